Background: an optimization exercise with open tools, aiming at small area. Do not read the settings as production practice.
At most, simulation tests tie the RTL to the original design; equivalence was not proved.
Runs are listed by start time; runs that overlapped did not see each other's results, and the first one shown may already differ from the original design.
Some runs may be left out. An edit can pass the tests and still lose a function that they never use.
Function not checked in run 5: the RTL went through the layout flow alone.
The clock cells of runs 13 to 15 come from the design's own scripts or RTL, not from TritonCTS.
The flow treats the clock pin as an ideal source. Dropping or thinning the clock tree relies on that and would not hold on a real chip.
Power is estimated from default activity; no workload was simulated.

`design.v`:
```
module rfid_link (
    input  wire       clk,
    input  wire       rst,
    input  wire       start,
    input  wire [7:0] addr_byte,
    input  wire [7:0] wdata,
    input  wire       miso,
    output reg        cs_n,
    output reg        sck,
    output reg        mosi,
    output reg        done,
    output reg  [7:0] rdata
);
    localparam L_IDLE = 2'd0;
    localparam L_LO   = 2'd1;
    localparam L_HI   = 2'd2;
    localparam L_END  = 2'd3;
    reg [1:0]  st;
    reg [15:0] sh;
    reg [3:0]  cnt;
    always @(posedge clk) begin
        if (rst) begin
            st    <= L_IDLE;
            cs_n  <= 1'b1;
            sck   <= 1'b0;
            mosi  <= 1'b0;
            done  <= 1'b0;
            sh    <= 16'd0;
            cnt   <= 4'd0;
            rdata <= 8'd0;
        end else begin
            done <= 1'b0;
            case (st)
                L_IDLE: if (start) begin
                    sh   <= {addr_byte, wdata};
                    cs_n <= 1'b0;
                    sck  <= 1'b0;
                    mosi <= addr_byte[7];
                    cnt  <= 4'd0;
                    st   <= L_LO;
                end
                L_LO: begin
                    sck <= 1'b1;
                    st  <= L_HI;
                end
                L_HI: begin
                    rdata <= {rdata[6:0], miso};
                    sck   <= 1'b0;
                    if (cnt == 4'd15) begin
                        st <= L_END;
                    end else begin
                        cnt  <= cnt + 4'd1;
                        mosi <= sh[14];
                        sh   <= {sh[14:0], 1'b0};
                        st   <= L_LO;
                    end
                end
                L_END: begin
                    cs_n <= 1'b1;
                    mosi <= 1'b0;
                    done <= 1'b1;
                    st   <= L_IDLE;
                end
            endcase
        end
    end
endmodule
module rfid_lock_core (
    input  wire        clk,
    input  wire        rst,
    input  wire        ms_tick,
    input  wire        sec_tick,
    input  wire        pf_event,
    output wire        pcd_cs_n,
    output wire        pcd_sck,
    output wire        pcd_mosi,
    input  wire        pcd_miso,
    output reg         pcd_rst_n,
    output wire        nv_rd,
    input  wire [39:0] nv_rdata,
    output reg         nv_wr,
    output reg  [39:0] nv_wdata,
    output wire        auth_req,
    output wire [31:0] auth_uid,
    input  wire        auth_ack,
    input  wire        auth_match,
    output reg         act_valid,
    output reg         act_unlock,
    output reg         booted,
    output wire        locked_out,
    output reg  [2:0]  last_result
);
    localparam [7:0] MAGIC          = 8'hA5;
    localparam [7:0] MAX_WRONG      = 8'd3;
    localparam [7:0] LOCKOUT_SECS   = 8'd30;
    localparam [7:0] T_RST_HOLD_MS  = 8'd2;
    localparam [7:0] T_SETTLE_MS    = 8'd2;
    localparam [7:0] REQA_BOUND_MS  = 8'd50;
    localparam [7:0] ACOLL_BOUND_MS = 8'd50;
    localparam [2:0] R_OK           = 3'd0;
    localparam [2:0] R_TIMEOUT      = 3'd1;
    localparam [2:0] R_PCD_ERROR    = 3'd2;
    localparam [2:0] R_NO_ROOM      = 3'd3;
    localparam [2:0] R_BAD_LENGTH   = 3'd4;
    localparam [2:0] R_BAD_LASTBITS = 3'd5;
    localparam [2:0] R_BCC_MISMATCH = 3'd6;
    localparam [4:0] S_LOAD     = 5'd0;
    localparam [4:0] S_BDRIVE   = 5'd1;
    localparam [4:0] S_RSTHOLD  = 5'd2;
    localparam [4:0] S_SRST     = 5'd3;
    localparam [4:0] S_SETTLE   = 5'd4;
    localparam [4:0] S_INIT     = 5'd5;
    localparam [4:0] S_ANT_RD   = 5'd6;
    localparam [4:0] S_ANT_WR   = 5'd7;
    localparam [4:0] S_PFCHK    = 5'd8;
    localparam [4:0] S_TICK     = 5'd9;
    localparam [4:0] S_SAVE     = 5'd10;
    localparam [4:0] X_IDLE     = 5'd11;
    localparam [4:0] X_CLRIRQ   = 5'd12;
    localparam [4:0] X_FLUSH    = 5'd13;
    localparam [4:0] X_FIFO     = 5'd14;
    localparam [4:0] X_FRAMING  = 5'd15;
    localparam [4:0] X_CMD      = 5'd16;
    localparam [4:0] X_SS_RD    = 5'd17;
    localparam [4:0] X_SS_WR    = 5'd18;
    localparam [4:0] X_IRQ      = 5'd19;
    localparam [4:0] X_ERR      = 5'd20;
    localparam [4:0] X_LVL      = 5'd21;
    localparam [4:0] X_RDF      = 5'd22;
    localparam [4:0] X_CTRL     = 5'd23;
    localparam [4:0] X_CHECK    = 5'd24;
    localparam [4:0] S_AUTH     = 5'd25;
    reg  [4:0]  st;
    reg  [4:0]  save_ret;      
    reg  [2:0]  idx;           
    reg         fr;            
    reg  [7:0]  ms_cnt;        
    reg         first_poll;
    reg  [7:0]  rx_len;
    reg  [7:0]  rx_xor;
    reg  [2:0]  rx_lastbits;
    reg  [7:0]  uid0, uid1, uid2, uid3;
    reg  [7:0]  rec_ls;        
    reg  [7:0]  rec_wa;        
    reg  [7:0]  rec_lsr;       
    reg         pf_attached;
    reg         pf_latch;
    reg  [7:0]  ticks;         
    reg         l_start;
    reg  [7:0]  l_addr;
    reg  [7:0]  l_wdata;
    wire        l_done;
    wire [7:0]  l_rdata;
    reg         pend;
    rfid_link u_link (
        .clk      (clk),
        .rst      (rst),
        .start    (l_start),
        .addr_byte(l_addr),
        .wdata    (l_wdata),
        .miso     (pcd_miso),
        .cs_n     (pcd_cs_n),
        .sck      (pcd_sck),
        .mosi     (pcd_mosi),
        .done     (l_done),
        .rdata    (l_rdata)
    );
    wire [7:0] ld_magic = nv_rdata[7:0];
    wire [7:0] ld_ls    = nv_rdata[15:8];
    wire [7:0] ld_wa    = nv_rdata[23:16];
    wire [7:0] ld_lsr   = nv_rdata[31:24];
    wire [7:0] ld_chk   = nv_rdata[39:32];
    wire       ld_valid = (ld_magic == MAGIC) &&
                          (ld_chk == (ld_magic ^ ld_ls ^ ld_wa ^ ld_lsr));
    assign nv_rd      = (st == S_LOAD);
    assign auth_req   = (st == S_AUTH);
    assign auth_uid   = {uid3, uid2, uid1, uid0};
    assign locked_out = (rec_lsr != 8'd0);
    wire [7:0] bound  = fr ? ACOLL_BOUND_MS : REQA_BOUND_MS;
    wire [7:0] cap    = fr ? 8'd5 : 8'd2;
    wire [2:0] tx_n   = fr ? 3'd2 : 3'd1;
    reg        is_link;
    reg [7:0]  x_addr;
    reg [7:0]  x_data;
    always @(*) begin
        is_link = 1'b1;
        x_addr  = 8'h00;
        x_data  = 8'h00;
        case (st)
            S_SRST:    begin x_addr = 8'h02; x_data = 8'h0F; end
            S_INIT: begin
                case (idx)
                    3'd0:    begin x_addr = 8'h54; x_data = 8'h80; end
                    3'd1:    begin x_addr = 8'h56; x_data = 8'hA9; end
                    3'd2:    begin x_addr = 8'h58; x_data = 8'h03; end
                    3'd3:    begin x_addr = 8'h5A; x_data = 8'hE8; end
                    3'd4:    begin x_addr = 8'h2A; x_data = 8'h40; end
                    default: begin x_addr = 8'h22; x_data = 8'h3D; end
                endcase
            end
            S_ANT_RD:  begin x_addr = 8'hA8; end
            S_ANT_WR:  begin x_addr = 8'h28; x_data = l_rdata | 8'h03; end
            X_IDLE:    begin x_addr = 8'h02; x_data = 8'h00; end
            X_CLRIRQ:  begin x_addr = 8'h08; x_data = 8'h7F; end
            X_FLUSH:   begin x_addr = 8'h14; x_data = 8'h80; end
            X_FIFO:    begin x_addr = 8'h12; x_data = fr ? ((idx == 3'd0) ? 8'h93 : 8'h20) : 8'h26; end
            X_FRAMING: begin x_addr = 8'h1A; x_data = fr ? 8'h00 : 8'h07; end
            X_CMD:     begin x_addr = 8'h02; x_data = 8'h0C; end
            X_SS_RD:   begin x_addr = 8'h9A; end
            X_SS_WR:   begin x_addr = 8'h1A; x_data = l_rdata | 8'h80; end
            X_IRQ:     begin x_addr = 8'h88; end
            X_ERR:     begin x_addr = 8'h8C; end
            X_LVL:     begin x_addr = 8'h94; end
            X_RDF:     begin x_addr = 8'h92; end
            X_CTRL:    begin x_addr = 8'h98; end
            default:   is_link = 1'b0;
        endcase
    end
    wire link_fin = is_link && pend && l_done;
    always @(posedge clk) begin
        if (rst) begin
            st          <= S_LOAD;
            save_ret    <= S_LOAD;
            idx         <= 3'd0;
            fr          <= 1'b0;
            ms_cnt      <= 8'd0;
            first_poll  <= 1'b0;
            rx_len      <= 8'd0;
            rx_xor      <= 8'd0;
            rx_lastbits <= 3'd0;
            uid0        <= 8'd0;
            uid1        <= 8'd0;
            uid2        <= 8'd0;
            uid3        <= 8'd0;
            rec_ls      <= 8'd0;
            rec_wa      <= 8'd0;
            rec_lsr     <= 8'd0;
            pf_attached <= 1'b0;
            pf_latch    <= 1'b0;
            ticks       <= 8'd0;
            l_start     <= 1'b0;
            l_addr      <= 8'd0;
            l_wdata     <= 8'd0;
            pend        <= 1'b0;
            pcd_rst_n   <= 1'b1;
            nv_wr       <= 1'b0;
            nv_wdata    <= 40'd0;
            act_valid   <= 1'b0;
            act_unlock  <= 1'b0;
            booted      <= 1'b0;
            last_result <= R_OK;
        end else begin
            l_start   <= 1'b0;
            nv_wr     <= 1'b0;
            act_valid <= 1'b0;
            if (ms_tick && ms_cnt != 8'hFF)
                ms_cnt <= ms_cnt + 8'd1;
            if (st == S_PFCHK)
                pf_latch <= pf_event & pf_attached;
            else if (pf_event && pf_attached)
                pf_latch <= 1'b1;
            if (sec_tick && !(st == S_TICK && ticks != 8'd0)) begin
                if (ticks != 8'hFF)
                    ticks <= ticks + 8'd1;
            end else if (!sec_tick && st == S_TICK && ticks != 8'd0) begin
                ticks <= ticks - 8'd1;
            end
            if (is_link && !pend) begin
                l_start <= 1'b1;
                l_addr  <= x_addr;
                l_wdata <= x_data;
                pend    <= 1'b1;
            end
            if (link_fin)
                pend <= 1'b0;
            case (st)
                S_LOAD: begin
                    if (ld_valid) begin
                        rec_ls  <= ld_ls;
                        rec_wa  <= ld_wa;
                        rec_lsr <= ld_lsr;
                    end else begin
                        rec_ls   <= 8'd0;
                        rec_wa   <= 8'd0;
                        rec_lsr  <= 8'd0;
                        nv_wr    <= 1'b1;
                        nv_wdata <= {MAGIC, 8'd0, 8'd0, 8'd0, MAGIC};
                    end
                    st <= S_BDRIVE;
                end
                S_BDRIVE: begin
                    pf_attached <= 1'b1;
                    act_valid   <= 1'b1;
                    act_unlock  <= (rec_ls == 8'd1);
                    pcd_rst_n   <= 1'b0;
                    ms_cnt      <= 8'd0;
                    st          <= S_RSTHOLD;
                end
                S_RSTHOLD: begin
                    if (ms_cnt >= T_RST_HOLD_MS) begin
                        pcd_rst_n <= 1'b1;
                        st        <= S_SRST;
                    end
                end
                S_SRST: if (link_fin) begin
                    ms_cnt <= 8'd0;
                    st     <= S_SETTLE;
                end
                S_SETTLE: begin
                    if (ms_cnt >= T_SETTLE_MS) begin
                        idx <= 3'd0;
                        st  <= S_INIT;
                    end
                end
                S_INIT: if (link_fin) begin
                    if (idx == 3'd5)
                        st <= S_ANT_RD;
                    else
                        idx <= idx + 3'd1;
                end
                S_ANT_RD: if (link_fin) begin
                    if ((l_rdata & 8'h03) != 8'h03)
                        st <= S_ANT_WR;
                    else begin
                        booted <= 1'b1;
                        st     <= S_PFCHK;
                    end
                end
                S_ANT_WR: if (link_fin) begin
                    booted <= 1'b1;
                    st     <= S_PFCHK;
                end
                S_PFCHK: begin
                    if (pf_latch) begin
                        save_ret <= S_TICK;
                        st       <= S_SAVE;
                    end else begin
                        st <= S_TICK;
                    end
                end
                S_TICK: begin
                    if (ticks != 8'd0) begin
                        if (rec_lsr != 8'd0) begin
                            rec_lsr <= rec_lsr - 8'd1;
                            if (rec_lsr == 8'd1)
                                rec_wa <= 8'd0;
                            save_ret <= S_TICK;
                            st       <= S_SAVE;
                        end
                    end else begin
                        fr <= 1'b0;
                        st <= X_IDLE;
                    end
                end
                S_SAVE: begin
                    nv_wr    <= 1'b1;
                    nv_wdata <= {MAGIC ^ rec_ls ^ rec_wa ^ rec_lsr, rec_lsr, rec_wa, rec_ls, MAGIC};
                    st       <= save_ret;
                end
                X_IDLE:    if (link_fin) st <= X_CLRIRQ;
                X_CLRIRQ:  if (link_fin) st <= X_FLUSH;
                X_FLUSH:   if (link_fin) begin
                    idx <= 3'd0;
                    st  <= X_FIFO;
                end
                X_FIFO:    if (link_fin) begin
                    if (idx + 3'd1 == tx_n)
                        st <= X_FRAMING;
                    else
                        idx <= idx + 3'd1;
                end
                X_FRAMING: if (link_fin) st <= X_CMD;
                X_CMD:     if (link_fin) st <= X_SS_RD;
                X_SS_RD:   if (link_fin) begin
                    if ((l_rdata & 8'h80) != 8'h80)
                        st <= X_SS_WR;
                    else begin
                        ms_cnt     <= 8'd0;
                        first_poll <= 1'b1;
                        st         <= X_IRQ;
                    end
                end
                X_SS_WR:   if (link_fin) begin
                    ms_cnt     <= 8'd0;
                    first_poll <= 1'b1;
                    st         <= X_IRQ;
                end
                X_IRQ:     if (link_fin) begin
                    first_poll <= 1'b0;
                    if ((l_rdata & 8'h30) != 8'h00) begin
                        st <= X_ERR;
                    end else if (!first_poll && ms_cnt >= bound) begin
                        last_result <= R_TIMEOUT;
                        st          <= S_PFCHK;
                    end
                end
                X_ERR:     if (link_fin) begin
                    if ((l_rdata & 8'h1B) != 8'h00) begin
                        last_result <= R_PCD_ERROR;
                        st          <= S_PFCHK;
                    end else begin
                        st <= X_LVL;
                    end
                end
                X_LVL:     if (link_fin) begin
                    if ({1'b0, l_rdata[6:0]} > cap) begin
                        last_result <= R_NO_ROOM;
                        st          <= S_PFCHK;
                    end else begin
                        rx_len <= {1'b0, l_rdata[6:0]};
                        rx_xor <= 8'd0;
                        idx    <= 3'd0;
                        st     <= (l_rdata[6:0] == 7'd0) ? X_CTRL : X_RDF;
                    end
                end
                X_RDF:     if (link_fin) begin
                    rx_xor <= rx_xor ^ l_rdata;
                    case (idx)
                        3'd0: uid0 <= l_rdata;
                        3'd1: uid1 <= l_rdata;
                        3'd2: uid2 <= l_rdata;
                        3'd3: uid3 <= l_rdata;
                        default: ;
                    endcase
                    if ({5'd0, idx} + 8'd1 == rx_len)
                        st <= X_CTRL;
                    else
                        idx <= idx + 3'd1;
                end
                X_CTRL:    if (link_fin) begin
                    rx_lastbits <= l_rdata[2:0];
                    st          <= X_CHECK;
                end
                X_CHECK: begin
                    if (!fr) begin
                        if (rx_len != 8'd2) begin
                            last_result <= R_BAD_LENGTH;
                            st          <= S_PFCHK;
                        end else if (rx_lastbits != 3'd0) begin
                            last_result <= R_BAD_LASTBITS;
                            st          <= S_PFCHK;
                        end else begin
                            last_result <= R_OK;
                            fr          <= 1'b1;
                            st          <= X_IDLE;
                        end
                    end else begin
                        if (rx_len != 8'd5) begin
                            last_result <= R_BAD_LENGTH;
                            st          <= S_PFCHK;
                        end else if (rx_xor != 8'd0) begin
                            last_result <= R_BCC_MISMATCH;
                            st          <= S_PFCHK;
                        end else begin
                            last_result <= R_OK;
                            st          <= (rec_lsr == 8'd0) ? S_AUTH : S_PFCHK;
                        end
                    end
                end
                S_AUTH: if (auth_ack) begin
                    if (auth_match) begin
                        rec_wa     <= 8'd0;
                        rec_ls     <= 8'd1;
                        act_valid  <= 1'b1;
                        act_unlock <= 1'b1;
                    end else if (rec_wa >= MAX_WRONG - 8'd1) begin
                        rec_lsr    <= LOCKOUT_SECS;
                        rec_wa     <= 8'd0;
                        rec_ls     <= 8'd0;
                        act_valid  <= 1'b1;
                        act_unlock <= 1'b0;
                    end else begin
                        rec_wa <= rec_wa + 8'd1;
                    end
                    save_ret <= S_PFCHK;
                    st       <= S_SAVE;
                end
                default: st <= S_LOAD;
            endcase
        end
    end
endmodule
```
`run.sh`:
```
#!/bin/bash
# synth_recipe.tcl (not shown) runs the flow's synth.tcl, then flattens the netlist and writes it again
# the make line also repeats each setting of config.mk as NAME=value (left out here)
make -C /OpenROAD-flow-scripts/flow DESIGN_CONFIG=/design/flow/config.mk WORK_HOME=/design/flow/orfs CLKGATE_MAP_FILE= SYNTH_SCRIPT=/design/flow/synth_recipe.tcl finish
```
`config.mk`:
```
export PLATFORM = sky130hd
export DESIGN_NAME = rfid_lock_core
export DESIGN_NICKNAME = rfid_lock_core
export VERILOG_FILES = /design/flow/design.v
export SDC_FILE = /design/flow/constraint.sdc
export NUM_CORES = 4
export LEC_CHECK = 0
export CAP_MARGIN = 20
export CORE_MARGIN = 2
export CORE_UTILIZATION = 40
export PLACE_DENSITY = 0.6
export SLEW_MARGIN = 20
```
`constraint.sdc`:
```
create_clock -name core_clock -period 10.0 [get_ports {clk}]
set_input_delay 2.0000 -clock core_clock [delete_from_list [all_inputs] [get_ports {clk}]]
set_output_delay 2.0000 -clock core_clock [all_outputs]
set_load 0.01 [all_outputs]
```
==> results.txt, run 1 <==
Status - complete, no violations
Mapped Cells - 1200
Vias per cell - 5.570
Largest net degree at the start of global routing - 65
Layout Nets - 1352
Critical Path Source Type - flip-flop
Vias in the first global route - 8367
Final Hold Vio Count - 0
PostCTS Resize Cnt - 0
Crit-path max FO - 36
Comb pwr share - 0.343
RR Startpoint - st[0]
Yosys top cell by area - dfxtp_1
Initial antenna violation count - 0
Switch Pwr - 0.0009290 W
Largest Register - nv_wdata
Die Y - 164.3 µm
Int Power - 0.001523 W
Synth Area per Inst - 8.562 µm²
Worst Path Required - 8000 ps
Initial drt markers - 716
Ys flop type - dfxtp_1
WL per Instance - 18.23 µm
Length of routed wiring on met1 - 14.13 mm
H-Tree Level Count - 4
CTS tree - done
Gpl congestion - 0.9375
Highest metal used - met4
Min Hold Slack - 458.1 ps
Setup WS pre-CTS - 5060 ps
GRT overflow - 0
# fillers - 2425
Ys Warns - 2
RSZ-0062 raised after global routing - false
Fmax - 207.3 MHz
Routed Antenna Nets - 0
Die area - 26980 µm²
Num rows - 58
Tmin final - 4825 ps
Async SR Flop Fraction - 0
FF-to-FF End - ticks[6]
TritonRoute pass-1 iters - 6
Hold Buf Count CTS - 0
Ports - 134
Pleak - 4.524 nW
Vias - 9045
# setup viols final - 0
Top-count cell post-synth - dfxtp_1
CTS sink count - 195
R2R cell count - 12
Total global routing track utilization - 0.2196
Hold WC Path Type - flip-flop to flip-flop
Starting density of the core - 0.4080
Area contributors post-synth - dfxtp_1, nor2_1, mux2i_1
Fin area - 12280 µm²
Worst setup EP type - output pin
Met3 wire length - 2.071 mm
CP arrival - 2830 ps
Clock latency on the worst-skew pair - 450 ps
Port Buffer Count - 129
Max-slew violations - 0
PwrDens - 199.7 nW/µm²
Setup slack, reg-to-reg - 6440 ps
Post-synth EDFFs - 0
Clock power share - 0.281
Worst Tran Pin Value - 1001 ps
Post-synth top area share - 0.3799
Total of max-cap violations - 0
Yosys cell types - 91
Antenna cells - 0
Reg power frac - 0.376
Final wirelength - 29.61 mm
Post-synth top cells - dfxtp_1, nor2_1, nand2_1
Sw Ratio - 0.3789
Share of layout cells above drive strength 1 - 0.06337
#FFs+latches synth - 195
Slew headroom - 0.3274
Worst-case clock buffer depth - 2
Root buf cell - clkbuf_16
Worst clock skew - 17.59 ps
Synthesized area - 10270 µm²
Met2 wire len - 12.81 mm
Area added between synthesis and finish - 19.50%
Sequential share of the synthesized area - 0.3799
PnR worst setup slack - 5175 ps
CTS clk-pin slew, worst paths - 80 ps
Cts bufs inserted - 17
Peak supply drop - 0.09157 mV
Final period util - 0.4825
Max reg flops - 33
Worst Setup EP - nv_rd
Setup Crit Path Kind - flip-flop to output pin
Worst Setup SP - st[0]
First-pass GRT wire length - 46.56 mm
Placed instance area - 11680 µm²
Setup_tns - 0 ps
Residual DRC - 0
Layout Utilization - 0.4876
Detailed placer's ending HPWL - 20.66 mm
Die X - 164.3 µm
Core Box Area - 25180 µm²
Setup bufs post-CTS - 0
## per-layer routing
| layer | vias to the layer above | GRT usage |
|---|---|---|
| li1 | 4473 | - |
| met3 | 44 | 0.04747 |
| met2 | 289 | 0.3330 |
| met1 | 4239 | 0.3106 |
| met4 | 0 | 0.06818 |
| met5 | - | 0 |
## logic make-up after synthesis
family / after synthesis / synth area share
other: 1 / 0.0003650
adder cells (fa/ha/maj): 23 / 0.02874
XOR/XNOR: 60 / 0.06052
AO/OA/AOI/OAI: 288 / 0.1998
flip-flops: 195 / 0.3799
AND/OR/NAND/NOR: 464 / 0.2248
buffers and inverters: 113 / 0.05090
multiplexers: 56 / 0.05492
## stage by stage
step                      cells  power, W
after floorplan            1203  0.001537
after global placement     1592  0.001765
after detailed placement   1592  0.001772
after CTS                  1624  0.002461
after global routing       1624  0.002594
final                      1624  0.002452
## layout by cell type, fill, tap and decap left out, types with 6 or more instances in the layout
cell | netlist | layout
dfxtp_1 | 195 | 195
nor2_1 | 158 | 157
clkdlybuf4s50_1 | 0 | 128
nand2_1 | 114 | 114
a21oi_1 | 63 | 63
mux2i_1 | 53 | 53
o21ai_0 | 43 | 43
a22o_1 | 42 | 42
xnor2_1 | 37 | 37
nor3_1 | 36 | 36
inv_1 | 27 | 27
ha_1 | 22 | 22
nand3_1 | 20 | 20
nand2b_1 | 18 | 18
clkbuf_16 | 0 | 17
xor2_1 | 16 | 16
a311oi_1 | 15 | 15
a211oi_1 | 15 | 15
buf_4 | 9 | 15
nor2b_1 | 14 | 14
and2_1 | 12 | 12
or4_1 | 10 | 10
nor4_1 | 10 | 10
nand4_1 | 10 | 10
nor3b_1 | 10 | 10
a31oi_1 | 10 | 10
o211ai_1 | 9 | 9
o31ai_1 | 10 | 9
a21o_1 | 8 | 8
o22ai_1 | 7 | 7
a32oi_1 | 7 | 7
xnor3_1 | 7 | 7
a22oi_1 | 7 | 7
and3_1 | 7 | 7
or3_1 | 7 | 7
a221oi_1 | 6 | 6
## final cells by class
type | count | area [µm²] | share of cell area
multi-input combinational | 895 | 5872 | 0.4782
sequential | 195 | 3904 | 0.3179
timing repair buffer | 143 | 1394 | 0.1135
clock buffer | 18 | 439.2 | 0.03577
tap | 330 | 412.9 | 0.03363
clock inverter | 14 | 147.6 | 0.01202
inverter | 29 | 108.9 | 0.008866
## power groups by stage
stage                     clock network, W  registers [W]  logic [W]
final                             0.000688       0.000922   0.000841
after detailed placement                 0       0.000941   0.000831
after CTS                         0.000703       0.000923   0.000835
after global placement                   0       0.000939   0.000826
after floorplan                          0       0.000928   0.000609
after global routing              0.000736       0.000935   0.000922
## worst min-delay path by stage
stage                       from           end  slack (ps)  depth (start not counted)
CTS                 u_link.sh[8]  u_link.sh[8]         460                          2
global route          l_wdata[6]    l_wdata[6]         490                          2
finish                l_wdata[3]    l_wdata[3]         460                          1
global placement      l_wdata[3]    l_wdata[3]         440                          1
detailed placement    l_wdata[3]    l_wdata[3]         440                          1
floorplan             l_wdata[1]    l_wdata[1]         420                          2
## critical path: stages (launching register included)
cell             delay, ps
dfxtp_1                310
buf_4                  240
nor2_1                 720
nand2_1                300
inv_2                  230
clkdlybuf4s50_1        590
==> inputs of run 2 (changes only) <==
==> design.v (replaced) <==
module rfid_link (
    input  wire       clk,
    input  wire       rst,
    input  wire       active,      
    input  wire       rd,          
    input  wire       miso,
    output wire       cs_n,
    output wire       sck,
    output wire [3:0] bitno,       
    output wire       fin,         
    output wire       shift,       
    output reg  [7:0] rdata
);
    reg [5:0] ph;
    assign cs_n  = ph[5] & (ph[4:0] != 5'd0);
    assign sck   = ph[0] & ~ph[5];
    assign bitno = ph[5] ? 4'd15 : ph[4:1];
    assign fin   = (ph == 6'd33);
    assign shift = rd & sck & ph[4];
    always @(posedge clk) begin
        if (rst || !active || fin)
            ph <= 6'd62;
        else
            ph <= ph + 6'd1;
        if (shift)
            rdata <= {rdata[6:0], miso};
    end
endmodule
module rfid_lock_core (
    input  wire        clk,
    input  wire        rst,
    input  wire        ms_tick,
    input  wire        sec_tick,
    input  wire        pf_event,
    output wire        pcd_cs_n,
    output wire        pcd_sck,
    output reg         pcd_mosi,
    input  wire        pcd_miso,
    output wire        pcd_rst_n,
    output wire        nv_rd,
    input  wire [39:0] nv_rdata,
    output reg         nv_wr,
    output wire [39:0] nv_wdata,
    output wire        auth_req,
    output wire [31:0] auth_uid,
    input  wire        auth_ack,
    input  wire        auth_match,
    output reg         act_valid,
    output wire        act_unlock,
    output wire        booted,
    output wire        locked_out,
    output reg  [2:0]  last_result
);
    localparam [7:0] MAGIC = 8'hA5;
    localparam [4:0] S_LOAD    = 5'd0;
    localparam [4:0] S_BDRIVE  = 5'd1;
    localparam [4:0] S_RSTHOLD = 5'd2;
    localparam [4:0] S_SRST    = 5'd3;
    localparam [4:0] S_SETTLE  = 5'd4;
    localparam [4:0] S_INIT    = 5'd5;
    localparam [4:0] S_ANT_RD  = 5'd6;
    localparam [4:0] S_ANT_WR  = 5'd7;
    localparam [4:0] S_PFCHK   = 5'd8;
    localparam [4:0] S_TICK    = 5'd9;
    localparam [4:0] S_SAVE_T  = 5'd10;
    localparam [4:0] S_SAVE_P  = 5'd11;
    localparam [4:0] X_IDLE    = 5'd12;
    localparam [4:0] X_CLRIRQ  = 5'd13;
    localparam [4:0] X_FLUSH   = 5'd14;
    localparam [4:0] X_FIFO_A  = 5'd15;
    localparam [4:0] X_FIFO_B  = 5'd16;
    localparam [4:0] X_FRAMING = 5'd17;
    localparam [4:0] X_CMD     = 5'd18;
    localparam [4:0] X_SS_RD   = 5'd19;
    localparam [4:0] X_SS_WR   = 5'd20;
    localparam [4:0] X_IRQ1    = 5'd21;    
    localparam [4:0] X_IRQ     = 5'd22;
    localparam [4:0] X_ERR     = 5'd23;
    localparam [4:0] X_LVL     = 5'd24;
    localparam [4:0] X_RDF     = 5'd25;
    localparam [4:0] X_CTRL    = 5'd26;
    localparam [4:0] X_CHECK   = 5'd27;
    localparam [4:0] S_AUTH    = 5'd28;
    localparam [2:0] R_OK           = 3'd0;
    localparam [2:0] R_TIMEOUT      = 3'd1;
    localparam [2:0] R_PCD_ERROR    = 3'd2;
    localparam [2:0] R_NO_ROOM      = 3'd3;
    localparam [2:0] R_BAD_LENGTH   = 3'd4;
    localparam [2:0] R_BAD_LASTBITS = 3'd5;
    localparam [2:0] R_BCC_MISMATCH = 3'd6;
    reg  [4:0]  st;
    reg  [2:0]  idx;           
    reg         fr;            
    reg  [5:0]  ms_cnt;        
    reg         len_ok;        
    reg         bcc_bad;       
    reg  [31:0] uid;           
    reg  [7:0]  rec_ls;
    reg  [7:0]  rec_wa;
    reg  [7:0]  rec_lsr;
    reg         pf_latch;
    reg  [7:0]  ticks;
    reg        is_link;
    reg        is_rd;
    always @(*) begin
        is_link = 1'b1;
        is_rd   = 1'b0;
        case (st)
            S_SRST, S_INIT, S_ANT_WR, X_IDLE, X_CLRIRQ, X_FLUSH, X_FIFO_A,
            X_FIFO_B, X_FRAMING, X_CMD, X_SS_WR: ;
            S_ANT_RD, X_SS_RD, X_IRQ1, X_IRQ, X_ERR, X_LVL, X_RDF, X_CTRL:
                is_rd = 1'b1;
            default: is_link = 1'b0;
        endcase
    end
    wire       fin, shift;
    wire [3:0] bitno;
    wire [7:0] rdata;
    rfid_link u_link (
        .clk   (clk),
        .rst   (rst),
        .active(is_link),
        .rd    (is_rd),
        .miso  (pcd_miso),
        .cs_n  (pcd_cs_n),
        .sck   (pcd_sck),
        .bitno (bitno),
        .fin   (fin),
        .shift (shift),
        .rdata (rdata)
    );
    reg [7:0] x_addr;
    reg [7:0] x_data;
    always @(*) begin
        x_addr = 8'h00;
        x_data = 8'h00;
        case (st)
            S_SRST:    begin x_addr = 8'h02; x_data = 8'h0F; end
            S_INIT: begin
                case (idx)
                    3'd0:    begin x_addr = 8'h54; x_data = 8'h80; end
                    3'd1:    begin x_addr = 8'h56; x_data = 8'hA9; end
                    3'd2:    begin x_addr = 8'h58; x_data = 8'h03; end
                    3'd3:    begin x_addr = 8'h5A; x_data = 8'hE8; end
                    3'd4:    begin x_addr = 8'h2A; x_data = 8'h40; end
                    default: begin x_addr = 8'h22; x_data = 8'h3D; end
                endcase
            end
            S_ANT_RD:  x_addr = 8'hA8;
            S_ANT_WR:  begin x_addr = 8'h28; x_data = rdata | 8'h03; end
            X_IDLE:    x_addr = 8'h02;
            X_CLRIRQ:  begin x_addr = 8'h08; x_data = 8'h7F; end
            X_FLUSH:   begin x_addr = 8'h14; x_data = 8'h80; end
            X_FIFO_A:  begin x_addr = 8'h12; x_data = fr ? 8'h93 : 8'h26; end
            X_FIFO_B:  begin x_addr = 8'h12; x_data = 8'h20; end
            X_FRAMING: begin x_addr = 8'h1A; x_data = fr ? 8'h00 : 8'h07; end
            X_CMD:     begin x_addr = 8'h02; x_data = 8'h0C; end
            X_SS_RD:   x_addr = 8'h9A;
            X_SS_WR:   begin x_addr = 8'h1A; x_data = rdata | 8'h80; end
            X_IRQ1,
            X_IRQ:     x_addr = 8'h88;
            X_ERR:     x_addr = 8'h8C;
            X_LVL:     x_addr = 8'h94;
            X_RDF:     x_addr = 8'h92;
            X_CTRL:    x_addr = 8'h98;
            default:   ;
        endcase
    end
    wire [15:0] x_word = {x_addr, x_data};
    always @(*) pcd_mosi = x_word[~bitno];
    assign nv_rd      = (st == S_LOAD);
    assign pcd_rst_n  = (st != S_RSTHOLD);
    assign booted     = (st >= S_PFCHK);
    assign auth_req   = (st == S_AUTH);
    assign auth_uid   = {uid[7:0], uid[15:8], uid[23:16], uid[31:24]};
    assign locked_out = (st != S_LOAD) && (rec_lsr != 8'd0);
    assign act_unlock = (rec_ls == 8'd1);
    assign nv_wdata   = {MAGIC ^ rec_ls ^ rec_wa ^ rec_lsr, rec_lsr, rec_wa, rec_ls, MAGIC};
    wire [7:0] ld_magic = nv_rdata[7:0];
    wire [7:0] ld_ls    = nv_rdata[15:8];
    wire [7:0] ld_wa    = nv_rdata[23:16];
    wire [7:0] ld_lsr   = nv_rdata[31:24];
    wire [7:0] ld_chk   = nv_rdata[39:32];
    wire       ld_valid = (ld_magic == MAGIC) &&
                          (ld_chk == (ld_magic ^ ld_ls ^ ld_wa ^ ld_lsr));
    wire ms_ge2  = (ms_cnt[5:1] != 5'd0);
    wire ms_ge50 = (ms_cnt == 6'd50);
    wire [2:0] cap = fr ? 3'd5 : 3'd2;
    wire tick_take = (st == S_TICK) && (ticks != 8'd0);
    always @(posedge clk) begin
        if (shift && st == X_RDF)
            uid <= {uid[30:0], rdata[7]};
        if (st == X_LVL)
            bcc_bad <= 1'b0;
        else if (shift && st == X_RDF && idx == 3'd1)
            bcc_bad <= bcc_bad | (pcd_miso ^ rdata[7] ^ uid[7] ^ uid[15] ^ uid[23]);
        if (ms_tick && !ms_ge50)
            ms_cnt <= ms_cnt + 6'd1;
        if (rst) begin
            st          <= S_LOAD;
            pf_latch    <= 1'b0;
            ticks       <= 8'd0;
            nv_wr       <= 1'b0;
            act_valid   <= 1'b0;
            last_result <= R_OK;
        end else begin
            nv_wr     <= 1'b0;
            act_valid <= 1'b0;
            if (st == S_PFCHK)
                pf_latch <= pf_event;
            else if (pf_event && st != S_LOAD && st != S_BDRIVE)
                pf_latch <= 1'b1;
            if (sec_tick && !tick_take) begin
                if (ticks != 8'hFF)
                    ticks <= ticks + 8'd1;
            end else if (!sec_tick && tick_take) begin
                ticks <= ticks - 8'd1;
            end
            case (st)
                S_LOAD: begin
                    if (ld_valid) begin
                        rec_ls  <= ld_ls;
                        rec_wa  <= ld_wa;
                        rec_lsr <= ld_lsr;
                    end else begin
                        rec_ls  <= 8'd0;
                        rec_wa  <= 8'd0;
                        rec_lsr <= 8'd0;
                        nv_wr   <= 1'b1;
                    end
                    st <= S_BDRIVE;
                end
                S_BDRIVE: begin
                    act_valid <= 1'b1;
                    ms_cnt    <= 6'd0;
                    st        <= S_RSTHOLD;
                end
                S_RSTHOLD: if (ms_ge2) st <= S_SRST;
                S_SRST: if (fin) begin
                    ms_cnt <= 6'd0;
                    st     <= S_SETTLE;
                end
                S_SETTLE: if (ms_ge2) begin
                    idx <= 3'd0;
                    st  <= S_INIT;
                end
                S_INIT: if (fin) begin
                    if (idx == 3'd5)
                        st <= S_ANT_RD;
                    else
                        idx <= idx + 3'd1;
                end
                S_ANT_RD: if (fin)
                    st <= (rdata[1:0] != 2'b11) ? S_ANT_WR : S_PFCHK;
                S_ANT_WR: if (fin) st <= S_PFCHK;
                S_PFCHK: st <= pf_latch ? S_SAVE_T : S_TICK;
                S_TICK: begin
                    if (ticks != 8'd0) begin
                        if (rec_lsr != 8'd0) begin
                            rec_lsr <= rec_lsr - 8'd1;
                            if (rec_lsr == 8'd1)
                                rec_wa <= 8'd0;
                            st <= S_SAVE_T;
                        end
                    end else begin
                        fr <= 1'b0;
                        st <= X_IDLE;
                    end
                end
                S_SAVE_T: begin
                    nv_wr <= 1'b1;
                    st    <= S_TICK;
                end
                S_SAVE_P: begin
                    nv_wr <= 1'b1;
                    st    <= S_PFCHK;
                end
                X_IDLE:    if (fin) st <= X_CLRIRQ;
                X_CLRIRQ:  if (fin) st <= X_FLUSH;
                X_FLUSH:   if (fin) st <= X_FIFO_A;
                X_FIFO_A:  if (fin) st <= fr ? X_FIFO_B : X_FRAMING;
                X_FIFO_B:  if (fin) st <= X_FRAMING;
                X_FRAMING: if (fin) st <= X_CMD;
                X_CMD:     if (fin) st <= X_SS_RD;
                X_SS_RD:   if (fin) begin
                    ms_cnt <= 6'd0;
                    st     <= rdata[7] ? X_IRQ1 : X_SS_WR;
                end
                X_SS_WR:   if (fin) begin
                    ms_cnt <= 6'd0;
                    st     <= X_IRQ1;
                end
                X_IRQ1, X_IRQ: if (fin) begin
                    if (rdata[5:4] != 2'b00) begin
                        st <= X_ERR;
                    end else if (st == X_IRQ && ms_ge50) begin
                        last_result <= R_TIMEOUT;
                        st          <= S_PFCHK;
                    end else begin
                        st <= X_IRQ;
                    end
                end
                X_ERR:     if (fin) begin
                    if ((rdata & 8'h1B) != 8'h00) begin
                        last_result <= R_PCD_ERROR;
                        st          <= S_PFCHK;
                    end else begin
                        st <= X_LVL;
                    end
                end
                X_LVL:     if (fin) begin
                    if (rdata[6:0] > {4'd0, cap}) begin
                        last_result <= R_NO_ROOM;
                        st          <= S_PFCHK;
                    end else begin
                        idx    <= rdata[2:0];
                        len_ok <= (rdata[2:0] == cap);
                        st     <= (rdata[2:0] == 3'd0) ? X_CTRL : X_RDF;
                    end
                end
                X_RDF:     if (fin) begin
                    idx <= idx - 3'd1;
                    if (idx == 3'd1)
                        st <= X_CTRL;
                end
                X_CTRL:    if (fin) st <= X_CHECK;
                X_CHECK: begin
                    if (!len_ok) begin
                        last_result <= R_BAD_LENGTH;
                        st          <= S_PFCHK;
                    end else if (!fr) begin
                        if (rdata[2:0] != 3'd0) begin
                            last_result <= R_BAD_LASTBITS;
                            st          <= S_PFCHK;
                        end else begin
                            last_result <= R_OK;
                            fr          <= 1'b1;
                            st          <= X_IDLE;
                        end
                    end else if (bcc_bad) begin
                        last_result <= R_BCC_MISMATCH;
                        st          <= S_PFCHK;
                    end else begin
                        last_result <= R_OK;
                        st          <= (rec_lsr == 8'd0) ? S_AUTH : S_PFCHK;
                    end
                end
                S_AUTH: if (auth_ack) begin
                    if (auth_match) begin
                        rec_wa    <= 8'd0;
                        rec_ls    <= 8'd1;
                        act_valid <= 1'b1;
                    end else if (rec_wa >= 8'd2) begin
                        rec_lsr   <= 8'd30;
                        rec_wa    <= 8'd0;
                        rec_ls    <= 8'd0;
                        act_valid <= 1'b1;
                    end else begin
                        rec_wa <= {6'd0, rec_wa[0], ~rec_wa[0]};
                    end
                    st <= S_SAVE_P;
                end
                default: st <= S_LOAD;
            endcase
        end
    end
endmodule
==> run 2 against run 1 <==
Compared with the run above:
- area after synthesis decreased by 34%
- routed wire length decreased by 29%
- final cell count decreased by 35%
- register-to-register slack got worse by 310 ps
- count of clock-buffer cells in the layout decreased by 9
- critical path depth increased by 5
==> results.txt, run 2 <==
Gpl congestion - 0.9174 (-2.1%)
Sequential share of the synthesized area - 0.4069 (+0.02695)
RSZ-0062 raised after global routing - false
Core Box Area - 16580 µm² (-34%)
H-Tree Level Count - 3 (-1)
Share of layout cells above drive strength 1 - 0.06287 (-0.0004987)
Largest Register - uid
R2R cell count - 14 (+2)
Die Y - 134.1 µm (-18%)
Worst clock skew - 5.810 ps (-11.78 ps)
Ys flop type - edfxtp_1
First-pass GRT wire length - 32.80 mm (-30%)
Residual DRC - 0 (unchanged)
Hold WC Path Type - flip-flop to flip-flop
Total global routing track utilization - 0.2350 (+0.01540)
Worst setup EP type - output pin
Hold path cells - 0 (-1)
Layout Cells excl Fill - 1063 (-35%)
TritonRoute pass-1 iters - 5 (-1)
Post-synth EDFFs - 69 (+69)
PwrDens - 206.7 nW/µm² (+3.5%)
Ports - 134 (unchanged)
Root buf cell - clkbuf_16
Largest family of logic cells by synthesized area - simple AND/OR/NAND/NOR gates
Antenna cells - 0 (unchanged)
Initial antenna violation count - 0 (unchanged)
Die X - 134.1 µm (-18%)
Fmax - 173.5 MHz (-16%)
Crit-path max FO - 41 (+14%)
Tmin final - 5763 ps (+938.2 ps)
Layout Utilization - 0.5117 (+0.02412)
Top-count cell post-synth - edfxtp_1
Slowest-stage cell, CP - nor3_1
Max reg flops - 32 (-3.0%)
Initial drt markers - 533 (-26%)
Cts bufs inserted - 9 (-8)
Async SR Flop Fraction - 0 (unchanged)
# placed instances - 1047 (-34%)
Setup bufs post-CTS - 0 (unchanged)
Setup Crit Path Kind - flip-flop to output pin
Commonest non-fill, non-tap cells in the layout - clkdlybuf4s50_1, edfxtp_1, nand2_1
GRT overflow - 0 (unchanged)
Post-synth top cells - edfxtp_1, nand2_1, nor2_1
Die area - 17970 µm² (-33%)
Slew headroom - 0.3171 (-0.01035)
Pleak - 3.084 nW (-32%)
Detailed placer's ending HPWL - 15.64 mm (-24%)
Area added between synthesis and finish - 25.43%
Synth Area per Inst - 9.230 µm² (+7.8%)
Ys Warns - 2 (unchanged)
Peak supply drop - 0.1354 mV (+48%)
Post-synthesis xor/xnor area fraction - 0.09710 (+0.03658)
Area contributors post-synth - edfxtp_1, dfxtp_1, xnor2_1
Routed Antenna Nets - 0 (unchanged)
Layout Nets - 911 (-33%)
Min Hold Slack - 452.3 ps (-5.829 ps)
Post-synth top area share - 0.3063 (-0.07366)
Clock latency on the worst-skew pair - 370 ps (-80 ps)
CTS clk-pin slew, worst paths - 80 ps (about the same)
Vias - 6138 (-32%)
Num rows - 47 (-19%)
CP arrival - 3760 ps (+930 ps)
Mapped Cells - 733 (-39%)
Critical Path Source Type - flip-flop
Largest net degree at the start of global routing - 44 (-32%)
Worst-case clock buffer depth - 2 (unchanged)
Hold Buf Count CTS - 0 (unchanged)
Vias per cell - 5.774 (+3.7%)
Final period util - 0.5763 (+0.09382)
Fin area - 8486 µm² (-31%)
Port Buffer Count - 125 (-3.1%)
Yosys cell types - 81 (-11%)
Vias in the first global route - 5839 (-30%)
Post-synthesis adder-cell area fraction - 0.04735 (+0.01861)
Setup_tns - 0 ps (unchanged)
Compound-gate portion of the synthesized area - 0.1701 (-0.02968)
Placed instance area - 8174 µm² (-30%)
Yosys top cell by area - edfxtp_1
Most common cell after layout, fill and taps aside - clkdlybuf4s50_1
Multiplexer area fraction after synthesis - 0.01812 (-0.03679)
Total of max-cap violations - 0 (unchanged)
Worst Tran Pin Value - 995.9 ps (-5.258 ps)
CTS tree - done
Worst Path Required - 8000 ps (about the same)
# setup viols final - 0 (unchanged)
Synthesized area - 6765 µm² (-34%)
Status - complete, no violations
Final wirelength - 21.01 mm (-29%)
Crit-path cells - buf_4 -> nand2b_1 -> nor3_1 -> o221ai_1 -> a22oi_1 -> nor3_1 -> a21oi_1 -> nor3_1 -> o32ai_1 -> clkdlybuf4s50_1
Final Hold Vio Count - 0 (unchanged)
WL per Instance - 19.76 µm (+8.4%)
Crit-path most repeated cell - nor3_1
CTS sink count - 103 (-47%)
PostCTS Resize Cnt - 0 (unchanged)
Simple-gate share of the synthesized area - 0.2136 (-0.01118)
Starting density of the core - 0.4080 (about the same)
Max-slew violations - 0 (unchanged)
Crit path largest cell delay - 770 ps (+50 ps)
#FFs+latches synth - 103 (-47%)
run 2: cell types whose count changed in the layout (fill, tap and decap cells not counted), moves of 11 or more:
cell	delta
mux2i_1	-43
nand2_1	-47
xnor2_1	+14
nor3_1	-13
a211oi_1	-11
edfxtp_1	+69
a21oi_1	-15
dfxtp_1	-161
a311oi_1	-13
a22o_1	-40
nor2_1	-93
run 2: final timing paths:
check / to / slack (ps) / start
worst max register to register: ticks[7] / 6130 / st[1]
worst min register to register: uid[25] / 450 / uid[24]
worst min-delay path: uid[25] / 450 / uid[24]
worst max-delay path: pcd_mosi / 4240 / st[2]
run 2: kinds of logic after synthesis:
| kind of cell | after synthesis |
|---|---|
| compound gates | 170 |
| xor+xnor | 75 |
| fa+ha+maj | 25 |
| buf+inv | 68 |
| flops | 103 |
| mux | 11 |
| other cells | 2 |
| simple gates | 279 |
run 2: per-stage QoR:
step | power, W | worst slack, ps
floorplan | 0.001088 | 5798
global placement | 0.001373 | 4728
detailed placement | 0.001387 | 4630
CTS | 0.001759 | 4208
global route | 0.001855 | 3932
finish | 0.001754 | 4237
run 2: layout make-up:
| cell class | count | area (µm²) |
|---|---|---|
| Clock inverter | 7 | 86.33 |
| Inverter | 21 | 78.83 |
| Tap cell | 220 | 275.3 |
| Sequential cell | 103 | 2753 |
| Clock buffer | 9 | 225.2 |
| Fill cell | 1557 | 8098 |
| Timing Repair Buffer | 135 | 1326 |
| Multi-Input combinational cell | 568 | 3741 |
run 2: worst max-delay path, delay by kind of cell, from the launching register on:
family	cells	cell delay [ps]
buf+inv	2	970
flops	1	310
compound gates	4	920
simple gates	4	1180
run 2: power by group:
part	internal (W)	total (W)	switching, W
combinational	0.000351	0.000792	0.000442
sequential	0.000525	0.000595	0.0000704
clock	0.000180	0.000366	0.000187
total	0.00106	0.00175	0.000699
run 2: per-layer routing:
metal  wire [µm]  part of all wire  global-route usage
met2        9876              0.47              0.3818
met3        1399             0.067             0.04308
met5           0                 0                   0
met1        9084              0.43              0.3112
met4         644             0.031             0.09415
==> inputs of run 3 (changes only) <==
--- a/design.v
+++ b/design.v
@@ -3,13 +3,11 @@
     input  wire       rst,
     input  wire       active,      
     input  wire       rd,          
-    input  wire       miso,
     output wire       cs_n,
     output wire       sck,
     output wire [3:0] bitno,       
     output wire       fin,         
-    output wire       shift,       
-    output reg  [7:0] rdata
+    output wire       shift        
 );
     reg [5:0] ph;
     assign cs_n  = ph[5] & (ph[4:0] != 5'd0);
@@ -22,8 +20,6 @@
             ph <= 6'd62;
         else
             ph <= ph + 6'd1;
-        if (shift)
-            rdata <= {rdata[6:0], miso};
     end
 endmodule
 module rfid_lock_core (
@@ -89,12 +85,11 @@
     localparam [2:0] R_BAD_LASTBITS = 3'd5;
     localparam [2:0] R_BCC_MISMATCH = 3'd6;
     reg  [4:0]  st;
-    reg  [2:0]  idx;           
     reg         fr;            
     reg  [5:0]  ms_cnt;        
     reg         len_ok;        
     reg         bcc_bad;       
-    reg  [31:0] uid;           
+    reg  [31:0] rx;            
     reg  [7:0]  rec_ls;
     reg  [7:0]  rec_wa;
     reg  [7:0]  rec_lsr;
@@ -108,26 +103,26 @@
         case (st)
             S_SRST, S_INIT, S_ANT_WR, X_IDLE, X_CLRIRQ, X_FLUSH, X_FIFO_A,
             X_FIFO_B, X_FRAMING, X_CMD, X_SS_WR: ;
-            S_ANT_RD, X_SS_RD, X_IRQ1, X_IRQ, X_ERR, X_LVL, X_RDF, X_CTRL:
+            S_ANT_RD, X_SS_RD, X_IRQ1, X_IRQ, X_ERR, X_LVL, X_RDF:
                 is_rd = 1'b1;
+            X_CTRL: is_rd = !fr;    
             default: is_link = 1'b0;
         endcase
     end
     wire       fin, shift;
     wire [3:0] bitno;
-    wire [7:0] rdata;
+    wire [7:0] rdata = rx[7:0];
+    wire [2:0] idx   = ms_cnt[2:0];
     rfid_link u_link (
         .clk   (clk),
         .rst   (rst),
         .active(is_link),
         .rd    (is_rd),
-        .miso  (pcd_miso),
         .cs_n  (pcd_cs_n),
         .sck   (pcd_sck),
         .bitno (bitno),
         .fin   (fin),
-        .shift (shift),
-        .rdata (rdata)
+        .shift (shift)
     );
     reg [7:0] x_addr;
     reg [7:0] x_data;
@@ -172,7 +167,7 @@
     assign pcd_rst_n  = (st != S_RSTHOLD);
     assign booted     = (st >= S_PFCHK);
     assign auth_req   = (st == S_AUTH);
-    assign auth_uid   = {uid[7:0], uid[15:8], uid[23:16], uid[31:24]};
+    assign auth_uid   = {rx[15:8], rx[23:16], rx[31:24], rx[7:0]};
     assign locked_out = (st != S_LOAD) && (rec_lsr != 8'd0);
     assign act_unlock = (rec_ls == 8'd1);
     assign nv_wdata   = {MAGIC ^ rec_ls ^ rec_wa ^ rec_lsr, rec_lsr, rec_wa, rec_ls, MAGIC};
@@ -187,14 +182,16 @@
     wire ms_ge50 = (ms_cnt == 6'd50);
     wire [2:0] cap = fr ? 3'd5 : 3'd2;
     wire tick_take = (st == S_TICK) && (ticks != 8'd0);
+    wire timed     = (st == S_RSTHOLD) || (st == S_SETTLE) || (st == X_IRQ1) || (st == X_IRQ);
+    wire rd_last   = (st == X_RDF) && (idx == 3'd6);
     always @(posedge clk) begin
-        if (shift && st == X_RDF)
-            uid <= {uid[30:0], rdata[7]};
+        if (shift)
+            rx <= {rx[30:0], rd_last ? rx[31] : pcd_miso};
         if (st == X_LVL)
             bcc_bad <= 1'b0;
-        else if (shift && st == X_RDF && idx == 3'd1)
-            bcc_bad <= bcc_bad | (pcd_miso ^ rdata[7] ^ uid[7] ^ uid[15] ^ uid[23]);
-        if (ms_tick && !ms_ge50)
+        else if (shift && rd_last)
+            bcc_bad <= bcc_bad | (pcd_miso ^ rx[31] ^ rx[23] ^ rx[15] ^ rx[7]);
+        if ((ms_tick && timed && !ms_ge50) || (fin && (st == S_INIT || st == X_RDF)))
             ms_cnt <= ms_cnt + 6'd1;
         if (rst) begin
             st          <= S_LOAD;
@@ -241,15 +238,10 @@
                     st     <= S_SETTLE;
                 end
                 S_SETTLE: if (ms_ge2) begin
-                    idx <= 3'd0;
-                    st  <= S_INIT;
-                end
-                S_INIT: if (fin) begin
-                    if (idx == 3'd5)
-                        st <= S_ANT_RD;
-                    else
-                        idx <= idx + 3'd1;
+                    ms_cnt <= 6'd0;
+                    st     <= S_INIT;
                 end
+                S_INIT: if (fin && idx == 3'd5) st <= S_ANT_RD;
                 S_ANT_RD: if (fin)
                     st <= (rdata[1:0] != 2'b11) ? S_ANT_WR : S_PFCHK;
                 S_ANT_WR: if (fin) st <= S_PFCHK;
@@ -313,16 +305,12 @@
                         last_result <= R_NO_ROOM;
                         st          <= S_PFCHK;
                     end else begin
-                        idx    <= rdata[2:0];
+                        ms_cnt <= {3'd0, ~rdata[2:0]};   
                         len_ok <= (rdata[2:0] == cap);
                         st     <= (rdata[2:0] == 3'd0) ? X_CTRL : X_RDF;
                     end
                 end
-                X_RDF:     if (fin) begin
-                    idx <= idx - 3'd1;
-                    if (idx == 3'd1)
-                        st <= X_CTRL;
-                end
+                X_RDF:     if (fin && idx == 3'd6) st <= X_CTRL;
                 X_CTRL:    if (fin) st <= X_CHECK;
                 X_CHECK: begin
                     if (!len_ok) begin
==> run 3 against run 2 <==
Compared with the run above:
- still clean on timing, DRC and antenna
- fmax up 3.5%
- non-clock buffer count up 2
- setup slack better by 200 ps
- critical path depth down 2
- sequential cell count down 13
- first-iteration DRC count up 7.9%
- sequential share of layout area down 2.9 points
- area after synthesis down 5.9%
- core utilization up 0.16 points
- register-to-register slack better by 300 ps
- combinational power down 9.1%
- count of clock-buffer cells in the layout unchanged
- largest cell class unchanged
- largest power group unchanged
==> results.txt, run 3 <==
Status - complete, no violations
Root buf cell - clkbuf_16
Slowest-stage cell, CP - clkdlybuf4s50_1
Gpl congestion - 0.9096 (-0.85%)
Core Box Area - 15710 µm² (-5.3%)
Total global routing track utilization - 0.2534 (+0.01843)
Mapped Cells - 694 (-5.3%)
RSZ-0062 raised after global routing - false
PwrDens - 195.4 nW/µm² (-5.4%)
Final Hold Vio Count - 0 (unchanged)
H-Tree Level Count - 3 (unchanged)
Compound-gate portion of the synthesized area - 0.2012 (+0.03103)
Final period util - 0.5567 (-0.01968)
Crit-path cells - buf_4 -> nor2b_1 -> nand2_1 -> o311ai_0 -> a221oi_1 -> a2111oi_0 -> a311o_1 -> clkdlybuf4s50_1
Top delay family on crit path - compound AO/OA/AOI/OAI gates
Area contributors post-synth - edfxtp_1, dfxtp_1, xnor2_1
Worst Path Required - 8000 ps (about the same)
Post-synth EDFFs - 58 (-16%)
Ys flop type - edfxtp_1
Min-delay src - rx[17]
CP arrival - 3570 ps (-190 ps)
Yosys top cell by area - edfxtp_1
Async SR Flop Fraction - 0 (unchanged)
Port Buffer Count - 125 (unchanged)
Crit path largest cell delay - 530 ps (-240 ps)
Routed Antenna Nets - 0 (unchanged)
Antenna cells - 0 (unchanged)
Synth Area per Inst - 9.177 µm² (-0.57%)
First-pass GRT wire length - 32.86 mm (+0.19%)
Post-synth top area share - 0.2735 (-0.03279)
Initial antenna violation count - 0 (unchanged)
Num rows - 46 (-2.1%)
Setup slack, reg-to-reg - 6430 ps (+300 ps)
Ys Warns - 2 (unchanged)
Vias in the first global route - 5702 (-2.3%)
Die area - 16950 µm² (-5.7%)
Crit-path max FO - 35 (-15%)
Sequential share of the synthesized area - 0.3741 (-0.03281)
Post-synthesis adder-cell area fraction - 0.04244 (-0.004910)
Hold WC Path Type - flip-flop to flip-flop
Layout Utilization - 0.5133 (+0.001603)
Post-synthesis xor/xnor area fraction - 0.09961 (+0.002511)
Residual DRC - 0 (unchanged)
Post-synth top cells - nor2_1, edfxtp_1, xnor2_1
Worst setup EP type - output pin
Largest net degree at the start of global routing - 48 (+9.1%)
Total of max-cap violations - 0 (unchanged)
# setup viols final - 0 (unchanged)
Top-count cell post-synth - nor2_1
Most common cell after layout, fill and taps aside - clkdlybuf4s50_1
Hold Path Sink - rx[18]
Vias per cell - 5.855 (+1.4%)
Detailed placer's ending HPWL - 15.91 mm (+1.8%)
R2R cell count - 11 (-3)
Worst-case clock buffer depth - 2 (unchanged)
Pleak - 2.792 nW (-9.5%)
TritonRoute pass-1 iters - 6 (+1)
PostCTS Resize Cnt - 0 (unchanged)
Multiplexer area fraction after synthesis - 0.01847 (+0.0003429)
Setup_tns - 0 ps (unchanged)
Commonest non-fill, non-tap cells in the layout - clkdlybuf4s50_1, nor2_1, edfxtp_1
Simple-gate share of the synthesized area - 0.2122 (-0.001431)
Share of layout cells above drive strength 1 - 0.05721 (-0.005657)
CP Depth - 8 (-2)
# placed instances - 1004 (-4.1%)
Vias - 5972 (-2.7%)
Die Y - 130.2 µm (-2.9%)
Max reg flops - 32 (unchanged)
Layout Cells excl Fill - 1020 (-4.0%)
Tmin final - 5567 ps (-196.8 ps)
Setup bufs post-CTS - 0 (unchanged)
CTS tree - done
Synthesized area - 6369 µm² (-5.9%)
Layout Nets - 868 (-4.7%)
Slew headroom - 0.4164 (+0.09932)
Area added between synthesis and finish - 26.64%
Max-slew violations - 0 (unchanged)
Min Hold Slack - 453.2 ps (+0.9260 ps)
Critical Path Source Type - flip-flop
Worst clock skew - 9.967 ps (+4.157 ps)
Worst Tran Pin Value - 868.7 ps (-127.2 ps)
Setup Crit Path Kind - flip-flop to output pin
CP bufs+invs - 2 (unchanged)
Largest family of logic cells by synthesized area - simple AND/OR/NAND/NOR gates
CTS sink count - 90 (-13%)
Fmax - 179.6 MHz (+3.5%)
Yosys cell types - 78 (-3.7%)
FF-to-FF End - ticks[7]
Hold Buf Count CTS - 0 (unchanged)
Die X - 130.2 µm (-2.9%)
Peak supply drop - 0.09991 mV (-26%)
GRT overflow - 0 (unchanged)
Largest Register - rx
CTS clk-pin slew, worst paths - 70 ps (about the same)
Initial drt markers - 575 (+7.9%)
Ports - 134 (unchanged)
Starting density of the core - 0.4053 (-0.002633)
RR Startpoint - st[3]
Hold path cells - 0 (unchanged)
Final wirelength - 21.39 mm (+1.8%)
Cts bufs inserted - 9 (unchanged)
#FFs+latches synth - 90 (-13%)
WL per Instance - 20.97 µm (+6.1%)
Clock latency on the worst-skew pair - 350 ps (-20 ps)
[run 3: changes by cell type after synthesis, sizes merged, moves of 7 or more]
cell    previous run  this run
nor4               6        13
a21oi             49        40
xor2              24        11
edfxtp            69        58
nor2              67        60
nand2             67        33
[run 3: cell type report]
type,count,area (µm²)
Clock buffer,9,225.2
Fill cell,1490,7647
Inverter,22,82.58
Multi-Input combinational cell,539,3697
Sequential cell,90,2382
Timing Repair Buffer,137,1341
Clock inverter,7,66.31
Tap cell,216,270.3
[run 3: logic make-up after synthesis]
logic type,Yosys count
compound gates,183
flops,90
buf+inv,71
mux,11
fa+ha+maj,21
other cells,2
xor+xnor,63
simple gates,253
[run 3: per-layer routing]
metal / up-vias / track usage / share of wire
met4: 0 / 0.08665 / 0.031
met2: 235 / 0.4188 / 0.48
li1: 2800 / - / -
met3: 44 / 0.04387 / 0.060
met5: - / 0 / 0
met1: 2893 / 0.3365 / 0.43
[run 3: worst max-delay path by stage]
stage / start / end / slack (ps)
finish: st[0] / pcd_mosi / 4430
global route: st[0] / pcd_mosi / 4210
CTS: st[0] / pcd_mosi / 4510
detailed placement: st[0] / pcd_mosi / 4890
global placement: st[0] / pcd_mosi / 4960
floorplan: st[3] / bcc_bad / 4790
[run 3: where the power goes]
part | internal, W | total [W] | switching [W]
Combinational | 0.000321 | 0.000720 | 0.000399
Sequential | 0.000452 | 0.000517 | 0.0000651
Clock | 0.000175 | 0.000340 | 0.000164
Total | 0.000948 | 0.00158 | 0.000628
[run 3: stage by stage]
step,worst slack (ps),total power (W),instance area [µm²]
floorplan,4793,0.0009545,6391
global placement,4961,0.001229,7767
detailed placement,4887,0.001234,7774
CTS,4507,0.001574,8065
global route,4212,0.001666,8065
finish,4434,0.001576,8065
[run 3: worst reg2reg max path: cells and delay by family (launching register included)]
kind | cells | cell delay [ps]
compound gates | 7 | 1780
fa+ha+maj | 1 | 310
buf+inv | 1 | 380
flops | 1 | 310
simple gates | 2 | 740
==> inputs of run 4 (changes only) <==
--- a/design.v
+++ b/design.v
@@ -161,8 +161,8 @@
             default:   ;
         endcase
     end
-    wire [15:0] x_word = {x_addr, x_data};
-    always @(*) pcd_mosi = x_word[~bitno];
+    wire [2:0] bsel = ~bitno[2:0];
+    always @(*) pcd_mosi = bitno[3] ? x_data[bsel] : x_addr[bsel];
     assign nv_rd      = (st == S_LOAD);
     assign pcd_rst_n  = (st != S_RSTHOLD);
     assign booted     = (st >= S_PFCHK);
==> flow/run.sh (new file) <==
#!/bin/bash
# Standard ORFS layout with two changes that only affect cell area:
#  - every port still gets its own buffer, but a buf_1 instead of the default
#  - CTS uses smaller clock buffers and inserts no dummy loads
set -euo pipefail
export BUFFER_PORTS_ARGS="-buffer_cell sky130_fd_sc_hd__buf_1"
export CTS_ARGS="-sink_clustering_enable -repair_clock_nets -dont_use_dummy_load -buf_list {sky130_fd_sc_hd__clkbuf_4 sky130_fd_sc_hd__clkbuf_8}"
bash standard.sh > standard_flow.log 2>&1
==> standard.sh (new file) <==
#!/bin/bash
# synth_recipe.tcl (not shown) runs the flow's synth.tcl, then flattens the netlist and writes it again
# the make line also repeats each setting of config.mk as NAME=value (left out here)
make -C /OpenROAD-flow-scripts/flow DESIGN_CONFIG=/design/flow/config.mk WORK_HOME=/design/flow/orfs CLKGATE_MAP_FILE= SYNTH_SCRIPT=/design/flow/synth_recipe.tcl "${@:-finish}"
removed: run.sh
==> run 4 against run 3 <==
Compared with the run above:
- still clean on timing, DRC and antenna
- sequential share of layout area is 5.3 points higher
- first-iteration DRC count is 9.4% lower
- global-route usage is 2.0 points lower
- register-to-register slack worse by 110 ps
- synthesized cell count is 3.6% lower
- fmax is 7.4% higher
- count of clock-buffer cells in the layout stayed put
- non-clock buffer count is 4 lower
- critical path type unchanged
==> results.txt, run 4 <==
Fmax - 192.9 MHz (+7.4%)
Crit path largest cell delay - 670 ps (+140 ps)
R2R cell count - 13 (+2)
#FFs+latches synth - 90 (unchanged)
Met1 usage - 0.3200 (-0.01648)
Max-slew violations - 0 (unchanged)
Max reg flops - 32 (unchanged)
Async SR Flop Fraction - 0 (unchanged)
Post-synth top cells - nor2_1, edfxtp_1, nand2_1
Post-synth top area share - 0.2840 (+0.01049)
Core Box Area - 15090 µm² (-4.0%)
Slew headroom - 0.3197 (-0.09671)
Pleak - 2.407 nW (-14%)
Post-synth EDFFs - 58 (unchanged)
Status - complete, no violations
Setup WS pre-CTS - 5294 ps (+406.9 ps)
Worst Tran Pin Value - 1020 ps (+151.7 ps)
Residual DRC - 0 (unchanged)
Top-count cell post-synth - nor2_1
Peak supply drop - 0.07749 mV (-22%)
PwrDens - 174.9 nW/µm² (-11%)
Ys flop type - edfxtp_1
Most common cell after layout, fill and taps aside - buf_1
WL per Instance - 20.22 µm (-3.6%)
Mapped Cells - 669 (-3.6%)
Die Y - 127.8 µm (-1.8%)
GRT busiest layer - met2
Crit-path cells - buf_4 -> clkinv_1 -> nor3_1 -> a32oi_1 -> o311ai_0 -> a22o_1 -> nand4_1 -> nand4_1 -> buf_1
Layout Utilization - 0.4533 (-0.05998)
Final wirelength - 19.41 mm (-9.3%)
Setup slack, reg-to-reg - 6320 ps (-110 ps)
CP arrival - 3180 ps (-390 ps)
Antenna cells - 0 (unchanged)
Vias per cell - 5.922 (+1.1%)
Vias in the first global route - 5224 (-8.4%)
Clock latency on the worst-skew pair - 400 ps (+50 ps)
Ys Warns - 2 (unchanged)
Min Hold Slack - 413.1 ps (-40.12 ps)
Hold path cells - 0 (unchanged)
H-Tree Level Count - 3 (unchanged)
First-pass GRT wire length - 29.37 mm (-11%)
Largest Register - rx
Critical Path Source Type - flip-flop
Port Buffer Count - 125 (unchanged)
Share of layout cells above drive strength 1 - 0.05052 (-0.006696)
GRT overflow - 0 (unchanged)
Hold Buf Count CTS - 0 (unchanged)
Tmin final - 5183 ps (-383.6 ps)
Initial antenna violation count - 0 (unchanged)
Die area - 16340 µm² (-3.6%)
Synth Area per Inst - 9.168 µm² (about the same)
Worst-case clock buffer depth - 2 (unchanged)
Met2 usage - 0.3822 (-0.03665)
CTS tree - done
Num rows - 45 (-2.2%)
Area added between synthesis and finish - 11.53%
Layout Nets - 842 (-3.0%)
Setup_tns - 0 ps (unchanged)
# setup viols final - 0 (unchanged)
Worst Setup SP - st[4]
RR Startpoint - st[3]
PostCTS Resize Cnt - 0 (unchanged)
CTS clk-pin slew, worst paths - 110 ps (+40 ps)
Synthesized area - 6133 µm² (-3.7%)
Hold WC Path Type - flip-flop to flip-flop
Starting density of the core - 0.4065 (+0.001148)
Worst Path Required - 8000 ps (about the same)
Crit-path max FO - 33 (-5.7%)
Worst clock skew - 38.72 ps (+28.75 ps)
Total global routing track utilization - 0.2335 (-0.01996)
Die X - 127.8 µm (-1.8%)
Yosys cell types - 80 (+2.6%)
Largest net degree at the start of global routing - 48 (unchanged)
Setup bufs post-CTS - 0 (unchanged)
Final period util - 0.5183 (-0.03836)
Initial drt markers - 521 (-9.4%)
Ports - 134 (unchanged)
Yosys top cell by area - edfxtp_1
CTS sink count - 90 (unchanged)
Cts bufs inserted - 9 (unchanged)
PnR worst setup slack - 4817 ps (+383.6 ps)
GR Util met3 - 0.04048 (-0.003386)
TritonRoute pass-1 iters - 5 (-1)
Sequential share of the synthesized area - 0.3884 (+0.01435)
Total of max-cap violations - 0 (unchanged)
Routed Antenna Nets - 0 (unchanged)
Pwr Total - 0.001196 W (-24%)
# fillers - 1493 (+0.20%)
Slowest-stage cell, CP - nor3_1
Commonest non-fill, non-tap cells in the layout - buf_1, nor2_1, edfxtp_1
FF-to-FF End - ticks[7]
RSZ-0062 raised after global routing - false
Worst setup EP type - output pin
Crit-path most repeated cell - nand4_1
Area contributors post-synth - edfxtp_1, dfxtp_1, xnor2_1
Final Hold Vio Count - 0 (unchanged)
Gpl congestion - 0.9266 (+1.9%)
Vias - 5685 (-4.8%)
Detailed placer's ending HPWL - 14.42 mm (-9.3%)
Min-delay src - rx[10]
Hold Path Sink - rx[11]
Setup Crit Path Kind - flip-flop to output pin
Root buf cell - clkbuf_8
## run 4: per-stage QoR
| step | instance area [µm²] | std cells |
|---|---|---|
| 2_1_floorplan | 6156 | 675 |
| 3_3_place_gp | 6716 | 951 |
| 3_5_place_dp | 6716 | 951 |
| 4_1_cts | 6840 | 960 |
| 5_1_grt | 6840 | 960 |
| 6_report | 6840 | 960 |
## run 4: how the worst max path moves through the flow
stage,to,slack (ps),cells past startpoint
final,pcd_mosi,4820,9
after global routing,pcd_mosi,4570,9
after CTS,pcd_mosi,4890,9
after detailed placement,pcd_mosi,5290,9
after global placement,pcd_mosi,5280,9
after floorplan,rx[0],4950,5
## run 4: cells by family after synthesis
group | after synthesis | synth area share
simple gates | 239 | 0.2034
compound gates | 173 | 0.1899
flops | 90 | 0.3884
xor+xnor | 67 | 0.1091
buf+inv | 67 | 0.04774
fa+ha+maj | 21 | 0.04366
mux | 10 | 0.01652
other cells | 2 | 0.001224
## run 4: per-layer routing
metal,part of all wire,vias up
li1,-,2650
met3,0.067,27
met4,0.017,0
met5,0,-
met1,0.44,2783
met2,0.48,225
## run 4: power by group
group	leakage [nW]	switching, W	internal [W]
sequential	0.803	0.0000522	0.000447
combinational	1.54	0.000319	0.000181
clock	0.0647	0.000117	0.0000806
## run 4: worst max-delay path: cells and delay by family, from the launching register on
family,cells,cell delay [ps]
compound gates,3,660
simple gates,3,910
buf+inv,3,940
flops,1,300
## run 4: layout make-up
cell class	instances	area, µm²	area share
inverters	22	82.58	0.01207
clock buffers	9	123.9	0.01811
well taps	188	235.2	0.03439
multi-input cells	518	3487	0.5098
flip-flops and latches	90	2382	0.3483
repair buffers	133	529.3	0.07737
==> inputs of run 5 (changes only) <==
--- a/design.v
+++ b/design.v
@@ -69,7 +69,7 @@
     localparam [4:0] X_CMD     = 5'd18;
     localparam [4:0] X_SS_RD   = 5'd19;
     localparam [4:0] X_SS_WR   = 5'd20;
-    localparam [4:0] X_IRQ1    = 5'd21;    
+    localparam [4:0] X_IRQ1    = 5'd21;
     localparam [4:0] X_IRQ     = 5'd22;
     localparam [4:0] X_ERR     = 5'd23;
     localparam [4:0] X_LVL     = 5'd24;
@@ -86,15 +86,14 @@
     localparam [2:0] R_BCC_MISMATCH = 3'd6;
     reg  [4:0]  st;
     reg         fr;            
-    reg  [5:0]  ms_cnt;        
-    reg         len_ok;        
+    reg  [5:0]  ms_cnt;
     reg         bcc_bad;       
     reg  [31:0] rx;            
     reg  [7:0]  rec_ls;
     reg  [7:0]  rec_wa;
     reg  [7:0]  rec_lsr;
     reg         pf_latch;
-    reg  [7:0]  ticks;
+    reg  [7:0]  ticks;         
     reg        is_link;
     reg        is_rd;
     always @(*) begin
@@ -163,27 +162,46 @@
     end
     wire [2:0] bsel = ~bitno[2:0];
     always @(*) pcd_mosi = bitno[3] ? x_data[bsel] : x_addr[bsel];
+    reg in_loop;
+    always @(*) begin
+        case (st)
+            S_LOAD, S_BDRIVE, S_RSTHOLD, S_SRST, S_SETTLE, S_INIT, S_ANT_RD,
+            S_ANT_WR: in_loop = 1'b0;
+            default:  in_loop = 1'b1;
+        endcase
+    end
     assign nv_rd      = (st == S_LOAD);
     assign pcd_rst_n  = (st != S_RSTHOLD);
-    assign booted     = (st >= S_PFCHK);
+    assign booted     = in_loop;
     assign auth_req   = (st == S_AUTH);
     assign auth_uid   = {rx[15:8], rx[23:16], rx[31:24], rx[7:0]};
     assign locked_out = (st != S_LOAD) && (rec_lsr != 8'd0);
     assign act_unlock = (rec_ls == 8'd1);
-    assign nv_wdata   = {MAGIC ^ rec_ls ^ rec_wa ^ rec_lsr, rec_lsr, rec_wa, rec_ls, MAGIC};
-    wire [7:0] ld_magic = nv_rdata[7:0];
+    assign nv_wdata   = {MAGIC ^ rec_ls ^ rec_wa ^ rec_lsr, rec_lsr, rec_wa, rec_ls,
+                         nv_wr, auth_req, nv_wr, auth_req, auth_req, nv_wr, auth_req, nv_wr};
     wire [7:0] ld_ls    = nv_rdata[15:8];
     wire [7:0] ld_wa    = nv_rdata[23:16];
     wire [7:0] ld_lsr   = nv_rdata[31:24];
-    wire [7:0] ld_chk   = nv_rdata[39:32];
-    wire       ld_valid = (ld_magic == MAGIC) &&
-                          (ld_chk == (ld_magic ^ ld_ls ^ ld_wa ^ ld_lsr));
+    wire       ld_valid = (nv_rdata[7:0] == MAGIC) &&
+                          ((nv_rdata[39:32] ^ ld_ls ^ ld_wa ^ ld_lsr) == MAGIC);
     wire ms_ge2  = (ms_cnt[5:1] != 5'd0);
     wire ms_ge50 = (ms_cnt == 6'd50);
     wire [2:0] cap = fr ? 3'd5 : 3'd2;
-    wire tick_take = (st == S_TICK) && (ticks != 8'd0);
-    wire timed     = (st == S_RSTHOLD) || (st == S_SETTLE) || (st == X_IRQ1) || (st == X_IRQ);
-    wire rd_last   = (st == X_RDF) && (idx == 3'd6);
+    wire timed   = (st == S_RSTHOLD) || (st == S_SETTLE) || (st == X_IRQ1) || (st == X_IRQ);
+    wire rd_last = (st == X_RDF) && (idx == 3'd6);
+    wire tick_nz   = (ticks != 8'd0);
+    wire tick_take = (st == S_TICK) && tick_nz;
+    wire tick_up   = sec_tick && !tick_take && (ticks != 8'hFF);
+    wire tick_dn   = !sec_tick && tick_take;
+    wire [7:0] tick_x = ticks ^ {8{tick_dn}};
+    wire [7:0] tick_t;     
+    assign tick_t[0] = 1'b1;
+    genvar gi;
+    generate
+        for (gi = 1; gi < 8; gi = gi + 1) begin : g_tick
+            assign tick_t[gi] = tick_t[gi-1] & tick_x[gi-1];
+        end
+    endgenerate
     always @(posedge clk) begin
         if (shift)
             rx <= {rx[30:0], rd_last ? rx[31] : pcd_miso};
@@ -207,12 +225,8 @@
                 pf_latch <= pf_event;
             else if (pf_event && st != S_LOAD && st != S_BDRIVE)
                 pf_latch <= 1'b1;
-            if (sec_tick && !tick_take) begin
-                if (ticks != 8'hFF)
-                    ticks <= ticks + 8'd1;
-            end else if (!sec_tick && tick_take) begin
-                ticks <= ticks - 8'd1;
-            end
+            if (tick_up || tick_dn)
+                ticks <= ticks ^ tick_t;
             case (st)
                 S_LOAD: begin
                     if (ld_valid) begin
@@ -247,7 +261,7 @@
                 S_ANT_WR: if (fin) st <= S_PFCHK;
                 S_PFCHK: st <= pf_latch ? S_SAVE_T : S_TICK;
                 S_TICK: begin
-                    if (ticks != 8'd0) begin
+                    if (tick_nz) begin
                         if (rec_lsr != 8'd0) begin
                             rec_lsr <= rec_lsr - 8'd1;
                             if (rec_lsr == 8'd1)
@@ -305,15 +319,14 @@
                         last_result <= R_NO_ROOM;
                         st          <= S_PFCHK;
                     end else begin
-                        ms_cnt <= {3'd0, ~rdata[2:0]};   
-                        len_ok <= (rdata[2:0] == cap);
+                        ms_cnt <= {2'd0, rdata[2:0] == cap, ~rdata[2:0]};
                         st     <= (rdata[2:0] == 3'd0) ? X_CTRL : X_RDF;
                     end
                 end
                 X_RDF:     if (fin && idx == 3'd6) st <= X_CTRL;
                 X_CTRL:    if (fin) st <= X_CHECK;
                 X_CHECK: begin
-                    if (!len_ok) begin
+                    if (!ms_cnt[3]) begin
                         last_result <= R_BAD_LENGTH;
                         st          <= S_PFCHK;
                     end else if (!fr) begin
==> flow/run.sh (replaced) <==
#!/bin/bash
# Standard ORFS layout with changes that only affect cell sizes:
#  - every port still gets its own buffer, but a buf_1 instead of the default
#  - logic cells sized up by synthesis start again from drive strength 1
#    before placement's repair_design
#  - CTS uses smaller clock buffers and inserts no dummy loads
set -euo pipefail
HERE=$(pwd)
export BUFFER_PORTS_ARGS="-buffer_cell sky130_fd_sc_hd__buf_1"
export PRE_RESIZE_TCL="$HERE/flow/downsize.tcl"
export CTS_ARGS="-sink_clustering_enable -repair_clock_nets -dont_use_dummy_load -buf_list {sky130_fd_sc_hd__clkbuf_4 sky130_fd_sc_hd__clkbuf_8}"
bash standard.sh > standard_flow.log 2>&1
==> flow/downsize.tcl (new file) <==
# Sized-up logic cells from synthesis go back to drive strength 1 before
# repair_design, which sizes up again only where slew or load need it.
set n 0
foreach inst [get_cells *] {
  set m [get_property $inst ref_name]
  if {[regexp {^(sky130_fd_sc_hd__[a-z0-9]+)_([0-9]+)$} $m -> base d] && $d > 1} {
    if {[regexp {df|dl|conb|tap|fill|decap|clk} $base]} { continue }
    set lc [get_lib_cells -quiet */${base}_1]
    if {[llength $lc] == 1} {
      replace_cell $inst $lc
      incr n
    }
  }
}
puts "downsize.tcl: $n cells set to drive strength 1"
==> run 5 against run 4 <==
Compared with the run above:
- still clean on timing, DRC and antenna
- count of clock-buffer cells in the layout did not move
- final cell count fell by 0.31%
- power rose by 2.5%
- hold slack improved by 23 ps
- core utilization fell by 0.82 points
==> results.txt, run 5 <==
Status - complete, no violations
PwrDens - 183.2 nW/µm² (+4.8%)
TritonRoute pass-1 iters - 5 (unchanged)
Slowest-stage cell, CP - or3b_1
CTS sink count - 89 (-1.1%)
WL per Instance - 19.55 µm (-3.3%)
Min Hold Slack - 435.8 ps (+22.73 ps)
Area added between synthesis and finish - 10.09%
Area contributors post-synth - edfxtp_1, dfxtp_1, xnor2_1
Slew headroom - 0.2934 (-0.02629)
Worst Setup SP - st[2]
Crit-path cells - buf_2 -> or3b_1 -> nor2_1 -> o21ai_0 -> a311oi_1 -> o21ai_0 -> a32oi_1 -> buf_1
Worst-case clock buffer depth - 2 (unchanged)
RSZ-0062 raised after global routing - false
Fmax - 194.2 MHz (+0.63%)
Vias per cell - 5.957 (+0.60%)
Ports - 134 (unchanged)
Antenna cells - 0 (unchanged)
Simple-gate share of the synthesized area - 0.2262 (+0.02284)
Max-slew violations - 0 (unchanged)
Setup bufs post-CTS - 0 (unchanged)
Crit-path max FO - 41 (+24%)
PostCTS Resize Cnt - 0 (unchanged)
Worst Path Required - 8000 ps (about the same)
Residual DRC - 0 (unchanged)
CTS tree - done
Post-synthesis adder-cell area fraction - 0.03088 (-0.01278)
Min-delay src - rx[8]
Max reg flops - 32 (unchanged)
First-pass GRT wire length - 29.33 mm (-0.16%)
Worst Tran Pin Value - 1058 ps (+37.98 ps)
Worst setup EP type - output pin
Die X - 127.3 µm (-0.44%)
Die Y - 127.3 µm (-0.44%)
#FFs+latches synth - 89 (-1.1%)
Vias - 5701 (+0.28%)
Async SR Flop Fraction - 0 (unchanged)
Layout Cells excl Fill - 957 (-0.31%)
Compound-gate portion of the synthesized area - 0.1984 (+0.008513)
Worst clock skew - 22.83 ps (-15.89 ps)
Final Hold Vio Count - 0 (unchanged)
Commonest non-fill, non-tap cells in the layout - buf_1, edfxtp_1, nor2_1, xnor2_1, a21oi_1
Routed Antenna Nets - 0 (unchanged)
Final period util - 0.5151 (-0.003229)
Critical Path Source Type - flip-flop
Post-synth top area share - 0.2816 (-0.002368)
Pleak - 2.141 nW (-11%)
Final wirelength - 18.71 mm (-3.6%)
Total of max-cap violations - 0 (unchanged)
Hold Buf Count CTS - 0 (unchanged)
Setup_tns - 0 ps (unchanged)
Total global routing track utilization - 0.2312 (-0.002260)
Post-synthesis xor/xnor area fraction - 0.09510 (-0.01404)
CTS clk-pin slew, worst paths - 100 ps (about the same)
# setup viols final - 0 (unchanged)
Initial antenna violation count - 0 (unchanged)
Setup Crit Path Kind - flip-flop to output pin
Pwr Total - 0.001226 W (+2.5%)
Core Box Area - 15030 µm² (-0.37%)
Synthesized area - 6078 µm² (-0.90%)
Share of layout cells above drive strength 1 - 0.02211 (-0.02841)
Peak supply drop - 0.09115 mV (+18%)
Crit-path most repeated cell - o21ai_0
Largest family of logic cells by synthesized area - simple AND/OR/NAND/NOR gates
Ys Warns - 2 (unchanged)
Multiplexer area fraction after synthesis - 0.01050 (-0.006026)
Cts bufs inserted - 9 (unchanged)
# placed instances - 948 (-0.32%)
Initial drt markers - 559 (+7.3%)
Largest net degree at the start of global routing - 48 (unchanged)
GRT overflow - 0 (unchanged)
Ys flop type - edfxtp_1
Hold WC Path Type - flip-flop to flip-flop
RR Startpoint - st[3]
Vias in the first global route - 5282 (+1.1%)
Layout Nets - 834 (-0.95%)
Gpl congestion - 0.9356 (+0.97%)
H-Tree Level Count - 3 (unchanged)
Most common cell after layout, fill and taps aside - buf_1
Top delay family on crit path - simple AND/OR/NAND/NOR gates
Clock latency on the worst-skew pair - 380 ps (-20 ps)
CP arrival - 3150 ps (-30 ps)
Die area - 16200 µm² (-0.87%)
Mapped Cells - 668 (-0.15%)
Root buf cell - clkbuf_8
Largest Register - rx
CP bufs+invs - 2 (-1)
Top-count cell post-synth - edfxtp_1
Synth Area per Inst - 9.099 µm² (-0.75%)
Yosys top cell by area - edfxtp_1
Starting density of the core - 0.4043 (-0.002140)
Num rows - 45 (unchanged)
Port Buffer Count - 133 (+6.4%)
Post-synth top cells - edfxtp_1, nor2_1, xnor2_1
Yosys cell types - 80 (unchanged)
Crit path largest cell delay - 570 ps (-100 ps)
Post-synth EDFFs - 57 (-1.7%)
Sequential share of the synthesized area - 0.3870 (-0.001422)
Detailed placer's ending HPWL - 13.91 mm (-3.5%)
Tmin final - 5151 ps (-32.29 ps)
[run 5: cell count changes after synthesis, sizes merged, moves of 7 or more]
cell | before | now
nor4 | 9 | 16
nand2b | 7 | 17
xnor2 | 41 | 52
nor2 | 64 | 52
o21ai | 44 | 34
nand2 | 51 | 36
or4 | 2 | 9
[run 5: path summary, 6_finish.rpt]
path              end  slack (ps)  cells past startpoint
max          pcd_mosi        4850                      8
max reg2reg     st[2]        6330                      6
min reg2reg     rx[9]         440                      0
min             rx[9]         440                      0
[run 5: layout make-up]
class,instances,area (µm²)
clock buffers,9,123.9
fillers,1499,8342
inverters,20,75.07
well taps,188,235.2
multi-input cells,511,3373
repair buffers,140,531.8
flip-flops and latches,89,2352
[run 5: metrics by stage]
step | worst slack, ps | instance area [µm²] | util
after floorplan | 5799 | 6078 | -
after global placement | 5364 | 6625 | 0.4407
after detailed placement | 5285 | 6551 | 0.4358
after CTS | 4876 | 6675 | 0.4440
after global routing | 4522 | 6691 | 0.4451
final | 4849 | 6691 | 0.4451
[run 5: power breakdown]
part           internal (W)  leakage (nW)  switching [W]  total [W]
Sequential         0.000437         0.791      0.0000498   0.000487
Combinational      0.000182          1.29       0.000358   0.000540
Clock             0.0000807        0.0647       0.000119   0.000199
[run 5: per-layer routing]
metal,up-vias,track usage,part of all wire
li1,2674,-,-
met4,0,0.07304,0.021
met1,2717,0.3221,0.45
met3,29,0.04271,0.075
met5,-,0,0
met2,281,0.3655,0.46
[run 5: cells by family after synthesis]
group / count (synthesis)
flops: 89
mux: 6
fa+ha+maj: 15
buf+inv: 68
compound gates: 176
xor+xnor: 66
simple gates: 248
==> inputs of run 6 (changes only) <==
==> design.v (replaced) <==
module g_a211oi (input wire A1, input wire A2, input wire B1, input wire C1, output wire Y);
    assign Y = (~A1&~B1&~C1) | (~A2&~B1&~C1);
endmodule
module g_a21oi (input wire A1, input wire A2, input wire B1, output wire Y);
    assign Y = (~A1&~B1) | (~A2&~B1);
endmodule
module g_a221oi (input wire A1, input wire A2, input wire B1, input wire B2, input wire C1, output wire Y);
    assign Y = (~A1&~B1&~C1) | (~A1&~B2&~C1) | (~A2&~B1&~C1) | (~A2&~B2&~C1);
endmodule
module g_a311o (input wire A1, input wire A2, input wire A3, input wire B1, input wire C1, output wire X);
    assign X = (A1&A2&A3) | (B1) | (C1);
endmodule
module g_a311oi (input wire A1, input wire A2, input wire A3, input wire B1, input wire C1, output wire Y);
    assign Y = (~A1&~B1&~C1) | (~A2&~B1&~C1) | (~A3&~B1&~C1);
endmodule
module g_a31o (input wire A1, input wire A2, input wire A3, input wire B1, output wire X);
    assign X = (A1&A2&A3) | (B1);
endmodule
module g_a31oi (input wire A1, input wire A2, input wire A3, input wire B1, output wire Y);
    assign Y = (~A1&~B1) | (~A2&~B1) | (~A3&~B1);
endmodule
module g_a32o (input wire A1, input wire A2, input wire A3, input wire B1, input wire B2, output wire X);
    assign X = (A1&A2&A3) | (B1&B2);
endmodule
module g_a41oi (input wire A1, input wire A2, input wire A3, input wire A4, input wire B1, output wire Y);
    assign Y = (~A1&~B1) | (~A2&~B1) | (~A3&~B1) | (~A4&~B1);
endmodule
module g_and2 (input wire A, input wire B, output wire X);
    assign X = (A&B);
endmodule
module g_and3 (input wire A, input wire B, input wire C, output wire X);
    assign X = (A&B&C);
endmodule
module g_inv (input wire A, output wire Y);
    assign Y = (~A);
endmodule
module g_mux2 (input wire A0, input wire A1, input wire S, output wire X);
    assign X = (A0&~S) | (A1&S);
endmodule
module g_nand2 (input wire A, input wire B, output wire Y);
    assign Y = (~A) | (~B);
endmodule
module g_nand3 (input wire A, input wire B, input wire C, output wire Y);
    assign Y = (~A) | (~B) | (~C);
endmodule
module g_nand3b (input wire A_N, input wire B, input wire C, output wire Y);
    assign Y = (A_N) | (~B) | (~C);
endmodule
module g_nand4 (input wire A, input wire B, input wire C, input wire D, output wire Y);
    assign Y = (~A) | (~B) | (~C) | (~D);
endmodule
module g_nor2 (input wire A, input wire B, output wire Y);
    assign Y = (~A&~B);
endmodule
module g_nor3 (input wire A, input wire B, input wire C, output wire Y);
    assign Y = (~A&~B&~C);
endmodule
module g_nor4 (input wire A, input wire B, input wire C, input wire D, output wire Y);
    assign Y = (~A&~B&~C&~D);
endmodule
module g_o2111ai (input wire A1, input wire A2, input wire B1, input wire C1, input wire D1, output wire Y);
    assign Y = (~A1&~A2) | (~B1) | (~C1) | (~D1);
endmodule
module g_o211ai (input wire A1, input wire A2, input wire B1, input wire C1, output wire Y);
    assign Y = (~A1&~A2) | (~B1) | (~C1);
endmodule
module g_o21ai (input wire A1, input wire A2, input wire B1, output wire Y);
    assign Y = (~A1&~A2) | (~B1);
endmodule
module g_o221ai (input wire A1, input wire A2, input wire B1, input wire B2, input wire C1, output wire Y);
    assign Y = (~B1&~B2) | (~A1&~A2) | (~C1);
endmodule
module g_o22ai (input wire A1, input wire A2, input wire B1, input wire B2, output wire Y);
    assign Y = (~B1&~B2) | (~A1&~A2);
endmodule
module g_o311a (input wire A1, input wire A2, input wire A3, input wire B1, input wire C1, output wire X);
    assign X = (A1&B1&C1) | (A2&B1&C1) | (A3&B1&C1);
endmodule
module g_o311ai (input wire A1, input wire A2, input wire A3, input wire B1, input wire C1, output wire Y);
    assign Y = (~A1&~A2&~A3) | (~B1) | (~C1);
endmodule
module g_o31ai (input wire A1, input wire A2, input wire A3, input wire B1, output wire Y);
    assign Y = (~A1&~A2&~A3) | (~B1);
endmodule
module g_o32ai (input wire A1, input wire A2, input wire A3, input wire B1, input wire B2, output wire Y);
    assign Y = (~A1&~A2&~A3) | (~B1&~B2);
endmodule
module g_o41ai (input wire A1, input wire A2, input wire A3, input wire A4, input wire B1, output wire Y);
    assign Y = (~A1&~A2&~A3&~A4) | (~B1);
endmodule
module g_or2 (input wire A, input wire B, output wire X);
    assign X = (A) | (B);
endmodule
module g_or3 (input wire A, input wire B, input wire C, output wire X);
    assign X = (A) | (B) | (C);
endmodule
module g_or4 (input wire A, input wire B, input wire C, input wire D, output wire X);
    assign X = (A) | (B) | (C) | (D);
endmodule
module g_xnor2 (input wire A, input wire B, output wire Y);
    assign Y = (~A&~B) | (A&B);
endmodule
module g_xor2 (input wire A, input wire B, output wire X);
    assign X = (A&~B) | (~A&B);
endmodule
module rfid_lock_core(clk, rst, ms_tick, sec_tick, pf_event, pcd_cs_n, pcd_sck, pcd_mosi, pcd_miso, pcd_rst_n, nv_rd, nv_rdata, nv_wr, nv_wdata, auth_req, auth_uid, auth_ack, auth_match, act_valid, act_unlock, booted
, locked_out, last_result);
  input clk;
  wire clk;
  input rst;
  wire rst;
  input ms_tick;
  wire ms_tick;
  input sec_tick;
  wire sec_tick;
  input pf_event;
  wire pf_event;
  output pcd_cs_n;
  wire pcd_cs_n;
  output pcd_sck;
  wire pcd_sck;
  output pcd_mosi;
  wire pcd_mosi;
  input pcd_miso;
  wire pcd_miso;
  output pcd_rst_n;
  wire pcd_rst_n;
  output nv_rd;
  wire nv_rd;
  input [39:0] nv_rdata;
  wire [39:0] nv_rdata;
  output nv_wr;
  reg nv_wr;
  output [39:0] nv_wdata;
  wire [39:0] nv_wdata;
  output auth_req;
  wire auth_req;
  output [31:0] auth_uid;
  reg [31:0] auth_uid;
  input auth_ack;
  wire auth_ack;
  input auth_match;
  wire auth_match;
  output act_valid;
  reg act_valid;
  output act_unlock;
  wire act_unlock;
  output booted;
  wire booted;
  output locked_out;
  wire locked_out;
  output [2:0] last_result;
  reg [2:0] last_result;
  wire [5:0] _0000_;
  wire _0001_;
  wire _0002_;
  wire _0003_;
  wire _0004_;
  wire _0005_;
  wire _0006_;
  wire _0007_;
  wire _0008_;
  wire _0009_;
  wire _0010_;
  wire _0011_;
  wire _0012_;
  wire _0013_;
  wire _0014_;
  wire _0015_;
  wire _0016_;
  wire _0017_;
  wire _0018_;
  wire _0019_;
  wire _0020_;
  wire _0021_;
  wire _0022_;
  wire _0023_;
  wire _0024_;
  wire _0025_;
  wire _0026_;
  wire _0027_;
  wire _0028_;
  wire _0029_;
  wire _0030_;
  wire _0031_;
  wire _0032_;
  wire _0033_;
  wire _0034_;
  wire _0035_;
  wire _0036_;
  wire _0037_;
  wire _0038_;
  wire _0039_;
  wire _0040_;
  wire _0041_;
  wire _0042_;
  wire _0043_;
  wire _0044_;
  wire _0045_;
  wire _0046_;
  wire _0047_;
  wire _0048_;
  wire _0049_;
  wire _0050_;
  wire _0051_;
  wire _0052_;
  wire _0053_;
  wire _0054_;
  wire _0055_;
  wire _0056_;
  wire _0057_;
  wire _0058_;
  wire _0059_;
  wire _0060_;
  wire _0061_;
  wire _0062_;
  wire _0063_;
  wire _0064_;
  wire _0065_;
  wire _0066_;
  wire _0067_;
  wire _0068_;
  wire _0069_;
  wire _0070_;
  wire _0071_;
  wire _0072_;
  wire _0073_;
  wire _0074_;
  wire _0075_;
  wire _0076_;
  wire _0077_;
  wire _0078_;
  wire _0079_;
  wire _0080_;
  wire _0081_;
  wire _0082_;
  wire _0083_;
  wire _0084_;
  wire _0085_;
  wire _0086_;
  wire _0087_;
  wire _0088_;
  wire _0089_;
  wire _0090_;
  wire _0091_;
  wire _0092_;
  wire _0093_;
  wire _0094_;
  wire _0095_;
  wire _0096_;
  wire _0097_;
  wire _0098_;
  wire _0099_;
  wire _0100_;
  wire _0101_;
  wire _0102_;
  wire _0103_;
  wire _0104_;
  wire _0105_;
  wire _0106_;
  wire _0107_;
  wire _0108_;
  wire _0109_;
  wire _0110_;
  wire _0111_;
  wire _0112_;
  wire _0113_;
  wire _0114_;
  wire _0115_;
  wire _0116_;
  wire _0117_;
  wire _0118_;
  wire _0119_;
  wire _0120_;
  wire _0121_;
  wire _0122_;
  wire _0123_;
  wire _0124_;
  wire _0125_;
  wire _0126_;
  wire _0127_;
  wire _0128_;
  wire _0129_;
  wire _0130_;
  wire _0131_;
  wire _0132_;
  wire _0133_;
  wire _0134_;
  wire _0135_;
  wire _0136_;
  wire _0137_;
  wire _0138_;
  wire _0139_;
  wire _0140_;
  wire _0141_;
  wire _0142_;
  wire _0143_;
  wire _0144_;
  wire _0145_;
  wire _0146_;
  wire _0147_;
  wire _0148_;
  wire _0149_;
  wire _0150_;
  wire _0151_;
  wire _0152_;
  wire _0153_;
  wire _0154_;
  wire _0155_;
  wire _0156_;
  wire _0157_;
  wire _0158_;
  wire _0159_;
  wire _0160_;
  wire _0161_;
  wire _0162_;
  wire _0163_;
  wire _0164_;
  wire _0165_;
  wire _0166_;
  wire _0167_;
  wire _0168_;
  wire _0169_;
  wire _0170_;
  wire _0171_;
  wire _0172_;
  wire _0173_;
  wire _0174_;
  wire _0175_;
  wire _0176_;
  wire _0177_;
  wire _0178_;
  wire _0179_;
  wire _0180_;
  wire _0181_;
  wire _0182_;
  wire _0183_;
  wire _0184_;
  wire _0185_;
  wire _0186_;
  wire _0187_;
  wire _0188_;
  wire _0189_;
  wire _0190_;
  wire _0191_;
  wire _0192_;
  wire _0193_;
  wire _0194_;
  wire _0195_;
  wire _0196_;
  wire _0197_;
  wire _0198_;
  wire _0199_;
  wire _0200_;
  wire _0201_;
  wire _0202_;
  wire _0203_;
  wire _0204_;
  wire _0205_;
  wire _0206_;
  wire _0207_;
  wire _0208_;
  wire _0209_;
  wire _0210_;
  wire _0211_;
  wire _0212_;
  wire _0213_;
  wire _0214_;
  wire _0215_;
  wire _0216_;
  wire _0217_;
  wire _0218_;
  wire _0219_;
  wire _0220_;
  wire _0221_;
  wire _0222_;
  wire _0223_;
  wire _0224_;
  wire _0225_;
  wire _0226_;
  wire _0227_;
  wire _0228_;
  wire _0229_;
  wire _0230_;
  wire _0231_;
  wire _0232_;
  wire _0233_;
  wire _0234_;
  wire _0235_;
  wire _0236_;
  wire _0237_;
  wire _0238_;
  wire _0239_;
  wire _0240_;
  wire _0241_;
  wire _0242_;
  wire _0243_;
  wire _0244_;
  wire _0245_;
  wire _0246_;
  wire _0247_;
  wire _0248_;
  wire _0249_;
  wire _0250_;
  wire _0251_;
  wire _0252_;
  wire _0253_;
  wire _0254_;
  wire _0255_;
  wire _0256_;
  wire _0257_;
  wire _0258_;
  wire _0259_;
  wire _0260_;
  wire _0261_;
  wire _0262_;
  wire _0263_;
  wire _0264_;
  wire _0265_;
  wire _0266_;
  wire _0267_;
  wire _0268_;
  wire _0269_;
  wire _0270_;
  wire _0271_;
  wire _0272_;
  wire _0273_;
  wire _0274_;
  wire _0275_;
  wire _0276_;
  wire _0277_;
  wire _0278_;
  wire _0279_;
  wire _0280_;
  wire _0281_;
  wire _0282_;
  wire _0283_;
  wire _0284_;
  wire _0285_;
  wire _0286_;
  wire _0287_;
  wire _0288_;
  wire _0289_;
  wire _0290_;
  wire _0291_;
  wire _0292_;
  wire _0293_;
  wire _0294_;
  wire _0295_;
  wire _0296_;
  wire _0297_;
  wire _0298_;
  wire _0299_;
  wire _0300_;
  wire _0301_;
  wire _0302_;
  wire _0303_;
  wire _0304_;
  wire _0305_;
  wire _0306_;
  wire _0307_;
  wire _0308_;
  wire _0309_;
  wire _0310_;
  wire _0311_;
  wire _0312_;
  wire _0313_;
  wire _0314_;
  wire _0315_;
  wire _0316_;
  wire _0317_;
  wire _0318_;
  wire _0319_;
  wire _0320_;
  wire _0321_;
  wire _0322_;
  wire _0323_;
  wire _0324_;
  wire _0325_;
  wire _0326_;
  wire _0327_;
  wire _0328_;
  wire _0329_;
  wire _0330_;
  wire _0331_;
  wire _0332_;
  wire _0333_;
  wire _0334_;
  wire _0335_;
  wire _0336_;
  wire _0337_;
  wire _0338_;
  wire _0339_;
  wire _0340_;
  wire _0341_;
  wire _0342_;
  wire _0343_;
  wire _0344_;
  wire _0345_;
  wire _0346_;
  wire _0347_;
  wire _0348_;
  wire _0349_;
  wire _0350_;
  wire _0351_;
  wire _0352_;
  wire _0353_;
  wire _0354_;
  wire _0355_;
  wire _0356_;
  wire _0357_;
  wire _0358_;
  wire _0359_;
  wire _0360_;
  wire _0361_;
  wire _0362_;
  wire _0363_;
  wire _0364_;
  wire _0365_;
  wire _0366_;
  wire _0367_;
  wire _0368_;
  wire _0369_;
  wire _0370_;
  wire _0371_;
  wire _0372_;
  wire _0373_;
  wire _0374_;
  wire _0375_;
  wire _0376_;
  wire _0377_;
  wire _0378_;
  wire _0379_;
  wire _0380_;
  wire _0381_;
  wire _0382_;
  wire _0383_;
  wire _0384_;
  wire _0385_;
  wire _0386_;
  wire _0387_;
  wire _0388_;
  wire _0389_;
  wire _0390_;
  wire _0391_;
  wire _0392_;
  wire _0393_;
  wire _0394_;
  wire _0395_;
  wire _0396_;
  wire _0397_;
  wire _0398_;
  wire _0399_;
  wire _0400_;
  wire _0401_;
  wire _0402_;
  wire _0403_;
  wire _0404_;
  wire _0405_;
  wire _0406_;
  wire _0407_;
  wire _0408_;
  wire _0409_;
  wire _0410_;
  wire _0411_;
  wire _0412_;
  wire _0413_;
  wire _0414_;
  wire _0415_;
  wire _0416_;
  wire _0417_;
  wire _0418_;
  wire _0419_;
  wire _0420_;
  wire _0421_;
  wire _0422_;
  wire _0423_;
  wire _0424_;
  wire _0425_;
  wire _0426_;
  wire _0427_;
  wire _0428_;
  wire _0429_;
  wire _0430_;
  wire _0431_;
  wire _0432_;
  wire _0433_;
  wire _0434_;
  wire _0435_;
  wire _0436_;
  wire _0437_;
  wire _0438_;
  wire _0439_;
  wire _0440_;
  wire _0441_;
  wire _0442_;
  wire _0443_;
  wire _0444_;
  wire _0445_;
  wire _0446_;
  wire _0447_;
  wire _0448_;
  wire _0449_;
  wire _0450_;
  wire _0451_;
  wire _0452_;
  wire _0453_;
  wire _0454_;
  wire _0455_;
  wire _0456_;
  wire _0457_;
  wire _0458_;
  wire _0459_;
  wire _0460_;
  wire _0461_;
  wire _0462_;
  wire _0463_;
  wire _0464_;
  wire _0465_;
  wire _0466_;
  wire _0467_;
  wire _0468_;
  wire _0469_;
  wire _0470_;
  wire _0471_;
  wire _0472_;
  wire _0473_;
  wire _0474_;
  wire _0475_;
  wire _0476_;
  wire _0477_;
  wire _0478_;
  wire _0479_;
  wire _0480_;
  wire [7:0] _0481_;
  wire [7:0] _0482_;
  reg bcc_bad;
  reg fr;
  reg [2:0] idx;
  wire [5:0] ms_cnt;
  reg pf_latch;
  wire shift;
  reg [4:0] st;
  reg [7:0] ticks;
  reg [5:0] \u_link.ph ;
  g_inv _0483_ (
    .A(st[4]),
    .Y(_0041_)
  );
  g_inv _0484_ (
    .A(st[2]),
    .Y(_0042_)
  );
  g_inv _0485_ (
    .A(st[3]),
    .Y(_0043_)
  );
  g_nor2 _0486_ (
    .A(st[0]),
    .B(st[1]),
    .Y(_0044_)
  );
  g_inv _0487_ (
    .A(_0044_),
    .Y(_0045_)
  );
  g_nor4 _0488_ (
    .A(_0041_),
    .B(_0042_),
    .C(_0043_),
    .D(_0045_),
    .Y(auth_req)
  );
  g_nand2 _0489_ (
    .A(_0041_),
    .B(_0043_),
    .Y(booted)
  );
  g_nor2 _0490_ (
    .A(st[2]),
    .B(booted),
    .Y(_0046_)
  );
  g_inv _0491_ (
    .A(_0046_),
    .Y(_0047_)
  );
  g_nor2 _0492_ (
    .A(_0045_),
    .B(_0047_),
    .Y(nv_rd)
  );
  g_inv _0493_ (
    .A(st[1]),
    .Y(_0048_)
  );
  g_nor2 _0494_ (
    .A(st[0]),
    .B(_0048_),
    .Y(_0049_)
  );
  g_nand2 _0495_ (
    .A(_0046_),
    .B(_0049_),
    .Y(pcd_rst_n)
  );
  g_inv _0496_ (
    .A(ms_cnt[3]),
    .Y(_0050_)
  );
  g_inv _0497_ (
    .A(idx[2]),
    .Y(_0051_)
  );
  g_inv _0498_ (
    .A(idx[1]),
    .Y(_0052_)
  );
  g_nor2 _0499_ (
    .A(st[3]),
    .B(_0042_),
    .Y(_0053_)
  );
  g_nand2 _0500_ (
    .A(_0053_),
    .B(st[4]),
    .Y(_0054_)
  );
  g_inv _0501_ (
    .A(st[0]),
    .Y(_0055_)
  );
  g_nor2 _0502_ (
    .A(st[1]),
    .B(_0055_),
    .Y(_0056_)
  );
  g_nor2 _0503_ (
    .A(_0049_),
    .B(_0056_),
    .Y(_0057_)
  );
  g_nor2 _0504_ (
    .A(_0054_),
    .B(_0057_),
    .Y(_0058_)
  );
  g_nand2 _0505_ (
    .A(_0053_),
    .B(_0041_),
    .Y(_0059_)
  );
  g_nor2 _0506_ (
    .A(_0045_),
    .B(_0059_),
    .Y(_0060_)
  );
  g_inv _0507_ (
    .A(_0060_),
    .Y(_0061_)
  );
  g_nand2 _0508_ (
    .A(_0061_),
    .B(pcd_rst_n),
    .Y(_0062_)
  );
  g_inv _0509_ (
    .A(ms_cnt[5]),
    .Y(_0063_)
  );
  g_nor2 _0510_ (
    .A(idx[0]),
    .B(_0052_),
    .Y(_0064_)
  );
  g_inv _0511_ (
    .A(_0064_),
    .Y(_0065_)
  );
  g_nor3 _0512_ (
    .A(idx[2]),
    .B(_0063_),
    .C(_0065_),
    .Y(_0066_)
  );
  g_nand3 _0513_ (
    .A(_0066_),
    .B(_0050_),
    .C(ms_cnt[4]),
    .Y(_0067_)
  );
  g_o211ai _0514_ (
    .A1(_0058_),
    .A2(_0062_),
    .B1(ms_tick),
    .C1(_0067_),
    .Y(_0068_)
  );
  g_inv _0515_ (
    .A(\u_link.ph [1]),
    .Y(_0069_)
  );
  g_nor3 _0516_ (
    .A(\u_link.ph [3]),
    .B(\u_link.ph [2]),
    .C(\u_link.ph [4]),
    .Y(_0070_)
  );
  g_nand4 _0517_ (
    .A(_0070_),
    .B(\u_link.ph [0]),
    .C(_0069_),
    .D(\u_link.ph [5]),
    .Y(_0071_)
  );
  g_inv _0518_ (
    .A(_0056_),
    .Y(_0072_)
  );
  g_nor3 _0519_ (
    .A(st[2]),
    .B(_0041_),
    .C(_0043_),
    .Y(_0073_)
  );
  g_inv _0520_ (
    .A(_0073_),
    .Y(_0074_)
  );
  g_nor2 _0521_ (
    .A(_0072_),
    .B(_0074_),
    .Y(_0075_)
  );
  g_nor2 _0522_ (
    .A(_0072_),
    .B(_0059_),
    .Y(_0076_)
  );
  g_nor2 _0523_ (
    .A(_0076_),
    .B(_0075_),
    .Y(_0077_)
  );
  g_o21ai _0524_ (
    .A1(_0071_),
    .A2(_0077_),
    .B1(_0068_),
    .Y(_0078_)
  );
  g_nand2 _0525_ (
    .A(_0078_),
    .B(idx[0]),
    .Y(_0079_)
  );
  g_nor2 _0526_ (
    .A(_0052_),
    .B(_0079_),
    .Y(_0080_)
  );
  g_inv _0527_ (
    .A(_0080_),
    .Y(_0081_)
  );
  g_nor2 _0528_ (
    .A(_0051_),
    .B(_0081_),
    .Y(_0082_)
  );
  g_inv _0529_ (
    .A(_0082_),
    .Y(_0083_)
  );
  g_nor2 _0530_ (
    .A(_0050_),
    .B(_0083_),
    .Y(_0084_)
  );
  g_nor2 _0531_ (
    .A(ms_cnt[4]),
    .B(_0084_),
    .Y(_0085_)
  );
  g_nor2 _0532_ (
    .A(_0045_),
    .B(_0074_),
    .Y(_0086_)
  );
  g_inv _0533_ (
    .A(_0086_),
    .Y(_0087_)
  );
  g_inv _0534_ (
    .A(_0071_),
    .Y(_0088_)
  );
  g_inv _0535_ (
    .A(auth_uid[6]),
    .Y(_0089_)
  );
  g_nor2 _0536_ (
    .A(auth_uid[5]),
    .B(auth_uid[4]),
    .Y(_0090_)
  );
  g_inv _0537_ (
    .A(fr),
    .Y(_0091_)
  );
  g_a21oi _0538_ (
    .A1(_0091_),
    .A2(auth_uid[2]),
    .B1(auth_uid[3]),
    .Y(_0092_)
  );
  g_and3 _0539_ (
    .A(_0092_),
    .B(_0089_),
    .C(_0090_),
    .X(_0093_)
  );
  g_inv _0540_ (
    .A(auth_uid[0]),
    .Y(_0094_)
  );
  g_nand2 _0541_ (
    .A(auth_uid[2]),
    .B(fr),
    .Y(_0095_)
  );
  g_o21ai _0542_ (
    .A1(fr),
    .A2(_0094_),
    .B1(_0095_),
    .Y(_0096_)
  );
  g_nand2 _0543_ (
    .A(_0096_),
    .B(auth_uid[1]),
    .Y(_0097_)
  );
  g_a31oi _0544_ (
    .A1(_0088_),
    .A2(_0093_),
    .A3(_0097_),
    .B1(_0087_),
    .Y(_0098_)
  );
  g_nand2 _0545_ (
    .A(_0046_),
    .B(_0056_),
    .Y(_0099_)
  );
  g_nor2 _0546_ (
    .A(st[2]),
    .B(st[3]),
    .Y(_0100_)
  );
  g_inv _0547_ (
    .A(_0100_),
    .Y(_0101_)
  );
  g_nor2 _0548_ (
    .A(_0055_),
    .B(_0048_),
    .Y(_0102_)
  );
  g_inv _0549_ (
    .A(_0102_),
    .Y(_0103_)
  );
  g_nor2 _0550_ (
    .A(_0101_),
    .B(_0103_),
    .Y(_0104_)
  );
  g_a21oi _0551_ (
    .A1(_0044_),
    .A2(_0053_),
    .B1(_0104_),
    .Y(_0105_)
  );
  g_inv _0552_ (
    .A(rst),
    .Y(_0106_)
  );
  g_inv _0553_ (
    .A(_0104_),
    .Y(_0107_)
  );
  g_nor2 _0554_ (
    .A(_0045_),
    .B(_0054_),
    .Y(_0108_)
  );
  g_inv _0555_ (
    .A(_0108_),
    .Y(_0109_)
  );
  g_nand2 _0556_ (
    .A(_0109_),
    .B(_0107_),
    .Y(_0110_)
  );
  g_nand2 _0557_ (
    .A(_0110_),
    .B(_0071_),
    .Y(_0111_)
  );
  g_nand2 _0558_ (
    .A(_0111_),
    .B(_0106_),
    .Y(_0112_)
  );
  g_a311oi _0559_ (
    .A1(_0087_),
    .A2(_0099_),
    .A3(_0105_),
    .B1(_0098_),
    .C1(_0112_),
    .Y(_0113_)
  );
  g_and3 _0560_ (
    .A(_0082_),
    .B(ms_cnt[3]),
    .C(ms_cnt[4]),
    .X(_0114_)
  );
  g_nor3 _0561_ (
    .A(_0113_),
    .B(_0114_),
    .C(_0085_),
    .Y(_0000_[4])
  );
  g_inv _0562_ (
    .A(auth_uid[1]),
    .Y(_0115_)
  );
  g_o21ai _0563_ (
    .A1(fr),
    .A2(_0115_),
    .B1(_0095_),
    .Y(_0116_)
  );
  g_nor2 _0564_ (
    .A(auth_uid[1]),
    .B(auth_uid[0]),
    .Y(_0117_)
  );
  g_nand3b _0565_ (
    .A_N(_0117_),
    .B(_0116_),
    .C(_0092_),
    .Y(_0118_)
  );
  g_nor2 _0566_ (
    .A(ms_cnt[3]),
    .B(_0082_),
    .Y(_0119_)
  );
  g_nand2 _0567_ (
    .A(_0093_),
    .B(_0097_),
    .Y(_0120_)
  );
  g_nor2 _0568_ (
    .A(_0120_),
    .B(_0087_),
    .Y(_0121_)
  );
  g_nand3 _0569_ (
    .A(_0121_),
    .B(_0106_),
    .C(_0088_),
    .Y(_0122_)
  );
  g_o32ai _0570_ (
    .A1(_0113_),
    .A2(_0119_),
    .A3(_0084_),
    .B1(_0118_),
    .B2(_0122_),
    .Y(_0000_[3])
  );
  g_nor2 _0571_ (
    .A(idx[2]),
    .B(_0080_),
    .Y(_0123_)
  );
  g_o32ai _0572_ (
    .A1(_0113_),
    .A2(_0123_),
    .A3(_0082_),
    .B1(auth_uid[2]),
    .B2(_0122_),
    .Y(_0000_[2])
  );
  g_nand2 _0573_ (
    .A(_0079_),
    .B(_0052_),
    .Y(_0124_)
  );
  g_nor2 _0574_ (
    .A(idx[1]),
    .B(idx[2]),
    .Y(_0125_)
  );
  g_inv _0575_ (
    .A(_0125_),
    .Y(_0126_)
  );
  g_nor4 _0576_ (
    .A(ms_cnt[3]),
    .B(ms_cnt[5]),
    .C(ms_cnt[4]),
    .D(_0126_),
    .Y(_0127_)
  );
  g_nand2 _0577_ (
    .A(_0127_),
    .B(_0060_),
    .Y(_0128_)
  );
  g_nand2 _0578_ (
    .A(_0113_),
    .B(_0128_),
    .Y(_0129_)
  );
  g_nand3 _0579_ (
    .A(_0081_),
    .B(_0124_),
    .C(_0129_),
    .Y(_0130_)
  );
  g_o21ai _0580_ (
    .A1(auth_uid[1]),
    .A2(_0122_),
    .B1(_0130_),
    .Y(_0000_[1])
  );
  g_inv _0581_ (
    .A(_0079_),
    .Y(_0131_)
  );
  g_o21ai _0582_ (
    .A1(idx[0]),
    .A2(_0078_),
    .B1(_0129_),
    .Y(_0132_)
  );
  g_o22ai _0583_ (
    .A1(auth_uid[0]),
    .A2(_0122_),
    .B1(_0131_),
    .B2(_0132_),
    .Y(_0000_[0])
  );
  g_inv _0584_ (
    .A(\u_link.ph [3]),
    .Y(_0133_)
  );
  g_inv _0585_ (
    .A(\u_link.ph [5]),
    .Y(_0134_)
  );
  g_nand2 _0586_ (
    .A(_0133_),
    .B(_0134_),
    .Y(_0135_)
  );
  g_nor2 _0587_ (
    .A(\u_link.ph [4]),
    .B(\u_link.ph [5]),
    .Y(_0136_)
  );
  g_inv _0588_ (
    .A(_0136_),
    .Y(_0137_)
  );
  g_inv _0589_ (
    .A(_0076_),
    .Y(_0138_)
  );
  g_nor2 _0590_ (
    .A(idx[2]),
    .B(_0138_),
    .Y(_0139_)
  );
  g_o21ai _0591_ (
    .A1(idx[0]),
    .A2(idx[2]),
    .B1(_0076_),
    .Y(_0140_)
  );
  g_inv _0592_ (
    .A(_0140_),
    .Y(_0141_)
  );
  g_o21ai _0593_ (
    .A1(idx[0]),
    .A2(idx[1]),
    .B1(idx[2]),
    .Y(_0142_)
  );
  g_nand3 _0594_ (
    .A(_0141_),
    .B(_0126_),
    .C(_0142_),
    .Y(_0143_)
  );
  g_nor3 _0595_ (
    .A(st[4]),
    .B(_0042_),
    .C(_0043_),
    .Y(_0144_)
  );
  g_inv _0596_ (
    .A(_0144_),
    .Y(_0145_)
  );
  g_nor2 _0597_ (
    .A(_0072_),
    .B(_0145_),
    .Y(_0146_)
  );
  g_nor2 _0598_ (
    .A(_0136_),
    .B(_0146_),
    .Y(_0147_)
  );
  g_nor2 _0599_ (
    .A(_0103_),
    .B(_0059_),
    .Y(_0148_)
  );
  g_nor2 _0600_ (
    .A(_0108_),
    .B(_0148_),
    .Y(_0149_)
  );
  g_o211ai _0601_ (
    .A1(_0089_),
    .A2(_0149_),
    .B1(_0147_),
    .C1(_0143_),
    .Y(_0150_)
  );
  g_o21ai _0602_ (
    .A1(_0137_),
    .A2(_0139_),
    .B1(_0150_),
    .Y(_0151_)
  );
  g_nor2 _0603_ (
    .A(\u_link.ph [1]),
    .B(\u_link.ph [5]),
    .Y(_0152_)
  );
  g_nor2 _0604_ (
    .A(\u_link.ph [2]),
    .B(\u_link.ph [5]),
    .Y(_0153_)
  );
  g_inv _0605_ (
    .A(auth_uid[7]),
    .Y(_0154_)
  );
  g_inv _0606_ (
    .A(_0148_),
    .Y(_0155_)
  );
  g_nor2 _0607_ (
    .A(_0103_),
    .B(_0145_),
    .Y(_0156_)
  );
  g_inv _0608_ (
    .A(_0156_),
    .Y(_0157_)
  );
  g_nor2 _0609_ (
    .A(_0091_),
    .B(_0157_),
    .Y(_0158_)
  );
  g_inv _0610_ (
    .A(_0158_),
    .Y(_0159_)
  );
  g_inv _0611_ (
    .A(_0049_),
    .Y(_0160_)
  );
  g_nor2 _0612_ (
    .A(_0160_),
    .B(_0145_),
    .Y(_0161_)
  );
  g_nor2 _0613_ (
    .A(_0108_),
    .B(_0161_),
    .Y(_0162_)
  );
  g_a21oi _0614_ (
    .A1(_0139_),
    .A2(_0065_),
    .B1(_0136_),
    .Y(_0163_)
  );
  g_o2111ai _0615_ (
    .A1(_0154_),
    .A2(_0155_),
    .B1(_0162_),
    .C1(_0159_),
    .D1(_0163_),
    .Y(_0164_)
  );
  g_inv _0616_ (
    .A(_0058_),
    .Y(_0165_)
  );
  g_nor2 _0617_ (
    .A(_0057_),
    .B(_0074_),
    .Y(_0166_)
  );
  g_nor2 _0618_ (
    .A(_0103_),
    .B(_0054_),
    .Y(_0167_)
  );
  g_nor2 _0619_ (
    .A(_0167_),
    .B(_0086_),
    .Y(_0168_)
  );
  g_inv _0620_ (
    .A(_0168_),
    .Y(_0169_)
  );
  g_nor2 _0621_ (
    .A(_0166_),
    .B(_0169_),
    .Y(_0170_)
  );
  g_nor2 _0622_ (
    .A(_0041_),
    .B(_0101_),
    .Y(_0171_)
  );
  g_inv _0623_ (
    .A(_0171_),
    .Y(_0172_)
  );
  g_nor2 _0624_ (
    .A(_0103_),
    .B(_0172_),
    .Y(_0173_)
  );
  g_nor2 _0625_ (
    .A(_0137_),
    .B(_0173_),
    .Y(_0174_)
  );
  g_nor2 _0626_ (
    .A(_0160_),
    .B(_0059_),
    .Y(_0175_)
  );
  g_inv _0627_ (
    .A(_0175_),
    .Y(_0176_)
  );
  g_nand4 _0628_ (
    .A(_0170_),
    .B(_0165_),
    .C(_0174_),
    .D(_0176_),
    .Y(_0177_)
  );
  g_nand3 _0629_ (
    .A(_0164_),
    .B(_0177_),
    .C(_0152_),
    .Y(_0178_)
  );
  g_o211ai _0630_ (
    .A1(_0152_),
    .A2(_0151_),
    .B1(_0153_),
    .C1(_0178_),
    .Y(_0179_)
  );
  g_inv _0631_ (
    .A(_0174_),
    .Y(_0180_)
  );
  g_inv _0632_ (
    .A(_0152_),
    .Y(_0181_)
  );
  g_inv _0633_ (
    .A(auth_uid[4]),
    .Y(_0182_)
  );
  g_or3 _0634_ (
    .A(_0142_),
    .B(_0072_),
    .C(_0059_),
    .X(_0183_)
  );
  g_o2111ai _0635_ (
    .A1(_0182_),
    .A2(_0149_),
    .B1(_0147_),
    .C1(_0183_),
    .D1(_0159_),
    .Y(_0184_)
  );
  g_inv _0636_ (
    .A(_0139_),
    .Y(_0185_)
  );
  g_nor2 _0637_ (
    .A(_0045_),
    .B(_0172_),
    .Y(_0186_)
  );
  g_a21oi _0638_ (
    .A1(st[1]),
    .A2(_0144_),
    .B1(_0186_),
    .Y(_0187_)
  );
  g_a21oi _0639_ (
    .A1(_0056_),
    .A2(_0171_),
    .B1(_0108_),
    .Y(_0188_)
  );
  g_nand4 _0640_ (
    .A(_0185_),
    .B(_0187_),
    .C(_0087_),
    .D(_0188_),
    .Y(_0189_)
  );
  g_o311ai _0641_ (
    .A1(_0166_),
    .A2(_0180_),
    .A3(_0189_),
    .B1(_0181_),
    .C1(_0184_),
    .Y(_0190_)
  );
  g_nor2 _0642_ (
    .A(_0048_),
    .B(_0059_),
    .Y(_0191_)
  );
  g_inv _0643_ (
    .A(_0191_),
    .Y(_0192_)
  );
  g_o211ai _0644_ (
    .A1(_0051_),
    .A2(_0138_),
    .B1(_0136_),
    .C1(_0192_),
    .Y(_0193_)
  );
  g_o21ai _0645_ (
    .A1(idx[0]),
    .A2(idx[1]),
    .B1(_0141_),
    .Y(_0194_)
  );
  g_nor2 _0646_ (
    .A(fr),
    .B(_0157_),
    .Y(_0195_)
  );
  g_inv _0647_ (
    .A(_0195_),
    .Y(_0196_)
  );
  g_inv _0648_ (
    .A(_0149_),
    .Y(_0197_)
  );
  g_a21oi _0649_ (
    .A1(_0197_),
    .A2(auth_uid[5]),
    .B1(_0186_),
    .Y(_0198_)
  );
  g_nand4 _0650_ (
    .A(_0198_),
    .B(_0147_),
    .C(_0194_),
    .D(_0196_),
    .Y(_0199_)
  );
  g_nand3 _0651_ (
    .A(_0199_),
    .B(_0152_),
    .C(_0193_),
    .Y(_0200_)
  );
  g_nand3 _0652_ (
    .A(_0190_),
    .B(_0200_),
    .C(\u_link.ph [2]),
    .Y(_0201_)
  );
  g_nand2 _0653_ (
    .A(_0201_),
    .B(_0179_),
    .Y(_0202_)
  );
  g_and2 _0654_ (
    .A(_0188_),
    .B(_0165_),
    .X(_0203_)
  );
  g_nand3 _0655_ (
    .A(_0049_),
    .B(_0042_),
    .C(st[3]),
    .Y(_0204_)
  );
  g_nor2 _0656_ (
    .A(_0041_),
    .B(_0204_),
    .Y(_0205_)
  );
  g_nor4 _0657_ (
    .A(_0191_),
    .B(_0167_),
    .C(_0205_),
    .D(_0180_),
    .Y(_0206_)
  );
  g_o2111ai _0658_ (
    .A1(_0065_),
    .A2(_0185_),
    .B1(_0143_),
    .C1(_0203_),
    .D1(_0206_),
    .Y(_0207_)
  );
  g_inv _0659_ (
    .A(auth_uid[3]),
    .Y(_0208_)
  );
  g_nor2 _0660_ (
    .A(_0103_),
    .B(_0047_),
    .Y(_0209_)
  );
  g_nor2 _0661_ (
    .A(_0160_),
    .B(_0172_),
    .Y(_0210_)
  );
  g_nor2 _0662_ (
    .A(_0209_),
    .B(_0210_),
    .Y(_0211_)
  );
  g_o2111ai _0663_ (
    .A1(_0208_),
    .A2(_0149_),
    .B1(_0147_),
    .C1(_0211_),
    .D1(_0194_),
    .Y(_0212_)
  );
  g_o211ai _0664_ (
    .A1(_0146_),
    .A2(_0207_),
    .B1(_0152_),
    .C1(_0212_),
    .Y(_0213_)
  );
  g_nor3 _0665_ (
    .A(fr),
    .B(_0072_),
    .C(_0172_),
    .Y(_0214_)
  );
  g_inv _0666_ (
    .A(auth_uid[2]),
    .Y(_0215_)
  );
  g_o2111ai _0667_ (
    .A1(_0215_),
    .A2(_0149_),
    .B1(_0147_),
    .C1(_0183_),
    .D1(_0196_),
    .Y(_0216_)
  );
  g_a21oi _0668_ (
    .A1(_0076_),
    .A2(_0125_),
    .B1(_0161_),
    .Y(_0217_)
  );
  g_a31oi _0669_ (
    .A1(_0217_),
    .A2(_0136_),
    .A3(_0168_),
    .B1(_0152_),
    .Y(_0218_)
  );
  g_o41ai _0670_ (
    .A1(_0209_),
    .A2(_0210_),
    .A3(_0214_),
    .A4(_0216_),
    .B1(_0218_),
    .Y(_0219_)
  );
  g_nand3 _0671_ (
    .A(_0213_),
    .B(_0153_),
    .C(_0219_),
    .Y(_0220_)
  );
  g_o21ai _0672_ (
    .A1(_0094_),
    .A2(_0109_),
    .B1(_0183_),
    .Y(_0221_)
  );
  g_nand2 _0673_ (
    .A(_0221_),
    .B(_0181_),
    .Y(_0222_)
  );
  g_a21oi _0674_ (
    .A1(_0108_),
    .A2(auth_uid[1]),
    .B1(_0156_),
    .Y(_0223_)
  );
  g_nor4 _0675_ (
    .A(_0146_),
    .B(_0148_),
    .C(_0209_),
    .D(_0214_),
    .Y(_0224_)
  );
  g_nand2 _0676_ (
    .A(_0052_),
    .B(idx[0]),
    .Y(_0225_)
  );
  g_o21ai _0677_ (
    .A1(_0152_),
    .A2(_0225_),
    .B1(_0065_),
    .Y(_0226_)
  );
  g_a21oi _0678_ (
    .A1(_0139_),
    .A2(_0226_),
    .B1(_0158_),
    .Y(_0227_)
  );
  g_o2111ai _0679_ (
    .A1(_0181_),
    .A2(_0223_),
    .B1(_0224_),
    .C1(_0222_),
    .D1(_0227_),
    .Y(_0228_)
  );
  g_nand2 _0680_ (
    .A(_0228_),
    .B(_0137_),
    .Y(_0229_)
  );
  g_nor3 _0681_ (
    .A(_0075_),
    .B(_0156_),
    .C(_0186_),
    .Y(_0230_)
  );
  g_nand2 _0682_ (
    .A(_0144_),
    .B(_0044_),
    .Y(_0231_)
  );
  g_o21ai _0683_ (
    .A1(_0160_),
    .A2(_0172_),
    .B1(_0231_),
    .Y(_0232_)
  );
  g_nor2 _0684_ (
    .A(_0104_),
    .B(_0232_),
    .Y(_0233_)
  );
  g_nand4 _0685_ (
    .A(_0233_),
    .B(_0230_),
    .C(_0140_),
    .D(_0188_),
    .Y(_0234_)
  );
  g_a31oi _0686_ (
    .A1(_0234_),
    .A2(_0069_),
    .A3(_0136_),
    .B1(_0153_),
    .Y(_0235_)
  );
  g_nand2 _0687_ (
    .A(_0229_),
    .B(_0235_),
    .Y(_0236_)
  );
  g_nand3 _0688_ (
    .A(_0220_),
    .B(_0135_),
    .C(_0236_),
    .Y(_0237_)
  );
  g_o21ai _0689_ (
    .A1(_0135_),
    .A2(_0202_),
    .B1(_0237_),
    .Y(pcd_mosi)
  );
  g_inv _0690_ (
    .A(auth_req),
    .Y(_0238_)
  );
  g_inv _0691_ (
    .A(auth_match),
    .Y(_0239_)
  );
  g_nor2 _0692_ (
    .A(_0239_),
    .B(_0238_),
    .Y(_0240_)
  );
  g_xor2 _0693_ (
    .A(nv_rdata[37]),
    .B(nv_rdata[21]),
    .X(_0241_)
  );
  g_xor2 _0694_ (
    .A(nv_rdata[13]),
    .B(_0241_),
    .X(_0242_)
  );
  g_nand2 _0695_ (
    .A(_0242_),
    .B(nv_rdata[29]),
    .Y(_0243_)
  );
  g_or2 _0696_ (
    .A(nv_rdata[29]),
    .B(_0242_),
    .X(_0244_)
  );
  g_xor2 _0697_ (
    .A(nv_rdata[39]),
    .B(nv_rdata[23]),
    .X(_0245_)
  );
  g_xor2 _0698_ (
    .A(nv_rdata[15]),
    .B(_0245_),
    .X(_0246_)
  );
  g_or2 _0699_ (
    .A(nv_rdata[31]),
    .B(_0246_),
    .X(_0247_)
  );
  g_nand2 _0700_ (
    .A(_0246_),
    .B(nv_rdata[31]),
    .Y(_0248_)
  );
  g_nand4 _0701_ (
    .A(_0244_),
    .B(_0247_),
    .C(_0243_),
    .D(_0248_),
    .Y(_0249_)
  );
  g_xor2 _0702_ (
    .A(nv_rdata[32]),
    .B(nv_rdata[8]),
    .X(_0250_)
  );
  g_xor2 _0703_ (
    .A(nv_rdata[16]),
    .B(nv_rdata[24]),
    .X(_0251_)
  );
  g_xor2 _0704_ (
    .A(_0250_),
    .B(_0251_),
    .X(_0252_)
  );
  g_xor2 _0705_ (
    .A(nv_rdata[17]),
    .B(nv_rdata[25]),
    .X(_0253_)
  );
  g_xnor2 _0706_ (
    .A(nv_rdata[9]),
    .B(nv_rdata[33]),
    .Y(_0254_)
  );
  g_xor2 _0707_ (
    .A(_0253_),
    .B(_0254_),
    .X(_0255_)
  );
  g_xor2 _0708_ (
    .A(nv_rdata[38]),
    .B(nv_rdata[30]),
    .X(_0256_)
  );
  g_xnor2 _0709_ (
    .A(nv_rdata[22]),
    .B(nv_rdata[14]),
    .Y(_0257_)
  );
  g_xor2 _0710_ (
    .A(_0256_),
    .B(_0257_),
    .X(_0258_)
  );
  g_xor2 _0711_ (
    .A(nv_rdata[36]),
    .B(nv_rdata[28]),
    .X(_0259_)
  );
  g_xnor2 _0712_ (
    .A(nv_rdata[20]),
    .B(nv_rdata[12]),
    .Y(_0260_)
  );
  g_nor2 _0713_ (
    .A(_0259_),
    .B(_0260_),
    .Y(_0261_)
  );
  g_nand2 _0714_ (
    .A(_0260_),
    .B(_0259_),
    .Y(_0262_)
  );
  g_xnor2 _0715_ (
    .A(nv_rdata[18]),
    .B(nv_rdata[26]),
    .Y(_0263_)
  );
  g_xnor2 _0716_ (
    .A(nv_rdata[10]),
    .B(nv_rdata[34]),
    .Y(_0264_)
  );
  g_o21ai _0717_ (
    .A1(_0263_),
    .A2(_0264_),
    .B1(_0262_),
    .Y(_0265_)
  );
  g_nor2 _0718_ (
    .A(nv_rdata[4]),
    .B(nv_rdata[6]),
    .Y(_0266_)
  );
  g_nand3 _0719_ (
    .A(_0266_),
    .B(nv_rdata[5]),
    .C(nv_rdata[7]),
    .Y(_0267_)
  );
  g_nand2 _0720_ (
    .A(nv_rdata[0]),
    .B(nv_rdata[2]),
    .Y(_0268_)
  );
  g_nor4 _0721_ (
    .A(nv_rdata[1]),
    .B(nv_rdata[3]),
    .C(_0268_),
    .D(_0267_),
    .Y(_0269_)
  );
  g_xor2 _0722_ (
    .A(nv_rdata[35]),
    .B(nv_rdata[27]),
    .X(_0270_)
  );
  g_xnor2 _0723_ (
    .A(nv_rdata[19]),
    .B(nv_rdata[11]),
    .Y(_0271_)
  );
  g_or2 _0724_ (
    .A(_0270_),
    .B(_0271_),
    .X(_0272_)
  );
  g_nand2 _0725_ (
    .A(_0271_),
    .B(_0270_),
    .Y(_0273_)
  );
  g_nand2 _0726_ (
    .A(_0263_),
    .B(_0264_),
    .Y(_0274_)
  );
  g_nand4 _0727_ (
    .A(_0272_),
    .B(_0269_),
    .C(_0273_),
    .D(_0274_),
    .Y(_0275_)
  );
  g_nor3 _0728_ (
    .A(_0261_),
    .B(_0265_),
    .C(_0275_),
    .Y(_0276_)
  );
  g_nand4 _0729_ (
    .A(_0276_),
    .B(_0252_),
    .C(_0255_),
    .D(_0258_),
    .Y(_0277_)
  );
  g_nor2 _0730_ (
    .A(_0249_),
    .B(_0277_),
    .Y(_0278_)
  );
  g_a31o _0731_ (
    .A1(_0278_),
    .A2(nv_rdata[8]),
    .A3(_0238_),
    .B1(_0240_),
    .X(_0005_)
  );
  g_nor3 _0732_ (
    .A(st[4]),
    .B(st[2]),
    .C(_0043_),
    .Y(_0279_)
  );
  g_inv _0733_ (
    .A(_0279_),
    .Y(_0280_)
  );
  g_nor2 _0734_ (
    .A(_0072_),
    .B(_0280_),
    .Y(_0281_)
  );
  g_nor2 _0735_ (
    .A(auth_req),
    .B(_0281_),
    .Y(_0282_)
  );
  g_and3 _0736_ (
    .A(_0278_),
    .B(nv_rdata[23]),
    .C(_0282_),
    .X(_0482_[7])
  );
  g_inv _0737_ (
    .A(nv_wdata[31]),
    .Y(_0283_)
  );
  g_inv _0738_ (
    .A(_0281_),
    .Y(_0284_)
  );
  g_inv _0739_ (
    .A(nv_wdata[29]),
    .Y(_0285_)
  );
  g_nor2 _0740_ (
    .A(nv_wdata[25]),
    .B(nv_wdata[24]),
    .Y(_0286_)
  );
  g_inv _0741_ (
    .A(_0286_),
    .Y(_0287_)
  );
  g_nor2 _0742_ (
    .A(nv_wdata[26]),
    .B(_0287_),
    .Y(_0288_)
  );
  g_inv _0743_ (
    .A(_0288_),
    .Y(_0289_)
  );
  g_nor2 _0744_ (
    .A(nv_wdata[27]),
    .B(_0289_),
    .Y(_0290_)
  );
  g_inv _0745_ (
    .A(_0290_),
    .Y(_0291_)
  );
  g_nor2 _0746_ (
    .A(nv_wdata[28]),
    .B(_0291_),
    .Y(_0292_)
  );
  g_nand2 _0747_ (
    .A(_0292_),
    .B(_0285_),
    .Y(_0293_)
  );
  g_nor2 _0748_ (
    .A(nv_wdata[30]),
    .B(_0293_),
    .Y(_0294_)
  );
  g_nor3 _0749_ (
    .A(_0283_),
    .B(_0284_),
    .C(_0294_),
    .Y(_0295_)
  );
  g_nor4 _0750_ (
    .A(nv_wdata[28]),
    .B(nv_wdata[29]),
    .C(nv_wdata[31]),
    .D(nv_wdata[30]),
    .Y(_0296_)
  );
  g_nand2 _0751_ (
    .A(_0290_),
    .B(_0296_),
    .Y(_0297_)
  );
  g_nor2 _0752_ (
    .A(_0284_),
    .B(_0297_),
    .Y(_0298_)
  );
  g_a311o _0753_ (
    .A1(_0278_),
    .A2(nv_rdata[31]),
    .A3(_0282_),
    .B1(_0298_),
    .C1(_0295_),
    .X(_0481_[7])
  );
  g_xor2 _0754_ (
    .A(nv_wdata[22]),
    .B(nv_wdata[14]),
    .X(_0299_)
  );
  g_xor2 _0755_ (
    .A(nv_wdata[30]),
    .B(_0299_),
    .X(nv_wdata[38])
  );
  g_xor2 _0756_ (
    .A(nv_wdata[21]),
    .B(nv_wdata[13]),
    .X(_0300_)
  );
  g_xor2 _0757_ (
    .A(_0285_),
    .B(_0300_),
    .X(nv_wdata[37])
  );
  g_xor2 _0758_ (
    .A(nv_wdata[20]),
    .B(nv_wdata[12]),
    .X(_0301_)
  );
  g_xor2 _0759_ (
    .A(nv_wdata[28]),
    .B(_0301_),
    .X(nv_wdata[36])
  );
  g_xor2 _0760_ (
    .A(nv_wdata[19]),
    .B(nv_wdata[11]),
    .X(_0302_)
  );
  g_xor2 _0761_ (
    .A(nv_wdata[27]),
    .B(_0302_),
    .X(nv_wdata[35])
  );
  g_inv _0762_ (
    .A(nv_wdata[18]),
    .Y(_0303_)
  );
  g_xor2 _0763_ (
    .A(nv_wdata[26]),
    .B(nv_wdata[10]),
    .X(_0304_)
  );
  g_xor2 _0764_ (
    .A(_0303_),
    .B(_0304_),
    .X(nv_wdata[34])
  );
  g_xor2 _0765_ (
    .A(nv_wdata[17]),
    .B(nv_wdata[9]),
    .X(_0305_)
  );
  g_xor2 _0766_ (
    .A(nv_wdata[25]),
    .B(_0305_),
    .X(nv_wdata[33])
  );
  g_inv _0767_ (
    .A(nv_wdata[24]),
    .Y(_0306_)
  );
  g_xor2 _0768_ (
    .A(nv_wdata[16]),
    .B(nv_wdata[8]),
    .X(_0307_)
  );
  g_xor2 _0769_ (
    .A(_0306_),
    .B(_0307_),
    .X(nv_wdata[32])
  );
  g_and2 _0770_ (
    .A(_0293_),
    .B(nv_wdata[30]),
    .X(_0308_)
  );
  g_o21ai _0771_ (
    .A1(_0294_),
    .A2(_0308_),
    .B1(_0281_),
    .Y(_0309_)
  );
  g_nand3 _0772_ (
    .A(_0278_),
    .B(nv_rdata[30]),
    .C(_0282_),
    .Y(_0310_)
  );
  g_nand2 _0773_ (
    .A(_0310_),
    .B(_0309_),
    .Y(_0481_[6])
  );
  g_inv _0774_ (
    .A(_0293_),
    .Y(_0311_)
  );
  g_nor2 _0775_ (
    .A(_0285_),
    .B(_0292_),
    .Y(_0312_)
  );
  g_o21ai _0776_ (
    .A1(_0312_),
    .A2(_0311_),
    .B1(_0281_),
    .Y(_0313_)
  );
  g_nand3 _0777_ (
    .A(_0278_),
    .B(nv_rdata[29]),
    .C(_0282_),
    .Y(_0314_)
  );
  g_nand2 _0778_ (
    .A(_0314_),
    .B(_0313_),
    .Y(_0481_[5])
  );
  g_o21ai _0779_ (
    .A1(nv_wdata[28]),
    .A2(_0291_),
    .B1(_0238_),
    .Y(_0315_)
  );
  g_a21oi _0780_ (
    .A1(nv_wdata[28]),
    .A2(_0291_),
    .B1(_0315_),
    .Y(_0316_)
  );
  g_nand3 _0781_ (
    .A(_0278_),
    .B(nv_rdata[28]),
    .C(_0284_),
    .Y(_0317_)
  );
  g_o21ai _0782_ (
    .A1(_0282_),
    .A2(_0316_),
    .B1(_0317_),
    .Y(_0481_[4])
  );
  g_inv _0783_ (
    .A(_0282_),
    .Y(_0318_)
  );
  g_nand2 _0784_ (
    .A(_0289_),
    .B(nv_wdata[27]),
    .Y(_0319_)
  );
  g_nand3 _0785_ (
    .A(_0291_),
    .B(_0238_),
    .C(_0319_),
    .Y(_0320_)
  );
  g_a32o _0786_ (
    .A1(_0278_),
    .A2(nv_rdata[27]),
    .A3(_0284_),
    .B1(_0318_),
    .B2(_0320_),
    .X(_0481_[3])
  );
  g_a21oi _0787_ (
    .A1(_0278_),
    .A2(nv_rdata[26]),
    .B1(_0318_),
    .Y(_0321_)
  );
  g_nand2 _0788_ (
    .A(_0287_),
    .B(nv_wdata[26]),
    .Y(_0322_)
  );
  g_a31oi _0789_ (
    .A1(_0281_),
    .A2(_0289_),
    .A3(_0322_),
    .B1(_0321_),
    .Y(_0481_[2])
  );
  g_a21oi _0790_ (
    .A1(_0278_),
    .A2(nv_rdata[25]),
    .B1(_0318_),
    .Y(_0323_)
  );
  g_nand2 _0791_ (
    .A(nv_wdata[25]),
    .B(nv_wdata[24]),
    .Y(_0324_)
  );
  g_a31oi _0792_ (
    .A1(_0281_),
    .A2(_0287_),
    .A3(_0324_),
    .B1(_0323_),
    .Y(_0481_[1])
  );
  g_nand3 _0793_ (
    .A(_0278_),
    .B(nv_rdata[24]),
    .C(_0282_),
    .Y(_0325_)
  );
  g_o21ai _0794_ (
    .A1(nv_wdata[24]),
    .A2(_0284_),
    .B1(_0325_),
    .Y(_0481_[0])
  );
  g_and3 _0795_ (
    .A(_0278_),
    .B(nv_rdata[22]),
    .C(_0282_),
    .X(_0482_[6])
  );
  g_and3 _0796_ (
    .A(_0278_),
    .B(nv_rdata[21]),
    .C(_0282_),
    .X(_0482_[5])
  );
  g_and3 _0797_ (
    .A(_0278_),
    .B(nv_rdata[20]),
    .C(_0282_),
    .X(_0482_[4])
  );
  g_inv _0798_ (
    .A(\u_link.ph [0]),
    .Y(_0326_)
  );
  g_nor2 _0799_ (
    .A(\u_link.ph [5]),
    .B(_0326_),
    .Y(pcd_sck)
  );
  g_nor2 _0800_ (
    .A(_0044_),
    .B(_0054_),
    .Y(_0327_)
  );
  g_a21oi _0801_ (
    .A1(_0048_),
    .A2(_0073_),
    .B1(_0327_),
    .Y(_0328_)
  );
  g_a21oi _0802_ (
    .A1(_0091_),
    .A2(_0205_),
    .B1(_0173_),
    .Y(_0329_)
  );
  g_nand2 _0803_ (
    .A(pcd_sck),
    .B(\u_link.ph [4]),
    .Y(_0330_)
  );
  g_a31oi _0804_ (
    .A1(_0329_),
    .A2(_0176_),
    .A3(_0328_),
    .B1(_0330_),
    .Y(shift)
  );
  g_inv _0805_ (
    .A(ticks[0]),
    .Y(_0331_)
  );
  g_inv _0806_ (
    .A(ticks[5]),
    .Y(_0332_)
  );
  g_nor2 _0807_ (
    .A(ticks[3]),
    .B(ticks[4]),
    .Y(_0333_)
  );
  g_inv _0808_ (
    .A(_0333_),
    .Y(_0334_)
  );
  g_nor4 _0809_ (
    .A(ticks[1]),
    .B(ticks[2]),
    .C(ticks[6]),
    .D(_0334_),
    .Y(_0335_)
  );
  g_nand3b _0810_ (
    .A_N(ticks[7]),
    .B(_0335_),
    .C(_0332_),
    .Y(_0336_)
  );
  g_nor2 _0811_ (
    .A(_0331_),
    .B(_0336_),
    .Y(_0337_)
  );
  g_nand2 _0812_ (
    .A(_0337_),
    .B(_0281_),
    .Y(_0338_)
  );
  g_o21ai _0813_ (
    .A1(auth_ack),
    .A2(_0238_),
    .B1(_0106_),
    .Y(_0339_)
  );
  g_nor2 _0814_ (
    .A(_0339_),
    .B(_0298_),
    .Y(_0340_)
  );
  g_o211ai _0815_ (
    .A1(nv_rd),
    .A2(_0318_),
    .B1(_0338_),
    .C1(_0340_),
    .Y(_0341_)
  );
  g_or4 _0816_ (
    .A(nv_wdata[17]),
    .B(nv_wdata[19]),
    .C(nv_wdata[18]),
    .D(nv_wdata[21]),
    .X(_0342_)
  );
  g_nor4 _0817_ (
    .A(nv_wdata[20]),
    .B(nv_wdata[23]),
    .C(nv_wdata[22]),
    .D(_0342_),
    .Y(_0343_)
  );
  g_a211oi _0818_ (
    .A1(auth_req),
    .A2(_0343_),
    .B1(_0240_),
    .C1(_0341_),
    .Y(_0001_)
  );
  g_and3 _0819_ (
    .A(_0278_),
    .B(nv_rdata[19]),
    .C(_0282_),
    .X(_0482_[3])
  );
  g_and3 _0820_ (
    .A(_0278_),
    .B(nv_rdata[18]),
    .C(_0282_),
    .X(_0482_[2])
  );
  g_nand2 _0821_ (
    .A(_0343_),
    .B(auth_req),
    .Y(_0344_)
  );
  g_nor2 _0822_ (
    .A(auth_match),
    .B(_0344_),
    .Y(_0345_)
  );
  g_a32o _0823_ (
    .A1(_0278_),
    .A2(nv_rdata[17]),
    .A3(_0282_),
    .B1(nv_wdata[16]),
    .B2(_0345_),
    .X(_0482_[1])
  );
  g_nand3 _0824_ (
    .A(_0278_),
    .B(nv_rdata[16]),
    .C(_0282_),
    .Y(_0346_)
  );
  g_o31ai _0825_ (
    .A1(auth_match),
    .A2(nv_wdata[16]),
    .A3(_0344_),
    .B1(_0346_),
    .Y(_0482_[0])
  );
  g_or2 _0826_ (
    .A(_0063_),
    .B(_0114_),
    .X(_0347_)
  );
  g_nand2 _0827_ (
    .A(_0114_),
    .B(_0063_),
    .Y(_0348_)
  );
  g_a21oi _0828_ (
    .A1(_0347_),
    .A2(_0348_),
    .B1(_0113_),
    .Y(_0000_[5])
  );
  g_nor2 _0829_ (
    .A(auth_req),
    .B(nv_rd),
    .Y(_0349_)
  );
  g_nor3 _0830_ (
    .A(_0349_),
    .B(_0339_),
    .C(_0345_),
    .Y(_0003_)
  );
  g_nor4 _0831_ (
    .A(nv_wdata[25]),
    .B(nv_wdata[27]),
    .C(nv_wdata[26]),
    .D(_0306_),
    .Y(_0350_)
  );
  g_a21oi _0832_ (
    .A1(_0296_),
    .A2(_0350_),
    .B1(_0284_),
    .Y(_0351_)
  );
  g_nor2 _0833_ (
    .A(_0351_),
    .B(_0341_),
    .Y(_0004_)
  );
  g_nor2 _0834_ (
    .A(\u_link.ph [0]),
    .B(\u_link.ph [1]),
    .Y(_0352_)
  );
  g_a21oi _0835_ (
    .A1(_0070_),
    .A2(_0352_),
    .B1(_0134_),
    .Y(pcd_cs_n)
  );
  g_nor4 _0836_ (
    .A(_0051_),
    .B(_0072_),
    .C(_0065_),
    .D(_0074_),
    .Y(_0353_)
  );
  g_mux2 _0837_ (
    .A0(pcd_miso),
    .A1(auth_uid[15]),
    .S(_0353_),
    .X(_0006_)
  );
  g_xor2 _0838_ (
    .A(nv_wdata[23]),
    .B(nv_wdata[15]),
    .X(_0354_)
  );
  g_xor2 _0839_ (
    .A(_0283_),
    .B(_0354_),
    .X(nv_wdata[39])
  );
  g_or4 _0840_ (
    .A(nv_wdata[13]),
    .B(nv_wdata[12]),
    .C(nv_wdata[10]),
    .D(nv_wdata[9]),
    .X(_0355_)
  );
  g_nor2 _0841_ (
    .A(nv_wdata[11]),
    .B(nv_wdata[15]),
    .Y(_0356_)
  );
  g_nand2 _0842_ (
    .A(_0356_),
    .B(nv_wdata[8]),
    .Y(_0357_)
  );
  g_nor3 _0843_ (
    .A(nv_wdata[14]),
    .B(_0357_),
    .C(_0355_),
    .Y(act_unlock)
  );
  g_a21oi _0844_ (
    .A1(_0290_),
    .A2(_0296_),
    .B1(nv_rd),
    .Y(locked_out)
  );
  g_nor2 _0845_ (
    .A(_0103_),
    .B(_0074_),
    .Y(_0358_)
  );
  g_inv _0846_ (
    .A(_0358_),
    .Y(_0359_)
  );
  g_nor2 _0847_ (
    .A(_0050_),
    .B(_0359_),
    .Y(_0360_)
  );
  g_inv _0848_ (
    .A(_0360_),
    .Y(_0361_)
  );
  g_a21oi _0849_ (
    .A1(_0338_),
    .A2(_0361_),
    .B1(rst),
    .Y(_0002_)
  );
  g_and3 _0850_ (
    .A(_0278_),
    .B(nv_rdata[14]),
    .C(_0238_),
    .X(_0007_)
  );
  g_and3 _0851_ (
    .A(_0278_),
    .B(nv_rdata[13]),
    .C(_0238_),
    .X(_0008_)
  );
  g_and3 _0852_ (
    .A(_0278_),
    .B(nv_rdata[12]),
    .C(_0238_),
    .X(_0009_)
  );
  g_and3 _0853_ (
    .A(_0278_),
    .B(nv_rdata[11]),
    .C(_0238_),
    .X(_0010_)
  );
  g_and3 _0854_ (
    .A(_0278_),
    .B(nv_rdata[10]),
    .C(_0238_),
    .X(_0011_)
  );
  g_and3 _0855_ (
    .A(_0278_),
    .B(nv_rdata[9]),
    .C(_0238_),
    .X(_0012_)
  );
  g_nand2 _0856_ (
    .A(_0117_),
    .B(_0215_),
    .Y(_0362_)
  );
  g_nand2 _0857_ (
    .A(_0362_),
    .B(_0091_),
    .Y(_0363_)
  );
  g_inv _0858_ (
    .A(_0363_),
    .Y(_0364_)
  );
  g_o22ai _0859_ (
    .A1(st[0]),
    .A2(_0074_),
    .B1(_0044_),
    .B2(_0145_),
    .Y(_0365_)
  );
  g_o41ai _0860_ (
    .A1(_0327_),
    .A2(_0171_),
    .A3(_0365_),
    .A4(_0110_),
    .B1(_0071_),
    .Y(_0366_)
  );
  g_inv _0861_ (
    .A(_0090_),
    .Y(_0367_)
  );
  g_nor4 _0862_ (
    .A(_0160_),
    .B(_0054_),
    .C(_0367_),
    .D(_0067_),
    .Y(_0368_)
  );
  g_or3 _0863_ (
    .A(_0169_),
    .B(_0358_),
    .C(_0368_),
    .X(_0369_)
  );
  g_a41oi _0864_ (
    .A1(_0182_),
    .A2(_0208_),
    .A3(_0117_),
    .A4(_0167_),
    .B1(_0121_),
    .Y(_0370_)
  );
  g_nand3 _0865_ (
    .A(_0369_),
    .B(_0366_),
    .C(_0370_),
    .Y(_0371_)
  );
  g_inv _0866_ (
    .A(_0371_),
    .Y(_0372_)
  );
  g_o21ai _0867_ (
    .A1(_0167_),
    .A2(_0358_),
    .B1(_0372_),
    .Y(_0373_)
  );
  g_a21oi _0868_ (
    .A1(_0360_),
    .A2(_0364_),
    .B1(_0373_),
    .Y(_0374_)
  );
  g_o21ai _0869_ (
    .A1(last_result[0]),
    .A2(_0372_),
    .B1(_0106_),
    .Y(_0375_)
  );
  g_nor2 _0870_ (
    .A(_0375_),
    .B(_0374_),
    .Y(_0013_)
  );
  g_o311a _0871_ (
    .A1(st[4]),
    .A2(_0042_),
    .A3(_0072_),
    .B1(_0192_),
    .C1(_0187_),
    .X(_0376_)
  );
  g_nand4 _0872_ (
    .A(_0376_),
    .B(_0170_),
    .C(_0203_),
    .D(_0233_),
    .Y(_0377_)
  );
  g_nand3 _0873_ (
    .A(_0377_),
    .B(_0106_),
    .C(_0071_),
    .Y(_0378_)
  );
  g_inv _0874_ (
    .A(_0378_),
    .Y(_0379_)
  );
  g_nor2 _0875_ (
    .A(_0326_),
    .B(_0069_),
    .Y(_0380_)
  );
  g_nand2 _0876_ (
    .A(_0380_),
    .B(\u_link.ph [2]),
    .Y(_0381_)
  );
  g_inv _0877_ (
    .A(_0381_),
    .Y(_0382_)
  );
  g_and3 _0878_ (
    .A(_0382_),
    .B(\u_link.ph [3]),
    .C(\u_link.ph [4]),
    .X(_0383_)
  );
  g_a21oi _0879_ (
    .A1(_0382_),
    .A2(\u_link.ph [3]),
    .B1(\u_link.ph [4]),
    .Y(_0384_)
  );
  g_o21ai _0880_ (
    .A1(_0383_),
    .A2(_0384_),
    .B1(_0379_),
    .Y(_0014_)
  );
  g_nor2 _0881_ (
    .A(_0133_),
    .B(_0381_),
    .Y(_0385_)
  );
  g_nor2 _0882_ (
    .A(\u_link.ph [3]),
    .B(_0382_),
    .Y(_0386_)
  );
  g_o21ai _0883_ (
    .A1(_0385_),
    .A2(_0386_),
    .B1(_0379_),
    .Y(_0015_)
  );
  g_nor2 _0884_ (
    .A(\u_link.ph [2]),
    .B(_0380_),
    .Y(_0387_)
  );
  g_o21ai _0885_ (
    .A1(_0382_),
    .A2(_0387_),
    .B1(_0379_),
    .Y(_0016_)
  );
  g_o21ai _0886_ (
    .A1(_0352_),
    .A2(_0380_),
    .B1(_0379_),
    .Y(_0017_)
  );
  g_nor2 _0887_ (
    .A(\u_link.ph [0]),
    .B(_0378_),
    .Y(_0018_)
  );
  g_inv _0888_ (
    .A(_0337_),
    .Y(_0388_)
  );
  g_nand2 _0889_ (
    .A(_0336_),
    .B(_0284_),
    .Y(_0389_)
  );
  g_nand2 _0890_ (
    .A(_0388_),
    .B(_0389_),
    .Y(_0390_)
  );
  g_nand2 _0891_ (
    .A(_0390_),
    .B(sec_tick),
    .Y(_0391_)
  );
  g_inv _0892_ (
    .A(_0391_),
    .Y(_0392_)
  );
  g_nor2 _0893_ (
    .A(_0284_),
    .B(_0337_),
    .Y(_0393_)
  );
  g_inv _0894_ (
    .A(_0393_),
    .Y(_0394_)
  );
  g_nor2 _0895_ (
    .A(sec_tick),
    .B(_0394_),
    .Y(_0395_)
  );
  g_inv _0896_ (
    .A(_0395_),
    .Y(_0396_)
  );
  g_nor2 _0897_ (
    .A(_0395_),
    .B(_0392_),
    .Y(_0397_)
  );
  g_inv _0898_ (
    .A(_0397_),
    .Y(_0398_)
  );
  g_o22ai _0899_ (
    .A1(ticks[7]),
    .A2(_0396_),
    .B1(ticks[6]),
    .B2(_0398_),
    .Y(_0399_)
  );
  g_a211oi _0900_ (
    .A1(_0332_),
    .A2(_0392_),
    .B1(rst),
    .C1(_0399_),
    .Y(_0019_)
  );
  g_inv _0901_ (
    .A(ticks[4]),
    .Y(_0400_)
  );
  g_o21ai _0902_ (
    .A1(ticks[6]),
    .A2(_0396_),
    .B1(_0106_),
    .Y(_0401_)
  );
  g_a221oi _0903_ (
    .A1(_0400_),
    .A2(_0392_),
    .B1(_0332_),
    .B2(_0397_),
    .C1(_0401_),
    .Y(_0020_)
  );
  g_o221ai _0904_ (
    .A1(ticks[3]),
    .A2(_0391_),
    .B1(ticks[5]),
    .B2(_0396_),
    .C1(_0106_),
    .Y(_0402_)
  );
  g_a21oi _0905_ (
    .A1(_0400_),
    .A2(_0397_),
    .B1(_0402_),
    .Y(_0021_)
  );
  g_o22ai _0906_ (
    .A1(ticks[2]),
    .A2(_0391_),
    .B1(ticks[3]),
    .B2(_0398_),
    .Y(_0403_)
  );
  g_a211oi _0907_ (
    .A1(_0400_),
    .A2(_0395_),
    .B1(rst),
    .C1(_0403_),
    .Y(_0022_)
  );
  g_o21ai _0908_ (
    .A1(ticks[1]),
    .A2(_0391_),
    .B1(_0106_),
    .Y(_0404_)
  );
  g_o22ai _0909_ (
    .A1(ticks[3]),
    .A2(_0396_),
    .B1(ticks[2]),
    .B2(_0398_),
    .Y(_0405_)
  );
  g_nor2 _0910_ (
    .A(_0404_),
    .B(_0405_),
    .Y(_0023_)
  );
  g_o22ai _0911_ (
    .A1(ticks[2]),
    .A2(_0396_),
    .B1(ticks[1]),
    .B2(_0398_),
    .Y(_0406_)
  );
  g_a211oi _0912_ (
    .A1(_0331_),
    .A2(_0392_),
    .B1(rst),
    .C1(_0406_),
    .Y(_0024_)
  );
  g_a21oi _0913_ (
    .A1(_0395_),
    .A2(ticks[1]),
    .B1(rst),
    .Y(_0407_)
  );
  g_nand3 _0914_ (
    .A(_0335_),
    .B(_0331_),
    .C(_0332_),
    .Y(_0408_)
  );
  g_xnor2 _0915_ (
    .A(ticks[7]),
    .B(ticks[5]),
    .Y(_0409_)
  );
  g_nand2 _0916_ (
    .A(ticks[3]),
    .B(ticks[4]),
    .Y(_0410_)
  );
  g_nand2 _0917_ (
    .A(_0334_),
    .B(_0410_),
    .Y(_0411_)
  );
  g_xor2 _0918_ (
    .A(_0411_),
    .B(_0409_),
    .X(_0412_)
  );
  g_nand3 _0919_ (
    .A(_0392_),
    .B(_0408_),
    .C(_0412_),
    .Y(_0413_)
  );
  g_o211ai _0920_ (
    .A1(_0331_),
    .A2(_0398_),
    .B1(_0407_),
    .C1(_0413_),
    .Y(_0025_)
  );
  g_o21ai _0921_ (
    .A1(_0051_),
    .A2(_0065_),
    .B1(_0075_),
    .Y(_0414_)
  );
  g_nand3 _0922_ (
    .A(_0052_),
    .B(idx[0]),
    .C(idx[2]),
    .Y(_0415_)
  );
  g_a21oi _0923_ (
    .A1(_0076_),
    .A2(_0415_),
    .B1(_0071_),
    .Y(_0416_)
  );
  g_a32o _0924_ (
    .A1(_0077_),
    .A2(_0192_),
    .A3(_0231_),
    .B1(_0414_),
    .B2(_0416_),
    .X(_0417_)
  );
  g_nor2 _0925_ (
    .A(auth_ack),
    .B(_0238_),
    .Y(_0418_)
  );
  g_a221oi _0926_ (
    .A1(_0062_),
    .A2(_0127_),
    .B1(_0388_),
    .B2(_0298_),
    .C1(_0418_),
    .Y(_0419_)
  );
  g_nand3 _0927_ (
    .A(_0419_),
    .B(_0366_),
    .C(_0417_),
    .Y(_0420_)
  );
  g_nor2 _0928_ (
    .A(_0166_),
    .B(_0420_),
    .Y(_0421_)
  );
  g_nand2 _0929_ (
    .A(_0103_),
    .B(_0144_),
    .Y(_0422_)
  );
  g_o311ai _0930_ (
    .A1(_0115_),
    .A2(_0094_),
    .A3(_0176_),
    .B1(_0155_),
    .C1(_0422_),
    .Y(_0423_)
  );
  g_nor3 _0931_ (
    .A(_0279_),
    .B(_0423_),
    .C(_0369_),
    .Y(_0424_)
  );
  g_o21ai _0932_ (
    .A1(st[3]),
    .A2(_0421_),
    .B1(_0106_),
    .Y(_0425_)
  );
  g_a31oi _0933_ (
    .A1(_0238_),
    .A2(_0421_),
    .A3(_0424_),
    .B1(_0425_),
    .Y(_0026_)
  );
  g_inv _0934_ (
    .A(_0420_),
    .Y(_0426_)
  );
  g_nor4 _0935_ (
    .A(bcc_bad),
    .B(_0091_),
    .C(_0297_),
    .D(_0361_),
    .Y(_0427_)
  );
  g_nor2 _0936_ (
    .A(_0165_),
    .B(_0368_),
    .Y(_0428_)
  );
  g_nor3 _0937_ (
    .A(_0108_),
    .B(_0428_),
    .C(_0427_),
    .Y(_0429_)
  );
  g_a21oi _0938_ (
    .A1(auth_uid[1]),
    .A2(auth_uid[0]),
    .B1(_0176_),
    .Y(_0430_)
  );
  g_or2 _0939_ (
    .A(_0076_),
    .B(_0430_),
    .X(_0431_)
  );
  g_nand3 _0940_ (
    .A(_0061_),
    .B(_0107_),
    .C(_0422_),
    .Y(_0432_)
  );
  g_nor3 _0941_ (
    .A(fr),
    .B(_0362_),
    .C(_0361_),
    .Y(_0433_)
  );
  g_nor3 _0942_ (
    .A(_0431_),
    .B(_0432_),
    .C(_0433_),
    .Y(_0434_)
  );
  g_o21ai _0943_ (
    .A1(st[2]),
    .A2(_0426_),
    .B1(_0106_),
    .Y(_0435_)
  );
  g_a41oi _0944_ (
    .A1(_0338_),
    .A2(_0426_),
    .A3(_0429_),
    .A4(_0434_),
    .B1(_0435_),
    .Y(_0027_)
  );
  g_xor2 _0945_ (
    .A(_0134_),
    .B(_0383_),
    .X(_0436_)
  );
  g_nand2 _0946_ (
    .A(_0379_),
    .B(_0436_),
    .Y(_0028_)
  );
  g_and3 _0947_ (
    .A(_0278_),
    .B(nv_rdata[15]),
    .C(_0238_),
    .X(_0029_)
  );
  g_inv _0948_ (
    .A(bcc_bad),
    .Y(_0437_)
  );
  g_xor2 _0949_ (
    .A(auth_uid[23]),
    .B(auth_uid[31]),
    .X(_0438_)
  );
  g_xor2 _0950_ (
    .A(auth_uid[7]),
    .B(auth_uid[15]),
    .X(_0439_)
  );
  g_xor2 _0951_ (
    .A(pcd_miso),
    .B(_0439_),
    .X(_0440_)
  );
  g_xor2 _0952_ (
    .A(_0438_),
    .B(_0440_),
    .X(_0441_)
  );
  g_nand3 _0953_ (
    .A(_0441_),
    .B(shift),
    .C(_0353_),
    .Y(_0442_)
  );
  g_a21oi _0954_ (
    .A1(_0442_),
    .A2(_0437_),
    .B1(_0086_),
    .Y(_0030_)
  );
  g_nor2 _0955_ (
    .A(_0364_),
    .B(_0359_),
    .Y(_0031_)
  );
  g_nor2 _0956_ (
    .A(_0171_),
    .B(_0156_),
    .Y(_0443_)
  );
  g_o21ai _0957_ (
    .A1(st[4]),
    .A2(_0426_),
    .B1(_0106_),
    .Y(_0444_)
  );
  g_a41oi _0958_ (
    .A1(_0370_),
    .A2(_0421_),
    .A3(_0429_),
    .A4(_0443_),
    .B1(_0444_),
    .Y(_0032_)
  );
  g_nand2 _0959_ (
    .A(_0371_),
    .B(last_result[2]),
    .Y(_0445_)
  );
  g_o21ai _0960_ (
    .A1(_0437_),
    .A2(_0091_),
    .B1(ms_cnt[3]),
    .Y(_0446_)
  );
  g_o21ai _0961_ (
    .A1(_0364_),
    .A2(_0446_),
    .B1(_0358_),
    .Y(_0447_)
  );
  g_a21oi _0962_ (
    .A1(_0445_),
    .A2(_0447_),
    .B1(rst),
    .Y(_0033_)
  );
  g_nand2 _0963_ (
    .A(_0343_),
    .B(_0239_),
    .Y(_0448_)
  );
  g_nand3 _0964_ (
    .A(_0448_),
    .B(auth_ack),
    .C(auth_req),
    .Y(_0449_)
  );
  g_a21oi _0965_ (
    .A1(_0449_),
    .A2(_0099_),
    .B1(rst),
    .Y(_0034_)
  );
  g_o21ai _0966_ (
    .A1(_0249_),
    .A2(_0277_),
    .B1(nv_rd),
    .Y(_0450_)
  );
  g_nand2 _0967_ (
    .A(_0279_),
    .B(st[1]),
    .Y(_0451_)
  );
  g_a21oi _0968_ (
    .A1(_0450_),
    .A2(_0451_),
    .B1(rst),
    .Y(_0035_)
  );
  g_nor2 _0969_ (
    .A(_0100_),
    .B(_0144_),
    .Y(_0452_)
  );
  g_nor2 _0970_ (
    .A(_0045_),
    .B(_0280_),
    .Y(_0453_)
  );
  g_a21oi _0971_ (
    .A1(pf_latch),
    .A2(_0453_),
    .B1(_0428_),
    .Y(_0454_)
  );
  g_o21ai _0972_ (
    .A1(_0057_),
    .A2(_0452_),
    .B1(_0454_),
    .Y(_0455_)
  );
  g_nor3 _0973_ (
    .A(_0362_),
    .B(_0120_),
    .C(_0087_),
    .Y(_0456_)
  );
  g_nor4 _0974_ (
    .A(_0393_),
    .B(_0431_),
    .C(_0456_),
    .D(_0455_),
    .Y(_0457_)
  );
  g_o21ai _0975_ (
    .A1(st[1]),
    .A2(_0426_),
    .B1(_0106_),
    .Y(_0458_)
  );
  g_a31oi _0976_ (
    .A1(_0457_),
    .A2(_0238_),
    .A3(_0421_),
    .B1(_0458_),
    .Y(_0036_)
  );
  g_nand2 _0977_ (
    .A(_0196_),
    .B(_0162_),
    .Y(_0459_)
  );
  g_nor3 _0978_ (
    .A(_0232_),
    .B(_0430_),
    .C(_0459_),
    .Y(_0460_)
  );
  g_nand3 _0979_ (
    .A(_0061_),
    .B(pcd_rst_n),
    .C(_0204_),
    .Y(_0461_)
  );
  g_nor4 _0980_ (
    .A(auth_req),
    .B(nv_rd),
    .C(_0186_),
    .D(_0461_),
    .Y(_0462_)
  );
  g_nand2 _0981_ (
    .A(_0121_),
    .B(_0362_),
    .Y(_0463_)
  );
  g_inv _0982_ (
    .A(_0453_),
    .Y(_0464_)
  );
  g_nor2 _0983_ (
    .A(pf_latch),
    .B(_0464_),
    .Y(_0465_)
  );
  g_a221oi _0984_ (
    .A1(auth_uid[7]),
    .A2(_0173_),
    .B1(_0058_),
    .B2(_0367_),
    .C1(_0465_),
    .Y(_0466_)
  );
  g_nand4 _0985_ (
    .A(_0460_),
    .B(_0462_),
    .C(_0463_),
    .D(_0466_),
    .Y(_0467_)
  );
  g_o21ai _0986_ (
    .A1(_0467_),
    .A2(_0420_),
    .B1(_0106_),
    .Y(_0468_)
  );
  g_a21oi _0987_ (
    .A1(_0055_),
    .A2(_0420_),
    .B1(_0468_),
    .Y(_0037_)
  );
  g_a31oi _0988_ (
    .A1(_0360_),
    .A2(bcc_bad),
    .A3(fr),
    .B1(_0169_),
    .Y(_0469_)
  );
  g_o21ai _0989_ (
    .A1(last_result[1]),
    .A2(_0372_),
    .B1(_0106_),
    .Y(_0470_)
  );
  g_a21oi _0990_ (
    .A1(_0372_),
    .A2(_0469_),
    .B1(_0470_),
    .Y(_0038_)
  );
  g_nand2 _0991_ (
    .A(_0464_),
    .B(pf_latch),
    .Y(_0471_)
  );
  g_o21ai _0992_ (
    .A1(st[1]),
    .A2(_0047_),
    .B1(pf_event),
    .Y(_0472_)
  );
  g_a21oi _0993_ (
    .A1(_0471_),
    .A2(_0472_),
    .B1(rst),
    .Y(_0039_)
  );
  g_nand2 _0994_ (
    .A(_0397_),
    .B(ticks[7]),
    .Y(_0473_)
  );
  g_xor2 _0995_ (
    .A(ticks[5]),
    .B(ticks[6]),
    .X(_0474_)
  );
  g_or2 _0996_ (
    .A(_0400_),
    .B(_0474_),
    .X(_0475_)
  );
  g_nand2 _0997_ (
    .A(_0474_),
    .B(_0400_),
    .Y(_0476_)
  );
  g_nand3 _0998_ (
    .A(_0336_),
    .B(_0475_),
    .C(_0476_),
    .Y(_0477_)
  );
  g_xor2 _0999_ (
    .A(ticks[0]),
    .B(_0477_),
    .X(_0478_)
  );
  g_nand2 _1000_ (
    .A(_0395_),
    .B(_0478_),
    .Y(_0479_)
  );
  g_nand2 _1001_ (
    .A(_0392_),
    .B(ticks[6]),
    .Y(_0480_)
  );
  g_a31oi _1002_ (
    .A1(_0473_),
    .A2(_0479_),
    .A3(_0480_),
    .B1(rst),
    .Y(_0040_)
  );
  always @(posedge clk)
    if (shift) auth_uid[16] <= auth_uid[31];
  always @(posedge clk)
    if (shift) auth_uid[17] <= auth_uid[16];
  always @(posedge clk)
    if (shift) auth_uid[18] <= auth_uid[17];
  always @(posedge clk)
    if (shift) auth_uid[19] <= auth_uid[18];
  always @(posedge clk)
    if (shift) auth_uid[20] <= auth_uid[19];
  always @(posedge clk)
    if (shift) auth_uid[21] <= auth_uid[20];
  always @(posedge clk)
    if (shift) auth_uid[22] <= auth_uid[21];
  always @(posedge clk)
    if (shift) auth_uid[23] <= auth_uid[22];
  always @(posedge clk)
    if (shift) auth_uid[8] <= auth_uid[23];
  always @(posedge clk)
    if (shift) auth_uid[9] <= auth_uid[8];
  always @(posedge clk)
    if (shift) auth_uid[10] <= auth_uid[9];
  always @(posedge clk)
    if (shift) auth_uid[11] <= auth_uid[10];
  always @(posedge clk)
    if (shift) auth_uid[12] <= auth_uid[11];
  always @(posedge clk)
    if (shift) auth_uid[13] <= auth_uid[12];
  always @(posedge clk)
    if (shift) auth_uid[14] <= auth_uid[13];
  always @(posedge clk)
    if (shift) auth_uid[15] <= auth_uid[14];
  always @(posedge clk)
    bcc_bad <= _0030_;
  always @(posedge clk)
    st[0] <= _0037_;
  always @(posedge clk)
    st[1] <= _0036_;
  always @(posedge clk)
    st[2] <= _0027_;
  always @(posedge clk)
    st[3] <= _0026_;
  always @(posedge clk)
    st[4] <= _0032_;
  always @(posedge clk)
    last_result[0] <= _0013_;
  always @(posedge clk)
    last_result[1] <= _0038_;
  always @(posedge clk)
    last_result[2] <= _0033_;
  always @(posedge clk)
    act_valid <= _0034_;
  always @(posedge clk)
    nv_wr <= _0035_;
  reg \nv_wdata_reg[24] ;
  always @(posedge clk)
    if (_0001_) \nv_wdata_reg[24]  <= _0481_[0];
  assign nv_wdata[24] = \nv_wdata_reg[24] ;
  reg \nv_wdata_reg[25] ;
  always @(posedge clk)
    if (_0001_) \nv_wdata_reg[25]  <= _0481_[1];
  assign nv_wdata[25] = \nv_wdata_reg[25] ;
  reg \nv_wdata_reg[26] ;
  always @(posedge clk)
    if (_0001_) \nv_wdata_reg[26]  <= _0481_[2];
  assign nv_wdata[26] = \nv_wdata_reg[26] ;
  reg \nv_wdata_reg[27] ;
  always @(posedge clk)
    if (_0001_) \nv_wdata_reg[27]  <= _0481_[3];
  assign nv_wdata[27] = \nv_wdata_reg[27] ;
  reg \nv_wdata_reg[28] ;
  always @(posedge clk)
    if (_0001_) \nv_wdata_reg[28]  <= _0481_[4];
  assign nv_wdata[28] = \nv_wdata_reg[28] ;
  reg \nv_wdata_reg[29] ;
  always @(posedge clk)
    if (_0001_) \nv_wdata_reg[29]  <= _0481_[5];
  assign nv_wdata[29] = \nv_wdata_reg[29] ;
  reg \nv_wdata_reg[30] ;
  always @(posedge clk)
    if (_0001_) \nv_wdata_reg[30]  <= _0481_[6];
  assign nv_wdata[30] = \nv_wdata_reg[30] ;
  reg \nv_wdata_reg[31] ;
  always @(posedge clk)
    if (_0001_) \nv_wdata_reg[31]  <= _0481_[7];
  assign nv_wdata[31] = \nv_wdata_reg[31] ;
  always @(posedge clk)
    pf_latch <= _0039_;
  always @(posedge clk)
    ticks[0] <= _0025_;
  always @(posedge clk)
    ticks[1] <= _0024_;
  always @(posedge clk)
    ticks[2] <= _0023_;
  always @(posedge clk)
    ticks[3] <= _0022_;
  always @(posedge clk)
    ticks[4] <= _0021_;
  always @(posedge clk)
    ticks[5] <= _0020_;
  always @(posedge clk)
    ticks[6] <= _0019_;
  always @(posedge clk)
    ticks[7] <= _0040_;
  always @(posedge clk)
    idx[0] <= _0000_[0];
  always @(posedge clk)
    idx[1] <= _0000_[1];
  always @(posedge clk)
    idx[2] <= _0000_[2];
  reg \ms_cnt_reg[3] ;
  always @(posedge clk)
    \ms_cnt_reg[3]  <= _0000_[3];
  assign ms_cnt[3] = \ms_cnt_reg[3] ;
  reg \ms_cnt_reg[4] ;
  always @(posedge clk)
    \ms_cnt_reg[4]  <= _0000_[4];
  assign ms_cnt[4] = \ms_cnt_reg[4] ;
  reg \ms_cnt_reg[5] ;
  always @(posedge clk)
    \ms_cnt_reg[5]  <= _0000_[5];
  assign ms_cnt[5] = \ms_cnt_reg[5] ;
  reg \nv_wdata_reg[8] ;
  always @(posedge clk)
    if (_0003_) \nv_wdata_reg[8]  <= _0005_;
  assign nv_wdata[8] = \nv_wdata_reg[8] ;
  reg \nv_wdata_reg[9] ;
  always @(posedge clk)
    if (_0003_) \nv_wdata_reg[9]  <= _0012_;
  assign nv_wdata[9] = \nv_wdata_reg[9] ;
  reg \nv_wdata_reg[10] ;
  always @(posedge clk)
    if (_0003_) \nv_wdata_reg[10]  <= _0011_;
  assign nv_wdata[10] = \nv_wdata_reg[10] ;
  reg \nv_wdata_reg[11] ;
  always @(posedge clk)
    if (_0003_) \nv_wdata_reg[11]  <= _0010_;
  assign nv_wdata[11] = \nv_wdata_reg[11] ;
  reg \nv_wdata_reg[12] ;
  always @(posedge clk)
    if (_0003_) \nv_wdata_reg[12]  <= _0009_;
  assign nv_wdata[12] = \nv_wdata_reg[12] ;
  reg \nv_wdata_reg[13] ;
  always @(posedge clk)
    if (_0003_) \nv_wdata_reg[13]  <= _0008_;
  assign nv_wdata[13] = \nv_wdata_reg[13] ;
  reg \nv_wdata_reg[14] ;
  always @(posedge clk)
    if (_0003_) \nv_wdata_reg[14]  <= _0007_;
  assign nv_wdata[14] = \nv_wdata_reg[14] ;
  reg \nv_wdata_reg[15] ;
  always @(posedge clk)
    if (_0003_) \nv_wdata_reg[15]  <= _0029_;
  assign nv_wdata[15] = \nv_wdata_reg[15] ;
  always @(posedge clk)
    if (_0002_) fr <= _0031_;
  always @(posedge clk)
    \u_link.ph [0] <= _0018_;
  always @(posedge clk)
    \u_link.ph [1] <= _0017_;
  always @(posedge clk)
    \u_link.ph [2] <= _0016_;
  always @(posedge clk)
    \u_link.ph [3] <= _0015_;
  always @(posedge clk)
    \u_link.ph [4] <= _0014_;
  always @(posedge clk)
    \u_link.ph [5] <= _0028_;
  reg \nv_wdata_reg[16] ;
  always @(posedge clk)
    if (_0004_) \nv_wdata_reg[16]  <= _0482_[0];
  assign nv_wdata[16] = \nv_wdata_reg[16] ;
  reg \nv_wdata_reg[17] ;
  always @(posedge clk)
    if (_0004_) \nv_wdata_reg[17]  <= _0482_[1];
  assign nv_wdata[17] = \nv_wdata_reg[17] ;
  reg \nv_wdata_reg[18] ;
  always @(posedge clk)
    if (_0004_) \nv_wdata_reg[18]  <= _0482_[2];
  assign nv_wdata[18] = \nv_wdata_reg[18] ;
  reg \nv_wdata_reg[19] ;
  always @(posedge clk)
    if (_0004_) \nv_wdata_reg[19]  <= _0482_[3];
  assign nv_wdata[19] = \nv_wdata_reg[19] ;
  reg \nv_wdata_reg[20] ;
  always @(posedge clk)
    if (_0004_) \nv_wdata_reg[20]  <= _0482_[4];
  assign nv_wdata[20] = \nv_wdata_reg[20] ;
  reg \nv_wdata_reg[21] ;
  always @(posedge clk)
    if (_0004_) \nv_wdata_reg[21]  <= _0482_[5];
  assign nv_wdata[21] = \nv_wdata_reg[21] ;
  reg \nv_wdata_reg[22] ;
  always @(posedge clk)
    if (_0004_) \nv_wdata_reg[22]  <= _0482_[6];
  assign nv_wdata[22] = \nv_wdata_reg[22] ;
  reg \nv_wdata_reg[23] ;
  always @(posedge clk)
    if (_0004_) \nv_wdata_reg[23]  <= _0482_[7];
  assign nv_wdata[23] = \nv_wdata_reg[23] ;
  always @(posedge clk)
    if (shift) auth_uid[0] <= _0006_;
  always @(posedge clk)
    if (shift) auth_uid[1] <= auth_uid[0];
  always @(posedge clk)
    if (shift) auth_uid[2] <= auth_uid[1];
  always @(posedge clk)
    if (shift) auth_uid[3] <= auth_uid[2];
  always @(posedge clk)
    if (shift) auth_uid[4] <= auth_uid[3];
  always @(posedge clk)
    if (shift) auth_uid[5] <= auth_uid[4];
  always @(posedge clk)
    if (shift) auth_uid[6] <= auth_uid[5];
  always @(posedge clk)
    if (shift) auth_uid[7] <= auth_uid[6];
  always @(posedge clk)
    if (shift) auth_uid[24] <= auth_uid[7];
  always @(posedge clk)
    if (shift) auth_uid[25] <= auth_uid[24];
  always @(posedge clk)
    if (shift) auth_uid[26] <= auth_uid[25];
  always @(posedge clk)
    if (shift) auth_uid[27] <= auth_uid[26];
  always @(posedge clk)
    if (shift) auth_uid[28] <= auth_uid[27];
  always @(posedge clk)
    if (shift) auth_uid[29] <= auth_uid[28];
  always @(posedge clk)
    if (shift) auth_uid[30] <= auth_uid[29];
  always @(posedge clk)
    if (shift) auth_uid[31] <= auth_uid[30];
  assign ms_cnt[2:0] = idx;
  assign nv_wdata[7:0] = { nv_wr, auth_req, nv_wr, auth_req, auth_req, nv_wr, auth_req, nv_wr };
endmodule
--- a/config.mk
+++ b/config.mk
@@ -10,3 +10,5 @@
 export CORE_UTILIZATION = 40
 export PLACE_DENSITY = 0.6
 export SLEW_MARGIN = 20
+export SYNTH_HIERARCHICAL = 1
+export SYNTH_MINIMUM_KEEP_SIZE = 0
==> run 6 against run 5 <==
Compared with the run above:
- still clean
- synthesized cell count decreased by 4.0%
- count of clock-buffer cells in the layout stayed put
- fmax down 0.64%
- setup slack lost 33 ps
- sequential cell count is the same
- clock power about the same
- hold slack improved by 13 ps
- sequential share of layout area increased by 4.4 points
- combinational power shrank 5.0%
- routed wire length is 9.1% lower
==> results.txt, run 6 <==
Setup bufs post-CTS - 0 (unchanged)
Synth Area per Inst - 8.991 µm² (-1.2%)
Layout Nets - 805 (-3.5%)
Die area - 15380 µm² (-5.0%)
CTS tree - done
WL per Instance - 18.19 µm (-6.9%)
Async SR Flop Fraction - 0 (unchanged)
Peak supply drop - 0.09004 mV (-1.2%)
Yosys cell types - 38 (-53%)
Post-synth top area share - 0.2970 (+0.01541)
First-pass GRT wire length - 25.60 mm (-13%)
Hold Buf Count CTS - 0 (unchanged)
Gpl congestion - 0.9576 (+2.4%)
Vias in the first global route - 4798 (-9.2%)
Most common cell after layout, fill and taps aside - buf_1
Final period util - 0.5184 (+0.003311)
Clock power share - 0.162 (about the same)
Max reg flops - 32 (unchanged)
Area added between synthesis and finish - 3.322%
Yosys top cell by area - edfxtp_1
Post-synth EDFFs - 57 (unchanged)
TritonRoute pass-1 iters - 5 (unchanged)
CTS clk-pin slew, worst paths - 100 ps (about the same)
Critical Path Source Type - flip-flop
Total of max-cap violations - 0 (unchanged)
PwrDens - 209.4 nW/µm² (+14%)
Die X - 124.0 µm (-2.5%)
Commonest non-fill, non-tap cells in the layout - buf_1, nor2_1, inv_1
Max-slew violations - 0 (unchanged)
RSZ-0062 raised after global routing - false
Top-count cell post-synth - nor2_1
Root buf cell - clkbuf_8
Routed Antenna Nets - 0 (unchanged)
Worst setup EP type - output pin
Int Power - 0.0007087 W (+1.3%)
Detailed placer's ending HPWL - 13.31 mm (-4.4%)
#FFs+latches synth - 89 (unchanged)
Layout Cells excl Fill - 935 (-2.3%)
CTS sink count - 89 (unchanged)
Setup Crit Path Kind - flip-flop to output pin
Starting density of the core - 0.4120 (+0.007658)
Ys flop type - edfxtp_1
Final Hold Vio Count - 0 (unchanged)
Worst clock skew - 31.06 ps (+8.230 ps)
Setup_tns - 0 ps (unchanged)
Total global routing track utilization - 0.2216 (-0.009576)
Top delay family on crit path - simple AND/OR/NAND/NOR gates
PostCTS Resize Cnt - 0 (unchanged)
Initial drt markers - 486 (-13%)
Num rows - 43 (-4.4%)
# setup viols final - 0 (unchanged)
Pleak - 2.207 nW (+3.1%)
Largest net degree at the start of global routing - 26 (-46%)
Cts bufs inserted - 9 (unchanged)
Hold WC Path Type - flip-flop to flip-flop
Crit-path most repeated cell - inv_1
Area contributors post-synth - edfxtp_1, dfxtp_1, nor2_1
CP bufs+invs - 5 (+3)
Core Box Area - 13990 µm² (-6.9%)
Antenna cells - 0 (unchanged)
Residual DRC - 0 (unchanged)
Min Hold Slack - 448.4 ps (+12.64 ps)
Crit-path max FO - 6 (-85%)
Fmax - 192.9 MHz (-0.64%)
Initial antenna violation count - 0 (unchanged)
Port Buffer Count - 133 (unchanged)
Slowest-stage cell, CP - nor3_1
Vias - 5108 (-10%)
H-Tree Level Count - 3 (unchanged)
Post-synth top cells - nor2_1, inv_1, nand2_1
Slew headroom - 0.3467 (+0.05334)
# placed instances - 926 (-2.3%)
Clock latency on the worst-skew pair - 390 ps (about the same)
Fin area - 5954 µm² (-11%)
CP arrival - 3180 ps (+30 ps)
Worst Path Required - 8000 ps (about the same)
Reg power frac - 0.427 (+0.030)
Ys Warns - 7 (+5)
Worst Tran Pin Value - 976.3 ps (-82.17 ps)
Ports - 134 (unchanged)
Crit-path cells - inv_1 -> nor3_1 -> inv_1 -> nor2_1 -> inv_1 -> nor2_1 -> inv_1 -> o2111ai_1 -> o311ai_1 -> nand3_1 -> nand2_1 -> o21ai_1 -> buf_1
Vias per cell - 5.463 (-8.3%)
Pwr Total - 0.001247 W (+1.7%)
Status - complete, no violations
Final wirelength - 17.01 mm (-9.1%)
Crit path largest cell delay - 580 ps (about the same)
Tmin final - 5184 ps (+33.11 ps)
# fillers - 1465 (-2.3%)
Worst-case clock buffer depth - 2 (unchanged)
Share of layout cells above drive strength 1 - 0.01722 (-0.004888)
Mapped Cells - 641 (-4.0%)
Placed instance area - 5831 µm² (-11%)
Die Y - 124.0 µm (-2.5%)
Synthesized area - 5763 µm² (-5.2%)
Comb pwr share - 0.411 (-0.029)
GRT overflow - 0 (unchanged)
Sequential share of the synthesized area - 0.4082 (+0.02117)
Switch Pwr - 0.0005380 W (+2.2%)
Sw Ratio - 0.4315 (+0.002259)
==> run 6: cell types whose count changed in the layout (fill, tap and decap cells not counted), sizes merged, moves of 10 or more <==
cell    change
xnor2      -45
nand2      +25
ha         -15
nor2b      -14
a21oi      -10
and3       +10
xor2       +23
inv        +69
nand3      +13
nand2b     -17
nor2       +47
and2       -13
==> run 6: Yosys stat by module, one instance, submodules excluded, excerpt <==
module          times used  area [µm²]
g_o21ai                 40       5.005
g_a41oi                  3       16.27
g_o31ai                  1       12.51
rfid_lock_core           1        2592
g_nor2                  99       3.754
g_a32o                   3       10.01
g_a311oi                 1       8.758
g_nand3                 28       5.005
g_a31o                   1       8.758
==> run 6: power groups by stage <==
stage          logic, W  clock network (W)  registers (W)
5_1_grt        0.000574           0.000217       0.000541
3_3_place_gp   0.000573                  0       0.000542
3_5_place_dp   0.000507                  0       0.000538
6_report       0.000513           0.000202       0.000532
4_1_cts        0.000509           0.000207       0.000530
2_1_floorplan  0.000451                  0       0.000524
==> run 6: cells by family after synthesis <==
kind of cell,synth area share
and+or+nand+nor,0.2345
AOI/OAI and AO/OA,0.1889
buffers and inverters,0.09900
DFF,0.4082
xor gates and xnor gates,0.06687
muxes,0.002605
==> run 6: per-stage QoR <==
| stage | worst slack, ps | utilization |
|---|---|---|
| global route | 4609 | 0.4257 |
| detailed placement | 5328 | 0.4168 |
| global placement | 5196 | 0.4493 |
| floorplan | 5785 | - |
| CTS | 4896 | 0.4257 |
| finish | 4816 | 0.4257 |
==> run 6: worst paths after layout <==
path,startpoint,to,slack [ps],depth (start not counted)
worst max-delay path,st[2],pcd_mosi,4820,13
worst min-delay path,auth_uid[27],auth_uid[28],450,0
worst max register to register,st[1],nv_wdata_reg[31],6290,8
worst min register to register,auth_uid[27],auth_uid[28],450,0
==> run 6: routing by layer <==
metal  vias up  wire, µm  GRT usage
met5         -         0          0
met4         0       446    0.07865
met3        37      1090    0.04625
met2       203      8022     0.3702
met1      2434      7451     0.2841
li1       2434         -          -
==> run 6: area by class of cell <==
type | instances | area [µm²] | area share
multi-input combinational | 432 | 2385 | 0.4005
tap | 180 | 225.2 | 0.03782
sequential | 89 | 2352 | 0.3950
clock buffer | 9 | 123.9 | 0.02080
timing repair buffer | 137 | 538.0 | 0.09036
inverter | 88 | 330.3 | 0.05547
--- run 7: outline of the changes from run 6 ---
design.v: 3717 -> 4531 lines; modules unchanged: 31
  g_a22oi: new, 3 lines
  g_mux2i: new, 3 lines
  rfid_lock_core: edited, 3612 -> 4432 lines, shown in part
  removed: g_a311o, g_mux2, g_nand3b, g_o311a
==> module g_a22oi as of run 7 <==
module g_a22oi (input wire A1, input wire A2, input wire B1, input wire B2, output wire Y);
    assign Y = (~A1&~B1) | (~A1&~B2) | (~A2&~B1) | (~A2&~B2);
endmodule
==> module g_mux2i as of run 7 <==
module g_mux2i (input wire A0, input wire A1, input wire S, output wire Y);
    assign Y = (~A0&~S) | (~A1&S);
endmodule
==> module rfid_lock_core, changes in run 7, first 111 of 6073 lines <==
@@ -527,2958 +527,3778 @@
   wire _0478_;
   wire _0479_;
   wire _0480_;
-  wire [7:0] _0481_;
-  wire [7:0] _0482_;
+  wire _0481_;
+  wire _0482_;
+  wire _0483_;
+  wire _0484_;
+  wire _0485_;
+  wire _0486_;
+  wire _0487_;
+  wire _0488_;
+  wire _0489_;
+  wire _0490_;
+  wire _0491_;
+  wire _0492_;
+  wire _0493_;
+  wire _0494_;
+  wire _0495_;
+  wire _0496_;
+  wire _0497_;
+  wire _0498_;
+  wire _0499_;
+  wire _0500_;
+  wire _0501_;
+  wire _0502_;
+  wire _0503_;
+  wire _0504_;
+  wire _0505_;
+  wire _0506_;
+  wire _0507_;
+  wire _0508_;
+  wire _0509_;
+  wire _0510_;
+  wire _0511_;
+  wire _0512_;
+  wire _0513_;
+  wire _0514_;
+  wire _0515_;
+  wire _0516_;
+  wire _0517_;
+  wire _0518_;
+  wire _0519_;
+  wire _0520_;
+  wire _0521_;
+  wire _0522_;
+  wire _0523_;
+  wire _0524_;
+  wire _0525_;
+  wire _0526_;
+  wire _0527_;
+  wire _0528_;
+  wire _0529_;
+  wire _0530_;
+  wire _0531_;
+  wire _0532_;
+  wire _0533_;
+  wire _0534_;
+  wire _0535_;
+  wire _0536_;
+  wire _0537_;
+  wire _0538_;
+  wire _0539_;
+  wire _0540_;
+  wire _0541_;
+  wire _0542_;
+  wire _0543_;
+  wire _0544_;
+  wire _0545_;
+  wire _0546_;
+  wire _0547_;
+  wire _0548_;
+  wire _0549_;
+  wire _0550_;
+  wire _0551_;
+  wire _0552_;
+  wire _0553_;
+  wire _0554_;
+  wire _0555_;
+  wire _0556_;
+  wire _0557_;
+  wire _0558_;
+  wire _0559_;
+  wire _0560_;
+  wire _0561_;
+  wire _0562_;
+  wire _0563_;
+  wire _0564_;
+  wire _0565_;
+  wire _0566_;
+  wire _0567_;
+  wire _0568_;
+  wire _0569_;
+  wire _0570_;
+  wire _0571_;
+  wire _0572_;
+  wire _0573_;
+  wire _0574_;
+  wire _0575_;
+  wire _0576_;
+  wire _0577_;
+  wire _0578_;
+  wire _0579_;
+  wire _0580_;
+  wire _0581_;
+  wire _0582_;
+  wire _0583_;
+  wire _0584_;
+  wire _0585_;
--- a/flow/run.sh
+++ b/flow/run.sh
@@ -8,5 +8,5 @@
 HERE=$(pwd)
 export BUFFER_PORTS_ARGS="-buffer_cell sky130_fd_sc_hd__buf_1"
 export PRE_RESIZE_TCL="$HERE/flow/downsize.tcl"
-export CTS_ARGS="-sink_clustering_enable -repair_clock_nets -dont_use_dummy_load -buf_list {sky130_fd_sc_hd__clkbuf_4 sky130_fd_sc_hd__clkbuf_8}"
+export CTS_ARGS="-sink_clustering_enable -repair_clock_nets -dont_use_dummy_load -buf_list sky130_fd_sc_hd__clkbuf_8 -sink_clustering_size 23 -sink_clustering_max_diameter 100"
 bash standard.sh > standard_flow.log 2>&1
--- a/flow/downsize.tcl
+++ b/flow/downsize.tcl
@@ -13,3 +13,13 @@
   }
 }
 puts "downsize.tcl: $n cells set to drive strength 1"
+# repair_design may use at most drive strength 4 for the few nets that need it
+set big {}
+foreach lc [get_lib_cells */sky130_fd_sc_hd__*] {
+  set nm [get_name $lc]
+  if {[regexp {^sky130_fd_sc_hd__[a-z0-9]+_(6|8|12|16)$} $nm] && ![regexp {clkbuf|clkinv} $nm]} {
+    lappend big $lc
+  }
+}
+set_dont_use $big
+puts "downsize.tcl: [llength $big] cells of drive strength 6 or more not used by repair"
==> run 7 against run 6 <==
Compared with the run above:
- sequential cell count did not move
- area after synthesis fell by 1.1%
- count of clock-buffer cells in the layout did not move
- setup slack improved by 220 ps
- synthesized cell count rose by 21%
- first-iteration DRC count fell by 16%
- global-route usage fell by 0.39 points
- hold slack got worse by 15 ps
- largest cell class unchanged
- highest routed layer unchanged
==> results.txt, run 7 <==
Status - complete, no violations
Die X - 123.4 µm (-0.52%)
Worst-case clock buffer depth - 2 (unchanged)
Sequential share of the synthesized area - 0.3126 (-0.09561)
Routed Antenna Nets - 0 (unchanged)
Initial antenna violation count - 0 (unchanged)
Antenna cells - 0 (unchanged)
Yosys cell types - 35 (-7.9%)
Peak supply drop - 0.09597 mV (+6.6%)
Max-slew violations - 0 (unchanged)
Yosys top cell by area - dfxtp_1
Setup_tns - 0 ps (unchanged)
Vias per cell - 5.180 (-5.2%)
Fmax - 201.4 MHz (+4.4%)
Layout Nets - 938 (+17%)
Pleak - 2.353 nW (+6.6%)
Crit path largest cell delay - 390 ps (-190 ps)
Starting density of the core - 0.4107 (-0.001313)
Gpl congestion - 0.9585 (about the same)
Mapped Cells - 774 (+21%)
Largest net degree at the start of global routing - 45 (+73%)
H-Tree Level Count - 3 (unchanged)
Setup WS pre-CTS - 5541 ps (+213.2 ps)
Worst Tran Pin Value - 977.3 ps (+0.9997 ps)
Die Y - 123.4 µm (-0.52%)
# setup viols final - 0 (unchanged)
Placed instance area - 5734 µm² (-1.7%)
Ys flop type - dfxtp_1
Max reg flops - 32 (unchanged)
PnR worst setup slack - 5035 ps (+218.9 ps)
Port Buffer Count - 133 (unchanged)
Cts bufs inserted - 9 (unchanged)
Synth Area per Inst - 7.365 µm² (-18%)
PwrDens - 211.1 nW/µm² (+0.81%)
Post-synth top area share - 0.3126 (+0.01555)
Top-count cell post-synth - nand2_1
Async SR Flop Fraction - 0 (unchanged)
Crit-path cells - inv_1 -> nor3_1 -> inv_1 -> nor2_1 -> inv_1 -> nor2_1 -> nor4_1 -> nand2_1 -> nand3_1 -> a32o_1 -> o22ai_1 -> buf_1
PostCTS Resize Cnt - 0 (unchanged)
Final Hold Vio Count - 0 (unchanged)
Ys Warns - 7 (unchanged)
Total of max-cap violations - 0 (unchanged)
Min Hold Slack - 433.8 ps (-14.66 ps)
Total global routing track utilization - 0.2177 (-0.003944)
First-pass GRT wire length - 25.74 mm (+0.56%)
Setup bufs post-CTS - 0 (unchanged)
#FFs+latches synth - 89 (unchanged)
CP bufs+invs - 4 (-1)
WL per Instance - 15.65 µm (-14%)
Vias in the first global route - 4893 (+2.0%)
CTS tree - done
Core Box Area - 13880 µm² (-0.77%)
Synthesized area - 5700 µm² (-1.1%)
Area contributors post-synth - dfxtp_1, nand2_1, nor2_1
Top delay family on crit path - simple AND/OR/NAND/NOR gates
Post-synth EDFFs - 0 (-100%)
Worst clock skew - 20.86 ps (-10.20 ps)
GRT overflow - 0 (unchanged)
Share of layout cells above drive strength 1 - 0.01577 (-0.001453)
Ports - 134 (unchanged)
Worst setup EP type - output pin
Hold WC Path Type - flip-flop to flip-flop
Crit-path max FO - 5 (-1)
Initial drt markers - 409 (-16%)
# fillers - 1553 (+6.0%)
Hold Buf Count CTS - 0 (unchanged)
Area added between synthesis and finish - 2.897%
Most common cell after layout, fill and taps aside - nand2_1
Slew headroom - 0.3485 (+0.001738)
Pwr Total - 0.001238 W (-0.69%)
Num rows - 43 (unchanged)
Commonest non-fill, non-tap cells in the layout - nand2_1, buf_1, nor2_1
CP Depth - 12 (-1)
Critical Path Source Type - flip-flop
Crit-path most repeated cell - inv_1
R2R cell count - 15 (+7)
Slowest-stage cell, CP - dfxtp_1
CP arrival - 2960 ps (-220 ps)
Post-synth top cells - nand2_1, nor2_1, inv_1
TritonRoute pass-1 iters - 5 (unchanged)
Vias - 5532 (+8.3%)
Hold path cells - 2 (+2)
Detailed placer's ending HPWL - 12.97 mm (-2.6%)
Clock latency on the worst-skew pair - 370 ps (-20 ps)
Setup slack, reg-to-reg - 6580 ps (+290 ps)
CTS clk-pin slew, worst paths - 90 ps (about the same)
CTS sink count - 89 (unchanged)
Fin area - 5866 µm² (-1.5%)
Final wirelength - 16.71 mm (-1.7%)
Die area - 15220 µm² (-1.0%)
Worst Path Required - 8000 ps (about the same)
Root buf cell - clkbuf_8
Setup Crit Path Kind - flip-flop to output pin
Tmin final - 4965 ps (-218.9 ps)
Residual DRC - 0 (unchanged)
Final period util - 0.4965 (-0.02189)
RSZ-0062 raised after global routing - false
run 7: cell count changes after synthesis, sizes merged, moves of 10 or more:
cell / delta
and3: -10
nand2: +78
edfxtp: -57
dfxtp: +57
nor2: +13
o21ai: +29
run 7: logic make-up (layout without fill, tap and decap cells):
group / count (synthesis) / count (layout) / synth area share
AND/OR/NAND/NOR: 339 / 339 / 0.2829
AO/OA/AOI/OAI: 167 / 167 / 0.2215
buffers and inverters: 129 / 243 / 0.1060
flip-flops: 89 / 89 / 0.3126
XOR/XNOR: 49 / 49 / 0.07529
multiplexers: 1 / 1 / 0.001756
run 7: path summary, 6_finish.rpt:
path	startpoint	end
worst max register to register	st[3]	ticks[5]
worst min-delay path	auth_uid[20]	auth_uid[21]
worst min register to register	auth_uid[20]	auth_uid[21]
worst max-delay path	st[2]	pcd_mosi
run 7: area by class of cell:
cell class | instances | area [µm²] | area share
Sequential cell | 89 | 1782 | 0.3038
Tap cell | 180 | 225.2 | 0.03840
Multi-Input combinational cell | 556 | 2850 | 0.4859
Clock buffer | 9 | 123.9 | 0.02112
Timing Repair Buffer | 137 | 520.5 | 0.08874
Inverter | 97 | 364.1 | 0.06207
run 7: worst reg2reg max path, stage by stage, from the launching register on:
cell	delay, ps
dfxtp_1	380
inv_1	100
nor2_1	110
inv_1	80
nor2_1	240
inv_1	100
nor2_1	600
inv_1	320
nor2_1	240
inv_1	130
nand3_1	250
inv_1	130
nor2_1	190
inv_1	140
o22ai_1	190
a211oi_1	70
run 7: metrics by stage:
stage | util | instances
CTS | 0.4220 | 1068
floorplan | - | 774
global placement | 0.4474 | 1057
finish | 0.4226 | 1068
detailed placement | 0.4131 | 1059
global route | 0.4226 | 1068
run 7: power by group:
part | switching, W | internal (W)
combinational | 0.000370 | 0.000182
sequential | 0.0000705 | 0.000413
clock | 0.000122 | 0.0000809
run 7: routing by layer:
metal,global-route usage,part of all wire,up-vias
met1,0.3256,0.49,2491
met3,0.03598,0.065,25
met5,0,0,-
li1,-,-,2788
met2,0.3115,0.42,228
met4,0.07741,0.020,0
run 7: modules after synthesis (local to each module, per instance), a selection:
module | flip-flops and latches | area, µm² | copies in the design | cells inside
g_and2 | 0 | 6.256 | 1 | 1
g_a31o | 0 | 8.758 | 1 | 1
g_o41ai | 0 | 16.27 | 1 | 1
g_o2111ai | 0 | 15.01 | 4 | 1
g_xnor2 | 0 | 8.758 | 6 | 1
g_a32o | 0 | 10.01 | 1 | 1
g_and3 | 0 | 6.256 | 6 | 1
g_or4 | 0 | 7.507 | 1 | 1
g_a311oi | 0 | 8.758 | 1 | 1
g_a221oi | 0 | 15.01 | 2 | 1
g_o311ai | 0 | 8.758 | 2 | 1
g_o22ai | 0 | 6.256 | 11 | 1
==> inputs of run 8 (changes only) <==
--- a/flow/run.sh
+++ b/flow/run.sh
@@ -8,5 +8,5 @@
 HERE=$(pwd)
 export BUFFER_PORTS_ARGS="-buffer_cell sky130_fd_sc_hd__buf_1"
 export PRE_RESIZE_TCL="$HERE/flow/downsize.tcl"
-export CTS_ARGS="-sink_clustering_enable -repair_clock_nets -dont_use_dummy_load -buf_list sky130_fd_sc_hd__clkbuf_8 -sink_clustering_size 23 -sink_clustering_max_diameter 100"
+export CTS_ARGS="-sink_clustering_enable -repair_clock_nets -dont_use_dummy_load -buf_list sky130_fd_sc_hd__clkbuf_16"
 bash standard.sh > standard_flow.log 2>&1
==> run 8 against run 7 <==
Compared with the run above:
- die area stayed put
- global-route usage grew 0.078 points
- routed wire length down 0.11%
- non-clock buffer count unchanged
- sequential cell count did not move
- clock skew down 8.3 ps
- sequential share of layout area decreased by 0.52 points
- setup slack improved by 41 ps
==> results.txt, run 8 <==
Clock latency on the worst-skew pair - 340 ps (-30 ps)
Tmin final - 4924 ps (-41.03 ps)
Synthesized area - 5700 µm² (unchanged)
Worst Path Required - 8000 ps (about the same)
Core Box Area - 13880 µm² (unchanged)
Synth Area per Inst - 7.365 µm² (unchanged)
Area added between synthesis and finish - 4.675%
Starting density of the core - 0.4107 (unchanged)
CTS tree - done
# placed instances - 1059 (unchanged)
Sequential share of the synthesized area - 0.3126 (unchanged)
# setup viols final - 0 (unchanged)
Total of max-cap violations - 0 (unchanged)
Initial antenna violation count - 0 (unchanged)
Residual DRC - 0 (unchanged)
First-pass GRT wire length - 25.79 mm (+0.16%)
Pleak - 2.400 nW (+2.0%)
Final Hold Vio Count - 0 (unchanged)
Vias - 5507 (-0.45%)
Yosys top cell by area - dfxtp_1
Worst-case clock buffer depth - 2 (unchanged)
Layout Cells excl Fill - 1068 (unchanged)
Mapped Cells - 774 (unchanged)
GRT overflow - 0 (unchanged)
WL per Instance - 15.63 µm (-0.11%)
Die Y - 123.4 µm (unchanged)
#FFs+latches synth - 89 (unchanged)
Most common cell after layout, fill and taps aside - nand2_1
Hold WC Path Type - flip-flop to flip-flop
Fin area - 5967 µm² (+1.7%)
Num rows - 43 (unchanged)
Die X - 123.4 µm (unchanged)
Setup bufs post-CTS - 0 (unchanged)
Cts bufs inserted - 9 (unchanged)
Post-synth top area share - 0.3126 (unchanged)
Yosys cell types - 35 (unchanged)
Largest net degree at the start of global routing - 45 (unchanged)
Setup Crit Path Kind - flip-flop to output pin
Final wirelength - 16.70 mm (-0.11%)
Total global routing track utilization - 0.2185 (+0.0007761)
Area contributors post-synth - dfxtp_1, nand2_1, nor2_1
Root buf cell - clkbuf_16
Register area - 1782 µm² (unchanged)
Routed Antenna Nets - 0 (unchanged)
Setup_tns - 0 ps (unchanged)
Antenna cells - 0 (unchanged)
PwrDens - 221.9 nW/µm² (+5.1%)
Top-count cell post-synth - nand2_1
CP arrival - 2920 ps (-40 ps)
PostCTS Resize Cnt - 0 (unchanged)
Layout Nets - 938 (unchanged)
# fillers - 1537 (-1.0%)
PnR worst setup slack - 5076 ps (+41.03 ps)
Status - complete, no violations
Ys flop type - dfxtp_1
Crit-path max FO - 6 (+1)
Worst Tran Pin Value - 999.9 ps (+22.59 ps)
Max reg flops - 32 (unchanged)
Slew headroom - 0.3334 (-0.01506)
Multi-input gate area in the final layout - 2850 µm² (unchanged)
H-Tree Level Count - 3 (unchanged)
Worst setup EP type - output pin
Peak supply drop - 0.09440 mV (-1.6%)
CTS clk-pin slew, worst paths - 60 ps (-30 ps)
Gpl congestion - 0.9585 (unchanged)
Commonest non-fill, non-tap cells in the layout - nand2_1, buf_1, nor2_1
Setup WS pre-CTS - 5541 ps (unchanged)
Ys Warns - 7 (unchanged)
TritonRoute pass-1 iters - 8 (+3)
Placed instance area - 5734 µm² (unchanged)
Worst clock skew - 12.57 ps (-8.297 ps)
Share of layout cells above drive strength 1 - 0.01577 (unchanged)
Critical Path Source Type - flip-flop
Detailed placer's ending HPWL - 12.97 mm (unchanged)
Initial drt markers - 429 (+4.9%)
Max-slew violations - 0 (unchanged)
Vias in the first global route - 4883 (-0.20%)
Final period util - 0.4924 (-0.004103)
Port Buffer Count - 133 (unchanged)
Vias per cell - 5.156 (-0.45%)
Post-synth top cells - nand2_1, nor2_1, inv_1
Fmax - 203.1 MHz (+0.83%)
Die area - 15220 µm² (unchanged)
Hold Buf Count CTS - 0 (unchanged)
Ports - 134 (unchanged)
CTS sink count - 89 (unchanged)
RSZ-0062 raised after global routing - false
Async SR Flop Fraction - 0 (unchanged)
Post-synth EDFFs - 0 (unchanged)
## run 8: layout make-up
cell class,instances,share of cell area
Multi-Input combinational cell,556,0.4777
Sequential cell,89,0.2986
Tap cell,180,0.03774
Timing Repair Buffer,137,0.08723
Clock buffer,9,0.03774
Inverter,97,0.06102
## run 8: logic make-up after synthesis
family | share of synthesized area
simple gates | 0.2829
compound gates | 0.2215
buf+inv | 0.1060
flops | 0.3126
xor+xnor | 0.07529
mux | 0.001756
## run 8: per-stage QoR
step	utilization	total power [W]	hold slack, ps
CTS	0.4293	0.001323	445.7
global placement	0.4474	0.001118	440.2
finish	0.4299	0.001324	440.8
detailed placement	0.4131	0.001031	449.9
floorplan	-	0.0009625	443.2
global route	0.4299	0.001419	469.5
## run 8: worst paths after layout
kind | endpoint | start | slack (ps) | cells past startpoint
max | pcd_mosi | st[4] | 5080 | 13
min | auth_uid[21] | auth_uid[20] | 440 | 2
max reg2reg | ticks[5] | st[3] | 6570 | 15
min reg2reg | auth_uid[21] | auth_uid[20] | 440 | 2
## run 8: per-layer routing
metal | part of all wire | up-vias | GRT usage
met5 | 0 | - | 0
met3 | 0.066 | 23 | 0.03875
met2 | 0.42 | 212 | 0.3122
met1 | 0.49 | 2485 | 0.3262
met4 | 0.018 | 0 | 0.07599
li1 | - | 2787 | -
## run 8: critical path, stage by stage (launching register included)
cell       delay [ps]
dfxtp_1           350
nor2_1            100
inv_1              80
nor2_1            210
inv_1             130
nor2_1            300
inv_1             150
nor2_1            210
inv_1             120
o2111ai_1         230
nand3_1           110
a32o_1            250
o22ai_1           170
buf_1             170
## run 8: modules after synthesis (local to each module, per instance), a selection
module / flip-flops and latches / copies in the design / cell area [µm²] / cells inside
g_o221ai: 0 / 2 / 15.01 / 1
g_xnor2: 0 / 6 / 8.758 / 1
g_nor2: 0 / 112 / 3.754 / 1
g_or4: 0 / 1 / 7.507 / 1
g_a211oi: 0 / 5 / 12.51 / 1
g_a21oi: 0 / 42 / 8.758 / 1
g_o22ai: 0 / 11 / 6.256 / 1
g_or3: 0 / 2 / 6.256 / 1
g_a221oi: 0 / 2 / 15.01 / 1
g_nor3: 0 / 22 / 10.01 / 1
rfid_lock_core: 89 / 1 / 2022 / 121
## run 8: power by group
part           switching (W)  leakage (nW)  internal (W)
sequential         0.0000701         0.726      0.000413
clock               0.000130         0.111      0.000159
combinational       0.000370          1.56      0.000182
total               0.000570          2.40      0.000754
--- run 9: outline of the changes from run 8 ---
design.v: 4531 -> 4334 lines; modules unchanged: 28
  g_a2111o: new, 3 lines
  g_a2111oi: new, 3 lines
  g_a221o: new, 3 lines
  g_a22o: new, 3 lines
  g_a32oi: new, 3 lines
  g_nand3b: new, 3 lines
  rfid_lock_core: edited, 4432 -> 4232 lines, shown in part
  removed: g_a311oi, g_a31o, g_and2, g_mux2i, g_or3
==> module g_a2111o as of run 9 <==
module g_a2111o (input wire A1, input wire A2, input wire B1, input wire C1, input wire D1, output wire X);
    assign X = (A1&A2) | (B1) | (C1) | (D1);
endmodule
==> module g_a2111oi as of run 9 <==
module g_a2111oi (input wire A1, input wire A2, input wire B1, input wire C1, input wire D1, output wire Y);
    assign Y = (~A1&~B1&~C1&~D1) | (~A2&~B1&~C1&~D1);
endmodule
==> module g_a221o as of run 9 <==
module g_a221o (input wire A1, input wire A2, input wire B1, input wire B2, input wire C1, output wire X);
    assign X = (B1&B2) | (A1&A2) | (C1);
endmodule
==> module g_a22o as of run 9 <==
module g_a22o (input wire A1, input wire A2, input wire B1, input wire B2, output wire X);
    assign X = (B1&B2) | (A1&A2);
endmodule
==> module g_a32oi as of run 9 <==
module g_a32oi (input wire A1, input wire A2, input wire A3, input wire B1, input wire B2, output wire Y);
    assign Y = (~A1&~B1) | (~A1&~B2) | (~A2&~B1) | (~A3&~B1) | (~A2&~B2) | (~A3&~B2);
endmodule
==> module g_nand3b as of run 9 <==
module g_nand3b (input wire A_N, input wire B, input wire C, output wire Y);
    assign Y = (A_N) | (~B) | (~C);
endmodule
==> module rfid_lock_core, changes in run 9, first 113 of 5768 lines <==
@@ -645,38 +645,6 @@
   wire _0596_;
   wire _0597_;
   wire _0598_;
-  wire _0599_;
-  wire _0600_;
-  wire _0601_;
-  wire _0602_;
-  wire _0603_;
-  wire _0604_;
-  wire _0605_;
-  wire _0606_;
-  wire _0607_;
-  wire _0608_;
-  wire _0609_;
-  wire _0610_;
-  wire _0611_;
-  wire _0612_;
-  wire _0613_;
-  wire _0614_;
-  wire _0615_;
-  wire _0616_;
-  wire _0617_;
-  wire _0618_;
-  wire _0619_;
-  wire _0620_;
-  wire _0621_;
-  wire _0622_;
-  wire _0623_;
-  wire _0624_;
-  wire _0625_;
-  wire _0626_;
-  wire _0627_;
-  wire _0628_;
-  wire _0629_;
-  wire _0630_;
   reg bcc_bad;
   reg fr;
   reg [2:0] idx;
@@ -685,3515 +653,3347 @@
   reg [4:0] st;
   reg [7:0] ticks;
   reg [5:0] \u_link.ph ;
-  g_inv _0631_ (
+  g_inv _0599_ (
     .A(st[4]),
     .Y(_0084_)
   );
-  g_inv _0632_ (
+  g_inv _0600_ (
     .A(st[2]),
     .Y(_0085_)
   );
-  g_nor2 _0633_ (
-    .A(_0084_),
-    .B(_0085_),
+  g_inv _0601_ (
+    .A(st[3]),
     .Y(_0086_)
   );
-  g_nor2 _0634_ (
+  g_nor2 _0602_ (
     .A(st[0]),
     .B(st[1]),
     .Y(_0087_)
   );
-  g_nand3 _0635_ (
-    .A(_0086_),
-    .B(st[3]),
-    .C(_0087_),
+  g_inv _0603_ (
+    .A(_0087_),
     .Y(_0088_)
   );
-  g_inv _0636_ (
-    .A(_0088_),
+  g_nor4 _0604_ (
+    .A(_0084_),
+    .B(_0085_),
+    .C(_0086_),
+    .D(_0088_),
     .Y(auth_req)
   );
-  g_inv _0637_ (
-    .A(_0087_),
-    .Y(_0089_)
-  );
-  g_nor2 _0638_ (
+  g_nor2 _0605_ (
     .A(st[2]),
     .B(st[3]),
+    .Y(_0089_)
+  );
+  g_inv _0606_ (
+    .A(_0089_),
     .Y(_0090_)
   );
-  g_inv _0639_ (
-    .A(_0090_),
+  g_nor2 _0607_ (
+    .A(st[4]),
+    .B(_0090_),
     .Y(_0091_)
   );
-  g_nor2 _0640_ (
-    .A(st[4]),
-    .B(_0091_),
+  g_inv _0608_ (
+    .A(_0091_),
     .Y(_0092_)
   );
-  g_inv _0641_ (
-    .A(_0092_),
--- a/flow/run.sh
+++ b/flow/run.sh
@@ -8,5 +8,5 @@
 HERE=$(pwd)
 export BUFFER_PORTS_ARGS="-buffer_cell sky130_fd_sc_hd__buf_1"
 export PRE_RESIZE_TCL="$HERE/flow/downsize.tcl"
-export CTS_ARGS="-sink_clustering_enable -repair_clock_nets -dont_use_dummy_load -buf_list sky130_fd_sc_hd__clkbuf_16"
+export CTS_ARGS="-sink_clustering_enable -repair_clock_nets -dont_use_dummy_load -buf_list sky130_fd_sc_hd__clkbuf_8 -sink_clustering_size 23 -sink_clustering_max_diameter 100"
 bash standard.sh > standard_flow.log 2>&1
==> run 9 against run 8 <==
Compared with the run above:
- fmax fell by 6.3%
- die area shrank 0.85%
- design area is 3.8% lower
- hold slack improved by 15 ps
- clock power down 28%
- core utilization fell by 1.5 points
- power is 2.0% higher
- non-clock buffer count increased by 1
- first-iteration DRC count grew 21%
- via count decreased by 2.0%
- combinational power grew 12%
- count of clock-buffer cells in the layout is the same
- largest cell class unchanged
- highest routed layer unchanged
==> results.txt, run 9 <==
CP arrival - 3250 ps (+330 ps)
Area contributors post-synth - dfxtp_1, a21oi_2, nor2_1
Ports - 134 (unchanged)
Port Buffer Count - 133 (unchanged)
Post-synth EDFFs - 0 (unchanged)
Sequential share of the synthesized area - 0.3153 (+0.002768)
# placed instances - 1028 (-2.9%)
Layout Nets - 907 (-3.3%)
Cts bufs inserted - 9 (unchanged)
Residual DRC - 0 (unchanged)
Initial drt markers - 517 (+21%)
Worst-case clock buffer depth - 2 (unchanged)
FF-to-FF End - nv_wdata_reg[16]
Layout Cells excl Fill - 1037 (-2.9%)
Crit-path max FO - 8 (+2)
Die Y - 122.9 µm (-0.43%)
GRT overflow - 0 (unchanged)
Vias - 5397 (-2.0%)
H-Tree Level Count - 3 (unchanged)
Top-count cell post-synth - nor2_1
Setup bufs post-CTS - 0 (unchanged)
Final wirelength - 16.47 mm (-1.4%)
PwrDens - 235.4 nW/µm² (+6.1%)
Post-synth top area share - 0.3153 (+0.002768)
Final period util - 0.5252 (+0.03284)
Async SR Flop Fraction - 0 (unchanged)
Hold WC Path Type - flip-flop to flip-flop
# setup viols final - 0 (unchanged)
Detailed placer's ending HPWL - 12.89 mm (-0.60%)
Antenna cells - 0 (unchanged)
Worst clock skew - 30.10 ps (+17.53 ps)
Worst setup EP type - output pin
Status - complete, no violations
TritonRoute pass-1 iters - 5 (-3)
Setup slack, reg-to-reg - 6140 ps (-430 ps)
CTS tree - done
Ys flop type - dfxtp_1
# fillers - 1527 (-0.65%)
Mapped Cells - 742 (-4.1%)
Worst Path Required - 8000 ps (about the same)
Slew headroom - 0.4198 (+0.08641)
Vias in the first global route - 4970 (+1.8%)
Pwr Total - 0.001351 W (+2.0%)
Gpl congestion - 0.9672 (+0.91%)
Core Box Area - 13830 µm² (-0.39%)
Num rows - 43 (unchanged)
Die X - 122.9 µm (-0.43%)
Synth Area per Inst - 7.615 µm² (+3.4%)
Area added between synthesis and finish - 1.594%
Final Hold Vio Count - 0 (unchanged)
Clock latency on the worst-skew pair - 380 ps (+40 ps)
Yosys top cell by area - dfxtp_1
Hold Buf Count CTS - 0 (unchanged)
Vias per cell - 5.204 (+0.93%)
Share of layout cells above drive strength 1 - 0.01867 (+0.002904)
Critical Path Source Type - flip-flop
Starting density of the core - 0.4087 (-0.002022)
Total of max-cap violations - 0 (unchanged)
Yosys cell types - 36 (+2.9%)
Peak supply drop - 0.08418 mV (-11%)
Min-delay src - auth_uid[24]
CTS sink count - 89 (unchanged)
Post-synth top cells - nor2_1, inv_1, nand2_1
Setup_tns - 0 ps (unchanged)
Commonest non-fill, non-tap cells in the layout - nor2_1, buf_1, inv_1
First-pass GRT wire length - 26.16 mm (+1.4%)
Max-slew violations - 0 (unchanged)
PostCTS Resize Cnt - 0 (unchanged)
Fmax - 190.4 MHz (-6.3%)
Routed Antenna Nets - 0 (unchanged)
Synthesized area - 5650 µm² (-0.88%)
R2R cell count - 15 (unchanged)
CTS clk-pin slew, worst paths - 100 ps (+40 ps)
Die area - 15090 µm² (-0.85%)
RR Startpoint - st[3]
Hold Path Sink - auth_uid[25]
#FFs+latches synth - 89 (unchanged)
Tmin final - 5252 ps (+328.4 ps)
RSZ-0062 raised after global routing - false
Initial antenna violation count - 0 (unchanged)
Largest net degree at the start of global routing - 35 (-22%)
Total global routing track utilization - 0.2250 (+0.006575)
Max reg flops - 32 (unchanged)
Most common cell after layout, fill and taps aside - nor2_1
Worst Tran Pin Value - 867.0 ps (-132.8 ps)
Ys Warns - 7 (unchanged)
Setup Crit Path Kind - flip-flop to output pin
Pleak - 2.320 nW (-3.3%)
Hold path cells - 2 (unchanged)
WL per Instance - 15.88 µm (+1.6%)
Root buf cell - clkbuf_8
## run 9: metal layers
layer,share of wire,vias up,global-route usage,routed length (µm)
li1,-,2691,-,-
met5,0,-,0,0
met4,0.023,0,0.08190,381
met1,0.47,2479,0.3073,7704
met2,0.45,201,0.3567,7410
met3,0.059,26,0.03671,971
## run 9: Yosys stat by module (local to each module, per instance), a selection
module	area [µm²]	flops+latches	times used	cells inside
g_o32ai	16.27	0	2	1
g_o221ai	15.01	0	5	1
g_o31ai	12.51	0	1	1
g_nor4	12.51	0	9	1
g_a22oi	12.51	0	5	1
g_a21oi	8.758	0	59	1
g_xnor2	8.758	0	9	1
g_a32oi	8.758	0	3	1
g_a22o	8.758	0	5	1
g_nand3b	7.507	0	3	1
g_o22ai	6.256	0	5	1
## run 9: worst max-delay path by stage
stage | endpoint | cells after the start | startpoint | slack (ps)
after floorplan | pcd_mosi | 15 | st[3] | 5560
after global placement | pcd_mosi | 16 | st[3] | 5110
final | pcd_mosi | 13 | st[1] | 4750
after CTS | pcd_mosi | 13 | st[1] | 4830
after detailed placement | pcd_mosi | 13 | st[1] | 5260
after global routing | pcd_mosi | 16 | st[4] | 4400
## run 9: kinds of logic after synthesis
group,after synthesis,share of synthesized area
AO/OA/AOI/OAI,175,0.2575
XOR/XNOR,41,0.06355
buffers and inverters,142,0.1156
flip-flops,89,0.3153
AND/OR/NAND/NOR,295,0.2480
## run 9: power breakdown
group	internal [W]	leakage [nW]	switching (W)
sequential	0.000429	0.727	0.0000931
combinational	0.000213	1.53	0.000409
clock	0.0000810	0.0647	0.000126
total	0.000724	2.32	0.000628
## run 9: final cells by class
type	instances	area [µm²]	area share
inverters	110	412.9	0.07193
repair buffers	138	525.5	0.09154
flip-flops and latches	89	1782	0.3104
clock buffers	9	123.9	0.02158
well taps	180	225.2	0.03923
multi-input cells	511	2671	0.4653
## run 9: through the flow
| stage | cell area, µm² | utilization | worst slack (ps) | hold WS [ps] |
|---|---|---|---|---|
| floorplan | 5650 | - | 5564 | 449.9 |
| global placement | 6161 | 0.4456 | 5106 | 454.5 |
| detailed placement | 5617 | 0.4062 | 5264 | 450.4 |
| CTS | 5741 | 0.4152 | 4827 | 459.8 |
| global route | 5741 | 0.4152 | 4396 | 473.5 |
| finish | 5741 | 0.4152 | 4748 | 456.3 |
## run 9: critical path, stage by stage (launching register included)
cell	delay, ps
dfxtp_1	520
inv_1	140
nor2_1	370
inv_1	240
nor2_1	330
inv_1	140
nor2_1	180
nor2_1	100
o2111ai_1	120
nand3_1	110
o311ai_1	100
o21ai_1	110
o31ai_1	240
buf_1	180
==> inputs of run 10 (changes only) <==
==> design.v (replaced) <==
module g_a2111oi (input wire A1, input wire A2, input wire B1, input wire C1, input wire D1, output wire Y);
    assign Y = (~A1&~B1&~C1&~D1) | (~A2&~B1&~C1&~D1);
endmodule
module g_a211o (input wire A1, input wire A2, input wire B1, input wire C1, output wire X);
    assign X = (A1&A2) | (B1) | (C1);
endmodule
module g_a211oi (input wire A1, input wire A2, input wire B1, input wire C1, output wire Y);
    assign Y = (~A1&~B1&~C1) | (~A2&~B1&~C1);
endmodule
module g_a21oi (input wire A1, input wire A2, input wire B1, output wire Y);
    assign Y = (~A1&~B1) | (~A2&~B1);
endmodule
module g_a221oi (input wire A1, input wire A2, input wire B1, input wire B2, input wire C1, output wire Y);
    assign Y = (~A1&~B1&~C1) | (~A1&~B2&~C1) | (~A2&~B1&~C1) | (~A2&~B2&~C1);
endmodule
module g_a222oi (input wire A1, input wire A2, input wire B1, input wire B2, input wire C1, input wire C2, output wire Y);
    assign Y = (~A1&~B1&~C1) | (~A1&~B1&~C2) | (~A1&~B2&~C1) | (~A2&~B1&~C1) | (~A1&~B2&~C2) | (~A2&~B1&~C2) | (~A2&~B2&~C1) | (~A2&~B2&~C2);
endmodule
module g_a22oi (input wire A1, input wire A2, input wire B1, input wire B2, output wire Y);
    assign Y = (~A1&~B1) | (~A1&~B2) | (~A2&~B1) | (~A2&~B2);
endmodule
module g_a311oi (input wire A1, input wire A2, input wire A3, input wire B1, input wire C1, output wire Y);
    assign Y = (~A1&~B1&~C1) | (~A2&~B1&~C1) | (~A3&~B1&~C1);
endmodule
module g_a31oi (input wire A1, input wire A2, input wire A3, input wire B1, output wire Y);
    assign Y = (~A1&~B1) | (~A2&~B1) | (~A3&~B1);
endmodule
module g_a32oi (input wire A1, input wire A2, input wire A3, input wire B1, input wire B2, output wire Y);
    assign Y = (~A1&~B1) | (~A1&~B2) | (~A2&~B1) | (~A3&~B1) | (~A2&~B2) | (~A3&~B2);
endmodule
module g_a41oi (input wire A1, input wire A2, input wire A3, input wire A4, input wire B1, output wire Y);
    assign Y = (~A1&~B1) | (~A2&~B1) | (~A3&~B1) | (~A4&~B1);
endmodule
module g_and2 (input wire A, input wire B, output wire X);
    assign X = (A&B);
endmodule
module g_and3 (input wire A, input wire B, input wire C, output wire X);
    assign X = (A&B&C);
endmodule
module g_inv (input wire A, output wire Y);
    assign Y = (~A);
endmodule
module g_nand2 (input wire A, input wire B, output wire Y);
    assign Y = (~A) | (~B);
endmodule
module g_nand2b (input wire A_N, input wire B, output wire Y);
    assign Y = (A_N) | (~B);
endmodule
module g_nand3 (input wire A, input wire B, input wire C, output wire Y);
    assign Y = (~A) | (~B) | (~C);
endmodule
module g_nand4 (input wire A, input wire B, input wire C, input wire D, output wire Y);
    assign Y = (~A) | (~B) | (~C) | (~D);
endmodule
module g_nor2 (input wire A, input wire B, output wire Y);
    assign Y = (~A&~B);
endmodule
module g_nor2b (input wire A, input wire B_N, output wire Y);
    assign Y = (~A&B_N);
endmodule
module g_nor3 (input wire A, input wire B, input wire C, output wire Y);
    assign Y = (~A&~B&~C);
endmodule
module g_nor3b (input wire A, input wire B, input wire C_N, output wire Y);
    assign Y = (~A&~B&C_N);
endmodule
module g_nor4 (input wire A, input wire B, input wire C, input wire D, output wire Y);
    assign Y = (~A&~B&~C&~D);
endmodule
module g_nor4bb (input wire A, input wire B, input wire C_N, input wire D_N, output wire Y);
    assign Y = (~A&~B&C_N&D_N);
endmodule
module g_o2111a (input wire A1, input wire A2, input wire B1, input wire C1, input wire D1, output wire X);
    assign X = (A1&B1&C1&D1) | (A2&B1&C1&D1);
endmodule
module g_o2111ai (input wire A1, input wire A2, input wire B1, input wire C1, input wire D1, output wire Y);
    assign Y = (~A1&~A2) | (~B1) | (~C1) | (~D1);
endmodule
module g_o211a (input wire A1, input wire A2, input wire B1, input wire C1, output wire X);
    assign X = (A1&B1&C1) | (A2&B1&C1);
endmodule
module g_o211ai (input wire A1, input wire A2, input wire B1, input wire C1, output wire Y);
    assign Y = (~A1&~A2) | (~B1) | (~C1);
endmodule
module g_o21a (input wire A1, input wire A2, input wire B1, output wire X);
    assign X = (A1&B1) | (A2&B1);
endmodule
module g_o21ai (input wire A1, input wire A2, input wire B1, output wire Y);
    assign Y = (~A1&~A2) | (~B1);
endmodule
module g_o221a (input wire A1, input wire A2, input wire B1, input wire B2, input wire C1, output wire X);
    assign X = (A1&B1&C1) | (A2&B1&C1) | (A1&B2&C1) | (A2&B2&C1);
endmodule
module g_o221ai (input wire A1, input wire A2, input wire B1, input wire B2, input wire C1, output wire Y);
    assign Y = (~B1&~B2) | (~A1&~A2) | (~C1);
endmodule
module g_o22ai (input wire A1, input wire A2, input wire B1, input wire B2, output wire Y);
    assign Y = (~B1&~B2) | (~A1&~A2);
endmodule
module g_o311ai (input wire A1, input wire A2, input wire A3, input wire B1, input wire C1, output wire Y);
    assign Y = (~A1&~A2&~A3) | (~B1) | (~C1);
endmodule
module g_o31ai (input wire A1, input wire A2, input wire A3, input wire B1, output wire Y);
    assign Y = (~A1&~A2&~A3) | (~B1);
endmodule
module g_o32a (input wire A1, input wire A2, input wire A3, input wire B1, input wire B2, output wire X);
    assign X = (A1&B1) | (A1&B2) | (A2&B1) | (A3&B1) | (A2&B2) | (A3&B2);
endmodule
module g_o32ai (input wire A1, input wire A2, input wire A3, input wire B1, input wire B2, output wire Y);
    assign Y = (~A1&~A2&~A3) | (~B1&~B2);
endmodule
module g_o41ai (input wire A1, input wire A2, input wire A3, input wire A4, input wire B1, output wire Y);
    assign Y = (~A1&~A2&~A3&~A4) | (~B1);
endmodule
module g_or2 (input wire A, input wire B, output wire X);
    assign X = (A) | (B);
endmodule
module g_or3 (input wire A, input wire B, input wire C, output wire X);
    assign X = (A) | (B) | (C);
endmodule
module g_or4 (input wire A, input wire B, input wire C, input wire D, output wire X);
    assign X = (A) | (B) | (C) | (D);
endmodule
module g_xnor2 (input wire A, input wire B, output wire Y);
    assign Y = (~A&~B) | (A&B);
endmodule
module g_xor2 (input wire A, input wire B, output wire X);
    assign X = (A&~B) | (~A&B);
endmodule
module rfid_lock_core(clk, rst, ms_tick, sec_tick, pf_event, pcd_cs_n, pcd_sck, pcd_mosi, pcd_miso, pcd_rst_n, nv_rd, nv_rdata, nv_wr, nv_wdata, auth_req, auth_uid, auth_ack, auth_match, act_valid, act_unlock, booted
, locked_out, last_result);
  input clk;
  wire clk;
  input rst;
  wire rst;
  input ms_tick;
  wire ms_tick;
  input sec_tick;
  wire sec_tick;
  input pf_event;
  wire pf_event;
  output pcd_cs_n;
  wire pcd_cs_n;
  output pcd_sck;
  wire pcd_sck;
  output pcd_mosi;
  wire pcd_mosi;
  input pcd_miso;
  wire pcd_miso;
  output pcd_rst_n;
  wire pcd_rst_n;
  output nv_rd;
  wire nv_rd;
  input [39:0] nv_rdata;
  wire [39:0] nv_rdata;
  output nv_wr;
  reg nv_wr;
  output [39:0] nv_wdata;
  wire [39:0] nv_wdata;
  output auth_req;
  wire auth_req;
  output [31:0] auth_uid;
  reg [31:0] auth_uid;
  input auth_ack;
  wire auth_ack;
  input auth_match;
  wire auth_match;
  output act_valid;
  reg act_valid;
  output act_unlock;
  wire act_unlock;
  output booted;
  wire booted;
  output locked_out;
  wire locked_out;
  output [2:0] last_result;
  reg [2:0] last_result;
  wire [5:0] _0000_;
  wire _0001_;
  wire _0002_;
  wire _0003_;
  wire _0004_;
  wire _0005_;
  wire _0006_;
  wire _0007_;
  wire _0008_;
  wire _0009_;
  wire _0010_;
  wire _0011_;
  wire _0012_;
  wire _0013_;
  wire _0014_;
  wire _0015_;
  wire _0016_;
  wire _0017_;
  wire _0018_;
  wire _0019_;
  wire _0020_;
  wire _0021_;
  wire _0022_;
  wire _0023_;
  wire _0024_;
  wire _0025_;
  wire _0026_;
  wire _0027_;
  wire _0028_;
  wire _0029_;
  wire _0030_;
  wire _0031_;
  wire _0032_;
  wire _0033_;
  wire _0034_;
  wire _0035_;
  wire _0036_;
  wire _0037_;
  wire _0038_;
  wire _0039_;
  wire _0040_;
  wire _0041_;
  wire _0042_;
  wire _0043_;
  wire _0044_;
  wire _0045_;
  wire _0046_;
  wire _0047_;
  wire _0048_;
  wire _0049_;
  wire _0050_;
  wire _0051_;
  wire _0052_;
  wire _0053_;
  wire _0054_;
  wire _0055_;
  wire _0056_;
  wire _0057_;
  wire _0058_;
  wire _0059_;
  wire _0060_;
  wire _0061_;
  wire _0062_;
  wire _0063_;
  wire _0064_;
  wire _0065_;
  wire _0066_;
  wire _0067_;
  wire _0068_;
  wire _0069_;
  wire _0070_;
  wire _0071_;
  wire _0072_;
  wire _0073_;
  wire _0074_;
  wire _0075_;
  wire _0076_;
  wire _0077_;
  wire _0078_;
  wire _0079_;
  wire _0080_;
  wire _0081_;
  wire _0082_;
  wire _0083_;
  wire _0084_;
  wire _0085_;
  wire _0086_;
  wire _0087_;
  wire _0088_;
  wire _0089_;
  wire _0090_;
  wire _0091_;
  wire _0092_;
  wire _0093_;
  wire _0094_;
  wire _0095_;
  wire _0096_;
  wire _0097_;
  wire _0098_;
  wire _0099_;
  wire _0100_;
  wire _0101_;
  wire _0102_;
  wire _0103_;
  wire _0104_;
  wire _0105_;
  wire _0106_;
  wire _0107_;
  wire _0108_;
  wire _0109_;
  wire _0110_;
  wire _0111_;
  wire _0112_;
  wire _0113_;
  wire _0114_;
  wire _0115_;
  wire _0116_;
  wire _0117_;
  wire _0118_;
  wire _0119_;
  wire _0120_;
  wire _0121_;
  wire _0122_;
  wire _0123_;
  wire _0124_;
  wire _0125_;
  wire _0126_;
  wire _0127_;
  wire _0128_;
  wire _0129_;
  wire _0130_;
  wire _0131_;
  wire _0132_;
  wire _0133_;
  wire _0134_;
  wire _0135_;
  wire _0136_;
  wire _0137_;
  wire _0138_;
  wire _0139_;
  wire _0140_;
  wire _0141_;
  wire _0142_;
  wire _0143_;
  wire _0144_;
  wire _0145_;
  wire _0146_;
  wire _0147_;
  wire _0148_;
  wire _0149_;
  wire _0150_;
  wire _0151_;
  wire _0152_;
  wire _0153_;
  wire _0154_;
  wire _0155_;
  wire _0156_;
  wire _0157_;
  wire _0158_;
  wire _0159_;
  wire _0160_;
  wire _0161_;
  wire _0162_;
  wire _0163_;
  wire _0164_;
  wire _0165_;
  wire _0166_;
  wire _0167_;
  wire _0168_;
  wire _0169_;
  wire _0170_;
  wire _0171_;
  wire _0172_;
  wire _0173_;
  wire _0174_;
  wire _0175_;
  wire _0176_;
  wire _0177_;
  wire _0178_;
  wire _0179_;
  wire _0180_;
  wire _0181_;
  wire _0182_;
  wire _0183_;
  wire _0184_;
  wire _0185_;
  wire _0186_;
  wire _0187_;
  wire _0188_;
  wire _0189_;
  wire _0190_;
  wire _0191_;
  wire _0192_;
  wire _0193_;
  wire _0194_;
  wire _0195_;
  wire _0196_;
  wire _0197_;
  wire _0198_;
  wire _0199_;
  wire _0200_;
  wire _0201_;
  wire _0202_;
  wire _0203_;
  wire _0204_;
  wire _0205_;
  wire _0206_;
  wire _0207_;
  wire _0208_;
  wire _0209_;
  wire _0210_;
  wire _0211_;
  wire _0212_;
  wire _0213_;
  wire _0214_;
  wire _0215_;
  wire _0216_;
  wire _0217_;
  wire _0218_;
  wire _0219_;
  wire _0220_;
  wire _0221_;
  wire _0222_;
  wire _0223_;
  wire _0224_;
  wire _0225_;
  wire _0226_;
  wire _0227_;
  wire _0228_;
  wire _0229_;
  wire _0230_;
  wire _0231_;
  wire _0232_;
  wire _0233_;
  wire _0234_;
  wire _0235_;
  wire _0236_;
  wire _0237_;
  wire _0238_;
  wire _0239_;
  wire _0240_;
  wire _0241_;
  wire _0242_;
  wire _0243_;
  wire _0244_;
  wire _0245_;
  wire _0246_;
  wire _0247_;
  wire _0248_;
  wire _0249_;
  wire _0250_;
  wire _0251_;
  wire _0252_;
  wire _0253_;
  wire _0254_;
  wire _0255_;
  wire _0256_;
  wire _0257_;
  wire _0258_;
  wire _0259_;
  wire _0260_;
  wire _0261_;
  wire _0262_;
  wire _0263_;
  wire _0264_;
  wire _0265_;
  wire _0266_;
  wire _0267_;
  wire _0268_;
  wire _0269_;
  wire _0270_;
  wire _0271_;
  wire _0272_;
  wire _0273_;
  wire _0274_;
  wire _0275_;
  wire _0276_;
  wire _0277_;
  wire _0278_;
  wire _0279_;
  wire _0280_;
  wire _0281_;
  wire _0282_;
  wire _0283_;
  wire _0284_;
  wire _0285_;
  wire _0286_;
  wire _0287_;
  wire _0288_;
  wire _0289_;
  wire _0290_;
  wire _0291_;
  wire _0292_;
  wire _0293_;
  wire _0294_;
  wire _0295_;
  wire _0296_;
  wire _0297_;
  wire _0298_;
  wire _0299_;
  wire _0300_;
  wire _0301_;
  wire _0302_;
  wire _0303_;
  wire _0304_;
  wire _0305_;
  wire _0306_;
  wire _0307_;
  wire _0308_;
  wire _0309_;
  wire _0310_;
  wire _0311_;
  wire _0312_;
  wire _0313_;
  wire _0314_;
  wire _0315_;
  wire _0316_;
  wire _0317_;
  wire _0318_;
  wire _0319_;
  wire _0320_;
  wire _0321_;
  wire _0322_;
  wire _0323_;
  wire _0324_;
  wire _0325_;
  wire _0326_;
  wire _0327_;
  wire _0328_;
  wire _0329_;
  wire _0330_;
  wire _0331_;
  wire _0332_;
  wire _0333_;
  wire _0334_;
  wire _0335_;
  wire _0336_;
  wire _0337_;
  wire _0338_;
  wire _0339_;
  wire _0340_;
  wire _0341_;
  wire _0342_;
  wire _0343_;
  wire _0344_;
  wire _0345_;
  wire _0346_;
  wire _0347_;
  wire _0348_;
  wire _0349_;
  wire _0350_;
  wire _0351_;
  wire _0352_;
  wire _0353_;
  wire _0354_;
  wire _0355_;
  wire _0356_;
  wire _0357_;
  wire _0358_;
  wire _0359_;
  wire _0360_;
  wire _0361_;
  wire _0362_;
  wire _0363_;
  wire _0364_;
  wire _0365_;
  wire _0366_;
  wire _0367_;
  wire _0368_;
  wire _0369_;
  wire _0370_;
  wire _0371_;
  wire _0372_;
  wire _0373_;
  wire _0374_;
  wire _0375_;
  wire _0376_;
  wire _0377_;
  wire _0378_;
  wire _0379_;
  wire _0380_;
  wire _0381_;
  wire _0382_;
  wire _0383_;
  wire _0384_;
  wire _0385_;
  wire _0386_;
  wire _0387_;
  wire _0388_;
  wire _0389_;
  wire _0390_;
  wire _0391_;
  wire _0392_;
  wire _0393_;
  wire _0394_;
  wire _0395_;
  wire _0396_;
  wire _0397_;
  wire _0398_;
  wire _0399_;
  wire _0400_;
  wire _0401_;
  wire _0402_;
  wire _0403_;
  wire _0404_;
  wire _0405_;
  wire _0406_;
  wire _0407_;
  wire _0408_;
  wire _0409_;
  wire _0410_;
  wire _0411_;
  wire _0412_;
  wire _0413_;
  wire _0414_;
  wire _0415_;
  wire _0416_;
  wire _0417_;
  wire _0418_;
  wire _0419_;
  wire _0420_;
  wire _0421_;
  wire _0422_;
  wire _0423_;
  wire _0424_;
  wire _0425_;
  wire _0426_;
  wire _0427_;
  wire _0428_;
  wire _0429_;
  wire _0430_;
  wire _0431_;
  wire _0432_;
  wire _0433_;
  wire _0434_;
  wire _0435_;
  wire _0436_;
  wire _0437_;
  wire _0438_;
  wire _0439_;
  wire _0440_;
  wire _0441_;
  wire _0442_;
  wire _0443_;
  wire _0444_;
  wire _0445_;
  wire _0446_;
  wire _0447_;
  wire _0448_;
  wire _0449_;
  wire _0450_;
  wire _0451_;
  wire _0452_;
  wire _0453_;
  wire _0454_;
  wire _0455_;
  wire _0456_;
  wire _0457_;
  wire _0458_;
  wire _0459_;
  wire _0460_;
  wire _0461_;
  wire _0462_;
  wire _0463_;
  wire _0464_;
  wire _0465_;
  wire _0466_;
  wire _0467_;
  wire _0468_;
  wire _0469_;
  wire _0470_;
  wire _0471_;
  wire _0472_;
  wire _0473_;
  wire _0474_;
  wire _0475_;
  wire _0476_;
  wire _0477_;
  wire _0478_;
  wire _0479_;
  wire _0480_;
  wire _0481_;
  wire _0482_;
  wire _0483_;
  wire _0484_;
  wire _0485_;
  wire _0486_;
  wire _0487_;
  wire _0488_;
  wire _0489_;
  wire _0490_;
  wire _0491_;
  wire _0492_;
  wire _0493_;
  wire _0494_;
  wire _0495_;
  wire _0496_;
  wire _0497_;
  wire _0498_;
  wire _0499_;
  wire _0500_;
  wire _0501_;
  wire _0502_;
  wire _0503_;
  wire _0504_;
  wire _0505_;
  wire _0506_;
  wire _0507_;
  wire _0508_;
  wire _0509_;
  wire _0510_;
  wire _0511_;
  wire _0512_;
  wire _0513_;
  wire _0514_;
  wire _0515_;
  wire _0516_;
  wire _0517_;
  wire _0518_;
  wire _0519_;
  wire _0520_;
  wire _0521_;
  wire _0522_;
  wire _0523_;
  wire _0524_;
  wire _0525_;
  wire _0526_;
  wire _0527_;
  wire _0528_;
  wire _0529_;
  wire _0530_;
  wire _0531_;
  wire _0532_;
  wire _0533_;
  wire _0534_;
  reg bcc_bad;
  reg fr;
  reg [2:0] idx;
  wire [5:0] ms_cnt;
  reg pf_latch;
  reg [4:0] st;
  reg [7:0] ticks;
  reg [5:0] \u_link.ph ;
  g_inv _0535_ (
    .A(st[0]),
    .Y(_0084_)
  );
  g_inv _0536_ (
    .A(st[1]),
    .Y(_0085_)
  );
  g_inv _0537_ (
    .A(st[4]),
    .Y(_0086_)
  );
  g_inv _0538_ (
    .A(st[2]),
    .Y(_0087_)
  );
  g_inv _0539_ (
    .A(st[3]),
    .Y(_0088_)
  );
  g_inv _0540_ (
    .A(ticks[0]),
    .Y(_0089_)
  );
  g_inv _0541_ (
    .A(nv_rdata[11]),
    .Y(_0090_)
  );
  g_inv _0542_ (
    .A(nv_rdata[12]),
    .Y(_0091_)
  );
  g_inv _0543_ (
    .A(nv_rdata[13]),
    .Y(_0092_)
  );
  g_inv _0544_ (
    .A(nv_rdata[14]),
    .Y(_0093_)
  );
  g_inv _0545_ (
    .A(\u_link.ph [3]),
    .Y(_0094_)
  );
  g_inv _0546_ (
    .A(\u_link.ph [2]),
    .Y(_0095_)
  );
  g_inv _0547_ (
    .A(\u_link.ph [0]),
    .Y(_0096_)
  );
  g_inv _0548_ (
    .A(\u_link.ph [1]),
    .Y(_0097_)
  );
  g_inv _0549_ (
    .A(idx[0]),
    .Y(_0098_)
  );
  g_inv _0550_ (
    .A(idx[1]),
    .Y(_0099_)
  );
  g_inv _0551_ (
    .A(ms_cnt[3]),
    .Y(_0100_)
  );
  g_inv _0552_ (
    .A(idx[2]),
    .Y(_0101_)
  );
  g_inv _0553_ (
    .A(auth_uid[5]),
    .Y(_0102_)
  );
  g_inv _0554_ (
    .A(auth_uid[4]),
    .Y(_0103_)
  );
  g_inv _0555_ (
    .A(auth_uid[1]),
    .Y(_0104_)
  );
  g_inv _0556_ (
    .A(auth_uid[0]),
    .Y(_0105_)
  );
  g_inv _0557_ (
    .A(auth_uid[2]),
    .Y(_0106_)
  );
  g_inv _0558_ (
    .A(fr),
    .Y(_0107_)
  );
  g_inv _0559_ (
    .A(nv_wdata[25]),
    .Y(_0108_)
  );
  g_inv _0560_ (
    .A(nv_wdata[29]),
    .Y(_0109_)
  );
  g_inv _0561_ (
    .A(\u_link.ph [4]),
    .Y(_0110_)
  );
  g_inv _0562_ (
    .A(auth_uid[6]),
    .Y(_0111_)
  );
  g_inv _0563_ (
    .A(auth_uid[3]),
    .Y(_0112_)
  );
  g_inv _0564_ (
    .A(auth_uid[7]),
    .Y(_0113_)
  );
  g_inv _0565_ (
    .A(\u_link.ph [5]),
    .Y(_0114_)
  );
  g_inv _0566_ (
    .A(rst),
    .Y(_0115_)
  );
  g_inv _0567_ (
    .A(nv_rdata[18]),
    .Y(_0116_)
  );
  g_inv _0568_ (
    .A(nv_rdata[19]),
    .Y(_0117_)
  );
  g_inv _0569_ (
    .A(nv_rdata[20]),
    .Y(_0118_)
  );
  g_inv _0570_ (
    .A(nv_rdata[21]),
    .Y(_0119_)
  );
  g_inv _0571_ (
    .A(nv_rdata[29]),
    .Y(_0120_)
  );
  g_inv _0572_ (
    .A(nv_rdata[22]),
    .Y(_0121_)
  );
  g_inv _0573_ (
    .A(nv_rdata[30]),
    .Y(_0122_)
  );
  g_inv _0574_ (
    .A(nv_rdata[23]),
    .Y(_0123_)
  );
  g_inv _0575_ (
    .A(nv_rdata[31]),
    .Y(_0124_)
  );
  g_inv _0576_ (
    .A(nv_wdata[16]),
    .Y(_0125_)
  );
  g_inv _0577_ (
    .A(nv_wdata[19]),
    .Y(_0126_)
  );
  g_inv _0578_ (
    .A(nv_wdata[18]),
    .Y(_0127_)
  );
  g_inv _0579_ (
    .A(nv_wdata[21]),
    .Y(_0128_)
  );
  g_inv _0580_ (
    .A(nv_wdata[20]),
    .Y(_0129_)
  );
  g_inv _0581_ (
    .A(nv_wdata[23]),
    .Y(_0130_)
  );
  g_inv _0582_ (
    .A(nv_wdata[22]),
    .Y(_0131_)
  );
  g_inv _0583_ (
    .A(nv_wdata[14]),
    .Y(_0132_)
  );
  g_inv _0584_ (
    .A(nv_wdata[13]),
    .Y(_0133_)
  );
  g_inv _0585_ (
    .A(nv_wdata[12]),
    .Y(_0134_)
  );
  g_inv _0586_ (
    .A(nv_wdata[11]),
    .Y(_0135_)
  );
  g_inv _0587_ (
    .A(nv_wdata[10]),
    .Y(_0136_)
  );
  g_inv _0588_ (
    .A(nv_wdata[9]),
    .Y(_0137_)
  );
  g_inv _0589_ (
    .A(nv_wdata[8]),
    .Y(_0138_)
  );
  g_inv _0590_ (
    .A(auth_uid[15]),
    .Y(_0139_)
  );
  g_inv _0591_ (
    .A(auth_uid[23]),
    .Y(_0140_)
  );
  g_inv _0592_ (
    .A(auth_uid[31]),
    .Y(_0141_)
  );
  g_inv _0593_ (
    .A(nv_wdata[15]),
    .Y(_0142_)
  );
  g_inv _0594_ (
    .A(auth_uid[14]),
    .Y(_0143_)
  );
  g_inv _0595_ (
    .A(auth_uid[13]),
    .Y(_0144_)
  );
  g_inv _0596_ (
    .A(auth_uid[12]),
    .Y(_0145_)
  );
  g_inv _0597_ (
    .A(auth_uid[11]),
    .Y(_0146_)
  );
  g_inv _0598_ (
    .A(auth_uid[10]),
    .Y(_0147_)
  );
  g_inv _0599_ (
    .A(auth_uid[9]),
    .Y(_0148_)
  );
  g_inv _0600_ (
    .A(auth_uid[8]),
    .Y(_0149_)
  );
  g_inv _0601_ (
    .A(auth_uid[22]),
    .Y(_0150_)
  );
  g_inv _0602_ (
    .A(auth_uid[21]),
    .Y(_0151_)
  );
  g_inv _0603_ (
    .A(auth_uid[20]),
    .Y(_0152_)
  );
  g_inv _0604_ (
    .A(auth_uid[19]),
    .Y(_0153_)
  );
  g_inv _0605_ (
    .A(auth_uid[18]),
    .Y(_0154_)
  );
  g_inv _0606_ (
    .A(auth_uid[17]),
    .Y(_0155_)
  );
  g_inv _0607_ (
    .A(auth_uid[16]),
    .Y(_0156_)
  );
  g_inv _0608_ (
    .A(auth_uid[30]),
    .Y(_0157_)
  );
  g_inv _0609_ (
    .A(auth_uid[29]),
    .Y(_0158_)
  );
  g_inv _0610_ (
    .A(auth_uid[28]),
    .Y(_0159_)
  );
  g_inv _0611_ (
    .A(auth_uid[27]),
    .Y(_0160_)
  );
  g_inv _0612_ (
    .A(auth_uid[26]),
    .Y(_0161_)
  );
  g_inv _0613_ (
    .A(auth_uid[25]),
    .Y(_0162_)
  );
  g_inv _0614_ (
    .A(auth_uid[24]),
    .Y(_0163_)
  );
  g_nor2 _0615_ (
    .A(st[0]),
    .B(st[1]),
    .Y(_0164_)
  );
  g_inv _0616_ (
    .A(_0164_),
    .Y(_0165_)
  );
  g_nor2 _0617_ (
    .A(_0087_),
    .B(_0165_),
    .Y(_0166_)
  );
  g_nor2 _0618_ (
    .A(_0086_),
    .B(_0088_),
    .Y(_0167_)
  );
  g_nand2 _0619_ (
    .A(_0166_),
    .B(_0167_),
    .Y(_0168_)
  );
  g_inv _0620_ (
    .A(_0168_),
    .Y(auth_req)
  );
  g_nand4 _0621_ (
    .A(_0086_),
    .B(_0087_),
    .C(_0085_),
    .D(_0088_),
    .Y(_0169_)
  );
  g_nor2 _0622_ (
    .A(st[0]),
    .B(_0169_),
    .Y(nv_rd)
  );
  g_nor2 _0623_ (
    .A(st[4]),
    .B(st[3]),
    .Y(_0170_)
  );
  g_inv _0624_ (
    .A(_0170_),
    .Y(booted)
  );
  g_nor3 _0625_ (
    .A(_0085_),
    .B(st[2]),
    .C(st[0]),
    .Y(_0171_)
  );
  g_nand2 _0626_ (
    .A(_0170_),
    .B(_0171_),
    .Y(pcd_rst_n)
  );
  g_nand4 _0627_ (
    .A(_0094_),
    .B(_0095_),
    .C(_0097_),
    .D(_0110_),
    .Y(_0172_)
  );
  g_o21ai _0628_ (
    .A1(\u_link.ph [0]),
    .A2(_0172_),
    .B1(\u_link.ph [5]),
    .Y(_0173_)
  );
  g_inv _0629_ (
    .A(_0173_),
    .Y(pcd_cs_n)
  );
  g_nor2 _0630_ (
    .A(_0172_),
    .B(_0173_),
    .Y(_0174_)
  );
  g_nor2 _0631_ (
    .A(_0086_),
    .B(st[3]),
    .Y(_0175_)
  );
  g_inv _0632_ (
    .A(_0175_),
    .Y(_0176_)
  );
  g_nor2 _0633_ (
    .A(_0084_),
    .B(st[1]),
    .Y(_0177_)
  );
  g_inv _0634_ (
    .A(_0177_),
    .Y(_0178_)
  );
  g_nor2 _0635_ (
    .A(_0086_),
    .B(st[2]),
    .Y(_0179_)
  );
  g_inv _0636_ (
    .A(_0179_),
    .Y(_0180_)
  );
  g_nor2 _0637_ (
    .A(_0087_),
    .B(booted),
    .Y(_0181_)
  );
  g_o21ai _0638_ (
    .A1(_0179_),
    .A2(_0181_),
    .B1(_0177_),
    .Y(_0182_)
  );
  g_nor2 _0639_ (
    .A(_0175_),
    .B(_0182_),
    .Y(_0183_)
  );
  g_nor2 _0640_ (
    .A(_0084_),
    .B(_0085_),
    .Y(_0184_)
  );
  g_o21ai _0641_ (
    .A1(_0084_),
    .A2(_0085_),
    .B1(_0165_),
    .Y(_0185_)
  );
  g_nand2 _0642_ (
    .A(st[2]),
    .B(_0175_),
    .Y(_0186_)
  );
  g_nor2 _0643_ (
    .A(_0166_),
    .B(_0171_),
    .Y(_0187_)
  );
  g_o22ai _0644_ (
    .A1(_0185_),
    .A2(_0186_),
    .B1(booted),
    .B2(_0187_),
    .Y(_0188_)
  );
  g_nand2 _0645_ (
    .A(_0098_),
    .B(idx[1]),
    .Y(_0189_)
  );
  g_nand4 _0646_ (
    .A(_0100_),
    .B(_0101_),
    .C(ms_cnt[5]),
    .D(ms_cnt[4]),
    .Y(_0190_)
  );
  g_o21a _0647_ (
    .A1(_0189_),
    .A2(_0190_),
    .B1(_0188_),
    .X(_0191_)
  );
  g_a22oi _0648_ (
    .A1(_0174_),
    .A2(_0183_),
    .B1(ms_tick),
    .B2(_0191_),
    .Y(_0192_)
  );
  g_nor2 _0649_ (
    .A(_0098_),
    .B(_0192_),
    .Y(_0193_)
  );
  g_nand2 _0650_ (
    .A(idx[1]),
    .B(_0193_),
    .Y(_0194_)
  );
  g_inv _0651_ (
    .A(_0194_),
    .Y(_0195_)
  );
  g_nor2 _0652_ (
    .A(_0101_),
    .B(_0194_),
    .Y(_0196_)
  );
  g_nor3 _0653_ (
    .A(_0101_),
    .B(_0194_),
    .C(_0100_),
    .Y(_0197_)
  );
  g_and3 _0654_ (
    .A(ms_cnt[3]),
    .B(_0196_),
    .C(ms_cnt[4]),
    .X(_0198_)
  );
  g_nor2 _0655_ (
    .A(_0084_),
    .B(_0176_),
    .Y(_0199_)
  );
  g_inv _0656_ (
    .A(_0199_),
    .Y(_0200_)
  );
  g_nand2 _0657_ (
    .A(_0104_),
    .B(_0105_),
    .Y(_0201_)
  );
  g_nor2 _0658_ (
    .A(_0200_),
    .B(_0201_),
    .Y(_0202_)
  );
  g_nor2 _0659_ (
    .A(st[1]),
    .B(_0180_),
    .Y(_0203_)
  );
  g_nor2 _0660_ (
    .A(auth_uid[1]),
    .B(_0107_),
    .Y(_0204_)
  );
  g_o32a _0661_ (
    .A1(_0104_),
    .A2(_0105_),
    .A3(fr),
    .B1(_0106_),
    .B2(_0204_),
    .X(_0205_)
  );
  g_a41oi _0662_ (
    .A1(_0102_),
    .A2(_0111_),
    .A3(_0203_),
    .A4(_0205_),
    .B1(_0202_),
    .Y(_0206_)
  );
  g_or3 _0663_ (
    .A(auth_uid[4]),
    .B(auth_uid[3]),
    .C(_0206_),
    .X(_0207_)
  );
  g_nor3 _0664_ (
    .A(st[0]),
    .B(_0088_),
    .C(_0207_),
    .Y(_0208_)
  );
  g_nand3 _0665_ (
    .A(st[0]),
    .B(_0088_),
    .C(_0087_),
    .Y(_0209_)
  );
  g_nand2 _0666_ (
    .A(_0088_),
    .B(_0166_),
    .Y(_0210_)
  );
  g_nand2 _0667_ (
    .A(_0101_),
    .B(_0170_),
    .Y(_0211_)
  );
  g_nand3 _0668_ (
    .A(_0101_),
    .B(_0170_),
    .C(_0099_),
    .Y(_0212_)
  );
  g_nor4 _0669_ (
    .A(ms_cnt[3]),
    .B(ms_cnt[5]),
    .C(ms_cnt[4]),
    .D(_0212_),
    .Y(_0213_)
  );
  g_o22ai _0670_ (
    .A1(_0203_),
    .A2(_0209_),
    .B1(_0210_),
    .B2(_0213_),
    .Y(_0214_)
  );
  g_nor2 _0671_ (
    .A(st[2]),
    .B(_0184_),
    .Y(_0215_)
  );
  g_inv _0672_ (
    .A(_0215_),
    .Y(_0216_)
  );
  g_a21oi _0673_ (
    .A1(_0210_),
    .A2(_0216_),
    .B1(st[4]),
    .Y(_0217_)
  );
  g_nand2 _0674_ (
    .A(_0086_),
    .B(st[2]),
    .Y(_0218_)
  );
  g_a31oi _0675_ (
    .A1(st[3]),
    .A2(_0218_),
    .A3(_0216_),
    .B1(_0217_),
    .Y(_0219_)
  );
  g_o21ai _0676_ (
    .A1(_0172_),
    .A2(_0173_),
    .B1(_0219_),
    .Y(_0220_)
  );
  g_o211ai _0677_ (
    .A1(_0208_),
    .A2(_0214_),
    .B1(_0115_),
    .C1(_0220_),
    .Y(_0221_)
  );
  g_inv _0678_ (
    .A(_0221_),
    .Y(_0222_)
  );
  g_nor2 _0679_ (
    .A(ms_cnt[4]),
    .B(_0197_),
    .Y(_0223_)
  );
  g_nor3 _0680_ (
    .A(_0222_),
    .B(_0223_),
    .C(_0198_),
    .Y(_0000_[4])
  );
  g_nand3 _0681_ (
    .A(_0115_),
    .B(_0174_),
    .C(_0208_),
    .Y(_0224_)
  );
  g_nor2 _0682_ (
    .A(auth_uid[0]),
    .B(fr),
    .Y(_0225_)
  );
  g_o21ai _0683_ (
    .A1(auth_uid[2]),
    .A2(_0225_),
    .B1(_0201_),
    .Y(_0226_)
  );
  g_nor2 _0684_ (
    .A(ms_cnt[3]),
    .B(_0196_),
    .Y(_0227_)
  );
  g_o32ai _0685_ (
    .A1(_0197_),
    .A2(_0222_),
    .A3(_0227_),
    .B1(_0224_),
    .B2(_0226_),
    .Y(_0000_[3])
  );
  g_nor2 _0686_ (
    .A(idx[2]),
    .B(_0195_),
    .Y(_0228_)
  );
  g_o32ai _0687_ (
    .A1(_0196_),
    .A2(_0222_),
    .A3(_0228_),
    .B1(auth_uid[2]),
    .B2(_0224_),
    .Y(_0000_[2])
  );
  g_nor2 _0688_ (
    .A(idx[1]),
    .B(_0193_),
    .Y(_0229_)
  );
  g_o32ai _0689_ (
    .A1(_0195_),
    .A2(_0222_),
    .A3(_0229_),
    .B1(auth_uid[1]),
    .B2(_0224_),
    .Y(_0000_[1])
  );
  g_a211o _0690_ (
    .A1(_0098_),
    .A2(_0192_),
    .B1(_0193_),
    .C1(_0222_),
    .X(_0230_)
  );
  g_o21ai _0691_ (
    .A1(auth_uid[0]),
    .A2(_0224_),
    .B1(_0230_),
    .Y(_0000_[0])
  );
  g_nand2 _0692_ (
    .A(_0181_),
    .B(_0184_),
    .Y(_0231_)
  );
  g_o21ai _0693_ (
    .A1(_0086_),
    .A2(_0210_),
    .B1(_0231_),
    .Y(_0232_)
  );
  g_nor2 _0694_ (
    .A(\u_link.ph [1]),
    .B(\u_link.ph [5]),
    .Y(_0233_)
  );
  g_inv _0695_ (
    .A(_0233_),
    .Y(_0234_)
  );
  g_o221ai _0696_ (
    .A1(auth_uid[0]),
    .A2(_0233_),
    .B1(auth_uid[1]),
    .B2(_0234_),
    .C1(_0232_),
    .Y(_0235_)
  );
  g_a22oi _0697_ (
    .A1(_0084_),
    .A2(st[3]),
    .B1(st[0]),
    .B2(_0088_),
    .Y(_0236_)
  );
  g_nor2 _0698_ (
    .A(_0180_),
    .B(_0236_),
    .Y(_0237_)
  );
  g_a32oi _0699_ (
    .A1(_0107_),
    .A2(_0177_),
    .A3(_0237_),
    .B1(_0110_),
    .B2(_0114_),
    .Y(_0238_)
  );
  g_nor2 _0700_ (
    .A(_0178_),
    .B(_0218_),
    .Y(_0239_)
  );
  g_inv _0701_ (
    .A(_0239_),
    .Y(_0240_)
  );
  g_nor2 _0702_ (
    .A(_0099_),
    .B(idx[2]),
    .Y(_0241_)
  );
  g_nor2 _0703_ (
    .A(st[3]),
    .B(_0241_),
    .Y(_0242_)
  );
  g_nor2 _0704_ (
    .A(st[3]),
    .B(_0098_),
    .Y(_0243_)
  );
  g_nor2 _0705_ (
    .A(idx[0]),
    .B(idx[1]),
    .Y(_0244_)
  );
  g_o32a _0706_ (
    .A1(_0241_),
    .A2(_0244_),
    .A3(_0233_),
    .B1(_0242_),
    .B2(_0243_),
    .X(_0245_)
  );
  g_a21oi _0707_ (
    .A1(_0107_),
    .A2(_0234_),
    .B1(_0218_),
    .Y(_0246_)
  );
  g_o21ai _0708_ (
    .A1(_0170_),
    .A2(_0246_),
    .B1(_0184_),
    .Y(_0247_)
  );
  g_o2111a _0709_ (
    .A1(_0240_),
    .A2(_0245_),
    .B1(_0247_),
    .C1(_0238_),
    .D1(_0235_),
    .X(_0248_)
  );
  g_nor2 _0710_ (
    .A(_0088_),
    .B(_0180_),
    .Y(_0249_)
  );
  g_nor2 _0711_ (
    .A(_0085_),
    .B(_0087_),
    .Y(_0250_)
  );
  g_a21oi _0712_ (
    .A1(_0088_),
    .A2(_0250_),
    .B1(_0249_),
    .Y(_0251_)
  );
  g_nand3 _0713_ (
    .A(_0185_),
    .B(_0251_),
    .C(_0219_),
    .Y(_0252_)
  );
  g_nor2 _0714_ (
    .A(idx[0]),
    .B(_0211_),
    .Y(_0253_)
  );
  g_nand3 _0715_ (
    .A(st[1]),
    .B(_0087_),
    .C(_0175_),
    .Y(_0254_)
  );
  g_o2111ai _0716_ (
    .A1(_0182_),
    .A2(_0253_),
    .B1(_0110_),
    .C1(_0254_),
    .D1(_0252_),
    .Y(_0255_)
  );
  g_nor2 _0717_ (
    .A(_0094_),
    .B(_0095_),
    .Y(_0256_)
  );
  g_nor2 _0718_ (
    .A(_0097_),
    .B(\u_link.ph [4]),
    .Y(_0257_)
  );
  g_inv _0719_ (
    .A(_0257_),
    .Y(_0258_)
  );
  g_a31oi _0720_ (
    .A1(_0256_),
    .A2(_0258_),
    .A3(_0255_),
    .B1(\u_link.ph [5]),
    .Y(_0259_)
  );
  g_nand2 _0721_ (
    .A(st[1]),
    .B(st[3]),
    .Y(_0260_)
  );
  g_nand4 _0722_ (
    .A(_0086_),
    .B(st[2]),
    .C(st[1]),
    .D(st[3]),
    .Y(_0261_)
  );
  g_nor2 _0723_ (
    .A(_0084_),
    .B(_0261_),
    .Y(_0262_)
  );
  g_nor3 _0724_ (
    .A(_0084_),
    .B(_0261_),
    .C(fr),
    .Y(_0263_)
  );
  g_o21ai _0725_ (
    .A1(_0086_),
    .A2(_0210_),
    .B1(_0261_),
    .Y(_0264_)
  );
  g_a31oi _0726_ (
    .A1(_0181_),
    .A2(_0184_),
    .A3(auth_uid[7]),
    .B1(_0264_),
    .Y(_0265_)
  );
  g_nor2 _0727_ (
    .A(_0263_),
    .B(_0265_),
    .Y(_0266_)
  );
  g_nor2 _0728_ (
    .A(_0211_),
    .B(_0240_),
    .Y(_0267_)
  );
  g_a2111oi _0729_ (
    .A1(_0189_),
    .A2(_0267_),
    .B1(\u_link.ph [1]),
    .C1(_0110_),
    .D1(_0266_),
    .Y(_0268_)
  );
  g_o22ai _0730_ (
    .A1(_0184_),
    .A2(_0251_),
    .B1(_0200_),
    .B2(_0215_),
    .Y(_0269_)
  );
  g_nand2 _0731_ (
    .A(auth_uid[6]),
    .B(_0232_),
    .Y(_0270_)
  );
  g_nor3 _0732_ (
    .A(idx[1]),
    .B(_0101_),
    .C(idx[0]),
    .Y(_0271_)
  );
  g_o31ai _0733_ (
    .A1(st[3]),
    .A2(_0241_),
    .A3(_0271_),
    .B1(_0239_),
    .Y(_0272_)
  );
  g_inv _0734_ (
    .A(_0272_),
    .Y(_0273_)
  );
  g_o211ai _0735_ (
    .A1(_0253_),
    .A2(_0272_),
    .B1(\u_link.ph [1]),
    .C1(_0270_),
    .Y(_0274_)
  );
  g_o21ai _0736_ (
    .A1(\u_link.ph [4]),
    .A2(_0269_),
    .B1(_0274_),
    .Y(_0275_)
  );
  g_nor2 _0737_ (
    .A(_0268_),
    .B(_0275_),
    .Y(_0276_)
  );
  g_nor2 _0738_ (
    .A(_0216_),
    .B(_0252_),
    .Y(_0277_)
  );
  g_o21ai _0739_ (
    .A1(\u_link.ph [1]),
    .A2(auth_uid[5]),
    .B1(_0232_),
    .Y(_0278_)
  );
  g_nand2 _0740_ (
    .A(idx[0]),
    .B(_0239_),
    .Y(_0279_)
  );
  g_nor4bb _0741_ (
    .A(_0263_),
    .B(_0277_),
    .C_N(_0278_),
    .D_N(_0279_),
    .Y(_0280_)
  );
  g_nor2 _0742_ (
    .A(_0101_),
    .B(_0244_),
    .Y(_0281_)
  );
  g_o21ai _0743_ (
    .A1(st[3]),
    .A2(_0281_),
    .B1(_0239_),
    .Y(_0282_)
  );
  g_o221a _0744_ (
    .A1(_0103_),
    .A2(_0278_),
    .B1(\u_link.ph [1]),
    .B2(_0280_),
    .C1(_0282_),
    .X(_0283_)
  );
  g_nor2 _0745_ (
    .A(_0110_),
    .B(_0283_),
    .Y(_0284_)
  );
  g_nor3 _0746_ (
    .A(_0203_),
    .B(_0237_),
    .C(_0264_),
    .Y(_0285_)
  );
  g_nor2 _0747_ (
    .A(_0097_),
    .B(_0263_),
    .Y(_0286_)
  );
  g_nor3 _0748_ (
    .A(\u_link.ph [1]),
    .B(\u_link.ph [4]),
    .C(_0199_),
    .Y(_0287_)
  );
  g_nand4 _0749_ (
    .A(st[2]),
    .B(_0165_),
    .C(_0170_),
    .D(_0287_),
    .Y(_0288_)
  );
  g_o21ai _0750_ (
    .A1(_0267_),
    .A2(_0288_),
    .B1(\u_link.ph [2]),
    .Y(_0289_)
  );
  g_a21oi _0751_ (
    .A1(_0262_),
    .A2(_0286_),
    .B1(_0289_),
    .Y(_0290_)
  );
  g_o21ai _0752_ (
    .A1(_0258_),
    .A2(_0285_),
    .B1(_0290_),
    .Y(_0291_)
  );
  g_o32a _0753_ (
    .A1(\u_link.ph [3]),
    .A2(\u_link.ph [2]),
    .A3(_0276_),
    .B1(_0284_),
    .B2(_0291_),
    .X(_0292_)
  );
  g_a21oi _0754_ (
    .A1(_0257_),
    .A2(_0267_),
    .B1(_0292_),
    .Y(_0293_)
  );
  g_nand3 _0755_ (
    .A(_0097_),
    .B(\u_link.ph [4]),
    .C(_0279_),
    .Y(_0294_)
  );
  g_a21oi _0756_ (
    .A1(auth_uid[3]),
    .A2(_0232_),
    .B1(_0294_),
    .Y(_0295_)
  );
  g_nand2 _0757_ (
    .A(_0238_),
    .B(_0286_),
    .Y(_0296_)
  );
  g_a21oi _0758_ (
    .A1(auth_uid[2]),
    .A2(_0232_),
    .B1(_0296_),
    .Y(_0297_)
  );
  g_nand3 _0759_ (
    .A(_0087_),
    .B(_0219_),
    .C(_0285_),
    .Y(_0298_)
  );
  g_o211a _0760_ (
    .A1(_0295_),
    .A2(_0297_),
    .B1(_0282_),
    .C1(_0298_),
    .X(_0299_)
  );
  g_a221oi _0761_ (
    .A1(_0088_),
    .A2(_0250_),
    .B1(_0167_),
    .B2(_0171_),
    .C1(_0273_),
    .Y(_0300_)
  );
  g_nor2 _0762_ (
    .A(_0200_),
    .B(_0300_),
    .Y(_0301_)
  );
  g_nor3 _0763_ (
    .A(_0088_),
    .B(_0180_),
    .C(_0165_),
    .Y(_0302_)
  );
  g_nor2 _0764_ (
    .A(_0258_),
    .B(_0302_),
    .Y(_0303_)
  );
  g_o221ai _0765_ (
    .A1(st[0]),
    .A2(_0261_),
    .B1(_0212_),
    .B2(_0240_),
    .C1(_0303_),
    .Y(_0304_)
  );
  g_nor2 _0766_ (
    .A(_0301_),
    .B(_0304_),
    .Y(_0305_)
  );
  g_a311oi _0767_ (
    .A1(_0186_),
    .A2(_0287_),
    .A3(_0300_),
    .B1(_0305_),
    .C1(_0299_),
    .Y(_0306_)
  );
  g_nor2 _0768_ (
    .A(_0094_),
    .B(_0306_),
    .Y(_0307_)
  );
  g_or4 _0769_ (
    .A(\u_link.ph [5]),
    .B(_0256_),
    .C(_0307_),
    .D(_0293_),
    .X(_0308_)
  );
  g_o21ai _0770_ (
    .A1(_0248_),
    .A2(_0259_),
    .B1(_0308_),
    .Y(pcd_mosi)
  );
  g_o22ai _0771_ (
    .A1(_0131_),
    .A2(nv_wdata[14]),
    .B1(nv_wdata[22]),
    .B2(_0132_),
    .Y(_0309_)
  );
  g_nor2 _0772_ (
    .A(nv_wdata[30]),
    .B(_0309_),
    .Y(_0310_)
  );
  g_a21oi _0773_ (
    .A1(nv_wdata[30]),
    .A2(_0309_),
    .B1(_0310_),
    .Y(nv_wdata[38])
  );
  g_o22ai _0774_ (
    .A1(_0128_),
    .A2(nv_wdata[13]),
    .B1(nv_wdata[21]),
    .B2(_0133_),
    .Y(_0311_)
  );
  g_nand2 _0775_ (
    .A(nv_wdata[29]),
    .B(_0311_),
    .Y(_0312_)
  );
  g_o21ai _0776_ (
    .A1(nv_wdata[29]),
    .A2(_0311_),
    .B1(_0312_),
    .Y(nv_wdata[37])
  );
  g_o22ai _0777_ (
    .A1(_0129_),
    .A2(nv_wdata[12]),
    .B1(nv_wdata[20]),
    .B2(_0134_),
    .Y(_0313_)
  );
  g_nor2 _0778_ (
    .A(nv_wdata[28]),
    .B(_0313_),
    .Y(_0314_)
  );
  g_a21oi _0779_ (
    .A1(nv_wdata[28]),
    .A2(_0313_),
    .B1(_0314_),
    .Y(nv_wdata[36])
  );
  g_o22ai _0780_ (
    .A1(_0126_),
    .A2(nv_wdata[11]),
    .B1(nv_wdata[19]),
    .B2(_0135_),
    .Y(_0315_)
  );
  g_nor2 _0781_ (
    .A(nv_wdata[27]),
    .B(_0315_),
    .Y(_0316_)
  );
  g_a21oi _0782_ (
    .A1(nv_wdata[27]),
    .A2(_0315_),
    .B1(_0316_),
    .Y(nv_wdata[35])
  );
  g_o22ai _0783_ (
    .A1(_0127_),
    .A2(nv_wdata[10]),
    .B1(nv_wdata[18]),
    .B2(_0136_),
    .Y(_0317_)
  );
  g_nand2 _0784_ (
    .A(nv_wdata[26]),
    .B(_0317_),
    .Y(_0318_)
  );
  g_o21ai _0785_ (
    .A1(nv_wdata[26]),
    .A2(_0317_),
    .B1(_0318_),
    .Y(nv_wdata[34])
  );
  g_nor2 _0786_ (
    .A(nv_wdata[17]),
    .B(_0137_),
    .Y(_0319_)
  );
  g_a21oi _0787_ (
    .A1(nv_wdata[17]),
    .A2(_0137_),
    .B1(_0319_),
    .Y(_0320_)
  );
  g_nor2 _0788_ (
    .A(_0108_),
    .B(_0320_),
    .Y(_0321_)
  );
  g_a21oi _0789_ (
    .A1(_0108_),
    .A2(_0320_),
    .B1(_0321_),
    .Y(nv_wdata[33])
  );
  g_o22ai _0790_ (
    .A1(_0125_),
    .A2(nv_wdata[8]),
    .B1(nv_wdata[16]),
    .B2(_0138_),
    .Y(_0322_)
  );
  g_nand2 _0791_ (
    .A(nv_wdata[24]),
    .B(_0322_),
    .Y(_0323_)
  );
  g_o21ai _0792_ (
    .A1(nv_wdata[24]),
    .A2(_0322_),
    .B1(_0323_),
    .Y(nv_wdata[32])
  );
  g_nor2 _0793_ (
    .A(_0096_),
    .B(\u_link.ph [5]),
    .Y(pcd_sck)
  );
  g_o21ai _0794_ (
    .A1(ms_cnt[5]),
    .A2(_0198_),
    .B1(_0221_),
    .Y(_0324_)
  );
  g_a21oi _0795_ (
    .A1(ms_cnt[5]),
    .A2(_0198_),
    .B1(_0324_),
    .Y(_0000_[5])
  );
  g_o22ai _0796_ (
    .A1(_0130_),
    .A2(nv_wdata[15]),
    .B1(nv_wdata[23]),
    .B2(_0142_),
    .Y(_0325_)
  );
  g_nand2 _0797_ (
    .A(nv_wdata[31]),
    .B(_0325_),
    .Y(_0326_)
  );
  g_o21ai _0798_ (
    .A1(nv_wdata[31]),
    .A2(_0325_),
    .B1(_0326_),
    .Y(nv_wdata[39])
  );
  g_nand4 _0799_ (
    .A(_0136_),
    .B(_0137_),
    .C(nv_wdata[8]),
    .D(_0142_),
    .Y(_0327_)
  );
  g_nand4 _0800_ (
    .A(_0132_),
    .B(_0133_),
    .C(_0134_),
    .D(_0135_),
    .Y(_0328_)
  );
  g_nor2 _0801_ (
    .A(_0327_),
    .B(_0328_),
    .Y(act_unlock)
  );
  g_or4 _0802_ (
    .A(nv_wdata[29]),
    .B(nv_wdata[30]),
    .C(nv_wdata[25]),
    .D(nv_wdata[27]),
    .X(_0329_)
  );
  g_nor4 _0803_ (
    .A(nv_wdata[26]),
    .B(nv_wdata[28]),
    .C(nv_wdata[31]),
    .D(_0329_),
    .Y(_0330_)
  );
  g_nor2b _0804_ (
    .A(nv_wdata[24]),
    .B_N(_0330_),
    .Y(_0331_)
  );
  g_inv _0805_ (
    .A(_0331_),
    .Y(_0332_)
  );
  g_nor2 _0806_ (
    .A(nv_rd),
    .B(_0331_),
    .Y(locked_out)
  );
  g_xor2 _0807_ (
    .A(nv_rdata[16]),
    .B(nv_rdata[24]),
    .X(_0333_)
  );
  g_nand2 _0808_ (
    .A(nv_rdata[32]),
    .B(_0333_),
    .Y(_0334_)
  );
  g_o21ai _0809_ (
    .A1(nv_rdata[32]),
    .A2(_0333_),
    .B1(_0334_),
    .Y(_0335_)
  );
  g_and2 _0810_ (
    .A(nv_rdata[8]),
    .B(_0335_),
    .X(_0336_)
  );
  g_nor2 _0811_ (
    .A(nv_rdata[8]),
    .B(_0335_),
    .Y(_0337_)
  );
  g_nor2 _0812_ (
    .A(_0092_),
    .B(nv_rdata[37]),
    .Y(_0338_)
  );
  g_a21oi _0813_ (
    .A1(_0092_),
    .A2(nv_rdata[37]),
    .B1(_0338_),
    .Y(_0339_)
  );
  g_nor2 _0814_ (
    .A(_0119_),
    .B(_0339_),
    .Y(_0340_)
  );
  g_a21oi _0815_ (
    .A1(_0119_),
    .A2(_0339_),
    .B1(_0340_),
    .Y(_0341_)
  );
  g_nor2 _0816_ (
    .A(_0120_),
    .B(_0341_),
    .Y(_0342_)
  );
  g_a21oi _0817_ (
    .A1(_0120_),
    .A2(_0341_),
    .B1(_0342_),
    .Y(_0343_)
  );
  g_nor2 _0818_ (
    .A(nv_rdata[15]),
    .B(nv_rdata[39]),
    .Y(_0344_)
  );
  g_a21oi _0819_ (
    .A1(nv_rdata[15]),
    .A2(nv_rdata[39]),
    .B1(_0344_),
    .Y(_0345_)
  );
  g_o22ai _0820_ (
    .A1(_0123_),
    .A2(nv_rdata[31]),
    .B1(nv_rdata[23]),
    .B2(_0124_),
    .Y(_0346_)
  );
  g_xnor2 _0821_ (
    .A(_0345_),
    .B(_0346_),
    .Y(_0347_)
  );
  g_nor2 _0822_ (
    .A(nv_rdata[10]),
    .B(nv_rdata[34]),
    .Y(_0348_)
  );
  g_a21oi _0823_ (
    .A1(nv_rdata[10]),
    .A2(nv_rdata[34]),
    .B1(_0348_),
    .Y(_0349_)
  );
  g_xnor2 _0824_ (
    .A(_0116_),
    .B(nv_rdata[26]),
    .Y(_0350_)
  );
  g_xor2 _0825_ (
    .A(_0349_),
    .B(_0350_),
    .X(_0351_)
  );
  g_a22oi _0826_ (
    .A1(_0093_),
    .A2(_0121_),
    .B1(nv_rdata[14]),
    .B2(nv_rdata[22]),
    .Y(_0352_)
  );
  g_nor2 _0827_ (
    .A(nv_rdata[38]),
    .B(_0122_),
    .Y(_0353_)
  );
  g_a21oi _0828_ (
    .A1(nv_rdata[38]),
    .A2(_0122_),
    .B1(_0353_),
    .Y(_0354_)
  );
  g_nor4bb _0829_ (
    .A(nv_rdata[4]),
    .B(nv_rdata[6]),
    .C_N(nv_rdata[5]),
    .D_N(nv_rdata[7]),
    .Y(_0355_)
  );
  g_nor4bb _0830_ (
    .A(nv_rdata[1]),
    .B(nv_rdata[3]),
    .C_N(nv_rdata[0]),
    .D_N(nv_rdata[2]),
    .Y(_0356_)
  );
  g_o2111ai _0831_ (
    .A1(_0352_),
    .A2(_0354_),
    .B1(_0355_),
    .C1(_0356_),
    .D1(_0351_),
    .Y(_0357_)
  );
  g_o22ai _0832_ (
    .A1(nv_rdata[12]),
    .A2(nv_rdata[20]),
    .B1(_0091_),
    .B2(_0118_),
    .Y(_0358_)
  );
  g_nor2 _0833_ (
    .A(nv_rdata[36]),
    .B(nv_rdata[28]),
    .Y(_0359_)
  );
  g_a21oi _0834_ (
    .A1(nv_rdata[36]),
    .A2(nv_rdata[28]),
    .B1(_0359_),
    .Y(_0360_)
  );
  g_nand2 _0835_ (
    .A(_0358_),
    .B(_0360_),
    .Y(_0361_)
  );
  g_nand2 _0836_ (
    .A(nv_rdata[9]),
    .B(nv_rdata[33]),
    .Y(_0362_)
  );
  g_o21ai _0837_ (
    .A1(nv_rdata[9]),
    .A2(nv_rdata[33]),
    .B1(_0362_),
    .Y(_0363_)
  );
  g_xor2 _0838_ (
    .A(nv_rdata[17]),
    .B(nv_rdata[25]),
    .X(_0364_)
  );
  g_nand2 _0839_ (
    .A(_0363_),
    .B(_0364_),
    .Y(_0365_)
  );
  g_a22oi _0840_ (
    .A1(_0090_),
    .A2(_0117_),
    .B1(nv_rdata[11]),
    .B2(nv_rdata[19]),
    .Y(_0366_)
  );
  g_xnor2 _0841_ (
    .A(nv_rdata[35]),
    .B(nv_rdata[27]),
    .Y(_0367_)
  );
  g_nand2 _0842_ (
    .A(_0366_),
    .B(_0367_),
    .Y(_0368_)
  );
  g_o21ai _0843_ (
    .A1(_0358_),
    .A2(_0360_),
    .B1(_0368_),
    .Y(_0369_)
  );
  g_nor2 _0844_ (
    .A(_0366_),
    .B(_0367_),
    .Y(_0370_)
  );
  g_a211oi _0845_ (
    .A1(_0352_),
    .A2(_0354_),
    .B1(_0370_),
    .C1(_0369_),
    .Y(_0371_)
  );
  g_o2111ai _0846_ (
    .A1(_0363_),
    .A2(_0364_),
    .B1(_0365_),
    .C1(_0361_),
    .D1(_0371_),
    .Y(_0372_)
  );
  g_nor4 _0847_ (
    .A(_0347_),
    .B(_0357_),
    .C(_0372_),
    .D(_0343_),
    .Y(_0373_)
  );
  g_o21ai _0848_ (
    .A1(_0336_),
    .A2(_0337_),
    .B1(_0373_),
    .Y(_0374_)
  );
  g_inv _0849_ (
    .A(_0374_),
    .Y(_0375_)
  );
  g_nand2 _0850_ (
    .A(_0115_),
    .B(nv_rd),
    .Y(_0376_)
  );
  g_inv _0851_ (
    .A(_0376_),
    .Y(_0377_)
  );
  g_nor2 _0852_ (
    .A(_0374_),
    .B(_0376_),
    .Y(_0378_)
  );
  g_inv _0853_ (
    .A(_0378_),
    .Y(_0379_)
  );
  g_a31oi _0854_ (
    .A1(_0115_),
    .A2(auth_ack),
    .A3(auth_req),
    .B1(_0377_),
    .Y(_0380_)
  );
  g_or4 _0855_ (
    .A(nv_wdata[17]),
    .B(nv_wdata[19]),
    .C(nv_wdata[18]),
    .D(nv_wdata[21]),
    .X(_0381_)
  );
  g_nor4 _0856_ (
    .A(nv_wdata[20]),
    .B(nv_wdata[23]),
    .C(nv_wdata[22]),
    .D(_0381_),
    .Y(_0382_)
  );
  g_nor2 _0857_ (
    .A(auth_match),
    .B(_0168_),
    .Y(_0383_)
  );
  g_a21oi _0858_ (
    .A1(_0382_),
    .A2(_0383_),
    .B1(_0380_),
    .Y(_0384_)
  );
  g_inv _0859_ (
    .A(_0384_),
    .Y(_0385_)
  );
  g_o22ai _0860_ (
    .A1(_0093_),
    .A2(_0379_),
    .B1(_0132_),
    .B2(_0384_),
    .Y(_0001_)
  );
  g_o22ai _0861_ (
    .A1(_0092_),
    .A2(_0379_),
    .B1(_0133_),
    .B2(_0384_),
    .Y(_0002_)
  );
  g_o22ai _0862_ (
    .A1(_0091_),
    .A2(_0379_),
    .B1(_0134_),
    .B2(_0384_),
    .Y(_0003_)
  );
  g_o22ai _0863_ (
    .A1(_0090_),
    .A2(_0379_),
    .B1(_0135_),
    .B2(_0384_),
    .Y(_0004_)
  );
  g_nand2 _0864_ (
    .A(nv_rdata[10]),
    .B(_0378_),
    .Y(_0386_)
  );
  g_o21ai _0865_ (
    .A1(_0136_),
    .A2(_0384_),
    .B1(_0386_),
    .Y(_0005_)
  );
  g_nand2 _0866_ (
    .A(nv_rdata[9]),
    .B(_0378_),
    .Y(_0387_)
  );
  g_o21ai _0867_ (
    .A1(_0137_),
    .A2(_0384_),
    .B1(_0387_),
    .Y(_0006_)
  );
  g_nor2 _0868_ (
    .A(ticks[4]),
    .B(ticks[5]),
    .Y(_0388_)
  );
  g_nor2 _0869_ (
    .A(ticks[1]),
    .B(ticks[2]),
    .Y(_0389_)
  );
  g_nor2 _0870_ (
    .A(ticks[3]),
    .B(ticks[6]),
    .Y(_0390_)
  );
  g_nand3 _0871_ (
    .A(_0389_),
    .B(_0390_),
    .C(_0388_),
    .Y(_0391_)
  );
  g_or2 _0872_ (
    .A(ticks[7]),
    .B(_0391_),
    .X(_0392_)
  );
  g_nor2 _0873_ (
    .A(_0089_),
    .B(_0392_),
    .Y(_0393_)
  );
  g_nand3 _0874_ (
    .A(_0086_),
    .B(_0087_),
    .C(st[3]),
    .Y(_0394_)
  );
  g_nor2 _0875_ (
    .A(_0178_),
    .B(_0394_),
    .Y(_0395_)
  );
  g_inv _0876_ (
    .A(_0395_),
    .Y(_0396_)
  );
  g_o41ai _0877_ (
    .A1(rst),
    .A2(_0396_),
    .A3(_0331_),
    .A4(_0393_),
    .B1(_0380_),
    .Y(_0397_)
  );
  g_o21ai _0878_ (
    .A1(_0084_),
    .A2(_0330_),
    .B1(_0397_),
    .Y(_0398_)
  );
  g_inv _0879_ (
    .A(_0398_),
    .Y(_0399_)
  );
  g_o22ai _0880_ (
    .A1(_0116_),
    .A2(_0379_),
    .B1(_0127_),
    .B2(_0399_),
    .Y(_0007_)
  );
  g_and3 _0881_ (
    .A(_0382_),
    .B(_0383_),
    .C(_0399_),
    .X(_0400_)
  );
  g_a222oi _0882_ (
    .A1(nv_wdata[17]),
    .A2(_0398_),
    .B1(nv_wdata[16]),
    .B2(_0400_),
    .C1(nv_rdata[17]),
    .C2(_0378_),
    .Y(_0401_)
  );
  g_inv _0883_ (
    .A(_0401_),
    .Y(_0008_)
  );
  g_a222oi _0884_ (
    .A1(nv_wdata[16]),
    .A2(_0398_),
    .B1(_0125_),
    .B2(_0400_),
    .C1(nv_rdata[16]),
    .C2(_0378_),
    .Y(_0402_)
  );
  g_inv _0885_ (
    .A(_0402_),
    .Y(_0009_)
  );
  g_o21ai _0886_ (
    .A1(_0175_),
    .A2(_0179_),
    .B1(_0220_),
    .Y(_0403_)
  );
  g_o21a _0887_ (
    .A1(auth_uid[5]),
    .A2(auth_uid[4]),
    .B1(_0188_),
    .X(_0404_)
  );
  g_or2 _0888_ (
    .A(_0191_),
    .B(_0404_),
    .X(_0405_)
  );
  g_o221ai _0889_ (
    .A1(_0180_),
    .A2(_0185_),
    .B1(_0176_),
    .B2(_0250_),
    .C1(_0207_),
    .Y(_0406_)
  );
  g_inv _0890_ (
    .A(_0406_),
    .Y(_0407_)
  );
  g_nor3 _0891_ (
    .A(_0405_),
    .B(_0406_),
    .C(_0403_),
    .Y(_0408_)
  );
  g_inv _0892_ (
    .A(_0408_),
    .Y(_0409_)
  );
  g_nor2 _0893_ (
    .A(auth_uid[2]),
    .B(_0201_),
    .Y(_0410_)
  );
  g_inv _0894_ (
    .A(_0410_),
    .Y(_0411_)
  );
  g_nand2 _0895_ (
    .A(_0184_),
    .B(_0249_),
    .Y(_0412_)
  );
  g_nand4 _0896_ (
    .A(_0184_),
    .B(_0249_),
    .C(ms_cnt[3]),
    .D(_0107_),
    .Y(_0413_)
  );
  g_o21ai _0897_ (
    .A1(_0410_),
    .A2(_0413_),
    .B1(st[0]),
    .Y(_0414_)
  );
  g_o221a _0898_ (
    .A1(last_result[0]),
    .A2(_0408_),
    .B1(_0409_),
    .B2(_0414_),
    .C1(_0115_),
    .X(_0010_)
  );
  g_a21oi _0899_ (
    .A1(nv_rdata[27]),
    .A2(_0375_),
    .B1(_0376_),
    .Y(_0415_)
  );
  g_nor2 _0900_ (
    .A(auth_match),
    .B(_0382_),
    .Y(_0416_)
  );
  g_o21ai _0901_ (
    .A1(_0168_),
    .A2(_0416_),
    .B1(_0397_),
    .Y(_0417_)
  );
  g_nor2 _0902_ (
    .A(nv_wdata[24]),
    .B(_0417_),
    .Y(_0418_)
  );
  g_nand2 _0903_ (
    .A(_0108_),
    .B(_0418_),
    .Y(_0419_)
  );
  g_nor2 _0904_ (
    .A(nv_wdata[26]),
    .B(_0419_),
    .Y(_0420_)
  );
  g_o21ai _0905_ (
    .A1(nv_wdata[26]),
    .A2(_0419_),
    .B1(nv_wdata[27]),
    .Y(_0421_)
  );
  g_or3 _0906_ (
    .A(nv_wdata[26]),
    .B(_0419_),
    .C(nv_wdata[27]),
    .X(_0422_)
  );
  g_nor2 _0907_ (
    .A(_0395_),
    .B(_0417_),
    .Y(_0423_)
  );
  g_inv _0908_ (
    .A(_0423_),
    .Y(_0424_)
  );
  g_a31oi _0909_ (
    .A1(_0422_),
    .A2(_0424_),
    .A3(_0421_),
    .B1(_0415_),
    .Y(_0011_)
  );
  g_a21oi _0910_ (
    .A1(nv_rdata[26]),
    .A2(_0375_),
    .B1(st[3]),
    .Y(_0425_)
  );
  g_nor2 _0911_ (
    .A(_0420_),
    .B(_0423_),
    .Y(_0426_)
  );
  g_nand3 _0912_ (
    .A(nv_wdata[26]),
    .B(_0424_),
    .C(_0419_),
    .Y(_0427_)
  );
  g_o21ai _0913_ (
    .A1(_0425_),
    .A2(_0426_),
    .B1(_0427_),
    .Y(_0012_)
  );
  g_a31oi _0914_ (
    .A1(nv_rdata[25]),
    .A2(_0396_),
    .A3(_0375_),
    .B1(auth_req),
    .Y(_0428_)
  );
  g_o21a _0915_ (
    .A1(_0108_),
    .A2(_0418_),
    .B1(_0419_),
    .X(_0429_)
  );
  g_o22ai _0916_ (
    .A1(_0417_),
    .A2(_0428_),
    .B1(_0377_),
    .B2(_0429_),
    .Y(_0013_)
  );
  g_a222oi _0917_ (
    .A1(_0395_),
    .A2(_0418_),
    .B1(nv_wdata[24]),
    .B2(_0417_),
    .C1(nv_rdata[24]),
    .C2(_0378_),
    .Y(_0430_)
  );
  g_inv _0918_ (
    .A(_0430_),
    .Y(_0014_)
  );
  g_nor2 _0919_ (
    .A(rst),
    .B(_0220_),
    .Y(_0431_)
  );
  g_nor2 _0920_ (
    .A(_0096_),
    .B(_0097_),
    .Y(_0432_)
  );
  g_nand2 _0921_ (
    .A(_0256_),
    .B(_0432_),
    .Y(_0433_)
  );
  g_inv _0922_ (
    .A(_0433_),
    .Y(_0434_)
  );
  g_nor2 _0923_ (
    .A(_0110_),
    .B(_0433_),
    .Y(_0435_)
  );
  g_inv _0924_ (
    .A(_0435_),
    .Y(_0436_)
  );
  g_nor2 _0925_ (
    .A(\u_link.ph [4]),
    .B(_0434_),
    .Y(_0437_)
  );
  g_o21ai _0926_ (
    .A1(_0435_),
    .A2(_0437_),
    .B1(_0431_),
    .Y(_0015_)
  );
  g_nor3 _0927_ (
    .A(_0096_),
    .B(_0097_),
    .C(_0095_),
    .Y(_0438_)
  );
  g_nor2 _0928_ (
    .A(\u_link.ph [3]),
    .B(_0438_),
    .Y(_0439_)
  );
  g_o21ai _0929_ (
    .A1(_0434_),
    .A2(_0439_),
    .B1(_0431_),
    .Y(_0016_)
  );
  g_nor2 _0930_ (
    .A(\u_link.ph [2]),
    .B(_0432_),
    .Y(_0440_)
  );
  g_o21ai _0931_ (
    .A1(_0438_),
    .A2(_0440_),
    .B1(_0431_),
    .Y(_0017_)
  );
  g_nor2 _0932_ (
    .A(\u_link.ph [0]),
    .B(\u_link.ph [1]),
    .Y(_0441_)
  );
  g_o21ai _0933_ (
    .A1(_0432_),
    .A2(_0441_),
    .B1(_0431_),
    .Y(_0018_)
  );
  g_nor3 _0934_ (
    .A(rst),
    .B(_0220_),
    .C(\u_link.ph [0]),
    .Y(_0019_)
  );
  g_nor2 _0935_ (
    .A(_0393_),
    .B(_0396_),
    .Y(_0442_)
  );
  g_inv _0936_ (
    .A(_0442_),
    .Y(_0443_)
  );
  g_nand2 _0937_ (
    .A(sec_tick),
    .B(_0443_),
    .Y(_0444_)
  );
  g_or3 _0938_ (
    .A(_0393_),
    .B(_0396_),
    .C(sec_tick),
    .X(_0445_)
  );
  g_nand2 _0939_ (
    .A(_0444_),
    .B(_0445_),
    .Y(_0446_)
  );
  g_nor2 _0940_ (
    .A(rst),
    .B(_0446_),
    .Y(_0447_)
  );
  g_nor2 _0941_ (
    .A(rst),
    .B(_0444_),
    .Y(_0448_)
  );
  g_nor2 _0942_ (
    .A(rst),
    .B(_0445_),
    .Y(_0449_)
  );
  g_a222oi _0943_ (
    .A1(ticks[5]),
    .A2(_0448_),
    .B1(ticks[7]),
    .B2(_0449_),
    .C1(ticks[6]),
    .C2(_0447_),
    .Y(_0450_)
  );
  g_inv _0944_ (
    .A(_0450_),
    .Y(_0020_)
  );
  g_a222oi _0945_ (
    .A1(ticks[6]),
    .A2(_0449_),
    .B1(ticks[4]),
    .B2(_0448_),
    .C1(ticks[5]),
    .C2(_0447_),
    .Y(_0451_)
  );
  g_inv _0946_ (
    .A(_0451_),
    .Y(_0021_)
  );
  g_a222oi _0947_ (
    .A1(ticks[5]),
    .A2(_0449_),
    .B1(ticks[3]),
    .B2(_0448_),
    .C1(ticks[4]),
    .C2(_0447_),
    .Y(_0452_)
  );
  g_inv _0948_ (
    .A(_0452_),
    .Y(_0022_)
  );
  g_a222oi _0949_ (
    .A1(ticks[4]),
    .A2(_0449_),
    .B1(ticks[2]),
    .B2(_0448_),
    .C1(ticks[3]),
    .C2(_0447_),
    .Y(_0453_)
  );
  g_inv _0950_ (
    .A(_0453_),
    .Y(_0023_)
  );
  g_a222oi _0951_ (
    .A1(ticks[3]),
    .A2(_0449_),
    .B1(ticks[1]),
    .B2(_0448_),
    .C1(ticks[2]),
    .C2(_0447_),
    .Y(_0454_)
  );
  g_inv _0952_ (
    .A(_0454_),
    .Y(_0024_)
  );
  g_a222oi _0953_ (
    .A1(ticks[2]),
    .A2(_0449_),
    .B1(ticks[0]),
    .B2(_0448_),
    .C1(ticks[1]),
    .C2(_0447_),
    .Y(_0455_)
  );
  g_inv _0954_ (
    .A(_0455_),
    .Y(_0025_)
  );
  g_a21oi _0955_ (
    .A1(_0391_),
    .A2(_0446_),
    .B1(ticks[0]),
    .Y(_0456_)
  );
  g_a21oi _0956_ (
    .A1(ticks[4]),
    .A2(ticks[5]),
    .B1(_0388_),
    .Y(_0457_)
  );
  g_inv _0957_ (
    .A(_0457_),
    .Y(_0458_)
  );
  g_nand2 _0958_ (
    .A(ticks[7]),
    .B(_0458_),
    .Y(_0459_)
  );
  g_o21ai _0959_ (
    .A1(ticks[7]),
    .A2(_0458_),
    .B1(_0459_),
    .Y(_0460_)
  );
  g_xor2 _0960_ (
    .A(ticks[3]),
    .B(_0460_),
    .X(_0461_)
  );
  g_o22ai _0961_ (
    .A1(ticks[1]),
    .A2(_0445_),
    .B1(_0444_),
    .B2(_0461_),
    .Y(_0462_)
  );
  g_o21ai _0962_ (
    .A1(_0456_),
    .A2(_0462_),
    .B1(_0115_),
    .Y(_0026_)
  );
  g_nand2 _0963_ (
    .A(nv_wdata[30]),
    .B(_0424_),
    .Y(_0463_)
  );
  g_o21ai _0964_ (
    .A1(_0122_),
    .A2(_0379_),
    .B1(_0463_),
    .Y(_0464_)
  );
  g_nor2 _0965_ (
    .A(nv_wdata[28]),
    .B(_0422_),
    .Y(_0465_)
  );
  g_inv _0966_ (
    .A(_0465_),
    .Y(_0466_)
  );
  g_nand3 _0967_ (
    .A(_0109_),
    .B(_0395_),
    .C(_0465_),
    .Y(_0467_)
  );
  g_nand2 _0968_ (
    .A(_0464_),
    .B(_0467_),
    .Y(_0468_)
  );
  g_o21ai _0969_ (
    .A1(_0464_),
    .A2(_0467_),
    .B1(_0468_),
    .Y(_0027_)
  );
  g_nor2 _0970_ (
    .A(auth_ack),
    .B(_0168_),
    .Y(_0469_)
  );
  g_nor3 _0971_ (
    .A(st[2]),
    .B(_0101_),
    .C(_0189_),
    .Y(_0470_)
  );
  g_a31oi _0972_ (
    .A1(_0099_),
    .A2(idx[2]),
    .A3(_0243_),
    .B1(_0470_),
    .Y(_0471_)
  );
  g_a221oi _0973_ (
    .A1(_0183_),
    .A2(_0471_),
    .B1(_0188_),
    .B2(_0213_),
    .C1(_0469_),
    .Y(_0472_)
  );
  g_o211ai _0974_ (
    .A1(_0332_),
    .A2(_0443_),
    .B1(_0220_),
    .C1(_0472_),
    .Y(_0473_)
  );
  g_nor2 _0975_ (
    .A(_0405_),
    .B(_0473_),
    .Y(_0474_)
  );
  g_nor3 _0976_ (
    .A(_0104_),
    .B(_0105_),
    .C(st[3]),
    .Y(_0475_)
  );
  g_o22ai _0977_ (
    .A1(st[1]),
    .A2(st[3]),
    .B1(st[4]),
    .B2(_0475_),
    .Y(_0476_)
  );
  g_inv _0978_ (
    .A(_0476_),
    .Y(_0477_)
  );
  g_o21ai _0979_ (
    .A1(_0184_),
    .A2(_0477_),
    .B1(_0474_),
    .Y(_0478_)
  );
  g_nor3 _0980_ (
    .A(_0087_),
    .B(_0164_),
    .C(_0478_),
    .Y(_0479_)
  );
  g_o21ai _0981_ (
    .A1(st[3]),
    .A2(_0479_),
    .B1(_0115_),
    .Y(_0480_)
  );
  g_a21oi _0982_ (
    .A1(st[3]),
    .A2(_0479_),
    .B1(_0480_),
    .Y(_0028_)
  );
  g_nand3 _0983_ (
    .A(_0115_),
    .B(_0395_),
    .C(_0393_),
    .Y(_0481_)
  );
  g_nor2 _0984_ (
    .A(_0411_),
    .B(_0413_),
    .Y(_0482_)
  );
  g_o21ai _0985_ (
    .A1(_0411_),
    .A2(_0413_),
    .B1(_0209_),
    .Y(_0483_)
  );
  g_nor3 _0986_ (
    .A(_0100_),
    .B(_0107_),
    .C(bcc_bad),
    .Y(_0484_)
  );
  g_nor3b _0987_ (
    .A(_0412_),
    .B(_0332_),
    .C_N(_0484_),
    .Y(_0485_)
  );
  g_nor3 _0988_ (
    .A(_0483_),
    .B(_0485_),
    .C(_0478_),
    .Y(_0486_)
  );
  g_nand2 _0989_ (
    .A(_0087_),
    .B(_0478_),
    .Y(_0487_)
  );
  g_nand2 _0990_ (
    .A(_0115_),
    .B(_0487_),
    .Y(_0488_)
  );
  g_o21ai _0991_ (
    .A1(_0486_),
    .A2(_0488_),
    .B1(_0481_),
    .Y(_0029_)
  );
  g_o2111ai _0992_ (
    .A1(_0107_),
    .A2(_0260_),
    .B1(\u_link.ph [4]),
    .C1(pcd_sck),
    .D1(_0269_),
    .Y(_0489_)
  );
  g_inv _0993_ (
    .A(_0489_),
    .Y(_0490_)
  );
  g_o22ai _0994_ (
    .A1(_0143_),
    .A2(_0490_),
    .B1(_0144_),
    .B2(_0489_),
    .Y(_0030_)
  );
  g_o22ai _0995_ (
    .A1(_0144_),
    .A2(_0490_),
    .B1(_0145_),
    .B2(_0489_),
    .Y(_0031_)
  );
  g_o221ai _0996_ (
    .A1(_0114_),
    .A2(_0435_),
    .B1(\u_link.ph [5]),
    .B2(_0436_),
    .C1(_0431_),
    .Y(_0032_)
  );
  g_o22ai _0997_ (
    .A1(_0145_),
    .A2(_0490_),
    .B1(_0146_),
    .B2(_0489_),
    .Y(_0033_)
  );
  g_o22ai _0998_ (
    .A1(_0123_),
    .A2(_0379_),
    .B1(_0130_),
    .B2(_0399_),
    .Y(_0034_)
  );
  g_o22ai _0999_ (
    .A1(_0146_),
    .A2(_0490_),
    .B1(_0147_),
    .B2(_0489_),
    .Y(_0035_)
  );
  g_nand2 _1000_ (
    .A(nv_rdata[15]),
    .B(_0378_),
    .Y(_0491_)
  );
  g_o21ai _1001_ (
    .A1(_0142_),
    .A2(_0384_),
    .B1(_0491_),
    .Y(_0036_)
  );
  g_o22ai _1002_ (
    .A1(_0147_),
    .A2(_0490_),
    .B1(_0148_),
    .B2(_0489_),
    .Y(_0037_)
  );
  g_o22ai _1003_ (
    .A1(_0139_),
    .A2(_0490_),
    .B1(_0143_),
    .B2(_0489_),
    .Y(_0038_)
  );
  g_o22ai _1004_ (
    .A1(_0148_),
    .A2(_0490_),
    .B1(_0149_),
    .B2(_0489_),
    .Y(_0039_)
  );
  g_o22ai _1005_ (
    .A1(auth_uid[7]),
    .A2(auth_uid[15]),
    .B1(_0113_),
    .B2(_0139_),
    .Y(_0492_)
  );
  g_xor2 _1006_ (
    .A(pcd_miso),
    .B(_0492_),
    .X(_0493_)
  );
  g_a22oi _1007_ (
    .A1(auth_uid[23]),
    .A2(_0141_),
    .B1(_0140_),
    .B2(auth_uid[31]),
    .Y(_0494_)
  );
  g_nand2 _1008_ (
    .A(_0177_),
    .B(_0470_),
    .Y(_0495_)
  );
  g_inv _1009_ (
    .A(_0495_),
    .Y(_0496_)
  );
  g_a21oi _1010_ (
    .A1(_0493_),
    .A2(_0494_),
    .B1(_0495_),
    .Y(_0497_)
  );
  g_o21ai _1011_ (
    .A1(_0493_),
    .A2(_0494_),
    .B1(_0497_),
    .Y(_0498_)
  );
  g_nor2 _1012_ (
    .A(_0489_),
    .B(_0498_),
    .Y(_0499_)
  );
  g_nor2 _1013_ (
    .A(bcc_bad),
    .B(_0499_),
    .Y(_0500_)
  );
  g_nor2 _1014_ (
    .A(_0302_),
    .B(_0500_),
    .Y(_0040_)
  );
  g_o22ai _1015_ (
    .A1(_0149_),
    .A2(_0490_),
    .B1(_0140_),
    .B2(_0489_),
    .Y(_0041_)
  );
  g_o22ai _1016_ (
    .A1(_0140_),
    .A2(_0490_),
    .B1(_0150_),
    .B2(_0489_),
    .Y(_0042_)
  );
  g_o22ai _1017_ (
    .A1(_0150_),
    .A2(_0490_),
    .B1(_0151_),
    .B2(_0489_),
    .Y(_0043_)
  );
  g_a21oi _1018_ (
    .A1(_0115_),
    .A2(_0482_),
    .B1(fr),
    .Y(_0501_)
  );
  g_a31oi _1019_ (
    .A1(_0115_),
    .A2(_0395_),
    .A3(_0393_),
    .B1(_0501_),
    .Y(_0044_)
  );
  g_nor2 _1020_ (
    .A(_0262_),
    .B(_0485_),
    .Y(_0502_)
  );
  g_o21ai _1021_ (
    .A1(st[4]),
    .A2(_0474_),
    .B1(_0115_),
    .Y(_0503_)
  );
  g_a31oi _1022_ (
    .A1(_0407_),
    .A2(_0502_),
    .A3(_0474_),
    .B1(_0503_),
    .Y(_0045_)
  );
  g_o22ai _1023_ (
    .A1(_0151_),
    .A2(_0490_),
    .B1(_0152_),
    .B2(_0489_),
    .Y(_0046_)
  );
  g_nand3 _1024_ (
    .A(_0168_),
    .B(_0336_),
    .C(_0373_),
    .Y(_0504_)
  );
  g_a22oi _1025_ (
    .A1(_0138_),
    .A2(_0385_),
    .B1(_0423_),
    .B2(_0504_),
    .Y(_0047_)
  );
  g_o22ai _1026_ (
    .A1(_0152_),
    .A2(_0490_),
    .B1(_0153_),
    .B2(_0489_),
    .Y(_0048_)
  );
  g_o22ai _1027_ (
    .A1(_0153_),
    .A2(_0490_),
    .B1(_0154_),
    .B2(_0489_),
    .Y(_0049_)
  );
  g_nor3 _1028_ (
    .A(_0412_),
    .B(_0484_),
    .C(_0483_),
    .Y(_0505_)
  );
  g_a21oi _1029_ (
    .A1(last_result[2]),
    .A2(_0409_),
    .B1(_0505_),
    .Y(_0506_)
  );
  g_nor2 _1030_ (
    .A(rst),
    .B(_0506_),
    .Y(_0050_)
  );
  g_o22ai _1031_ (
    .A1(_0154_),
    .A2(_0490_),
    .B1(_0155_),
    .B2(_0489_),
    .Y(_0051_)
  );
  g_o22ai _1032_ (
    .A1(_0155_),
    .A2(_0490_),
    .B1(_0156_),
    .B2(_0489_),
    .Y(_0052_)
  );
  g_nor2 _1033_ (
    .A(rst),
    .B(_0169_),
    .Y(_0507_)
  );
  g_nand2 _1034_ (
    .A(_0385_),
    .B(_0507_),
    .Y(_0508_)
  );
  g_o21ai _1035_ (
    .A1(_0385_),
    .A2(_0507_),
    .B1(_0508_),
    .Y(_0053_)
  );
  g_o22ai _1036_ (
    .A1(_0156_),
    .A2(_0490_),
    .B1(_0141_),
    .B2(_0489_),
    .Y(_0054_)
  );
  g_o22ai _1037_ (
    .A1(_0141_),
    .A2(_0490_),
    .B1(_0157_),
    .B2(_0489_),
    .Y(_0055_)
  );
  g_nand2 _1038_ (
    .A(st[1]),
    .B(_0115_),
    .Y(_0509_)
  );
  g_o22ai _1039_ (
    .A1(_0375_),
    .A2(_0376_),
    .B1(_0394_),
    .B2(_0509_),
    .Y(_0056_)
  );
  g_o22ai _1040_ (
    .A1(_0157_),
    .A2(_0490_),
    .B1(_0158_),
    .B2(_0489_),
    .Y(_0057_)
  );
  g_o22ai _1041_ (
    .A1(_0158_),
    .A2(_0490_),
    .B1(_0159_),
    .B2(_0489_),
    .Y(_0058_)
  );
  g_o22ai _1042_ (
    .A1(_0159_),
    .A2(_0490_),
    .B1(_0160_),
    .B2(_0489_),
    .Y(_0059_)
  );
  g_o22ai _1043_ (
    .A1(_0160_),
    .A2(_0490_),
    .B1(_0161_),
    .B2(_0489_),
    .Y(_0060_)
  );
  g_o22ai _1044_ (
    .A1(_0161_),
    .A2(_0490_),
    .B1(_0162_),
    .B2(_0489_),
    .Y(_0061_)
  );
  g_o22ai _1045_ (
    .A1(_0162_),
    .A2(_0490_),
    .B1(_0163_),
    .B2(_0489_),
    .Y(_0062_)
  );
  g_o22ai _1046_ (
    .A1(_0163_),
    .A2(_0490_),
    .B1(_0113_),
    .B2(_0489_),
    .Y(_0063_)
  );
  g_o22ai _1047_ (
    .A1(_0113_),
    .A2(_0490_),
    .B1(_0111_),
    .B2(_0489_),
    .Y(_0064_)
  );
  g_o22ai _1048_ (
    .A1(_0111_),
    .A2(_0490_),
    .B1(_0102_),
    .B2(_0489_),
    .Y(_0065_)
  );
  g_o22ai _1049_ (
    .A1(_0102_),
    .A2(_0490_),
    .B1(_0103_),
    .B2(_0489_),
    .Y(_0066_)
  );
  g_o22ai _1050_ (
    .A1(_0103_),
    .A2(_0490_),
    .B1(_0112_),
    .B2(_0489_),
    .Y(_0067_)
  );
  g_o22ai _1051_ (
    .A1(_0112_),
    .A2(_0490_),
    .B1(_0106_),
    .B2(_0489_),
    .Y(_0068_)
  );
  g_o22ai _1052_ (
    .A1(_0106_),
    .A2(_0490_),
    .B1(_0104_),
    .B2(_0489_),
    .Y(_0069_)
  );
  g_o22ai _1053_ (
    .A1(_0104_),
    .A2(_0490_),
    .B1(_0105_),
    .B2(_0489_),
    .Y(_0070_)
  );
  g_nor2 _1054_ (
    .A(pcd_miso),
    .B(_0496_),
    .Y(_0510_)
  );
  g_a21oi _1055_ (
    .A1(_0139_),
    .A2(_0496_),
    .B1(_0510_),
    .Y(_0511_)
  );
  g_nor2 _1056_ (
    .A(_0489_),
    .B(_0511_),
    .Y(_0512_)
  );
  g_a21oi _1057_ (
    .A1(_0105_),
    .A2(_0489_),
    .B1(_0512_),
    .Y(_0071_)
  );
  g_o21ai _1058_ (
    .A1(_0087_),
    .A2(_0476_),
    .B1(_0394_),
    .Y(_0513_)
  );
  g_a311oi _1059_ (
    .A1(pf_latch),
    .A2(_0087_),
    .A3(st[3]),
    .B1(st[0]),
    .C1(_0477_),
    .Y(_0514_)
  );
  g_nor2 _1060_ (
    .A(_0165_),
    .B(_0514_),
    .Y(_0515_)
  );
  g_a21oi _1061_ (
    .A1(_0513_),
    .A2(_0515_),
    .B1(_0442_),
    .Y(_0516_)
  );
  g_o21ai _1062_ (
    .A1(_0185_),
    .A2(_0513_),
    .B1(_0516_),
    .Y(_0517_)
  );
  g_a21oi _1063_ (
    .A1(_0208_),
    .A2(_0410_),
    .B1(_0517_),
    .Y(_0518_)
  );
  g_o32ai _1064_ (
    .A1(rst),
    .A2(_0473_),
    .A3(_0518_),
    .B1(_0474_),
    .B2(_0509_),
    .Y(_0072_)
  );
  g_o21ai _1065_ (
    .A1(_0113_),
    .A2(_0254_),
    .B1(_0187_),
    .Y(_0519_)
  );
  g_or4 _1066_ (
    .A(_0263_),
    .B(_0519_),
    .C(_0514_),
    .D(_0404_),
    .X(_0520_)
  );
  g_a211oi _1067_ (
    .A1(_0208_),
    .A2(_0411_),
    .B1(_0520_),
    .C1(_0473_),
    .Y(_0521_)
  );
  g_a211oi _1068_ (
    .A1(_0084_),
    .A2(_0473_),
    .B1(rst),
    .C1(_0521_),
    .Y(_0073_)
  );
  g_o311ai _1069_ (
    .A1(nv_wdata[29]),
    .A2(nv_wdata[30]),
    .A3(_0466_),
    .B1(nv_wdata[31]),
    .C1(_0424_),
    .Y(_0522_)
  );
  g_o21ai _1070_ (
    .A1(_0124_),
    .A2(_0379_),
    .B1(_0522_),
    .Y(_0074_)
  );
  g_nand2 _1071_ (
    .A(_0424_),
    .B(_0466_),
    .Y(_0523_)
  );
  g_o221ai _1072_ (
    .A1(_0120_),
    .A2(_0379_),
    .B1(_0109_),
    .B2(_0523_),
    .C1(_0467_),
    .Y(_0075_)
  );
  g_a21oi _1073_ (
    .A1(nv_wdata[28]),
    .A2(_0422_),
    .B1(_0523_),
    .Y(_0524_)
  );
  g_nand2 _1074_ (
    .A(nv_rdata[28]),
    .B(_0375_),
    .Y(_0525_)
  );
  g_a21oi _1075_ (
    .A1(_0377_),
    .A2(_0525_),
    .B1(_0524_),
    .Y(_0076_)
  );
  g_nand3 _1076_ (
    .A(ms_cnt[3]),
    .B(fr),
    .C(bcc_bad),
    .Y(_0526_)
  );
  g_o21ai _1077_ (
    .A1(last_result[1]),
    .A2(_0408_),
    .B1(_0115_),
    .Y(_0527_)
  );
  g_a31oi _1078_ (
    .A1(_0236_),
    .A2(_0526_),
    .A3(_0408_),
    .B1(_0527_),
    .Y(_0077_)
  );
  g_nand2 _1079_ (
    .A(pf_event),
    .B(_0169_),
    .Y(_0528_)
  );
  g_o21ai _1080_ (
    .A1(_0165_),
    .A2(_0394_),
    .B1(pf_latch),
    .Y(_0529_)
  );
  g_a21oi _1081_ (
    .A1(_0528_),
    .A2(_0529_),
    .B1(rst),
    .Y(_0078_)
  );
  g_o22ai _1082_ (
    .A1(_0121_),
    .A2(_0379_),
    .B1(_0131_),
    .B2(_0399_),
    .Y(_0079_)
  );
  g_o22ai _1083_ (
    .A1(_0119_),
    .A2(_0379_),
    .B1(_0128_),
    .B2(_0399_),
    .Y(_0080_)
  );
  g_nand2b _1084_ (
    .A_N(ticks[6]),
    .B(_0392_),
    .Y(_0530_)
  );
  g_o22ai _1085_ (
    .A1(_0089_),
    .A2(_0457_),
    .B1(ticks[0]),
    .B2(_0458_),
    .Y(_0531_)
  );
  g_nor2 _1086_ (
    .A(_0530_),
    .B(_0531_),
    .Y(_0532_)
  );
  g_a21oi _1087_ (
    .A1(_0530_),
    .A2(_0531_),
    .B1(_0532_),
    .Y(_0533_)
  );
  g_a222oi _1088_ (
    .A1(ticks[6]),
    .A2(_0448_),
    .B1(_0449_),
    .B2(_0533_),
    .C1(ticks[7]),
    .C2(_0447_),
    .Y(_0534_)
  );
  g_inv _1089_ (
    .A(_0534_),
    .Y(_0081_)
  );
  g_o22ai _1090_ (
    .A1(_0118_),
    .A2(_0379_),
    .B1(_0129_),
    .B2(_0399_),
    .Y(_0082_)
  );
  g_o22ai _1091_ (
    .A1(_0117_),
    .A2(_0379_),
    .B1(_0126_),
    .B2(_0399_),
    .Y(_0083_)
  );
  always @(posedge clk)
    auth_uid[16] <= _0054_;
  always @(posedge clk)
    auth_uid[17] <= _0052_;
  always @(posedge clk)
    auth_uid[18] <= _0051_;
  always @(posedge clk)
    auth_uid[19] <= _0049_;
  always @(posedge clk)
    auth_uid[20] <= _0048_;
  always @(posedge clk)
    auth_uid[21] <= _0046_;
  always @(posedge clk)
    auth_uid[22] <= _0043_;
  always @(posedge clk)
    auth_uid[23] <= _0042_;
  always @(posedge clk)
    auth_uid[8] <= _0041_;
  always @(posedge clk)
    auth_uid[9] <= _0039_;
  always @(posedge clk)
    auth_uid[10] <= _0037_;
  always @(posedge clk)
    auth_uid[11] <= _0035_;
  always @(posedge clk)
    auth_uid[12] <= _0033_;
  always @(posedge clk)
    auth_uid[13] <= _0031_;
  always @(posedge clk)
    auth_uid[14] <= _0030_;
  always @(posedge clk)
    auth_uid[15] <= _0038_;
  always @(posedge clk)
    bcc_bad <= _0040_;
  always @(posedge clk)
    st[0] <= _0073_;
  always @(posedge clk)
    st[1] <= _0072_;
  always @(posedge clk)
    st[2] <= _0029_;
  always @(posedge clk)
    st[3] <= _0028_;
  always @(posedge clk)
    st[4] <= _0045_;
  always @(posedge clk)
    last_result[0] <= _0010_;
  always @(posedge clk)
    last_result[1] <= _0077_;
  always @(posedge clk)
    last_result[2] <= _0050_;
  always @(posedge clk)
    act_valid <= _0053_;
  always @(posedge clk)
    nv_wr <= _0056_;
  reg \nv_wdata_reg[24] ;
  always @(posedge clk)
    \nv_wdata_reg[24]  <= _0014_;
  assign nv_wdata[24] = \nv_wdata_reg[24] ;
  reg \nv_wdata_reg[25] ;
  always @(posedge clk)
    \nv_wdata_reg[25]  <= _0013_;
  assign nv_wdata[25] = \nv_wdata_reg[25] ;
  reg \nv_wdata_reg[26] ;
  always @(posedge clk)
    \nv_wdata_reg[26]  <= _0012_;
  assign nv_wdata[26] = \nv_wdata_reg[26] ;
  reg \nv_wdata_reg[27] ;
  always @(posedge clk)
    \nv_wdata_reg[27]  <= _0011_;
  assign nv_wdata[27] = \nv_wdata_reg[27] ;
  reg \nv_wdata_reg[28] ;
  always @(posedge clk)
    \nv_wdata_reg[28]  <= _0076_;
  assign nv_wdata[28] = \nv_wdata_reg[28] ;
  reg \nv_wdata_reg[29] ;
  always @(posedge clk)
    \nv_wdata_reg[29]  <= _0075_;
  assign nv_wdata[29] = \nv_wdata_reg[29] ;
  reg \nv_wdata_reg[30] ;
  always @(posedge clk)
    \nv_wdata_reg[30]  <= _0027_;
  assign nv_wdata[30] = \nv_wdata_reg[30] ;
  reg \nv_wdata_reg[31] ;
  always @(posedge clk)
    \nv_wdata_reg[31]  <= _0074_;
  assign nv_wdata[31] = \nv_wdata_reg[31] ;
  always @(posedge clk)
    pf_latch <= _0078_;
  always @(posedge clk)
    ticks[0] <= _0026_;
  always @(posedge clk)
    ticks[1] <= _0025_;
  always @(posedge clk)
    ticks[2] <= _0024_;
  always @(posedge clk)
    ticks[3] <= _0023_;
  always @(posedge clk)
    ticks[4] <= _0022_;
  always @(posedge clk)
    ticks[5] <= _0021_;
  always @(posedge clk)
    ticks[6] <= _0020_;
  always @(posedge clk)
    ticks[7] <= _0081_;
  always @(posedge clk)
    idx[0] <= _0000_[0];
  always @(posedge clk)
    idx[1] <= _0000_[1];
  always @(posedge clk)
    idx[2] <= _0000_[2];
  reg \ms_cnt_reg[3] ;
  always @(posedge clk)
    \ms_cnt_reg[3]  <= _0000_[3];
  assign ms_cnt[3] = \ms_cnt_reg[3] ;
  reg \ms_cnt_reg[4] ;
  always @(posedge clk)
    \ms_cnt_reg[4]  <= _0000_[4];
  assign ms_cnt[4] = \ms_cnt_reg[4] ;
  reg \ms_cnt_reg[5] ;
  always @(posedge clk)
    \ms_cnt_reg[5]  <= _0000_[5];
  assign ms_cnt[5] = \ms_cnt_reg[5] ;
  reg \nv_wdata_reg[8] ;
  always @(posedge clk)
    \nv_wdata_reg[8]  <= _0047_;
  assign nv_wdata[8] = \nv_wdata_reg[8] ;
  reg \nv_wdata_reg[9] ;
  always @(posedge clk)
    \nv_wdata_reg[9]  <= _0006_;
  assign nv_wdata[9] = \nv_wdata_reg[9] ;
  reg \nv_wdata_reg[10] ;
  always @(posedge clk)
    \nv_wdata_reg[10]  <= _0005_;
  assign nv_wdata[10] = \nv_wdata_reg[10] ;
  reg \nv_wdata_reg[11] ;
  always @(posedge clk)
    \nv_wdata_reg[11]  <= _0004_;
  assign nv_wdata[11] = \nv_wdata_reg[11] ;
  reg \nv_wdata_reg[12] ;
  always @(posedge clk)
    \nv_wdata_reg[12]  <= _0003_;
  assign nv_wdata[12] = \nv_wdata_reg[12] ;
  reg \nv_wdata_reg[13] ;
  always @(posedge clk)
    \nv_wdata_reg[13]  <= _0002_;
  assign nv_wdata[13] = \nv_wdata_reg[13] ;
  reg \nv_wdata_reg[14] ;
  always @(posedge clk)
    \nv_wdata_reg[14]  <= _0001_;
  assign nv_wdata[14] = \nv_wdata_reg[14] ;
  reg \nv_wdata_reg[15] ;
  always @(posedge clk)
    \nv_wdata_reg[15]  <= _0036_;
  assign nv_wdata[15] = \nv_wdata_reg[15] ;
  always @(posedge clk)
    fr <= _0044_;
  always @(posedge clk)
    \u_link.ph [0] <= _0019_;
  always @(posedge clk)
    \u_link.ph [1] <= _0018_;
  always @(posedge clk)
    \u_link.ph [2] <= _0017_;
  always @(posedge clk)
    \u_link.ph [3] <= _0016_;
  always @(posedge clk)
    \u_link.ph [4] <= _0015_;
  always @(posedge clk)
    \u_link.ph [5] <= _0032_;
  reg \nv_wdata_reg[16] ;
  always @(posedge clk)
    \nv_wdata_reg[16]  <= _0009_;
  assign nv_wdata[16] = \nv_wdata_reg[16] ;
  reg \nv_wdata_reg[17] ;
  always @(posedge clk)
    \nv_wdata_reg[17]  <= _0008_;
  assign nv_wdata[17] = \nv_wdata_reg[17] ;
  reg \nv_wdata_reg[18] ;
  always @(posedge clk)
    \nv_wdata_reg[18]  <= _0007_;
  assign nv_wdata[18] = \nv_wdata_reg[18] ;
  reg \nv_wdata_reg[19] ;
  always @(posedge clk)
    \nv_wdata_reg[19]  <= _0083_;
  assign nv_wdata[19] = \nv_wdata_reg[19] ;
  reg \nv_wdata_reg[20] ;
  always @(posedge clk)
    \nv_wdata_reg[20]  <= _0082_;
  assign nv_wdata[20] = \nv_wdata_reg[20] ;
  reg \nv_wdata_reg[21] ;
  always @(posedge clk)
    \nv_wdata_reg[21]  <= _0080_;
  assign nv_wdata[21] = \nv_wdata_reg[21] ;
  reg \nv_wdata_reg[22] ;
  always @(posedge clk)
    \nv_wdata_reg[22]  <= _0079_;
  assign nv_wdata[22] = \nv_wdata_reg[22] ;
  reg \nv_wdata_reg[23] ;
  always @(posedge clk)
    \nv_wdata_reg[23]  <= _0034_;
  assign nv_wdata[23] = \nv_wdata_reg[23] ;
  always @(posedge clk)
    auth_uid[0] <= _0071_;
  always @(posedge clk)
    auth_uid[1] <= _0070_;
  always @(posedge clk)
    auth_uid[2] <= _0069_;
  always @(posedge clk)
    auth_uid[3] <= _0068_;
  always @(posedge clk)
    auth_uid[4] <= _0067_;
  always @(posedge clk)
    auth_uid[5] <= _0066_;
  always @(posedge clk)
    auth_uid[6] <= _0065_;
  always @(posedge clk)
    auth_uid[7] <= _0064_;
  always @(posedge clk)
    auth_uid[24] <= _0063_;
  always @(posedge clk)
    auth_uid[25] <= _0062_;
  always @(posedge clk)
    auth_uid[26] <= _0061_;
  always @(posedge clk)
    auth_uid[27] <= _0060_;
  always @(posedge clk)
    auth_uid[28] <= _0059_;
  always @(posedge clk)
    auth_uid[29] <= _0058_;
  always @(posedge clk)
    auth_uid[30] <= _0057_;
  always @(posedge clk)
    auth_uid[31] <= _0055_;
  assign ms_cnt[2:0] = idx;
  assign nv_wdata[7:0] = { nv_wr, auth_req, nv_wr, auth_req, auth_req, nv_wr, auth_req, nv_wr };
endmodule
==> run 10 against run 9 <==
Compared with the run above:
- clock power fell by 5%
- register-to-register slack got worse by 540 ps
- critical path depth rose by 2
- die area fell by 5.7%
- setup slack got worse by 810 ps
- first-iteration DRC count fell by 22%
- critical path type unchanged
- critical endpoint unchanged
- largest power group is now registers
==> results.txt, run 10 <==
Initial antenna violation count - 0 (unchanged)
PostCTS Resize Cnt - 0 (unchanged)
Final period util - 0.6058 (+0.08062)
Synth Area per Inst - 7.841 µm² (+3.0%)
Ys Warns - 7 (unchanged)
Detailed placer's ending HPWL - 12.63 mm (-2.0%)
CP arrival - 4060 ps (+810 ps)
Antenna cells - 0 (unchanged)
Slew headroom - 0.3320 (-0.08781)
Min Hold Slack - 483.3 ps (+27.04 ps)
Pleak - 2.382 nW (+2.7%)
Core Box Area - 13090 µm² (-5.4%)
Total global routing track utilization - 0.2258 (+0.0007829)
Multiplexer area fraction after synthesis - 0 (unchanged)
Initial drt markers - 403 (-22%)
Die area - 14230 µm² (-5.7%)
Yosys top cell by area - dfxtp_1
Share of layout cells above drive strength 1 - 0.01264 (-0.006028)
Setup slack, reg-to-reg - 5600 ps (-540 ps)
Async SR Flop Fraction - 0 (unchanged)
CTS sink count - 89 (unchanged)
Crit-path max FO - 18 (+10)
Tmin final - 6058 ps (+806.2 ps)
Worst-case clock buffer depth - 2 (unchanged)
Post-synthesis adder-cell area fraction - 0 (unchanged)
Ports - 134 (unchanged)
Hold WC Path Type - flip-flop to flip-flop
Area contributors post-synth - dfxtp_1, inv_1, nor2_1
CTS clk-pin slew, worst paths - 80 ps (-20 ps)
Die X - 119.3 µm (-2.9%)
RSZ-0062 raised after global routing - false
Hold Buf Count CTS - 0 (unchanged)
Vias in the first global route - 4935 (-0.70%)
Largest net degree at the start of global routing - 36 (+2.9%)
Routed Antenna Nets - 0 (unchanged)
Met2 usage - 0.3603 (+0.003574)
Worst Path Required - 8000 ps (about the same)
Ys flop type - dfxtp_1
GRT busiest layer - met2
Final Hold Vio Count - 0 (unchanged)
Clock power share - 0.182 (+0.029)
# placed instances - 958 (-6.8%)
Most common cell after layout, fill and taps aside - buf_1
Reg power frac - 0.410 (+0.023)
FF-to-FF End - nv_wdata_reg[31]
Total of max-cap violations - 0 (unchanged)
Top delay family on crit path - simple AND/OR/NAND/NOR gates
Setup Crit Path Kind - flip-flop to output pin
Slowest-stage cell, CP - buf_1
Max-slew violations - 0 (unchanged)
Sw Ratio - 0.4294 (-0.03515)
Critical Path Source Type - flip-flop
Post-synth EDFFs - 0 (unchanged)
RR Startpoint - st[3]
Switch Pwr - 0.0004617 W (-26%)
Vias per cell - 5.460 (+4.9%)
Worst setup EP type - output pin
Top-count cell post-synth - inv_1
Residual DRC - 0 (unchanged)
Post-synth top cells - inv_1, nor2_1, dfxtp_1
Commonest non-fill, non-tap cells in the layout - buf_1, inv_1, nor2_1
Worst Setup SP - st[3]
#FFs+latches synth - 89 (unchanged)
Layout Utilization - 0.4189 (+0.003748)
Mapped Cells - 678 (-8.6%)
Root buf cell - clkbuf_8
Max reg flops - 32 (unchanged)
Simple-gate share of the synthesized area - 0.1979 (-0.05008)
Comb pwr share - 0.408 (-0.052)
Post-synth top area share - 0.3351 (+0.01981)
# setup viols final - 0 (unchanged)
Synthesized area - 5316 µm² (-5.9%)
Gpl congestion - 0.9079 (-6.1%)
TritonRoute pass-1 iters - 6 (+1)
Vias - 5280 (-2.2%)
Fmax - 165.1 MHz (-13%)
Crit-path cells - buf_1 -> inv_1 -> nand2_1 -> a21oi_1 -> a31oi_1 -> nand3_1 -> nor2_1 -> and4bb_1 -> o221a_1 -> nor2_1 -> o32a_1 -> a21oi_1 -> or4_1 -> o21ai_1 -> buf_1
Area added between synthesis and finish - 3.107%
Crit path largest cell delay - 740 ps (+220 ps)
Yosys cell types - 45 (+25%)
WL per Instance - 16.43 µm (+3.4%)
GR Util met3 - 0.04262 (+0.005914)
Worst Setup EP - pcd_mosi
Port Buffer Count - 133 (unchanged)
Num rows - 42 (-2.3%)
Post-synthesis xor/xnor area fraction - 0.01318 (-0.05037)
Setup bufs post-CTS - 0 (unchanged)
Met1 usage - 0.2850 (-0.02239)
H-Tree Level Count - 3 (unchanged)
Starting density of the core - 0.4063 (-0.002359)
Worst Tran Pin Value - 1002 ps (+134.9 ps)
Largest family of logic cells by synthesized area - compound AO/OA/AOI/OAI gates
Layout Cells excl Fill - 967 (-6.8%)
Setup_tns - 0 ps (unchanged)
Int Power - 0.0006136 W (-15%)
Compound-gate portion of the synthesized area - 0.3210 (+0.06349)
Die Y - 119.3 µm (-2.9%)
Final wirelength - 15.88 mm (-3.5%)
CP Depth - 15 (+2)
Clock latency on the worst-skew pair - 370 ps (about the same)
Pwr Total - 0.001075 W (-20%)
Cts bufs inserted - 9 (unchanged)
Status - complete, no violations
R2R cell count - 13 (-2)
PwrDens - 196.2 nW/µm² (-17%)
CP bufs+invs - 3 (-1)
Sequential share of the synthesized area - 0.3351 (+0.01981)
GRT overflow - 0 (unchanged)
Peak supply drop - 0.07738 mV (-8.1%)
Worst clock skew - 30.18 ps (+0.07710 ps)
First-pass GRT wire length - 25.36 mm (-3.0%)
CTS tree - done
Layout Nets - 841 (-7.3%)
run 10: cell count changes after synthesis, sizes merged, moves of 10 or more:
cell    before  now
nand2       96   43
inv        110  124
xor2        32    5
a21oi       59   37
a222oi       0   10
nor2       135  104
o22ai        5   59
run 10: stage by stage:
step	area [µm²]	setup slack (ps)
final	5482	3942
after global routing	5482	3627
after CTS	5482	3993
after detailed placement	5358	4416
after global placement	5818	4471
after floorplan	5316	4997
run 10: worst min-delay path by stage:
stage                              from             to  slack [ps]  cells past startpoint
final                     ms_cnt_reg[5]  ms_cnt_reg[5]         480                      1
after floorplan            u_link.ph[0]   u_link.ph[0]         440                      1
after CTS                  u_link.ph[0]   u_link.ph[0]         480                      1
after global routing       auth_uid[29]   auth_uid[29]         510                      2
after detailed placement   u_link.ph[0]   u_link.ph[0]         470                      1
after global placement     u_link.ph[0]   u_link.ph[0]         460                      1
run 10: routing by layer:
metal | routed length [µm] | share of wire
met1 | 6958 | 0.44
met2 | 7138 | 0.45
met3 | 1109 | 0.070
met4 | 677 | 0.043
met5 | 0 | 0
run 10: kinds of logic after synthesis:
logic type / after synthesis
AOI/OAI and AO/OA: 216
and+or+nand+nor: 209
buffers and inverters: 156
DFF: 89
xor gates and xnor gates: 8
run 10: per-module statistics from Yosys, one instance, submodules excluded, excerpt:
module    flops+latches  cells
g_nor3                0      1
g_o21a                0      1
g_o2111a              0      1
g_xor2                0      1
g_and2                0      1
g_a221oi              0      1
run 10: power groups by stage:
stage / clock, W / sequential [W] / combinational (W)
6_report: 0.000196 / 0.000441 / 0.000438
5_1_grt: 0.000216 / 0.000447 / 0.000489
4_1_cts: 0.000204 / 0.000440 / 0.000435
3_5_place_dp: 0 / 0.000448 / 0.000432
3_3_place_gp: 0 / 0.000452 / 0.000504
2_1_floorplan: 0 / 0.000442 / 0.000371
run 10: cell type report:
| cell class | instances | area [µm²] |
|---|---|---|
| Tap cell | 176 | 220.2 |
| Fill cell | 1431 | 7604 |
| Timing Repair Buffer | 136 | 511.7 |
| Clock buffer | 9 | 123.9 |
| Multi-Input combinational cell | 433 | 2379 |
| Sequential cell | 89 | 1782 |
| Inverter | 124 | 465.4 |
==> inputs of run 11 (changes only) <==
--- a/config.mk
+++ b/config.mk
@@ -5,10 +5,10 @@
 export SDC_FILE = /design/flow/constraint.sdc
 export NUM_CORES = 4
 export LEC_CHECK = 0
-export CAP_MARGIN = 20
+export CAP_MARGIN = 0
 export CORE_MARGIN = 2
 export CORE_UTILIZATION = 40
 export PLACE_DENSITY = 0.6
-export SLEW_MARGIN = 20
+export SLEW_MARGIN = 0
 export SYNTH_HIERARCHICAL = 1
 export SYNTH_MINIMUM_KEEP_SIZE = 0
==> run 11 against run 10 <==
Compared with the run above:
- still clean
- critical path depth is the same
- core utilization is the same
- non-clock buffer count is the same
- hold slack lost 12 ps
- sequential power is essentially flat
- highest routed layer unchanged
==> results.txt, run 11 <==
Residual DRC - 0 (unchanged)
Hold WC Path Type - flip-flop to flip-flop
Switch Pwr - 0.0004637 W (+0.44%)
CP arrival - 4020 ps (-40 ps)
Ys Warns - 7 (unchanged)
Min Hold Slack - 471.1 ps (-12.20 ps)
GRT overflow - 0 (unchanged)
Starting density of the core - 0.4063 (unchanged)
Vias per cell - 5.468 (+0.15%)
Detailed placer's ending HPWL - 12.59 mm (-0.31%)
Core Box Area - 13090 µm² (unchanged)
Most common cell after layout, fill and taps aside - buf_1
Crit-path max FO - 18 (unchanged)
CTS clk-pin slew, worst paths - 90 ps (about the same)
Port Buffer Count - 133 (unchanged)
Cts bufs inserted - 9 (unchanged)
PwrDens - 196.5 nW/µm² (+0.19%)
Fmax - 166.2 MHz (+0.66%)
First-pass GRT wire length - 25.11 mm (-1.0%)
Clock latency on the worst-skew pair - 370 ps (about the same)
Peak supply drop - 0.07435 mV (-3.9%)
Num rows - 42 (unchanged)
CTS sink count - 89 (unchanged)
Multi-input gate area in the final layout - 2379 µm² (unchanged)
Layout Nets - 841 (unchanged)
Yosys top cell by area - dfxtp_1
RSZ-0062 raised after global routing - false
Synthesized area - 5316 µm² (unchanged)
Tmin final - 6019 ps (-39.74 ps)
Share of layout cells above drive strength 1 - 0.01264 (unchanged)
Area added between synthesis and finish - 3.107% (unchanged)
Routed Antenna Nets - 0 (unchanged)
Final period util - 0.6019 (-0.003974)
Register area - 1782 µm² (unchanged)
Synth Area per Inst - 7.841 µm² (unchanged)
Clock power share - 0.181 (about the same)
H-Tree Level Count - 3 (unchanged)
Root buf cell - clkbuf_8
Initial drt markers - 481 (+19%)
WL per Instance - 16.47 µm (+0.30%)
Area contributors post-synth - dfxtp_1, inv_1, nor2_1
#FFs+latches synth - 89 (unchanged)
Largest net degree at the start of global routing - 36 (unchanged)
Die area - 14230 µm² (unchanged)
Sequential share of the synthesized area - 0.3351 (unchanged)
Die X - 119.3 µm (unchanged)
Final Hold Vio Count - 0 (unchanged)
Sw Ratio - 0.4305 (+0.001103)
Gpl congestion - 0.9079 (unchanged)
Status - complete, no violations
Slew headroom - 0.3526 (+0.02063)
Antenna cells - 0 (unchanged)
Setup Crit Path Kind - flip-flop to output pin
# fillers - 1401 (-2.1%)
Layout Utilization - 0.4189 (unchanged)
# setup viols final - 0 (unchanged)
Reg power frac - 0.409 (about the same)
Vias - 5288 (+0.15%)
Setup bufs post-CTS - 0 (unchanged)
Die Y - 119.3 µm (unchanged)
Worst-case clock buffer depth - 2 (unchanged)
Post-synth top cells - inv_1, nor2_1, dfxtp_1
Worst Path Required - 8000 ps (about the same)
Max reg flops - 32 (unchanged)
Ports - 134 (unchanged)
CTS tree - done
Hold Buf Count CTS - 0 (unchanged)
Mapped Cells - 678 (unchanged)
Worst setup EP type - output pin
Final wirelength - 15.93 mm (+0.30%)
Pleak - 2.383 nW (about the same)
Post-synth EDFFs - 0 (unchanged)
Top-count cell post-synth - inv_1
Vias in the first global route - 4890 (-0.91%)
TritonRoute pass-1 iters - 5 (-1)
Async SR Flop Fraction - 0 (unchanged)
Setup_tns - 0 ps (unchanged)
Int Power - 0.0006136 W (about the same)
Yosys cell types - 45 (unchanged)
Critical Path Source Type - flip-flop
Comb pwr share - 0.410 (+0.002)
Max-slew violations - 0 (unchanged)
Initial antenna violation count - 0 (unchanged)
Total of max-cap violations - 0 (unchanged)
Total global routing track utilization - 0.2236 (-0.002199)
Ys flop type - dfxtp_1
Commonest non-fill, non-tap cells in the layout - buf_1, inv_1, nor2_1
Post-synth top area share - 0.3351 (unchanged)
Worst clock skew - 31.07 ps (+0.8910 ps)
Worst Tran Pin Value - 971.0 ps (-30.94 ps)
PostCTS Resize Cnt - 0 (unchanged)
## run 11: cell counts after synthesis
Identical to the previous run, type by type.
## run 11: Yosys stat by module (local to each module, per instance), a selection
module | cells inside | flip-flops and latches | copies in the design
g_a2111oi | 1 | 0 | 1
g_o32a | 1 | 0 | 3
g_a41oi | 1 | 0 | 1
g_o221a | 1 | 0 | 2
g_o21a | 1 | 0 | 3
g_a32oi | 1 | 0 | 1
g_nand4 | 1 | 0 | 8
rfid_lock_core | 121 | 89 | 1
g_nand3 | 1 | 0 | 14
g_nor2b | 1 | 0 | 1
## run 11: final timing paths
| kind | slack, ps | to | cells after the start | start |
|---|---|---|---|---|
| max | 3980 | pcd_mosi | 15 | st[3] |
| min | 470 | auth_uid[26] | 2 | auth_uid[25] |
| max reg2reg | 5700 | nv_wdata_reg[31] | 13 | st[3] |
| min reg2reg | 470 | auth_uid[26] | 2 | auth_uid[25] |
## run 11: power by group through the flow
stage          Sequential [W]  Clock (W)  Combinational [W]
3_3_place_gp         0.000452          0           0.000504
6_report             0.000441   0.000195           0.000441
5_1_grt              0.000446   0.000218           0.000488
4_1_cts              0.000440   0.000205           0.000435
3_5_place_dp         0.000447          0           0.000431
2_1_floorplan        0.000442          0           0.000371
## run 11: stage by stage
stage                     worst slack, ps  instances  instance area [µm²]  power (W)
after floorplan                      4997        678                 5316  0.0008132
final                                3981        967                 5482   0.001077
after CTS                            4009        967                 5480   0.001079
after global routing                 3655        967                 5482   0.001152
after detailed placement             4433        958                 5356  0.0008786
after global placement               4471        958                 5818  0.0009551
## run 11: logic make-up (layout without fill, tap and decap cells)
| family | Yosys count | count (layout) | synth area share |
|---|---|---|---|
| compound gates | 216 | 216 | 0.3210 |
| simple gates | 209 | 209 | 0.1979 |
| buf+inv | 156 | 269 | 0.1327 |
| flops | 89 | 89 | 0.3351 |
| xor+xnor | 8 | 8 | 0.01318 |
## run 11: final cells by class
type | count | area share
clock buffers | 9 | 0.02260
multi-input cells | 433 | 0.4339
flip-flops and latches | 89 | 0.3250
repair buffers | 136 | 0.09336
inverters | 124 | 0.08491
well taps | 176 | 0.04017
## run 11: layer usage
| metal | up-vias | track usage | wire length (µm) |
|---|---|---|---|
| met5 | - | 0 | 0 |
| met4 | 0 | 0.1257 | 715 |
| met3 | 48 | 0.04406 | 1122 |
| met2 | 239 | 0.3560 | 7162 |
| met1 | 2398 | 0.2826 | 6930 |
| li1 | 2603 | - | - |
## run 11: worst max-delay path: stages (launching register included)
cell      delay [ps]
dfxtp_1          310
buf_1            720
inv_1            360
nand2_1          240
a21oi_1           90
a31oi_1          240
nand3_1          140
nor2_1           120
and4bb_1         200
o221a_1          230
nor2_1           100
o32a_1           130
a21oi_1           40
or4_1            480
o21ai_1           90
buf_1            160
==> inputs of run 12 (changes only) <==
--- a/flow/run.sh
+++ b/flow/run.sh
@@ -8,5 +8,6 @@
 HERE=$(pwd)
 export BUFFER_PORTS_ARGS="-buffer_cell sky130_fd_sc_hd__buf_1"
 export PRE_RESIZE_TCL="$HERE/flow/downsize.tcl"
-export CTS_ARGS="-sink_clustering_enable -repair_clock_nets -dont_use_dummy_load -buf_list sky130_fd_sc_hd__clkbuf_8 -sink_clustering_size 23 -sink_clustering_max_diameter 100"
+export PRE_CTS_TCL="$HERE/flow/prects.tcl"
+export CTS_ARGS="-sink_clustering_enable -repair_clock_nets -dont_use_dummy_load -buf_list sky130_fd_sc_hd__clkbuf_16 -sink_clustering_size 30 -sink_clustering_max_diameter 200"
 bash standard.sh > standard_flow.log 2>&1
==> flow/prects.tcl (new file) <==
set_max_fanout 30 [current_design]
--- a/config.mk
+++ b/config.mk
@@ -5,10 +5,10 @@
 export SDC_FILE = /design/flow/constraint.sdc
 export NUM_CORES = 4
 export LEC_CHECK = 0
-export CAP_MARGIN = 0
+export CAP_MARGIN = 20
 export CORE_MARGIN = 2
 export CORE_UTILIZATION = 40
 export PLACE_DENSITY = 0.6
-export SLEW_MARGIN = 0
+export SLEW_MARGIN = 20
 export SYNTH_HIERARCHICAL = 1
 export SYNTH_MINIMUM_KEEP_SIZE = 0
==> run 12 against run 11 <==
Compared with the run above:
- critical path depth did not move
- clock skew fell by 11 ps
- power rose by 8.0%
- via count fell by 0.13%
- routed wire length rose by 0.56%
- sequential share of layout area fell by 0.70 points
- non-clock buffer count rose by 2
- critical endpoint unchanged
- clock power rose by 45%
- global-route usage rose by 0.23 points
- count of clock-buffer cells in the layout did not move
==> results.txt, run 12 <==
Fmax - 166.0 MHz (about the same)
Ports - 134 (unchanged)
Worst Tran Pin Value - 1027 ps (+55.91 ps)
Tmin final - 6023 ps (+3.910 ps)
Setup_tns - 0 ps (unchanged)
Yosys top cell by area - dfxtp_1
Pwr Total - 0.001163 W (+8.0%)
Hold Buf Count CTS - 0 (unchanged)
Placed instance area - 5358 µm² (about the same)
Layout Utilization - 0.4282 (+0.009275)
Worst Path Required - 8000 ps (about the same)
Share of layout cells above drive strength 1 - 0.01261 (-0.00003188)
Vias in the first global route - 4948 (+1.2%)
Die area - 14230 µm² (unchanged)
Hold WC Path Type - flip-flop to flip-flop
PostCTS Resize Cnt - 0 (unchanged)
Clock latency on the worst-skew pair - 350 ps (-20 ps)
First-pass GRT wire length - 25.41 mm (+1.2%)
Max reg flops - 32 (unchanged)
RSZ-0062 raised after global routing - false
Num rows - 42 (unchanged)
Worst setup EP type - output pin
Cts bufs inserted - 9 (unchanged)
Worst clock skew - 20.34 ps (-10.73 ps)
Post-synth EDFFs - 0 (unchanged)
Antenna cells - 0 (unchanged)
Top-count cell post-synth - inv_1
Synthesized area - 5316 µm² (unchanged)
Most common cell after layout, fill and taps aside - buf_1
Total global routing track utilization - 0.2259 (+0.002300)
Starting density of the core - 0.4063 (unchanged)
Final period util - 0.6023 (about the same)
Status - complete, no violations
CTS sink count - 89 (unchanged)
Vias - 5281 (-0.13%)
Ys Warns - 7 (unchanged)
Commonest non-fill, non-tap cells in the layout - buf_1, inv_1, nor2_1
Slew headroom - 0.3132 (-0.03942)
Vias per cell - 5.450 (-0.34%)
Final wirelength - 16.02 mm (+0.56%)
PwrDens - 207.7 nW/µm² (+5.7%)
CTS clk-pin slew, worst paths - 60 ps (-30 ps)
Initial drt markers - 413 (-14%)
Residual DRC - 0 (unchanged)
Final Hold Vio Count - 0 (unchanged)
Post-synth top cells - inv_1, nor2_1, dfxtp_1
Min Hold Slack - 480.7 ps (+9.617 ps)
Pleak - 2.436 nW (+2.2%)
Async SR Flop Fraction - 0 (unchanged)
Die Y - 119.3 µm (unchanged)
TritonRoute pass-1 iters - 5 (unchanged)
Routed Antenna Nets - 0 (unchanged)
CTS tree - done
Post-synth top area share - 0.3351 (unchanged)
Fin area - 5603 µm² (+2.2%)
Initial antenna violation count - 0 (unchanged)
Core Box Area - 13090 µm² (unchanged)
Max-slew violations - 0 (unchanged)
# setup viols final - 0 (unchanged)
Port Buffer Count - 133 (unchanged)
Setup bufs post-CTS - 0 (unchanged)
Ys flop type - dfxtp_1
GRT overflow - 0 (unchanged)
Yosys cell types - 45 (unchanged)
Detailed placer's ending HPWL - 12.63 mm (+0.31%)
Area added between synthesis and finish - 5.389%
#FFs+latches synth - 89 (unchanged)
Synth Area per Inst - 7.841 µm² (unchanged)
Gpl congestion - 0.9079 (unchanged)
Crit-path max FO - 18 (unchanged)
Peak supply drop - 0.08539 mV (+15%)
Total of max-cap violations - 0 (unchanged)
Critical Path Source Type - flip-flop
Largest net degree at the start of global routing - 36 (unchanged)
Sequential share of the synthesized area - 0.3351 (unchanged)
WL per Instance - 16.53 µm (+0.36%)
Layout Nets - 843 (+0.24%)
Mapped Cells - 678 (unchanged)
Area contributors post-synth - dfxtp_1, inv_1, nor2_1
Setup Crit Path Kind - flip-flop to output pin
CP arrival - 4020 ps (about the same)
Die X - 119.3 µm (unchanged)
## run 12: cell counts after synthesis
Identical to the previous run, type by type.
## run 12: cell families (layout without fill, tap and decap cells)
| family | count (synthesis) | in the layout | synth area share |
|---|---|---|---|
| AOI/OAI and AO/OA | 216 | 216 | 0.3210 |
| DFF | 89 | 89 | 0.3351 |
| and+or+nand+nor | 209 | 209 | 0.1979 |
| buffers and inverters | 156 | 271 | 0.1327 |
| xor gates and xnor gates | 8 | 8 | 0.01318 |
## run 12: metal layers
metal / track usage / vias to the layer above / wire length [µm]
li1: - / 2606 / -
met1: 0.2855 / 2400 / 6975
met2: 0.3610 / 229 / 7275
met3: 0.04262 / 46 / 1071
met4: 0.1272 / 0 / 697
met5: 0 / - / 0
## run 12: worst paths after layout
check,start,endpoint,slack [ps],depth (start not counted)
setup / recovery,st[3],pcd_mosi,3980,15
hold / removal,ms_cnt_reg[5],ms_cnt_reg[5],480,1
setup reg to reg,st[3],auth_uid[2],4740,11
hold reg to reg,ms_cnt_reg[5],ms_cnt_reg[5],480,1
## run 12: metrics by stage
stage | std cells | setup slack, ps
floorplan | 678 | 4997
global placement | 958 | 4471
detailed placement | 958 | 4416
CTS | 967 | 4034
global route | 969 | 3666
finish | 969 | 3977
## run 12: layout make-up
cell class	instances	area [µm²]
sequential	89	1782
multi-input combinational	433	2379
inverter	124	465.4
fill	1421	7482
clock buffer	9	225.2
timing repair buffer	138	531.8
tap	176	220.2
## run 12: Yosys stat by module, one instance, submodules excluded, a selection
module | cells | area, µm²
g_a221oi | 1 | 15.01
g_a31oi | 1 | 6.256
rfid_lock_core | 121 | 2022
g_a311oi | 1 | 8.758
g_o41ai | 1 | 16.27
g_o32a | 1 | 10.01
g_nor3 | 1 | 10.01
g_o32ai | 1 | 16.27
g_nor2 | 1 | 3.754
g_nand2b | 1 | 6.256
g_nor4bb | 1 | 12.51
g_o221ai | 1 | 15.01
g_o31ai | 1 | 12.51
g_nand2 | 1 | 3.754
## run 12: worst max-delay path, stage by stage (launching register included)
cell and delay [ps]:
dfxtp_1 300, buf_1 730, inv_1 370, nand2_1 250
a21oi_1 90, a31oi_1 230, nand3_1 140, nor2_1 130
and4bb_1 190, o221a_1 220, nor2_1 110, o32a_1 140
a21oi_1 40, or4_1 480, o21ai_1 90, buf_1 160
## run 12: power by group
group | internal, W | leakage (nW) | switching [W]
clock network | 0.000158 | 0.111 | 0.000125
logic | 0.000141 | 1.60 | 0.000298
registers | 0.000393 | 0.724 | 0.0000489
==> inputs of run 13 (changes only) <==
--- a/flow/run.sh
+++ b/flow/run.sh
@@ -8,6 +8,8 @@
 HERE=$(pwd)
 export BUFFER_PORTS_ARGS="-buffer_cell sky130_fd_sc_hd__buf_1"
 export PRE_RESIZE_TCL="$HERE/flow/downsize.tcl"
-export PRE_CTS_TCL="$HERE/flow/prects.tcl"
-export CTS_ARGS="-sink_clustering_enable -repair_clock_nets -dont_use_dummy_load -buf_list sky130_fd_sc_hd__clkbuf_16 -sink_clustering_size 30 -sink_clustering_max_diameter 200"
+export POST_CTS_TCL="$HERE/flow/clocktree.tcl"
+export CLK_K=4
+export CLK_BUF=sky130_fd_sc_hd__clkbuf_16
+export CTS_ARGS="-sink_clustering_enable -repair_clock_nets -dont_use_dummy_load -buf_list sky130_fd_sc_hd__clkbuf_8 -sink_clustering_size 23 -sink_clustering_max_diameter 100"
 bash standard.sh > standard_flow.log 2>&1
==> flow/clocktree.tcl (new file) <==
set K $::env(CLK_K)
set bufcell $::env(CLK_BUF)
set block [ord::get_db_block]
set db [ord::get_db]
set clknet [$block findNet clk]
# every register clock pin
set sinks {}
foreach inst [$block getInsts] {
  set it [$inst findITerm CLK]
  if {$it ne "NULL" && [string match "*df*" [[$inst getMaster] getName]]} { lappend sinks $it }
}
# remove the CTS buffers and their nets
set old {}
foreach inst [$block getInsts] {
  if {[string match "*clkbuf*" [[$inst getMaster] getName]] && [string match "clkbuf_*" [$inst getName]]} { lappend old $inst }
}
foreach it $sinks { $it disconnect }
foreach inst $old {
  set on [[$inst findITerm X] getNet]
  foreach it [$inst getITerms] { $it disconnect }
  odb::dbInst_destroy $inst
  if {$on ne "NULL" && [$on getName] ne "clk"} { odb::dbNet_destroy $on }
}
# k-means on sink locations
set pts {}
foreach it $sinks {
  set b [[$it getInst] getBBox]
  lappend pts [list [expr {([$b xMin]+[$b xMax])/2.0}] [expr {([$b yMin]+[$b yMax])/2.0}]]
}
set n [llength $pts]
set cent {}
for {set k 0} {$k < $K} {incr k} { lappend cent [lindex $pts [expr {int(($k + 0.5) * $n / $K)}]] }
set cent [lsort -real -index 0 $cent]
for {set iter 0} {$iter < 50} {incr iter} {
  set asg {}
  foreach p $pts {
    set best 0; set bd 1e30
    for {set k 0} {$k < $K} {incr k} {
      set c [lindex $cent $k]
      set d [expr {abs([lindex $p 0]-[lindex $c 0]) + abs([lindex $p 1]-[lindex $c 1])}]
      if {$d < $bd} { set bd $d; set best $k }
    }
    lappend asg $best
  }
  set nc {}
  for {set k 0} {$k < $K} {incr k} {
    set sx 0; set sy 0; set m 0
    foreach p $pts a $asg { if {$a == $k} { set sx [expr {$sx+[lindex $p 0]}]; set sy [expr {$sy+[lindex $p 1]}]; incr m } }
    if {$m > 0} { lappend nc [list [expr {$sx/$m}] [expr {$sy/$m}]] } else { lappend nc [lindex $cent $k] }
  }
  set cent $nc
}
set master [$db findMaster $bufcell]
for {set k 0} {$k < $K} {incr k} {
  set inst [odb::dbInst_create $block $master "clkbuf_flat_$k"]
  set net [odb::dbNet_create $block "clknet_flat_$k"]
  $net setSigType CLOCK
  [$inst findITerm A] connect $clknet
  [$inst findITerm X] connect $net
  set c [lindex $cent $k]
  $inst setLocation [expr {int([lindex $c 0])}] [expr {int([lindex $c 1])}]
  $inst setPlacementStatus PLACED
  set m 0
  foreach it $sinks a $asg { if {$a == $k} { $it connect $net; incr m } }
  puts "clocktree.tcl: clkbuf_flat_$k drives $m flip-flops"
}
global_connect
detailed_placement
check_placement -verbose
estimate_parasitics -placement
report_clock_skew
removed: flow/prects.tcl
==> run 13 against run 12 <==
Compared with the run above:
- still clean on timing, DRC and antenna
- routed wire length fell by 1.7%
- core utilization fell by 1.1 points
- final cell count fell by 0.72%
- register-to-register slack improved by 900 ps
- combinational power barely moved
- critical path depth did not move
- design area down 2.6%
- fmax grew 3.2%
- critical endpoint unchanged
==> results.txt, run 13 <==
Status - complete, no violations
Register area - 1782 µm² (unchanged)
Fmax - 171.4 MHz (+3.2%)
Placed instance area - 5358 µm² (unchanged)
Worst Tran Pin Value - 974.7 ps (-52.27 ps)
#FFs+latches synth - 89 (unchanged)
FF-to-FF End - nv_wdata_reg[31]
Die area - 14230 µm² (unchanged)
Pleak - 2.366 nW (-2.9%)
Core Box Area - 13090 µm² (unchanged)
Slew headroom - 0.3502 (+0.03699)
Peak supply drop - 0.1162 mV (+36%)
Tmin final - 5834 ps (-188.8 ps)
Sequential share of the synthesized area - 0.3351 (unchanged)
WL per Instance - 16.37 µm (-1.0%)
Min Hold Slack - 484.1 ps (+3.340 ps)
Starting density of the core - 0.4063 (unchanged)
Post-synth top area share - 0.3351 (unchanged)
Min-delay src - auth_uid[10]
TritonRoute pass-1 iters - 5 (unchanged)
Crit-path max FO - 18 (unchanged)
Final Hold Vio Count - 0 (unchanged)
RR Startpoint - st[3]
PwrDens - 190.9 nW/µm² (-8.0%)
Max reg flops - 32 (unchanged)
Initial antenna violation count - 0 (unchanged)
Setup_tns - 0 ps (unchanged)
Layout Nets - 836 (-0.83%)
Multi-input gate area in the final layout - 2379 µm² (unchanged)
Int Power - 0.0006060 W (-12%)
Area contributors post-synth - dfxtp_1, inv_1, nor2_1
# fillers - 1430 (+0.63%)
Share of layout cells above drive strength 1 - 0.006361 (-0.006249)
Worst setup EP type - output pin
Ys flop type - dfxtp_1
Detailed placer's ending HPWL - 12.63 mm (unchanged)
Fin area - 5458 µm² (-2.6%)
Routed Antenna Nets - 0 (unchanged)
Clock latency on the worst-skew pair - 160 ps (-190 ps)
Post-synth top cells - inv_1, nor2_1, dfxtp_1
Comb pwr share - 0.421 (+0.044)
Synthesized area - 5316 µm² (unchanged)
Yosys cell types - 45 (unchanged)
Synth Area per Inst - 7.841 µm² (unchanged)
Final wirelength - 15.75 mm (-1.7%)
Die Y - 119.3 µm (unchanged)
Setup WS pre-CTS - 4416 ps (unchanged)
First-pass GRT wire length - 25.14 mm (-1.1%)
Worst clock skew - 18.59 ps (-1.747 ps)
Hold WC Path Type - flip-flop to flip-flop
Gpl congestion - 0.9079 (unchanged)
Switch Pwr - 0.0004361 W (-7.5%)
Crit path largest cell delay - 720 ps (about the same)
Vias in the first global route - 4892 (-1.1%)
Port Buffer Count - 133 (unchanged)
R2R cell count - 13 (+2)
Pwr Total - 0.001042 W (-10%)
Post-synth EDFFs - 0 (unchanged)
PnR worst setup slack - 4166 ps (+188.8 ps)
Vias - 5206 (-1.4%)
Hold Path Sink - auth_uid[10]
Num rows - 42 (unchanged)
Ys Warns - 7 (unchanged)
CP arrival - 3830 ps (-190 ps)
GRT overflow - 0 (unchanged)
Setup slack, reg-to-reg - 5640 ps (+900 ps)
Sw Ratio - 0.4185 (+0.01305)
Setup Crit Path Kind - flip-flop to output pin
Reg power frac - 0.423 (+0.044)
Mapped Cells - 678 (unchanged)
Slowest-stage cell, CP - buf_1
Total of max-cap violations - 0 (unchanged)
Residual DRC - 0 (unchanged)
Clock power share - 0.157 (-0.086)
Total global routing track utilization - 0.2206 (-0.005377)
Ports - 134 (unchanged)
Async SR Flop Fraction - 0 (unchanged)
Final period util - 0.5834 (-0.01888)
Area added between synthesis and finish - 2.659%
Commonest non-fill, non-tap cells in the layout - buf_1, inv_1, nor2_1
Yosys top cell by area - dfxtp_1
Initial drt markers - 441 (+6.8%)
Top-count cell post-synth - inv_1
CTS clk-pin slew, worst paths - 90 ps (+30 ps)
Worst Path Required - 8000 ps (about the same)
# setup viols final - 0 (unchanged)
Antenna cells - 0 (unchanged)
Vias per cell - 5.412 (-0.70%)
Hold path cells - 2 (+1)
Largest net degree at the start of global routing - 36 (unchanged)
Critical Path Source Type - flip-flop
RSZ-0062 raised after global routing - false
Most common cell after layout, fill and taps aside - buf_1
Die X - 119.3 µm (unchanged)
Crit-path cells - buf_1 -> inv_1 -> nand2_1 -> a21oi_1 -> a31oi_1 -> nand3_1 -> nor2_1 -> and4bb_1 -> o221a_1 -> nor2_1 -> o32a_1 -> a21oi_1 -> or4_1 -> o21ai_1 -> buf_1
Max-slew violations - 0 (unchanged)
CTS sink count - 89 (unchanged)
## run 13: changes by cell type in the layout (fill, tap and decap cells not counted), sizes merged
cell           change
clkdlybuf4s50      -2
clkbuf             -5
## run 13: power by group through the flow
stage	Clock [W]	Combinational [W]	Sequential, W
after floorplan	0	0.000371	0.000442
after global placement	0	0.000504	0.000452
after detailed placement	0	0.000432	0.000448
after global routing	0.000182	0.000489	0.000447
final	0.000163	0.000438	0.000441
## run 13: how the worst max path moves through the flow
stage / start / endpoint / slack [ps] / depth (start not counted)
2_1_floorplan: st[0] / pcd_mosi / 5000 / 15
3_3_place_gp: st[0] / pcd_mosi / 4470 / 16
3_5_place_dp: st[3] / pcd_mosi / 4420 / 15
6_report: st[3] / pcd_mosi / 4170 / 15
5_1_grt: st[3] / pcd_mosi / 3830 / 15
## run 13: area by class of cell
class | instances | area share
multi-input cells | 433 | 0.4358
well taps | 176 | 0.04035
flip-flops and latches | 89 | 0.3265
inverters | 124 | 0.08528
plain buffers | 4 | 0.01834
repair buffers | 136 | 0.09376
## run 13: worst max-delay path: cells and delay by family, from the launching register on
| family | cells | cell delay (ps) |
|---|---|---|
| and+or+nand+nor | 6 | 1290 |
| buffers and inverters | 3 | 1250 |
| AOI/OAI and AO/OA | 6 | 810 |
| DFF | 1 | 310 |
## run 13: kinds of logic (layout without fill, tap and decap cells)
| kind of cell | Yosys count | after routing | synth area share |
|---|---|---|---|
| AOI/OAI and AO/OA | 216 | 216 | 0.3210 |
| and+or+nand+nor | 209 | 209 | 0.1979 |
| buffers and inverters | 156 | 264 | 0.1327 |
| DFF | 89 | 89 | 0.3351 |
| xor gates and xnor gates | 8 | 8 | 0.01318 |
## run 13: modules after synthesis, one instance, submodules excluded, excerpt
module,copies in the design,flip-flops and latches,cells inside,cell area (µm²)
g_nor4bb,3,0,1,12.51
g_a311oi,2,0,1,8.758
g_nand4,8,0,1,6.256
g_inv,124,0,1,3.754
rfid_lock_core,1,89,121,2022
g_a211o,1,0,1,8.758
g_o21a,3,0,1,7.507
g_xor2,5,0,1,8.758
g_or3,3,0,1,6.256
g_o221a,2,0,1,11.26
g_a221oi,2,0,1,15.01
g_nand3,14,0,1,5.005
g_o21ai,54,0,1,5.005
g_o31ai,1,0,1,12.51
## run 13: through the flow
| stage | cells | util |
|---|---|---|
| finish | 962 | 0.4171 |
| global placement | 958 | 0.4446 |
| global route | 962 | 0.4171 |
| detailed placement | 958 | 0.4094 |
| floorplan | 678 | - |
## run 13: routing by layer
metal,routed length (µm),global-route usage
met1,7054,0.2823
met4,643,0.1049
met5,0,0
met3,921,0.03448
met2,7125,0.3628
==> inputs of run 14 (changes only) <==
==> flow/run.sh (replaced) <==
#!/bin/bash
# Standard ORFS layout (standard.sh, standard synthesis unchanged) with
# changes that only affect cell sizes and the clock buffers:
#  - every port still gets its own buffer, but a buf_1 instead of the default
#  - logic cells sized up by synthesis start again from drive strength 1
#    before placement's repair_design (flow/downsize.tcl), and repair may use
#    drive strengths up to 4
#  - after CTS, the clock network is rebuilt flat (flow/clocktree.tcl): the
#    clock port drives 4 clkbuf_16, each driving one cluster of flip-flops,
#    so every flip-flop has the same one-buffer clock path
# Each tool's full output is in standard_flow.log (and ORFS's own logs).
set -euo pipefail
HERE=$(pwd)
export BUFFER_PORTS_ARGS="-buffer_cell sky130_fd_sc_hd__buf_1"
export PRE_RESIZE_TCL="$HERE/flow/downsize.tcl"
export POST_CTS_TCL="$HERE/flow/clocktree.tcl"
export CLK_K=4
export CLK_BUF=sky130_fd_sc_hd__clkbuf_16
export CTS_ARGS="-sink_clustering_enable -repair_clock_nets -dont_use_dummy_load -buf_list sky130_fd_sc_hd__clkbuf_8"
bash standard.sh > standard_flow.log 2>&1
==> run 14 against run 13 <==
Compared with the run above:
- via count is the same
- critical path depth is the same
- first-iteration DRC count is the same
- routed wire length is the same
- still clean on timing, DRC and antenna
- sequential cell count is the same
- final cell count is the same
- die area is the same
- sequential power is essentially flat
==> results.txt, run 14 <==
Worst setup EP type - output pin
Async SR Flop Fraction - 0 (unchanged)
Fmax - 171.4 MHz (unchanged)
Initial antenna violation count - 0 (unchanged)
# setup viols final - 0 (unchanged)
Max-slew violations - 0 (unchanged)
Vias - 5206 (unchanged)
Initial drt markers - 441 (unchanged)
Port Buffer Count - 133 (unchanged)
Share of layout cells above drive strength 1 - 0.006361 (unchanged)
Top-count cell post-synth - inv_1
Area contributors post-synth - dfxtp_1, inv_1, nor2_1
Post-synth EDFFs - 0 (unchanged)
Num rows - 42 (unchanged)
Slew headroom - 0.3502 (unchanged)
Clock latency on the worst-skew pair - 160 ps (about the same)
Die area - 14230 µm² (unchanged)
Largest net degree at the start of global routing - 36 (unchanged)
Total global routing track utilization - 0.2206 (unchanged)
Total of max-cap violations - 0 (unchanged)
# fillers - 1430 (unchanged)
Vias in the first global route - 4892 (unchanged)
Gpl congestion - 0.9079 (unchanged)
Commonest non-fill, non-tap cells in the layout - buf_1, inv_1, nor2_1
CTS clk-pin slew, worst paths - 90 ps (about the same)
Final Hold Vio Count - 0 (unchanged)
Max reg flops - 32 (unchanged)
Worst clock skew - 18.59 ps (unchanged)
Min Hold Slack - 484.1 ps (unchanged)
TritonRoute pass-1 iters - 5 (unchanged)
Tmin final - 5834 ps (unchanged)
Pleak - 2.366 nW (unchanged)
Synthesized area - 5316 µm² (unchanged)
WL per Instance - 16.37 µm (unchanged)
Setup_tns - 0 ps (unchanged)
Ports - 134 (unchanged)
Crit-path max FO - 18 (unchanged)
Area added between synthesis and finish - 2.659% (unchanged)
Core Box Area - 13090 µm² (unchanged)
Die Y - 119.3 µm (unchanged)
Ys Warns - 7 (unchanged)
Mapped Cells - 678 (unchanged)
Routed Antenna Nets - 0 (unchanged)
Setup Crit Path Kind - flip-flop to output pin
Yosys cell types - 45 (unchanged)
CTS sink count - 89 (unchanged)
RSZ-0062 raised after global routing - false
CP arrival - 3830 ps (about the same)
Residual DRC - 0 (unchanged)
Sequential share of the synthesized area - 0.3351 (unchanged)
Starting density of the core - 0.4063 (unchanged)
Fin area - 5458 µm² (unchanged)
Post-synth top cells - inv_1, nor2_1, dfxtp_1
Critical Path Source Type - flip-flop
Worst Tran Pin Value - 974.7 ps (unchanged)
Worst Path Required - 8000 ps (about the same)
Vias per cell - 5.412 (unchanged)
Ys flop type - dfxtp_1
Die X - 119.3 µm (unchanged)
Peak supply drop - 0.1162 mV (unchanged)
Detailed placer's ending HPWL - 12.63 mm (unchanged)
#FFs+latches synth - 89 (unchanged)
Placed instance area - 5358 µm² (unchanged)
GRT overflow - 0 (unchanged)
PwrDens - 190.9 nW/µm² (unchanged)
Antenna cells - 0 (unchanged)
Layout Nets - 836 (unchanged)
Synth Area per Inst - 7.841 µm² (unchanged)
Post-synth top area share - 0.3351 (unchanged)
First-pass GRT wire length - 25.14 mm (unchanged)
Final wirelength - 15.75 mm (unchanged)
Most common cell after layout, fill and taps aside - buf_1
Hold WC Path Type - flip-flop to flip-flop
Final period util - 0.5834 (unchanged)
Yosys top cell by area - dfxtp_1
Status - complete, no violations
## run 14: power breakdown
part	leakage, nW	total (W)	internal, W	switching [W]
Combinational	1.59	0.000438	0.000141	0.000297
Sequential	0.724	0.000441	0.000392	0.0000487
Clock	0.0493	0.000163	0.0000732	0.0000900
## run 14: final cells by class
| cell class | instances | area [µm²] | area share |
|---|---|---|---|
| multi-input combinational | 433 | 2379 | 0.4358 |
| sequential | 89 | 1782 | 0.3265 |
| timing repair buffer | 136 | 511.7 | 0.09376 |
| inverter | 124 | 465.4 | 0.08528 |
| tap | 176 | 220.2 | 0.04035 |
| buffer | 4 | 100.1 | 0.01834 |
## run 14: metal layers
metal / wire length, µm / up-vias / track usage
li1: - / 2587 / -
met1: 7054 / 2373 / 0.2823
met2: 7125 / 202 / 0.3628
met3: 921 / 44 / 0.03448
met4: 643 / 0 / 0.1049
met5: 0 / - / 0
## run 14: final timing paths
check	startpoint	endpoint	slack [ps]	depth (start not counted)
setup / recovery	st[3]	pcd_mosi	4170	15
hold reg to reg	auth_uid[10]	auth_uid[10]	480	2
hold / removal	auth_uid[10]	auth_uid[10]	480	2
setup reg to reg	st[3]	nv_wdata_reg[31]	5640	13
## run 14: per-stage QoR
stage,setup WS [ps],cells,utilization,total power (W)
5_1_grt,3835,962,0.4171,0.001118
3_3_place_gp,4471,958,0.4446,0.0009551
6_report,4166,962,0.4171,0.001042
3_5_place_dp,4416,958,0.4094,0.0008793
2_1_floorplan,4997,678,-,0.0008132
## run 14: Yosys stat by module (local to each module, per instance), excerpt
| module | cell area, µm² | flops+latches | cells inside |
|---|---|---|---|
| g_xor2 | 8.758 | 0 | 1 |
| g_a2111oi | 15.01 | 0 | 1 |
| g_o221a | 11.26 | 0 | 1 |
| g_o32ai | 16.27 | 0 | 1 |
| g_a41oi | 16.27 | 0 | 1 |
| g_and3 | 6.256 | 0 | 1 |
| g_nor3b | 12.51 | 0 | 1 |
| g_o211ai | 12.51 | 0 | 1 |
| rfid_lock_core | 2022 | 89 | 121 |
| g_a31oi | 6.256 | 0 | 1 |
| g_nor4bb | 12.51 | 0 | 1 |
| g_nand3 | 5.005 | 0 | 1 |
## run 14: logic make-up after synthesis
logic type,Yosys count,synth area share
buf+inv,156,0.1327
simple gates,209,0.1979
flops,89,0.3351
compound gates,216,0.3210
xor+xnor,8,0.01318
## run 14: worst max-delay path: stages (launching register included)
cell	delay, ps
dfxtp_1	310
buf_1	720
inv_1	370
nand2_1	240
a21oi_1	80
a31oi_1	230
nand3_1	140
nor2_1	130
and4bb_1	190
o221a_1	230
nor2_1	110
o32a_1	140
a21oi_1	40
or4_1	480
o21ai_1	90
buf_1	160
==> inputs of run 15 (changes only) <==
--- a/flow/run.sh
+++ b/flow/run.sh
@@ -14,7 +14,7 @@
 export BUFFER_PORTS_ARGS="-buffer_cell sky130_fd_sc_hd__buf_1"
 export PRE_RESIZE_TCL="$HERE/flow/downsize.tcl"
 export POST_CTS_TCL="$HERE/flow/clocktree.tcl"
-export CLK_K=4
+export CLK_K=3
 export CLK_BUF=sky130_fd_sc_hd__clkbuf_16
 export CTS_ARGS="-sink_clustering_enable -repair_clock_nets -dont_use_dummy_load -buf_list sky130_fd_sc_hd__clkbuf_8"
 bash standard.sh > standard_flow.log 2>&1
==> run 15 against run 14 <==
Compared with the run above:
- still clean
- combinational power about the same
- clock power decreased by 9.8%
- sequential share of layout area increased by 0.15 points
- sequential power about the same
- hold slack improved by 5.9 ps
- first-iteration DRC count shrank 5.9%
- critical path type unchanged
==> results.txt, run 15 <==
Status - complete, no violations
Most common cell after layout, fill and taps aside - buf_1
Multi-input gate area in the final layout - 2379 µm² (unchanged)
Vias in the first global route - 4905 (+0.27%)
Critical Path Source Type - flip-flop
Setup slack, reg-to-reg - 5630 ps (about the same)
Die X - 119.3 µm (unchanged)
TritonRoute pass-1 iters - 6 (+1)
Slew headroom - 0.3390 (-0.01119)
GRT overflow - 0 (unchanged)
Die area - 14230 µm² (unchanged)
PwrDens - 189.1 nW/µm² (-0.99%)
Yosys cell types - 45 (unchanged)
Final period util - 0.5862 (+0.002842)
Total of max-cap violations - 0 (unchanged)
FF-to-FF End - nv_wdata_reg[31]
Starting density of the core - 0.4063 (unchanged)
Worst Tran Pin Value - 991.5 ps (+16.79 ps)
CTS sink count - 89 (unchanged)
Initial drt markers - 415 (-5.9%)
Routed Antenna Nets - 0 (unchanged)
Hold Path Sink - u_link.ph[0]
Area added between synthesis and finish - 2.189%
Vias per cell - 5.426 (+0.26%)
Initial antenna violation count - 0 (unchanged)
Final Hold Vio Count - 0 (unchanged)
WL per Instance - 16.38 µm (about the same)
RR Startpoint - st[3]
Hold path cells - 1 (-1)
Vias - 5214 (+0.15%)
Share of layout cells above drive strength 1 - 0.005096 (-0.001266)
#FFs+latches synth - 89 (unchanged)
Worst Path Required - 8000 ps (about the same)
Layout Nets - 835 (-0.12%)
# setup viols final - 0 (unchanged)
Area contributors post-synth - dfxtp_1, inv_1, nor2_1
Post-synth top cells - inv_1, nor2_1, dfxtp_1
Layout Utilization - 0.4152 (-0.001912)
Total global routing track utilization - 0.2190 (-0.001522)
Max reg flops - 32 (unchanged)
Fmax - 170.6 MHz (-0.48%)
Core Box Area - 13090 µm² (unchanged)
Die Y - 119.3 µm (unchanged)
Worst clock skew - 24.74 ps (+6.144 ps)
Tmin final - 5862 ps (+28.42 ps)
Peak supply drop - 0.1210 mV (+4.1%)
Top-count cell post-synth - inv_1
Clock latency on the worst-skew pair - 190 ps (+30 ps)
Register area - 1782 µm² (unchanged)
Ys Warns - 7 (unchanged)
R2R cell count - 13 (unchanged)
Crit-path max FO - 18 (unchanged)
Synth Area per Inst - 7.841 µm² (unchanged)
Min-delay src - u_link.ph[0]
# fillers - 1435 (+0.35%)
Post-synth top area share - 0.3351 (unchanged)
Residual DRC - 0 (unchanged)
Post-synth EDFFs - 0 (unchanged)
Final wirelength - 15.74 mm (about the same)
RSZ-0062 raised after global routing - false
Ports - 134 (unchanged)
Mapped Cells - 678 (unchanged)
Setup_tns - 0 ps (unchanged)
Worst setup EP type - output pin
First-pass GRT wire length - 25.14 mm (about the same)
Placed instance area - 5358 µm² (unchanged)
Port Buffer Count - 133 (unchanged)
Max-slew violations - 0 (unchanged)
Fin area - 5433 µm² (-0.46%)
Pleak - 2.354 nW (-0.52%)
Commonest non-fill, non-tap cells in the layout - buf_1, inv_1, nor2_1
Ys flop type - dfxtp_1
CP arrival - 3860 ps (+30 ps)
Async SR Flop Fraction - 0 (unchanged)
Setup Crit Path Kind - flip-flop to output pin
Min Hold Slack - 490.0 ps (+5.888 ps)
Largest net degree at the start of global routing - 37 (+2.8%)
CTS clk-pin slew, worst paths - 100 ps (about the same)
Antenna cells - 0 (unchanged)
Gpl congestion - 0.9079 (unchanged)
Synthesized area - 5316 µm² (unchanged)
Sequential share of the synthesized area - 0.3351 (unchanged)
Detailed placer's ending HPWL - 12.63 mm (unchanged)
Num rows - 42 (unchanged)
Yosys top cell by area - dfxtp_1
Hold WC Path Type - flip-flop to flip-flop
[run 15: cell count changes in the layout (fill, tap and decap cells not counted)]
cell,before,now
clkbuf_16,4,3
[run 15: critical path, stage by stage, from the launching register on]
cell and delay (ps):
dfxtp_1 320, buf_1 730, inv_1 370, nand2_1 240
a21oi_1 80, a31oi_1 240, nand3_1 140, nor2_1 130
and4bb_1 190, o221a_1 230, nor2_1 110, o32a_1 140
a21oi_1 40, or4_1 480, o21ai_1 90, buf_1 160
[run 15: per-module statistics from Yosys, one instance, submodules excluded, a selection]
module / area [µm²] / flip-flops and latches / cells / copies in the design
g_o21ai: 5.005 / 0 / 1 / 54
g_nand2: 3.754 / 0 / 1 / 43
g_a311oi: 8.758 / 0 / 1 / 2
g_o31ai: 12.51 / 0 / 1 / 1
g_a32oi: 8.758 / 0 / 1 / 1
g_nand2b: 6.256 / 0 / 1 / 1
g_nand4: 6.256 / 0 / 1 / 8
g_a211oi: 12.51 / 0 / 1 / 3
g_or4: 7.507 / 0 / 1 / 4
g_a222oi: 10.01 / 0 / 1 / 10
[run 15: worst max path at each step]
stage	startpoint	to	slack, ps	cells past startpoint
final	st[3]	pcd_mosi	4140	15
after global routing	st[3]	pcd_mosi	3820	15
after detailed placement	st[3]	pcd_mosi	4420	15
after global placement	st[0]	pcd_mosi	4470	16
after floorplan	st[0]	pcd_mosi	5000	15
[run 15: final cells by class]
cell class / instances / area share
plain buffers: 3 / 0.01382
well taps: 176 / 0.04053
flip-flops and latches: 89 / 0.3280
multi-input cells: 433 / 0.4378
inverters: 124 / 0.08567
repair buffers: 136 / 0.09420
[run 15: logic make-up after synthesis]
family	count (synthesis)	synth area share
flops	89	0.3351
xor+xnor	8	0.01318
compound gates	216	0.3210
simple gates	209	0.1979
buf+inv	156	0.1327
[run 15: power breakdown]
| part | total, W | leakage (nW) | switching (W) | internal (W) |
|---|---|---|---|---|
| combinational | 0.000439 | 1.59 | 0.000299 | 0.000141 |
| clock | 0.000147 | 0.0370 | 0.0000911 | 0.0000558 |
| sequential | 0.000441 | 0.724 | 0.0000487 | 0.000392 |
[run 15: metal layers]
layer | GRT usage | wire length (µm) | part of all wire
met5 | 0 | 0 | 0
met4 | 0.09226 | 561 | 0.036
met3 | 0.03448 | 1015 | 0.064
met2 | 0.3660 | 7173 | 0.46
met1 | 0.2802 | 6993 | 0.44
[run 15: through the flow]
| step | total power (W) | cells | setup WS (ps) |
|---|---|---|---|
| after floorplan | 0.0008132 | 678 | 4997 |
| after global placement | 0.0009551 | 958 | 4471 |
| after detailed placement | 0.0008793 | 958 | 4416 |
| after global routing | 0.001099 | 961 | 3822 |
| final | 0.001027 | 961 | 4138 |

==> port drivers added, routing unchanged <==
How much do the figures lean on ideal ports? The routed layouts below were timed once more, with nothing changed but the port constraints.
Step 1 (the two cells are an assumption about what drives the block):
set clk [get_ports {clk}]
set_driving_cell -lib_cell sky130_fd_sc_hd__clkbuf_16 $clk
set_driving_cell -lib_cell sky130_fd_sc_hd__buf_2 [delete_from_list [all_inputs] $clk]
Step 2 also shifts input and output timing later by t, the mid clock arrival at the registers, as if the neighbouring blocks saw the same clock.
a / b / c = ideal / step 1 / step 2; a / b = the first two.
run	t, ns	setup slack, ns	hold slack, ns	worst setup path at the end	slew at the worst register clock pin (ns)
run 1	0.489	5.175 / 5.122 / 5.011	0.458 / 0.458 / 0.458	input to register	0.08 / 0.08
run 2	0.408	4.237 / 4.193 / 4.601	0.452 / 0.452 / 0.452	register to output	0.08 / 0.08
run 3	0.394	4.433 / 4.389 / 4.783	0.453 / 0.453 / 0.453	register to output	0.08 / 0.08
run 4	0.417	4.817 / 4.779 / 5.196	0.413 / 0.413 / 0.413	register to output	0.11 / 0.11
run 5	0.411	4.849 / 4.811 / 5.222	0.436 / 0.436 / 0.436	register to output	0.10 / 0.10
run 6	0.414	4.816 / 4.778 / 5.192	0.448 / 0.448 / 0.448	register to output	0.10 / 0.10
run 7	0.396	5.035 / 5.000 / 5.395	0.434 / 0.434 / 0.434	register to output	0.09 / 0.09
run 8	0.378	5.076 / 5.036 / 5.414	0.441 / 0.441 / 0.441	register to output	0.06 / 0.06
run 9	0.405	4.748 / 4.708 / 5.113	0.456 / 0.456 / 0.456	register to output	0.10 / 0.10
run 10	0.398	3.942 / 3.904 / 4.302	0.483 / 0.483 / 0.483	register to output	0.09 / 0.09
run 11	0.393	3.981 / 3.947 / 4.341	0.471 / 0.471 / 0.471	register to output	0.09 / 0.09
run 12	0.378	3.977 / 3.936 / 4.314	0.481 / 0.481 / 0.481	register to output	0.07 / 0.07
run 13	0.235	4.166 / 4.080 / 4.316	0.484 / 0.484 / 0.484	register to output	0.10 / 0.10
run 14	0.235	4.166 / 4.080 / 4.316	0.484 / 0.484 / 0.484	register to output	0.10 / 0.10
run 15	0.243	4.138 / 4.069 / 4.313	0.490 / 0.490 / 0.490	register to output	0.13 / 0.13
After both steps setup and hold are still met in every run listed. The setup slack of run 1, which loses most, moves by -0.053 ns with the drivers and by -0.164 ns with both steps.
